This is an optimization exercise on Yosys and OpenROAD, whose aim is small area, not a production implementation. Where RTL was checked, it was by simulation tests only, not by an equivalence proof against the original. Order is by start time. A run may have started before the one above it ended, and the first run may already hold edits. Some runs may be left out. An edit can pass the tests and still lose a function that they never use. No functional check of the RTL was part of run 6. Power and IR drop assume default switching activity.

**flow/design.v**
```verilog
module mce #(
    parameter W_T = 32,                   
    parameter W_U = 16,                   
    parameter W_A = 16                    
) (
    input  wire           clk,
    input  wire           rst,            
    input  wire [W_T-1:0] NOW,
    input  wire [1:0]     CMD,
    input  wire [W_U-1:0] UNIT_IN,
    input  wire [7:0]     PAT_IN,
    input  wire [W_A-1:0] MSG_BASE,
    input  wire [7:0]     MSG_DATA,
    input  wire [7:0]     ROM_CHAR,
    input  wire [7:0]     DEC_PAT,
    output wire           TONE_ON,
    output wire           BUSY,
    output wire [W_A-1:0] MSG_ADDR,
    output wire [7:0]     ROM_PAT,
    output wire           DEC_SPACE,
    output wire           DEC_NOSTART,
    output wire [2:0]     DEC_LEN,
    output wire [6:0]     DEC_ELEMS
);
    localparam [2:0] IDLE               = 3'd0;
    localparam [2:0] SEND_DIT           = 3'd1;
    localparam [2:0] SEND_DAH           = 3'd2;
    localparam [2:0] SEND_INTER_ELEMENT = 3'd3;
    localparam [2:0] SPACE_WAIT         = 3'd4;
    localparam [2:0] CHAR_GAP           = 3'd5;
    localparam [1:0] CMD_PLAY = 2'b01;
    localparam [1:0] CMD_SEND = 2'b10;
    localparam MODE_CHAR = 1'b0;
    localparam MODE_MSG  = 1'b1;
    localparam [7:0] SPACE_PATTERN = 8'hEF;
    localparam [7:0] MSG_TERM      = 8'h00;
    localparam [7:0] PAT_STAR      = 8'hCA;    
    localparam [7:0] PAT_HASH      = 8'h80;    
    localparam [2:0] DIT_UNITS      = 3'd1;
    localparam [2:0] DAH_UNITS      = 3'd3;
    localparam [2:0] IEG_UNITS      = 3'd1;
    localparam [2:0] SPACE_UNITS    = 3'd4;
    localparam [2:0] CHAR_GAP_UNITS = 3'd2;
    function [7:0] lookup;
        input [7:0] c;
        begin
            case (c)
                8'h41: lookup = 8'hF9;   
                8'h42: lookup = 8'hE8;   
                8'h43: lookup = 8'hEA;   
                8'h44: lookup = 8'hF4;   
                8'h45: lookup = 8'hFC;   
                8'h46: lookup = 8'hE2;   
                8'h47: lookup = 8'hF6;   
                8'h48: lookup = 8'hE0;   
                8'h49: lookup = 8'hF8;   
                8'h4A: lookup = 8'hE7;   
                8'h4B: lookup = 8'hF5;   
                8'h4C: lookup = 8'hE4;   
                8'h4D: lookup = 8'hFB;   
                8'h4E: lookup = 8'hFA;   
                8'h4F: lookup = 8'hF7;   
                8'h50: lookup = 8'hE6;   
                8'h51: lookup = 8'hED;   
                8'h52: lookup = 8'hF2;   
                8'h53: lookup = 8'hF0;   
                8'h54: lookup = 8'hFD;   
                8'h55: lookup = 8'hF1;   
                8'h56: lookup = 8'hE1;   
                8'h57: lookup = 8'hF3;   
                8'h58: lookup = 8'hE9;   
                8'h59: lookup = 8'hEB;   
                8'h5A: lookup = 8'hEC;   
                8'h30: lookup = 8'hDF;   
                8'h31: lookup = 8'hCF;   
                8'h32: lookup = 8'hC7;   
                8'h33: lookup = 8'hC3;   
                8'h34: lookup = 8'hC1;   
                8'h35: lookup = 8'hC0;   
                8'h36: lookup = 8'hD0;   
                8'h37: lookup = 8'hD8;   
                8'h38: lookup = 8'hDC;   
                8'h39: lookup = 8'hDE;   
                8'h20: lookup = SPACE_PATTERN;   
                8'h2F: lookup = 8'hD2;   
                8'h3F: lookup = 8'h8C;   
                8'h2A: lookup = PAT_STAR;        
                8'h23: lookup = PAT_HASH;        
                default: lookup = SPACE_PATTERN;
            endcase
        end
    endfunction
    function is_space;
        input [7:0] p;
        is_space = (p == SPACE_PATTERN);
    endfunction
    function [2:0] startpos;
        input [7:0] p;
        integer i;
        begin
            startpos = 3'd0;
            for (i = 0; i < 8; i = i + 1)
                if (!p[i])
                    startpos = i[2:0];
        end
    endfunction
    function has_start;
        input [7:0] p;
        has_start = (p != 8'hFF);
    endfunction
    function [2:0] nelem;
        input [7:0] p;
        begin
            if (is_space(p) || !has_start(p))
                nelem = 3'd0;
            else
                nelem = startpos(p);
        end
    endfunction
    function [W_T-1:0] dl;
        input [W_T-1:0] now;
        input [2:0]     n;
        input [W_U-1:0] u;
        dl = now + n * u;
    endfunction
    reg [2:0]     ctl;
    reg           mode;
    reg [7:0]     pattern;
    reg [2:0]     idx;
    reg [W_U-1:0] unit;
    reg [W_T-1:0] deadline;
    reg [W_A-1:0] msg_ptr;
    reg           tone;
    reg [2:0]     ctl_n;
    reg           mode_n;
    reg [7:0]     pattern_n;
    reg [2:0]     idx_n;
    reg [W_U-1:0] unit_n;
    reg [W_T-1:0] deadline_n;
    reg [W_A-1:0] msg_ptr_n;
    reg           tone_n;
    wire expired = (NOW >= deadline);
    task start_elem;
        input [7:0]     p;
        input [2:0]     i;
        input [W_U-1:0] u;
        begin
            tone_n = 1'b1;
            if (!p[i]) begin
                deadline_n = dl(NOW, DIT_UNITS, u);
                ctl_n      = SEND_DIT;
            end else begin
                deadline_n = dl(NOW, DAH_UNITS, u);
                ctl_n      = SEND_DAH;
            end
        end
    endtask
    task finish_char;
        input           m;
        input [W_U-1:0] u;
        begin
            if (m == MODE_CHAR) begin
                ctl_n = IDLE;
            end else begin
                deadline_n = dl(NOW, CHAR_GAP_UNITS, u);
                ctl_n      = CHAR_GAP;
            end
        end
    endtask
    task begin_char;
        input [7:0]     p;
        input           m;
        input [W_U-1:0] u;
        begin
            pattern_n = p;
            if (is_space(p)) begin
                deadline_n = dl(NOW, SPACE_UNITS, u);
                ctl_n      = SPACE_WAIT;
            end else if (nelem(p) == 3'd0) begin
                finish_char(m, u);
            end else begin
                idx_n = nelem(p) - 3'd1;
                start_elem(p, nelem(p) - 3'd1, u);
            end
        end
    endtask
    task fetch;
        input [W_A-1:0] a;
        input [W_U-1:0] u;
        begin
            if (MSG_DATA == MSG_TERM) begin
                ctl_n = IDLE;
            end else begin
                msg_ptr_n = a + 1'b1;
                begin_char(lookup(MSG_DATA), MODE_MSG, u);
            end
        end
    endtask
    always @* begin
        ctl_n      = ctl;
        mode_n     = mode;
        pattern_n  = pattern;
        idx_n      = idx;
        unit_n     = unit;
        deadline_n = deadline;
        msg_ptr_n  = msg_ptr;
        tone_n     = tone;
        case (ctl)
            IDLE: begin
                if (CMD == CMD_PLAY) begin
                    mode_n = MODE_CHAR;
                    unit_n = UNIT_IN;
                    begin_char(PAT_IN, MODE_CHAR, UNIT_IN);
                end else if (CMD == CMD_SEND) begin
                    mode_n    = MODE_MSG;
                    unit_n    = UNIT_IN;
                    msg_ptr_n = MSG_BASE;
                    fetch(MSG_BASE, UNIT_IN);
                end
            end
            SEND_DIT, SEND_DAH: begin
                if (expired) begin
                    tone_n     = 1'b0;
                    deadline_n = dl(NOW, IEG_UNITS, unit);
                    ctl_n      = SEND_INTER_ELEMENT;
                end
            end
            SEND_INTER_ELEMENT: begin
                if (expired) begin
                    if (idx == 3'd0) begin
                        finish_char(mode, unit);
                    end else begin
                        idx_n = idx - 3'd1;
                        start_elem(pattern, idx - 3'd1, unit);
                    end
                end
            end
            SPACE_WAIT: begin
                if (expired)
                    finish_char(mode, unit);
            end
            CHAR_GAP: begin
                if (expired)
                    fetch(msg_ptr, unit);
            end
            default: ;
        endcase
    end
    always @(posedge clk) begin
        if (rst) begin
            ctl      <= IDLE;
            mode     <= MODE_CHAR;
            pattern  <= SPACE_PATTERN;
            idx      <= 3'd0;
            unit     <= {W_U{1'b0}};
            deadline <= {W_T{1'b0}};
            msg_ptr  <= {W_A{1'b0}};
            tone     <= 1'b0;
        end else begin
            ctl      <= ctl_n;
            mode     <= mode_n;
            pattern  <= pattern_n;
            idx      <= idx_n;
            unit     <= unit_n;
            deadline <= deadline_n;
            msg_ptr  <= msg_ptr_n;
            tone     <= tone_n;
        end
    end
    assign TONE_ON  = tone;
    assign BUSY     = (ctl != IDLE);
    assign MSG_ADDR = (ctl == IDLE) ? MSG_BASE : msg_ptr;
    assign ROM_PAT = lookup(ROM_CHAR);
    assign DEC_SPACE   = is_space(DEC_PAT);
    assign DEC_NOSTART = !has_start(DEC_PAT);
    assign DEC_LEN     = nelem(DEC_PAT);
    assign DEC_ELEMS   = DEC_PAT[6:0] & ~({7{1'b1}} << DEC_LEN);
endmodule
```
**flow/config.mk**
```make
export PLATFORM = sky130hd
export DESIGN_NAME = mce
export DESIGN_NICKNAME = mce
export VERILOG_FILES = /design/flow/design.v
export SDC_FILE = /design/flow/constraint.sdc
export NUM_CORES = 4
export LEC_CHECK = 0
export CAP_MARGIN = 20
export CORE_MARGIN = 2
export CORE_UTILIZATION = 40
export SLEW_MARGIN = 20
```
**flow/constraint.sdc**
```tcl
create_clock -name core_clock -period 8.0 [get_ports {clk}]
set_input_delay 1.6000 -clock core_clock [delete_from_list [all_inputs] [get_ports {clk}]]
set_output_delay 1.6000 -clock core_clock [all_outputs]
set_load 0.01 [all_outputs]
```
**flow/run.sh**
```bash
#!/bin/bash
# synth_recipe.tcl (not shown) runs the flow's synth.tcl, then flattens the netlist and writes it again
# the make line also repeats each setting of config.mk as NAME=value (left out here)
make -C /OpenROAD-flow-scripts/flow DESIGN_CONFIG=/design/flow/config.mk WORK_HOME=/design/flow/orfs CLKGATE_MAP_FILE= SYNTH_SCRIPT=/design/flow/synth_recipe.tcl finish
```
==> results of run 1 <==
-- final cells by class --
type / count / area [um^2]
clock buffers: 10 / 239.0
multi-input cells: 2404 / 16600
fillers: 4836 / 25960
flip-flops and latches: 80 / 1603
well taps: 615 / 769.5
repair buffers: 203 / 1872
clock inverters: 5 / 65.06
inverters: 116 / 435.4
-- state kept, by name (all words and copies together), names as in the netlist --
name      count
msg_ptr      16
tone          1
pattern       8
deadline     32
idx           3
ctl           3
mode          1
unit         16
-- metrics by stage --
stage	total power [W]	instances	utilization [%]	cell area, um^2
floorplan	0.003597	2745	-	19200
global placement	0.005237	3418	44.77	21280
detailed placement	0.005281	3418	44.77	21280
CTS	0.005790	3433	45.41	21590
global route	0.006289	3433	45.41	21590
finish	0.005948	3433	45.41	21590
-- critical path, delay by kind of cell --
kind	cells	cell delay (ns)
adder cells (fa/ha/maj)	2	0.73
multiplexers	2	0.71
AND/OR/NAND/NOR	4	1.37
AO/OA/AOI/OAI	6	1.50
buffers and inverters	3	1.25
-- cell usage in the layout (no fill, tap or decap), types with 39 or more instances in the layout --
master | netlist | routed
ha_1 | 184 | 183
a211oi_1 | 62 | 61
a21o_1 | 62 | 62
nand2_1 | 327 | 327
nor3_1 | 57 | 55
inv_1 | 114 | 114
buf_4 | 4 | 66
nand3_1 | 77 | 77
a21oi_1 | 235 | 235
o21a_1 | 39 | 39
xnor2_1 | 107 | 107
xor2_1 | 78 | 78
o211ai_1 | 41 | 41
nand2b_1 | 45 | 45
mux2i_1 | 72 | 71
nor2_1 | 230 | 227
clkdlybuf4s50_1 | 0 | 135
o21ai_0 | 213 | 212
a31oi_1 | 40 | 40
dfxtp_1 | 80 | 79
-- layer usage --
layer | track usage (%) | wire [um] | up-vias | part of all wire (%)
li1 | - | - | 10336 | -
met1 | 46.67 | 37270 | 10625 | 42
met2 | 52.31 | 37560 | 1222 | 42
met3 | 7.863 | 9375 | 259 | 11
met4 | 16.76 | 4696 | 0 | 5.3
met5 | 0 | 0 | - | 0
-- worst paths after layout --
kind                                              start  slack [ns]  depth (start not counted)                        end
worst max-delay path                        MSG_DATA[1]        1.13                         17   deadline[9]$_SDFFE_PP0P_
worst min-delay path            pattern[6]$_SDFFE_PP1P_        0.47                          1    pattern[6]$_SDFFE_PP1P_
worst max register to register     unit[7]$_SDFFE_PP0P_        3.16                         13  deadline[26]$_SDFFE_PP0P_
worst min register to register  pattern[6]$_SDFFE_PP1P_        0.47                          1    pattern[6]$_SDFFE_PP1P_
-- power groups by stage --
stage	registers, W	logic (W)	clock network (W)
floorplan	0.000622	0.00297	0
global placement	0.000708	0.00453	0
detailed placement	0.000712	0.00457	0
CTS	0.000703	0.00460	0.000491
global route	0.000727	0.00506	0.000498
finish	0.000707	0.00476	0.000482
-- cell families after synthesis --
| logic type | count (synthesis) | synth area share, % |
|---|---|---|
| compound gates | 980 | 33.77 |
| xor+xnor | 185 | 8.439 |
| fa+ha+maj | 224 | 16.06 |
| buf+inv | 261 | 5.545 |
| flops | 80 | 8.341 |
| mux | 94 | 5.161 |
| other cells | 1 | 0.01953 |
| simple gates | 920 | 22.67 |
==> results.ini, run 1 <==
[sta]
final.min_clock_period_ns=6.869
fin_crit_sh_pct=85.87
clock_skew_ns=0.01140
hold_slack_ns=0.4669
drv_slew=0
max_freq_ghz=0.1456
hold_violations=0
rsz0062_at_grt=no
setup_slack_ns=1.131
relSlewSlack_pct=19.20
setup_viol=0
tightest_slew_ns=1.212
fin_tns_setup_ns=0

[place]
portBuffers=136
routabilityCongestion=1.025
place_ws_ns=0.8457
dp_hpwl_um=67180

[yosys]
synthCells=2745
synthTopCellsByCount=nand2_1, a21oi_1, nor2_1, o21ai_0, ha_1
syn_nets=3067
seq_area_frac_synth_pct=8.341
synthTopCellsByArea=ha_1, dfxtp_1, nand2_1
ys_async_sr_fraction_pct=0
yosys.cell_count.top_type=nand2_1
synth_cell_types=104
avgSynthCellArea_um2=6.995
yosysTopAreaCell=ha_1
synth_top_area_share_pct=11.99
synth_area_um2=19200
ys.flop_type=dfxtp_1
ys_ff_latch=80
synth_warnings=1
synth-edff-count=0

[drt]
wire_per_inst_um=25.90
drc=0
dr_total_vias=22442
routed_via_density=6.537
wirelength_um=88900
ant_nets=0
drt-initial-drc-count=2618
drt-pass1-iter-count=7

[final_layout]
diodes=0
drive_above_1_share_pct=5.678
fin_nets=3136
synthToLayoutAreaGrowth_pct=12.43

[clock_network]
cts_hold_buf=0
numCtsBuffers=9
cts.path.max_buffers=2
cts_tree=built
htree_levels=3
postCtsSetupBuffers=0
clock_latency_ns=0.40
cts.repair.resized=0
clkTransAtPathRegs_ns=0.08
root_buffer=clkbuf_16
clock-sinks=80

[die]
start_util_pct=40.38
ios=138
rows=80
die_y_um=223.1
die_x_um=223.1
die_area_um2=49770
core-area_um2=47550

[power_and_ir_drop]
power.switching_w=0.003484
p_comb_share_pct=80.0
pwr_density_cell_nw_per_um2=275.5
p_int_w=0.002464
peakVddDrop_v=0.0001942
pwr-share-clk_pct=8.1
p_leak_nw=8.394
power_frac_seq_pct=11.9
p_sw_share_pct=58.57

[grt]
antenna_found_initial=1
grtUsageTotal_pct=34.71
gr-total-overflow=0
grt_max_degree=65
grt_pass1_vias=20906
grt_pass1_wl_um=131800

[critical_path]
endpoint_kind=flop
arrival_ns=7.19
worstSetupStartpointType=primary input
critPathRequiredTime_ns=8.32
path_max_fanout=16
criticalPathCategory=primary input to flop
slowest_stage=nor3_4
slowest_delay_ns=0.91
crit_chain=clkdlybuf4s50_1, inv_1, ha_1, o22ai_1, a2111oi_4, o21ai_1, o211ai_2, nand2_1, ha_1, mux2_2, and4_4, nor3_4, buf_4, mux2_2, o21ai_0, nand2_1, a32oi_1

[status]
outcome=finished clean

[worst_hold_path]
hp-class=flop to flop

[job]
maxCapViolations=0

==> run 2, diff against run 1 <==
==> flow/design.v (replaced) <==
module mce #(
    parameter W_T = 32,
    parameter W_U = 16,
    parameter W_A = 16
) (
    input  wire           clk,
    input  wire           rst,
    input  wire [W_T-1:0] NOW,
    input  wire [1:0]     CMD,
    input  wire [W_U-1:0] UNIT_IN,
    input  wire [7:0]     PAT_IN,
    input  wire [W_A-1:0] MSG_BASE,
    input  wire [7:0]     MSG_DATA,
    input  wire [7:0]     ROM_CHAR,
    input  wire [7:0]     DEC_PAT,
    output wire           TONE_ON,
    output wire           BUSY,
    output wire [W_A-1:0] MSG_ADDR,
    output wire [7:0]     ROM_PAT,
    output wire           DEC_SPACE,
    output wire           DEC_NOSTART,
    output wire [2:0]     DEC_LEN,
    output wire [6:0]     DEC_ELEMS
);
    localparam [1:0] S_IDLE = 2'd0;
    localparam [1:0] S_TONE = 2'd1;
    localparam [1:0] S_WAIT = 2'd2;
    localparam [1:0] S_GAP  = 2'd3;
    function [7:0] lookup;
        input [7:0] c;
        begin
            case (c)
                8'h41: lookup = 8'hF9;  8'h42: lookup = 8'hE8;
                8'h43: lookup = 8'hEA;  8'h44: lookup = 8'hF4;
                8'h45: lookup = 8'hFC;  8'h46: lookup = 8'hE2;
                8'h47: lookup = 8'hF6;  8'h48: lookup = 8'hE0;
                8'h49: lookup = 8'hF8;  8'h4A: lookup = 8'hE7;
                8'h4B: lookup = 8'hF5;  8'h4C: lookup = 8'hE4;
                8'h4D: lookup = 8'hFB;  8'h4E: lookup = 8'hFA;
                8'h4F: lookup = 8'hF7;  8'h50: lookup = 8'hE6;
                8'h51: lookup = 8'hED;  8'h52: lookup = 8'hF2;
                8'h53: lookup = 8'hF0;  8'h54: lookup = 8'hFD;
                8'h55: lookup = 8'hF1;  8'h56: lookup = 8'hE1;
                8'h57: lookup = 8'hF3;  8'h58: lookup = 8'hE9;
                8'h59: lookup = 8'hEB;  8'h5A: lookup = 8'hEC;
                8'h30: lookup = 8'hDF;  8'h31: lookup = 8'hCF;
                8'h32: lookup = 8'hC7;  8'h33: lookup = 8'hC3;
                8'h34: lookup = 8'hC1;  8'h35: lookup = 8'hC0;
                8'h36: lookup = 8'hD0;  8'h37: lookup = 8'hD8;
                8'h38: lookup = 8'hDC;  8'h39: lookup = 8'hDE;
                8'h2F: lookup = 8'hD2;  8'h3F: lookup = 8'h8C;
                8'h2A: lookup = 8'hCA;  8'h23: lookup = 8'h80;
                default: lookup = 8'hEF;
            endcase
        end
    endfunction
    function [2:0] startpos;
        input [7:0] p;
        begin
            casez (p)
                8'b0???????: startpos = 3'd7;
                8'b10??????: startpos = 3'd6;
                8'b110?????: startpos = 3'd5;
                8'b1110????: startpos = 3'd4;
                8'b11110???: startpos = 3'd3;
                8'b111110??: startpos = 3'd2;
                8'b1111110?: startpos = 3'd1;
                default:     startpos = 3'd0;
            endcase
        end
    endfunction
    reg [1:0]     st;
    reg           mode;       
    reg [5:0]     pattern;
    reg [2:0]     e;
    reg [W_U-1:0] unit;
    reg [W_T-1:0] deadline;
    reg [W_A-1:0] msg_ptr;
    wire idle = (st == S_IDLE);
    wire expd = (NOW >= deadline);
    wire       from_msg = !idle || CMD[1];
    wire [7:0] P   = from_msg ? lookup(MSG_DATA) : PAT_IN;
    wire       sp  = (P == 8'hEF);
    wire [2:0] sps = startpos(P);
    wire       nz  = (sps != 3'd0) && !sp;        
    wire [2:0] n1  = sps - 3'd1;                  
    wire       first = P[n1];
    wire       cur = pattern[e];
    wire [W_U-1:0] u = idle ? UNIT_IN : unit;
    reg [1:0]  st_n;
    reg        mode_n;
    reg [5:0]  pattern_n;
    reg [2:0]  e_n;
    reg        ld;
    reg [2:0]  k;         
    always @* begin
        st_n = st; mode_n = mode; pattern_n = pattern; e_n = e;
        ld = 1'b0; k = 3'd1;
        case (st)
            S_IDLE: begin
                if (CMD == 2'b01) begin
                    mode_n = 1'b0;
                    begin
                    pattern_n = P[5:0];
                    if (sp) begin
                        st_n = S_WAIT; e_n = 3'd7; ld = 1'b1; k = 3'd4;
                    end else if (!nz) begin
                        if (1'b0) begin st_n = S_GAP; ld = 1'b1; k = 3'd2; end
                        else st_n = S_IDLE;
                    end else begin
                        e_n = n1 - 3'd1;
                        st_n = S_TONE; ld = 1'b1; k = first ? 3'd3 : 3'd1;
                    end
                end
                end else if (CMD == 2'b10) begin
                    mode_n = 1'b1;
                    if (MSG_DATA != 8'h00) begin
                    pattern_n = P[5:0];
                    if (sp) begin
                        st_n = S_WAIT; e_n = 3'd7; ld = 1'b1; k = 3'd4;
                    end else if (!nz) begin
                        if (1'b1) begin st_n = S_GAP; ld = 1'b1; k = 3'd2; end
                        else st_n = S_IDLE;
                    end else begin
                        e_n = n1 - 3'd1;
                        st_n = S_TONE; ld = 1'b1; k = first ? 3'd3 : 3'd1;
                    end
                end
                end
            end
            S_TONE: if (expd) begin
                st_n = S_WAIT; ld = 1'b1; k = 3'd1;
            end
            S_WAIT: if (expd) begin
                if (e == 3'd7) begin
                    if (mode) begin st_n = S_GAP; ld = 1'b1; k = 3'd2; end
                    else st_n = S_IDLE;
                end else begin
                    e_n = e - 3'd1;
                    st_n = S_TONE; ld = 1'b1; k = cur ? 3'd3 : 3'd1;
                end
            end
            S_GAP: if (expd) begin
                if (MSG_DATA == 8'h00) st_n = S_IDLE;
                else begin
                    pattern_n = P[5:0];
                    if (sp) begin
                        st_n = S_WAIT; e_n = 3'd7; ld = 1'b1; k = 3'd4;
                    end else if (!nz) begin
                        if (1'b1) begin st_n = S_GAP; ld = 1'b1; k = 3'd2; end
                        else st_n = S_IDLE;
                    end else begin
                        e_n = n1 - 3'd1;
                        st_n = S_TONE; ld = 1'b1; k = first ? 3'd3 : 3'd1;
                    end
                end
            end
        endcase
    end
    wire [W_U+1:0] ku = ({W_U+2{k[0]}} & {2'b00, u}) + ({W_U+2{k[1]}} & {1'b0, u, 1'b0})
                      + ({W_U+2{k[2]}} & {u, 2'b00});
    wire [W_T-1:0] dl = NOW + ku;
    wire inc = idle || (st == S_GAP && expd);
    always @(posedge clk) begin
        if (rst) st <= S_IDLE;
        else     st <= st_n;
        mode    <= mode_n;
        pattern <= pattern_n;
        e       <= e_n;
        unit    <= u;
        if (ld) deadline <= dl;
        msg_ptr <= MSG_ADDR + inc;
    end
    assign TONE_ON  = (st == S_TONE);
    assign BUSY     = !idle;
    assign MSG_ADDR = idle ? MSG_BASE : msg_ptr;
    assign ROM_PAT = lookup(ROM_CHAR);
    wire [2:0] dsp = startpos(DEC_PAT);
    assign DEC_SPACE   = (DEC_PAT == 8'hEF);
    assign DEC_NOSTART = (DEC_PAT == 8'hFF);
    assign DEC_LEN     = DEC_SPACE ? 3'd0 : dsp;
    assign DEC_ELEMS   = DEC_PAT[6:0] & ~(7'h7F << DEC_LEN);
endmodule
==> results.ini, run 2 <==
[status]
outcome=complete, but fails checks  ; was finished clean
violations=setup timing

[critical_path]
criticalPathCategory=primary input to flop  ; unchanged
slowest_delay_ns=0.45  ; was 0.91 ns
endpoint_kind=flop  ; unchanged
arrival_ns=8.23  ; was 7.19 ns
critPathRequiredTime_ns=8.11  ; was 8.32 ns
slowest_stage=fa_1  ; was nor3_4
worstSetupStartpointType=primary input  ; unchanged
cp_common_cell=ha_4
path_max_fanout=6  ; was 16

[drt]
dr_total_vias=8294  ; was 22442
ant_nets=0  ; unchanged
drt-pass1-iter-count=5  ; was 7
wirelength_um=23380  ; was 88900 um
drt-initial-drc-count=250  ; was 2618
wire_per_inst_um=14.56  ; was 25.90 um
routed_via_density=5.164  ; was 6.537
drc=0  ; unchanged

[die]
die_y_um=149.5  ; was 223.1 um
die_area_um2=22360  ; was 49770 um^2
start_util_pct=40.56  ; was 40.38%
ios=138  ; unchanged
core-area_um2=20890  ; was 47550 um^2
rows=53  ; was 80
die_x_um=149.5  ; was 223.1 um

[sta]
hold_violations=0  ; unchanged
drv_slew=0  ; unchanged
rsz0062_at_grt=yes  ; was no
setup_slack_ns=-0.1222  ; was 1.131 ns
max_freq_ghz=0.1231  ; was 0.1456 GHz
hold_slack_ns=0.5141  ; was 0.4669 ns
tightest_slew_ns=0.8844  ; was 1.212 ns
final.min_clock_period_ns=8.122  ; was 6.869 ns
setup_viol=14  ; was 0
fin_crit_sh_pct=101.5  ; was 85.87%
fin_tns_setup_ns=-1.214  ; was 0 ns
clock_skew_ns=0.01113  ; was 0.01140 ns
relSlewSlack_pct=39.52  ; was 19.20%

[clock_network]
numCtsBuffers=9  ; unchanged
htree_levels=3  ; unchanged
root_buffer=clkbuf_16  ; unchanged
clkTransAtPathRegs_ns=0.07  ; was 0.08 ns
cts_hold_buf=0  ; unchanged
clock-sinks=76  ; was 80
cts.path.max_buffers=2  ; unchanged
cts_tree=built  ; unchanged
clock_latency_ns=0.35  ; was 0.40 ns

[final_layout]
diodes=0  ; unchanged
fin_nets=1535  ; was 3136
fill_cells=1766  ; was 4836
postLayoutCoreUtil_pct=62.22  ; was 45.41%
largest_registers=deadline x32, msg_ptr x16, unit x16  ; unchanged
final_cell_mix=buf_4, clkdlybuf4s50_1, inv_1  ; was nand2_1, a21oi_1, nor2_1
drive_above_1_share_pct=33.13  ; was 5.678%
fin_area_um2=13000  ; was 21590 um^2
synthToLayoutAreaGrowth_pct=53.40  ; was 12.43%
largest_reg_flops=32  ; unchanged
mostFrequentLayoutCell=buf_4  ; was nand2_1
top_register=deadline  ; unchanged

[grt]
antenna_found_initial=3  ; was 1
gr-total-overflow=0  ; unchanged
grt_pass1_wl_um=37340  ; was 131800 um
grt_pass1_vias=7963  ; was 20906
grtUsageTotal_pct=20.45  ; was 34.71%
grt_max_degree=47  ; was 65

[yosys]
yosys.cell_count.top_type=inv_1  ; was nand2_1
seq_area_frac_synth_pct=22.92  ; was 8.341%
synth_warnings=1  ; unchanged
synthCells=986  ; was 2745
synth_top_area_share_pct=14.89  ; was 11.99%
ys_async_sr_fraction_pct=0  ; unchanged
avgSynthCellArea_um2=8.592  ; was 6.995 um^2
synth_cell_types=92  ; was 104
synthTopCellsByArea=edfxtp_1, ha_1, dfxtp_1  ; was ha_1, dfxtp_1, nand2_1
ys.flop_type=edfxtp_1  ; was dfxtp_1
ys_ff_latch=76  ; was 80
synth_area_um2=8472  ; was 19200 um^2
synth-edff-count=42  ; was 0
yosysTopAreaCell=edfxtp_1  ; was ha_1
synthTopCellsByCount=inv_1, ha_1, nand2_1, nor2_1, a21oi_1  ; was nand2_1, a21oi_1, nor2_1, o21ai_0, ha_1
syn_nets=1195  ; was 3067

[place]
placed_cell_area_um2=11730  ; was 21280 um^2
portBuffers=136  ; unchanged
place_ws_ns=-1.100  ; was 0.8457 ns
dp_hpwl_um=17710  ; was 67180 um
routabilityCongestion=0.8681  ; was 1.025

[power_and_ir_drop]
p_leak_nw=5.706  ; was 8.394 nW
peakVddDrop_v=0.0003258  ; was 0.0001942 V
pwr_density_cell_nw_per_um2=546.1  ; was 275.5 nW/um^2

[worst_hold_path]
hp-class=flop to flop  ; unchanged

[job]
maxCapViolations=0  ; unchanged

run 2: changes by cell type after synthesis, sizes merged, moves of 42 or more:
cell,before,now
xnor2,107,39
a21oi,237,56
nand3,79,34
ha,184,93
xor2,78,16
o21ai,228,50
nor2,232,64
a211oi,62,13
dfxtp,80,34
nand2,327,73
mux2i,72,10
clkbuf,117,15
edfxtp,0,42
run 2: layout make-up:
class / instances / area, um^2 / area share, %
tap: 275 / 344.1 / 2.648
inverter: 98 / 374.1 / 2.879
clock buffer: 11 / 254.0 / 1.954
sequential: 76 / 1942 / 14.94
clock inverter: 5 / 58.81 / 0.4525
multi-input combinational: 775 / 6761 / 52.03
timing repair buffer: 366 / 3262 / 25.10
run 2: where the power goes:
| group | total, W | switching [W] | leakage, nW | internal (W) |
|---|---|---|---|---|
| registers | 0.000826 | 0.0000535 | 0.686 | 0.000773 |
| logic | 0.00583 | 0.00278 | 4.86 | 0.00305 |
| clock network | 0.000440 | 0.000178 | 0.155 | 0.000262 |
run 2: logic make-up (layout without fill, tap and decap cells):
| logic type | after synthesis | in the layout | synth area share [%] |
|---|---|---|---|
| AND/OR/NAND/NOR | 309 | 309 | 19.29 |
| AO/OA/AOI/OAI | 260 | 260 | 22.18 |
| multiplexers | 41 | 41 | 5.435 |
| XOR/XNOR | 55 | 55 | 5.686 |
| flip-flops | 76 | 76 | 22.92 |
| other | 1 | 1 | 0.04426 |
| adder cells (fa/ha/maj) | 109 | 109 | 17.52 |
| buffers and inverters | 135 | 480 | 6.926 |
run 2: worst max-delay path: cells and delay by family:
family / cells / cell delay (ns)
compound gates: 15 / 2.48
fa+ha+maj: 7 / 1.83
simple gates: 8 / 1.48
buf+inv: 7 / 0.70
xor+xnor: 1 / 0.13
run 2: final timing paths:
| check | end | cells past startpoint | start | slack [ns] |
|---|---|---|---|---|
| worst max-delay path | deadline[22]$_DFFE_PP_ | 38 | MSG_DATA[0] | -0.12 |
| worst min-delay path | unit[14]$_DFF_P_ | 1 | unit[14]$_DFF_P_ | 0.51 |
| worst max register to register | deadline[22]$_DFFE_PP_ | 36 | st[1]$_SDFFE_PP0P_ | 0.96 |
| worst min register to register | unit[14]$_DFF_P_ | 1 | unit[14]$_DFF_P_ | 0.51 |
run 2: repair_timing:
action / CTS / global route
pin swaps: 45 / 53
setup buffers: 19 / 13
hold endpoints to repair: 0 / 0
cloned: 2 / 0
endpoints found under the setup margin: 21 / 21
gates resized for setup: 81 / 92
run 2: layer usage:
metal | track usage [%] | share of wire [%] | vias up
met4 | 5.571 | 1.4 | 2
met3 | 3.537 | 3.8 | 24
met5 | 0 | 0.056 | -
li1 | - | - | 4249
met2 | 35.11 | 49 | 152
met1 | 26.47 | 46 | 3867
run 2: per-stage QoR:
| stage | instances | power, W |
|---|---|---|
| final | 1606 | 0.007098 |
| after global routing | 1606 | 0.007697 |
| after CTS | 1596 | 0.006450 |
| after detailed placement | 1560 | 0.005592 |
| after global placement | 1560 | 0.005527 |
| after floorplan | 986 | 0.003826 |
==> run 3, diff against run 2 <==
==> flow/design.v (replaced) <==
module mce #(
    parameter W_T = 32,
    parameter W_U = 16,
    parameter W_A = 16
) (
    input  wire           clk,
    input  wire           rst,
    input  wire [W_T-1:0] NOW,
    input  wire [1:0]     CMD,
    input  wire [W_U-1:0] UNIT_IN,
    input  wire [7:0]     PAT_IN,
    input  wire [W_A-1:0] MSG_BASE,
    input  wire [7:0]     MSG_DATA,
    input  wire [7:0]     ROM_CHAR,
    input  wire [7:0]     DEC_PAT,
    output wire           TONE_ON,
    output wire           BUSY,
    output wire [W_A-1:0] MSG_ADDR,
    output wire [7:0]     ROM_PAT,
    output wire           DEC_SPACE,
    output wire           DEC_NOSTART,
    output wire [2:0]     DEC_LEN,
    output wire [6:0]     DEC_ELEMS
);
    localparam [1:0] S_IDLE = 2'd0;
    localparam [1:0] S_TONE = 2'd1;
    localparam [1:0] S_WAIT = 2'd2;
    localparam [1:0] S_GAP  = 2'd3;
    function [7:0] lookup;
        input [7:0] c;
        begin
            case (c)
                8'h41: lookup = 8'hF9;  8'h42: lookup = 8'hE8;
                8'h43: lookup = 8'hEA;  8'h44: lookup = 8'hF4;
                8'h45: lookup = 8'hFC;  8'h46: lookup = 8'hE2;
                8'h47: lookup = 8'hF6;  8'h48: lookup = 8'hE0;
                8'h49: lookup = 8'hF8;  8'h4A: lookup = 8'hE7;
                8'h4B: lookup = 8'hF5;  8'h4C: lookup = 8'hE4;
                8'h4D: lookup = 8'hFB;  8'h4E: lookup = 8'hFA;
                8'h4F: lookup = 8'hF7;  8'h50: lookup = 8'hE6;
                8'h51: lookup = 8'hED;  8'h52: lookup = 8'hF2;
                8'h53: lookup = 8'hF0;  8'h54: lookup = 8'hFD;
                8'h55: lookup = 8'hF1;  8'h56: lookup = 8'hE1;
                8'h57: lookup = 8'hF3;  8'h58: lookup = 8'hE9;
                8'h59: lookup = 8'hEB;  8'h5A: lookup = 8'hEC;
                8'h30: lookup = 8'hDF;  8'h31: lookup = 8'hCF;
                8'h32: lookup = 8'hC7;  8'h33: lookup = 8'hC3;
                8'h34: lookup = 8'hC1;  8'h35: lookup = 8'hC0;
                8'h36: lookup = 8'hD0;  8'h37: lookup = 8'hD8;
                8'h38: lookup = 8'hDC;  8'h39: lookup = 8'hDE;
                8'h2F: lookup = 8'hD2;  8'h3F: lookup = 8'h8C;
                8'h2A: lookup = 8'hCA;  8'h23: lookup = 8'h80;
                default: lookup = 8'hEF;
            endcase
        end
    endfunction
    function [2:0] startpos;
        input [7:0] p;
        begin
            casez (p)
                8'b0???????: startpos = 3'd7;
                8'b10??????: startpos = 3'd6;
                8'b110?????: startpos = 3'd5;
                8'b1110????: startpos = 3'd4;
                8'b11110???: startpos = 3'd3;
                8'b111110??: startpos = 3'd2;
                8'b1111110?: startpos = 3'd1;
                default:     startpos = 3'd0;
            endcase
        end
    endfunction
    reg [1:0]  st;
    reg        mode;        
    reg [5:0]  pattern;
    reg [2:0]  e;
    reg [15:0] unit;
    reg [31:0] nd;          
    reg [15:0] msg_ptr;
    wire idle = (st == S_IDLE);
    wire [15:0] u;
    wire [15:0] oa;
    wire [17:1] ob, xs;
    wire [18:2] cs;
    wire [18:1] cc;
    wire [17:2] pp, pg;
    wire [31:0] dn;
    wire [31:19] pre, hn;
    wire        hc;
    wire [16:1] cx;
    wire [32:17] cy;
    wire [31:0] cg, cp;
    wire        cpn16, Pall, cxl, Ghi, expd;
    wire [15:0] mp_n;
    wire [15:1] mpre, mn;
    wire        inc;
    wire [7:0] LP  = lookup(MSG_DATA);
    wire       f_z, f_sp, f_dah;
    mce_fdec fdec (.c(MSG_DATA), .z(f_z), .sp(f_sp), .dah(f_dah));
    wire [2:0] f_n  = startpos(LP);
    wire       p_sp, p_nz, p_dah;
    mce_pdec pdec (.p(PAT_IN), .sp(p_sp), .nz(p_nz), .dah(p_dah));
    wire [2:0] p_n  = startpos(PAT_IN);
    wire play = idle && (CMD == 2'b01);
    wire send = idle && (CMD == 2'b10);
    wire       b_sp    = play ? p_sp : f_sp;
    wire [2:0] b_n     = play ? p_n : f_n;
    wire       b_dah   = play ? p_dah : f_dah;
    wire [5:0] b_pat   = play ? PAT_IN[5:0] : LP[5:0];
    wire cur = pattern[e];
    reg [1:0] st_n;
    reg       mode_n;
    reg [5:0] pattern_n;
    reg [2:0] e_n;
    reg       ld;
    wire begin_c = play || send || st == S_GAP;
    wire kB2 = begin_c && b_sp;
    wire kA  = begin_c ? !b_sp : (st == S_TONE || e != 3'd7);
    wire kB1 = begin_c ? b_dah : (st == S_WAIT && (e == 3'd7 || cur));
    always @* begin
        st_n = st; mode_n = mode; pattern_n = pattern; e_n = e;
        ld = 1'b0;
        if ((play || send && !f_z) || (st == S_GAP && expd && !f_z)) begin
            if (idle) mode_n = send;
            pattern_n = b_pat;
            if (b_sp) begin
                st_n = S_WAIT; e_n = 3'd7; ld = 1'b1;
            end else if (play && !p_nz) begin
                st_n = S_IDLE;
            end else begin
                st_n = S_TONE; e_n = b_n - 3'd2; ld = 1'b1;
            end
        end else begin
            case (st)
                S_TONE: if (expd) begin
                    st_n = S_WAIT; ld = 1'b1;
                end
                S_WAIT: if (expd) begin
                    if (e == 3'd7) begin
                        if (mode) begin st_n = S_GAP; ld = 1'b1; end
                        else st_n = S_IDLE;
                    end else begin
                        e_n = e - 3'd1;
                        st_n = S_TONE; ld = 1'b1;
                    end
                end
                S_GAP: if (expd) st_n = S_IDLE;    
                default: ;
            endcase
        end
    end
    assign inc = idle || (st == S_GAP && expd);
    always @(posedge clk) begin
        if (rst) st <= S_IDLE;
        else     st <= st_n;
        mode    <= mode_n;
        pattern <= pattern_n;
        e       <= e_n;
        unit    <= u;
        if (ld) nd <= dn;
        msg_ptr <= mp_n;
    end
    assign TONE_ON = (st == S_TONE);
    assign BUSY    = !idle;
    assign ROM_PAT = lookup(ROM_CHAR);
    wire [2:0] dsp = startpos(DEC_PAT);
    assign DEC_SPACE   = (DEC_PAT == 8'hEF);
    assign DEC_NOSTART = (DEC_PAT == 8'hFF);
    assign DEC_LEN     = DEC_SPACE ? 3'd0 : dsp;
    assign DEC_ELEMS   = DEC_PAT[6:0] & ~(7'h7F << DEC_LEN);
    assign u[0] = idle?UNIT_IN[0]:unit[0];
    assign u[1] = idle?UNIT_IN[1]:unit[1];
    assign u[2] = idle?UNIT_IN[2]:unit[2];
    assign u[3] = idle?UNIT_IN[3]:unit[3];
    assign u[4] = idle?UNIT_IN[4]:unit[4];
    assign u[5] = idle?UNIT_IN[5]:unit[5];
    assign u[6] = idle?UNIT_IN[6]:unit[6];
    assign u[7] = idle?UNIT_IN[7]:unit[7];
    assign u[8] = idle?UNIT_IN[8]:unit[8];
    assign u[9] = idle?UNIT_IN[9]:unit[9];
    assign u[10] = idle?UNIT_IN[10]:unit[10];
    assign u[11] = idle?UNIT_IN[11]:unit[11];
    assign u[12] = idle?UNIT_IN[12]:unit[12];
    assign u[13] = idle?UNIT_IN[13]:unit[13];
    assign u[14] = idle?UNIT_IN[14]:unit[14];
    assign u[15] = idle?UNIT_IN[15]:unit[15];
    mce_and2 g17 (.A(u[0]), .B(kA), .X(oa[0]));
    mce_and2 g18 (.A(u[1]), .B(kA), .X(oa[1]));
    mce_and2 g19 (.A(u[2]), .B(kA), .X(oa[2]));
    mce_and2 g20 (.A(u[3]), .B(kA), .X(oa[3]));
    mce_and2 g21 (.A(u[4]), .B(kA), .X(oa[4]));
    mce_and2 g22 (.A(u[5]), .B(kA), .X(oa[5]));
    mce_and2 g23 (.A(u[6]), .B(kA), .X(oa[6]));
    mce_and2 g24 (.A(u[7]), .B(kA), .X(oa[7]));
    mce_and2 g25 (.A(u[8]), .B(kA), .X(oa[8]));
    mce_and2 g26 (.A(u[9]), .B(kA), .X(oa[9]));
    mce_and2 g27 (.A(u[10]), .B(kA), .X(oa[10]));
    mce_and2 g28 (.A(u[11]), .B(kA), .X(oa[11]));
    mce_and2 g29 (.A(u[12]), .B(kA), .X(oa[12]));
    mce_and2 g30 (.A(u[13]), .B(kA), .X(oa[13]));
    mce_and2 g31 (.A(u[14]), .B(kA), .X(oa[14]));
    mce_and2 g32 (.A(u[15]), .B(kA), .X(oa[15]));
    mce_and2 g33 (.A(u[0]), .B(kB1), .X(ob[1]));
    mce_a22o g34 (.A1(kB1), .A2(u[1]), .B1(kB2), .B2(u[0]), .X(ob[2]));
    mce_a22o g35 (.A1(kB1), .A2(u[2]), .B1(kB2), .B2(u[1]), .X(ob[3]));
    mce_a22o g36 (.A1(kB1), .A2(u[3]), .B1(kB2), .B2(u[2]), .X(ob[4]));
    mce_a22o g37 (.A1(kB1), .A2(u[4]), .B1(kB2), .B2(u[3]), .X(ob[5]));
    mce_a22o g38 (.A1(kB1), .A2(u[5]), .B1(kB2), .B2(u[4]), .X(ob[6]));
    mce_a22o g39 (.A1(kB1), .A2(u[6]), .B1(kB2), .B2(u[5]), .X(ob[7]));
    mce_a22o g40 (.A1(kB1), .A2(u[7]), .B1(kB2), .B2(u[6]), .X(ob[8]));
    mce_a22o g41 (.A1(kB1), .A2(u[8]), .B1(kB2), .B2(u[7]), .X(ob[9]));
    mce_a22o g42 (.A1(kB1), .A2(u[9]), .B1(kB2), .B2(u[8]), .X(ob[10]));
    mce_a22o g43 (.A1(kB1), .A2(u[10]), .B1(kB2), .B2(u[9]), .X(ob[11]));
    mce_a22o g44 (.A1(kB1), .A2(u[11]), .B1(kB2), .B2(u[10]), .X(ob[12]));
    mce_a22o g45 (.A1(kB1), .A2(u[12]), .B1(kB2), .B2(u[11]), .X(ob[13]));
    mce_a22o g46 (.A1(kB1), .A2(u[13]), .B1(kB2), .B2(u[12]), .X(ob[14]));
    mce_a22o g47 (.A1(kB1), .A2(u[14]), .B1(kB2), .B2(u[13]), .X(ob[15]));
    mce_a22o g48 (.A1(kB1), .A2(u[15]), .B1(kB2), .B2(u[14]), .X(ob[16]));
    mce_and2 g49 (.A(u[15]), .B(kB2), .X(ob[17]));
    mce_fa g50 (.A(NOW[1]), .B(oa[1]), .CIN(ob[1]), .COUT(cs[2]), .SUM(xs[1]));
    mce_fa g51 (.A(NOW[2]), .B(oa[2]), .CIN(ob[2]), .COUT(cs[3]), .SUM(xs[2]));
    mce_fa g52 (.A(NOW[3]), .B(oa[3]), .CIN(ob[3]), .COUT(cs[4]), .SUM(xs[3]));
    mce_fa g53 (.A(NOW[4]), .B(oa[4]), .CIN(ob[4]), .COUT(cs[5]), .SUM(xs[4]));
    mce_fa g54 (.A(NOW[5]), .B(oa[5]), .CIN(ob[5]), .COUT(cs[6]), .SUM(xs[5]));
    mce_fa g55 (.A(NOW[6]), .B(oa[6]), .CIN(ob[6]), .COUT(cs[7]), .SUM(xs[6]));
    mce_fa g56 (.A(NOW[7]), .B(oa[7]), .CIN(ob[7]), .COUT(cs[8]), .SUM(xs[7]));
    mce_fa g57 (.A(NOW[8]), .B(oa[8]), .CIN(ob[8]), .COUT(cs[9]), .SUM(xs[8]));
    mce_fa g58 (.A(NOW[9]), .B(oa[9]), .CIN(ob[9]), .COUT(cs[10]), .SUM(xs[9]));
    mce_fa g59 (.A(NOW[10]), .B(oa[10]), .CIN(ob[10]), .COUT(cs[11]), .SUM(xs[10]));
    mce_fa g60 (.A(NOW[11]), .B(oa[11]), .CIN(ob[11]), .COUT(cs[12]), .SUM(xs[11]));
    mce_fa g61 (.A(NOW[12]), .B(oa[12]), .CIN(ob[12]), .COUT(cs[13]), .SUM(xs[12]));
    mce_fa g62 (.A(NOW[13]), .B(oa[13]), .CIN(ob[13]), .COUT(cs[14]), .SUM(xs[13]));
    mce_fa g63 (.A(NOW[14]), .B(oa[14]), .CIN(ob[14]), .COUT(cs[15]), .SUM(xs[14]));
    mce_fa g64 (.A(NOW[15]), .B(oa[15]), .CIN(ob[15]), .COUT(cs[16]), .SUM(xs[15]));
    mce_fa g65 (.A(NOW[16]), .B(cs[16]), .CIN(ob[16]), .COUT(cs[17]), .SUM(xs[16]));
    mce_fa g66 (.A(NOW[17]), .B(cs[17]), .CIN(ob[17]), .COUT(cs[18]), .SUM(xs[17]));
    mce_xnor2 g67 (.A(NOW[0]), .B(oa[0]), .Y(dn[0]));
    mce_nand2 g68 (.A(NOW[0]), .B(oa[0]), .Y(cc[1]));
    assign cc[2] = ~(cc[1]|~xs[1]);
    mce_xor2 g70 (.A(xs[1]), .B(cc[1]), .X(dn[1]));
    mce_ha g71 (.A(xs[2]), .B(cs[2]), .COUT(pg[2]), .SUM(pp[2]));
    mce_a21oi g72 (.A1(pp[2]), .A2(cc[2]), .B1(pg[2]), .Y(cc[3]));
    mce_xnor2 g73 (.A(pp[2]), .B(cc[2]), .Y(dn[2]));
    mce_xnor2 g74 (.A(xs[3]), .B(cs[3]), .Y(pp[3]));
    mce_nand2 g75 (.A(xs[3]), .B(cs[3]), .Y(pg[3]));
    mce_o21ai g76 (.A1(pp[3]), .A2(cc[3]), .B1(pg[3]), .Y(cc[4]));
    mce_xnor2 g77 (.A(pp[3]), .B(cc[3]), .Y(dn[3]));
    mce_ha g78 (.A(xs[4]), .B(cs[4]), .COUT(pg[4]), .SUM(pp[4]));
    mce_a21oi g79 (.A1(pp[4]), .A2(cc[4]), .B1(pg[4]), .Y(cc[5]));
    mce_xnor2 g80 (.A(pp[4]), .B(cc[4]), .Y(dn[4]));
    mce_xnor2 g81 (.A(xs[5]), .B(cs[5]), .Y(pp[5]));
    mce_nand2 g82 (.A(xs[5]), .B(cs[5]), .Y(pg[5]));
    mce_o21ai g83 (.A1(pp[5]), .A2(cc[5]), .B1(pg[5]), .Y(cc[6]));
    mce_xnor2 g84 (.A(pp[5]), .B(cc[5]), .Y(dn[5]));
    mce_ha g85 (.A(xs[6]), .B(cs[6]), .COUT(pg[6]), .SUM(pp[6]));
    mce_a21oi g86 (.A1(pp[6]), .A2(cc[6]), .B1(pg[6]), .Y(cc[7]));
    mce_xnor2 g87 (.A(pp[6]), .B(cc[6]), .Y(dn[6]));
    mce_xnor2 g88 (.A(xs[7]), .B(cs[7]), .Y(pp[7]));
    mce_nand2 g89 (.A(xs[7]), .B(cs[7]), .Y(pg[7]));
    mce_o21ai g90 (.A1(pp[7]), .A2(cc[7]), .B1(pg[7]), .Y(cc[8]));
    mce_xnor2 g91 (.A(pp[7]), .B(cc[7]), .Y(dn[7]));
    mce_ha g92 (.A(xs[8]), .B(cs[8]), .COUT(pg[8]), .SUM(pp[8]));
    mce_a21oi g93 (.A1(pp[8]), .A2(cc[8]), .B1(pg[8]), .Y(cc[9]));
    mce_xnor2 g94 (.A(pp[8]), .B(cc[8]), .Y(dn[8]));
    mce_xnor2 g95 (.A(xs[9]), .B(cs[9]), .Y(pp[9]));
    mce_nand2 g96 (.A(xs[9]), .B(cs[9]), .Y(pg[9]));
    mce_o21ai g97 (.A1(pp[9]), .A2(cc[9]), .B1(pg[9]), .Y(cc[10]));
    mce_xnor2 g98 (.A(pp[9]), .B(cc[9]), .Y(dn[9]));
    mce_ha g99 (.A(xs[10]), .B(cs[10]), .COUT(pg[10]), .SUM(pp[10]));
    mce_a21oi g100 (.A1(pp[10]), .A2(cc[10]), .B1(pg[10]), .Y(cc[11]));
    mce_xnor2 g101 (.A(pp[10]), .B(cc[10]), .Y(dn[10]));
    mce_xnor2 g102 (.A(xs[11]), .B(cs[11]), .Y(pp[11]));
    mce_nand2 g103 (.A(xs[11]), .B(cs[11]), .Y(pg[11]));
    mce_o21ai g104 (.A1(pp[11]), .A2(cc[11]), .B1(pg[11]), .Y(cc[12]));
    mce_xnor2 g105 (.A(pp[11]), .B(cc[11]), .Y(dn[11]));
    mce_ha g106 (.A(xs[12]), .B(cs[12]), .COUT(pg[12]), .SUM(pp[12]));
    mce_a21oi g107 (.A1(pp[12]), .A2(cc[12]), .B1(pg[12]), .Y(cc[13]));
    mce_xnor2 g108 (.A(pp[12]), .B(cc[12]), .Y(dn[12]));
    mce_xnor2 g109 (.A(xs[13]), .B(cs[13]), .Y(pp[13]));
    mce_nand2 g110 (.A(xs[13]), .B(cs[13]), .Y(pg[13]));
    mce_o21ai g111 (.A1(pp[13]), .A2(cc[13]), .B1(pg[13]), .Y(cc[14]));
    mce_xnor2 g112 (.A(pp[13]), .B(cc[13]), .Y(dn[13]));
    mce_ha g113 (.A(xs[14]), .B(cs[14]), .COUT(pg[14]), .SUM(pp[14]));
    mce_a21oi g114 (.A1(pp[14]), .A2(cc[14]), .B1(pg[14]), .Y(cc[15]));
    mce_xnor2 g115 (.A(pp[14]), .B(cc[14]), .Y(dn[14]));
    mce_xnor2 g116 (.A(xs[15]), .B(cs[15]), .Y(pp[15]));
    mce_nand2 g117 (.A(xs[15]), .B(cs[15]), .Y(pg[15]));
    mce_o21ai g118 (.A1(pp[15]), .A2(cc[15]), .B1(pg[15]), .Y(cc[16]));
    mce_xnor2 g119 (.A(pp[15]), .B(cc[15]), .Y(dn[15]));
    mce_nand2 g120 (.A(xs[16]), .B(cc[16]), .Y(cc[17]));
    mce_xnor2 g121 (.A(xs[16]), .B(cc[16]), .Y(dn[16]));
    assign cc[18] = ~(cc[17]|~xs[17]);
    mce_xor2 g123 (.A(xs[17]), .B(cc[17]), .X(dn[17]));
    mce_or2 g124 (.A(cc[18]), .B(cs[18]), .X(hc));
    mce_xnor2 g125 (.A(NOW[18]), .B(hc), .Y(dn[18]));
    assign pre[19] = NOW[18];
    mce_nand2 g126 (.A(hc), .B(pre[19]), .Y(hn[19]));
    mce_xor2 g127 (.A(NOW[19]), .B(hn[19]), .X(dn[19]));
    mce_and2 g128 (.A(pre[19]), .B(NOW[19]), .X(pre[20]));
    mce_nand2 g129 (.A(hc), .B(pre[20]), .Y(hn[20]));
    mce_xor2 g130 (.A(NOW[20]), .B(hn[20]), .X(dn[20]));
    mce_and2 g131 (.A(pre[20]), .B(NOW[20]), .X(pre[21]));
    mce_nand2 g132 (.A(hc), .B(pre[21]), .Y(hn[21]));
    mce_xor2 g133 (.A(NOW[21]), .B(hn[21]), .X(dn[21]));
    mce_and2 g134 (.A(pre[21]), .B(NOW[21]), .X(pre[22]));
    mce_nand2 g135 (.A(hc), .B(pre[22]), .Y(hn[22]));
    mce_xor2 g136 (.A(NOW[22]), .B(hn[22]), .X(dn[22]));
    mce_and2 g137 (.A(pre[22]), .B(NOW[22]), .X(pre[23]));
    mce_nand2 g138 (.A(hc), .B(pre[23]), .Y(hn[23]));
    mce_xor2 g139 (.A(NOW[23]), .B(hn[23]), .X(dn[23]));
    mce_and2 g140 (.A(pre[23]), .B(NOW[23]), .X(pre[24]));
    mce_nand2 g141 (.A(hc), .B(pre[24]), .Y(hn[24]));
    mce_xor2 g142 (.A(NOW[24]), .B(hn[24]), .X(dn[24]));
    mce_and2 g143 (.A(pre[24]), .B(NOW[24]), .X(pre[25]));
    mce_nand2 g144 (.A(hc), .B(pre[25]), .Y(hn[25]));
    mce_xor2 g145 (.A(NOW[25]), .B(hn[25]), .X(dn[25]));
    mce_and2 g146 (.A(pre[25]), .B(NOW[25]), .X(pre[26]));
    mce_nand2 g147 (.A(hc), .B(pre[26]), .Y(hn[26]));
    mce_xor2 g148 (.A(NOW[26]), .B(hn[26]), .X(dn[26]));
    mce_and2 g149 (.A(pre[26]), .B(NOW[26]), .X(pre[27]));
    mce_nand2 g150 (.A(hc), .B(pre[27]), .Y(hn[27]));
    mce_xor2 g151 (.A(NOW[27]), .B(hn[27]), .X(dn[27]));
    mce_and2 g152 (.A(pre[27]), .B(NOW[27]), .X(pre[28]));
    mce_nand2 g153 (.A(hc), .B(pre[28]), .Y(hn[28]));
    mce_xor2 g154 (.A(NOW[28]), .B(hn[28]), .X(dn[28]));
    mce_and2 g155 (.A(pre[28]), .B(NOW[28]), .X(pre[29]));
    mce_nand2 g156 (.A(hc), .B(pre[29]), .Y(hn[29]));
    mce_xor2 g157 (.A(NOW[29]), .B(hn[29]), .X(dn[29]));
    mce_and2 g158 (.A(pre[29]), .B(NOW[29]), .X(pre[30]));
    mce_nand2 g159 (.A(hc), .B(pre[30]), .Y(hn[30]));
    mce_xor2 g160 (.A(NOW[30]), .B(hn[30]), .X(dn[30]));
    mce_and2 g161 (.A(pre[30]), .B(NOW[30]), .X(pre[31]));
    mce_nand2 g162 (.A(hc), .B(pre[31]), .Y(hn[31]));
    mce_xor2 g163 (.A(NOW[31]), .B(hn[31]), .X(dn[31]));
    mce_or2 g164 (.A(NOW[0]), .B(nd[0]), .X(cx[1]));
    mce_and2 g165 (.A(NOW[1]), .B(nd[1]), .X(cg[1]));
    mce_or2 g166 (.A(NOW[1]), .B(nd[1]), .X(cp[1]));
    mce_o21ai g167 (.A1(cg[1]), .A2(cx[1]), .B1(cp[1]), .Y(cx[2]));
    mce_nand2 g168 (.A(NOW[2]), .B(nd[2]), .Y(cg[2]));
    mce_nor2 g169 (.A(NOW[2]), .B(nd[2]), .Y(cp[2]));
    mce_o21ai g170 (.A1(cp[2]), .A2(cx[2]), .B1(cg[2]), .Y(cx[3]));
    mce_and2 g171 (.A(NOW[3]), .B(nd[3]), .X(cg[3]));
    mce_or2 g172 (.A(NOW[3]), .B(nd[3]), .X(cp[3]));
    mce_o21ai g173 (.A1(cg[3]), .A2(cx[3]), .B1(cp[3]), .Y(cx[4]));
    mce_nand2 g174 (.A(NOW[4]), .B(nd[4]), .Y(cg[4]));
    mce_nor2 g175 (.A(NOW[4]), .B(nd[4]), .Y(cp[4]));
    mce_o21ai g176 (.A1(cp[4]), .A2(cx[4]), .B1(cg[4]), .Y(cx[5]));
    mce_and2 g177 (.A(NOW[5]), .B(nd[5]), .X(cg[5]));
    mce_or2 g178 (.A(NOW[5]), .B(nd[5]), .X(cp[5]));
    mce_o21ai g179 (.A1(cg[5]), .A2(cx[5]), .B1(cp[5]), .Y(cx[6]));
    mce_nand2 g180 (.A(NOW[6]), .B(nd[6]), .Y(cg[6]));
    mce_nor2 g181 (.A(NOW[6]), .B(nd[6]), .Y(cp[6]));
    mce_o21ai g182 (.A1(cp[6]), .A2(cx[6]), .B1(cg[6]), .Y(cx[7]));
    mce_and2 g183 (.A(NOW[7]), .B(nd[7]), .X(cg[7]));
    mce_or2 g184 (.A(NOW[7]), .B(nd[7]), .X(cp[7]));
    mce_o21ai g185 (.A1(cg[7]), .A2(cx[7]), .B1(cp[7]), .Y(cx[8]));
    mce_nand2 g186 (.A(NOW[8]), .B(nd[8]), .Y(cg[8]));
    mce_nor2 g187 (.A(NOW[8]), .B(nd[8]), .Y(cp[8]));
    mce_o21ai g188 (.A1(cp[8]), .A2(cx[8]), .B1(cg[8]), .Y(cx[9]));
    mce_and2 g189 (.A(NOW[9]), .B(nd[9]), .X(cg[9]));
    mce_or2 g190 (.A(NOW[9]), .B(nd[9]), .X(cp[9]));
    mce_o21ai g191 (.A1(cg[9]), .A2(cx[9]), .B1(cp[9]), .Y(cx[10]));
    mce_nand2 g192 (.A(NOW[10]), .B(nd[10]), .Y(cg[10]));
    mce_nor2 g193 (.A(NOW[10]), .B(nd[10]), .Y(cp[10]));
    mce_o21ai g194 (.A1(cp[10]), .A2(cx[10]), .B1(cg[10]), .Y(cx[11]));
    mce_and2 g195 (.A(NOW[11]), .B(nd[11]), .X(cg[11]));
    mce_or2 g196 (.A(NOW[11]), .B(nd[11]), .X(cp[11]));
    mce_o21ai g197 (.A1(cg[11]), .A2(cx[11]), .B1(cp[11]), .Y(cx[12]));
    mce_nand2 g198 (.A(NOW[12]), .B(nd[12]), .Y(cg[12]));
    mce_nor2 g199 (.A(NOW[12]), .B(nd[12]), .Y(cp[12]));
    mce_o21ai g200 (.A1(cp[12]), .A2(cx[12]), .B1(cg[12]), .Y(cx[13]));
    mce_and2 g201 (.A(NOW[13]), .B(nd[13]), .X(cg[13]));
    mce_or2 g202 (.A(NOW[13]), .B(nd[13]), .X(cp[13]));
    mce_o21ai g203 (.A1(cg[13]), .A2(cx[13]), .B1(cp[13]), .Y(cx[14]));
    mce_nand2 g204 (.A(NOW[14]), .B(nd[14]), .Y(cg[14]));
    mce_nor2 g205 (.A(NOW[14]), .B(nd[14]), .Y(cp[14]));
    mce_o21ai g206 (.A1(cp[14]), .A2(cx[14]), .B1(cg[14]), .Y(cx[15]));
    mce_and2 g207 (.A(NOW[15]), .B(nd[15]), .X(cg[15]));
    mce_or2 g208 (.A(NOW[15]), .B(nd[15]), .X(cp[15]));
    mce_o21ai g209 (.A1(cg[15]), .A2(cx[15]), .B1(cp[15]), .Y(cx[16]));
    mce_nand2 g210 (.A(NOW[16]), .B(nd[16]), .Y(cy[17]));
    mce_nor2 g211 (.A(NOW[16]), .B(nd[16]), .Y(cpn16));
    mce_nand2 g212 (.A(NOW[17]), .B(nd[17]), .Y(cg[17]));
    mce_nor2 g213 (.A(NOW[17]), .B(nd[17]), .Y(cp[17]));
    mce_o21ai g214 (.A1(cp[17]), .A2(cy[17]), .B1(cg[17]), .Y(cy[18]));
    mce_and2 g215 (.A(NOW[18]), .B(nd[18]), .X(cg[18]));
    mce_or2 g216 (.A(NOW[18]), .B(nd[18]), .X(cp[18]));
    mce_o21ai g217 (.A1(cg[18]), .A2(cy[18]), .B1(cp[18]), .Y(cy[19]));
    mce_nand2 g218 (.A(NOW[19]), .B(nd[19]), .Y(cg[19]));
    mce_nor2 g219 (.A(NOW[19]), .B(nd[19]), .Y(cp[19]));
    mce_o21ai g220 (.A1(cp[19]), .A2(cy[19]), .B1(cg[19]), .Y(cy[20]));
    mce_and2 g221 (.A(NOW[20]), .B(nd[20]), .X(cg[20]));
    mce_or2 g222 (.A(NOW[20]), .B(nd[20]), .X(cp[20]));
    mce_o21ai g223 (.A1(cg[20]), .A2(cy[20]), .B1(cp[20]), .Y(cy[21]));
    mce_nand2 g224 (.A(NOW[21]), .B(nd[21]), .Y(cg[21]));
    mce_nor2 g225 (.A(NOW[21]), .B(nd[21]), .Y(cp[21]));
    mce_o21ai g226 (.A1(cp[21]), .A2(cy[21]), .B1(cg[21]), .Y(cy[22]));
    mce_and2 g227 (.A(NOW[22]), .B(nd[22]), .X(cg[22]));
    mce_or2 g228 (.A(NOW[22]), .B(nd[22]), .X(cp[22]));
    mce_o21ai g229 (.A1(cg[22]), .A2(cy[22]), .B1(cp[22]), .Y(cy[23]));
    mce_nand2 g230 (.A(NOW[23]), .B(nd[23]), .Y(cg[23]));
    mce_nor2 g231 (.A(NOW[23]), .B(nd[23]), .Y(cp[23]));
    mce_o21ai g232 (.A1(cp[23]), .A2(cy[23]), .B1(cg[23]), .Y(cy[24]));
    mce_and2 g233 (.A(NOW[24]), .B(nd[24]), .X(cg[24]));
    mce_or2 g234 (.A(NOW[24]), .B(nd[24]), .X(cp[24]));
    mce_o21ai g235 (.A1(cg[24]), .A2(cy[24]), .B1(cp[24]), .Y(cy[25]));
    mce_nand2 g236 (.A(NOW[25]), .B(nd[25]), .Y(cg[25]));
    mce_nor2 g237 (.A(NOW[25]), .B(nd[25]), .Y(cp[25]));
    mce_o21ai g238 (.A1(cp[25]), .A2(cy[25]), .B1(cg[25]), .Y(cy[26]));
    mce_and2 g239 (.A(NOW[26]), .B(nd[26]), .X(cg[26]));
    mce_or2 g240 (.A(NOW[26]), .B(nd[26]), .X(cp[26]));
    mce_o21ai g241 (.A1(cg[26]), .A2(cy[26]), .B1(cp[26]), .Y(cy[27]));
    mce_nand2 g242 (.A(NOW[27]), .B(nd[27]), .Y(cg[27]));
    mce_nor2 g243 (.A(NOW[27]), .B(nd[27]), .Y(cp[27]));
    mce_o21ai g244 (.A1(cp[27]), .A2(cy[27]), .B1(cg[27]), .Y(cy[28]));
    mce_and2 g245 (.A(NOW[28]), .B(nd[28]), .X(cg[28]));
    mce_or2 g246 (.A(NOW[28]), .B(nd[28]), .X(cp[28]));
    mce_o21ai g247 (.A1(cg[28]), .A2(cy[28]), .B1(cp[28]), .Y(cy[29]));
    mce_nand2 g248 (.A(NOW[29]), .B(nd[29]), .Y(cg[29]));
    mce_nor2 g249 (.A(NOW[29]), .B(nd[29]), .Y(cp[29]));
    mce_o21ai g250 (.A1(cp[29]), .A2(cy[29]), .B1(cg[29]), .Y(cy[30]));
    mce_and2 g251 (.A(NOW[30]), .B(nd[30]), .X(cg[30]));
    mce_or2 g252 (.A(NOW[30]), .B(nd[30]), .X(cp[30]));
    mce_o21ai g253 (.A1(cg[30]), .A2(cy[30]), .B1(cp[30]), .Y(cy[31]));
    mce_nand2 g254 (.A(NOW[31]), .B(nd[31]), .Y(cg[31]));
    mce_nor2 g255 (.A(NOW[31]), .B(nd[31]), .Y(cp[31]));
    mce_o21ai g256 (.A1(cp[31]), .A2(cy[31]), .B1(cg[31]), .Y(cy[32]));
    assign Pall = cp[18] & cp[20] & cp[22] & cp[24] & cp[26] & cp[28] & cp[30] & ~(cpn16 | cp[17] | cp[19] | cp[21] | cp[23] | cp[25] | cp[27] | cp[29] | cp[31]);
    assign cxl = ~cx[16];
    assign Ghi = cy[32];
    assign expd = Ghi | (Pall & cxl);
    assign MSG_ADDR[0] = idle?MSG_BASE[0]:msg_ptr[0];
    assign MSG_ADDR[1] = idle?MSG_BASE[1]:msg_ptr[1];
    assign MSG_ADDR[2] = idle?MSG_BASE[2]:msg_ptr[2];
    assign MSG_ADDR[3] = idle?MSG_BASE[3]:msg_ptr[3];
    assign MSG_ADDR[4] = idle?MSG_BASE[4]:msg_ptr[4];
    assign MSG_ADDR[5] = idle?MSG_BASE[5]:msg_ptr[5];
    assign MSG_ADDR[6] = idle?MSG_BASE[6]:msg_ptr[6];
    assign MSG_ADDR[7] = idle?MSG_BASE[7]:msg_ptr[7];
    assign MSG_ADDR[8] = idle?MSG_BASE[8]:msg_ptr[8];
    assign MSG_ADDR[9] = idle?MSG_BASE[9]:msg_ptr[9];
    assign MSG_ADDR[10] = idle?MSG_BASE[10]:msg_ptr[10];
    assign MSG_ADDR[11] = idle?MSG_BASE[11]:msg_ptr[11];
    assign MSG_ADDR[12] = idle?MSG_BASE[12]:msg_ptr[12];
    assign MSG_ADDR[13] = idle?MSG_BASE[13]:msg_ptr[13];
    assign MSG_ADDR[14] = idle?MSG_BASE[14]:msg_ptr[14];
    assign MSG_ADDR[15] = idle?MSG_BASE[15]:msg_ptr[15];
    mce_xor2 g273 (.A(MSG_ADDR[0]), .B(inc), .X(mp_n[0]));
    assign mpre[1] = MSG_ADDR[0];
    mce_nand2 g274 (.A(inc), .B(mpre[1]), .Y(mn[1]));
    mce_xnor2 g275 (.A(MSG_ADDR[1]), .B(mn[1]), .Y(mp_n[1]));
    mce_and2 g276 (.A(mpre[1]), .B(MSG_ADDR[1]), .X(mpre[2]));
    mce_nand2 g277 (.A(inc), .B(mpre[2]), .Y(mn[2]));
    mce_xnor2 g278 (.A(MSG_ADDR[2]), .B(mn[2]), .Y(mp_n[2]));
    mce_and2 g279 (.A(mpre[2]), .B(MSG_ADDR[2]), .X(mpre[3]));
    mce_nand2 g280 (.A(inc), .B(mpre[3]), .Y(mn[3]));
    mce_xnor2 g281 (.A(MSG_ADDR[3]), .B(mn[3]), .Y(mp_n[3]));
    mce_and2 g282 (.A(mpre[3]), .B(MSG_ADDR[3]), .X(mpre[4]));
    mce_nand2 g283 (.A(inc), .B(mpre[4]), .Y(mn[4]));
    mce_xnor2 g284 (.A(MSG_ADDR[4]), .B(mn[4]), .Y(mp_n[4]));
    mce_and2 g285 (.A(mpre[4]), .B(MSG_ADDR[4]), .X(mpre[5]));
    mce_nand2 g286 (.A(inc), .B(mpre[5]), .Y(mn[5]));
    mce_xnor2 g287 (.A(MSG_ADDR[5]), .B(mn[5]), .Y(mp_n[5]));
    mce_and2 g288 (.A(mpre[5]), .B(MSG_ADDR[5]), .X(mpre[6]));
    mce_nand2 g289 (.A(inc), .B(mpre[6]), .Y(mn[6]));
    mce_xnor2 g290 (.A(MSG_ADDR[6]), .B(mn[6]), .Y(mp_n[6]));
    mce_and2 g291 (.A(mpre[6]), .B(MSG_ADDR[6]), .X(mpre[7]));
    mce_nand2 g292 (.A(inc), .B(mpre[7]), .Y(mn[7]));
    mce_xnor2 g293 (.A(MSG_ADDR[7]), .B(mn[7]), .Y(mp_n[7]));
    mce_and2 g294 (.A(mpre[7]), .B(MSG_ADDR[7]), .X(mpre[8]));
    mce_nand2 g295 (.A(inc), .B(mpre[8]), .Y(mn[8]));
    mce_xnor2 g296 (.A(MSG_ADDR[8]), .B(mn[8]), .Y(mp_n[8]));
    mce_and2 g297 (.A(mpre[8]), .B(MSG_ADDR[8]), .X(mpre[9]));
    mce_nand2 g298 (.A(inc), .B(mpre[9]), .Y(mn[9]));
    mce_xnor2 g299 (.A(MSG_ADDR[9]), .B(mn[9]), .Y(mp_n[9]));
    mce_and2 g300 (.A(mpre[9]), .B(MSG_ADDR[9]), .X(mpre[10]));
    mce_nand2 g301 (.A(inc), .B(mpre[10]), .Y(mn[10]));
    mce_xnor2 g302 (.A(MSG_ADDR[10]), .B(mn[10]), .Y(mp_n[10]));
    mce_and2 g303 (.A(mpre[10]), .B(MSG_ADDR[10]), .X(mpre[11]));
    mce_nand2 g304 (.A(inc), .B(mpre[11]), .Y(mn[11]));
    mce_xnor2 g305 (.A(MSG_ADDR[11]), .B(mn[11]), .Y(mp_n[11]));
    mce_and2 g306 (.A(mpre[11]), .B(MSG_ADDR[11]), .X(mpre[12]));
    mce_nand2 g307 (.A(inc), .B(mpre[12]), .Y(mn[12]));
    mce_xnor2 g308 (.A(MSG_ADDR[12]), .B(mn[12]), .Y(mp_n[12]));
    mce_and2 g309 (.A(mpre[12]), .B(MSG_ADDR[12]), .X(mpre[13]));
    mce_nand2 g310 (.A(inc), .B(mpre[13]), .Y(mn[13]));
    mce_xnor2 g311 (.A(MSG_ADDR[13]), .B(mn[13]), .Y(mp_n[13]));
    mce_and2 g312 (.A(mpre[13]), .B(MSG_ADDR[13]), .X(mpre[14]));
    mce_nand2 g313 (.A(inc), .B(mpre[14]), .Y(mn[14]));
    mce_xnor2 g314 (.A(MSG_ADDR[14]), .B(mn[14]), .Y(mp_n[14]));
    mce_and2 g315 (.A(mpre[14]), .B(MSG_ADDR[14]), .X(mpre[15]));
    mce_nand2 g316 (.A(inc), .B(mpre[15]), .Y(mn[15]));
    mce_xnor2 g317 (.A(MSG_ADDR[15]), .B(mn[15]), .Y(mp_n[15]));
endmodule
module mce_a21oi (input A1, input A2, input B1, output Y);
    assign Y = ~((A1&A2)|B1);
endmodule
module mce_a22o (input A1, input A2, input B1, input B2, output X);
    assign X = (A1&A2)|(B1&B2);
endmodule
module mce_and2 (input A, input B, output X);
    assign X = A&B;
endmodule
module mce_fa (input A, input B, input CIN, output COUT, output SUM);
    assign COUT = (A&B)|(A&CIN)|(B&CIN);
    assign SUM = A^B^CIN;
endmodule
module mce_ha (input A, input B, output COUT, output SUM);
    assign COUT = A&B;
    assign SUM = A^B;
endmodule
module mce_nand2 (input A, input B, output Y);
    assign Y = ~(A&B);
endmodule
module mce_nor2 (input A, input B, output Y);
    assign Y = ~(A|B);
endmodule
module mce_o21ai (input A1, input A2, input B1, output Y);
    assign Y = ~((A1|A2)&B1);
endmodule
module mce_or2 (input A, input B, output X);
    assign X = A|B;
endmodule
module mce_xnor2 (input A, input B, output Y);
    assign Y = ~(A^B);
endmodule
module mce_xor2 (input A, input B, output X);
    assign X = A^B;
endmodule
module mce_fdec (input [7:0] c, output z, output sp, output dah);
    reg s, d;
    always @* begin
        s = 1'b0; d = 1'b0;
        case (c)
            8'h41, 8'h45, 8'h46, 8'h48, 8'h49, 8'h4A, 8'h4C, 8'h50, 8'h52,
            8'h53, 8'h55, 8'h56, 8'h57: ;
            8'h42, 8'h43, 8'h44, 8'h47, 8'h4B, 8'h4D, 8'h4E, 8'h4F, 8'h51,
            8'h54, 8'h58, 8'h59, 8'h5A: d = 1'b1;
            8'h31, 8'h32, 8'h33, 8'h34, 8'h35: ;
            8'h30, 8'h36, 8'h37, 8'h38, 8'h39: d = 1'b1;
            8'h3F, 8'h2A, 8'h23: ;
            8'h2F: d = 1'b1;
            default: s = 1'b1;
        endcase
    end
    assign z   = (c == 8'h00);
    assign sp  = s;
    assign dah = d;
endmodule
module mce_pdec (input [7:0] p, output sp, output nz, output dah);
    reg [2:0] n;
    always @* begin
        casez (p)
            8'b0???????: n = 3'd7;
            8'b10??????: n = 3'd6;
            8'b110?????: n = 3'd5;
            8'b1110????: n = 3'd4;
            8'b11110???: n = 3'd3;
            8'b111110??: n = 3'd2;
            8'b1111110?: n = 3'd1;
            default:     n = 3'd0;
        endcase
    end
    assign sp  = (p == 8'hEF);
    assign nz  = (n != 3'd0) && !sp;
    assign dah = !sp && n != 3'd0 && p[n - 3'd1];
endmodule
==> flow/flow/run.sh (new file) <==
#!/bin/bash
# Own layout flow: the standard ORFS flow (standard.sh, unchanged
# synthesis), except that the port buffers are the smallest buffer cell.
set -euo pipefail
export BUFFER_PORTS_ARGS="-buffer_cell sky130_fd_sc_hd__buf_1"
bash standard.sh finish > standard_flow.log 2>&1
==> flow/standard.sh (new file) <==
#!/bin/bash
# synth_recipe.tcl (not shown) runs the flow's synth.tcl, then flattens the netlist and writes it again
# the make line also repeats each setting of config.mk as NAME=value (left out here)
make -C /OpenROAD-flow-scripts/flow DESIGN_CONFIG=/design/flow/config.mk WORK_HOME=/design/flow/orfs CLKGATE_MAP_FILE= SYNTH_SCRIPT=/design/flow/synth_recipe.tcl "${@:-finish}"
--- a/flow/config.mk
+++ b/flow/config.mk
@@ -9,3 +9,5 @@
 export CORE_MARGIN = 2
-export CORE_UTILIZATION = 40
+export CORE_UTILIZATION = 55
+export GPL_TIMING_DRIVEN = 0
 export SLEW_MARGIN = 20
+export SYNTH_HIERARCHICAL = 1
removed: flow/run.sh
==> results.ini, run 3 <==
[status]
outcome=finished clean  ; was complete, but fails checks

[sta]
clock_skew_ns=0.008305  ; was 0.01113 ns
tightest_slew_ns=0.7145  ; was 0.8844 ns
rsz0062_at_grt=no  ; was yes
setup_viol=0  ; was 14
fin_crit_sh_pct=94.65  ; was 101.5%
setup_slack_ns=0.4283  ; was -0.1222 ns
max_freq_ghz=0.1321  ; was 0.1231 GHz
relSlewSlack_pct=52.18  ; was 39.52%
drv_slew=0  ; unchanged
hold_violations=0  ; unchanged
final.min_clock_period_ns=7.572  ; was 8.122 ns

[critical_path]
worstSetupStartpointType=primary input  ; unchanged
endpoint_kind=flop  ; unchanged
path_max_fanout=14  ; was 6
rrSetupSlack_ns=1.15  ; was 0.96 ns
slowest_delay_ns=0.47  ; was 0.45 ns
slowest_stage=fa_1  ; unchanged
critPathRequiredTime_ns=8.08  ; was 8.11 ns
arrival_ns=7.65  ; was 8.23 ns
criticalPathCategory=primary input to flop  ; unchanged

[die]
die_area_um2=13340  ; was 22360 um^2
core-area_um2=12060  ; was 20890 um^2
die_x_um=115.5  ; was 149.5 um
start_util_pct=56.69  ; was 40.56%
rows=40  ; was 53
ios=138  ; unchanged
die_y_um=115.5  ; was 149.5 um

[drt]
drc=0  ; unchanged
wire_per_inst_um=15.35  ; was 14.56 um
routed_via_density=5.720  ; was 5.164
drt-pass1-iter-count=5  ; unchanged
ant_nets=0  ; unchanged
wirelength_um=17030  ; was 23380 um
drt-initial-drc-count=597  ; was 250
dr_total_vias=6344  ; was 8294

[final_layout]
fin_area_um2=7986  ; was 13000 um^2
postLayoutCoreUtil_pct=66.21  ; was 62.22%
drive_above_1_share_pct=10.63  ; was 33.13%
diodes=0  ; unchanged
mostFrequentLayoutCell=buf_1  ; was buf_4
synthToLayoutAreaGrowth_pct=16.80  ; was 53.40%
fin_nets=1085  ; was 1535
largest_reg_flops=32  ; unchanged
top_register=nd  ; was deadline
largest_registers=nd x32, msg_ptr x16, unit x16  ; was deadline x32, msg_ptr x16, unit x16
final_cell_mix=buf_1, nand2_1, and2_1  ; was buf_4, clkdlybuf4s50_1, inv_1

[clock_network]
numCtsBuffers=9  ; unchanged
root_buffer=clkbuf_16  ; unchanged
cts_hold_buf=0  ; unchanged
cts.path.max_buffers=2  ; unchanged
clock-sinks=76  ; unchanged
clkTransAtPathRegs_ns=0.06  ; was 0.07 ns
clock_latency_ns=0.34  ; was 0.35 ns
htree_levels=3  ; unchanged
cts_tree=built  ; unchanged

[grt]
antenna_found_initial=0  ; was 3
gr-usage-met1_pct=32.01  ; was 26.47%
grt_pass1_wl_um=27790  ; was 37340 um
top_usage_layer=met2  ; unchanged
grt_pass1_vias=5964  ; was 7963
met3_usage_pct=4.550  ; was 3.537%
grtUsageTotal_pct=25.72  ; was 20.45%
grt_max_degree=19  ; was 47
gr-total-overflow=0  ; unchanged
met2_usage_pct=44.76  ; was 35.11%

[worst_hold_path]
hp-class=flop to flop  ; unchanged

[yosys]
yosys.cell_count.top_type=nand2_1  ; was inv_1
synth_cell_types=75  ; was 92
synthTopCellsByArea=edfxtp_1, dfxtp_1, ha_1  ; was edfxtp_1, ha_1, dfxtp_1
synth_warnings=9  ; was 1
ys.flop_type=edfxtp_1  ; unchanged
synth-edff-count=42  ; unchanged
yosysTopAreaCell=edfxtp_1  ; unchanged
synthCells=785  ; was 986
seq_area_frac_synth_pct=28.40  ; was 22.92%
avgSynthCellArea_um2=8.711  ; was 8.592 um^2
syn_nets=934  ; was 1195
synth_area_um2=6838  ; was 8472 um^2
ys_ff_latch=76  ; unchanged
synth_top_area_share_pct=18.44  ; was 14.89%
ys_async_sr_fraction_pct=0  ; unchanged
synthTopCellsByCount=nand2_1, and2_1, nor2_1, o21ai_1  ; was inv_1, ha_1, nand2_1, nor2_1, a21oi_1

[power_and_ir_drop]
peakVddDrop_v=0.0001639  ; was 0.0003258 V
p_leak_nw=2.944  ; was 5.706 nW
pwr_density_cell_nw_per_um2=348.8  ; was 546.1 nW/um^2

[place]
routabilityCongestion=0.8930  ; was 0.8681
placed_cell_area_um2=7597  ; was 11730 um^2
portBuffers=135  ; was 136
place_ws_ns=-1.909  ; was -1.100 ns
dp_hpwl_um=12860  ; was 17710 um

[job]
maxCapViolations=0  ; unchanged

run 3: cell types whose count changed in the layout (fill, tap and decap cells not counted), moves of 32 or more:
cell | previous run | this run
and2_1 | 5 | 62
nand2_1 | 63 | 95
buf_1 | 0 | 133
ha_1 | 73 | 32
buf_4 | 208 | 9
o21ai_1 | 9 | 45
clkdlybuf4s50_1 | 127 | 0
inv_1 | 88 | 23
run 3: worst paths after layout:
path / start / endpoint / depth (start not counted)
hold / removal: unit[15]$_DFF_P_ / unit[15]$_DFF_P_ / 1
setup / recovery: MSG_DATA[0] / nd[30]$_DFFE_PP_ / 32
setup reg to reg: st[1]$_SDFFE_PP0P_ / nd[30]$_DFFE_PP_ / 31
hold reg to reg: unit[15]$_DFF_P_ / unit[15]$_DFF_P_ / 1
run 3: power breakdown:
| group | internal, W | switching [W] |
|---|---|---|
| logic | 0.000728 | 0.000869 |
| registers | 0.000704 | 0.0000722 |
| clock network | 0.000256 | 0.000157 |
| total | 0.00169 | 0.00110 |
run 3: what timing repair did:
| item | 4_1_cts | 5_1_grt |
|---|---|---|
| pin swaps | 1 | 0 |
| hold endpoints to repair | 0 | 0 |
| setup buffers | 2 | 2 |
| setup endpoints to repair | 19 | 14 |
| resized for setup | 7 | 10 |
run 3: layout make-up:
class / instances / area, um^2
tap: 168 / 210.2
fill: 1044 / 4075
sequential: 76 / 1942
buffer: 25 / 127.6
clock inverter: 2 / 11.26
multi-input combinational: 658 / 4727
clock buffer: 14 / 296.5
timing repair buffer: 140 / 574.3
inverter: 26 / 97.59
run 3: per-stage QoR:
stage | TNS [ns] | instances | hold slack (ns) | power [W]
after floorplan | 0 | 785 | 0.4682 | 0.001982
after global placement | -26.05 | 1088 | 0.4842 | 0.002251
after detailed placement | -31.00 | 1089 | 0.4954 | 0.002336
after CTS | 0 | 1107 | 0.5104 | 0.002778
after global routing | 0 | 1109 | 0.5283 | 0.002994
final | 0 | 1109 | 0.5054 | 0.002786
run 3: critical path: cells and delay by family:
kind                       cells  cell delay, ns
AOI/OAI and AO/OA             18            3.11
xor gates and xnor gates       1            0.17
adders and majority gates      3            1.03
buffers and inverters          2            0.32
muxes                          2            0.45
and+or+nand+nor                6            0.94
run 3: logic make-up (layout without fill, tap and decap cells):
kind of cell	Yosys count	in the layout	synth area share, %
xor+xnor	59	59	7.557
buf+inv	51	207	3.294
fa+ha+maj	49	49	10.83
other cells	1	1	0.05484
compound gates	196	196	18.96
flops	76	76	28.40
simple gates	310	310	23.73
mux	43	43	7.173
run 3: per-layer routing:
| layer | share of wire [%] | up-vias |
|---|---|---|
| met2 | 49 | 253 |
| met1 | 42 | 2970 |
| li1 | - | 3087 |
| met4 | 2.5 | 0 |
| met5 | 0 | - |
| met3 | 6.3 | 34 |
run 3: Yosys stat by module (local to each module, per instance):
module | cell area (um^2) | cells | times used | flip-flops and latches
mce_pdec | 163.9 | 24 | 1 | 0
mce_xnor2 | 8.758 | 1 | 39 | 0
mce | 4345 | 438 | 1 | 76
mce_ha | 12.51 | 1 | 7 | 0
mce_a21oi | 8.758 | 1 | 7 | 0
mce_fa | 20.02 | 1 | 17 | 0
mce_a22o | 8.758 | 1 | 15 | 0
mce_xor2 | 8.758 | 1 | 16 | 0
mce_and2 | 6.256 | 1 | 59 | 0
mce_or2 | 6.256 | 1 | 17 | 0
mce_nor2 | 3.754 | 1 | 16 | 0
mce_o21ai | 5.005 | 1 | 37 | 0
mce_fdec | 306.5 | 40 | 1 | 0
mce_nand2 | 3.754 | 1 | 53 | 0
==> run 4, diff against run 3 <==
==> flow/run.sh (new file) <==
#!/bin/bash
# synth_recipe.tcl (not shown) runs the flow's synth.tcl, then flattens the netlist and writes it again
# the make line also repeats each setting of config.mk as NAME=value (left out here)
make -C /OpenROAD-flow-scripts/flow DESIGN_CONFIG=/design/flow/config.mk WORK_HOME=/design/flow/orfs CLKGATE_MAP_FILE= SYNTH_SCRIPT=/design/flow/synth_recipe.tcl finish
removed: flow/flow/run.sh
removed: flow/standard.sh
==> results.ini, run 4 <==
[drt]
routed_via_density=5.793  ; was 5.720
drt-pass1-iter-count=5  ; unchanged
wire_per_inst_um=16.08  ; was 15.35 um
dr_total_vias=6436  ; was 6344
drc=0  ; unchanged
ant_nets=0  ; unchanged
wirelength_um=17870  ; was 17030 um
drt-initial-drc-count=548  ; was 597

[yosys]
ys_async_sr_fraction_pct=0  ; unchanged
synth_area_um2=6838  ; unchanged
synth-compound-area-share_pct=18.96  ; unchanged
synthSimpleGateAreaFrac_pct=23.73  ; unchanged
ys.flop_type=edfxtp_1  ; unchanged
synth_fa_ha_area_share_pct=10.83  ; unchanged
synth_warnings=9  ; unchanged
syn_nets=934  ; unchanged
yosys.cell_count.top_type=nand2_1  ; unchanged
synth-xor-area-share_pct=7.557  ; unchanged
yosysTopAreaCell=edfxtp_1  ; unchanged
ys_ff_latch=76  ; unchanged
synth-edff-count=42  ; unchanged
synthTopCellsByArea=edfxtp_1, dfxtp_1, ha_1  ; unchanged
avgSynthCellArea_um2=8.711  ; unchanged
synth_comb_area_leader=simple AND/OR/NAND/NOR gates  ; unchanged
synth_top_area_share_pct=18.44  ; unchanged
synthMuxAreaShare_pct=7.173  ; unchanged
synthTopCellsByCount=nand2_1, and2_1, nor2_1, o21ai_1  ; unchanged
synth_cell_types=75  ; unchanged
synthCells=785  ; unchanged
seq_area_frac_synth_pct=28.40  ; unchanged

[clock_network]
numCtsBuffers=9  ; unchanged
htree_levels=3  ; unchanged
clock-sinks=76  ; unchanged
cts_hold_buf=0  ; unchanged
root_buffer=clkbuf_16  ; unchanged
cts_tree=built  ; unchanged
clkTransAtPathRegs_ns=0.06  ; about the same
cts.path.max_buffers=2  ; unchanged
clock_latency_ns=0.34  ; about the same

[critical_path]
slowest_stage=clkdlybuf4s50_1  ; was fa_1
slowest_delay_ns=0.72  ; was 0.47 ns
critPathRequiredTime_ns=8.08  ; about the same
arrival_ns=7.63  ; was 7.65 ns
worstSetupStartpointType=primary input  ; unchanged
criticalPathCategory=primary input to flop  ; unchanged
endpoint_kind=flop  ; unchanged
cp_common_cell=a21oi_2
path_max_fanout=14  ; unchanged

[grt]
grt_pass1_vias=6498  ; was 5964
grtUsageTotal_pct=27.44  ; was 25.72%
grt_max_degree=18  ; was 19
gr-total-overflow=0  ; unchanged
grt_pass1_wl_um=29550  ; was 27790 um
antenna_found_initial=0  ; unchanged

[status]
outcome=finished clean  ; unchanged

[die]
die_y_um=115.5  ; unchanged
start_util_pct=56.69  ; unchanged
ios=138  ; unchanged
core-area_um2=12060  ; unchanged
rows=40  ; unchanged
die_area_um2=13340  ; unchanged
die_x_um=115.5  ; unchanged

[sta]
clock_skew_ns=0.01084  ; was 0.008305 ns
drv_slew=0  ; unchanged
setup_slack_ns=0.4490  ; was 0.4283 ns
tightest_slew_ns=0.7098  ; was 0.7145 ns
setup_viol=0  ; unchanged
hold_violations=0  ; unchanged
final.min_clock_period_ns=7.551  ; was 7.572 ns
relSlewSlack_pct=52.68  ; was 52.18%
fin_crit_sh_pct=94.39  ; was 94.65%
rsz0062_at_grt=no  ; unchanged
max_freq_ghz=0.1324  ; was 0.1321 GHz

[power_and_ir_drop]
p_leak_nw=3.373  ; was 2.944 nW
pwr_density_cell_nw_per_um2=333.3  ; was 348.8 nW/um^2
power_w=0.002960  ; was 0.002786 W
peakVddDrop_v=0.0001497  ; was 0.0001639 V

[final_layout]
top_register=nd  ; unchanged
final_cell_mix=clkdlybuf4s50_1, nand2_1, and2_1  ; was buf_1, nand2_1, and2_1
synthToLayoutAreaGrowth_pct=29.90  ; was 16.80%
seq_area_um2=1942  ; unchanged
largest_reg_flops=32  ; unchanged
drive_above_1_share_pct=10.92  ; was 10.63%
largest_registers=nd x32, msg_ptr x16, unit x16  ; unchanged
diodes=0  ; unchanged
fill_cells=875  ; was 1044
multi_input_area_um2=4742  ; was 4727 um^2
fin_nets=1087  ; was 1085
mostFrequentLayoutCell=clkdlybuf4s50_1  ; was buf_1

[worst_hold_path]
hp-class=flop to flop  ; unchanged

[place]
dp_hpwl_um=13390  ; was 12860 um
portBuffers=135  ; unchanged
routabilityCongestion=0.8922  ; was 0.8930
place_ws_ns=-2.096  ; was -1.909 ns

[job]
maxCapViolations=0  ; unchanged

run 4: cell count changes in the layout (fill, tap and decap cells not counted), sizes merged:
cell | before | now
buf | 151 | 23
clkbuf | 28 | 26
clkdlybuf4s50 | 0 | 128
dlymetal6s2s | 0 | 5
inv | 27 | 26
run 4: per-module statistics from Yosys, one instance, submodules excluded, excerpt:
module	cells inside	copies in the design
mce_nand2	1	53
mce_pdec	24	1
mce_a21oi	1	7
mce_xnor2	1	39
mce	438	1
mce_and2	1	59
mce_ha	1	7
run 4: final timing paths:
| check | from | endpoint | slack, ns | cells past startpoint |
|---|---|---|---|---|
| hold / removal | unit[5]$_DFF_P_ | unit[5]$_DFF_P_ | 0.51 | 1 |
| hold reg to reg | unit[5]$_DFF_P_ | unit[5]$_DFF_P_ | 0.51 | 1 |
| setup / recovery | PAT_IN[4] | nd[19]$_DFFE_PP_ | 0.45 | 31 |
| setup reg to reg | st[0]$_SDFFE_PP0P_ | nd[19]$_DFFE_PP_ | 1.51 | 31 |
run 4: cell families after synthesis:
| kind of cell | count (synthesis) |
|---|---|
| other cells | 1 |
| xor+xnor | 59 |
| fa+ha+maj | 49 |
| mux | 43 |
| simple gates | 310 |
| compound gates | 196 |
| flops | 76 |
| buf+inv | 51 |
run 4: layer usage:
layer	GRT usage (%)	vias up	wire, um
li1	-	3106	-
met1	32.94	3056	7399
met2	48.77	244	8877
met3	5.439	30	1245
met4	9.880	0	344
met5	0	-	0
run 4: where the power goes:
part | total [W] | switching [W] | internal, W
registers | 0.000773 | 0.0000697 | 0.000704
clock network | 0.000443 | 0.000159 | 0.000284
logic | 0.00174 | 0.000909 | 0.000835
run 4: repair_timing:
action,in CTS,in global routing
hold endpoints to repair,0,0
setup buffers,4,2
resized for setup,12,13
setup endpoints to repair,21,15
pin swaps,1,1
run 4: cell type report:
| cell class | count | share of cell area, % |
|---|---|---|
| clock inverter | 1 | 0.05635 |
| tap | 168 | 2.367 |
| inverter | 26 | 1.099 |
| sequential | 76 | 21.86 |
| buffer | 25 | 1.437 |
| clock buffer | 15 | 3.733 |
| timing repair buffer | 142 | 16.06 |
| multi-input combinational | 658 | 53.39 |
run 4: through the flow:
stage          utilization (%)  TNS [ns]  hold WS (ns)  instance area [um^2]  cells
2_1_floorplan                -         0        0.4682                  6838    785
3_3_place_gp             69.64    -31.88        0.4914                  8399   1088
3_5_place_dp             69.99    -35.01        0.5022                  8442   1089
4_1_cts                  73.33         0        0.5138                  8845   1109
5_1_grt                  73.64         0        0.5293                  8882   1111
6_report                 73.64         0        0.5126                  8882   1111
run 4: critical path, delay by kind of cell:
kind	cells	cell delay [ns]
AND/OR/NAND/NOR	5	0.76
adder cells (fa/ha/maj)	3	1.06
buffers and inverters	2	0.84
multiplexers	1	0.23
XOR/XNOR	1	0.17
AO/OA/AOI/OAI	19	2.95
==> run 5, diff against run 4 <==
--- a/flow/design.v
+++ b/flow/design.v
@@ -28,45 +28,2 @@
     localparam [1:0] S_GAP  = 2'd3;
-    function [7:0] lookup;
-        input [7:0] c;
-        begin
-            case (c)
-                8'h41: lookup = 8'hF9;  8'h42: lookup = 8'hE8;
-                8'h43: lookup = 8'hEA;  8'h44: lookup = 8'hF4;
-                8'h45: lookup = 8'hFC;  8'h46: lookup = 8'hE2;
-                8'h47: lookup = 8'hF6;  8'h48: lookup = 8'hE0;
-                8'h49: lookup = 8'hF8;  8'h4A: lookup = 8'hE7;
-                8'h4B: lookup = 8'hF5;  8'h4C: lookup = 8'hE4;
-                8'h4D: lookup = 8'hFB;  8'h4E: lookup = 8'hFA;
-                8'h4F: lookup = 8'hF7;  8'h50: lookup = 8'hE6;
-                8'h51: lookup = 8'hED;  8'h52: lookup = 8'hF2;
-                8'h53: lookup = 8'hF0;  8'h54: lookup = 8'hFD;
-                8'h55: lookup = 8'hF1;  8'h56: lookup = 8'hE1;
-                8'h57: lookup = 8'hF3;  8'h58: lookup = 8'hE9;
-                8'h59: lookup = 8'hEB;  8'h5A: lookup = 8'hEC;
-                8'h30: lookup = 8'hDF;  8'h31: lookup = 8'hCF;
-                8'h32: lookup = 8'hC7;  8'h33: lookup = 8'hC3;
-                8'h34: lookup = 8'hC1;  8'h35: lookup = 8'hC0;
-                8'h36: lookup = 8'hD0;  8'h37: lookup = 8'hD8;
-                8'h38: lookup = 8'hDC;  8'h39: lookup = 8'hDE;
-                8'h2F: lookup = 8'hD2;  8'h3F: lookup = 8'h8C;
-                8'h2A: lookup = 8'hCA;  8'h23: lookup = 8'h80;
-                default: lookup = 8'hEF;
-            endcase
-        end
-    endfunction
-    function [2:0] startpos;
-        input [7:0] p;
-        begin
-            casez (p)
-                8'b0???????: startpos = 3'd7;
-                8'b10??????: startpos = 3'd6;
-                8'b110?????: startpos = 3'd5;
-                8'b1110????: startpos = 3'd4;
-                8'b11110???: startpos = 3'd3;
-                8'b111110??: startpos = 3'd2;
-                8'b1111110?: startpos = 3'd1;
-                default:     startpos = 3'd0;
-            endcase
-        end
-    endfunction
     reg [1:0]  st;
@@ -78,3 +35,2 @@
     reg [15:0] msg_ptr;
-    wire idle = (st == S_IDLE);
     wire [15:0] u;
@@ -95,58 +51,14 @@
     wire        inc;
-    wire [7:0] LP  = lookup(MSG_DATA);
-    wire       f_z, f_sp, f_dah;
-    mce_fdec fdec (.c(MSG_DATA), .z(f_z), .sp(f_sp), .dah(f_dah));
-    wire [2:0] f_n  = startpos(LP);
-    wire       p_sp, p_nz, p_dah;
-    mce_pdec pdec (.p(PAT_IN), .sp(p_sp), .nz(p_nz), .dah(p_dah));
-    wire [2:0] p_n  = startpos(PAT_IN);
-    wire play = idle && (CMD == 2'b01);
-    wire send = idle && (CMD == 2'b10);
-    wire       b_sp    = play ? p_sp : f_sp;
-    wire [2:0] b_n     = play ? p_n : f_n;
-    wire       b_dah   = play ? p_dah : f_dah;
-    wire [5:0] b_pat   = play ? PAT_IN[5:0] : LP[5:0];
-    wire cur = pattern[e];
-    reg [1:0] st_n;
-    reg       mode_n;
-    reg [5:0] pattern_n;
-    reg [2:0] e_n;
-    reg       ld;
-    wire begin_c = play || send || st == S_GAP;
-    wire kB2 = begin_c && b_sp;
-    wire kA  = begin_c ? !b_sp : (st == S_TONE || e != 3'd7);
-    wire kB1 = begin_c ? b_dah : (st == S_WAIT && (e == 3'd7 || cur));
-    always @* begin
-        st_n = st; mode_n = mode; pattern_n = pattern; e_n = e;
-        ld = 1'b0;
-        if ((play || send && !f_z) || (st == S_GAP && expd && !f_z)) begin
-            if (idle) mode_n = send;
-            pattern_n = b_pat;
-            if (b_sp) begin
-                st_n = S_WAIT; e_n = 3'd7; ld = 1'b1;
-            end else if (play && !p_nz) begin
-                st_n = S_IDLE;
-            end else begin
-                st_n = S_TONE; e_n = b_n - 3'd2; ld = 1'b1;
-            end
-        end else begin
-            case (st)
-                S_TONE: if (expd) begin
-                    st_n = S_WAIT; ld = 1'b1;
-                end
-                S_WAIT: if (expd) begin
-                    if (e == 3'd7) begin
-                        if (mode) begin st_n = S_GAP; ld = 1'b1; end
-                        else st_n = S_IDLE;
-                    end else begin
-                        e_n = e - 3'd1;
-                        st_n = S_TONE; ld = 1'b1;
-                    end
-                end
-                S_GAP: if (expd) st_n = S_IDLE;    
-                default: ;
-            endcase
-        end
-    end
-    assign inc = idle || (st == S_GAP && expd);
+    wire [1:0] st_n;
+    wire       mode_n;
+    wire [5:0] pattern_n;
+    wire [2:0] e_n;
+    wire       ld, kA, kB1, kB2, idle, tone;
+    mce_ctl ctl (
+        .st(st), .mode(mode), .pattern(pattern), .e(e), .CMD(CMD),
+        .PAT_IN(PAT_IN), .MSG_DATA(MSG_DATA), .expd(expd),
+        .st_n(st_n), .mode_n(mode_n), .pattern_n(pattern_n), .e_n(e_n),
+        .ld(ld), .kA(kA), .kB1(kB1), .kB2(kB2), .inc(inc), .idle(idle),
+        .tone(tone)
+    );
     always @(posedge clk) begin
@@ -161,10 +73,7 @@
     end
-    assign TONE_ON = (st == S_TONE);
+    assign TONE_ON = tone;
     assign BUSY    = !idle;
-    assign ROM_PAT = lookup(ROM_CHAR);
-    wire [2:0] dsp = startpos(DEC_PAT);
-    assign DEC_SPACE   = (DEC_PAT == 8'hEF);
-    assign DEC_NOSTART = (DEC_PAT == 8'hFF);
-    assign DEC_LEN     = DEC_SPACE ? 3'd0 : dsp;
-    assign DEC_ELEMS   = DEC_PAT[6:0] & ~(7'h7F << DEC_LEN);
+    mce_rom rom (.c(ROM_CHAR), .p(ROM_PAT));
+    mce_dec dec (.p(DEC_PAT), .space(DEC_SPACE), .nostart(DEC_NOSTART),
+                 .len(DEC_LEN), .elems(DEC_ELEMS));
     assign u[0] = idle?UNIT_IN[0]:unit[0];
@@ -528,39 +437,1990 @@
 endmodule
-module mce_fdec (input [7:0] c, output z, output sp, output dah);
-    reg s, d;
-    always @* begin
-        s = 1'b0; d = 1'b0;
-        case (c)
-            8'h41, 8'h45, 8'h46, 8'h48, 8'h49, 8'h4A, 8'h4C, 8'h50, 8'h52,
-            8'h53, 8'h55, 8'h56, 8'h57: ;
-            8'h42, 8'h43, 8'h44, 8'h47, 8'h4B, 8'h4D, 8'h4E, 8'h4F, 8'h51,
-            8'h54, 8'h58, 8'h59, 8'h5A: d = 1'b1;
-            8'h31, 8'h32, 8'h33, 8'h34, 8'h35: ;
-            8'h30, 8'h36, 8'h37, 8'h38, 8'h39: d = 1'b1;
-            8'h3F, 8'h2A, 8'h23: ;
-            8'h2F: d = 1'b1;
-            default: s = 1'b1;
-        endcase
-    end
-    assign z   = (c == 8'h00);
-    assign sp  = s;
-    assign dah = d;
-endmodule
-module mce_pdec (input [7:0] p, output sp, output nz, output dah);
-    reg [2:0] n;
-    always @* begin
-        casez (p)
-            8'b0???????: n = 3'd7;
-            8'b10??????: n = 3'd6;
-            8'b110?????: n = 3'd5;
-            8'b1110????: n = 3'd4;
-            8'b11110???: n = 3'd3;
-            8'b111110??: n = 3'd2;
-            8'b1111110?: n = 3'd1;
-            default:     n = 3'd0;
-        endcase
-    end
-    assign sp  = (p == 8'hEF);
-    assign nz  = (n != 3'd0) && !sp;
-    assign dah = !sp && n != 3'd0 && p[n - 3'd1];
+module mce_ctl(st, mode, pattern, e, CMD, PAT_IN, MSG_DATA, expd, st_n, mode_n, pattern_n, e_n, ld, kA, kB1, kB2, inc, idle, tone);
+  input [1:0] st;
+  wire [1:0] st;
+  input mode;
+  wire mode;
+  input [5:0] pattern;
+  wire [5:0] pattern;
+  input [2:0] e;
+  wire [2:0] e;
+  input [1:0] CMD;
+  wire [1:0] CMD;
+  input [7:0] PAT_IN;
+  wire [7:0] PAT_IN;
+  input [7:0] MSG_DATA;
+  wire [7:0] MSG_DATA;
+  input expd;
+  wire expd;
+  output [1:0] st_n;
+  wire [1:0] st_n;
+  output mode_n;
+  wire mode_n;
+  output [5:0] pattern_n;
+  wire [5:0] pattern_n;
+  output [2:0] e_n;
+  wire [2:0] e_n;
+  output ld;
+  wire ld;
+  output kA;
+  wire kA;
+  output kB1;
+  wire kB1;
+  output kB2;
+  wire kB2;
+  output inc;
+  wire inc;
+  output idle;
+  wire idle;
+  output tone;
+  wire tone;
+  wire _000_;
+  wire _001_;
+  wire _002_;
+  wire _003_;
+  wire _004_;
+  wire _005_;
+  wire _006_;
+  wire _007_;
+  wire _008_;
+  wire _009_;
+  wire _010_;
+  wire _011_;
+  wire _012_;
+  wire _013_;
+  wire _014_;
+  wire _015_;
+  wire _016_;
+  wire _017_;
+  wire _018_;
+  wire _019_;
+  wire _020_;
+  wire _021_;
+  wire _022_;
+  wire _023_;
+  wire _024_;
+  wire _025_;
+  wire _026_;
+  wire _027_;
+  wire _028_;
+  wire _029_;
+  wire _030_;
+  wire _031_;
+  wire _032_;
+  wire _033_;
+  wire _034_;
+  wire _035_;
+  wire _036_;
+  wire _037_;
+  wire _038_;
+  wire _039_;
+  wire _040_;
+  wire _041_;
+  wire _042_;
+  wire _043_;
+  wire _044_;
+  wire _045_;
+  wire _046_;
+  wire _047_;
+  wire _048_;
+  wire _049_;
+  wire _050_;
+  wire _051_;
+  wire _052_;
+  wire _053_;
+  wire _054_;
+  wire _055_;
+  wire _056_;
+  wire _057_;
+  wire _058_;
+  wire _059_;
+  wire _060_;
+  wire _061_;
+  wire _062_;
+  wire _063_;
+  wire _064_;
+  wire _065_;
+  wire _066_;
+  wire _067_;
+  wire _068_;
+  wire _069_;
+  wire _070_;
+  wire _071_;
+  wire _072_;
+  wire _073_;
+  wire _074_;
+  wire _075_;
+  wire _076_;
+  wire _077_;
+  wire _078_;
+  wire _079_;
+  wire _080_;
+  wire _081_;
+  wire _082_;
+  wire _083_;
+  wire _084_;
+  wire _085_;
+  wire _086_;
+  wire _087_;
+  wire _088_;
+  wire _089_;
+  wire _090_;
+  wire _091_;
+  wire _092_;
+  wire _093_;
+  wire _094_;
+  wire _095_;
+  wire _096_;
+  wire _097_;
+  wire _098_;
+  wire _099_;
+  wire _100_;
+  wire _101_;
+  wire _102_;
+  wire _103_;
+  wire _104_;
+  wire _105_;
+  wire _106_;
+  wire _107_;
+  wire _108_;
+  wire _109_;
+  wire _110_;
+  wire _111_;
+  wire _112_;
+  wire _113_;
+  wire _114_;
+  wire _115_;
+  wire _116_;
+  wire _117_;
+  wire _118_;
+  wire _119_;
+  wire _120_;
+  wire _121_;
+  wire _122_;
+  wire _123_;
+  wire _124_;
+  wire _125_;
+  wire _126_;
+  wire _127_;
+  wire _128_;
+  wire _129_;
+  wire _130_;
+  wire _131_;
+  wire _132_;
+  wire _133_;
+  wire _134_;
+  wire _135_;
+  wire _136_;
+  wire _137_;
+  wire _138_;
+  wire _139_;
+  wire _140_;
+  wire _141_;
+  wire _142_;
+  wire _143_;
+  wire _144_;
+  wire _145_;
+  wire _146_;
+  wire _147_;
+  wire _148_;
+  wire _149_;
+  wire _150_;
+  wire _151_;
+  wire _152_;
+  wire _153_;
+  wire _154_;
+  wire _155_;
+  wire _156_;
+  wire _157_;
+  wire _158_;
+  wire _159_;
+  wire _160_;
+  wire _161_;
+  wire _162_;
+  wire _163_;
+  wire _164_;
+  wire _165_;
+  wire _166_;
+  wire _167_;
+  wire _168_;
+  wire _169_;
+  wire _170_;
+  wire _171_;
+  wire _172_;
+  wire _173_;
+  wire _174_;
+  wire _175_;
+  wire _176_;
+  wire [7:0] LP;
+  mce_g_inv_1 _177_ (
+    .A(PAT_IN[4]),
+    .Y(_134_)
+  );
+  mce_g_nor2_1 _178_ (
+    .A(st[0]),
+    .B(st[1]),
+    .Y(idle)
+  );
+  mce_g_inv_1 _179_ (
+    .A(CMD[0]),
+    .Y(_135_)
+  );
+  mce_g_nor2_1 _180_ (
+    .A(CMD[1]),
+    .B(_135_),
+    .Y(_136_)
+  );
+  mce_g_nand2_1 _181_ (
+    .A(idle),
+    .B(_136_),
+    .Y(_137_)
+  );
+  mce_g_inv_1 _182_ (
+    .A(_137_),
+    .Y(_138_)
+  );
+  mce_g_inv_1 _183_ (
+    .A(MSG_DATA[6]),
+    .Y(_139_)
+  );
+  mce_g_nor2_1 _184_ (
+    .A(MSG_DATA[0]),
+    .B(MSG_DATA[1]),
+    .Y(_140_)
+  );
+  mce_g_nor2_1 _185_ (
+    .A(MSG_DATA[5]),
+    .B(MSG_DATA[7]),
+    .Y(_141_)
+  );
+  mce_g_nor2_1 _186_ (
+    .A(MSG_DATA[3]),
+    .B(MSG_DATA[2]),
+    .Y(_142_)
+  );
+  mce_g_inv_1 _187_ (
+    .A(_142_),
+    .Y(_143_)
+  );
+  mce_g_nor2_1 _188_ (
+    .A(MSG_DATA[4]),
+    .B(_143_),
+    .Y(_144_)
+  );
+  mce_g_nand4_1 _189_ (
+    .A(_139_),
+    .B(_140_),
+    .C(_141_),
+    .D(_144_),
+    .Y(_145_)
+  );
+  mce_g_and3_1 _190_ (
+    .A(CMD[1]),
+    .B(idle),
+    .C(_135_),
+    .X(_146_)
+  );
+  mce_g_nand2_1 _191_ (
+    .A(_145_),
+    .B(_146_),
+    .Y(_147_)
+  );
+  mce_g_and3_1 _192_ (
+    .A(expd),
+    .B(st[1]),
+    .C(st[0]),
+    .X(_148_)
+  );
+  mce_g_nand2_1 _193_ (
+    .A(_145_),
+    .B(_148_),
+    .Y(_149_)
+  );
+  mce_g_nand2_1 _194_ (
+    .A(_147_),
+    .B(_149_),
+    .Y(_150_)
+  );
+  mce_g_nor2_1 _195_ (
+    .A(_138_),
+    .B(_150_),
+    .Y(_151_)
+  );
+  mce_g_nand2_1 _196_ (
+    .A(pattern[4]),
+    .B(_151_),
+    .Y(_152_)
+  );
+  mce_g_o21ai_0 _197_ (
+    .A1(_134_),
+    .A2(_137_),
+    .B1(_152_),
+    .Y(pattern_n[4])
+  );
+  mce_g_inv_1 _198_ (
+    .A(MSG_DATA[0]),
+    .Y(_153_)
+  );
+  mce_g_nor2_1 _199_ (
+    .A(_153_),
+    .B(MSG_DATA[1]),
+    .Y(_001_)
+  );
+  mce_g_inv_1 _200_ (
+    .A(MSG_DATA[4]),
+    .Y(_154_)
+  );
+  mce_g_inv_1 _201_ (
+    .A(MSG_DATA[3]),
+    .Y(_155_)
+  );
+  mce_g_nor2_1 _202_ (
+    .A(_154_),
+    .B(_155_),
+    .Y(_156_)
+  );
+  mce_g_nand2_1 _203_ (
+    .A(MSG_DATA[6]),
+    .B(_141_),
+    .Y(_157_)
+  );
+  mce_g_inv_1 _204_ (
+    .A(MSG_DATA[2]),
+    .Y(_158_)
+  );
+  mce_g_nor2_1 _205_ (
+    .A(_154_),
+    .B(_158_),
+    .Y(_159_)
+  );
+  mce_g_nor2_1 _206_ (
+    .A(_155_),
+    .B(_158_),
+    .Y(_160_)
+  );
+  mce_g_nand3_1 _207_ (
+    .A(_153_),
+    .B(MSG_DATA[1]),
+    .C(_160_),
+    .Y(_161_)
+  );
+  mce_g_nand2_1 _208_ (
+    .A(_140_),
+    .B(_159_),
+    .Y(_162_)
+  );
+  mce_g_o311ai_0 _209_ (
+    .A1(_153_),
+    .A2(MSG_DATA[1]),
+    .A3(_159_),
+    .B1(_161_),
+    .C1(_162_),
+    .Y(_163_)
+  );
+  mce_g_nand2_1 _210_ (
+    .A(_155_),
+    .B(MSG_DATA[1]),
+    .Y(_164_)
+  );
+  mce_g_o21ai_0 _211_ (
+    .A1(_155_),
+    .A2(MSG_DATA[1]),
+    .B1(_164_),
+    .Y(_165_)
+  );
+  mce_g_o21ai_0 _212_ (
+    .A1(MSG_DATA[2]),
+    .A2(_165_),
+    .B1(_154_),
+    .Y(_166_)
+  );
+  mce_g_nor2_1 _213_ (
+    .A(MSG_DATA[6]),
+    .B(MSG_DATA[7]),
+    .Y(_167_)
+  );
+  mce_g_inv_1 _214_ (
+    .A(MSG_DATA[1]),
+    .Y(_168_)
+  );
+  mce_g_nor2_1 _215_ (
+    .A(_142_),
+    .B(_160_),
+    .Y(_169_)
+  );
+  mce_g_inv_1 _216_ (
+    .A(_169_),
+    .Y(_170_)
+  );
+  mce_g_nor2_1 _217_ (
+    .A(_153_),
+    .B(_170_),
+    .Y(_171_)
+  );
+  mce_g_o21ai_0 _218_ (
+    .A1(_168_),
+    .A2(_171_),
+    .B1(_154_),
+    .Y(_172_)
+  );
+  mce_g_o2111a_1 _219_ (
+    .A1(MSG_DATA[0]),
+    .A2(_166_),
+    .B1(MSG_DATA[5]),
+    .C1(_167_),
+    .D1(_172_),
+    .X(_173_)
+  );
+  mce_g_inv_1 _220_ (
+    .A(_173_),
+    .Y(_174_)
+  );
+  mce_g_nor2_1 _221_ (
+    .A(_153_),
+    .B(_164_),
+    .Y(_175_)
+  );
+  mce_g_nand2_1 _222_ (
+    .A(_158_),
+    .B(_165_),
+    .Y(_176_)
+  );
+  mce_g_o21a_1 _223_ (
+    .A1(_158_),
+    .A2(_175_),
+    .B1(_176_),
+    .X(_003_)
+  );
+  mce_g_o32a_1 _224_ (
+    .A1(_144_),
+    .A2(_157_),
+    .A3(_163_),
+    .B1(_174_),
+    .B2(_003_),
+    .X(_004_)
+  );
+  mce_g_o21ai_0 _225_ (
+    .A1(_156_),
+    .A2(_004_),
+    .B1(_150_),
+    .Y(_005_)
+  );
+  mce_g_nand2_1 _226_ (
+    .A(pattern[3]),
+    .B(_151_),
+    .Y(_006_)
+  );
+  mce_g_nand2_1 _227_ (
+    .A(PAT_IN[3]),
+    .B(_138_),
+    .Y(_007_)
+  );
+  mce_g_nand3_1 _228_ (
+    .A(_005_),
+    .B(_006_),
+    .C(_007_),
+    .Y(pattern_n[3])
+  );
+  mce_g_nand2_1 _229_ (
+    .A(_153_),
+    .B(MSG_DATA[1]),
+    .Y(_000_)
+  );
+  mce_g_inv_1 _230_ (
+    .A(PAT_IN[2]),
+    .Y(_008_)
+  );
+  mce_g_nor2_1 _231_ (
+    .A(_156_),
+    .B(_004_),
+    .Y(_009_)
+  );
+  mce_g_inv_1 _232_ (
+    .A(_001_),
+    .Y(_010_)
+  );
+  mce_g_nor2_1 _233_ (
+    .A(MSG_DATA[3]),
+    .B(_158_),
+    .Y(_011_)
+  );
+  mce_g_o22ai_1 _234_ (
+    .A1(_158_),
+    .A2(_000_),
+    .B1(_010_),
+    .B2(_011_),
+    .Y(_012_)
+  );
+  mce_g_inv_1 _235_ (
+    .A(_012_),
+    .Y(_013_)
+  );
+  mce_g_o21a_1 _236_ (
+    .A1(MSG_DATA[4]),
+    .A2(_013_),
+    .B1(_176_),
+    .X(_014_)
+  );
+  mce_g_nor2_1 _237_ (
+    .A(MSG_DATA[4]),
+    .B(_168_),
+    .Y(_015_)
+  );
+  mce_g_o21ai_0 _238_ (
+    .A1(_175_),
+    .A2(_015_),
+    .B1(_173_),
+    .Y(_016_)
+  );
+  mce_g_o21ai_0 _239_ (
+    .A1(_157_),
+    .A2(_014_),
+    .B1(_016_),
+    .Y(_017_)
+  );
+  mce_g_nor2_1 _240_ (
+    .A(_009_),
+    .B(_017_),
+    .Y(_018_)
+  );
+  mce_g_o21ai_0 _241_ (
+    .A1(_159_),
+    .A2(_017_),
+    .B1(_150_),
+    .Y(_019_)
+  );
+  mce_g_inv_1 _242_ (
+    .A(_151_),
+    .Y(_020_)
+  );
+  mce_g_o22ai_1 _243_ (
+    .A1(_018_),
+    .A2(_019_),
+    .B1(pattern[2]),
+    .B2(_020_),
+    .Y(_021_)
+  );
+  mce_g_a31oi_1 _244_ (
+    .A1(idle),
+    .A2(_136_),
+    .A3(_008_),
+    .B1(_021_),
+    .Y(pattern_n[2])
+  );
+  mce_g_nand2_1 _245_ (
+    .A(PAT_IN[1]),
+    .B(_138_),
+    .Y(_022_)
+  );
+  mce_g_nand2_1 _246_ (
+    .A(pattern[1]),
+    .B(_151_),
+    .Y(_023_)
+  );
+  mce_g_inv_1 _247_ (
+    .A(_157_),
+    .Y(_024_)
+  );
+  mce_g_inv_1 _248_ (
+    .A(_140_),
+    .Y(_025_)
+  );
+  mce_g_nand2_1 _249_ (
+    .A(_155_),
+    .B(_001_),
+    .Y(_026_)
+  );
+  mce_g_nor2_1 _250_ (
+    .A(_144_),
+    .B(_156_),
+    .Y(_027_)
+  );
+  mce_g_nand2_1 _251_ (
+    .A(_158_),
+    .B(_027_),
+    .Y(_028_)
+  );
+  mce_g_a31oi_1 _252_ (
+    .A1(_154_),
+    .A2(_142_),
+    .A3(MSG_DATA[1]),
+    .B1(MSG_DATA[0]),
+    .Y(_029_)
+  );
+  mce_g_o21a_1 _253_ (
+    .A1(_154_),
+    .A2(_170_),
+    .B1(_029_),
+    .X(_030_)
+  );
+  mce_g_a21o_1 _254_ (
+    .A1(MSG_DATA[0]),
+    .A2(_028_),
+    .B1(_030_),
+    .X(_031_)
+  );
+  mce_g_o311ai_0 _255_ (
+    .A1(_025_),
+    .A2(_159_),
+    .A3(_142_),
+    .B1(_026_),
+    .C1(_031_),
+    .Y(_032_)
+  );
+  mce_g_nand2_1 _256_ (
+    .A(_024_),
+    .B(_032_),
+    .Y(_033_)
+  );
+  mce_g_nor2_1 _257_ (
+    .A(_171_),
+    .B(_027_),
+    .Y(_034_)
+  );
+  mce_g_nand2_1 _258_ (
+    .A(MSG_DATA[4]),
+    .B(_158_),
+    .Y(_035_)
+  );
+  mce_g_nand2_1 _259_ (
+    .A(MSG_DATA[1]),
+    .B(_144_),
+    .Y(_036_)
+  );
+  mce_g_o22ai_1 _260_ (
+    .A1(_158_),
+    .A2(_165_),
+    .B1(_164_),
+    .B2(_035_),
+    .Y(_037_)
+  );
+  mce_g_a31oi_1 _261_ (
+    .A1(MSG_DATA[0]),
+    .A2(_035_),
+    .A3(_036_),
+    .B1(_037_),
+    .Y(_038_)
+  );
+  mce_g_nor2_1 _262_ (
+    .A(_012_),
+    .B(_038_),
+    .Y(_039_)
+  );
+  mce_g_inv_1 _263_ (
+    .A(_039_),
+    .Y(_040_)
+  );
+  mce_g_a31oi_1 _264_ (
+    .A1(_156_),
+    .A2(_176_),
+    .A3(_040_),
+    .B1(_174_),
+    .Y(_041_)
+  );
+  mce_g_o21ai_0 _265_ (
+    .A1(_159_),
+    .A2(_034_),
+    .B1(_041_),
+    .Y(_042_)
+  );
+  mce_g_nand3_1 _266_ (
+    .A(_150_),
+    .B(_033_),
+    .C(_042_),
+    .Y(_043_)
+  );
+  mce_g_nand3_1 _267_ (
+    .A(_022_),
+    .B(_023_),
+    .C(_043_),
+    .Y(pattern_n[1])
+  );
+  mce_g_inv_1 _268_ (
+    .A(st[0]),
+    .Y(_044_)
+  );
+  mce_g_nor2_1 _269_ (
+    .A(_044_),
+    .B(st[1]),
+    .Y(tone)
+  );
+  mce_g_nand2_1 _270_ (
+    .A(_140_),
+    .B(_011_),
+    .Y(_045_)
+  );
+  mce_g_o21a_1 _271_ (
+    .A1(_154_),
+    .A2(_143_),
+    .B1(_045_),
+    .X(_046_)
+  );
+  mce_g_nor2_1 _272_ (
+    .A(_024_),
+    .B(_046_),
+    .Y(_047_)
+  );
+  mce_g_nand2_1 _273_ (
+    .A(MSG_DATA[0]),
+    .B(_160_),
+    .Y(_048_)
+  );
+  mce_g_o21ai_0 _274_ (
+    .A1(_002_),
+    .A2(_035_),
+    .B1(_166_),
+    .Y(_049_)
+  );
+  mce_g_a31oi_1 _275_ (
+    .A1(_024_),
+    .A2(_048_),
+    .A3(_049_),
+    .B1(_041_),
+    .Y(_050_)
+  );
+  mce_g_o21ai_0 _276_ (
+    .A1(_047_),
+    .A2(_050_),
+    .B1(_150_),
+    .Y(_051_)
+  );
+  mce_g_nand2_1 _277_ (
+    .A(pattern[0]),
+    .B(_151_),
+    .Y(_052_)
+  );
+  mce_g_nand2_1 _278_ (
+    .A(PAT_IN[0]),
+    .B(_138_),
+    .Y(_053_)
+  );
+  mce_g_nand3_1 _279_ (
+    .A(_051_),
+    .B(_052_),
+    .C(_053_),
+    .Y(pattern_n[0])
+  );
+  mce_g_nand2_1 _280_ (
+    .A(PAT_IN[4]),
+    .B(PAT_IN[5]),
+    .Y(_054_)
+  );
+  mce_g_inv_1 _281_ (
+    .A(PAT_IN[7]),
+    .Y(_055_)
+  );
+  mce_g_inv_1 _282_ (
+    .A(PAT_IN[6]),
+    .Y(_056_)
+  );
+  mce_g_nor2_1 _283_ (
+    .A(_055_),
+    .B(_056_),
+    .Y(_057_)
+  );
+  mce_g_inv_1 _284_ (
+    .A(PAT_IN[3]),
+    .Y(_058_)
+  );
+  mce_g_nor2_1 _285_ (
+    .A(_058_),
+    .B(_008_),
+    .Y(_059_)
+  );
+  mce_g_nand4_1 _286_ (
+    .A(PAT_IN[1]),
+    .B(_138_),
+    .C(_057_),
+    .D(_059_),
+    .Y(_060_)
+  );
+  mce_g_o21ai_0 _287_ (
+    .A1(_054_),
+    .A2(_060_),
+    .B1(_020_),
+    .Y(_061_)
+  );
+  mce_g_inv_1 _288_ (
+    .A(_061_),
+    .Y(_062_)
+  );
+  mce_g_inv_1 _289_ (
+    .A(PAT_IN[5]),
+    .Y(_063_)
+  );
+  mce_g_nor2_1 _290_ (
+    .A(PAT_IN[4]),
+    .B(_063_),
+    .Y(_064_)
+  );
+  mce_g_nand2_1 _291_ (
+    .A(PAT_IN[0]),
+    .B(_064_),
+    .Y(_065_)
+  );
+  mce_g_nand4_1 _292_ (
+    .A(_137_),
+    .B(_033_),
+    .C(_050_),
+    .D(_018_),
+    .Y(_066_)
+  );
+  mce_g_o21a_1 _293_ (
+    .A1(_060_),
+    .A2(_065_),
+    .B1(_066_),
+    .X(_067_)
+  );
+  mce_g_nand2_1 _294_ (
+    .A(_062_),
+    .B(_067_),
+    .Y(_068_)
+  );
+  mce_g_nand3_1 _295_ (
+    .A(e[0]),
+    .B(e[2]),
+    .C(e[1]),
+    .Y(_069_)
+  );
+  mce_g_inv_1 _296_ (
+    .A(st[1]),
+    .Y(_070_)
+  );
+  mce_g_nor2_1 _297_ (
+    .A(st[0]),
+    .B(_070_),
+    .Y(_071_)
+  );
+  mce_g_nand2_1 _298_ (
+    .A(expd),
+    .B(_071_),
+    .Y(_072_)
+  );
+  mce_g_inv_1 _299_ (
+    .A(_072_),
+    .Y(_073_)
+  );
+  mce_g_o21ai_0 _300_ (
+    .A1(mode),
+    .A2(_069_),
+    .B1(_073_),
+    .Y(_074_)
+  );
+  mce_g_nand2_1 _301_ (
+    .A(_068_),
+    .B(_074_),
+    .Y(_075_)
+  );
+  mce_g_o21bai_1 _302_ (
+    .A1(expd),
+    .A2(_044_),
+    .B1_N(_075_),
+    .Y(st_n[0])
+  );
+  mce_g_nor2_1 _303_ (
+    .A(e[0]),
+    .B(_072_),
+    .Y(_076_)
+  );
+  mce_g_inv_1 _304_ (
+    .A(_076_),
+    .Y(_077_)
+  );
+  mce_g_nor2_1 _305_ (
+    .A(e[1]),
+    .B(_077_),
+    .Y(_078_)
+  );
+  mce_g_inv_1 _306_ (
+    .A(e[1]),
+    .Y(_079_)
+  );
+  mce_g_nor2_1 _307_ (
+    .A(_079_),
+    .B(_076_),
+    .Y(_080_)
+  );
+  mce_g_nor2_1 _308_ (
+    .A(_078_),
+    .B(_080_),
+    .Y(_081_)
+  );
+  mce_g_nand2_1 _309_ (
+    .A(_138_),
+    .B(_057_),
+    .Y(_082_)
+  );
+  mce_g_nor2_1 _310_ (
+    .A(_054_),
+    .B(_059_),
+    .Y(_083_)
+  );
+  mce_g_or2_0 _311_ (
+    .A(_139_),
+    .B(_038_),
+    .X(_084_)
+  );
+  mce_g_nor2_1 _312_ (
+    .A(_169_),
+    .B(_042_),
+    .Y(_085_)
+  );
+  mce_g_nor2_1 _313_ (
+    .A(_138_),
+    .B(_085_),
+    .Y(_086_)
+  );
+  mce_g_o21ai_0 _314_ (
+    .A1(_018_),
+    .A2(_084_),
+    .B1(_086_),
+    .Y(_087_)
+  );
+  mce_g_o21a_1 _315_ (
+    .A1(_082_),
+    .A2(_083_),
+    .B1(_087_),
+    .X(_088_)
+  );
+  mce_g_o22ai_1 _316_ (
+    .A1(_062_),
+    .A2(_081_),
+    .B1(_061_),
+    .B2(_088_),
+    .Y(e_n[1])
+  );
+  mce_g_a311oi_1 _317_ (
+    .A1(PAT_IN[3]),
+    .A2(PAT_IN[5]),
+    .A3(_008_),
+    .B1(_056_),
+    .C1(_064_),
+    .Y(_089_)
+  );
+  mce_g_o21ai_0 _318_ (
+    .A1(_055_),
+    .A2(_089_),
+    .B1(_138_),
+    .Y(_090_)
+  );
+  mce_g_o21ai_0 _319_ (
+    .A1(_173_),
+    .A2(_039_),
+    .B1(_086_),
+    .Y(_091_)
+  );
+  mce_g_inv_1 _320_ (
+    .A(_068_),
+    .Y(_092_)
+  );
+  mce_g_inv_1 _321_ (
+    .A(e[0]),
+    .Y(_093_)
+  );
+  mce_g_o21ai_0 _322_ (
+    .A1(_093_),
+    .A2(_073_),
+    .B1(_077_),
+    .Y(_094_)
+  );
+  mce_g_nor2_1 _323_ (
+    .A(_062_),
+    .B(_094_),
+    .Y(_095_)
+  );
+  mce_g_a32oi_1 _324_ (
+    .A1(_090_),
+    .A2(_091_),
+    .A3(_092_),
+    .B1(_069_),
+    .B2(_095_),
+    .Y(e_n[0])
+  );
+  mce_g_inv_1 _325_ (
+    .A(mode),
+    .Y(_096_)
+  );
+  mce_g_nand4_1 _326_ (
+    .A(e[0]),
+    .B(e[1]),
+    .C(e[2]),
+    .D(_044_),
+    .Y(_097_)
+  );
+  mce_g_o21a_1 _327_ (
+    .A1(_096_),
+    .A2(_097_),
+    .B1(expd),
+    .X(_098_)
+  );
+  mce_g_nand2_1 _328_ (
+    .A(expd),
+    .B(tone),
+    .Y(_099_)
+  );
+  mce_g_o21ai_0 _329_ (
+    .A1(_070_),
+    .A2(_098_),
+    .B1(_099_),
+    .Y(_100_)
+  );
+  mce_g_o21bai_1 _330_ (
+    .A1(_151_),
+    .A2(_067_),
+    .B1_N(_100_),
+    .Y(st_n[1])
+  );
+  mce_g_o22a_1 _331_ (
+    .A1(_054_),
+    .A2(_082_),
+    .B1(_138_),
+    .B2(_084_),
+    .X(_101_)
+  );
+  mce_g_or2_0 _332_ (
+    .A(_088_),
+    .B(_101_),
+    .X(_102_)
+  );
+  mce_g_nand2_1 _333_ (
+    .A(_088_),
+    .B(_101_),
+    .Y(_103_)
+  );
+  mce_g_nand2_1 _334_ (
+    .A(e[2]),
+    .B(_078_),
+    .Y(_104_)
+  );
+  mce_g_o21ai_0 _335_ (
+    .A1(e[2]),
+    .A2(_078_),
+    .B1(_104_),
+    .Y(_105_)
+  );
+  mce_g_a32oi_1 _336_ (
+    .A1(_092_),
+    .A2(_102_),
+    .A3(_103_),
+    .B1(_061_),
+    .B2(_105_),
+    .Y(e_n[2])
+  );
+  mce_g_o21ai_0 _337_ (
+    .A1(_096_),
+    .A2(_138_),
+    .B1(_147_),
+    .Y(mode_n)
+  );
+  mce_g_or2_0 _338_ (
+    .A(idle),
+    .B(_148_),
+    .X(inc)
+  );
+  mce_g_o22ai_1 _339_ (
+    .A1(pattern[2]),
+    .A2(_079_),
+    .B1(pattern[0]),
+    .B2(e[1]),
+    .Y(_106_)
+  );
+  mce_g_a31oi_1 _340_ (
+    .A1(_079_),
+    .A2(e[2]),
+    .A3(pattern[4]),
+    .B1(e[0]),
+    .Y(_107_)
+  );
+  mce_g_o21ai_0 _341_ (
+    .A1(e[2]),
+    .A2(_106_),
+    .B1(_107_),
+    .Y(_108_)
+  );
+  mce_g_inv_1 _342_ (
+    .A(e[2]),
+    .Y(_109_)
+  );
+  mce_g_nand2_1 _343_ (
+    .A(pattern[1]),
+    .B(_079_),
+    .Y(_110_)
+  );
+  mce_g_nand2_1 _344_ (
+    .A(pattern[3]),
+    .B(e[1]),
+    .Y(_111_)
+  );
+  mce_g_inv_1 _345_ (
+    .A(pattern[5]),
+    .Y(_112_)
+  );
+  mce_g_nor2_1 _346_ (
+    .A(e[1]),
+    .B(_109_),
+    .Y(_113_)
+  );
+  mce_g_a32oi_1 _347_ (
+    .A1(_109_),
+    .A2(_110_),
+    .A3(_111_),
+    .B1(_112_),
+    .B2(_113_),
+    .Y(_114_)
+  );
+  mce_g_or2_0 _348_ (
+    .A(_093_),
+    .B(_114_),
+    .X(_115_)
+  );
+  mce_g_nor2_1 _349_ (
+    .A(_138_),
+    .B(_146_),
+    .Y(_116_)
+  );
+  mce_g_o21ai_0 _350_ (
+    .A1(_044_),
+    .A2(_070_),
+    .B1(_116_),
+    .Y(_117_)
+  );
+  mce_g_o21ai_0 _351_ (
+    .A1(_055_),
+    .A2(_063_),
+    .B1(_056_),
+    .Y(_118_)
+  );
+  mce_g_nor2_1 _352_ (
+    .A(_134_),
+    .B(PAT_IN[1]),
+    .Y(_119_)
+  );
+  mce_g_nor2_1 _353_ (
+    .A(_058_),
+    .B(PAT_IN[0]),
+    .Y(_120_)
+  );
+  mce_g_nor2_1 _354_ (
+    .A(_008_),
+    .B(_120_),
+    .Y(_121_)
+  );
+  mce_g_o21ai_0 _355_ (
+    .A1(_063_),
+    .A2(_121_),
+    .B1(PAT_IN[4]),
+    .Y(_122_)
+  );
+  mce_g_o311ai_0 _356_ (
+    .A1(_058_),
+    .A2(_063_),
+    .A3(_119_),
+    .B1(_057_),
+    .C1(_122_),
+    .Y(_123_)
+  );
+  mce_g_inv_1 _357_ (
+    .A(_156_),
+    .Y(_124_)
+  );
+  mce_g_o311ai_0 _358_ (
+    .A1(MSG_DATA[4]),
+    .A2(_168_),
+    .A3(_029_),
+    .B1(_124_),
+    .C1(_161_),
+    .Y(_125_)
+  );
+  mce_g_nor2_1 _359_ (
+    .A(_010_),
+    .B(_035_),
+    .Y(_126_)
+  );
+  mce_g_nand2_1 _360_ (
+    .A(_045_),
+    .B(_048_),
+    .Y(_127_)
+  );
+  mce_g_o22ai_1 _361_ (
+    .A1(_158_),
+    .A2(_168_),
+    .B1(_025_),
+    .B2(_159_),
+    .Y(_128_)
+  );
+  mce_g_o32a_1 _362_ (
+    .A1(_126_),
+    .A2(_127_),
+    .A3(_173_),
+    .B1(_174_),
+    .B2(_128_),
+    .X(_129_)
+  );
+  mce_g_o21a_1 _363_ (
+    .A1(_125_),
+    .A2(_129_),
+    .B1(_086_),
+    .X(_130_)
+  );
+  mce_g_a31o_1 _364_ (
+    .A1(_138_),
+    .A2(_118_),
+    .A3(_123_),
+    .B1(_130_),
+    .X(_131_)
+  );
+  mce_g_and3_1 _365_ (
+    .A(_067_),
+    .B(_117_),
+    .C(_131_),
+    .X(_132_)
+  );
+  mce_g_a31o_1 _366_ (
+    .A1(_071_),
+    .A2(_108_),
+    .A3(_115_),
+    .B1(_132_),
+    .X(kB1)
+  );
+  mce_g_o22ai_1 _367_ (
+    .A1(_063_),
+    .A2(_137_),
+    .B1(_112_),
+    .B2(_020_),
+    .Y(pattern_n[5])
+  );
+  mce_g_nand2b_1 _368_ (
+    .A_N(_067_),
+    .B(_117_),
+    .Y(_133_)
+  );
+  mce_g_o31a_1 _369_ (
+    .A1(_138_),
+    .A2(_146_),
+    .A3(_097_),
+    .B1(_133_),
+    .X(kA)
+  );
+  mce_g_inv_1 _370_ (
+    .A(_133_),
+    .Y(kB2)
+  );
+  mce_g_nand3_1 _371_ (
+    .A(_061_),
+    .B(_099_),
+    .C(_074_),
+    .Y(ld)
+  );
+  assign _002_ = MSG_DATA[3] ? _000_ : _001_;
+  assign LP = 8'b1xxxxxxx;
+endmodule
+module mce_rom(c, p);
+  input [7:0] c;
+  wire [7:0] c;
+  output [7:0] p;
+  wire [7:0] p;
+  wire _000_;
+  wire _001_;
+  wire _002_;
+  wire _003_;
+  wire _004_;
+  wire _005_;
+  wire _006_;
+  wire _007_;
+  wire _008_;
+  wire _009_;
+  wire _010_;
+  wire _011_;
+  wire _012_;
+  wire _013_;
+  wire _014_;
+  wire _015_;
+  wire _016_;
+  wire _017_;
+  wire _018_;
+  wire _019_;
+  wire _020_;
+  wire _021_;
+  wire _022_;
+  wire _023_;
+  wire _024_;
+  wire _025_;
+  wire _026_;
+  wire _027_;
+  wire _028_;
+  wire _029_;
+  wire _030_;
+  wire _031_;
+  wire _032_;
+  wire _033_;
+  wire _034_;
+  wire _035_;
+  wire _036_;
+  wire _037_;
+  wire _038_;
+  wire _039_;
+  wire _040_;
+  wire _041_;
+  wire _042_;
+  wire _043_;
+  wire _044_;
+  wire _045_;
+  wire _046_;
+  wire _047_;
+  wire _048_;
+  wire _049_;
+  wire _050_;
+  wire _051_;
+  wire _052_;
+  wire _053_;
+  wire _054_;
+  wire _055_;
+  wire _056_;
+  wire _057_;
+  wire _058_;
+  wire _059_;
+  wire _060_;
+  wire _061_;
+  mce_g_inv_1 _062_ (
+    .A(c[0]),
+    .Y(_003_)
+  );
+  mce_g_nand2_1 _063_ (
+    .A(c[1]),
+    .B(_003_),
+    .Y(_000_)
+  );
+  mce_g_inv_1 _064_ (
+    .A(c[3]),
+    .Y(_004_)
+  );
+  mce_g_nor2_1 _065_ (
+    .A(c[2]),
+    .B(_004_),
+    .Y(_005_)
+  );
+  mce_g_o21ai_0 _066_ (
+    .A1(c[0]),
+    .A2(_005_),
+    .B1(c[1]),
+    .Y(_006_)
+  );
+  mce_g_inv_1 _067_ (
+    .A(c[6]),
+    .Y(_007_)
+  );
+  mce_g_and3b_1 _068_ (
+    .A_N(c[7]),
+    .B(c[5]),
+    .C(_007_),
+    .X(_008_)
+  );
+  mce_g_inv_1 _069_ (
+    .A(c[2]),
+    .Y(_009_)
+  );
+  mce_g_nor2_1 _070_ (
+    .A(_009_),
+    .B(_004_),
+    .Y(_010_)
+  );
+  mce_g_nor2_1 _071_ (
+    .A(c[2]),
+    .B(c[3]),
+    .Y(_011_)
+  );
+  mce_g_nor2_1 _072_ (
+    .A(_010_),
+    .B(_011_),
+    .Y(_012_)
+  );
+  mce_g_o21ai_0 _073_ (
+    .A1(c[4]),
+    .A2(c[0]),
+    .B1(_012_),
+    .Y(_013_)
+  );
+  mce_g_nand2_1 _074_ (
+    .A(_008_),
+    .B(_013_),
+    .Y(_014_)
+  );
+  mce_g_nor2_1 _075_ (
+    .A(_006_),
+    .B(_014_),
+    .Y(_015_)
+  );
+  mce_g_nor2_1 _076_ (
+    .A(c[2]),
+    .B(c[1]),
+    .Y(_016_)
+  );
+  mce_g_o211a_1 _077_ (
+    .A1(_004_),
+    .A2(_016_),
+    .B1(c[4]),
+    .C1(_008_),
+    .X(_017_)
+  );
+  mce_g_nor2_1 _078_ (
+    .A(_015_),
+    .B(_017_),
+    .Y(p[5])
+  );
+  mce_g_nor2_1 _079_ (
+    .A(c[4]),
+    .B(_003_),
+    .Y(_018_)
+  );
+  mce_g_nor2_1 _080_ (
+    .A(_009_),
+    .B(_018_),
+    .Y(_019_)
+  );
+  mce_g_nor2_1 _081_ (
+    .A(_004_),
+    .B(_019_),
+    .Y(_020_)
+  );
+  mce_g_inv_1 _082_ (
+    .A(c[1]),
+    .Y(_021_)
+  );
+  mce_g_nor2_1 _083_ (
+    .A(_021_),
+    .B(c[4]),
+    .Y(_022_)
+  );
+  mce_g_nor2_1 _084_ (
+    .A(c[2]),
+    .B(_022_),
+    .Y(_023_)
+  );
+  mce_g_inv_1 _085_ (
+    .A(_023_),
+    .Y(_024_)
+  );
+  mce_g_a32oi_1 _086_ (
+    .A1(_009_),
+    .A2(c[4]),
+    .A3(_007_),
+    .B1(_020_),
+    .B2(_024_),
+    .Y(_025_)
+  );
+  mce_g_inv_1 _087_ (
+    .A(_025_),
+    .Y(_026_)
+  );
+  mce_g_nor2_1 _088_ (
+    .A(p[5]),
+    .B(_026_),
+    .Y(_027_)
+  );
+  mce_g_nor2_1 _089_ (
+    .A(c[1]),
+    .B(_003_),
+    .Y(_001_)
+  );
+  mce_g_or3_1 _090_ (
+    .A(c[4]),
+    .B(_011_),
+    .C(_001_),
+    .X(_028_)
+  );
+  mce_g_o21ai_0 _091_ (
+    .A1(c[3]),
+    .A2(_003_),
+    .B1(_028_),
+    .Y(_029_)
+  );
+  mce_g_nand2_1 _092_ (
+    .A(_021_),
+    .B(_029_),
+    .Y(_030_)
+  );
+  mce_g_and3_1 _093_ (
+    .A(c[4]),
+    .B(_012_),
+    .C(_003_),
+    .X(_031_)
+  );
+  mce_g_nor2_1 _094_ (
+    .A(c[3]),
+    .B(_003_),
+    .Y(_032_)
+  );
+  mce_g_a32o_1 _095_ (
+    .A1(_009_),
+    .A2(c[4]),
+    .A3(_032_),
+    .B1(_005_),
+    .B2(_018_),
+    .X(_033_)
+  );
+  mce_g_nor2_1 _096_ (
+    .A(_031_),
+    .B(_033_),
+    .Y(_034_)
+  );
+  mce_g_or3_1 _097_ (
+    .A(_021_),
+    .B(c[4]),
+    .C(_029_),
+    .X(_035_)
+  );
+  mce_g_or3_1 _098_ (
+    .A(_007_),
+    .B(c[5]),
+    .C(c[7]),
+    .X(_036_)
+  );
+  mce_g_o22ai_1 _099_ (
+    .A1(_015_),
+    .A2(_027_),
+    .B1(_004_),
+    .B2(_022_),
+    .Y(_037_)
+  );
+  mce_g_o21ai_0 _100_ (
+    .A1(c[3]),
+    .A2(_021_),
+    .B1(c[2]),
+    .Y(_038_)
+  );
+  mce_g_nor2_1 _101_ (
+    .A(c[0]),
+    .B(_038_),
+    .Y(_039_)
+  );
+  mce_g_nand2_1 _102_ (
+    .A(_030_),
+    .B(_039_),
+    .Y(_040_)
+  );
+  mce_g_inv_1 _103_ (
+    .A(_040_),
+    .Y(_041_)
+  );
+  mce_g_nor2_1 _104_ (
+    .A(p[5]),
+    .B(_041_),
+    .Y(_042_)
+  );
+  mce_g_nand2_1 _105_ (
+    .A(_021_),
+    .B(_042_),
+    .Y(_043_)
+  );
+  mce_g_o32a_1 _106_ (
+    .A1(_009_),
+    .A2(_021_),
+    .A3(_037_),
+    .B1(_032_),
+    .B2(_043_),
+    .X(_044_)
+  );
+  mce_g_a32oi_1 _107_ (
+    .A1(_030_),
+    .A2(_034_),
+    .A3(_035_),
+    .B1(_036_),
+    .B2(_044_),
+    .Y(_045_)
+  );
+  mce_g_nor2_1 _108_ (
+    .A(_027_),
+    .B(_045_),
+    .Y(p[1])
+  );
+  mce_g_o22ai_1 _109_ (
+    .A1(c[4]),
+    .A2(_003_),
+    .B1(c[3]),
+    .B2(_021_),
+    .Y(_046_)
+  );
+  mce_g_inv_1 _110_ (
+    .A(_046_),
+    .Y(_047_)
+  );
+  mce_g_o21ai_0 _111_ (
+    .A1(c[2]),
+    .A2(c[3]),
+    .B1(_018_),
+    .Y(_048_)
+  );
+  mce_g_o21a_1 _112_ (
+    .A1(_022_),
+    .A2(_031_),
+    .B1(_048_),
+    .X(_049_)
+  );
+  mce_g_nor2_1 _113_ (
+    .A(_004_),
+    .B(_022_),
+    .Y(_050_)
+  );
+  mce_g_o22a_1 _114_ (
+    .A1(_047_),
+    .A2(_049_),
+    .B1(_050_),
+    .B2(_038_),
+    .X(_051_)
+  );
+  mce_g_o21ai_0 _115_ (
+    .A1(_036_),
+    .A2(_051_),
+    .B1(_044_),
+    .Y(p[4])
+  );
+  mce_g_inv_1 _116_ (
+    .A(_036_),
+    .Y(_052_)
+  );
+  mce_g_inv_1 _117_ (
+    .A(_016_),
+    .Y(_053_)
+  );
+  mce_g_o21ai_0 _118_ (
+    .A1(_003_),
+    .A2(_053_),
+    .B1(c[4]),
+    .Y(_054_)
+  );
+  mce_g_o21ai_0 _119_ (
+    .A1(c[3]),
+    .A2(_054_),
+    .B1(_028_),
+    .Y(_055_)
+  );
+  mce_g_a32o_1 _120_ (
+    .A1(_006_),
+    .A2(_053_),
+    .A3(_017_),
+    .B1(_015_),
+    .B2(_046_),
+    .X(_056_)
+  );
+  mce_g_a31oi_1 _121_ (
+    .A1(_052_),
+    .A2(_055_),
+    .A3(_040_),
+    .B1(_056_),
+    .Y(p[3])
+  );
+  mce_g_o22ai_1 _122_ (
+    .A1(_021_),
+    .A2(c[4]),
+    .B1(c[3]),
+    .B2(_003_),
+    .Y(_057_)
+  );
+  mce_g_a222oi_1 _123_ (
+    .A1(_046_),
+    .A2(_048_),
+    .B1(_019_),
+    .B2(_057_),
+    .C1(_021_),
+    .C2(_020_),
+    .Y(_058_)
+  );
+  mce_g_o21a_1 _124_ (
+    .A1(_036_),
+    .A2(_058_),
+    .B1(_037_),
+    .X(p[2])
+  );
+  mce_g_nand2_1 _125_ (
+    .A(c[4]),
+    .B(c[6]),
+    .Y(_059_)
+  );
+  mce_g_o21ai_0 _126_ (
+    .A1(c[2]),
+    .A2(_002_),
+    .B1(c[4]),
+    .Y(_060_)
+  );
+  mce_g_a31oi_1 _127_ (
+    .A1(_052_),
+    .A2(_060_),
+    .A3(_025_),
+    .B1(_042_),
+    .Y(_061_)
+  );
+  mce_g_a31o_1 _128_ (
+    .A1(_023_),
+    .A2(_059_),
+    .A3(_004_),
+    .B1(_061_),
+    .X(p[0])
+  );
+  mce_g_nand2_1 _129_ (
+    .A(_015_),
+    .B(_025_),
+    .Y(p[6])
+  );
+  assign _002_ = c[3] ? _000_ : _001_;
+  assign p[7] = 1'h1;
+endmodule
+module mce_dec(p, space, nostart, len, elems);
+  input [7:0] p;
+  wire [7:0] p;
+  output space;
+  wire space;
+  output nostart;
+  wire nostart;
+  output [2:0] len;
+  wire [2:0] len;
+  output [6:0] elems;
+  wire [6:0] elems;
+  wire _00_;
+  wire _01_;
+  wire _02_;
+  wire _03_;
+  wire _04_;
+  wire _05_;
+  wire _06_;
+  wire _07_;
+  wire _08_;
+  wire _09_;
+  wire _10_;
+  wire _11_;
+  wire _12_;
+  wire _13_;
+  wire _14_;
+  wire _15_;
+  wire _16_;
+  wire _17_;
+  mce_g_inv_1 _18_ (
+    .A(p[2]),
+    .Y(_00_)
+  );
+  mce_g_inv_1 _19_ (
+    .A(p[3]),
+    .Y(_01_)
+  );
+  mce_g_nor2_1 _20_ (
+    .A(_00_),
+    .B(_01_),
+    .Y(_02_)
+  );
+  mce_g_inv_1 _21_ (
+    .A(p[5]),
+    .Y(_03_)
+  );
+  mce_g_nand2_1 _22_ (
+    .A(p[7]),
+    .B(p[6]),
+    .Y(_04_)
+  );
+  mce_g_nor2_1 _23_ (
+    .A(_03_),
+    .B(_04_),
+    .Y(_05_)
+  );
+  mce_g_nand4_1 _24_ (
+    .A(p[0]),
+    .B(p[1]),
+    .C(_02_),
+    .D(_05_),
+    .Y(_06_)
+  );
+  mce_g_nor2_1 _25_ (
+    .A(p[4]),
+    .B(_06_),
+    .Y(space)
+  );
+  mce_g_nand2_1 _26_ (
+    .A(p[4]),
+    .B(_05_),
+    .Y(_07_)
+  );
+  mce_g_inv_1 _27_ (
+    .A(_04_),
+    .Y(_08_)
+  );
+  mce_g_o21ai_0 _28_ (
+    .A1(_02_),
+    .A2(_07_),
+    .B1(_08_),
+    .Y(len[1])
+  );
+  mce_g_nor2_1 _29_ (
+    .A(_03_),
+    .B(_08_),
+    .Y(elems[5])
+  );
+  mce_g_nand2_1 _30_ (
+    .A(_06_),
+    .B(_07_),
+    .Y(_09_)
+  );
+  mce_g_inv_1 _31_ (
+    .A(_09_),
+    .Y(len[2])
+  );
+  mce_g_inv_1 _32_ (
+    .A(p[6]),
+    .Y(_10_)
+  );
+  mce_g_inv_1 _33_ (
+    .A(p[4]),
+    .Y(_11_)
+  );
+  mce_g_nor2_1 _34_ (
+    .A(p[1]),
+    .B(_00_),
+    .Y(_12_)
+  );
+  mce_g_nor2_1 _35_ (
+    .A(_01_),
+    .B(_12_),
+    .Y(_13_)
+  );
+  mce_g_nor2_1 _36_ (
+    .A(_11_),
+    .B(_13_),
+    .Y(_14_)
+  );
+  mce_g_nor2_1 _37_ (
+    .A(_03_),
+    .B(_14_),
+    .Y(_15_)
+  );
+  mce_g_o21ai_0 _38_ (
+    .A1(_10_),
+    .A2(_15_),
+    .B1(p[7]),
+    .Y(len[0])
+  );
+  mce_g_nor2_1 _39_ (
+    .A(_11_),
+    .B(_05_),
+    .Y(elems[4])
+  );
+  mce_g_nor2_1 _40_ (
+    .A(_01_),
+    .B(_09_),
+    .Y(elems[3])
+  );
+  mce_g_nor2_1 _41_ (
+    .A(len[1]),
+    .B(len[2]),
+    .Y(_16_)
+  );
+  mce_g_nor2_1 _42_ (
+    .A(_00_),
+    .B(_16_),
+    .Y(elems[2])
+  );
+  mce_g_inv_1 _43_ (
+    .A(p[1]),
+    .Y(_17_)
+  );
+  mce_g_nor2_1 _44_ (
+    .A(_17_),
+    .B(_16_),
+    .Y(elems[1])
+  );
+  mce_g_and2_0 _45_ (
+    .A(p[0]),
+    .B(_06_),
+    .X(elems[0])
+  );
+  mce_g_nor2_1 _46_ (
+    .A(p[7]),
+    .B(_10_),
+    .Y(elems[6])
+  );
+  mce_g_nor2_1 _47_ (
+    .A(_11_),
+    .B(_06_),
+    .Y(nostart)
+  );
+endmodule
+module mce_g_a21o_1 (input A1, input A2, input B1, output X);
+    assign X = (A1&A2) | (B1);
+endmodule
+module mce_g_a222oi_1 (input A1, input A2, input B1, input B2, input C1, input C2, output Y);
+    assign Y = (~A1&~B1&~C1) | (~A1&~B1&~C2) | (~A1&~B2&~C1) | (~A2&~B1&~C1) | (~A1&~B2&~C2) | (~A2&~B1&~C2) | (~A2&~B2&~C1) | (~A2&~B2&~C2);
+endmodule
+module mce_g_a311oi_1 (input A1, input A2, input A3, input B1, input C1, output Y);
+    assign Y = (~A1&~B1&~C1) | (~A2&~B1&~C1) | (~A3&~B1&~C1);
+endmodule
+module mce_g_a31o_1 (input A1, input A2, input A3, input B1, output X);
+    assign X = (A1&A2&A3) | (B1);
+endmodule
+module mce_g_a31oi_1 (input A1, input A2, input A3, input B1, output Y);
+    assign Y = (~A1&~B1) | (~A2&~B1) | (~A3&~B1);
+endmodule
+module mce_g_a32o_1 (input A1, input A2, input A3, input B1, input B2, output X);
+    assign X = (A1&A2&A3) | (B1&B2);
+endmodule
+module mce_g_a32oi_1 (input A1, input A2, input A3, input B1, input B2, output Y);
+    assign Y = (~A1&~B1) | (~A1&~B2) | (~A2&~B1) | (~A3&~B1) | (~A2&~B2) | (~A3&~B2);
+endmodule
+module mce_g_and2_0 (input A, input B, output X);
+    assign X = (A&B);
+endmodule
+module mce_g_and3_1 (input A, input B, input C, output X);
+    assign X = (A&B&C);
+endmodule
+module mce_g_and3b_1 (input A_N, input B, input C, output X);
+    assign X = (~A_N&B&C);
+endmodule
+module mce_g_inv_1 (input A, output Y);
+    assign Y = (~A);
+endmodule
+module mce_g_nand2_1 (input A, input B, output Y);
+    assign Y = (~A) | (~B);
+endmodule
+module mce_g_nand2b_1 (input A_N, input B, output Y);
+    assign Y = (A_N) | (~B);
+endmodule
+module mce_g_nand3_1 (input A, input B, input C, output Y);
+    assign Y = (~A) | (~B) | (~C);
+endmodule
+module mce_g_nand4_1 (input A, input B, input C, input D, output Y);
+    assign Y = (~A) | (~B) | (~C) | (~D);
+endmodule
+module mce_g_nor2_1 (input A, input B, output Y);
+    assign Y = (~A&~B);
+endmodule
+module mce_g_o2111a_1 (input A1, input A2, input B1, input C1, input D1, output X);
+    assign X = (A1&B1&C1&D1) | (A2&B1&C1&D1);
+endmodule
+module mce_g_o211a_1 (input A1, input A2, input B1, input C1, output X);
+    assign X = (A1&B1&C1) | (A2&B1&C1);
+endmodule
+module mce_g_o21a_1 (input A1, input A2, input B1, output X);
+    assign X = (A1&B1) | (A2&B1);
+endmodule
+module mce_g_o21ai_0 (input A1, input A2, input B1, output Y);
+    assign Y = (~A1&~A2) | (~B1);
+endmodule
+module mce_g_o21bai_1 (input A1, input A2, input B1_N, output Y);
+    assign Y = (~A1&~A2) | (B1_N);
+endmodule
+module mce_g_o22a_1 (input A1, input A2, input B1, input B2, output X);
+    assign X = (A1&B1) | (A2&B1) | (A1&B2) | (A2&B2);
+endmodule
+module mce_g_o22ai_1 (input A1, input A2, input B1, input B2, output Y);
+    assign Y = (~B1&~B2) | (~A1&~A2);
+endmodule
+module mce_g_o311ai_0 (input A1, input A2, input A3, input B1, input C1, output Y);
+    assign Y = (~A1&~A2&~A3) | (~B1) | (~C1);
+endmodule
+module mce_g_o31a_1 (input A1, input A2, input A3, input B1, output X);
+    assign X = (A1&B1) | (A2&B1) | (A3&B1);
+endmodule
+module mce_g_o32a_1 (input A1, input A2, input A3, input B1, input B2, output X);
+    assign X = (A1&B1) | (A1&B2) | (A2&B1) | (A3&B1) | (A2&B2) | (A3&B2);
+endmodule
+module mce_g_or2_0 (input A, input B, output X);
+    assign X = (A) | (B);
+endmodule
+module mce_g_or3_1 (input A, input B, input C, output X);
+    assign X = (A) | (B) | (C);
 endmodule
==> flow/flow/run.sh (new file) <==
#!/bin/bash
# Own layout flow: the standard ORFS flow (standard.sh, unchanged
# synthesis), except that the port buffers are the smallest buffer cell.
set -euo pipefail
export BUFFER_PORTS_ARGS="-buffer_cell sky130_fd_sc_hd__buf_1"
bash standard.sh finish > standard_flow.log 2>&1
==> flow/standard.sh (new file) <==
#!/bin/bash
# synth_recipe.tcl (not shown) runs the flow's synth.tcl, then flattens the netlist and writes it again
# the make line also repeats each setting of config.mk as NAME=value (left out here)
make -C /OpenROAD-flow-scripts/flow DESIGN_CONFIG=/design/flow/config.mk WORK_HOME=/design/flow/orfs CLKGATE_MAP_FILE= SYNTH_SCRIPT=/design/flow/synth_recipe.tcl "${@:-finish}"
removed: flow/run.sh
==> results.ini, run 5 <==
[sta]
hold_violations=0  ; unchanged
relSlewSlack_pct=62.99  ; was 52.68%
setup_slack_ns=0.3448  ; was 0.4490 ns
clock_skew_ns=0.01361  ; was 0.01084 ns
final.min_clock_period_ns=7.655  ; was 7.551 ns
drv_slew=0  ; unchanged
max_freq_ghz=0.1306  ; was 0.1324 GHz
hold_slack_ns=0.4727  ; was 0.5126 ns
setup_viol=0  ; unchanged
fin_crit_sh_pct=95.69  ; was 94.39%
tightest_slew_ns=0.5552  ; was 0.7098 ns

[critical_path]
worstSetupStartpointType=primary input  ; unchanged
slowest_delay_ns=0.53  ; was 0.72 ns
path_max_fanout=16  ; was 14
criticalPathCategory=primary input to flop  ; unchanged
cp_top_family=compound AO/OA/AOI/OAI gates  ; unchanged
slowest_stage=fa_1  ; was clkdlybuf4s50_1
r2r-start=st[1]$_SDFF_PP0_  ; was st[0]$_SDFFE_PP0P_
cp-startpoint=MSG_DATA[0]  ; was PAT_IN[4]
cp.buffers_inverters=5  ; was 2
arrival_ns=7.75  ; was 7.63 ns
endpoint_kind=flop  ; unchanged
critPathRequiredTime_ns=8.10  ; was 8.08 ns
cp_common_cell=o21ai_2  ; was a21oi_2

[grt]
gr-total-overflow=0  ; unchanged
grt_max_degree=25  ; was 18
grtUsageTotal_pct=25.06  ; was 27.44%
antenna_found_initial=0  ; unchanged
grt_pass1_vias=5371  ; was 6498
grt_pass1_wl_um=23300  ; was 29550 um

[final_layout]
synthToLayoutAreaGrowth_pct=18.50  ; was 29.90%
fin_area_um2=6877  ; was 8882 um^2
fin_nets=985  ; was 1087
drive_above_1_share_pct=10.85  ; was 10.92%
fin_cells=1002  ; was 1111
largest_registers=nd x32, msg_ptr x16, unit x16  ; unchanged
fill_cells=947  ; was 875
largest_reg_flops=32  ; unchanged
top_register=nd  ; unchanged
multi_input_area_um2=3817  ; was 4742 um^2
diodes=0  ; unchanged
mostFrequentLayoutCell=buf_1  ; was clkdlybuf4s50_1
seq_area_um2=1842  ; was 1942 um^2
postLayoutCoreUtil_pct=66.91  ; was 73.64%
final_cell_mix=buf_1, nand2_1, nor2_1  ; was clkdlybuf4s50_1, nand2_1, and2_1

[yosys]
syn_nets=829  ; was 934
synthCells=705  ; was 785
synthTopCellsByArea=edfxtp_1, dfxtp_1, and2_1  ; was edfxtp_1, dfxtp_1, ha_1
synth_area_um2=5803  ; was 6838 um^2
ys_async_sr_fraction_pct=0  ; unchanged
avgSynthCellArea_um2=8.231  ; was 8.711 um^2
synth_cell_types=48  ; was 75
synth-edff-count=32  ; was 42
synth_warnings=7  ; was 9
seq_area_frac_synth_pct=31.74  ; was 28.40%
synthTopCellsByCount=nand2_1, nor2_1, o21ai_1, and2_1, inv_1  ; was nand2_1, and2_1, nor2_1, o21ai_1
yosysTopAreaCell=edfxtp_1  ; unchanged
ys.flop_type=dfxtp_1  ; was edfxtp_1
synth_top_area_share_pct=16.56  ; was 18.44%
yosys.cell_count.top_type=nand2_1  ; unchanged
ys_ff_latch=76  ; unchanged

[die]
die_x_um=106.7  ; was 115.5 um
ios=138  ; unchanged
core-area_um2=10280  ; was 12060 um^2
die_y_um=106.7  ; was 115.5 um
start_util_pct=56.46  ; was 56.69%
die_area_um2=11390  ; was 13340 um^2
rows=37  ; was 40

[clock_network]
cts_hold_buf=0  ; unchanged
root_buffer=clkbuf_8  ; was clkbuf_16
cts_tree=built  ; unchanged
clock-sinks=76  ; unchanged
numCtsBuffers=9  ; unchanged
clkTransAtPathRegs_ns=0.08  ; was 0.06 ns
clock_latency_ns=0.36  ; was 0.34 ns
cts.path.max_buffers=2  ; unchanged
htree_levels=3  ; unchanged

[place]
portBuffers=136  ; was 135
routabilityCongestion=0.8867  ; was 0.8922
dp_hpwl_um=10980  ; was 13390 um
dp_cells=978  ; was 1089
place_ws_ns=-1.248  ; was -2.096 ns
placed_cell_area_um2=6509  ; was 8442 um^2

[drt]
drc=0  ; unchanged
wirelength_um=14240  ; was 17870 um
drt-pass1-iter-count=5  ; unchanged
drt-initial-drc-count=281  ; was 548
routed_via_density=5.473  ; was 5.793
dr_total_vias=5484  ; was 6436
ant_nets=0  ; unchanged
wire_per_inst_um=14.21  ; was 16.08 um

[power_and_ir_drop]
pwr_density_cell_nw_per_um2=348.7  ; was 333.3 nW/um^2
peakVddDrop_v=0.0001910  ; was 0.0001497 V
p_leak_nw=2.698  ; was 3.373 nW

[job]
maxCapViolations=0  ; unchanged

[status]
outcome=finished clean  ; unchanged

[worst_hold_path]
hp-class=flop to flop  ; unchanged
hold_start=pattern[5]$_DFF_P_  ; was unit[5]$_DFF_P_

-- run 5: layout make-up --
type                       count  share of cell area, %
buffer                         6                 0.4913
clock buffer                  11                  2.220
clock inverter                 5                 0.8370
inverter                      56                  3.148
multi-input combinational    568                  55.51
sequential                    76                  26.78
tap                          136                  2.475
timing repair buffer         144                  8.533
-- run 5: power breakdown --
| part | internal [W] | leakage, nW | switching, W |
|---|---|---|---|
| logic | 0.000648 | 1.91 | 0.000731 |
| clock network | 0.000163 | 0.105 | 0.000150 |
| registers | 0.000639 | 0.679 | 0.0000659 |
-- run 5: worst min-delay path, delay by kind of cell, from the launching register on --
family | cells | cell delay [ns]
flip-flops | 1 | 0.30
AO/OA/AOI/OAI | 1 | 0.07
buffers and inverters | 1 | 0.06
-- run 5: worst paths after layout --
| path | end | slack [ns] | cells after the start |
|---|---|---|---|
| worst max register to register | nd[21]$_DFFE_PP_ | 1.90 | 30 |
| worst min-delay path | pattern[5]$_DFF_P_ | 0.47 | 2 |
| worst min register to register | pattern[5]$_DFF_P_ | 0.47 | 2 |
| worst max-delay path | nd[21]$_DFFE_PP_ | 0.34 | 35 |
-- run 5: cell families (layout without fill, tap and decap cells) --
logic type / Yosys count / count (layout) / synth area share [%]
and+or+nand+nor: 303 / 304 / 24.47
AOI/OAI and AO/OA: 150 / 150 / 17.12
DFF: 76 / 76 / 31.74
buffers and inverters: 62 / 222 / 4.204
xor gates and xnor gates: 55 / 55 / 8.301
muxes: 34 / 34 / 6.727
adders and majority gates: 24 / 24 / 7.374
other: 1 / 1 / 0.06462
-- run 5: repair_timing --
action / 4_1_cts / 5_1_grt
gates cloned: 1 / 0
resized for setup: 15 / 15
setup endpoints to repair: 16 / 15
pin swaps: 1 / 15
hold endpoints to repair: 0 / 0
setup buffers: 0 / 7
-- run 5: Yosys stat by module, one instance, submodules excluded, excerpt --
module	flops+latches	cells
mce_g_and2_0	0	1
mce_xor2	0	1
mce_g_and3_1	0	1
mce_g_o311ai_0	0	1
mce_g_a222oi_1	0	1
mce_g_o31a_1	0	1
-- run 5: metrics by stage --
stage | setup TNS (ns) | power, W
final | 0 | 0.002398
after global routing | -0.7081 | 0.002579
after CTS | 0 | 0.002332
after detailed placement | -18.24 | 0.001961
after global placement | -15.61 | 0.001891
after floorplan | 0 | 0.001679
-- run 5: metal layers --
metal	GRT usage, %	vias up	share of wire, %
li1	-	2722	-
met2	44.18	210	49
met3	4.863	33	6.8
met5	0	-	0
met4	7.978	0	1.8
met1	30.83	2519	42
--- run 6: outline of the changes from run 5 ---
flow/design.v: 2426 -> 2338 lines; modules unchanged: 35
  mce: edited, 402 -> 415 lines, shown in part
  mce_a21o: new, 3 lines
  mce_nand2b: new, 3 lines
  mce_nand4: new, 3 lines
  mce_or4: new, 3 lines
  mce_ctl: edited, 1279 -> 1182 lines
  mce_rom: edited, 450 -> 431 lines
  mce_g_a221o_1: new, 3 lines
  mce_g_a22o_1: new, 3 lines
  mce_g_a311o_1: new, 3 lines
  mce_g_and4_1: new, 3 lines
  mce_g_o221a_1: new, 3 lines
  mce_g_or4_1: new, 3 lines
  removed: mce_g_and3b_1, mce_g_o2111a_1, mce_g_o211a_1, mce_g_o31a_1, mce_g_o32a_1
==> module mce, changes in run 6, first 32 of 392 lines <==
@@ -40,2 +40,4 @@
     wire [18:1] cc;
+    wire [16:9] gk;
+    wire        skn1, skn2, skp, c16, c17n, c18n;
     wire [17:2] pp, pg;
@@ -195,142 +197,153 @@
     mce_nand2 g117 (.A(xs[15]), .B(cs[15]), .Y(pg[15]));
-    mce_o21ai g118 (.A1(pp[15]), .A2(cc[15]), .B1(pg[15]), .Y(cc[16]));
-    mce_xnor2 g119 (.A(pp[15]), .B(cc[15]), .Y(dn[15]));
-    mce_nand2 g120 (.A(xs[16]), .B(cc[16]), .Y(cc[17]));
-    mce_xnor2 g121 (.A(xs[16]), .B(cc[16]), .Y(dn[16]));
-    assign cc[18] = ~(cc[17]|~xs[17]);
-    mce_xor2 g123 (.A(xs[17]), .B(cc[17]), .X(dn[17]));
-    mce_or2 g124 (.A(cc[18]), .B(cs[18]), .X(hc));
-    mce_xnor2 g125 (.A(NOW[18]), .B(hc), .Y(dn[18]));
+    mce_xnor2 g118 (.A(pp[15]), .B(cc[15]), .Y(dn[15]));
+    mce_nand2 g119 (.A(xs[8]), .B(cs[8]), .Y(gk[9]));
+    mce_o21ai g120 (.A1(pp[9]), .A2(gk[9]), .B1(pg[9]), .Y(gk[10]));
+    mce_a21oi g121 (.A1(pp[10]), .A2(gk[10]), .B1(pg[10]), .Y(gk[11]));
+    mce_o21ai g122 (.A1(pp[11]), .A2(gk[11]), .B1(pg[11]), .Y(gk[12]));
+    mce_a21oi g123 (.A1(pp[12]), .A2(gk[12]), .B1(pg[12]), .Y(gk[13]));
+    mce_o21ai g124 (.A1(pp[13]), .A2(gk[13]), .B1(pg[13]), .Y(gk[14]));
+    mce_a21oi g125 (.A1(pp[14]), .A2(gk[14]), .B1(pg[14]), .Y(gk[15]));
+    mce_o21ai g126 (.A1(pp[15]), .A2(gk[15]), .B1(pg[15]), .Y(gk[16]));
+    mce_nand4 g127 (.A(pp[8]), .B(pp[10]), .C(pp[12]), .D(pp[14]), .Y(skn1));
+    mce_or4 g128 (.A(pp[9]), .B(pp[11]), .C(pp[13]), .D(pp[15]), .X(skn2));
+    mce_nor2 g129 (.A(skn1), .B(skn2), .Y(skp));
+    mce_a21o g130 (.A1(skp), .A2(cc[8]), .B1(gk[16]), .X(c16));
+    mce_xnor2 g131 (.A(xs[16]), .B(c16), .Y(dn[16]));
+    mce_nand2 g132 (.A(xs[16]), .B(c16), .Y(c17n));
+    mce_xor2 g133 (.A(xs[17]), .B(c17n), .X(dn[17]));
+    mce_nand2b g134 (.A_N(c17n), .B(xs[17]), .Y(c18n));
==> module mce_a21o as of run 6 <==
module mce_a21o (input A1, input A2, input B1, output X);
    assign X = (A1&A2)|B1;
endmodule
==> module mce_nand2b as of run 6 <==
module mce_nand2b (input A_N, input B, output Y);
    assign Y = ~(~A_N&B);
endmodule
==> module mce_nand4 as of run 6 <==
module mce_nand4 (input A, input B, input C, input D, output Y);
    assign Y = ~(A&B&C&D);
endmodule
==> module mce_or4 as of run 6 <==
module mce_or4 (input A, input B, input C, input D, output X);
    assign X = A|B|C|D;
endmodule
==> module mce_ctl as of run 6 <==
module mce_ctl(st, mode, pattern, e, CMD, PAT_IN, MSG_DATA, expd, st_n, mode_n, pattern_n, e_n, ld, kA, kB1, kB2, inc, idle, tone);
  input [1:0] st;
  wire [1:0] st;
  input mode;
  wire mode;
  input [5:0] pattern;
  wire [5:0] pattern;
  input [2:0] e;
  wire [2:0] e;
  input [1:0] CMD;
  wire [1:0] CMD;
  input [7:0] PAT_IN;
  wire [7:0] PAT_IN;
  input [7:0] MSG_DATA;
  wire [7:0] MSG_DATA;
  input expd;
  wire expd;
  output [1:0] st_n;
  wire [1:0] st_n;
  output mode_n;
  wire mode_n;
  output [5:0] pattern_n;
  wire [5:0] pattern_n;
  output [2:0] e_n;
  wire [2:0] e_n;
  output ld;
  wire ld;
  output kA;
  wire kA;
  output kB1;
  wire kB1;
  output kB2;
  wire kB2;
  output inc;
  wire inc;
  output idle;
  wire idle;
  output tone;
  wire tone;
  wire _000_;
  wire _001_;
  wire _002_;
  wire _003_;
  wire _004_;
  wire _005_;
  wire _006_;
  wire _007_;
  wire _008_;
  wire _009_;
  wire _010_;
  wire _011_;
  wire _012_;
  wire _013_;
  wire _014_;
  wire _015_;
  wire _016_;
  wire _017_;
  wire _018_;
  wire _019_;
  wire _020_;
  wire _021_;
  wire _022_;
  wire _023_;
  wire _024_;
  wire _025_;
  wire _026_;
  wire _027_;
  wire _028_;
  wire _029_;
  wire _030_;
  wire _031_;
  wire _032_;
  wire _033_;
  wire _034_;
  wire _035_;
  wire _036_;
  wire _037_;
  wire _038_;
  wire _039_;
  wire _040_;
  wire _041_;
  wire _042_;
  wire _043_;
  wire _044_;
  wire _045_;
  wire _046_;
  wire _047_;
  wire _048_;
  wire _049_;
  wire _050_;
  wire _051_;
  wire _052_;
  wire _053_;
  wire _054_;
  wire _055_;
  wire _056_;
  wire _057_;
  wire _058_;
  wire _059_;
  wire _060_;
  wire _061_;
  wire _062_;
  wire _063_;
  wire _064_;
  wire _065_;
  wire _066_;
  wire _067_;
  wire _068_;
  wire _069_;
  wire _070_;
  wire _071_;
  wire _072_;
  wire _073_;
  wire _074_;
  wire _075_;
  wire _076_;
  wire _077_;
  wire _078_;
  wire _079_;
  wire _080_;
  wire _081_;
  wire _082_;
  wire _083_;
  wire _084_;
  wire _085_;
  wire _086_;
  wire _087_;
  wire _088_;
  wire _089_;
  wire _090_;
  wire _091_;
  wire _092_;
  wire _093_;
  wire _094_;
  wire _095_;
  wire _096_;
  wire _097_;
  wire _098_;
  wire _099_;
  wire _100_;
  wire _101_;
  wire _102_;
  wire _103_;
  wire _104_;
  wire _105_;
  wire _106_;
  wire _107_;
  wire _108_;
  wire _109_;
  wire _110_;
  wire _111_;
  wire _112_;
  wire _113_;
  wire _114_;
  wire _115_;
  wire _116_;
  wire _117_;
  wire _118_;
  wire _119_;
  wire _120_;
  wire _121_;
  wire _122_;
  wire _123_;
  wire _124_;
  wire _125_;
  wire _126_;
  wire _127_;
  wire _128_;
  wire _129_;
  wire _130_;
  wire _131_;
  wire _132_;
  wire _133_;
  wire _134_;
  wire _135_;
  wire _136_;
  wire _137_;
  wire _138_;
  wire _139_;
  wire _140_;
  wire _141_;
  wire _142_;
  wire _143_;
  wire _144_;
  wire _145_;
  wire _146_;
  wire _147_;
  wire _148_;
  wire _149_;
  wire _150_;
  wire _151_;
  wire _152_;
  wire _153_;
  wire _154_;
  wire _155_;
  wire _156_;
  wire _157_;
  wire _158_;
  wire [7:0] LP;
  mce_g_inv_1 _159_ (
    .A(PAT_IN[4]),
    .Y(_117_)
  );
  mce_g_nor2_1 _160_ (
    .A(st[0]),
    .B(st[1]),
    .Y(idle)
  );
  mce_g_inv_1 _161_ (
    .A(CMD[0]),
    .Y(_118_)
  );
  mce_g_nor2_1 _162_ (
    .A(CMD[1]),
    .B(_118_),
    .Y(_119_)
  );
  mce_g_nand2_1 _163_ (
    .A(idle),
    .B(_119_),
    .Y(_120_)
  );
  mce_g_inv_1 _164_ (
    .A(_120_),
    .Y(_121_)
  );
  mce_g_nand3_1 _165_ (
    .A(CMD[1]),
    .B(idle),
    .C(_118_),
    .Y(_122_)
  );
  mce_g_inv_1 _166_ (
    .A(_122_),
    .Y(_123_)
  );
  mce_g_and3_1 _167_ (
    .A(st[0]),
    .B(st[1]),
    .C(expd),
    .X(_124_)
  );
  mce_g_nor2_1 _168_ (
    .A(MSG_DATA[5]),
    .B(MSG_DATA[7]),
    .Y(_125_)
  );
  mce_g_nand2_1 _169_ (
    .A(MSG_DATA[6]),
    .B(_125_),
    .Y(_126_)
  );
  mce_g_inv_1 _170_ (
    .A(_126_),
    .Y(_127_)
  );
  mce_g_inv_1 _171_ (
    .A(MSG_DATA[0]),
    .Y(_128_)
  );
  mce_g_inv_1 _172_ (
    .A(MSG_DATA[1]),
    .Y(_129_)
  );
  mce_g_inv_1 _173_ (
    .A(MSG_DATA[3]),
    .Y(_130_)
  );
  mce_g_nor2_1 _174_ (
    .A(MSG_DATA[3]),
    .B(MSG_DATA[2]),
    .Y(_131_)
  );
  mce_g_a32oi_1 _175_ (
    .A1(_128_),
    .A2(_129_),
    .A3(_130_),
    .B1(MSG_DATA[4]),
    .B2(_131_),
    .Y(_132_)
  );
  mce_g_nor2_1 _176_ (
    .A(_127_),
    .B(_132_),
    .Y(_133_)
  );
  mce_g_nor2_1 _177_ (
    .A(MSG_DATA[4]),
    .B(MSG_DATA[2]),
    .Y(_134_)
  );
  mce_g_nand3_1 _178_ (
    .A(_133_),
    .B(_134_),
    .C(_125_),
    .Y(_135_)
  );
  mce_g_o21a_1 _179_ (
    .A1(_123_),
    .A2(_124_),
    .B1(_135_),
    .X(_136_)
  );
  mce_g_nor2_1 _180_ (
    .A(_121_),
    .B(_136_),
    .Y(_137_)
  );
  mce_g_nand2_1 _181_ (
    .A(pattern[4]),
    .B(_137_),
    .Y(_138_)
  );
  mce_g_o21ai_0 _182_ (
    .A1(_117_),
    .A2(_120_),
    .B1(_138_),
    .Y(pattern_n[4])
  );
  mce_g_nor2_1 _183_ (
    .A(_128_),
    .B(MSG_DATA[1]),
    .Y(_001_)
  );
  mce_g_inv_1 _184_ (
    .A(MSG_DATA[2]),
    .Y(_139_)
  );
  mce_g_nor2_1 _185_ (
    .A(_130_),
    .B(_139_),
    .Y(_140_)
  );
  mce_g_o21ai_0 _186_ (
    .A1(MSG_DATA[0]),
    .A2(MSG_DATA[1]),
    .B1(_140_),
    .Y(_141_)
  );
  mce_g_inv_1 _187_ (
    .A(MSG_DATA[4]),
    .Y(_142_)
  );
  mce_g_nor2_1 _188_ (
    .A(_128_),
    .B(_129_),
    .Y(_143_)
  );
  mce_g_nor2_1 _189_ (
    .A(MSG_DATA[4]),
    .B(_143_),
    .Y(_144_)
  );
  mce_g_inv_1 _190_ (
    .A(_144_),
    .Y(_145_)
  );
  mce_g_inv_1 _191_ (
    .A(_131_),
    .Y(_146_)
  );
  mce_g_nor2_1 _192_ (
    .A(_129_),
    .B(_146_),
    .Y(_147_)
  );
  mce_g_o22ai_1 _193_ (
    .A1(_142_),
    .A2(MSG_DATA[3]),
    .B1(_145_),
    .B2(_147_),
    .Y(_148_)
  );
  mce_g_nand2_1 _194_ (
    .A(_139_),
    .B(_129_),
    .Y(_149_)
  );
  mce_g_nor2_1 _195_ (
    .A(MSG_DATA[0]),
    .B(_149_),
    .Y(_150_)
  );
  mce_g_or4_1 _196_ (
    .A(MSG_DATA[5]),
    .B(MSG_DATA[1]),
    .C(_150_),
    .D(_132_),
    .X(_151_)
  );
  mce_g_nor2_1 _197_ (
    .A(_139_),
    .B(_129_),
    .Y(_152_)
  );
  mce_g_o21ai_0 _198_ (
    .A1(_150_),
    .A2(_152_),
    .B1(MSG_DATA[5]),
    .Y(_153_)
  );
  mce_g_and4_1 _199_ (
    .A(_141_),
    .B(_148_),
    .C(_151_),
    .D(_153_),
    .X(_154_)
  );
  mce_g_nor2_1 _200_ (
    .A(MSG_DATA[0]),
    .B(_129_),
    .Y(_155_)
  );
  mce_g_inv_1 _201_ (
    .A(_155_),
    .Y(_000_)
  );
  mce_g_o22ai_1 _202_ (
    .A1(MSG_DATA[3]),
    .A2(_000_),
    .B1(MSG_DATA[4]),
    .B2(_155_),
    .Y(_156_)
  );
  mce_g_nor2_1 _203_ (
    .A(MSG_DATA[6]),
    .B(MSG_DATA[7]),
    .Y(_157_)
  );
  mce_g_inv_1 _204_ (
    .A(_143_),
    .Y(_158_)
  );
  mce_g_nor2_1 _205_ (
    .A(_131_),
    .B(_140_),
    .Y(_003_)
  );
  mce_g_nor2_1 _206_ (
    .A(_158_),
    .B(_003_),
    .Y(_004_)
  );
  mce_g_a311o_1 _207_ (
    .A1(MSG_DATA[3]),
    .A2(_139_),
    .A3(_155_),
    .B1(MSG_DATA[4]),
    .C1(_004_),
    .X(_005_)
  );
  mce_g_nand3_1 _208_ (
    .A(MSG_DATA[5]),
    .B(_157_),
    .C(_005_),
    .Y(_006_)
  );
  mce_g_inv_1 _209_ (
    .A(_006_),
    .Y(_007_)
  );
  mce_g_o21ai_0 _210_ (
    .A1(_131_),
    .A2(_001_),
    .B1(_142_),
    .Y(_008_)
  );
  mce_g_a32o_1 _211_ (
    .A1(_149_),
    .A2(_145_),
    .A3(_007_),
    .B1(_127_),
    .B2(_008_),
    .X(_009_)
  );
  mce_g_o21ai_0 _212_ (
    .A1(_154_),
    .A2(_156_),
    .B1(_009_),
    .Y(_010_)
  );
  mce_g_a222oi_1 _213_ (
    .A1(_136_),
    .A2(_010_),
    .B1(PAT_IN[3]),
    .B2(_121_),
    .C1(pattern[3]),
    .C2(_137_),
    .Y(_011_)
  );
  mce_g_inv_1 _214_ (
    .A(_011_),
    .Y(pattern_n[3])
  );
  mce_g_a31oi_1 _215_ (
    .A1(MSG_DATA[0]),
    .A2(MSG_DATA[1]),
    .A3(_130_),
    .B1(_142_),
    .Y(_012_)
  );
  mce_g_nand2_1 _216_ (
    .A(_142_),
    .B(_152_),
    .Y(_013_)
  );
  mce_g_nand2_1 _217_ (
    .A(_128_),
    .B(_013_),
    .Y(_014_)
  );
  mce_g_o22ai_1 _218_ (
    .A1(_142_),
    .A2(_146_),
    .B1(MSG_DATA[3]),
    .B2(MSG_DATA[1]),
    .Y(_015_)
  );
  mce_g_nand2_1 _219_ (
    .A(_149_),
    .B(_015_),
    .Y(_016_)
  );
  mce_g_o22ai_1 _220_ (
    .A1(_129_),
    .A2(_146_),
    .B1(_130_),
    .B2(_149_),
    .Y(_017_)
  );
  mce_g_a31oi_1 _221_ (
    .A1(_144_),
    .A2(_014_),
    .A3(_016_),
    .B1(_017_),
    .Y(_018_)
  );
  mce_g_o22ai_1 _222_ (
    .A1(_006_),
    .A2(_012_),
    .B1(_126_),
    .B2(_018_),
    .Y(_019_)
  );
  mce_g_nand2b_1 _223_ (
    .A_N(_019_),
    .B(_010_),
    .Y(_020_)
  );
  mce_g_o21bai_1 _224_ (
    .A1(_142_),
    .A2(_139_),
    .B1_N(_019_),
    .Y(_021_)
  );
  mce_g_inv_1 _225_ (
    .A(_137_),
    .Y(_022_)
  );
  mce_g_o22ai_1 _226_ (
    .A1(PAT_IN[2]),
    .A2(_120_),
    .B1(pattern[2]),
    .B2(_022_),
    .Y(_023_)
  );
  mce_g_a31oi_1 _227_ (
    .A1(_136_),
    .A2(_020_),
    .A3(_021_),
    .B1(_023_),
    .Y(pattern_n[2])
  );
  mce_g_inv_1 _228_ (
    .A(_134_),
    .Y(_024_)
  );
  mce_g_nor2_1 _229_ (
    .A(_024_),
    .B(_017_),
    .Y(_025_)
  );
  mce_g_nor2_1 _230_ (
    .A(_014_),
    .B(_025_),
    .Y(_026_)
  );
  mce_g_o21a_1 _231_ (
    .A1(_142_),
    .A2(_003_),
    .B1(_026_),
    .X(_027_)
  );
  mce_g_nor2_1 _232_ (
    .A(_130_),
    .B(_024_),
    .Y(_028_)
  );
  mce_g_nor2_1 _233_ (
    .A(_015_),
    .B(_028_),
    .Y(_029_)
  );
  mce_g_nor2_1 _234_ (
    .A(_128_),
    .B(_029_),
    .Y(_030_)
  );
  mce_g_o21ai_0 _235_ (
    .A1(_027_),
    .A2(_030_),
    .B1(_127_),
    .Y(_031_)
  );
  mce_g_o22ai_1 _236_ (
    .A1(_142_),
    .A2(_139_),
    .B1(MSG_DATA[4]),
    .B2(MSG_DATA[3]),
    .Y(_032_)
  );
  mce_g_nand3_1 _237_ (
    .A(MSG_DATA[4]),
    .B(MSG_DATA[3]),
    .C(_149_),
    .Y(_033_)
  );
  mce_g_o21ai_0 _238_ (
    .A1(_004_),
    .A2(_033_),
    .B1(_007_),
    .Y(_034_)
  );
  mce_g_o21bai_1 _239_ (
    .A1(_027_),
    .A2(_032_),
    .B1_N(_034_),
    .Y(_035_)
  );
  mce_g_nand3_1 _240_ (
    .A(_031_),
    .B(_035_),
    .C(_136_),
    .Y(_036_)
  );
  mce_g_nand2_1 _241_ (
    .A(PAT_IN[1]),
    .B(_121_),
    .Y(_037_)
  );
  mce_g_nand2_1 _242_ (
    .A(pattern[1]),
    .B(_137_),
    .Y(_038_)
  );
  mce_g_nand3_1 _243_ (
    .A(_036_),
    .B(_037_),
    .C(_038_),
    .Y(pattern_n[1])
  );
  mce_g_inv_1 _244_ (
    .A(st[0]),
    .Y(_039_)
  );
  mce_g_nor2_1 _245_ (
    .A(_039_),
    .B(st[1]),
    .Y(tone)
  );
  mce_g_o21ai_0 _246_ (
    .A1(MSG_DATA[2]),
    .A2(_002_),
    .B1(MSG_DATA[4]),
    .Y(_040_)
  );
  mce_g_nand2_1 _247_ (
    .A(MSG_DATA[0]),
    .B(_140_),
    .Y(_041_)
  );
  mce_g_nand3_1 _248_ (
    .A(_127_),
    .B(_040_),
    .C(_041_),
    .Y(_042_)
  );
  mce_g_o21a_1 _249_ (
    .A1(_025_),
    .A2(_042_),
    .B1(_034_),
    .X(_043_)
  );
  mce_g_o21ai_0 _250_ (
    .A1(_133_),
    .A2(_043_),
    .B1(_136_),
    .Y(_044_)
  );
  mce_g_nand2_1 _251_ (
    .A(PAT_IN[0]),
    .B(_121_),
    .Y(_045_)
  );
  mce_g_nand2_1 _252_ (
    .A(pattern[0]),
    .B(_137_),
    .Y(_046_)
  );
  mce_g_nand3_1 _253_ (
    .A(_044_),
    .B(_045_),
    .C(_046_),
    .Y(pattern_n[0])
  );
  mce_g_nand2_1 _254_ (
    .A(PAT_IN[4]),
    .B(PAT_IN[5]),
    .Y(_047_)
  );
  mce_g_and2_0 _255_ (
    .A(PAT_IN[3]),
    .B(PAT_IN[2]),
    .X(_048_)
  );
  mce_g_nand2_1 _256_ (
    .A(PAT_IN[7]),
    .B(PAT_IN[6]),
    .Y(_049_)
  );
  mce_g_nor2_1 _257_ (
    .A(_120_),
    .B(_049_),
    .Y(_050_)
  );
  mce_g_nand3_1 _258_ (
    .A(PAT_IN[1]),
    .B(_048_),
    .C(_050_),
    .Y(_051_)
  );
  mce_g_o21ai_0 _259_ (
    .A1(_047_),
    .A2(_051_),
    .B1(_022_),
    .Y(_052_)
  );
  mce_g_nand3_1 _260_ (
    .A(_120_),
    .B(_043_),
    .C(_031_),
    .Y(_053_)
  );
  mce_g_nand3_1 _261_ (
    .A(_117_),
    .B(PAT_IN[5]),
    .C(PAT_IN[0]),
    .Y(_054_)
  );
  mce_g_o22ai_1 _262_ (
    .A1(_020_),
    .A2(_053_),
    .B1(_051_),
    .B2(_054_),
    .Y(_055_)
  );
  mce_g_nor2_1 _263_ (
    .A(_052_),
    .B(_055_),
    .Y(_056_)
  );
  mce_g_nand3_1 _264_ (
    .A(e[0]),
    .B(e[2]),
    .C(e[1]),
    .Y(_057_)
  );
  mce_g_inv_1 _265_ (
    .A(st[1]),
    .Y(_058_)
  );
  mce_g_nor2_1 _266_ (
    .A(st[0]),
    .B(_058_),
    .Y(_059_)
  );
  mce_g_nand2_1 _267_ (
    .A(expd),
    .B(_059_),
    .Y(_060_)
  );
  mce_g_inv_1 _268_ (
    .A(_060_),
    .Y(_061_)
  );
  mce_g_o21ai_0 _269_ (
    .A1(mode),
    .A2(_057_),
    .B1(_061_),
    .Y(_062_)
  );
  mce_g_o21ai_0 _270_ (
    .A1(expd),
    .A2(_039_),
    .B1(_062_),
    .Y(_063_)
  );
  mce_g_or2_0 _271_ (
    .A(_056_),
    .B(_063_),
    .X(st_n[0])
  );
  mce_g_inv_1 _272_ (
    .A(_052_),
    .Y(_064_)
  );
  mce_g_nor2_1 _273_ (
    .A(e[0]),
    .B(_060_),
    .Y(_065_)
  );
  mce_g_inv_1 _274_ (
    .A(_065_),
    .Y(_066_)
  );
  mce_g_nor2_1 _275_ (
    .A(e[1]),
    .B(_066_),
    .Y(_067_)
  );
  mce_g_inv_1 _276_ (
    .A(e[1]),
    .Y(_068_)
  );
  mce_g_nor2_1 _277_ (
    .A(_068_),
    .B(_065_),
    .Y(_069_)
  );
  mce_g_nor2_1 _278_ (
    .A(_067_),
    .B(_069_),
    .Y(_070_)
  );
  mce_g_o21ai_0 _279_ (
    .A1(_003_),
    .A2(_035_),
    .B1(_120_),
    .Y(_071_)
  );
  mce_g_nor2_1 _280_ (
    .A(MSG_DATA[2]),
    .B(_028_),
    .Y(_072_)
  );
  mce_g_inv_1 _281_ (
    .A(_032_),
    .Y(_073_)
  );
  mce_g_o22a_1 _282_ (
    .A1(_128_),
    .A2(_072_),
    .B1(MSG_DATA[1]),
    .B2(_073_),
    .X(_074_)
  );
  mce_g_nand3_1 _283_ (
    .A(_141_),
    .B(_016_),
    .C(_074_),
    .Y(_075_)
  );
  mce_g_and3_1 _284_ (
    .A(MSG_DATA[6]),
    .B(_075_),
    .C(_020_),
    .X(_076_)
  );
  mce_g_inv_1 _285_ (
    .A(_050_),
    .Y(_077_)
  );
  mce_g_nor2_1 _286_ (
    .A(_047_),
    .B(_048_),
    .Y(_078_)
  );
  mce_g_o22a_1 _287_ (
    .A1(_071_),
    .A2(_076_),
    .B1(_077_),
    .B2(_078_),
    .X(_079_)
  );
  mce_g_o22ai_1 _288_ (
    .A1(_064_),
    .A2(_070_),
    .B1(_052_),
    .B2(_079_),
    .Y(e_n[1])
  );
  mce_g_or2_0 _289_ (
    .A(_001_),
    .B(_074_),
    .X(_080_)
  );
  mce_g_a31o_1 _290_ (
    .A1(_006_),
    .A2(_016_),
    .A3(_080_),
    .B1(_071_),
    .X(_081_)
  );
  mce_g_inv_1 _291_ (
    .A(PAT_IN[7]),
    .Y(_082_)
  );
  mce_g_inv_1 _292_ (
    .A(PAT_IN[5]),
    .Y(_083_)
  );
  mce_g_nand2_1 _293_ (
    .A(PAT_IN[3]),
    .B(PAT_IN[5]),
    .Y(_084_)
  );
  mce_g_o221a_1 _294_ (
    .A1(PAT_IN[4]),
    .A2(_083_),
    .B1(PAT_IN[2]),
    .B2(_084_),
    .C1(PAT_IN[6]),
    .X(_085_)
  );
  mce_g_o21ai_0 _295_ (
    .A1(_082_),
    .A2(_085_),
    .B1(_121_),
    .Y(_086_)
  );
  mce_g_inv_1 _296_ (
    .A(e[0]),
    .Y(_087_)
  );
  mce_g_o21ai_0 _297_ (
    .A1(_087_),
    .A2(_061_),
    .B1(_066_),
    .Y(_088_)
  );
  mce_g_nor2_1 _298_ (
    .A(_064_),
    .B(_088_),
    .Y(_089_)
  );
  mce_g_a32oi_1 _299_ (
    .A1(_081_),
    .A2(_086_),
    .A3(_056_),
    .B1(_057_),
    .B2(_089_),
    .Y(e_n[0])
  );
  mce_g_inv_1 _300_ (
    .A(_055_),
    .Y(_090_)
  );
  mce_g_nand2_1 _301_ (
    .A(expd),
    .B(tone),
    .Y(_091_)
  );
  mce_g_o221a_1 _302_ (
    .A1(expd),
    .A2(_058_),
    .B1(_057_),
    .B2(_062_),
    .C1(_091_),
    .X(_092_)
  );
  mce_g_o21ai_0 _303_ (
    .A1(_137_),
    .A2(_090_),
    .B1(_092_),
    .Y(st_n[1])
  );
  mce_g_nor2_1 _304_ (
    .A(_047_),
    .B(_077_),
    .Y(_093_)
  );
  mce_g_a31oi_1 _305_ (
    .A1(MSG_DATA[6]),
    .A2(_075_),
    .A3(_120_),
    .B1(_093_),
    .Y(_094_)
  );
  mce_g_or2_0 _306_ (
    .A(_079_),
    .B(_094_),
    .X(_095_)
  );
  mce_g_nand2_1 _307_ (
    .A(_079_),
    .B(_094_),
    .Y(_096_)
  );
  mce_g_nand2_1 _308_ (
    .A(e[2]),
    .B(_067_),
    .Y(_097_)
  );
  mce_g_o21ai_0 _309_ (
    .A1(e[2]),
    .A2(_067_),
    .B1(_097_),
    .Y(_098_)
  );
  mce_g_a32oi_1 _310_ (
    .A1(_056_),
    .A2(_095_),
    .A3(_096_),
    .B1(_052_),
    .B2(_098_),
    .Y(e_n[2])
  );
  mce_g_a22o_1 _311_ (
    .A1(_135_),
    .A2(_123_),
    .B1(mode),
    .B2(_120_),
    .X(mode_n)
  );
  mce_g_or2_0 _312_ (
    .A(idle),
    .B(_124_),
    .X(inc)
  );
  mce_g_nor2_1 _313_ (
    .A(_121_),
    .B(_123_),
    .Y(_099_)
  );
  mce_g_o21ai_0 _314_ (
    .A1(_039_),
    .A2(_058_),
    .B1(_099_),
    .Y(_100_)
  );
  mce_g_nor2_1 _315_ (
    .A(_117_),
    .B(PAT_IN[1]),
    .Y(_101_)
  );
  mce_g_nor2_1 _316_ (
    .A(_084_),
    .B(_101_),
    .Y(_102_)
  );
  mce_g_o221a_1 _317_ (
    .A1(PAT_IN[2]),
    .A2(_083_),
    .B1(PAT_IN[0]),
    .B2(_084_),
    .C1(PAT_IN[4]),
    .X(_103_)
  );
  mce_g_o21bai_1 _318_ (
    .A1(_082_),
    .A2(_083_),
    .B1_N(PAT_IN[6]),
    .Y(_104_)
  );
  mce_g_o311ai_0 _319_ (
    .A1(_049_),
    .A2(_102_),
    .A3(_103_),
    .B1(_121_),
    .C1(_104_),
    .Y(_105_)
  );
  mce_g_o21ai_0 _320_ (
    .A1(_154_),
    .A2(_071_),
    .B1(_105_),
    .Y(_106_)
  );
  mce_g_or3_1 _321_ (
    .A(_068_),
    .B(e[2]),
    .C(pattern[3]),
    .X(_107_)
  );
  mce_g_inv_1 _322_ (
    .A(e[2]),
    .Y(_108_)
  );
  mce_g_a221o_1 _323_ (
    .A1(e[2]),
    .A2(pattern[5]),
    .B1(pattern[1]),
    .B2(_108_),
    .C1(e[1]),
    .X(_109_)
  );
  mce_g_or2_0 _324_ (
    .A(pattern[4]),
    .B(_108_),
    .X(_110_)
  );
  mce_g_or2_0 _325_ (
    .A(pattern[0]),
    .B(e[2]),
    .X(_111_)
  );
  mce_g_nor2_1 _326_ (
    .A(_068_),
    .B(e[2]),
    .Y(_112_)
  );
  mce_g_a32o_1 _327_ (
    .A1(_110_),
    .A2(_111_),
    .A3(_068_),
    .B1(pattern[2]),
    .B2(_112_),
    .X(_113_)
  );
  mce_g_a32o_1 _328_ (
    .A1(e[0]),
    .A2(_107_),
    .A3(_109_),
    .B1(_087_),
    .B2(_113_),
    .X(_114_)
  );
  mce_g_a32o_1 _329_ (
    .A1(_090_),
    .A2(_100_),
    .A3(_106_),
    .B1(_059_),
    .B2(_114_),
    .X(kB1)
  );
  mce_g_nand2_1 _330_ (
    .A(pattern[5]),
    .B(_137_),
    .Y(_115_)
  );
  mce_g_o21ai_0 _331_ (
    .A1(_083_),
    .A2(_120_),
    .B1(_115_),
    .Y(pattern_n[5])
  );
  mce_g_nor2_1 _332_ (
    .A(st[0]),
    .B(_057_),
    .Y(_116_)
  );
  mce_g_and2_0 _333_ (
    .A(_055_),
    .B(_100_),
    .X(kB2)
  );
  mce_g_a31oi_1 _334_ (
    .A1(_120_),
    .A2(_122_),
    .A3(_116_),
    .B1(kB2),
    .Y(kA)
  );
  mce_g_nand3_1 _335_ (
    .A(_052_),
    .B(_091_),
    .C(_062_),
    .Y(ld)
  );
  assign _002_ = MSG_DATA[3] ? _000_ : _001_;
  assign LP = 8'b1xxxxxxx;
endmodule
==> module mce_rom as of run 6 <==
module mce_rom(c, p);
  input [7:0] c;
  wire [7:0] c;
  output [7:0] p;
  wire [7:0] p;
  wire _000_;
  wire _001_;
  wire _002_;
  wire _003_;
  wire _004_;
  wire _005_;
  wire _006_;
  wire _007_;
  wire _008_;
  wire _009_;
  wire _010_;
  wire _011_;
  wire _012_;
  wire _013_;
  wire _014_;
  wire _015_;
  wire _016_;
  wire _017_;
  wire _018_;
  wire _019_;
  wire _020_;
  wire _021_;
  wire _022_;
  wire _023_;
  wire _024_;
  wire _025_;
  wire _026_;
  wire _027_;
  wire _028_;
  wire _029_;
  wire _030_;
  wire _031_;
  wire _032_;
  wire _033_;
  wire _034_;
  wire _035_;
  wire _036_;
  wire _037_;
  wire _038_;
  wire _039_;
  wire _040_;
  wire _041_;
  wire _042_;
  wire _043_;
  wire _044_;
  wire _045_;
  wire _046_;
  wire _047_;
  wire _048_;
  wire _049_;
  wire _050_;
  wire _051_;
  wire _052_;
  wire _053_;
  wire _054_;
  wire _055_;
  wire _056_;
  wire _057_;
  wire _058_;
  wire _059_;
  mce_g_inv_1 _060_ (
    .A(c[0]),
    .Y(_003_)
  );
  mce_g_nand2_1 _061_ (
    .A(c[1]),
    .B(_003_),
    .Y(_000_)
  );
  mce_g_inv_1 _062_ (
    .A(c[3]),
    .Y(_004_)
  );
  mce_g_inv_1 _063_ (
    .A(c[7]),
    .Y(_005_)
  );
  mce_g_nand2_1 _064_ (
    .A(_005_),
    .B(c[5]),
    .Y(_006_)
  );
  mce_g_nor2_1 _065_ (
    .A(c[6]),
    .B(_006_),
    .Y(_007_)
  );
  mce_g_nand2_1 _066_ (
    .A(c[3]),
    .B(c[4]),
    .Y(_008_)
  );
  mce_g_inv_1 _067_ (
    .A(c[1]),
    .Y(_009_)
  );
  mce_g_o21ai_0 _068_ (
    .A1(c[2]),
    .A2(_008_),
    .B1(_009_),
    .Y(_010_)
  );
  mce_g_nor2_1 _069_ (
    .A(c[3]),
    .B(c[0]),
    .Y(_011_)
  );
  mce_g_nor2_1 _070_ (
    .A(_004_),
    .B(_003_),
    .Y(_012_)
  );
  mce_g_nor2_1 _071_ (
    .A(c[2]),
    .B(c[4]),
    .Y(_013_)
  );
  mce_g_inv_1 _072_ (
    .A(_013_),
    .Y(_014_)
  );
  mce_g_nand2_1 _073_ (
    .A(c[2]),
    .B(_012_),
    .Y(_015_)
  );
  mce_g_o311ai_0 _074_ (
    .A1(_011_),
    .A2(_012_),
    .A3(_014_),
    .B1(c[1]),
    .C1(_015_),
    .Y(_016_)
  );
  mce_g_nand3_1 _075_ (
    .A(_007_),
    .B(_010_),
    .C(_016_),
    .Y(_017_)
  );
  mce_g_inv_1 _076_ (
    .A(_017_),
    .Y(_018_)
  );
  mce_g_a31oi_1 _077_ (
    .A1(_004_),
    .A2(c[4]),
    .A3(_007_),
    .B1(_018_),
    .Y(p[5])
  );
  mce_g_inv_1 _078_ (
    .A(c[4]),
    .Y(_019_)
  );
  mce_g_nor2_1 _079_ (
    .A(c[3]),
    .B(_019_),
    .Y(_020_)
  );
  mce_g_nand3_1 _080_ (
    .A(_007_),
    .B(_020_),
    .C(c[2]),
    .Y(_021_)
  );
  mce_g_nand2_1 _081_ (
    .A(c[2]),
    .B(c[4]),
    .Y(_022_)
  );
  mce_g_nor2_1 _082_ (
    .A(c[1]),
    .B(_003_),
    .Y(_001_)
  );
  mce_g_nand2_1 _083_ (
    .A(c[6]),
    .B(_005_),
    .Y(_023_)
  );
  mce_g_nor2_1 _084_ (
    .A(c[5]),
    .B(_023_),
    .Y(_024_)
  );
  mce_g_nand2_1 _085_ (
    .A(_004_),
    .B(_013_),
    .Y(_025_)
  );
  mce_g_a31oi_1 _086_ (
    .A1(c[2]),
    .A2(c[4]),
    .A3(c[0]),
    .B1(p[5]),
    .Y(_026_)
  );
  mce_g_nor2_1 _087_ (
    .A(c[3]),
    .B(_009_),
    .Y(_027_)
  );
  mce_g_inv_1 _088_ (
    .A(_027_),
    .Y(_028_)
  );
  mce_g_o21ai_0 _089_ (
    .A1(c[4]),
    .A2(_003_),
    .B1(_028_),
    .Y(_029_)
  );
  mce_g_a32oi_1 _090_ (
    .A1(_008_),
    .A2(_024_),
    .A3(_025_),
    .B1(_026_),
    .B2(_029_),
    .Y(_030_)
  );
  mce_g_a21o_1 _091_ (
    .A1(_022_),
    .A2(_001_),
    .B1(_030_),
    .X(_031_)
  );
  mce_g_nor2_1 _092_ (
    .A(_004_),
    .B(c[1]),
    .Y(_032_)
  );
  mce_g_nor2_1 _093_ (
    .A(_027_),
    .B(_032_),
    .Y(_033_)
  );
  mce_g_o21ai_0 _094_ (
    .A1(c[0]),
    .A2(_033_),
    .B1(c[2]),
    .Y(_034_)
  );
  mce_g_nor2_1 _095_ (
    .A(c[1]),
    .B(_021_),
    .Y(_035_)
  );
  mce_g_o21ai_0 _096_ (
    .A1(c[2]),
    .A2(_019_),
    .B1(_027_),
    .Y(_036_)
  );
  mce_g_inv_1 _097_ (
    .A(_021_),
    .Y(_037_)
  );
  mce_g_o21ai_0 _098_ (
    .A1(c[1]),
    .A2(c[0]),
    .B1(_008_),
    .Y(_038_)
  );
  mce_g_and2_0 _099_ (
    .A(_026_),
    .B(_038_),
    .X(_039_)
  );
  mce_g_a311oi_1 _100_ (
    .A1(_029_),
    .A2(_024_),
    .A3(_036_),
    .B1(_037_),
    .C1(_039_),
    .Y(_040_)
  );
  mce_g_o22ai_1 _101_ (
    .A1(_031_),
    .A2(_034_),
    .B1(_035_),
    .B2(_040_),
    .Y(p[4])
  );
  mce_g_inv_1 _102_ (
    .A(p[4]),
    .Y(_041_)
  );
  mce_g_nand3_1 _103_ (
    .A(c[0]),
    .B(_041_),
    .C(_018_),
    .Y(p[6])
  );
  mce_g_o21ai_0 _104_ (
    .A1(_004_),
    .A2(_013_),
    .B1(_036_),
    .Y(_042_)
  );
  mce_g_nor2_1 _105_ (
    .A(c[0]),
    .B(_032_),
    .Y(_043_)
  );
  mce_g_nor2_1 _106_ (
    .A(_042_),
    .B(_043_),
    .Y(_044_)
  );
  mce_g_o21ai_0 _107_ (
    .A1(c[1]),
    .A2(c[4]),
    .B1(c[2]),
    .Y(_045_)
  );
  mce_g_o221a_1 _108_ (
    .A1(_020_),
    .A2(_045_),
    .B1(c[2]),
    .B2(_042_),
    .C1(_003_),
    .X(_046_)
  );
  mce_g_o22ai_1 _109_ (
    .A1(_018_),
    .A2(_024_),
    .B1(_044_),
    .B2(_046_),
    .Y(_047_)
  );
  mce_g_and3_1 _110_ (
    .A(_021_),
    .B(p[6]),
    .C(_047_),
    .X(p[1])
  );
  mce_g_inv_1 _111_ (
    .A(_045_),
    .Y(_048_)
  );
  mce_g_a31oi_1 _112_ (
    .A1(_003_),
    .A2(_028_),
    .A3(_048_),
    .B1(_031_),
    .Y(_049_)
  );
  mce_g_nor2_1 _113_ (
    .A(_035_),
    .B(_049_),
    .Y(p[3])
  );
  mce_g_inv_1 _114_ (
    .A(_011_),
    .Y(_050_)
  );
  mce_g_inv_1 _115_ (
    .A(c[2]),
    .Y(_051_)
  );
  mce_g_a31oi_1 _116_ (
    .A1(_019_),
    .A2(c[0]),
    .A3(_004_),
    .B1(_038_),
    .Y(_052_)
  );
  mce_g_inv_1 _117_ (
    .A(_033_),
    .Y(_053_)
  );
  mce_g_nor2_1 _118_ (
    .A(_012_),
    .B(_041_),
    .Y(_054_)
  );
  mce_g_o221a_1 _119_ (
    .A1(_051_),
    .A2(_052_),
    .B1(_053_),
    .B2(_054_),
    .C1(_024_),
    .X(_055_)
  );
  mce_g_a311oi_1 _120_ (
    .A1(c[1]),
    .A2(_050_),
    .A3(_026_),
    .B1(_037_),
    .C1(_055_),
    .Y(p[2])
  );
  mce_g_o21ai_0 _121_ (
    .A1(c[2]),
    .A2(_002_),
    .B1(c[4]),
    .Y(_056_)
  );
  mce_g_and3_1 _122_ (
    .A(_015_),
    .B(_024_),
    .C(_056_),
    .X(_057_)
  );
  mce_g_o21ai_0 _123_ (
    .A1(_014_),
    .A2(_053_),
    .B1(_057_),
    .Y(_058_)
  );
  mce_g_o21ai_0 _124_ (
    .A1(c[1]),
    .A2(c[0]),
    .B1(_037_),
    .Y(_059_)
  );
  mce_g_and3_1 _125_ (
    .A(_017_),
    .B(_058_),
    .C(_059_),
    .X(p[0])
  );
  assign _002_ = c[3] ? _000_ : _001_;
  assign p[7] = 1'h1;
endmodule
==> module mce_g_a221o_1 as of run 6 <==
module mce_g_a221o_1 (input A1, input A2, input B1, input B2, input C1, output X);
    assign X = (B1&B2) | (A1&A2) | (C1);
endmodule
==> module mce_g_a22o_1 as of run 6 <==
module mce_g_a22o_1 (input A1, input A2, input B1, input B2, output X);
    assign X = (B1&B2) | (A1&A2);
endmodule
==> module mce_g_a311o_1 as of run 6 <==
module mce_g_a311o_1 (input A1, input A2, input A3, input B1, input C1, output X);
    assign X = (A1&A2&A3) | (B1) | (C1);
endmodule
==> module mce_g_and4_1 as of run 6 <==
module mce_g_and4_1 (input A, input B, input C, input D, output X);
    assign X = (A&B&C&D);
endmodule
==> module mce_g_o221a_1 as of run 6 <==
module mce_g_o221a_1 (input A1, input A2, input B1, input B2, input C1, output X);
    assign X = (A1&B1&C1) | (A2&B1&C1) | (A1&B2&C1) | (A2&B2&C1);
endmodule
==> module mce_g_or4_1 as of run 6 <==
module mce_g_or4_1 (input A, input B, input C, input D, output X);
    assign X = (A) | (B) | (C) | (D);
endmodule
==> flow/flow/run.sh (replaced) <==
#!/bin/bash
# Own layout flow: the standard ORFS flow (standard.sh, unchanged
# synthesis), except that the port buffers are the smallest buffer cell and
# clock tree synthesis inserts no dummy loads.
set -euo pipefail
export BUFFER_PORTS_ARGS="-buffer_cell sky130_fd_sc_hd__buf_1"
export CTS_ARGS="-sink_clustering_enable -repair_clock_nets -dont_use_dummy_load -buf_list sky130_fd_sc_hd__clkbuf_8"
bash standard.sh finish > standard_flow.log 2>&1
--- a/flow/config.mk
+++ b/flow/config.mk
@@ -9,3 +9,4 @@
 export CORE_MARGIN = 2
-export CORE_UTILIZATION = 55
+export CORE_UTILIZATION = 65
+export CTS_BUF_LIST = sky130_fd_sc_hd__clkbuf_8
 export GPL_TIMING_DRIVEN = 0
==> results.ini, run 6 <==
[final_layout]
drive_above_1_share_pct=7.720  ; was 10.85%
synthToLayoutAreaGrowth_pct=14.10  ; was 18.50%
fin_nets=968  ; was 985
largest_registers=nd x32, msg_ptr x16, unit x16  ; unchanged
fill_cells=668  ; was 947
diodes=0  ; unchanged
fin_area_um2=6621  ; was 6877 um^2
largest_reg_flops=32  ; unchanged
postLayoutCoreUtil_pct=76.30  ; was 66.91%
mostFrequentLayoutCell=buf_1  ; unchanged
final_cell_mix=buf_1, nor2_1, nand2_1  ; was buf_1, nand2_1, nor2_1
top_register=nd  ; unchanged

[yosys]
avgSynthCellArea_um2=8.338  ; was 8.231 um^2
ys.flop_type=dfxtp_1  ; unchanged
synthTopCellsByCount=nor2_1, nand2_1, o21ai_1, and2_1, inv_1  ; was nand2_1, nor2_1, o21ai_1, and2_1, inv_1
seq_area_frac_synth_pct=31.74  ; unchanged
ys_ff_latch=76  ; unchanged
synth_warnings=7  ; unchanged
yosysTopAreaCell=edfxtp_1  ; unchanged
syn_nets=820  ; was 829
synth-edff-count=32  ; unchanged
synthTopCellsByArea=edfxtp_1, dfxtp_1, and2_1  ; unchanged
synth_area_um2=5803  ; unchanged
yosys.cell_count.top_type=nor2_1  ; was nand2_1
ys_async_sr_fraction_pct=0  ; unchanged
synth_top_area_share_pct=16.56  ; unchanged
synthCells=696  ; was 705
synth_cell_types=48  ; unchanged

[sta]
clock_skew_ns=0.03108  ; was 0.01361 ns
tightest_slew_ns=0.6193  ; was 0.5552 ns
final.min_clock_period_ns=7.580  ; was 7.655 ns
max_freq_ghz=0.1319  ; was 0.1306 GHz
setup_viol=0  ; unchanged
drv_slew=0  ; unchanged
rsz0062_at_grt=no
fin_crit_sh_pct=94.76  ; was 95.69%
fin_tns_setup_ns=0  ; unchanged
hold_violations=0  ; unchanged
hold_slack_ns=0.4595  ; was 0.4727 ns
relSlewSlack_pct=58.72  ; was 62.99%

[job]
maxCapViolations=0  ; unchanged

[power_and_ir_drop]
peakVddDrop_v=0.0001756  ; was 0.0001910 V
pwr_density_cell_nw_per_um2=363.1  ; was 348.7 nW/um^2
power_w=0.002404  ; was 0.002398 W
p_leak_nw=2.582  ; was 2.698 nW

[die]
die_x_um=98.49  ; was 106.7 um
start_util_pct=66.87  ; was 56.46%
ios=138  ; unchanged
die_y_um=98.49  ; was 106.7 um
core-area_um2=8678  ; was 10280 um^2
die_area_um2=9699  ; was 11390 um^2
rows=34  ; was 37

[drt]
drt-pass1-iter-count=6  ; was 5
ant_nets=0  ; unchanged
dr_total_vias=5560  ; was 5484
routed_via_density=5.853  ; was 5.473
wirelength_um=13990  ; was 14240 um
drc=0  ; unchanged
wire_per_inst_um=14.73  ; was 14.21 um
drt-initial-drc-count=412  ; was 281

[clock_network]
root_buffer=clkbuf_8  ; unchanged
numCtsBuffers=9  ; unchanged
clock_latency_ns=0.35  ; was 0.36 ns
cts_hold_buf=0  ; unchanged
cts.path.max_buffers=2  ; unchanged
clkTransAtPathRegs_ns=0.08  ; about the same
cts_tree=built  ; unchanged
clock-sinks=76  ; unchanged
htree_levels=3  ; unchanged

[critical_path]
slowest_delay_ns=0.44  ; was 0.53 ns
criticalPathCategory=primary input to flop  ; unchanged
arrival_ns=7.68  ; was 7.75 ns
critPathRequiredTime_ns=8.09  ; was 8.10 ns
slowest_stage=fa_1  ; unchanged
endpoint_kind=flop  ; unchanged
cp_common_cell=a21oi_2  ; was o21ai_2
r2r_cells=24  ; was 30
worstSetupStartpointType=primary input  ; unchanged
path_max_fanout=16  ; unchanged

[grt]
grtUsageTotal_pct=29.02  ; was 25.06%
grt_pass1_vias=5426  ; was 5371
grt_max_degree=27  ; was 25
gr-total-overflow=0  ; unchanged
antenna_found_initial=0  ; unchanged
grt_pass1_wl_um=23450  ; was 23300 um

[worst_hold_path]
hp-class=flop to flop  ; unchanged
hold_depth=2  ; unchanged

[place]
portBuffers=136  ; unchanged
routabilityCongestion=1.026  ; was 0.8867
dp_hpwl_um=10960  ; was 10980 um
placed_cell_area_um2=6474  ; was 6509 um^2

[status]
outcome=finished clean  ; unchanged

[run 6: cell types whose count changed after synthesis, moves of 3 or more]
cell     change
a21oi_2      +3
nand3_1     +10
nor2_1       -6
and2_1       +3
nand4_1      -3
o221a_1      +5
o32a_1       -3
nand2_1     -14
o21a_1       -7
[run 6: path summary, 6_finish.rpt]
path                      startpoint                  to  slack [ns]
hold reg to reg   pattern[4]$_DFF_P_  pattern[4]$_DFF_P_        0.46
hold / removal    pattern[4]$_DFF_P_  pattern[4]$_DFF_P_        0.46
setup reg to reg    st[0]$_SDFF_PP0_    nd[15]$_DFFE_PP_        2.24
setup / recovery         MSG_DATA[2]    nd[15]$_DFFE_PP_        0.42
[run 6: critical path: cells and delay by family]
| kind | cells | cell delay [ns] |
|---|---|---|
| buf+inv | 4 | 0.53 |
| compound gates | 19 | 3.91 |
| simple gates | 5 | 0.68 |
| xor+xnor | 1 | 0.14 |
| fa+ha+maj | 2 | 0.78 |
[run 6: layout make-up]
| cell class | instances | area, um^2 | area share, % |
|---|---|---|---|
| multi-input cells | 560 | 3752 | 56.67 |
| flip-flops and latches | 76 | 1842 | 27.82 |
| repair buffers | 137 | 531.8 | 8.031 |
| inverters | 54 | 202.7 | 3.061 |
| well taps | 108 | 135.1 | 2.041 |
| clock buffers | 9 | 123.9 | 1.871 |
| plain buffers | 6 | 33.78 | 0.5102 |
[run 6: cell families (layout without fill, tap and decap cells)]
| family | after synthesis | in the layout | synth area share, % |
|---|---|---|---|
| and+or+nand+nor | 296 | 296 | 24.41 |
| AOI/OAI and AO/OA | 150 | 150 | 17.31 |
| DFF | 76 | 76 | 31.74 |
| buffers and inverters | 60 | 206 | 4.075 |
| xor gates and xnor gates | 55 | 55 | 8.301 |
| muxes | 34 | 34 | 6.727 |
| adders and majority gates | 24 | 24 | 7.374 |
| other | 1 | 1 | 0.06462 |
[run 6: Yosys stat by module, one instance, submodules excluded, a selection]
module	cells	cell area, um^2	times used
mce_rom	3	26.28	1
mce_ha	1	12.51	7
mce_g_a222oi_1	1	10.01	1
mce_xor2	1	8.758	16
mce_xnor2	1	8.758	39
mce_g_a31o_1	1	8.758	1
mce_g_o22a_1	1	8.758	2
mce_a21o	1	7.507	1
mce_g_o22ai_1	1	6.256	11
mce_and2	1	6.256	59
mce_g_nand4_1	1	6.256	1
mce_nand2b	1	6.256	2
mce_g_and2_0	1	6.256	4
mce_g_o21ai_0	1	5.005	32
mce_g_nand3_1	1	5.005	17
mce_g_inv_1	1	3.754	53
[run 6: where the power goes]
part | total [W] | switching, W | internal, W
registers | 0.000721 | 0.0000673 | 0.000654
clock network | 0.000228 | 0.000128 | 0.000101
logic | 0.00145 | 0.000812 | 0.000643
[run 6: what timing repair did]
action                     in CTS  in global routing
gates resized for setup         2                  5
setup endpoints to repair      16                 16
setup buffers                   0                  0
pin swaps                       0                  0
hold endpoints to repair        0                  0
[run 6: metal layers]
layer	global-route usage (%)	part of all wire (%)	vias up
met5	0	0	-
met2	51.33	49	246
li1	-	-	2686
met4	9.273	1.9	0
met3	5.816	7.4	37
met1	35.68	41	2591
[run 6: through the flow]
stage	setup slack (ns)	instances
after floorplan	0.9683	696
after global placement	-0.4648	940
after detailed placement	-0.6727	941
after CTS	0.1818	950
after global routing	0.01797	950
final	0.4196	950
==> run 7, diff against run 6 <==
--- a/flow/design.v
+++ b/flow/design.v
@@ -660,87 +660,108 @@
   wire _158_;
-  wire [7:0] LP;
-  mce_g_inv_1 _159_ (
-    .A(PAT_IN[4]),
-    .Y(_117_)
-  );
-  mce_g_nor2_1 _160_ (
-    .A(st[0]),
-    .B(st[1]),
+  wire _159_;
+  wire _160_;
+  wire [7:0] c;
+  mce_g_nor2_1 _161_ (
+    .A(st[1]),
+    .B(st[0]),
     .Y(idle)
   );
-  mce_g_inv_1 _161_ (
+  mce_g_inv_1 _162_ (
     .A(CMD[0]),
+    .Y(_113_)
+  );
+  mce_g_and3_1 _163_ (
+    .A(st[1]),
+    .B(st[0]),
+    .C(expd),
+    .X(_114_)
+  );
+  mce_g_a31oi_1 _164_ (
+    .A1(CMD[1]),
+    .A2(_113_),
+    .A3(idle),
+    .B1(_114_),
+    .Y(_115_)
+  );
+  mce_g_nor2_1 _165_ (
+    .A(MSG_DATA[5]),
+    .B(MSG_DATA[7]),
+    .Y(_116_)
+  );
+  mce_g_inv_1 _166_ (
+    .A(MSG_DATA[0]),
+    .Y(_117_)
+  );
+  mce_g_nor2_1 _167_ (
+    .A(MSG_DATA[1]),
+    .B(MSG_DATA[2]),
     .Y(_118_)
   );
-  mce_g_nor2_1 _162_ (
-    .A(CMD[1]),
-    .B(_118_),
+  mce_g_nor2_1 _168_ (
+    .A(MSG_DATA[3]),
+    .B(MSG_DATA[4]),
     .Y(_119_)
   );
-  mce_g_nand2_1 _163_ (
-    .A(idle),
-    .B(_119_),
+  mce_g_nand3_1 _169_ (
+    .A(_117_),
+    .B(_118_),
+    .C(_119_),
     .Y(_120_)
   );
-  mce_g_inv_1 _164_ (
-    .A(_120_),
+  mce_g_nor2_1 _170_ (
+    .A(MSG_DATA[6]),
+    .B(_120_),
     .Y(_121_)
   );
-  mce_g_nand3_1 _165_ (
-    .A(CMD[1]),
-    .B(idle),
-    .C(_118_),
-    .Y(_122_)
+  mce_g_and2_0 _171_ (
+    .A(_116_),
+    .B(_121_),
+    .X(_122_)
   );
-  mce_g_inv_1 _166_ (
-    .A(_122_),
+  mce_g_inv_1 _172_ (
+    .A(MSG_DATA[2]),
     .Y(_123_)
   );
-  mce_g_and3_1 _167_ (
-    .A(st[0]),
-    .B(st[1]),
-    .C(expd),
-    .X(_124_)
+  mce_g_nor2_1 _173_ (
+    .A(_117_),
+    .B(_123_),
+    .Y(_124_)
   );
-  mce_g_nor2_1 _168_ (
-    .A(MSG_DATA[5]),
-    .B(MSG_DATA[7]),
+  mce_g_inv_1 _174_ (
+    .A(_124_),
     .Y(_125_)
   );
-  mce_g_nand2_1 _169_ (
-    .A(MSG_DATA[6]),
-    .B(_125_),
+  mce_g_inv_1 _175_ (
+    .A(MSG_DATA[1]),
     .Y(_126_)
   );
-  mce_g_inv_1 _170_ (
+  mce_g_nor2_1 _176_ (
     .A(_126_),
+    .B(MSG_DATA[5]),
     .Y(_127_)
   );
-  mce_g_inv_1 _171_ (
-    .A(MSG_DATA[0]),
+  mce_g_inv_1 _177_ (
+    .A(_127_),
     .Y(_128_)
   );
-  mce_g_inv_1 _172_ (
-    .A(MSG_DATA[1]),
+  mce_g_nand2_1 _178_ (
+    .A(_125_),
+    .B(_128_),
     .Y(_129_)
   );
-  mce_g_inv_1 _173_ (
-    .A(MSG_DATA[3]),
+  mce_g_inv_1 _179_ (
+    .A(_119_),
     .Y(_130_)
   );
-  mce_g_nor2_1 _174_ (
-    .A(MSG_DATA[3]),
-    .B(MSG_DATA[2]),
+  mce_g_nor2_1 _180_ (
+    .A(_126_),
+    .B(_117_),
     .Y(_131_)
   );
-  mce_g_a32oi_1 _175_ (
-    .A1(_128_),
-    .A2(_129_),
-    .A3(_130_),
-    .B1(MSG_DATA[4]),
-    .B2(_131_),
+  mce_g_inv_1 _181_ (
+    .A(_131_),
     .Y(_132_)
   );
-  mce_g_nor2_1 _176_ (
-    .A(_127_),
+  mce_g_nor2_1 _182_ (
+    .A(_123_),
     .B(_132_),
@@ -748,26 +769,22 @@
   );
-  mce_g_nor2_1 _177_ (
-    .A(MSG_DATA[4]),
-    .B(MSG_DATA[2]),
+  mce_g_nor2_1 _183_ (
+    .A(_130_),
+    .B(_133_),
     .Y(_134_)
   );
-  mce_g_nand3_1 _178_ (
-    .A(_133_),
-    .B(_134_),
-    .C(_125_),
+  mce_g_nor2_1 _184_ (
+    .A(_126_),
+    .B(_123_),
     .Y(_135_)
   );
-  mce_g_o21a_1 _179_ (
-    .A1(_123_),
-    .A2(_124_),
-    .B1(_135_),
-    .X(_136_)
+  mce_g_inv_1 _185_ (
+    .A(_135_),
+    .Y(_136_)
   );
-  mce_g_nor2_1 _180_ (
-    .A(_121_),
-    .B(_136_),
+  mce_g_inv_1 _186_ (
+    .A(MSG_DATA[3]),
     .Y(_137_)
   );
-  mce_g_nand2_1 _181_ (
-    .A(pattern[4]),
+  mce_g_nor2_1 _187_ (
+    .A(MSG_DATA[0]),
     .B(_137_),
@@ -775,69 +792,61 @@
   );
-  mce_g_o21ai_0 _182_ (
-    .A1(_117_),
-    .A2(_120_),
-    .B1(_138_),
-    .Y(pattern_n[4])
-  );
-  mce_g_nor2_1 _183_ (
-    .A(_128_),
-    .B(MSG_DATA[1]),
-    .Y(_001_)
-  );
-  mce_g_inv_1 _184_ (
-    .A(MSG_DATA[2]),
+  mce_g_inv_1 _188_ (
+    .A(MSG_DATA[5]),
     .Y(_139_)
   );
-  mce_g_nor2_1 _185_ (
-    .A(_130_),
-    .B(_139_),
+  mce_g_inv_1 _189_ (
+    .A(MSG_DATA[4]),
     .Y(_140_)
   );
-  mce_g_o21ai_0 _186_ (
-    .A1(MSG_DATA[0]),
-    .A2(MSG_DATA[1]),
-    .B1(_140_),
+  mce_g_o21ai_0 _190_ (
+    .A1(_137_),
+    .A2(_140_),
+    .B1(_130_),
     .Y(_141_)
   );
-  mce_g_inv_1 _187_ (
-    .A(MSG_DATA[4]),
+  mce_g_o21ai_0 _191_ (
+    .A1(_126_),
+    .A2(MSG_DATA[2]),
+    .B1(MSG_DATA[4]),
     .Y(_142_)
   );
-  mce_g_nor2_1 _188_ (
-    .A(_128_),
-    .B(_129_),
+  mce_g_o22ai_1 _192_ (
+    .A1(_139_),
+    .A2(_141_),
+    .B1(_124_),
+    .B2(_142_),
     .Y(_143_)
   );
-  mce_g_nor2_1 _189_ (
-    .A(MSG_DATA[4]),
-    .B(_143_),
-    .Y(_144_)
+  mce_g_a221o_1 _193_ (
+    .A1(_129_),
+    .A2(_134_),
+    .B1(_136_),
+    .B2(_138_),
+    .C1(_143_),
+    .X(_144_)
   );
-  mce_g_inv_1 _190_ (
-    .A(_144_),
+  mce_g_nor2_1 _194_ (
+    .A(CMD[1]),
+    .B(_113_),
     .Y(_145_)
   );
-  mce_g_inv_1 _191_ (
-    .A(_131_),
+  mce_g_nand2_1 _195_ (
+    .A(idle),
+    .B(_145_),
     .Y(_146_)
   );
-  mce_g_nor2_1 _192_ (
-    .A(_129_),
-    .B(_146_),
+  mce_g_inv_1 _196_ (
+    .A(PAT_IN[1]),
     .Y(_147_)
   );
-  mce_g_o22ai_1 _193_ (
-    .A1(_142_),
-    .A2(MSG_DATA[3]),
-    .B1(_145_),
-    .B2(_147_),
+  mce_g_inv_1 _197_ (
+    .A(PAT_IN[2]),
     .Y(_148_)
   );
-  mce_g_nand2_1 _194_ (
-    .A(_139_),
-    .B(_129_),
+  mce_g_inv_1 _198_ (
+    .A(PAT_IN[3]),
     .Y(_149_)
   );
-  mce_g_nor2_1 _195_ (
-    .A(MSG_DATA[0]),
+  mce_g_nor2_1 _199_ (
+    .A(_148_),
     .B(_149_),
@@ -845,54 +854,75 @@
   );
-  mce_g_or4_1 _196_ (
-    .A(MSG_DATA[5]),
-    .B(MSG_DATA[1]),
-    .C(_150_),
-    .D(_132_),
-    .X(_151_)
+  mce_g_o21ai_0 _200_ (
+    .A1(e[1]),
+    .A2(_147_),
+    .B1(_150_),
+    .Y(_151_)
   );
-  mce_g_nor2_1 _197_ (
-    .A(_139_),
-    .B(_129_),
+  mce_g_nand2_1 _201_ (
+    .A(PAT_IN[7]),
+    .B(PAT_IN[6]),
     .Y(_152_)
   );
-  mce_g_o21ai_0 _198_ (
-    .A1(_150_),
-    .A2(_152_),
-    .B1(MSG_DATA[5]),
+  mce_g_a31oi_1 _202_ (
+    .A1(PAT_IN[4]),
+    .A2(PAT_IN[5]),
+    .A3(_151_),
+    .B1(_152_),
     .Y(_153_)
   );
-  mce_g_and4_1 _199_ (
-    .A(_141_),
-    .B(_148_),
-    .C(_151_),
-    .D(_153_),
+  mce_g_o32a_1 _203_ (
+    .A1(_115_),
+    .A2(_122_),
+    .A3(_144_),
+    .B1(_146_),
+    .B2(_153_),
     .X(_154_)
   );
-  mce_g_nor2_1 _200_ (
-    .A(MSG_DATA[0]),
-    .B(_129_),
+  mce_g_nor2_1 _204_ (
+    .A(PAT_IN[0]),
+    .B(_149_),
     .Y(_155_)
   );
-  mce_g_inv_1 _201_ (
-    .A(_155_),
-    .Y(_000_)
-  );
-  mce_g_o22ai_1 _202_ (
-    .A1(MSG_DATA[3]),
-    .A2(_000_),
-    .B1(MSG_DATA[4]),
-    .B2(_155_),
+  mce_g_nor2_1 _205_ (
+    .A(_148_),
+    .B(_155_),
     .Y(_156_)
   );
-  mce_g_nor2_1 _203_ (
-    .A(MSG_DATA[6]),
-    .B(MSG_DATA[7]),
+  mce_g_inv_1 _206_ (
+    .A(PAT_IN[5]),
     .Y(_157_)
   );
-  mce_g_inv_1 _204_ (
-    .A(_143_),
+  mce_g_nor2_1 _207_ (
+    .A(_157_),
+    .B(_149_),
     .Y(_158_)
   );
-  mce_g_nor2_1 _205_ (
-    .A(_131_),
+  mce_g_and3_1 _208_ (
+    .A(PAT_IN[4]),
+    .B(PAT_IN[5]),
+    .C(_150_),
+    .X(_159_)
+  );
+  mce_g_nor2_1 _209_ (
+    .A(_146_),
+    .B(_152_),
+    .Y(_160_)
+  );
+  mce_g_inv_1 _210_ (
+    .A(_160_),
+    .Y(_000_)
+  );
+  mce_g_nor2_1 _211_ (
+    .A(_159_),
+    .B(_000_),
+    .Y(_001_)
+  );
+  mce_g_nand3_1 _212_ (
+    .A(_156_),
+    .B(_158_),
+    .C(_001_),
+    .Y(_002_)
+  );
+  mce_g_nor2_1 _213_ (
+    .A(_137_),
     .B(_140_),
@@ -900,84 +930,68 @@
   );
-  mce_g_nor2_1 _206_ (
-    .A(_158_),
-    .B(_003_),
+  mce_g_o21ai_0 _214_ (
+    .A1(MSG_DATA[2]),
+    .A2(_131_),
+    .B1(_003_),
     .Y(_004_)
   );
-  mce_g_a311o_1 _207_ (
-    .A1(MSG_DATA[3]),
-    .A2(_139_),
-    .A3(_155_),
-    .B1(MSG_DATA[4]),
-    .C1(_004_),
-    .X(_005_)
+  mce_g_nand4_1 _215_ (
+    .A(MSG_DATA[6]),
+    .B(_116_),
+    .C(_120_),
+    .D(_004_),
+    .Y(_005_)
   );
-  mce_g_nand3_1 _208_ (
-    .A(MSG_DATA[5]),
-    .B(_157_),
-    .C(_005_),
+  mce_g_inv_1 _216_ (
+    .A(_118_),
     .Y(_006_)
   );
-  mce_g_inv_1 _209_ (
-    .A(_006_),
+  mce_g_nor2_1 _217_ (
+    .A(_140_),
+    .B(_006_),
     .Y(_007_)
   );
-  mce_g_o21ai_0 _210_ (
-    .A1(_131_),
-    .A2(_001_),
-    .B1(_142_),
+  mce_g_nor2_1 _218_ (
+    .A(_126_),
+    .B(MSG_DATA[4]),
     .Y(_008_)
   );
-  mce_g_a32o_1 _211_ (
-    .A1(_149_),
-    .A2(_145_),
-    .A3(_007_),
-    .B1(_127_),
-    .B2(_008_),
-    .X(_009_)
+  mce_g_o21ai_0 _219_ (
+    .A1(MSG_DATA[2]),
+    .A2(_138_),
+    .B1(_008_),
+    .Y(_009_)
   );
-  mce_g_o21ai_0 _212_ (
-    .A1(_154_),
-    .A2(_156_),
-    .B1(_009_),
+  mce_g_inv_1 _220_ (
+    .A(_009_),
     .Y(_010_)
   );
-  mce_g_a222oi_1 _213_ (
-    .A1(_136_),
-    .A2(_010_),
-    .B1(PAT_IN[3]),
-    .B2(_121_),
-    .C1(pattern[3]),
-    .C2(_137_),
+  mce_g_nor2_1 _221_ (
+    .A(MSG_DATA[2]),
+    .B(_131_),
     .Y(_011_)
   );
-  mce_g_inv_1 _214_ (
-    .A(_011_),
-    .Y(pattern_n[3])
-  );
-  mce_g_a31oi_1 _215_ (
-    .A1(MSG_DATA[0]),
-    .A2(MSG_DATA[1]),
-    .A3(_130_),
-    .B1(_142_),
+  mce_g_nor2_1 _222_ (
+    .A(MSG_DATA[3]),
+    .B(_011_),
     .Y(_012_)
   );
-  mce_g_nand2_1 _216_ (
-    .A(_142_),
-    .B(_152_),
+  mce_g_nor2_1 _223_ (
+    .A(_010_),
+    .B(_012_),
     .Y(_013_)
   );
-  mce_g_nand2_1 _217_ (
-    .A(_128_),
-    .B(_013_),
+  mce_g_o21ai_0 _224_ (
+    .A1(_137_),
+    .A2(_133_),
+    .B1(_130_),
     .Y(_014_)
   );
-  mce_g_o22ai_1 _218_ (
-    .A1(_142_),
-    .A2(_146_),
-    .B1(MSG_DATA[3]),
-    .B2(MSG_DATA[1]),
+  mce_g_o21ai_0 _225_ (
+    .A1(MSG_DATA[2]),
+    .A2(_013_),
+    .B1(_014_),
     .Y(_015_)
   );
-  mce_g_nand2_1 _219_ (
-    .A(_149_),
+  mce_g_nor2_1 _226_ (
+    .A(_007_),
     .B(_015_),
@@ -985,84 +999,68 @@
   );
-  mce_g_o22ai_1 _220_ (
-    .A1(_129_),
-    .A2(_146_),
-    .B1(_130_),
-    .B2(_149_),
-    .Y(_017_)
+  mce_g_or4_1 _227_ (
+    .A(_139_),
+    .B(MSG_DATA[7]),
+    .C(MSG_DATA[6]),
+    .D(_016_),
+    .X(_017_)
   );
-  mce_g_a31oi_1 _221_ (
-    .A1(_144_),
-    .A2(_014_),
-    .A3(_016_),
-    .B1(_017_),
+  mce_g_nand3_1 _228_ (
+    .A(_146_),
+    .B(_005_),
+    .C(_017_),
     .Y(_018_)
   );
-  mce_g_o22ai_1 _222_ (
-    .A1(_006_),
-    .A2(_012_),
-    .B1(_126_),
-    .B2(_018_),
+  mce_g_o21ai_0 _229_ (
+    .A1(_147_),
+    .A2(_002_),
+    .B1(_018_),
     .Y(_019_)
   );
-  mce_g_nand2b_1 _223_ (
-    .A_N(_019_),
-    .B(_010_),
+  mce_g_inv_1 _230_ (
+    .A(_146_),
     .Y(_020_)
   );
-  mce_g_o21bai_1 _224_ (
-    .A1(_142_),
-    .A2(_139_),
-    .B1_N(_019_),
+  mce_g_nor2_1 _231_ (
+    .A(_115_),
+    .B(_122_),
     .Y(_021_)
   );
-  mce_g_inv_1 _225_ (
-    .A(_137_),
+  mce_g_nor2_1 _232_ (
+    .A(_020_),
+    .B(_021_),
     .Y(_022_)
   );
-  mce_g_o22ai_1 _226_ (
-    .A1(PAT_IN[2]),
-    .A2(_120_),
-    .B1(pattern[2]),
-    .B2(_022_),
+  mce_g_inv_1 _233_ (
+    .A(_022_),
     .Y(_023_)
   );
-  mce_g_a31oi_1 _227_ (
-    .A1(_136_),
-    .A2(_020_),
-    .A3(_021_),
-    .B1(_023_),
-    .Y(pattern_n[2])
-  );
-  mce_g_inv_1 _228_ (
-    .A(_134_),
+  mce_g_inv_1 _234_ (
+    .A(e[1]),
     .Y(_024_)
   );
-  mce_g_nor2_1 _229_ (
-    .A(_024_),
-    .B(_017_),
+  mce_g_inv_1 _235_ (
+    .A(st[1]),
     .Y(_025_)
   );
-  mce_g_nor2_1 _230_ (
-    .A(_014_),
-    .B(_025_),
+  mce_g_nor2_1 _236_ (
+    .A(_025_),
+    .B(st[0]),
     .Y(_026_)
   );
-  mce_g_o21a_1 _231_ (
-    .A1(_142_),
-    .A2(_003_),
-    .B1(_026_),
-    .X(_027_)
+  mce_g_nand2_1 _237_ (
+    .A(expd),
+    .B(_026_),
+    .Y(_027_)
   );
-  mce_g_nor2_1 _232_ (
-    .A(_130_),
-    .B(_024_),
+  mce_g_nor2_1 _238_ (
+    .A(e[0]),
+    .B(_027_),
     .Y(_028_)
   );
-  mce_g_nor2_1 _233_ (
-    .A(_015_),
-    .B(_028_),
+  mce_g_inv_1 _239_ (
+    .A(_028_),
     .Y(_029_)
   );
-  mce_g_nor2_1 _234_ (
-    .A(_128_),
+  mce_g_nor2_1 _240_ (
+    .A(e[1]),
     .B(_029_),
@@ -1070,346 +1068,445 @@
   );
-  mce_g_o21ai_0 _235_ (
-    .A1(_027_),
-    .A2(_030_),
-    .B1(_127_),
+  mce_g_inv_1 _241_ (
+    .A(_030_),
     .Y(_031_)
   );
-  mce_g_o22ai_1 _236_ (
-    .A1(_142_),
-    .A2(_139_),
-    .B1(MSG_DATA[4]),
-    .B2(MSG_DATA[3]),
+  mce_g_o21ai_0 _242_ (
+    .A1(_024_),
+    .A2(_028_),
+    .B1(_031_),
     .Y(_032_)
   );
-  mce_g_nand3_1 _237_ (
-    .A(MSG_DATA[4]),
-    .B(MSG_DATA[3]),
-    .C(_149_),
+  mce_g_o22a_1 _243_ (
+    .A1(_154_),
+    .A2(_019_),
+    .B1(_023_),
+    .B2(_032_),
+    .X(e_n[1])
+  );
+  mce_g_inv_1 _244_ (
+    .A(st[0]),
     .Y(_033_)
   );
-  mce_g_o21ai_0 _238_ (
-    .A1(_004_),
-    .A2(_033_),
-    .B1(_007_),
+  mce_g_nor2_1 _245_ (
+    .A(st[1]),
+    .B(_033_),
+    .Y(tone)
+  );
+  mce_g_inv_1 _246_ (
+    .A(_019_),
     .Y(_034_)
   );
-  mce_g_o21bai_1 _239_ (
-    .A1(_027_),
-    .A2(_032_),
-    .B1_N(_034_),
+  mce_g_a31oi_1 _247_ (
+    .A1(_159_),
+    .A2(_160_),
+    .A3(PAT_IN[1]),
+    .B1(_022_),
     .Y(_035_)
   );
-  mce_g_nand3_1 _240_ (
-    .A(_031_),
+  mce_g_nand2_1 _248_ (
+    .A(_034_),
     .B(_035_),
-    .C(_136_),
     .Y(_036_)
   );
-  mce_g_nand2_1 _241_ (
-    .A(PAT_IN[1]),
-    .B(_121_),
+  mce_g_nand3_1 _249_ (
+    .A(e[1]),
+    .B(e[2]),
+    .C(e[0]),
     .Y(_037_)
   );
-  mce_g_nand2_1 _242_ (
-    .A(pattern[1]),
-    .B(_137_),
+  mce_g_o21bai_1 _250_ (
+    .A1(mode),
+    .A2(_037_),
+    .B1_N(_027_),
     .Y(_038_)
   );
-  mce_g_nand3_1 _243_ (
+  mce_g_nand2_1 _251_ (
     .A(_036_),
-    .B(_037_),
-    .C(_038_),
-    .Y(pattern_n[1])
-  );
-  mce_g_inv_1 _244_ (
-    .A(st[0]),
+    .B(_038_),
     .Y(_039_)
   );
-  mce_g_nor2_1 _245_ (
-    .A(_039_),
-    .B(st[1]),
-    .Y(tone)
-  );
-  mce_g_o21ai_0 _246_ (
-    .A1(MSG_DATA[2]),
-    .A2(_002_),
-    .B1(MSG_DATA[4]),
+  mce_g_o21bai_1 _252_ (
+    .A1(_033_),
+    .A2(expd),
+    .B1_N(_039_),
+    .Y(st_n[0])
+  );
+  mce_g_nand2_1 _253_ (
+    .A(_123_),
+    .B(MSG_DATA[4]),
     .Y(_040_)
   );
-  mce_g_nand2_1 _247_ (
-    .A(MSG_DATA[0]),
-    .B(_140_),
+  mce_g_nor2_1 _254_ (
+    .A(_117_),
+    .B(MSG_DATA[5]),
     .Y(_041_)
   );
-  mce_g_nand3_1 _248_ (
-    .A(_127_),
-    .B(_040_),
-    .C(_041_),
+  mce_g_nor2_1 _255_ (
+    .A(_040_),
+    .B(_041_),
     .Y(_042_)
   );
-  mce_g_o21a_1 _249_ (
-    .A1(_025_),
-    .A2(_042_),
-    .B1(_034_),
-    .X(_043_)
+  mce_g_nor2_1 _256_ (
+    .A(MSG_DATA[1]),
+    .B(_137_),
+    .Y(_043_)
   );
-  mce_g_o21ai_0 _250_ (
-    .A1(_133_),
-    .A2(_043_),
-    .B1(_136_),
+  mce_g_o22ai_1 _257_ (
+    .A1(MSG_DATA[0]),
+    .A2(_137_),
+    .B1(_042_),
+    .B2(_043_),
     .Y(_044_)
   );
-  mce_g_nand2_1 _251_ (
-    .A(PAT_IN[0]),
-    .B(_121_),
+  mce_g_o21ai_0 _258_ (
+    .A1(_119_),
+    .A2(_135_),
+    .B1(_041_),
     .Y(_045_)
   );
-  mce_g_nand2_1 _252_ (
-    .A(pattern[0]),
-    .B(_137_),
-    .Y(_046_)
-  );
-  mce_g_nand3_1 _253_ (
+  mce_g_nand4_1 _259_ (
     .A(_044_),
     .B(_045_),
-    .C(_046_),
-    .Y(pattern_n[0])
+    .C(_021_),
+    .D(_009_),
+    .Y(_046_)
+  );
+  mce_g_o221a_1 _260_ (
+    .A1(pattern[1]),
+    .A2(_023_),
+    .B1(PAT_IN[1]),
+    .B2(_146_),
+    .C1(_046_),
+    .X(pattern_n[1])
   );
-  mce_g_nand2_1 _254_ (
+  mce_g_inv_1 _261_ (
     .A(PAT_IN[4]),
-    .B(PAT_IN[5]),
     .Y(_047_)
   );
-  mce_g_and2_0 _255_ (
-    .A(PAT_IN[3]),
-    .B(PAT_IN[2]),
-    .X(_048_)
+  mce_g_inv_1 _262_ (
+    .A(PAT_IN[6]),
+    .Y(_048_)
   );
-  mce_g_nand2_1 _256_ (
-    .A(PAT_IN[7]),
-    .B(PAT_IN[6]),
-    .Y(_049_)
+  mce_g_a221o_1 _263_ (
+    .A1(_047_),
+    .A2(PAT_IN[5]),
+    .B1(_148_),
+    .B2(_158_),
+    .C1(_048_),
+    .X(_049_)
   );
-  mce_g_nor2_1 _257_ (
-    .A(_120_),
-    .B(_049_),
+  mce_g_nand2_1 _264_ (
+    .A(_123_),
+    .B(_119_),
     .Y(_050_)
   );
-  mce_g_nand3_1 _258_ (
-    .A(PAT_IN[1]),
-    .B(_048_),
-    .C(_050_),
+  mce_g_o311ai_0 _265_ (
+    .A1(MSG_DATA[3]),
+    .A2(_135_),
+    .A3(_118_),
+    .B1(_139_),
+    .C1(_132_),
     .Y(_051_)
   );
-  mce_g_o21ai_0 _259_ (
-    .A1(_047_),
-    .A2(_051_),
-    .B1(_022_),
+  mce_g_nand3_1 _266_ (
+    .A(_004_),
+    .B(_050_),
+    .C(_051_),
     .Y(_052_)
   );
-  mce_g_nand3_1 _260_ (
-    .A(_120_),
-    .B(_043_),
-    .C(_031_),
+  mce_g_a32oi_1 _267_ (
+    .A1(PAT_IN[7]),
+    .A2(_020_),
+    .A3(_049_),
+    .B1(_146_),
+    .B2(_052_),
     .Y(_053_)
   );
-  mce_g_nand3_1 _261_ (
-    .A(_117_),
-    .B(PAT_IN[5]),
-    .C(PAT_IN[0]),
+  mce_g_nand2_1 _268_ (
+    .A(e[0]),
+    .B(_027_),
     .Y(_054_)
   );
-  mce_g_o22ai_1 _262_ (
-    .A1(_020_),
-    .A2(_053_),
-    .B1(_051_),
-    .B2(_054_),
+  mce_g_nand3_1 _269_ (
+    .A(_029_),
+    .B(_054_),
+    .C(_037_),
     .Y(_055_)
   );
-  mce_g_nor2_1 _263_ (
-    .A(_052_),
-    .B(_055_),
+  mce_g_o22a_1 _270_ (
+    .A1(_036_),
+    .A2(_053_),
+    .B1(_035_),
+    .B2(_055_),
+    .X(e_n[0])
+  );
+  mce_g_o21ai_0 _271_ (
+    .A1(MSG_DATA[0]),
+    .A2(MSG_DATA[4]),
+    .B1(_006_),
     .Y(_056_)
   );
-  mce_g_nand3_1 _264_ (
-    .A(e[0]),
-    .B(e[2]),
-    .C(e[1]),
-    .Y(_057_)
+  mce_g_and3_1 _272_ (
+    .A(_050_),
+    .B(_056_),
+    .C(_016_),
+    .X(_057_)
   );
-  mce_g_inv_1 _265_ (
-    .A(st[1]),
+  mce_g_nor2_1 _273_ (
+    .A(_137_),
+    .B(MSG_DATA[5]),
     .Y(_058_)
   );
-  mce_g_nor2_1 _266_ (
-    .A(st[0]),
-    .B(_058_),
-    .Y(_059_)
-  );
-  mce_g_nand2_1 _267_ (
-    .A(expd),
-    .B(_059_),
-    .Y(_060_)
+  mce_g_and4_1 _274_ (
+    .A(_137_),
+    .B(_136_),
+    .C(MSG_DATA[5]),
+    .D(_125_),
+    .X(_059_)
+  );
+  mce_g_o32a_1 _275_ (
+    .A1(_127_),
+    .A2(_041_),
+    .A3(_059_),
+    .B1(_126_),
+    .B2(MSG_DATA[4]),
+    .X(_060_)
   );
-  mce_g_inv_1 _268_ (
-    .A(_060_),
+  mce_g_o22ai_1 _276_ (
+    .A1(_128_),
+    .A2(_040_),
+    .B1(_058_),
+    .B2(_060_),
     .Y(_061_)
   );
-  mce_g_o21ai_0 _269_ (
-    .A1(mode),
-    .A2(_057_),
-    .B1(_061_),
+  mce_g_o21ai_0 _277_ (
+    .A1(_057_),
+    .A2(_061_),
+    .B1(_021_),
     .Y(_062_)
   );
-  mce_g_o21ai_0 _270_ (
-    .A1(expd),
-    .A2(_039_),
-    .B1(_062_),
+  mce_g_o221a_1 _278_ (
+    .A1(PAT_IN[0]),
+    .A2(_146_),
+    .B1(pattern[0]),
+    .B2(_023_),
+    .C1(_062_),
+    .X(pattern_n[0])
+  );
+  mce_g_nand2_1 _279_ (
+    .A(pattern[4]),
+    .B(_022_),
     .Y(_063_)
   );
-  mce_g_or2_0 _271_ (
-    .A(_056_),
-    .B(_063_),
-    .X(st_n[0])
+  mce_g_o21ai_0 _280_ (
+    .A1(_047_),
+    .A2(_146_),
+    .B1(_063_),
+    .Y(pattern_n[4])
   );
-  mce_g_inv_1 _272_ (
-    .A(_052_),
+  mce_g_nand2_1 _281_ (
+    .A(pattern[5]),
+    .B(_022_),
     .Y(_064_)
   );
-  mce_g_nor2_1 _273_ (
-    .A(e[0]),
-    .B(_060_),
+  mce_g_o21ai_0 _282_ (
+    .A1(_157_),
+    .A2(_146_),
+    .B1(_064_),
+    .Y(pattern_n[5])
+  );
+  mce_g_nand2_1 _283_ (
+    .A(_019_),
+    .B(_023_),
     .Y(_065_)
   );
-  mce_g_inv_1 _274_ (
-    .A(_065_),
+  mce_g_inv_1 _284_ (
+    .A(expd),
     .Y(_066_)
   );
-  mce_g_nor2_1 _275_ (
-    .A(e[1]),
-    .B(_066_),
+  mce_g_inv_1 _285_ (
+    .A(mode),
     .Y(_067_)
   );
-  mce_g_inv_1 _276_ (
+  mce_g_nand4_1 _286_ (
     .A(e[1]),
+    .B(e[0]),
+    .C(e[2]),
+    .D(_033_),
     .Y(_068_)
   );
-  mce_g_nor2_1 _277_ (
-    .A(_068_),
-    .B(_065_),
+  mce_g_nor2_1 _287_ (
+    .A(_067_),
+    .B(_068_),
     .Y(_069_)
   );
-  mce_g_nor2_1 _278_ (
-    .A(_067_),
-    .B(_069_),
+  mce_g_o21ai_0 _288_ (
+    .A1(_066_),
+    .A2(_069_),
+    .B1(st[1]),
     .Y(_070_)
   );
-  mce_g_o21ai_0 _279_ (
-    .A1(_003_),
-    .A2(_035_),
-    .B1(_120_),
+  mce_g_nand2_1 _289_ (
+    .A(expd),
+    .B(tone),
     .Y(_071_)
   );
-  mce_g_nor2_1 _280_ (
-    .A(MSG_DATA[2]),
-    .B(_028_),
+  mce_g_nand3_1 _290_ (
+    .A(_065_),
+    .B(_070_),
+    .C(_071_),
+    .Y(st_n[1])
+  );
+  mce_g_nand4_1 _291_ (
+    .A(_004_),
+    .B(_050_),
+    .C(_051_),
+    .D(_144_),
     .Y(_072_)
   );
-  mce_g_inv_1 _281_ (
-    .A(_032_),
-    .Y(_073_)
+  mce_g_or2_0 _292_ (
+    .A(MSG_DATA[5]),
+    .B(_072_),
+    .X(_073_)
   );
-  mce_g_o22a_1 _282_ (
-    .A1(_128_),
-    .A2(_072_),
-    .B1(MSG_DATA[1]),
-    .B2(_073_),
-    .X(_074_)
+  mce_g_nand2_1 _293_ (
+    .A(MSG_DATA[5]),
+    .B(_072_),
+    .Y(_074_)
   );
-  mce_g_nand3_1 _283_ (
-    .A(_141_),
-    .B(_016_),
-    .C(_074_),
+  mce_g_a31oi_1 _294_ (
+    .A1(_146_),
+    .A2(_073_),
+    .A3(_074_),
+    .B1(_001_),
     .Y(_075_)
   );
-  mce_g_and3_1 _284_ (
-    .A(MSG_DATA[6]),
-    .B(_075_),
-    .C(_020_),
-    .X(_076_)
+  mce_g_inv_1 _295_ (
+    .A(e[2]),
+    .Y(_076_)
   );
-  mce_g_inv_1 _285_ (
-    .A(_050_),
+  mce_g_o22ai_1 _296_ (
+    .A1(_076_),
+    .A2(_030_),
+    .B1(e[2]),
+    .B2(_031_),
     .Y(_077_)
   );
-  mce_g_nor2_1 _286_ (
-    .A(_047_),
-    .B(_048_),
+  mce_g_o22a_1 _297_ (
+    .A1(_036_),
+    .A2(_075_),
+    .B1(_035_),
+    .B2(_077_),
+    .X(e_n[2])
+  );
+  mce_g_nand3_1 _298_ (
+    .A(CMD[1]),
+    .B(idle),
+    .C(_113_),
     .Y(_078_)
   );
-  mce_g_o22a_1 _287_ (
-    .A1(_071_),
-    .A2(_076_),
-    .B1(_077_),
-    .B2(_078_),
-    .X(_079_)
-  );
-  mce_g_o22ai_1 _288_ (
-    .A1(_064_),
-    .A2(_070_),
-    .B1(_052_),
-    .B2(_079_),
-    .Y(e_n[1])
-  );
-  mce_g_or2_0 _289_ (
-    .A(_001_),
-    .B(_074_),
-    .X(_080_)
+  mce_g_o21ai_0 _299_ (
+    .A1(_025_),
+    .A2(_033_),
+    .B1(_078_),
+    .Y(_079_)
   );
-  mce_g_a31o_1 _290_ (
-    .A1(_006_),
-    .A2(_016_),
-    .A3(_080_),
-    .B1(_071_),
-    .X(_081_)
+  mce_g_nor2_1 _300_ (
+    .A(_020_),
+    .B(_079_),
+    .Y(_080_)
   );
-  mce_g_inv_1 _291_ (
-    .A(PAT_IN[7]),
+  mce_g_o32a_1 _301_ (
+    .A1(_020_),
+    .A2(_079_),
+    .A3(_068_),
+    .B1(_034_),
+    .B2(_080_),
+    .X(kA)
+  );
+  mce_g_nand3b_1 _302_ (
+    .A_N(_035_),
+    .B(_071_),
+    .C(_038_),
+    .Y(ld)
+  );
+  mce_g_a31oi_1 _303_ (
+    .A1(MSG_DATA[2]),
+    .A2(_131_),
+    .A3(MSG_DATA[4]),
+    .B1(_056_),
+    .Y(_081_)
+  );
+  mce_g_inv_1 _304_ (
+    .A(_115_),
     .Y(_082_)
   );
-  mce_g_inv_1 _292_ (
-    .A(PAT_IN[5]),
-    .Y(_083_)
+  mce_g_o22a_1 _305_ (
+    .A1(_115_),
+    .A2(_081_),
+    .B1(_149_),
+    .B2(_082_),
+    .X(_083_)
   );
-  mce_g_nand2_1 _293_ (
-    .A(PAT_IN[3]),
-    .B(PAT_IN[5]),
+  mce_g_inv_1 _306_ (
+    .A(pattern[3]),
     .Y(_084_)
   );
-  mce_g_o221a_1 _294_ (
-    .A1(PAT_IN[4]),
+  mce_g_o22ai_1 _307_ (
+    .A1(_022_),
     .A2(_083_),
-    .B1(PAT_IN[2]),
-    .B2(_084_),
-    .C1(PAT_IN[6]),
-    .X(_085_)
-  );
-  mce_g_o21ai_0 _295_ (
-    .A1(_082_),
-    .A2(_085_),
-    .B1(_121_),
+    .B1(_084_),
+    .B2(_023_),
+    .Y(pattern_n[3])
+  );
+  mce_g_nor2_1 _308_ (
+    .A(_034_),
+    .B(_080_),
+    .Y(kB2)
+  );
+  mce_g_nor2_1 _309_ (
+    .A(MSG_DATA[4]),
+    .B(_058_),
+    .Y(_085_)
+  );
+  mce_g_a311oi_1 _310_ (
+    .A1(MSG_DATA[3]),
+    .A2(_139_),
+    .A3(_118_),
+    .B1(_085_),
+    .C1(_012_),
     .Y(_086_)
   );
-  mce_g_inv_1 _296_ (
-    .A(e[0]),
+  mce_g_a222oi_1 _311_ (
+    .A1(pattern[2]),
+    .A2(_022_),
+    .B1(PAT_IN[2]),
+    .B2(_020_),
+    .C1(_021_),
+    .C2(_086_),
     .Y(_087_)
   );
-  mce_g_o21ai_0 _297_ (
-    .A1(_087_),
-    .A2(_061_),
-    .B1(_066_),
+  mce_g_inv_1 _312_ (
+    .A(_087_),
+    .Y(pattern_n[2])
+  );
+  mce_g_o22ai_1 _313_ (
+    .A1(_067_),
+    .A2(_020_),
+    .B1(_078_),
+    .B2(_122_),
+    .Y(mode_n)
+  );
+  mce_g_or2_0 _314_ (
+    .A(idle),
+    .B(_114_),
+    .X(inc)
+  );
+  mce_g_nand2_1 _315_ (
+    .A(PAT_IN[7]),
+    .B(PAT_IN[5]),
     .Y(_088_)
   );
-  mce_g_nor2_1 _298_ (
-    .A(_064_),
+  mce_g_nand2_1 _316_ (
+    .A(_048_),
     .B(_088_),
@@ -1417,228 +1514,144 @@
   );
-  mce_g_a32oi_1 _299_ (
-    .A1(_081_),
-    .A2(_086_),
-    .A3(_056_),
-    .B1(_057_),
-    .B2(_089_),
-    .Y(e_n[0])
-  );
-  mce_g_inv_1 _300_ (
-    .A(_055_),
+  mce_g_nor2_1 _317_ (
+    .A(_157_),
+    .B(_156_),
     .Y(_090_)
   );
-  mce_g_nand2_1 _301_ (
-    .A(expd),
-    .B(tone),
-    .Y(_091_)
+  mce_g_o21a_1 _318_ (
+    .A1(_047_),
+    .A2(PAT_IN[1]),
+    .B1(_158_),
+    .X(_091_)
   );
-  mce_g_o221a_1 _302_ (
-    .A1(expd),
-    .A2(_058_),
-    .B1(_057_),
-    .B2(_062_),
-    .C1(_091_),
-    .X(_092_)
+  mce_g_nor2_1 _319_ (
+    .A(_152_),
+    .B(_091_),
+    .Y(_092_)
   );
-  mce_g_o21ai_0 _303_ (
-    .A1(_137_),
+  mce_g_o21ai_0 _320_ (
+    .A1(_047_),
     .A2(_090_),
     .B1(_092_),
-    .Y(st_n[1])
-  );
-  mce_g_nor2_1 _304_ (
-    .A(_047_),
-    .B(_077_),
     .Y(_093_)
   );
-  mce_g_a31oi_1 _305_ (
-    .A1(MSG_DATA[6]),
-    .A2(_075_),
-    .A3(_120_),
-    .B1(_093_),
+  mce_g_nor2_1 _321_ (
+    .A(_117_),
+    .B(_003_),
     .Y(_094_)
   );
-  mce_g_or2_0 _306_ (
-    .A(_079_),
-    .B(_094_),
-    .X(_095_)
-  );
-  mce_g_nand2_1 _307_ (
-    .A(_079_),
-    .B(_094_),
+  mce_g_nor2_1 _322_ (
+    .A(MSG_DATA[1]),
+    .B(_139_),
+    .Y(_095_)
+  );
+  mce_g_nor2_1 _323_ (
+    .A(_141_),
+    .B(_095_),
     .Y(_096_)
   );
-  mce_g_nand2_1 _308_ (
-    .A(e[2]),
-    .B(_067_),
-    .Y(_097_)
+  mce_g_or3_1 _324_ (
+    .A(_127_),
+    .B(_041_),
+    .C(_095_),
+    .X(_097_)
   );
-  mce_g_o21ai_0 _309_ (
-    .A1(e[2]),
-    .A2(_067_),
-    .B1(_097_),
+  mce_g_nor2_1 _325_ (
+    .A(_086_),
+    .B(_097_),
     .Y(_098_)
   );
-  mce_g_a32oi_1 _310_ (
-    .A1(_056_),
-    .A2(_095_),
-    .A3(_096_),
-    .B1(_052_),
-    .B2(_098_),
-    .Y(e_n[2])
-  );
-  mce_g_a22o_1 _311_ (
-    .A1(_135_),
-    .A2(_123_),
-    .B1(mode),
-    .B2(_120_),
-    .X(mode_n)
-  );
-  mce_g_or2_0 _312_ (
-    .A(idle),
-    .B(_124_),
-    .X(inc)
-  );
-  mce_g_nor2_1 _313_ (
-    .A(_121_),
-    .B(_123_),
-    .Y(_099_)
-  );
-  mce_g_o21ai_0 _314_ (
-    .A1(_039_),
-    .A2(_058_),
-    .B1(_099_),
+  mce_g_and2_0 _326_ (
+    .A(_086_),
+    .B(_097_),
+    .X(_099_)
+  );
+  mce_g_o21ai_0 _327_ (
+    .A1(_098_),
+    .A2(_099_),
+    .B1(MSG_DATA[2]),
     .Y(_100_)
   );
-  mce_g_nor2_1 _315_ (
-    .A(_117_),
-    .B(PAT_IN[1]),
+  mce_g_o21ai_0 _328_ (
+    .A1(_008_),
+    .A2(_007_),
+    .B1(_041_),
     .Y(_101_)
   );
-  mce_g_nor2_1 _316_ (
-    .A(_084_),
-    .B(_101_),
+  mce_g_o311ai_0 _329_ (
+    .A1(MSG_DATA[2]),
+    .A2(_094_),
+    .A3(_096_),
+    .B1(_100_),
+    .C1(_101_),
     .Y(_102_)
   );
-  mce_g_o221a_1 _317_ (
-    .A1(PAT_IN[2]),
-    .A2(_083_),
-    .B1(PAT_IN[0]),
-    .B2(_084_),
-    .C1(PAT_IN[4]),
-    .X(_103_)
+  mce_g_a32oi_1 _330_ (
+    .A1(_020_),
+    .A2(_089_),
+    .A3(_093_),
+    .B1(_079_),
+    .B2(_102_),
+    .Y(_103_)
   );
-  mce_g_o21bai_1 _318_ (
-    .A1(_082_),
-    .A2(_083_),
-    .B1_N(PAT_IN[6]),
+  mce_g_nand2_1 _331_ (
+    .A(e[2]),
+    .B(pattern[5]),
     .Y(_104_)
   );
-  mce_g_o311ai_0 _319_ (
-    .A1(_049_),
-    .A2(_102_),
-    .A3(_103_),
-    .B1(_121_),
-    .C1(_104_),
+  mce_g_nand2_1 _332_ (
+    .A(_076_),
+    .B(pattern[1]),
     .Y(_105_)
   );
-  mce_g_o21ai_0 _320_ (
-    .A1(_154_),
-    .A2(_071_),
-    .B1(_105_),
-    .Y(_106_)
-  );
-  mce_g_or3_1 _321_ (
-    .A(_068_),
+  mce_g_nor2_1 _333_ (
+    .A(_024_),
     .B(e[2]),
-    .C(pattern[3]),
-    .X(_107_)
+    .Y(_106_)
   );
-  mce_g_inv_1 _322_ (
-    .A(e[2]),
+  mce_g_a32oi_1 _334_ (
+    .A1(_024_),
+    .A2(_104_),
+    .A3(_105_),
+    .B1(_084_),
+    .B2(_106_),
+    .Y(_107_)
+  );
+  mce_g_nand2b_1 _335_ (
+    .A_N(_107_),
+    .B(e[0]),
     .Y(_108_)
   );
-  mce_g_a221o_1 _323_ (
-    .A1(e[2]),
-    .A2(pattern[5]),
-    .B1(pattern[1]),
-    .B2(_108_),
-    .C1(e[1]),
-    .X(_109_)
+  mce_g_o22ai_1 _336_ (
+    .A1(_076_),
+    .A2(pattern[4]),
+    .B1(e[2]),
+    .B2(pattern[0]),
+    .Y(_109_)
   );
-  mce_g_or2_0 _324_ (
-    .A(pattern[4]),
-    .B(_108_),
-    .X(_110_)
-  );
-  mce_g_or2_0 _325_ (
-    .A(pattern[0]),
-    .B(e[2]),
-    .X(_111_)
+  mce_g_a31oi_1 _337_ (
+    .A1(e[1]),
+    .A2(_076_),
+    .A3(pattern[2]),
+    .B1(e[0]),
+    .Y(_110_)
+  );
+  mce_g_o21ai_0 _338_ (
+    .A1(e[1]),
+    .A2(_109_),
+    .B1(_110_),
+    .Y(_111_)
   );
-  mce_g_nor2_1 _326_ (
-    .A(_068_),
-    .B(e[2]),
+  mce_g_nand3_1 _339_ (
+    .A(_026_),
+    .B(_108_),
+    .C(_111_),
     .Y(_112_)
   );
-  mce_g_a32o_1 _327_ (
-    .A1(_110_),
-    .A2(_111_),
-    .A3(_068_),
-    .B1(pattern[2]),
-    .B2(_112_),
-    .X(_113_)
-  );
-  mce_g_a32o_1 _328_ (
-    .A1(e[0]),
-    .A2(_107_),
-    .A3(_109_),
-    .B1(_087_),
-    .B2(_113_),
-    .X(_114_)
-  );
-  mce_g_a32o_1 _329_ (
-    .A1(_090_),
-    .A2(_100_),
-    .A3(_106_),
-    .B1(_059_),
-    .B2(_114_),
-    .X(kB1)
-  );
-  mce_g_nand2_1 _330_ (
-    .A(pattern[5]),
-    .B(_137_),
-    .Y(_115_)
-  );
-  mce_g_o21ai_0 _331_ (
-    .A1(_083_),
-    .A2(_120_),
-    .B1(_115_),
-    .Y(pattern_n[5])
-  );
-  mce_g_nor2_1 _332_ (
-    .A(st[0]),
-    .B(_057_),
-    .Y(_116_)
-  );
-  mce_g_and2_0 _333_ (
-    .A(_055_),
-    .B(_100_),
-    .X(kB2)
-  );
-  mce_g_a31oi_1 _334_ (
-    .A1(_120_),
-    .A2(_122_),
-    .A3(_116_),
-    .B1(kB2),
-    .Y(kA)
-  );
-  mce_g_nand3_1 _335_ (
-    .A(_052_),
-    .B(_091_),
-    .C(_062_),
-    .Y(ld)
+  mce_g_o21ai_0 _340_ (
+    .A1(_019_),
+    .A2(_103_),
+    .B1(_112_),
+    .Y(kB1)
   );
-  assign _002_ = MSG_DATA[3] ? _000_ : _001_;
-  assign LP = 8'b1xxxxxxx;
+  assign c = MSG_DATA;
 endmodule
@@ -1705,7 +1718,3 @@
   wire _055_;
-  wire _056_;
-  wire _057_;
-  wire _058_;
-  wire _059_;
-  mce_g_inv_1 _060_ (
+  mce_g_inv_1 _056_ (
     .A(c[0]),
@@ -1713,3 +1722,3 @@
   );
-  mce_g_nand2_1 _061_ (
+  mce_g_nand2_1 _057_ (
     .A(c[1]),
@@ -1718,355 +1727,345 @@
   );
-  mce_g_inv_1 _062_ (
-    .A(c[3]),
+  mce_g_inv_1 _058_ (
+    .A(c[4]),
     .Y(_004_)
   );
-  mce_g_inv_1 _063_ (
-    .A(c[7]),
+  mce_g_nor2_1 _059_ (
+    .A(c[2]),
+    .B(_004_),
     .Y(_005_)
   );
-  mce_g_nand2_1 _064_ (
+  mce_g_inv_1 _060_ (
     .A(_005_),
-    .B(c[5]),
     .Y(_006_)
   );
-  mce_g_nor2_1 _065_ (
-    .A(c[6]),
-    .B(_006_),
+  mce_g_inv_1 _061_ (
+    .A(c[3]),
     .Y(_007_)
   );
-  mce_g_nand2_1 _066_ (
-    .A(c[3]),
-    .B(c[4]),
+  mce_g_inv_1 _062_ (
+    .A(c[1]),
     .Y(_008_)
   );
-  mce_g_inv_1 _067_ (
-    .A(c[1]),
+  mce_g_nand2_1 _063_ (
+    .A(_007_),
+    .B(_008_),
     .Y(_009_)
   );
-  mce_g_o21ai_0 _068_ (
-    .A1(c[2]),
-    .A2(_008_),
-    .B1(_009_),
+  mce_g_inv_1 _064_ (
+    .A(c[2]),
     .Y(_010_)
   );
-  mce_g_nor2_1 _069_ (
-    .A(c[3]),
-    .B(c[0]),
+  mce_g_nor2_1 _065_ (
+    .A(_010_),
+    .B(_008_),
     .Y(_011_)
   );
-  mce_g_nor2_1 _070_ (
-    .A(_004_),
-    .B(_003_),
+  mce_g_o21ai_0 _066_ (
+    .A1(c[0]),
+    .A2(_011_),
+    .B1(_004_),
     .Y(_012_)
   );
-  mce_g_nor2_1 _071_ (
-    .A(c[2]),
-    .B(c[4]),
+  mce_g_nand3_1 _067_ (
+    .A(c[3]),
+    .B(c[1]),
+    .C(_010_),
     .Y(_013_)
   );
-  mce_g_inv_1 _072_ (
-    .A(_013_),
+  mce_g_nor2_1 _068_ (
+    .A(_003_),
+    .B(_013_),
     .Y(_014_)
   );
-  mce_g_nand2_1 _073_ (
+  mce_g_nand3_1 _069_ (
     .A(c[2]),
-    .B(_012_),
+    .B(_000_),
+    .C(_007_),
     .Y(_015_)
   );
-  mce_g_o311ai_0 _074_ (
-    .A1(_011_),
-    .A2(_012_),
-    .A3(_014_),
-    .B1(c[1]),
-    .C1(_015_),
+  mce_g_nor2_1 _070_ (
+    .A(c[6]),
+    .B(c[7]),
     .Y(_016_)
   );
-  mce_g_nand3_1 _075_ (
-    .A(_007_),
-    .B(_010_),
-    .C(_016_),
+  mce_g_a31oi_1 _071_ (
+    .A1(c[3]),
+    .A2(c[1]),
+    .A3(_010_),
+    .B1(c[4]),
     .Y(_017_)
   );
-  mce_g_inv_1 _076_ (
-    .A(_017_),
+  mce_g_o22ai_1 _072_ (
+    .A1(_008_),
+    .A2(_003_),
+    .B1(_017_),
+    .B2(_005_),
     .Y(_018_)
   );
-  mce_g_a31oi_1 _077_ (
-    .A1(_004_),
-    .A2(c[4]),
-    .A3(_007_),
-    .B1(_018_),
-    .Y(p[5])
-  );
-  mce_g_inv_1 _078_ (
-    .A(c[4]),
+  mce_g_o21ai_0 _073_ (
+    .A1(_008_),
+    .A2(_003_),
+    .B1(c[2]),
     .Y(_019_)
   );
-  mce_g_nor2_1 _079_ (
-    .A(c[3]),
-    .B(_019_),
+  mce_g_inv_1 _074_ (
+    .A(c[5]),
     .Y(_020_)
   );
-  mce_g_nand3_1 _080_ (
-    .A(_007_),
+  mce_g_nand2_1 _075_ (
+    .A(c[6]),
     .B(_020_),
-    .C(c[2]),
     .Y(_021_)
   );
-  mce_g_nand2_1 _081_ (
-    .A(c[2]),
-    .B(c[4]),
+  mce_g_nor2_1 _076_ (
+    .A(c[7]),
+    .B(_021_),
     .Y(_022_)
   );
-  mce_g_nor2_1 _082_ (
-    .A(c[1]),
-    .B(_003_),
-    .Y(_001_)
-  );
-  mce_g_nand2_1 _083_ (
-    .A(c[6]),
-    .B(_005_),
+  mce_g_o21ai_0 _077_ (
+    .A1(c[0]),
+    .A2(_009_),
+    .B1(_022_),
     .Y(_023_)
   );
-  mce_g_nor2_1 _084_ (
-    .A(c[5]),
-    .B(_023_),
+  mce_g_a31oi_1 _078_ (
+    .A1(c[3]),
+    .A2(c[1]),
+    .A3(_019_),
+    .B1(_023_),
     .Y(_024_)
   );
-  mce_g_nand2_1 _085_ (
-    .A(_004_),
-    .B(_013_),
-    .Y(_025_)
+  mce_g_a31o_1 _079_ (
+    .A1(c[5]),
+    .A2(_016_),
+    .A3(_018_),
+    .B1(_024_),
+    .X(_025_)
   );
-  mce_g_a31oi_1 _086_ (
-    .A1(c[2]),
-    .A2(c[4]),
-    .A3(c[0]),
-    .B1(p[5]),
+  mce_g_o21ai_0 _080_ (
+    .A1(c[4]),
+    .A2(_015_),
+    .B1(_025_),
     .Y(_026_)
   );
-  mce_g_nor2_1 _087_ (
-    .A(c[3]),
-    .B(_009_),
+  mce_g_a311oi_1 _081_ (
+    .A1(c[2]),
+    .A2(c[3]),
+    .A3(_012_),
+    .B1(_014_),
+    .C1(_026_),
     .Y(_027_)
   );
-  mce_g_inv_1 _088_ (
-    .A(_027_),
+  mce_g_o21ai_0 _082_ (
+    .A1(_006_),
+    .A2(_009_),
+    .B1(_027_),
+    .Y(p[2])
+  );
+  mce_g_nand4_1 _083_ (
+    .A(c[4]),
+    .B(_016_),
+    .C(_013_),
+    .D(_019_),
     .Y(_028_)
   );
-  mce_g_o21ai_0 _089_ (
-    .A1(c[4]),
-    .A2(_003_),
-    .B1(_028_),
+  mce_g_nand2_1 _084_ (
+    .A(p[2]),
+    .B(_028_),
     .Y(_029_)
   );
-  mce_g_a32oi_1 _090_ (
-    .A1(_008_),
-    .A2(_024_),
-    .A3(_025_),
-    .B1(_026_),
-    .B2(_029_),
+  mce_g_nand2_1 _085_ (
+    .A(c[5]),
+    .B(_029_),
+    .Y(p[5])
+  );
+  mce_g_inv_1 _086_ (
+    .A(_022_),
     .Y(_030_)
   );
-  mce_g_a21o_1 _091_ (
-    .A1(_022_),
-    .A2(_001_),
-    .B1(_030_),
+  mce_g_o22a_1 _087_ (
+    .A1(c[3]),
+    .A2(c[4]),
+    .B1(_007_),
+    .B2(_004_),
     .X(_031_)
   );
-  mce_g_nor2_1 _092_ (
-    .A(_004_),
-    .B(c[1]),
+  mce_g_a32oi_1 _088_ (
+    .A1(c[2]),
+    .A2(_000_),
+    .A3(_004_),
+    .B1(_010_),
+    .B2(_031_),
     .Y(_032_)
   );
-  mce_g_nor2_1 _093_ (
-    .A(_027_),
-    .B(_032_),
+  mce_g_o21ai_0 _089_ (
+    .A1(_030_),
+    .A2(_032_),
+    .B1(p[5]),
     .Y(_033_)
   );
-  mce_g_o21ai_0 _094_ (
-    .A1(c[0]),
-    .A2(_033_),
-    .B1(c[2]),
+  mce_g_inv_1 _090_ (
+    .A(_033_),
     .Y(_034_)
   );
-  mce_g_nor2_1 _095_ (
+  mce_g_nor2_1 _091_ (
     .A(c[1]),
-    .B(_021_),
-    .Y(_035_)
+    .B(_003_),
+    .Y(_001_)
   );
-  mce_g_o21ai_0 _096_ (
-    .A1(c[2]),
-    .A2(_019_),
-    .B1(_027_),
+  mce_g_or3_1 _092_ (
+    .A(c[3]),
+    .B(_026_),
+    .C(_010_),
+    .X(_035_)
+  );
+  mce_g_o21ai_0 _093_ (
+    .A1(_034_),
+    .A2(_001_),
+    .B1(_035_),
     .Y(_036_)
   );
-  mce_g_inv_1 _097_ (
-    .A(_021_),
+  mce_g_nand2_1 _094_ (
+    .A(_010_),
+    .B(_031_),
     .Y(_037_)
   );
-  mce_g_o21ai_0 _098_ (
-    .A1(c[1]),
-    .A2(c[0]),
-    .B1(_008_),
+  mce_g_nand2_1 _095_ (
+    .A(c[2]),
+    .B(c[3]),
     .Y(_038_)
   );
-  mce_g_and2_0 _099_ (
-    .A(_026_),
-    .B(_038_),
-    .X(_039_)
+  mce_g_nand3_1 _096_ (
+    .A(c[4]),
+    .B(_037_),
+    .C(_038_),
+    .Y(_039_)
   );
-  mce_g_a311oi_1 _100_ (
-    .A1(_029_),
-    .A2(_024_),
-    .A3(_036_),
-    .B1(_037_),
-    .C1(_039_),
+  mce_g_o21ai_0 _097_ (
+    .A1(c[2]),
+    .A2(_009_),
+    .B1(_017_),
     .Y(_040_)
   );
-  mce_g_o22ai_1 _101_ (
-    .A1(_031_),
-    .A2(_034_),
-    .B1(_035_),
-    .B2(_040_),
-    .Y(p[4])
-  );
-  mce_g_inv_1 _102_ (
-    .A(p[4]),
-    .Y(_041_)
+  mce_g_or2_0 _098_ (
+    .A(_011_),
+    .B(_040_),
+    .X(_041_)
   );
-  mce_g_nand3_1 _103_ (
+  mce_g_nand3_1 _099_ (
     .A(c[0]),
-    .B(_041_),
-    .C(_018_),
-    .Y(p[6])
-  );
-  mce_g_o21ai_0 _104_ (
-    .A1(_004_),
-    .A2(_013_),
-    .B1(_036_),
+    .B(_009_),
+    .C(_037_),
     .Y(_042_)
   );
-  mce_g_nor2_1 _105_ (
-    .A(c[0]),
-    .B(_032_),
+  mce_g_nand2_1 _100_ (
+    .A(_022_),
+    .B(_042_),
     .Y(_043_)
   );
-  mce_g_nor2_1 _106_ (
-    .A(_042_),
-    .B(_043_),
+  mce_g_a31oi_1 _101_ (
+    .A1(_003_),
+    .A2(_039_),
+    .A3(_041_),
+    .B1(_043_),
     .Y(_044_)
   );
-  mce_g_o21ai_0 _107_ (
-    .A1(c[1]),
-    .A2(c[4]),
-    .B1(c[2]),
+  mce_g_a31oi_1 _102_ (
+    .A1(_030_),
+    .A2(_032_),
+    .A3(_036_),
+    .B1(_044_),
+    .Y(p[1])
+  );
+  mce_g_nor2_1 _103_ (
+    .A(_008_),
+    .B(_031_),
     .Y(_045_)
   );
-  mce_g_o221a_1 _108_ (
-    .A1(_020_),
+  mce_g_o21ai_0 _104_ (
+    .A1(_012_),
     .A2(_045_),
-    .B1(c[2]),
-    .B2(_042_),
-    .C1(_003_),
-    .X(_046_)
-  );
-  mce_g_o22ai_1 _109_ (
-    .A1(_018_),
-    .A2(_024_),
-    .B1(_044_),
-    .B2(_046_),
-    .Y(_047_)
+    .B1(_015_),
+    .Y(_046_)
   );
-  mce_g_and3_1 _110_ (
-    .A(_021_),
-    .B(p[6]),
-    .C(_047_),
-    .X(p[1])
+  mce_g_inv_1 _105_ (
+    .A(p[5]),
+    .Y(_047_)
   );
-  mce_g_inv_1 _111_ (
-    .A(_045_),
+  mce_g_o21ai_0 _106_ (
+    .A1(c[3]),
+    .A2(_003_),
+    .B1(_008_),
     .Y(_048_)
   );
-  mce_g_a31oi_1 _112_ (
-    .A1(_003_),
-    .A2(_028_),
-    .A3(_048_),
-    .B1(_031_),
+  mce_g_nor2_1 _107_ (
+    .A(c[2]),
+    .B(_048_),
     .Y(_049_)
   );
-  mce_g_nor2_1 _113_ (
-    .A(_035_),
-    .B(_049_),
-    .Y(p[3])
-  );
-  mce_g_inv_1 _114_ (
-    .A(_011_),
-    .Y(_050_)
+  mce_g_o211a_1 _108_ (
+    .A1(c[2]),
+    .A2(_020_),
+    .B1(c[1]),
+    .C1(_027_),
+    .X(_050_)
   );
-  mce_g_inv_1 _115_ (
-    .A(c[2]),
+  mce_g_a222oi_1 _109_ (
+    .A1(_022_),
+    .A2(_046_),
+    .B1(_047_),
+    .B2(_049_),
+    .C1(_033_),
+    .C2(_050_),
     .Y(_051_)
   );
-  mce_g_a31oi_1 _116_ (
-    .A1(_019_),
-    .A2(c[0]),
-    .A3(_004_),
-    .B1(_038_),
-    .Y(_052_)
+  mce_g_inv_1 _110_ (
+    .A(_051_),
+    .Y(p[4])
   );
-  mce_g_inv_1 _117_ (
-    .A(_033_),
+  mce_g_or2_0 _111_ (
+    .A(_028_),
+    .B(_051_),
+    .X(_052_)
+  );
+  mce_g_o311ai_0 _112_ (
+    .A1(_007_),
+    .A2(p[5]),
+    .A3(p[4]),
+    .B1(_036_),
+    .C1(_052_),
+    .Y(p[3])
+  );
+  mce_g_nand3_1 _113_ (
+    .A(c[2]),
+    .B(c[3]),
+    .C(c[0]),
     .Y(_053_)
   );
-  mce_g_nor2_1 _118_ (
-    .A(_012_),
-    .B(_041_),
+  mce_g_o21ai_0 _114_ (
+    .A1(_002_),
+    .A2(_006_),
+    .B1(_040_),
     .Y(_054_)
   );
-  mce_g_o221a_1 _119_ (
-    .A1(_051_),
-    .A2(_052_),
-    .B1(_053_),
-    .B2(_054_),
-    .C1(_024_),
-    .X(_055_)
-  );
-  mce_g_a311oi_1 _120_ (
-    .A1(c[1]),
-    .A2(_050_),
-    .A3(_026_),
-    .B1(_037_),
-    .C1(_055_),
-    .Y(p[2])
-  );
-  mce_g_o21ai_0 _121_ (
-    .A1(c[2]),
-    .A2(_002_),
-    .B1(c[4]),
-    .Y(_056_)
-  );
-  mce_g_and3_1 _122_ (
-    .A(_015_),
-    .B(_024_),
-    .C(_056_),
-    .X(_057_)
+  mce_g_a32oi_1 _115_ (
+    .A1(_007_),
+    .A2(_008_),
+    .A3(_003_),
+    .B1(_007_),
+    .B2(_005_),
+    .Y(_055_)
   );
-  mce_g_o21ai_0 _123_ (
-    .A1(_014_),
+  mce_g_a32oi_1 _116_ (
+    .A1(_022_),
     .A2(_053_),
-    .B1(_057_),
-    .Y(_058_)
+    .A3(_054_),
+    .B1(_047_),
+    .B2(_055_),
+    .Y(p[0])
   );
-  mce_g_o21ai_0 _124_ (
-    .A1(c[1]),
-    .A2(c[0]),
-    .B1(_037_),
-    .Y(_059_)
-  );
-  mce_g_and3_1 _125_ (
-    .A(_017_),
-    .B(_058_),
-    .C(_059_),
-    .X(p[0])
+  mce_g_nand2_1 _117_ (
+    .A(_047_),
+    .B(_045_),
+    .Y(p[6])
   );
@@ -2251,5 +2250,2 @@
 endmodule
-module mce_g_a21o_1 (input A1, input A2, input B1, output X);
-    assign X = (A1&A2) | (B1);
-endmodule
 module mce_g_a221o_1 (input A1, input A2, input B1, input B2, input C1, output X);
@@ -2260,8 +2256,2 @@
 endmodule
-module mce_g_a22o_1 (input A1, input A2, input B1, input B2, output X);
-    assign X = (B1&B2) | (A1&A2);
-endmodule
-module mce_g_a311o_1 (input A1, input A2, input A3, input B1, input C1, output X);
-    assign X = (A1&A2&A3) | (B1) | (C1);
-endmodule
 module mce_g_a311oi_1 (input A1, input A2, input A3, input B1, input C1, output Y);
@@ -2275,5 +2265,2 @@
 endmodule
-module mce_g_a32o_1 (input A1, input A2, input A3, input B1, input B2, output X);
-    assign X = (A1&A2&A3) | (B1&B2);
-endmodule
 module mce_g_a32oi_1 (input A1, input A2, input A3, input B1, input B2, output Y);
@@ -2302,2 +2289,5 @@
 endmodule
+module mce_g_nand3b_1 (input A_N, input B, input C, output Y);
+    assign Y = (A_N) | (~B) | (~C);
+endmodule
 module mce_g_nand4_1 (input A, input B, input C, input D, output Y);
@@ -2308,2 +2298,5 @@
 endmodule
+module mce_g_o211a_1 (input A1, input A2, input B1, input C1, output X);
+    assign X = (A1&B1&C1) | (A2&B1&C1);
+endmodule
 module mce_g_o21a_1 (input A1, input A2, input B1, output X);
@@ -2329,2 +2322,5 @@
 endmodule
+module mce_g_o32a_1 (input A1, input A2, input A3, input B1, input B2, output X);
+    assign X = (A1&B1) | (A1&B2) | (A2&B1) | (A3&B1) | (A2&B2) | (A3&B2);
+endmodule
 module mce_g_or2_0 (input A, input B, output X);
==> results.ini, run 7 <==
[yosys]
synthTopCellsByCount=nor2_1, nand2_1, o21ai_1, and2_1, inv_1  ; unchanged
yosysTopAreaCell=edfxtp_1  ; unchanged
seq_area_frac_synth_pct=31.88  ; was 31.74%
synth-edff-count=32  ; unchanged
synth_top_area_share_pct=16.63  ; was 16.56%
yosys.cell_count.top_type=nor2_1  ; unchanged
syn_nets=818  ; was 820
avgSynthCellArea_um2=8.326  ; was 8.338 um^2
synth_area_um2=5778  ; was 5803 um^2
synthTopCellsByArea=edfxtp_1, dfxtp_1, and2_1  ; unchanged
synth_cell_types=49  ; was 48
synthCells=694  ; was 696
synth_warnings=7  ; unchanged
ys_ff_latch=76  ; unchanged
ys.flop_type=dfxtp_1  ; unchanged
ys_async_sr_fraction_pct=0  ; unchanged

[die]
core-area_um2=8678  ; unchanged
die_y_um=98.29  ; was 98.49 um
start_util_pct=66.58  ; was 66.87%
die_area_um2=9660  ; was 9699 um^2
rows=34  ; unchanged
ios=138  ; unchanged
die_x_um=98.29  ; was 98.49 um

[clock_network]
cts_tree=built  ; unchanged
root_buffer=clkbuf_8  ; unchanged
numCtsBuffers=9  ; unchanged
postCtsSetupBuffers=0  ; unchanged
clock_latency_ns=0.35  ; about the same
clkTransAtPathRegs_ns=0.06  ; was 0.08 ns
clock-sinks=76  ; unchanged
htree_levels=3  ; unchanged
cts.path.max_buffers=2  ; unchanged

[status]
outcome=finished clean  ; unchanged

[worst_hold_path]
hp-class=flop to flop  ; unchanged
hold_start=pattern[4]$_DFF_P_  ; unchanged

[final_layout]
synthToLayoutAreaGrowth_pct=14.03  ; was 14.10%
fin_cells=949  ; was 950
final_cell_mix=buf_1, nor2_1, nand2_1  ; unchanged
largest_reg_flops=32  ; unchanged
postLayoutCoreUtil_pct=75.92  ; was 76.30%
fin_nets=967  ; was 968
largest_registers=nd x32, msg_ptr x16, unit x16  ; unchanged
drive_above_1_share_pct=7.372  ; was 7.720%
top_register=nd  ; unchanged
fill_cells=637  ; was 668
diodes=0  ; unchanged
mostFrequentLayoutCell=buf_1  ; unchanged

[drt]
routed_via_density=5.764  ; was 5.853
drt-pass1-iter-count=5  ; was 6
dr_wl_met3_um=1171  ; was 1038 um
dr_total_vias=5470  ; was 5560
drt-initial-drc-count=292  ; was 412
wl_met2_um=6625  ; was 6922 um
wirelength_um=13870  ; was 13990 um
m1WireLength_um=5905  ; was 5772 um
drc=0  ; unchanged
wire_per_inst_um=14.62  ; was 14.73 um
ant_nets=0  ; unchanged
routed.top_layer=met4  ; unchanged

[sta]
tightest_slew_ns=0.7084  ; was 0.6193 ns
hold_violations=0  ; unchanged
hold_slack_ns=0.4761  ; was 0.4595 ns
drv_slew=0  ; unchanged
final.min_clock_period_ns=7.485  ; was 7.580 ns
setup_slack_ns=0.5152  ; was 0.4196 ns
clock_skew_ns=0.03475  ; was 0.03108 ns
fin_crit_sh_pct=93.56  ; was 94.76%
relSlewSlack_pct=52.72  ; was 58.72%
rsz0062_at_grt=no  ; unchanged
setup_viol=0  ; unchanged
max_freq_ghz=0.1336  ; was 0.1319 GHz

[critical_path]
slowest_delay_ns=0.47  ; was 0.44 ns
arrival_ns=7.56  ; was 7.68 ns
critPathRequiredTime_ns=8.08  ; was 8.09 ns
cp_common_cell=o21ai_1  ; was a21oi_2
r2r-start=st[0]$_SDFF_PP0_  ; unchanged
endpoint_kind=flop  ; unchanged
worstSetupStartpointType=primary input  ; unchanged
cp-startpoint=MSG_DATA[1]  ; was MSG_DATA[2]
criticalPathCategory=primary input to flop  ; unchanged
path_max_fanout=16  ; unchanged
slowest_stage=or4_1  ; was fa_1

[grt]
gr-total-overflow=0  ; unchanged
grt_pass1_wl_um=22980  ; was 23450 um
antenna_found_initial=0  ; unchanged
grtUsageTotal_pct=28.70  ; was 29.02%
grt_pass1_vias=5216  ; was 5426
grt_max_degree=17  ; was 27

[power_and_ir_drop]
p_leak_nw=2.566  ; was 2.582 nW
peakVddDrop_v=0.0001770  ; was 0.0001756 V
power_w=0.002143  ; was 0.002404 W
pwr_density_cell_nw_per_um2=325.2  ; was 363.1 nW/um^2

[place]
dp_cells=940  ; was 941
routabilityCongestion=0.9246  ; was 1.026
dp_hpwl_um=10720  ; was 10960 um
place_ws_ns=0.1417  ; was -0.6727 ns
portBuffers=136  ; unchanged

[job]
maxCapViolations=0  ; unchanged

[run 7: cell count changes in the layout (fill, tap and decap cells not counted), moves of 3 or more]
| cell | before | now |
|---|---|---|
| o22ai_1 | 11 | 8 |
| nand4_1 | 3 | 8 |
| o221a_1 | 5 | 2 |
| o22a_1 | 2 | 5 |
| a32o_1 | 3 | 0 |
[run 7: final timing paths]
kind,slack [ns],endpoint,depth (start not counted)
worst max-delay path,0.52,nd[15]$_DFFE_PP_,30
worst min-delay path,0.48,pattern[4]$_DFF_P_,2
worst max register to register,1.60,nd[15]$_DFFE_PP_,26
worst min register to register,0.48,pattern[4]$_DFF_P_,2
[run 7: final cells by class]
type	instances	area [um^2]	area share (%)
timing repair buffer	138	536.8	8.147
clock buffer	9	123.9	1.880
sequential	76	1842	27.95
buffer	6	33.78	0.5127
inverter	55	206.4	3.133
multi-input combinational	557	3711	56.32
tap	108	135.1	2.051
[run 7: kinds of logic (layout without fill, tap and decap cells)]
| group | count (synthesis) | in the layout | share of synthesized area, % |
|---|---|---|---|
| simple gates | 295 | 295 | 24.49 |
| compound gates | 149 | 149 | 17.17 |
| xor+xnor | 55 | 55 | 8.337 |
| other cells | 1 | 1 | 0.06490 |
| fa+ha+maj | 24 | 24 | 7.406 |
| flops | 76 | 76 | 31.88 |
| buf+inv | 61 | 208 | 4.157 |
| mux | 33 | 33 | 6.496 |
[run 7: worst max-delay path: cells and delay by family]
| kind | cells | cell delay, ns |
|---|---|---|
| compound gates | 16 | 3.18 |
| buf+inv | 3 | 0.47 |
| xor+xnor | 1 | 0.13 |
| fa+ha+maj | 2 | 0.78 |
| simple gates | 8 | 1.40 |
[run 7: timing repair]
action                                  4_1_cts  5_1_grt
gates resized for setup                       0        2
hold buffers                                  0        0
endpoints found under the hold margin         0        0
endpoints found under the setup margin        0        2
[run 7: power by group]
group          internal, W  total (W)  switching, W  leakage, nW
registers         0.000622   0.000682     0.0000601        0.678
logic             0.000545    0.00124      0.000692         1.82
clock network     0.000100   0.000224      0.000124       0.0647
[run 7: per-module statistics from Yosys (local to each module, per instance), excerpt]
module | cell area [um^2] | flip-flops and latches
mce_g_a221o_1 | 10.01 | 0
mce_or4 | 7.507 | 0
mce_g_or4_1 | 7.507 | 0
mce_xnor2 | 8.758 | 0
mce_rom | 26.28 | 0
mce_fa | 20.02 | 0
mce_g_o311ai_0 | 8.758 | 0
mce_g_a32oi_1 | 8.758 | 0
mce_g_a31o_1 | 8.758 | 0
mce_g_o22a_1 | 8.758 | 0
[run 7: per-layer routing]
metal,up-vias,global-route usage (%)
met3,23,5.512
li1,2695,-
met4,0,7.587
met1,2481,37.87
met2,271,48.61
met5,-,0
[run 7: through the flow]
step / setup TNS (ns) / cell area [um^2]
after CTS: 0 / 6578
after floorplan: 0 / 5778
after global placement: -0.08124 / 6424
final: 0 / 6589
after detailed placement: 0 / 6454
after global routing: 0 / 6589
==> run 8: too many edits to list; what changed since run 7 <==
flow/design.v: 2334 -> 2357 lines; modules unchanged: 35
  mce: edited, 415 -> 392 lines, shown in part
  mce_a222oi: new, 3 lines
  mce_ctl: edited, 1195 -> 1224 lines, not shown
  mce_rom: edited, 417 -> 437 lines
  mce_dec: edited, 176 -> 176 lines
  mce_g_a21o_1: new, 3 lines
  mce_g_a22o_1: new, 3 lines
  mce_g_a32o_1: new, 3 lines
  mce_g_and2_1: new, 3 lines
  mce_g_o311a_1: new, 3 lines
  mce_g_xor2_1: new, 3 lines
  removed: mce_g_a221o_1, mce_g_a222oi_1, mce_g_and2_0, mce_g_and4_1, mce_g_o21a_1, mce_g_o32a_1, mce_g_or2_0, mce_g_or4_1
==> module mce, changes in run 8, first 38 of 340 lines <==
@@ -57,3 +57,3 @@
     wire [2:0] e_n;
-    wire       ld, kA, kB1, kB2, idle, tone;
+    wire       ld, kA, kB1, kB2, idle, busy, tone;
     mce_ctl ctl (
@@ -62,3 +62,3 @@
         .st_n(st_n), .mode_n(mode_n), .pattern_n(pattern_n), .e_n(e_n),
-        .ld(ld), .kA(kA), .kB1(kB1), .kB2(kB2), .inc(inc), .idle(idle),
+        .ld(ld), .kA(kA), .kB1(kB1), .kB2(kB2), .inc(inc), .idle(idle), .busy(busy),
         .tone(tone)
@@ -76,3 +76,3 @@
     assign TONE_ON = tone;
-    assign BUSY    = !idle;
+    assign BUSY    = busy;
     mce_rom rom (.c(ROM_CHAR), .p(ROM_PAT));
@@ -80,18 +80,18 @@
                  .len(DEC_LEN), .elems(DEC_ELEMS));
-    assign u[0] = idle?UNIT_IN[0]:unit[0];
-    assign u[1] = idle?UNIT_IN[1]:unit[1];
-    assign u[2] = idle?UNIT_IN[2]:unit[2];
-    assign u[3] = idle?UNIT_IN[3]:unit[3];
-    assign u[4] = idle?UNIT_IN[4]:unit[4];
-    assign u[5] = idle?UNIT_IN[5]:unit[5];
-    assign u[6] = idle?UNIT_IN[6]:unit[6];
-    assign u[7] = idle?UNIT_IN[7]:unit[7];
-    assign u[8] = idle?UNIT_IN[8]:unit[8];
-    assign u[9] = idle?UNIT_IN[9]:unit[9];
-    assign u[10] = idle?UNIT_IN[10]:unit[10];
-    assign u[11] = idle?UNIT_IN[11]:unit[11];
-    assign u[12] = idle?UNIT_IN[12]:unit[12];
-    assign u[13] = idle?UNIT_IN[13]:unit[13];
-    assign u[14] = idle?UNIT_IN[14]:unit[14];
-    assign u[15] = idle?UNIT_IN[15]:unit[15];
+    mce_a22o g1 (.A1(idle), .A2(UNIT_IN[0]), .B1(busy), .B2(unit[0]), .X(u[0]));
+    mce_a22o g2 (.A1(idle), .A2(UNIT_IN[1]), .B1(busy), .B2(unit[1]), .X(u[1]));
+    mce_a22o g3 (.A1(idle), .A2(UNIT_IN[2]), .B1(busy), .B2(unit[2]), .X(u[2]));
+    mce_a22o g4 (.A1(idle), .A2(UNIT_IN[3]), .B1(busy), .B2(unit[3]), .X(u[3]));
+    mce_a22o g5 (.A1(idle), .A2(UNIT_IN[4]), .B1(busy), .B2(unit[4]), .X(u[4]));
==> module mce_a222oi as of run 8 <==
module mce_a222oi (input A1, input A2, input B1, input B2, input C1, input C2, output Y);
    assign Y = ~((A1&A2)|(B1&B2)|(C1&C2));
endmodule
==> module mce_rom as of run 8 <==
module mce_rom(c, p);
  input [7:0] c;
  wire [7:0] c;
  output [7:0] p;
  wire [7:0] p;
  wire _000_;
  wire _001_;
  wire _002_;
  wire _003_;
  wire _004_;
  wire _005_;
  wire _006_;
  wire _007_;
  wire _008_;
  wire _009_;
  wire _010_;
  wire _011_;
  wire _012_;
  wire _013_;
  wire _014_;
  wire _015_;
  wire _016_;
  wire _017_;
  wire _018_;
  wire _019_;
  wire _020_;
  wire _021_;
  wire _022_;
  wire _023_;
  wire _024_;
  wire _025_;
  wire _026_;
  wire _027_;
  wire _028_;
  wire _029_;
  wire _030_;
  wire _031_;
  wire _032_;
  wire _033_;
  wire _034_;
  wire _035_;
  wire _036_;
  wire _037_;
  wire _038_;
  wire _039_;
  wire _040_;
  wire _041_;
  wire _042_;
  wire _043_;
  wire _044_;
  wire _045_;
  wire _046_;
  wire _047_;
  wire _048_;
  wire _049_;
  wire _050_;
  wire _051_;
  wire _052_;
  wire _053_;
  wire _054_;
  wire _055_;
  wire _056_;
  wire _057_;
  wire _058_;
  wire _059_;
  wire _060_;
  mce_g_inv_1 _061_ (
    .A(c[0]),
    .Y(_003_)
  );
  mce_g_nand2_1 _062_ (
    .A(_003_),
    .B(c[1]),
    .Y(_000_)
  );
  mce_g_inv_1 _063_ (
    .A(c[4]),
    .Y(_004_)
  );
  mce_g_nor2_1 _064_ (
    .A(c[3]),
    .B(c[1]),
    .Y(_005_)
  );
  mce_g_inv_1 _065_ (
    .A(c[2]),
    .Y(_006_)
  );
  mce_g_nand2_1 _066_ (
    .A(_005_),
    .B(_006_),
    .Y(_007_)
  );
  mce_g_nand3_1 _067_ (
    .A(_006_),
    .B(c[3]),
    .C(c[1]),
    .Y(_008_)
  );
  mce_g_inv_1 _068_ (
    .A(c[1]),
    .Y(_009_)
  );
  mce_g_o21ai_0 _069_ (
    .A1(_006_),
    .A2(_009_),
    .B1(_003_),
    .Y(_010_)
  );
  mce_g_nand2_1 _070_ (
    .A(_010_),
    .B(_004_),
    .Y(_011_)
  );
  mce_g_inv_1 _071_ (
    .A(c[3]),
    .Y(_012_)
  );
  mce_g_nor2_1 _072_ (
    .A(_006_),
    .B(_012_),
    .Y(_013_)
  );
  mce_g_nand2_1 _073_ (
    .A(_011_),
    .B(_013_),
    .Y(_014_)
  );
  mce_g_nor2_1 _074_ (
    .A(c[2]),
    .B(_004_),
    .Y(_015_)
  );
  mce_g_a31oi_1 _075_ (
    .A1(_006_),
    .A2(c[3]),
    .A3(c[1]),
    .B1(c[4]),
    .Y(_016_)
  );
  mce_g_o22ai_1 _076_ (
    .A1(_009_),
    .A2(_003_),
    .B1(_015_),
    .B2(_016_),
    .Y(_017_)
  );
  mce_g_nor2_1 _077_ (
    .A(c[6]),
    .B(c[7]),
    .Y(_018_)
  );
  mce_g_o21ai_0 _078_ (
    .A1(_009_),
    .A2(_003_),
    .B1(c[2]),
    .Y(_019_)
  );
  mce_g_inv_1 _079_ (
    .A(c[7]),
    .Y(_020_)
  );
  mce_g_inv_1 _080_ (
    .A(c[5]),
    .Y(_021_)
  );
  mce_g_nand3_1 _081_ (
    .A(_020_),
    .B(_021_),
    .C(c[6]),
    .Y(_022_)
  );
  mce_g_inv_1 _082_ (
    .A(_005_),
    .Y(_023_)
  );
  mce_g_nor2_1 _083_ (
    .A(c[0]),
    .B(_023_),
    .Y(_024_)
  );
  mce_g_a311oi_1 _084_ (
    .A1(_019_),
    .A2(c[3]),
    .A3(c[1]),
    .B1(_022_),
    .C1(_024_),
    .Y(_025_)
  );
  mce_g_a31o_1 _085_ (
    .A1(_017_),
    .A2(c[5]),
    .A3(_018_),
    .B1(_025_),
    .X(_026_)
  );
  mce_g_nand2_1 _086_ (
    .A(_000_),
    .B(c[2]),
    .Y(_027_)
  );
  mce_g_nor2_1 _087_ (
    .A(c[3]),
    .B(_027_),
    .Y(_028_)
  );
  mce_g_nand2_1 _088_ (
    .A(_028_),
    .B(_004_),
    .Y(_029_)
  );
  mce_g_and2_1 _089_ (
    .A(_026_),
    .B(_029_),
    .X(_030_)
  );
  mce_g_o211a_1 _090_ (
    .A1(_003_),
    .A2(_008_),
    .B1(_014_),
    .C1(_030_),
    .X(_031_)
  );
  mce_g_o21ai_0 _091_ (
    .A1(_004_),
    .A2(_007_),
    .B1(_031_),
    .Y(p[2])
  );
  mce_g_nand4_1 _092_ (
    .A(_019_),
    .B(c[4]),
    .C(_008_),
    .D(_018_),
    .Y(_032_)
  );
  mce_g_nand2_1 _093_ (
    .A(p[2]),
    .B(_032_),
    .Y(_033_)
  );
  mce_g_nand2_1 _094_ (
    .A(_033_),
    .B(c[5]),
    .Y(p[5])
  );
  mce_g_xor2_1 _095_ (
    .A(c[3]),
    .B(c[4]),
    .X(_034_)
  );
  mce_g_nand2_1 _096_ (
    .A(_034_),
    .B(_006_),
    .Y(_035_)
  );
  mce_g_o21ai_0 _097_ (
    .A1(c[4]),
    .A2(_027_),
    .B1(_035_),
    .Y(_036_)
  );
  mce_g_inv_1 _098_ (
    .A(_036_),
    .Y(_037_)
  );
  mce_g_o21ai_0 _099_ (
    .A1(_022_),
    .A2(_037_),
    .B1(p[5]),
    .Y(_038_)
  );
  mce_g_o21ai_0 _100_ (
    .A1(c[1]),
    .A2(_003_),
    .B1(_038_),
    .Y(_039_)
  );
  mce_g_nand3_1 _101_ (
    .A(_030_),
    .B(c[2]),
    .C(_012_),
    .Y(_040_)
  );
  mce_g_nand2_1 _102_ (
    .A(_039_),
    .B(_040_),
    .Y(_041_)
  );
  mce_g_nand2_1 _103_ (
    .A(_016_),
    .B(_007_),
    .Y(_042_)
  );
  mce_g_a21o_1 _104_ (
    .A1(c[2]),
    .A2(c[1]),
    .B1(_042_),
    .X(_043_)
  );
  mce_g_nor2_1 _105_ (
    .A(_004_),
    .B(_013_),
    .Y(_044_)
  );
  mce_g_nand2_1 _106_ (
    .A(_035_),
    .B(_044_),
    .Y(_045_)
  );
  mce_g_nand3_1 _107_ (
    .A(_043_),
    .B(_003_),
    .C(_045_),
    .Y(_046_)
  );
  mce_g_a31oi_1 _108_ (
    .A1(_035_),
    .A2(c[0]),
    .A3(_023_),
    .B1(_022_),
    .Y(_047_)
  );
  mce_g_a32oi_1 _109_ (
    .A1(_041_),
    .A2(_022_),
    .A3(_037_),
    .B1(_046_),
    .B2(_047_),
    .Y(p[1])
  );
  mce_g_nor2_1 _110_ (
    .A(c[1]),
    .B(_003_),
    .Y(_001_)
  );
  mce_g_o21ai_0 _111_ (
    .A1(c[3]),
    .A2(_003_),
    .B1(_009_),
    .Y(_048_)
  );
  mce_g_nor2_1 _112_ (
    .A(_009_),
    .B(_034_),
    .Y(_049_)
  );
  mce_g_nor2_1 _113_ (
    .A(_011_),
    .B(_049_),
    .Y(_050_)
  );
  mce_g_inv_1 _114_ (
    .A(_022_),
    .Y(_051_)
  );
  mce_g_o21ai_0 _115_ (
    .A1(_028_),
    .A2(_050_),
    .B1(_051_),
    .Y(_052_)
  );
  mce_g_nand2_1 _116_ (
    .A(_006_),
    .B(c[5]),
    .Y(_053_)
  );
  mce_g_nand4_1 _117_ (
    .A(_038_),
    .B(c[1]),
    .C(_031_),
    .D(_053_),
    .Y(_054_)
  );
  mce_g_o311ai_0 _118_ (
    .A1(c[2]),
    .A2(p[5]),
    .A3(_048_),
    .B1(_052_),
    .C1(_054_),
    .Y(p[4])
  );
  mce_g_nand2b_1 _119_ (
    .A_N(_032_),
    .B(p[4]),
    .Y(_055_)
  );
  mce_g_o311ai_0 _120_ (
    .A1(_012_),
    .A2(p[5]),
    .A3(p[4]),
    .B1(_041_),
    .C1(_055_),
    .Y(p[3])
  );
  mce_g_inv_1 _121_ (
    .A(_015_),
    .Y(_056_)
  );
  mce_g_o21ai_0 _122_ (
    .A1(_002_),
    .A2(_056_),
    .B1(_042_),
    .Y(_057_)
  );
  mce_g_nand2_1 _123_ (
    .A(_013_),
    .B(c[0]),
    .Y(_058_)
  );
  mce_g_inv_1 _124_ (
    .A(p[5]),
    .Y(_059_)
  );
  mce_g_a31oi_1 _125_ (
    .A1(_006_),
    .A2(_012_),
    .A3(c[4]),
    .B1(_024_),
    .Y(_060_)
  );
  mce_g_a32oi_1 _126_ (
    .A1(_051_),
    .A2(_057_),
    .A3(_058_),
    .B1(_059_),
    .B2(_060_),
    .Y(p[0])
  );
  mce_g_nand2_1 _127_ (
    .A(_059_),
    .B(_049_),
    .Y(p[6])
  );
  assign _002_ = c[3] ? _000_ : _001_;
  assign p[7] = 1'h1;
endmodule
==> module mce_dec as of run 8 <==
module mce_dec(p, space, nostart, len, elems);
  input [7:0] p;
  wire [7:0] p;
  output space;
  wire space;
  output nostart;
  wire nostart;
  output [2:0] len;
  wire [2:0] len;
  output [6:0] elems;
  wire [6:0] elems;
  wire _00_;
  wire _01_;
  wire _02_;
  wire _03_;
  wire _04_;
  wire _05_;
  wire _06_;
  wire _07_;
  wire _08_;
  wire _09_;
  wire _10_;
  wire _11_;
  wire _12_;
  wire _13_;
  wire _14_;
  wire _15_;
  wire _16_;
  wire _17_;
  mce_g_inv_1 _18_ (
    .A(p[5]),
    .Y(_00_)
  );
  mce_g_nand2_1 _19_ (
    .A(p[7]),
    .B(p[6]),
    .Y(_01_)
  );
  mce_g_nor2_1 _20_ (
    .A(_00_),
    .B(_01_),
    .Y(_02_)
  );
  mce_g_inv_1 _21_ (
    .A(p[2]),
    .Y(_03_)
  );
  mce_g_inv_1 _22_ (
    .A(p[3]),
    .Y(_04_)
  );
  mce_g_nor2_1 _23_ (
    .A(_03_),
    .B(_04_),
    .Y(_05_)
  );
  mce_g_nand4_1 _24_ (
    .A(_02_),
    .B(_05_),
    .C(p[0]),
    .D(p[1]),
    .Y(_06_)
  );
  mce_g_nor2_1 _25_ (
    .A(p[4]),
    .B(_06_),
    .Y(space)
  );
  mce_g_nand2_1 _26_ (
    .A(_02_),
    .B(p[4]),
    .Y(_07_)
  );
  mce_g_inv_1 _27_ (
    .A(_01_),
    .Y(_08_)
  );
  mce_g_o21ai_0 _28_ (
    .A1(_05_),
    .A2(_07_),
    .B1(_08_),
    .Y(len[1])
  );
  mce_g_nor2_1 _29_ (
    .A(_00_),
    .B(_08_),
    .Y(elems[5])
  );
  mce_g_nand2_1 _30_ (
    .A(_06_),
    .B(_07_),
    .Y(_09_)
  );
  mce_g_inv_1 _31_ (
    .A(_09_),
    .Y(len[2])
  );
  mce_g_o21ai_0 _32_ (
    .A1(p[1]),
    .A2(_03_),
    .B1(p[3]),
    .Y(_10_)
  );
  mce_g_nand2_1 _33_ (
    .A(_10_),
    .B(p[4]),
    .Y(_11_)
  );
  mce_g_nand2_1 _34_ (
    .A(_11_),
    .B(p[5]),
    .Y(_12_)
  );
  mce_g_nand2_1 _35_ (
    .A(_12_),
    .B(p[6]),
    .Y(_13_)
  );
  mce_g_nand2_1 _36_ (
    .A(_13_),
    .B(p[7]),
    .Y(len[0])
  );
  mce_g_inv_1 _37_ (
    .A(p[4]),
    .Y(_14_)
  );
  mce_g_nor2_1 _38_ (
    .A(_14_),
    .B(_02_),
    .Y(elems[4])
  );
  mce_g_nor2_1 _39_ (
    .A(_04_),
    .B(_09_),
    .Y(elems[3])
  );
  mce_g_nor2_1 _40_ (
    .A(len[1]),
    .B(len[2]),
    .Y(_15_)
  );
  mce_g_nor2_1 _41_ (
    .A(_03_),
    .B(_15_),
    .Y(elems[2])
  );
  mce_g_inv_1 _42_ (
    .A(p[1]),
    .Y(_16_)
  );
  mce_g_nor2_1 _43_ (
    .A(_16_),
    .B(_15_),
    .Y(elems[1])
  );
  mce_g_and2_1 _44_ (
    .A(_06_),
    .B(p[0]),
    .X(elems[0])
  );
  mce_g_inv_1 _45_ (
    .A(p[6]),
    .Y(_17_)
  );
  mce_g_nor2_1 _46_ (
    .A(p[7]),
    .B(_17_),
    .Y(elems[6])
  );
  mce_g_nor2_1 _47_ (
    .A(_14_),
    .B(_06_),
    .Y(nostart)
  );
endmodule
==> module mce_g_a21o_1 as of run 8 <==
module mce_g_a21o_1 (input A1, input A2, input B1, output X);
    assign X = (A1&A2) | (B1);
endmodule
==> module mce_g_a22o_1 as of run 8 <==
module mce_g_a22o_1 (input A1, input A2, input B1, input B2, output X);
    assign X = (B1&B2) | (A1&A2);
endmodule
==> module mce_g_a32o_1 as of run 8 <==
module mce_g_a32o_1 (input A1, input A2, input A3, input B1, input B2, output X);
    assign X = (A1&A2&A3) | (B1&B2);
endmodule
==> module mce_g_and2_1 as of run 8 <==
module mce_g_and2_1 (input A, input B, output X);
    assign X = (A&B);
endmodule
==> module mce_g_o311a_1 as of run 8 <==
module mce_g_o311a_1 (input A1, input A2, input A3, input B1, input C1, output X);
    assign X = (A1&B1&C1) | (A2&B1&C1) | (A3&B1&C1);
endmodule
==> module mce_g_xor2_1 as of run 8 <==
module mce_g_xor2_1 (input A, input B, output X);
    assign X = (A&~B) | (~A&B);
endmodule
==> results.ini, run 8 <==
[status]
outcome=finished clean  ; unchanged

[final_layout]
largest_reg_flops=32  ; unchanged
final_cell_mix=buf_1, nand2_1, nor2_1  ; was buf_1, nor2_1, nand2_1
fin_nets=952  ; was 967
top_register=nd  ; unchanged
fill_cells=576  ; was 637
multi_input_area_um2=3575  ; was 3711 um^2
mostFrequentLayoutCell=buf_1  ; unchanged
synthToLayoutAreaGrowth_pct=14.71  ; was 14.03%
fin_area_um2=6429  ; was 6589 um^2
seq_area_um2=1842  ; unchanged
drive_above_1_share_pct=3.995  ; was 7.372%
largest_registers=nd x32, msg_ptr x16, unit x16  ; unchanged
diodes=0  ; unchanged
postLayoutCoreUtil_pct=77.46  ; was 75.92%

[critical_path]
arrival_ns=7.69  ; was 7.56 ns
r2r-start=st[1]$_SDFF_PP0_  ; was st[0]$_SDFF_PP0_
endpoint_kind=flop  ; unchanged
criticalPathCategory=primary input to flop  ; unchanged
cp-startpoint=CMD[1]  ; was MSG_DATA[1]
critPathRequiredTime_ns=8.09  ; was 8.08 ns
slowest_stage=nor2_2  ; was or4_1
worstSetupStartpointType=primary input  ; unchanged
cp_common_cell=a21oi_2  ; was o21ai_1
slowest_delay_ns=0.64  ; was 0.47 ns
path_max_fanout=17  ; was 16

[power_and_ir_drop]
peakVddDrop_v=0.0002260  ; was 0.0001770 V
power_w=0.002436  ; was 0.002143 W
pwr_density_cell_nw_per_um2=379.0  ; was 325.2 nW/um^2
p_leak_nw=2.518  ; was 2.566 nW

[place]
portBuffers=136  ; unchanged
place_ws_ns=-0.3303  ; was 0.1417 ns
routabilityCongestion=0.9702  ; was 0.9246
dp_hpwl_um=11020  ; was 10720 um
placed_cell_area_um2=6279  ; was 6454 um^2

[job]
maxCapViolations=0  ; unchanged

[die]
start_util_pct=67.53  ; was 66.58%
die_y_um=96.86  ; was 98.29 um
die_area_um2=9381  ; was 9660 um^2
ios=138  ; unchanged
core-area_um2=8299  ; was 8678 um^2
die_x_um=96.86  ; was 98.29 um
rows=33  ; was 34

[drt]
dr_total_vias=5576  ; was 5470
drt-pass1-iter-count=10  ; was 5
drc=0  ; unchanged
ant_nets=0  ; unchanged
wirelength_um=14630  ; was 13870 um
drt-initial-drc-count=518  ; was 292
routed_via_density=5.989  ; was 5.764
wire_per_inst_um=15.72  ; was 14.62 um

[yosys]
synthTopCellsByCount=nand2_1, nor2_1, o21ai_1, inv_1, a22o_1  ; was nor2_1, nand2_1, o21ai_1, and2_1, inv_1
synth_cell_types=42  ; was 49
synth_warnings=7  ; unchanged
syn_nets=802  ; was 818
synthCells=678  ; was 694
ys.flop_type=dfxtp_1  ; unchanged
seq_area_frac_synth_pct=32.86  ; was 31.88%
synth-edff-count=32  ; unchanged
synth_top_area_share_pct=17.15  ; was 16.63%
synthTopCellsByArea=edfxtp_1, dfxtp_1, nand2_1  ; was edfxtp_1, dfxtp_1, and2_1
yosys.cell_count.top_type=nand2_1  ; was nor2_1
yosysTopAreaCell=edfxtp_1  ; unchanged
ys_ff_latch=76  ; unchanged
avgSynthCellArea_um2=8.266  ; was 8.326 um^2
synth_area_um2=5604  ; was 5778 um^2
ys_async_sr_fraction_pct=0  ; unchanged

[clock_network]
cts.path.max_buffers=2  ; unchanged
clock_latency_ns=0.36  ; was 0.35 ns
clock-sinks=76  ; unchanged
root_buffer=clkbuf_8  ; unchanged
numCtsBuffers=9  ; unchanged
cts_tree=built  ; unchanged
clkTransAtPathRegs_ns=0.06  ; about the same
htree_levels=3  ; unchanged

[sta]
relSlewSlack_pct=44.32  ; was 52.72%
max_freq_ghz=0.1315  ; was 0.1336 GHz
rsz0062_at_grt=no  ; unchanged
setup_viol=0  ; unchanged
clock_skew_ns=0.03585  ; was 0.03475 ns
fin_tns_setup_ns=0  ; unchanged
fin_crit_sh_pct=95.05  ; was 93.56%
final.min_clock_period_ns=7.604  ; was 7.485 ns
tightest_slew_ns=0.8343  ; was 0.7084 ns
setup_slack_ns=0.3959  ; was 0.5152 ns
hold_violations=0  ; unchanged
drv_slew=0  ; unchanged

[grt]
grt_pass1_vias=5245  ; was 5216
grt_max_degree=36  ; was 17
grt_pass1_wl_um=23630  ; was 22980 um
gr-total-overflow=0  ; unchanged
antenna_found_initial=0  ; unchanged
grtUsageTotal_pct=30.07  ; was 28.70%

[worst_hold_path]
hp-class=flop to flop  ; unchanged
hold_start=mode$_DFF_P_  ; was pattern[4]$_DFF_P_

==> run 8: cell type report <==
class | instances | share of cell area, %
clock buffer | 9 | 1.927
inverter | 54 | 3.211
timing repair inverter | 1 | 0.07785
timing repair buffer | 137 | 8.252
tap | 105 | 2.044
buffer | 2 | 0.2336
multi-input combinational | 547 | 55.61
sequential | 76 | 28.65
==> run 8: what timing repair did <==
action	in CTS	in global routing
hold buffers	0	0
setup buffers	0	0
gates cloned	0	2
gates resized for setup	1	2
setup endpoints to repair	17	45
pin swaps	0	1
==> run 8: critical path: cells and delay by family <==
family	cells	cell delay [ns]
xor+xnor	1	0.13
simple gates	8	2.01
compound gates	14	2.76
fa+ha+maj	1	0.54
buf+inv	5	0.63
==> run 8: kinds of logic after synthesis <==
group | share of synthesized area, %
other cells | 0.06691
compound gates | 22.62
flops | 32.86
simple gates | 23.91
buf+inv | 3.885
mux | 0.2678
xor+xnor | 8.752
fa+ha+maj | 7.636
==> run 8: report_power, final <==
group,total (W),switching [W],internal [W]
Clock,0.000225,0.000125,0.000100
Combinational,0.00146,0.000840,0.000618
Sequential,0.000753,0.0000860,0.000667
Total,0.00244,0.00105,0.00139
==> run 8: per-module statistics from Yosys, one instance, submodules excluded, a selection <==
| module | flops+latches | cells inside | copies in the design | cell area (um^2) |
|---|---|---|---|---|
| mce_a22o | 0 | 1 | 47 | 8.758 |
| mce_g_nand3b_1 | 0 | 1 | 1 | 7.507 |
| mce_g_nor2_1 | 0 | 1 | 56 | 3.754 |
| mce_g_o21bai_1 | 0 | 1 | 1 | 7.507 |
| mce_g_o22a_1 | 0 | 1 | 1 | 8.758 |
| mce_g_o22ai_1 | 0 | 1 | 4 | 6.256 |
| mce_g_or3_1 | 0 | 1 | 1 | 6.256 |
| mce_g_xor2_1 | 0 | 1 | 1 | 8.758 |
| mce_ha | 0 | 1 | 7 | 12.51 |
| mce_nand2 | 0 | 1 | 54 | 3.754 |
| mce_o21ai | 0 | 1 | 25 | 5.005 |
==> run 8: per-layer routing <==
metal  vias to the layer above  share of wire [%]  global-route usage [%]
met4                         0                1.7                   11.59
met1                      2559                 42                   39.06
met5                         -                  0                       0
met3                        29                8.0                   5.853
met2                       284                 48                   49.68
li1                       2704                  -                       -
==> run 8: path summary, 6_finish.rpt <==
check,to,depth (start not counted),slack (ns)
setup / recovery,nd[15]$_DFFE_PP_,29,0.40
hold / removal,mode$_DFF_P_,2,0.48
setup reg to reg,nd[15]$_DFFE_PP_,28,0.59
hold reg to reg,mode$_DFF_P_,2,0.48
==> run 8: stage by stage <==
stage          std cells  hold slack [ns]
2_1_floorplan        678           0.4411
3_3_place_gp         919           0.4648
3_5_place_dp         920           0.4716
4_1_cts              929           0.4810
5_1_grt              931           0.4991
6_report             931           0.4826
==> run 9, diff against run 8 <==
--- a/flow/design.v
+++ b/flow/design.v
@@ -51,3 +51,4 @@
     wire [15:0] mp_n;
-    wire [15:1] mpre, mn;
+    wire [16:1] mc;
+    wire        ma0, ma1, ma8, mc8;
     wire        inc;
@@ -345,48 +346,22 @@
     mce_a22o g260 (.A1(idle), .A2(MSG_BASE[15]), .B1(busy), .B2(msg_ptr[15]), .X(MSG_ADDR[15]));
-    mce_xor2 g261 (.A(MSG_ADDR[0]), .B(inc), .X(mp_n[0]));
-    assign mpre[1] = MSG_ADDR[0];
-    mce_nand2 g262 (.A(inc), .B(mpre[1]), .Y(mn[1]));
-    mce_xnor2 g263 (.A(MSG_ADDR[1]), .B(mn[1]), .Y(mp_n[1]));
-    mce_and2 g264 (.A(mpre[1]), .B(MSG_ADDR[1]), .X(mpre[2]));
-    mce_nand2 g265 (.A(inc), .B(mpre[2]), .Y(mn[2]));
-    mce_xnor2 g266 (.A(MSG_ADDR[2]), .B(mn[2]), .Y(mp_n[2]));
-    mce_and2 g267 (.A(mpre[2]), .B(MSG_ADDR[2]), .X(mpre[3]));
-    mce_nand2 g268 (.A(inc), .B(mpre[3]), .Y(mn[3]));
-    mce_xnor2 g269 (.A(MSG_ADDR[3]), .B(mn[3]), .Y(mp_n[3]));
-    mce_and2 g270 (.A(mpre[3]), .B(MSG_ADDR[3]), .X(mpre[4]));
-    mce_nand2 g271 (.A(inc), .B(mpre[4]), .Y(mn[4]));
-    mce_xnor2 g272 (.A(MSG_ADDR[4]), .B(mn[4]), .Y(mp_n[4]));
-    mce_and2 g273 (.A(mpre[4]), .B(MSG_ADDR[4]), .X(mpre[5]));
-    mce_nand2 g274 (.A(inc), .B(mpre[5]), .Y(mn[5]));
-    mce_xnor2 g275 (.A(MSG_ADDR[5]), .B(mn[5]), .Y(mp_n[5]));
-    mce_and2 g276 (.A(mpre[5]), .B(MSG_ADDR[5]), .X(mpre[6]));
-    mce_nand2 g277 (.A(inc), .B(mpre[6]), .Y(mn[6]));
-    mce_xnor2 g278 (.A(MSG_ADDR[6]), .B(mn[6]), .Y(mp_n[6]));
-    mce_and2 g279 (.A(mpre[6]), .B(MSG_ADDR[6]), .X(mpre[7]));
-    mce_nand2 g280 (.A(inc), .B(mpre[7]), .Y(mn[7]));
-    mce_xnor2 g281 (.A(MSG_ADDR[7]), .B(mn[7]), .Y(mp_n[7]));
-    mce_and2 g282 (.A(mpre[7]), .B(MSG_ADDR[7]), .X(mpre[8]));
-    mce_nand2 g283 (.A(inc), .B(mpre[8]), .Y(mn[8]));
-    mce_xnor2 g284 (.A(MSG_ADDR[8]), .B(mn[8]), .Y(mp_n[8]));
-    mce_and2 g285 (.A(mpre[8]), .B(MSG_ADDR[8]), .X(mpre[9]));
-    mce_nand2 g286 (.A(inc), .B(mpre[9]), .Y(mn[9]));
-    mce_xnor2 g287 (.A(MSG_ADDR[9]), .B(mn[9]), .Y(mp_n[9]));
-    mce_and2 g288 (.A(mpre[9]), .B(MSG_ADDR[9]), .X(mpre[10]));
-    mce_nand2 g289 (.A(inc), .B(mpre[10]), .Y(mn[10]));
-    mce_xnor2 g290 (.A(MSG_ADDR[10]), .B(mn[10]), .Y(mp_n[10]));
-    mce_and2 g291 (.A(mpre[10]), .B(MSG_ADDR[10]), .X(mpre[11]));
-    mce_nand2 g292 (.A(inc), .B(mpre[11]), .Y(mn[11]));
-    mce_xnor2 g293 (.A(MSG_ADDR[11]), .B(mn[11]), .Y(mp_n[11]));
-    mce_and2 g294 (.A(mpre[11]), .B(MSG_ADDR[11]), .X(mpre[12]));
-    mce_nand2 g295 (.A(inc), .B(mpre[12]), .Y(mn[12]));
-    mce_xnor2 g296 (.A(MSG_ADDR[12]), .B(mn[12]), .Y(mp_n[12]));
-    mce_and2 g297 (.A(mpre[12]), .B(MSG_ADDR[12]), .X(mpre[13]));
-    mce_nand2 g298 (.A(inc), .B(mpre[13]), .Y(mn[13]));
-    mce_xnor2 g299 (.A(MSG_ADDR[13]), .B(mn[13]), .Y(mp_n[13]));
-    mce_and2 g300 (.A(mpre[13]), .B(MSG_ADDR[13]), .X(mpre[14]));
-    mce_nand2 g301 (.A(inc), .B(mpre[14]), .Y(mn[14]));
-    mce_xnor2 g302 (.A(MSG_ADDR[14]), .B(mn[14]), .Y(mp_n[14]));
-    mce_and2 g303 (.A(mpre[14]), .B(MSG_ADDR[14]), .X(mpre[15]));
-    mce_nand2 g304 (.A(inc), .B(mpre[15]), .Y(mn[15]));
-    mce_xnor2 g305 (.A(MSG_ADDR[15]), .B(mn[15]), .Y(mp_n[15]));
+    mce_ha g261 (.A(MSG_ADDR[0]), .B(inc), .COUT(mc[1]), .SUM(mp_n[0]));
+    mce_ha g262 (.A(MSG_ADDR[1]), .B(mc[1]), .COUT(mc[2]), .SUM(mp_n[1]));
+    mce_ha g263 (.A(MSG_ADDR[2]), .B(mc[2]), .COUT(mc[3]), .SUM(mp_n[2]));
+    mce_ha g264 (.A(MSG_ADDR[3]), .B(mc[3]), .COUT(mc[4]), .SUM(mp_n[3]));
+    mce_ha g265 (.A(MSG_ADDR[4]), .B(mc[4]), .COUT(mc[5]), .SUM(mp_n[4]));
+    mce_ha g266 (.A(MSG_ADDR[5]), .B(mc[5]), .COUT(mc[6]), .SUM(mp_n[5]));
+    mce_ha g267 (.A(MSG_ADDR[6]), .B(mc[6]), .COUT(mc[7]), .SUM(mp_n[6]));
+    mce_ha g268 (.A(MSG_ADDR[7]), .B(mc[7]), .COUT(mc[8]), .SUM(mp_n[7]));
+    mce_ha g269 (.A(MSG_ADDR[8]), .B(mc8), .COUT(mc[9]), .SUM(mp_n[8]));
+    mce_ha g270 (.A(MSG_ADDR[9]), .B(mc[9]), .COUT(mc[10]), .SUM(mp_n[9]));
+    mce_ha g271 (.A(MSG_ADDR[10]), .B(mc[10]), .COUT(mc[11]), .SUM(mp_n[10]));
+    mce_ha g272 (.A(MSG_ADDR[11]), .B(mc[11]), .COUT(mc[12]), .SUM(mp_n[11]));
+    mce_ha g273 (.A(MSG_ADDR[12]), .B(mc[12]), .COUT(mc[13]), .SUM(mp_n[12]));
+    mce_ha g274 (.A(MSG_ADDR[13]), .B(mc[13]), .COUT(mc[14]), .SUM(mp_n[13]));
+    mce_ha g275 (.A(MSG_ADDR[14]), .B(mc[14]), .COUT(mc[15]), .SUM(mp_n[14]));
+    mce_ha g276 (.A(MSG_ADDR[15]), .B(mc[15]), .COUT(mc[16]), .SUM(mp_n[15]));
+    mce_nand4 g277 (.A(MSG_ADDR[0]), .B(MSG_ADDR[1]), .C(MSG_ADDR[2]), .D(MSG_ADDR[3]), .Y(ma0));
+    mce_nand4 g278 (.A(MSG_ADDR[4]), .B(MSG_ADDR[5]), .C(MSG_ADDR[6]), .D(MSG_ADDR[7]), .Y(ma1));
+    mce_nor2 g279 (.A(ma0), .B(ma1), .Y(ma8));
+    mce_and2 g280 (.A(inc), .B(ma8), .X(mc8));
 endmodule
@@ -631,23 +606,4 @@
   wire _147_;
-  wire _148_;
-  wire _149_;
-  wire _150_;
-  wire _151_;
-  wire _152_;
-  wire _153_;
-  wire _154_;
-  wire _155_;
-  wire _156_;
-  wire _157_;
-  wire _158_;
-  wire _159_;
-  wire _160_;
-  wire _161_;
-  wire _162_;
-  wire _163_;
-  wire _164_;
-  wire _165_;
-  wire _166_;
   wire [7:0] c;
-  mce_g_nor2_1 _167_ (
+  mce_g_nor2_1 _148_ (
     .A(st[1]),
@@ -656,113 +612,218 @@
   );
+  mce_g_inv_1 _149_ (
+    .A(st[1]),
+    .Y(_102_)
+  );
+  mce_g_nor2_1 _150_ (
+    .A(_102_),
+    .B(st[0]),
+    .Y(_103_)
+  );
+  mce_g_nand2_1 _151_ (
+    .A(expd),
+    .B(_103_),
+    .Y(_104_)
+  );
+  mce_g_inv_1 _152_ (
+    .A(e[2]),
+    .Y(_105_)
+  );
+  mce_g_inv_1 _153_ (
+    .A(e[1]),
+    .Y(_106_)
+  );
+  mce_g_nor2_1 _154_ (
+    .A(_105_),
+    .B(_106_),
+    .Y(_107_)
+  );
+  mce_g_o21ai_0 _155_ (
+    .A1(_104_),
+    .A2(_107_),
+    .B1(e[0]),
+    .Y(_108_)
+  );
+  mce_g_nor2_1 _156_ (
+    .A(e[0]),
+    .B(_104_),
+    .Y(_109_)
+  );
+  mce_g_inv_1 _157_ (
+    .A(_109_),
+    .Y(_110_)
+  );
+  mce_g_inv_1 _158_ (
+    .A(CMD[0]),
+    .Y(_111_)
+  );
+  mce_g_inv_1 _159_ (
+    .A(idle),
+    .Y(busy)
+  );
+  mce_g_or3_1 _160_ (
+    .A(_111_),
+    .B(busy),
+    .C(CMD[1]),
+    .X(_112_)
+  );
+  mce_g_inv_1 _161_ (
+    .A(_112_),
+    .Y(_113_)
+  );
+  mce_g_nor2_1 _162_ (
+    .A(MSG_DATA[3]),
+    .B(MSG_DATA[4]),
+    .Y(_114_)
+  );
+  mce_g_inv_1 _163_ (
+    .A(MSG_DATA[1]),
+    .Y(_115_)
+  );
+  mce_g_inv_1 _164_ (
+    .A(MSG_DATA[2]),
+    .Y(_116_)
+  );
+  mce_g_inv_1 _165_ (
+    .A(MSG_DATA[0]),
+    .Y(_117_)
+  );
+  mce_g_and3_1 _166_ (
+    .A(_115_),
+    .B(_116_),
+    .C(_117_),
+    .X(_118_)
+  );
+  mce_g_nand2_1 _167_ (
+    .A(_114_),
+    .B(_118_),
+    .Y(_119_)
+  );
   mce_g_inv_1 _168_ (
-    .A(CMD[1]),
+    .A(MSG_DATA[5]),
+    .Y(_120_)
+  );
+  mce_g_inv_1 _169_ (
+    .A(MSG_DATA[4]),
     .Y(_121_)
   );
-  mce_g_nand3_1 _169_ (
-    .A(idle),
+  mce_g_nor2_1 _170_ (
+    .A(_116_),
     .B(_121_),
-    .C(CMD[0]),
     .Y(_122_)
   );
-  mce_g_inv_1 _170_ (
-    .A(_122_),
+  mce_g_nand2_1 _171_ (
+    .A(MSG_DATA[3]),
+    .B(_122_),
     .Y(_123_)
   );
-  mce_g_nor2_1 _171_ (
-    .A(MSG_DATA[1]),
-    .B(MSG_DATA[2]),
+  mce_g_nand3_1 _172_ (
+    .A(_120_),
+    .B(_123_),
+    .C(_119_),
     .Y(_124_)
   );
-  mce_g_inv_1 _172_ (
-    .A(_124_),
+  mce_g_nand2_1 _173_ (
+    .A(MSG_DATA[6]),
+    .B(_124_),
     .Y(_125_)
   );
-  mce_g_nor2_1 _173_ (
-    .A(MSG_DATA[0]),
-    .B(_125_),
+  mce_g_inv_1 _174_ (
+    .A(MSG_DATA[3]),
     .Y(_126_)
   );
-  mce_g_nor2_1 _174_ (
-    .A(MSG_DATA[3]),
-    .B(MSG_DATA[4]),
+  mce_g_o21ai_0 _175_ (
+    .A1(MSG_DATA[0]),
+    .A2(_126_),
+    .B1(_116_),
     .Y(_127_)
   );
-  mce_g_nand2_1 _175_ (
-    .A(_126_),
+  mce_g_nand3_1 _176_ (
+    .A(MSG_DATA[1]),
     .B(_127_),
+    .C(_121_),
     .Y(_128_)
   );
-  mce_g_inv_1 _176_ (
-    .A(MSG_DATA[3]),
+  mce_g_nor2_1 _177_ (
+    .A(MSG_DATA[1]),
+    .B(MSG_DATA[2]),
     .Y(_129_)
   );
-  mce_g_inv_1 _177_ (
-    .A(MSG_DATA[2]),
+  mce_g_nor2_1 _178_ (
+    .A(_126_),
+    .B(_129_),
     .Y(_130_)
   );
-  mce_g_o21ai_0 _178_ (
-    .A1(MSG_DATA[0]),
-    .A2(_129_),
-    .B1(_130_),
+  mce_g_nor2_1 _179_ (
+    .A(_115_),
+    .B(_117_),
     .Y(_131_)
   );
-  mce_g_inv_1 _179_ (
-    .A(MSG_DATA[4]),
+  mce_g_inv_1 _180_ (
+    .A(_131_),
     .Y(_132_)
   );
-  mce_g_nand3_1 _180_ (
-    .A(_131_),
-    .B(MSG_DATA[1]),
-    .C(_132_),
+  mce_g_nand2_1 _181_ (
+    .A(_126_),
+    .B(MSG_DATA[2]),
     .Y(_133_)
   );
-  mce_g_nor2_1 _181_ (
+  mce_g_nand2_1 _182_ (
     .A(MSG_DATA[3]),
-    .B(_130_),
+    .B(_116_),
     .Y(_134_)
   );
-  mce_g_inv_1 _182_ (
-    .A(_134_),
+  mce_g_nand2_1 _183_ (
+    .A(_133_),
+    .B(_134_),
     .Y(_135_)
   );
-  mce_g_inv_1 _183_ (
-    .A(MSG_DATA[1]),
+  mce_g_o21ai_0 _184_ (
+    .A1(_117_),
+    .A2(_121_),
+    .B1(_120_),
     .Y(_136_)
   );
-  mce_g_inv_1 _184_ (
-    .A(MSG_DATA[0]),
-    .Y(_137_)
+  mce_g_o221a_1 _185_ (
+    .A1(_121_),
+    .A2(_130_),
+    .B1(_132_),
+    .B2(_135_),
+    .C1(_136_),
+    .X(_137_)
   );
-  mce_g_nor2_1 _185_ (
-    .A(_136_),
-    .B(_137_),
+  mce_g_o21ai_0 _186_ (
+    .A1(MSG_DATA[2]),
+    .A2(_128_),
+    .B1(_137_),
     .Y(_138_)
   );
-  mce_g_nand2_1 _186_ (
-    .A(_130_),
-    .B(MSG_DATA[3]),
+  mce_g_nand3b_1 _187_ (
+    .A_N(MSG_DATA[7]),
+    .B(_125_),
+    .C(_138_),
     .Y(_139_)
   );
-  mce_g_nand2_1 _187_ (
-    .A(_125_),
-    .B(MSG_DATA[3]),
+  mce_g_nor2_1 _188_ (
+    .A(_119_),
+    .B(_139_),
     .Y(_140_)
   );
-  mce_g_nand2_1 _188_ (
-    .A(_140_),
-    .B(MSG_DATA[4]),
+  mce_g_nand3_1 _189_ (
+    .A(CMD[1]),
+    .B(idle),
+    .C(_111_),
     .Y(_141_)
   );
-  mce_g_inv_1 _189_ (
-    .A(MSG_DATA[5]),
+  mce_g_inv_1 _190_ (
+    .A(_141_),
     .Y(_142_)
   );
-  mce_g_o21ai_0 _190_ (
-    .A1(_137_),
-    .A2(_132_),
-    .B1(_142_),
-    .Y(_143_)
+  mce_g_and3_1 _191_ (
+    .A(st[1]),
+    .B(st[0]),
+    .C(expd),
+    .X(_143_)
   );
-  mce_g_nand2_1 _191_ (
-    .A(_141_),
+  mce_g_nor2_1 _192_ (
+    .A(_142_),
     .B(_143_),
@@ -770,148 +831,51 @@
   );
-  mce_g_a31oi_1 _192_ (
-    .A1(_135_),
-    .A2(_138_),
-    .A3(_139_),
-    .B1(_144_),
+  mce_g_nor2_1 _193_ (
+    .A(_140_),
+    .B(_144_),
     .Y(_145_)
   );
-  mce_g_o21ai_0 _193_ (
-    .A1(MSG_DATA[2]),
-    .A2(_133_),
-    .B1(_145_),
+  mce_g_nor2_1 _194_ (
+    .A(_113_),
+    .B(_145_),
     .Y(_146_)
   );
-  mce_g_nor2_1 _194_ (
-    .A(_130_),
-    .B(_132_),
+  mce_g_nand2_1 _195_ (
+    .A(PAT_IN[7]),
+    .B(_113_),
     .Y(_147_)
   );
-  mce_g_nand2_1 _195_ (
-    .A(_147_),
-    .B(MSG_DATA[3]),
-    .Y(_148_)
+  mce_g_a221o_1 _196_ (
+    .A1(PAT_IN[6]),
+    .A2(_113_),
+    .B1(st[1]),
+    .B2(st[0]),
+    .C1(_142_),
+    .X(_000_)
   );
-  mce_g_nand3_1 _196_ (
-    .A(_128_),
-    .B(_142_),
-    .C(_148_),
-    .Y(_149_)
-  );
-  mce_g_nand2_1 _197_ (
-    .A(_149_),
-    .B(MSG_DATA[6]),
-    .Y(_150_)
+  mce_g_inv_1 _197_ (
+    .A(_000_),
+    .Y(_001_)
   );
-  mce_g_nand3b_1 _198_ (
-    .A_N(MSG_DATA[7]),
-    .B(_146_),
-    .C(_150_),
-    .Y(_151_)
+  mce_g_nor2_1 _198_ (
+    .A(_147_),
+    .B(_001_),
+    .Y(_002_)
   );
-  mce_g_nor2_1 _199_ (
-    .A(_128_),
-    .B(_151_),
-    .Y(_152_)
+  mce_g_and3_1 _199_ (
+    .A(PAT_IN[5]),
+    .B(PAT_IN[3]),
+    .C(PAT_IN[1]),
+    .X(_003_)
   );
   mce_g_inv_1 _200_ (
-    .A(_152_),
-    .Y(_153_)
-  );
-  mce_g_inv_1 _201_ (
-    .A(idle),
-    .Y(busy)
-  );
-  mce_g_or3_1 _202_ (
-    .A(_121_),
-    .B(CMD[0]),
-    .C(busy),
-    .X(_154_)
-  );
-  mce_g_nand3_1 _203_ (
-    .A(expd),
-    .B(st[1]),
-    .C(st[0]),
-    .Y(_155_)
-  );
-  mce_g_nand2_1 _204_ (
-    .A(_154_),
-    .B(_155_),
-    .Y(_156_)
-  );
-  mce_g_nand2_1 _205_ (
-    .A(_153_),
-    .B(_156_),
-    .Y(_157_)
-  );
-  mce_g_inv_1 _206_ (
-    .A(_157_),
-    .Y(_158_)
-  );
-  mce_g_nor2_1 _207_ (
-    .A(_123_),
-    .B(_158_),
-    .Y(_159_)
-  );
-  mce_g_inv_1 _208_ (
-    .A(_159_),
-    .Y(_160_)
-  );
-  mce_g_nand2_1 _209_ (
-    .A(_123_),
-    .B(PAT_IN[6]),
-    .Y(_161_)
-  );
-  mce_g_nand2_1 _210_ (
-    .A(st[1]),
-    .B(st[0]),
-    .Y(_162_)
-  );
-  mce_g_nand3_1 _211_ (
-    .A(_154_),
-    .B(_161_),
-    .C(_162_),
-    .Y(_163_)
-  );
-  mce_g_and2_1 _212_ (
-    .A(_123_),
-    .B(PAT_IN[7]),
-    .X(_164_)
-  );
-  mce_g_nand2_1 _213_ (
-    .A(_163_),
-    .B(_164_),
-    .Y(_165_)
-  );
-  mce_g_inv_1 _214_ (
-    .A(_165_),
-    .Y(_166_)
-  );
-  mce_g_inv_1 _215_ (
     .A(PAT_IN[3]),
-    .Y(_000_)
+    .Y(_004_)
   );
-  mce_g_o21ai_0 _216_ (
+  mce_g_o21ai_0 _201_ (
     .A1(PAT_IN[2]),
-    .A2(_000_),
+    .A2(_004_),
     .B1(PAT_IN[4]),
-    .Y(_001_)
-  );
-  mce_g_inv_1 _217_ (
-    .A(_001_),
-    .Y(_002_)
-  );
-  mce_g_inv_1 _218_ (
-    .A(PAT_IN[1]),
-    .Y(_003_)
-  );
-  mce_g_inv_1 _219_ (
-    .A(PAT_IN[5]),
-    .Y(_004_)
-  );
-  mce_g_nor2_1 _220_ (
-    .A(_004_),
-    .B(_000_),
     .Y(_005_)
   );
-  mce_g_inv_1 _221_ (
+  mce_g_inv_1 _202_ (
     .A(_005_),
@@ -919,28 +883,29 @@
   );
-  mce_g_nor2_1 _222_ (
-    .A(_003_),
-    .B(_006_),
-    .Y(_007_)
+  mce_g_and3_1 _203_ (
+    .A(_002_),
+    .B(_003_),
+    .C(_006_),
+    .X(_007_)
   );
-  mce_g_nand3_1 _223_ (
-    .A(_166_),
-    .B(_002_),
-    .C(_007_),
-    .Y(_008_)
+  mce_g_or2_0 _204_ (
+    .A(_146_),
+    .B(_007_),
+    .X(_008_)
   );
-  mce_g_nand2_1 _224_ (
-    .A(_160_),
-    .B(_008_),
+  mce_g_nor2_1 _205_ (
+    .A(_115_),
+    .B(_133_),
     .Y(_009_)
   );
-  mce_g_inv_1 _225_ (
-    .A(e[2]),
+  mce_g_nor2_1 _206_ (
+    .A(MSG_DATA[3]),
+    .B(_009_),
     .Y(_010_)
   );
-  mce_g_inv_1 _226_ (
-    .A(e[1]),
+  mce_g_inv_1 _207_ (
+    .A(_010_),
     .Y(_011_)
   );
-  mce_g_nor2_1 _227_ (
-    .A(_010_),
+  mce_g_nor2_1 _208_ (
+    .A(MSG_DATA[4]),
     .B(_011_),
@@ -948,86 +913,93 @@
   );
-  mce_g_inv_1 _228_ (
-    .A(st[1]),
+  mce_g_a31oi_1 _209_ (
+    .A1(MSG_DATA[2]),
+    .A2(MSG_DATA[4]),
+    .A3(MSG_DATA[3]),
+    .B1(_012_),
     .Y(_013_)
   );
-  mce_g_nor2_1 _229_ (
-    .A(st[0]),
-    .B(_013_),
+  mce_g_nand2_1 _210_ (
+    .A(_115_),
+    .B(_120_),
     .Y(_014_)
   );
-  mce_g_nand2_1 _230_ (
-    .A(_014_),
-    .B(expd),
+  mce_g_nand2_1 _211_ (
+    .A(_013_),
+    .B(_014_),
     .Y(_015_)
   );
-  mce_g_o21ai_0 _231_ (
-    .A1(_012_),
-    .A2(_015_),
-    .B1(e[0]),
+  mce_g_a32oi_1 _212_ (
+    .A1(_117_),
+    .A2(_120_),
+    .A3(_011_),
+    .B1(_133_),
+    .B2(_015_),
     .Y(_016_)
   );
-  mce_g_nor2_1 _232_ (
-    .A(e[0]),
-    .B(_015_),
+  mce_g_inv_1 _213_ (
+    .A(PAT_IN[5]),
     .Y(_017_)
   );
-  mce_g_inv_1 _233_ (
-    .A(_017_),
-    .Y(_018_)
+  mce_g_o21a_1 _214_ (
+    .A1(_017_),
+    .A2(_006_),
+    .B1(PAT_IN[6]),
+    .X(_018_)
   );
-  mce_g_nor2_1 _234_ (
-    .A(MSG_DATA[5]),
-    .B(MSG_DATA[6]),
+  mce_g_o22ai_1 _215_ (
+    .A1(_113_),
+    .A2(_016_),
+    .B1(_147_),
+    .B2(_018_),
     .Y(_019_)
   );
-  mce_g_o21ai_0 _235_ (
-    .A1(_019_),
-    .A2(_151_),
-    .B1(_122_),
-    .Y(_020_)
+  mce_g_and2_0 _216_ (
+    .A(PAT_IN[0]),
+    .B(PAT_IN[2]),
+    .X(_020_)
   );
-  mce_g_nor2_1 _236_ (
-    .A(_001_),
-    .B(_006_),
+  mce_g_inv_1 _217_ (
+    .A(_002_),
     .Y(_021_)
   );
-  mce_g_inv_1 _237_ (
-    .A(_021_),
+  mce_g_nand2_1 _218_ (
+    .A(PAT_IN[5]),
+    .B(PAT_IN[3]),
     .Y(_022_)
   );
-  mce_g_and2_1 _238_ (
-    .A(PAT_IN[0]),
-    .B(PAT_IN[2]),
-    .X(_023_)
-  );
-  mce_g_nand4_1 _239_ (
-    .A(_166_),
+  mce_g_nor2_1 _219_ (
+    .A(_005_),
     .B(_022_),
-    .C(_023_),
-    .D(_007_),
+    .Y(_023_)
+  );
+  mce_g_nor2_1 _220_ (
+    .A(_021_),
+    .B(_023_),
     .Y(_024_)
   );
-  mce_g_nand2_1 _240_ (
-    .A(_020_),
-    .B(_024_),
+  mce_g_o21bai_1 _221_ (
+    .A1(MSG_DATA[5]),
+    .A2(MSG_DATA[6]),
+    .B1_N(_139_),
     .Y(_025_)
   );
-  mce_g_nor2_1 _241_ (
-    .A(_025_),
-    .B(_009_),
+  mce_g_a32oi_1 _222_ (
+    .A1(_020_),
+    .A2(_003_),
+    .A3(_024_),
+    .B1(_112_),
+    .B2(_025_),
     .Y(_026_)
   );
-  mce_g_o21ai_0 _242_ (
-    .A1(_004_),
-    .A2(_002_),
-    .B1(PAT_IN[6]),
+  mce_g_inv_1 _223_ (
+    .A(_146_),
     .Y(_027_)
   );
-  mce_g_nor2_1 _243_ (
-    .A(_136_),
-    .B(_135_),
+  mce_g_nand2_1 _224_ (
+    .A(_026_),
+    .B(_027_),
     .Y(_028_)
   );
-  mce_g_nor2_1 _244_ (
-    .A(MSG_DATA[3]),
+  mce_g_nor2_1 _225_ (
+    .A(_007_),
     .B(_028_),
@@ -1035,629 +1007,533 @@
   );
-  mce_g_nand2_1 _245_ (
-    .A(_137_),
-    .B(_142_),
+  mce_g_a32oi_1 _226_ (
+    .A1(_108_),
+    .A2(_110_),
+    .A3(_008_),
+    .B1(_019_),
+    .B2(_029_),
+    .Y(e_n[0])
+  );
+  mce_g_inv_1 _227_ (
+    .A(st[0]),
     .Y(_030_)
   );
-  mce_g_nor2_1 _246_ (
-    .A(MSG_DATA[1]),
-    .B(MSG_DATA[5]),
+  mce_g_nor2_1 _228_ (
+    .A(st[1]),
+    .B(_030_),
+    .Y(tone)
+  );
+  mce_g_nor2_1 _229_ (
+    .A(_120_),
+    .B(_010_),
     .Y(_031_)
   );
-  mce_g_inv_1 _247_ (
-    .A(_127_),
+  mce_g_nor2_1 _230_ (
+    .A(MSG_DATA[1]),
+    .B(MSG_DATA[3]),
     .Y(_032_)
   );
-  mce_g_o21ai_0 _248_ (
-    .A1(_032_),
-    .A2(_028_),
-    .B1(_148_),
+  mce_g_nand2_1 _231_ (
+    .A(MSG_DATA[1]),
+    .B(_120_),
     .Y(_033_)
   );
-  mce_g_nor2_1 _249_ (
-    .A(_031_),
-    .B(_033_),
+  mce_g_nand3_1 _232_ (
+    .A(_117_),
+    .B(_120_),
+    .C(_032_),
     .Y(_034_)
   );
-  mce_g_o22ai_1 _250_ (
-    .A1(_029_),
-    .A2(_030_),
-    .B1(_134_),
-    .B2(_034_),
-    .Y(_035_)
-  );
-  mce_g_a22o_1 _251_ (
-    .A1(_164_),
-    .A2(_027_),
-    .B1(_035_),
-    .B2(_122_),
-    .X(_036_)
+  mce_g_o31a_1 _233_ (
+    .A1(MSG_DATA[2]),
+    .A2(_121_),
+    .A3(_033_),
+    .B1(_034_),
+    .X(_035_)
   );
-  mce_g_a32oi_1 _252_ (
-    .A1(_009_),
-    .A2(_016_),
-    .A3(_018_),
-    .B1(_026_),
-    .B2(_036_),
-    .Y(e_n[0])
+  mce_g_nor2_1 _234_ (
+    .A(_117_),
+    .B(MSG_DATA[5]),
+    .Y(_036_)
   );
-  mce_g_inv_1 _253_ (
-    .A(st[0]),
+  mce_g_nor2_1 _235_ (
+    .A(_116_),
+    .B(_036_),
     .Y(_037_)
   );
-  mce_g_nor2_1 _254_ (
-    .A(st[1]),
-    .B(_037_),
-    .Y(tone)
-  );
-  mce_g_nor2_1 _255_ (
-    .A(_142_),
-    .B(_029_),
+  mce_g_o21ai_0 _236_ (
+    .A1(MSG_DATA[0]),
+    .A2(_121_),
+    .B1(_037_),
     .Y(_038_)
   );
-  mce_g_nor2_1 _256_ (
-    .A(MSG_DATA[2]),
-    .B(_132_),
+  mce_g_o311ai_0 _237_ (
+    .A1(_130_),
+    .A2(_032_),
+    .A3(MSG_DATA[4]),
+    .B1(_035_),
+    .C1(_038_),
     .Y(_039_)
   );
-  mce_g_nor2_1 _257_ (
-    .A(MSG_DATA[1]),
-    .B(MSG_DATA[3]),
+  mce_g_o21ai_0 _238_ (
+    .A1(_031_),
+    .A2(_039_),
+    .B1(_145_),
     .Y(_040_)
   );
-  mce_g_inv_1 _258_ (
-    .A(_040_),
-    .Y(_041_)
+  mce_g_o221a_1 _239_ (
+    .A1(pattern[0]),
+    .A2(_027_),
+    .B1(PAT_IN[0]),
+    .B2(_112_),
+    .C1(_040_),
+    .X(pattern_n[0])
   );
-  mce_g_nor2_1 _259_ (
-    .A(_030_),
-    .B(_041_),
+  mce_g_or2_0 _240_ (
+    .A(expd),
+    .B(_030_),
+    .X(_041_)
+  );
+  mce_g_nand3_1 _241_ (
+    .A(e[0]),
+    .B(_107_),
+    .C(_030_),
     .Y(_042_)
   );
-  mce_g_a31oi_1 _260_ (
-    .A1(MSG_DATA[1]),
-    .A2(_142_),
-    .A3(_039_),
-    .B1(_042_),
+  mce_g_o21bai_1 _242_ (
+    .A1(mode),
+    .A2(_042_),
+    .B1_N(_104_),
     .Y(_043_)
   );
-  mce_g_nand3_1 _261_ (
-    .A(_140_),
+  mce_g_nand3b_1 _243_ (
+    .A_N(_029_),
     .B(_041_),
-    .C(_132_),
+    .C(_043_),
+    .Y(st_n[0])
+  );
+  mce_g_a22o_1 _244_ (
+    .A1(PAT_IN[4]),
+    .A2(_113_),
+    .B1(pattern[4]),
+    .B2(_146_),
+    .X(pattern_n[4])
+  );
+  mce_g_inv_1 _245_ (
+    .A(pattern[3]),
     .Y(_044_)
   );
-  mce_g_nor2_1 _262_ (
-    .A(MSG_DATA[5]),
-    .B(_137_),
+  mce_g_a222oi_1 _246_ (
+    .A1(_115_),
+    .A2(_116_),
+    .B1(_122_),
+    .B2(_131_),
+    .C1(_117_),
+    .C2(_121_),
     .Y(_045_)
   );
-  mce_g_nor2_1 _263_ (
-    .A(_130_),
-    .B(_045_),
+  mce_g_a222oi_1 _247_ (
+    .A1(_044_),
+    .A2(_146_),
+    .B1(_145_),
+    .B2(_045_),
+    .C1(_004_),
+    .C2(_113_),
+    .Y(pattern_n[3])
+  );
+  mce_g_nand2_1 _248_ (
+    .A(PAT_IN[4]),
+    .B(PAT_IN[5]),
     .Y(_046_)
   );
-  mce_g_o21ai_0 _264_ (
-    .A1(MSG_DATA[0]),
-    .A2(_132_),
-    .B1(_046_),
+  mce_g_o21ai_0 _249_ (
+    .A1(_023_),
+    .A2(_046_),
+    .B1(_002_),
     .Y(_047_)
   );
-  mce_g_nand3_1 _265_ (
-    .A(_043_),
-    .B(_044_),
-    .C(_047_),
+  mce_g_inv_1 _250_ (
+    .A(_036_),
     .Y(_048_)
   );
-  mce_g_o21ai_0 _266_ (
-    .A1(_038_),
-    .A2(_048_),
-    .B1(_158_),
+  mce_g_nor2_1 _251_ (
+    .A(MSG_DATA[2]),
+    .B(_121_),
     .Y(_049_)
   );
-  mce_g_o221a_1 _267_ (
-    .A1(PAT_IN[0]),
-    .A2(_122_),
-    .B1(pattern[0]),
-    .B2(_160_),
-    .C1(_049_),
-    .X(pattern_n[0])
-  );
-  mce_g_nor2_1 _268_ (
-    .A(expd),
-    .B(_037_),
+  mce_g_o22ai_1 _252_ (
+    .A1(_135_),
+    .A2(_033_),
+    .B1(_048_),
+    .B2(_049_),
     .Y(_050_)
   );
-  mce_g_nor2_1 _269_ (
-    .A(_050_),
-    .B(_026_),
+  mce_g_o21ai_0 _253_ (
+    .A1(_013_),
+    .A2(_129_),
+    .B1(_050_),
     .Y(_051_)
   );
-  mce_g_nand3_1 _270_ (
-    .A(_012_),
-    .B(e[0]),
-    .C(_037_),
-    .Y(_052_)
-  );
-  mce_g_o21bai_1 _271_ (
-    .A1(mode),
-    .A2(_052_),
-    .B1_N(_015_),
-    .Y(_053_)
+  mce_g_or2_0 _254_ (
+    .A(_013_),
+    .B(_050_),
+    .X(_052_)
   );
-  mce_g_nand2_1 _272_ (
+  mce_g_nand3_1 _255_ (
     .A(_051_),
-    .B(_053_),
-    .Y(st_n[0])
-  );
-  mce_g_a22o_1 _273_ (
-    .A1(PAT_IN[4]),
-    .A2(_123_),
-    .B1(_159_),
-    .B2(pattern[4]),
-    .X(pattern_n[4])
+    .B(_052_),
+    .C(_112_),
+    .Y(_053_)
   );
-  mce_g_o21ai_0 _274_ (
-    .A1(MSG_DATA[0]),
-    .A2(MSG_DATA[4]),
-    .B1(_125_),
+  mce_g_inv_1 _256_ (
+    .A(_028_),
     .Y(_054_)
   );
-  mce_g_a31oi_1 _275_ (
-    .A1(MSG_DATA[2]),
-    .A2(MSG_DATA[4]),
-    .A3(_138_),
-    .B1(_054_),
+  mce_g_nand2_1 _257_ (
+    .A(_106_),
+    .B(_109_),
     .Y(_055_)
   );
-  mce_g_nand2_1 _276_ (
-    .A(_158_),
-    .B(_055_),
-    .Y(_056_)
-  );
-  mce_g_o221a_1 _277_ (
-    .A1(PAT_IN[3]),
-    .A2(_122_),
-    .B1(pattern[3]),
-    .B2(_160_),
-    .C1(_056_),
-    .X(pattern_n[3])
+  mce_g_o21a_1 _258_ (
+    .A1(_106_),
+    .A2(_109_),
+    .B1(_055_),
+    .X(_056_)
+  );
+  mce_g_a32oi_1 _259_ (
+    .A1(_047_),
+    .A2(_053_),
+    .A3(_054_),
+    .B1(_008_),
+    .B2(_056_),
+    .Y(e_n[1])
   );
-  mce_g_nand2_1 _278_ (
-    .A(_017_),
-    .B(_011_),
+  mce_g_nand2_1 _260_ (
+    .A(pattern[5]),
+    .B(_146_),
     .Y(_057_)
   );
-  mce_g_nand2_1 _279_ (
-    .A(_018_),
-    .B(e[1]),
+  mce_g_o21ai_0 _261_ (
+    .A1(_017_),
+    .A2(_112_),
+    .B1(_057_),
+    .Y(pattern_n[5])
+  );
+  mce_g_inv_1 _262_ (
+    .A(mode),
     .Y(_058_)
   );
-  mce_g_nor2_1 _280_ (
-    .A(_025_),
-    .B(_159_),
-    .Y(_059_)
+  mce_g_o21a_1 _263_ (
+    .A1(_058_),
+    .A2(_042_),
+    .B1(expd),
+    .X(_059_)
   );
-  mce_g_nand3_1 _281_ (
-    .A(_022_),
-    .B(PAT_IN[4]),
-    .C(PAT_IN[5]),
+  mce_g_nand2_1 _264_ (
+    .A(expd),
+    .B(tone),
     .Y(_060_)
   );
-  mce_g_nand2_1 _282_ (
-    .A(_166_),
-    .B(_060_),
+  mce_g_o21ai_0 _265_ (
+    .A1(_102_),
+    .A2(_059_),
+    .B1(_060_),
     .Y(_061_)
   );
-  mce_g_nand2_1 _283_ (
-    .A(_033_),
-    .B(_125_),
+  mce_g_nor2_1 _266_ (
+    .A(_027_),
+    .B(_061_),
     .Y(_062_)
   );
-  mce_g_nand4_1 _284_ (
-    .A(_135_),
-    .B(_139_),
-    .C(MSG_DATA[1]),
-    .D(_142_),
+  mce_g_nor2_1 _267_ (
+    .A(_054_),
+    .B(_062_),
+    .Y(st_n[1])
+  );
+  mce_g_nand3_1 _268_ (
+    .A(_114_),
+    .B(_033_),
+    .C(_045_),
     .Y(_063_)
   );
-  mce_g_o21ai_0 _285_ (
-    .A1(MSG_DATA[2]),
-    .A2(_132_),
-    .B1(_045_),
+  mce_g_nand3_1 _269_ (
+    .A(_122_),
+    .B(_051_),
+    .C(_015_),
     .Y(_064_)
   );
-  mce_g_nand2_1 _286_ (
-    .A(_063_),
-    .B(_064_),
+  mce_g_a31oi_1 _270_ (
+    .A1(_112_),
+    .A2(_063_),
+    .A3(_064_),
+    .B1(_024_),
     .Y(_065_)
   );
-  mce_g_nand2_1 _287_ (
-    .A(_062_),
-    .B(_065_),
+  mce_g_nor2_1 _271_ (
+    .A(_105_),
+    .B(e[1]),
     .Y(_066_)
   );
-  mce_g_nand3_1 _288_ (
-    .A(_033_),
-    .B(_063_),
-    .C(_064_),
+  mce_g_nand2_1 _272_ (
+    .A(_109_),
+    .B(_066_),
     .Y(_067_)
   );
-  mce_g_nand3_1 _289_ (
-    .A(_066_),
-    .B(_122_),
-    .C(_067_),
+  mce_g_o21ai_0 _273_ (
+    .A1(_028_),
+    .A2(_065_),
+    .B1(_067_),
     .Y(_068_)
   );
-  mce_g_and3_1 _290_ (
-    .A(_059_),
-    .B(_061_),
-    .C(_068_),
-    .X(_069_)
+  mce_g_a31oi_1 _274_ (
+    .A1(_105_),
+    .A2(_055_),
+    .A3(_008_),
+    .B1(_068_),
+    .Y(e_n[2])
   );
-  mce_g_a31oi_1 _291_ (
-    .A1(_009_),
-    .A2(_057_),
-    .A3(_058_),
-    .B1(_069_),
-    .Y(e_n[1])
+  mce_g_o22ai_1 _275_ (
+    .A1(_141_),
+    .A2(_140_),
+    .B1(_058_),
+    .B2(_113_),
+    .Y(mode_n)
   );
-  mce_g_inv_1 _292_ (
-    .A(pattern[5]),
-    .Y(_070_)
+  mce_g_nand3_1 _276_ (
+    .A(_008_),
+    .B(_060_),
+    .C(_043_),
+    .Y(ld)
   );
-  mce_g_o22ai_1 _293_ (
-    .A1(_004_),
-    .A2(_122_),
-    .B1(_070_),
-    .B2(_160_),
-    .Y(pattern_n[5])
+  mce_g_nand2_1 _277_ (
+    .A(pattern[2]),
+    .B(_146_),
+    .Y(_069_)
+  );
+  mce_g_o22a_1 _278_ (
+    .A1(_014_),
+    .A2(_134_),
+    .B1(_120_),
+    .B2(MSG_DATA[4]),
+    .X(_070_)
   );
-  mce_g_inv_1 _294_ (
-    .A(_052_),
+  mce_g_nand2_1 _279_ (
+    .A(_132_),
+    .B(_049_),
     .Y(_071_)
   );
-  mce_g_nand2_1 _295_ (
-    .A(_071_),
-    .B(mode),
+  mce_g_nand2_1 _280_ (
+    .A(_126_),
+    .B(_071_),
     .Y(_072_)
   );
-  mce_g_nand2_1 _296_ (
-    .A(_072_),
-    .B(expd),
+  mce_g_nand3_1 _281_ (
+    .A(_145_),
+    .B(_070_),
+    .C(_072_),
     .Y(_073_)
   );
-  mce_g_nand2_1 _297_ (
-    .A(_073_),
-    .B(st[1]),
+  mce_g_nand2_1 _282_ (
+    .A(PAT_IN[2]),
+    .B(_113_),
     .Y(_074_)
   );
-  mce_g_nand2_1 _298_ (
-    .A(tone),
-    .B(expd),
+  mce_g_nand3_1 _283_ (
+    .A(_069_),
+    .B(_073_),
+    .C(_074_),
+    .Y(pattern_n[2])
+  );
+  mce_g_nor2_1 _284_ (
+    .A(_001_),
+    .B(_026_),
+    .Y(kB2)
+  );
+  mce_g_inv_1 _285_ (
+    .A(_042_),
     .Y(_075_)
   );
-  mce_g_a31oi_1 _299_ (
-    .A1(_159_),
-    .A2(_074_),
+  mce_g_a31oi_1 _286_ (
+    .A1(_112_),
+    .A2(_141_),
     .A3(_075_),
-    .B1(_059_),
-    .Y(st_n[1])
+    .B1(kB2),
+    .Y(kA)
   );
-  mce_g_nand2_1 _300_ (
-    .A(_066_),
-    .B(_147_),
+  mce_g_inv_1 _287_ (
+    .A(_127_),
     .Y(_076_)
   );
-  mce_g_nand2_1 _301_ (
-    .A(_142_),
-    .B(MSG_DATA[1]),
+  mce_g_nor2_1 _288_ (
+    .A(_010_),
+    .B(_076_),
     .Y(_077_)
   );
-  mce_g_a31oi_1 _302_ (
-    .A1(_055_),
-    .A2(_127_),
-    .A3(_077_),
-    .B1(_123_),
+  mce_g_o21ai_0 _289_ (
+    .A1(_012_),
+    .A2(_077_),
+    .B1(_036_),
     .Y(_078_)
   );
-  mce_g_o21ai_0 _303_ (
-    .A1(_034_),
-    .A2(_076_),
-    .B1(_078_),
+  mce_g_nand3_1 _290_ (
+    .A(MSG_DATA[4]),
+    .B(_048_),
+    .C(_076_),
     .Y(_079_)
   );
-  mce_g_o21ai_0 _304_ (
-    .A1(_165_),
-    .A2(_021_),
-    .B1(_079_),
-    .Y(_080_)
-  );
-  mce_g_a32o_1 _305_ (
-    .A1(e[2]),
-    .A2(_011_),
-    .A3(_017_),
-    .B1(_059_),
-    .B2(_080_),
-    .X(_081_)
+  mce_g_o311a_1 _291_ (
+    .A1(MSG_DATA[1]),
+    .A2(_126_),
+    .A3(_117_),
+    .B1(_128_),
+    .C1(_079_),
+    .X(_080_)
   );
-  mce_g_a31oi_1 _306_ (
-    .A1(_010_),
-    .A2(_009_),
-    .A3(_057_),
+  mce_g_o22ai_1 _292_ (
+    .A1(pattern[1]),
+    .A2(_027_),
+    .B1(PAT_IN[1]),
+    .B2(_112_),
+    .Y(_081_)
+  );
+  mce_g_a31oi_1 _293_ (
+    .A1(_078_),
+    .A2(_080_),
+    .A3(_145_),
     .B1(_081_),
-    .Y(e_n[2])
-  );
-  mce_g_nand2_1 _307_ (
-    .A(_122_),
-    .B(mode),
-    .Y(_082_)
+    .Y(pattern_n[1])
   );
-  mce_g_o21ai_0 _308_ (
-    .A1(_154_),
-    .A2(_152_),
-    .B1(_082_),
-    .Y(mode_n)
+  mce_g_or2_0 _294_ (
+    .A(idle),
+    .B(_143_),
+    .X(inc)
   );
-  mce_g_nand3_1 _309_ (
-    .A(_009_),
-    .B(_053_),
-    .C(_075_),
-    .Y(ld)
+  mce_g_nor2_1 _295_ (
+    .A(_135_),
+    .B(_033_),
+    .Y(_082_)
   );
-  mce_g_inv_1 _310_ (
-    .A(_138_),
+  mce_g_nor2_1 _296_ (
+    .A(_010_),
+    .B(_132_),
     .Y(_083_)
   );
-  mce_g_a31oi_1 _311_ (
-    .A1(_083_),
-    .A2(MSG_DATA[4]),
-    .A3(_130_),
-    .B1(MSG_DATA[3]),
+  mce_g_o21ai_0 _297_ (
+    .A1(_082_),
+    .A2(_083_),
+    .B1(_121_),
     .Y(_084_)
   );
-  mce_g_nand3_1 _312_ (
-    .A(_031_),
-    .B(MSG_DATA[3]),
-    .C(_130_),
+  mce_g_nor2_1 _298_ (
+    .A(MSG_DATA[2]),
+    .B(MSG_DATA[4]),
     .Y(_085_)
   );
-  mce_g_o21ai_0 _313_ (
-    .A1(_142_),
-    .A2(MSG_DATA[4]),
-    .B1(_085_),
+  mce_g_nor2_1 _299_ (
+    .A(_009_),
+    .B(_118_),
     .Y(_086_)
   );
-  mce_g_nand2_1 _314_ (
-    .A(_123_),
-    .B(PAT_IN[2]),
-    .Y(_087_)
-  );
-  mce_g_nand2_1 _315_ (
-    .A(_159_),
-    .B(pattern[2]),
+  mce_g_o32a_1 _300_ (
+    .A1(_126_),
+    .A2(_085_),
+    .A3(_037_),
+    .B1(_120_),
+    .B2(_086_),
+    .X(_087_)
+  );
+  mce_g_o22ai_1 _301_ (
+    .A1(_048_),
+    .A2(_071_),
+    .B1(_116_),
+    .B2(_034_),
     .Y(_088_)
   );
-  mce_g_o311ai_0 _316_ (
-    .A1(_157_),
-    .A2(_084_),
-    .A3(_086_),
-    .B1(_087_),
-    .C1(_088_),
-    .Y(pattern_n[2])
-  );
-  mce_g_inv_1 _317_ (
-    .A(_163_),
+  mce_g_nor2_1 _302_ (
+    .A(_113_),
+    .B(_088_),
     .Y(_089_)
   );
-  mce_g_inv_1 _318_ (
-    .A(_025_),
+  mce_g_nand3_1 _303_ (
+    .A(_084_),
+    .B(_087_),
+    .C(_089_),
     .Y(_090_)
   );
-  mce_g_nor2_1 _319_ (
-    .A(_089_),
-    .B(_090_),
-    .Y(kB2)
-  );
-  mce_g_a31oi_1 _320_ (
-    .A1(_122_),
-    .A2(_154_),
-    .A3(_071_),
-    .B1(kB2),
-    .Y(kA)
-  );
-  mce_g_and2_1 _321_ (
-    .A(_131_),
-    .B(_041_),
-    .X(_091_)
+  mce_g_nor2_1 _304_ (
+    .A(_017_),
+    .B(_147_),
+    .Y(_091_)
   );
-  mce_g_nor2_1 _322_ (
-    .A(_032_),
-    .B(_028_),
+  mce_g_o21ai_0 _305_ (
+    .A1(_017_),
+    .A2(PAT_IN[2]),
+    .B1(PAT_IN[4]),
     .Y(_092_)
   );
-  mce_g_o21ai_0 _323_ (
-    .A1(_091_),
-    .A2(_092_),
-    .B1(_045_),
+  mce_g_nand2_1 _306_ (
+    .A(_022_),
+    .B(_092_),
     .Y(_093_)
   );
-  mce_g_nand3_1 _324_ (
-    .A(_136_),
-    .B(MSG_DATA[0]),
-    .C(MSG_DATA[3]),
-    .Y(_094_)
-  );
-  mce_g_o311a_1 _325_ (
-    .A1(_132_),
-    .A2(_045_),
-    .A3(_131_),
-    .B1(_094_),
-    .C1(_133_),
-    .X(_095_)
-  );
-  mce_g_o22ai_1 _326_ (
+  mce_g_o41a_1 _307_ (
     .A1(PAT_IN[1]),
-    .A2(_122_),
-    .B1(pattern[1]),
-    .B2(_160_),
-    .Y(_096_)
-  );
-  mce_g_a31oi_1 _327_ (
-    .A1(_158_),
-    .A2(_093_),
-    .A3(_095_),
-    .B1(_096_),
-    .Y(pattern_n[1])
+    .A2(_004_),
+    .A3(_020_),
+    .A4(_046_),
+    .B1(_093_),
+    .X(_094_)
   );
-  mce_g_nand2_1 _328_ (
-    .A(busy),
-    .B(_155_),
-    .Y(inc)
-  );
-  mce_g_o21ai_0 _329_ (
-    .A1(_083_),
-    .A2(_029_),
-    .B1(_063_),
-    .Y(_097_)
-  );
-  mce_g_nand2_1 _330_ (
-    .A(_097_),
-    .B(_132_),
-    .Y(_098_)
-  );
-  mce_g_a32oi_1 _331_ (
-    .A1(_083_),
-    .A2(_045_),
-    .A3(_039_),
-    .B1(_042_),
-    .B2(MSG_DATA[2]),
-    .Y(_099_)
-  );
-  mce_g_o21ai_0 _332_ (
-    .A1(MSG_DATA[2]),
-    .A2(MSG_DATA[4]),
-    .B1(MSG_DATA[3]),
-    .Y(_100_)
-  );
-  mce_g_nor2_1 _333_ (
-    .A(_126_),
-    .B(_028_),
-    .Y(_101_)
-  );
-  mce_g_o22a_1 _334_ (
-    .A1(_046_),
-    .A2(_100_),
-    .B1(_142_),
-    .B2(_101_),
-    .X(_102_)
-  );
-  mce_g_nand4_1 _335_ (
-    .A(_098_),
-    .B(_122_),
-    .C(_099_),
-    .D(_102_),
-    .Y(_103_)
-  );
-  mce_g_nand2_1 _336_ (
-    .A(_003_),
-    .B(PAT_IN[4]),
-    .Y(_104_)
-  );
-  mce_g_o21ai_0 _337_ (
-    .A1(_104_),
-    .A2(_023_),
-    .B1(_005_),
-    .Y(_105_)
-  );
-  mce_g_nand2_1 _338_ (
-    .A(_000_),
-    .B(PAT_IN[2]),
-    .Y(_106_)
+  mce_g_o22a_1 _308_ (
+    .A1(_091_),
+    .A2(_000_),
+    .B1(_021_),
+    .B2(_094_),
+    .X(_095_)
   );
-  mce_g_nand2_1 _339_ (
+  mce_g_or2_0 _309_ (
     .A(_106_),
-    .B(PAT_IN[5]),
-    .Y(_107_)
-  );
-  mce_g_nand2_1 _340_ (
-    .A(_107_),
-    .B(PAT_IN[4]),
-    .Y(_108_)
-  );
-  mce_g_nand2_1 _341_ (
-    .A(_164_),
-    .B(PAT_IN[5]),
-    .Y(_109_)
-  );
-  mce_g_a32oi_1 _342_ (
-    .A1(_166_),
-    .A2(_105_),
-    .A3(_108_),
-    .B1(_109_),
-    .B2(_089_),
-    .Y(_110_)
-  );
-  mce_g_nand2_1 _343_ (
-    .A(_011_),
-    .B(pattern[1]),
-    .Y(_111_)
+    .B(pattern[2]),
+    .X(_096_)
   );
-  mce_g_nand2_1 _344_ (
-    .A(pattern[3]),
+  mce_g_or2_0 _310_ (
+    .A(pattern[0]),
     .B(e[1]),
-    .Y(_112_)
+    .X(_097_)
   );
-  mce_g_nand3_1 _345_ (
-    .A(_111_),
-    .B(_010_),
-    .C(_112_),
-    .Y(_113_)
-  );
-  mce_g_inv_1 _346_ (
-    .A(e[0]),
-    .Y(_114_)
-  );
-  mce_g_a31oi_1 _347_ (
-    .A1(_011_),
-    .A2(e[2]),
-    .A3(_070_),
-    .B1(_114_),
-    .Y(_115_)
+  mce_g_a32oi_1 _311_ (
+    .A1(_096_),
+    .A2(_097_),
+    .A3(_105_),
+    .B1(pattern[4]),
+    .B2(_066_),
+    .Y(_098_)
   );
-  mce_g_o21ai_0 _348_ (
-    .A1(pattern[0]),
+  mce_g_a221o_1 _312_ (
+    .A1(pattern[3]),
     .A2(e[1]),
-    .B1(_010_),
-    .Y(_116_)
-  );
-  mce_g_nor2_1 _349_ (
-    .A(pattern[2]),
-    .B(_011_),
-    .Y(_117_)
+    .B1(_106_),
+    .B2(pattern[1]),
+    .C1(e[2]),
+    .X(_099_)
   );
-  mce_g_nand3_1 _350_ (
-    .A(_011_),
-    .B(e[2]),
-    .C(pattern[4]),
-    .Y(_118_)
-  );
-  mce_g_o21ai_0 _351_ (
-    .A1(_116_),
-    .A2(_117_),
-    .B1(_118_),
-    .Y(_119_)
+  mce_g_o311ai_0 _313_ (
+    .A1(_105_),
+    .A2(e[1]),
+    .A3(pattern[5]),
+    .B1(e[0]),
+    .C1(_099_),
+    .Y(_100_)
   );
-  mce_g_a22o_1 _352_ (
-    .A1(_113_),
-    .A2(_115_),
-    .B1(_119_),
-    .B2(_114_),
-    .X(_120_)
+  mce_g_o21ai_0 _314_ (
+    .A1(e[0]),
+    .A2(_098_),
+    .B1(_100_),
+    .Y(_101_)
   );
-  mce_g_a32o_1 _353_ (
+  mce_g_a32o_1 _315_ (
     .A1(_090_),
-    .A2(_103_),
-    .A3(_110_),
-    .B1(_014_),
-    .B2(_120_),
+    .A2(_095_),
+    .A3(_026_),
+    .B1(_103_),
+    .B2(_101_),
     .X(kB1)
@@ -1727,8 +1603,3 @@
   wire _055_;
-  wire _056_;
-  wire _057_;
-  wire _058_;
-  wire _059_;
-  wire _060_;
-  mce_g_inv_1 _061_ (
+  mce_g_inv_1 _056_ (
     .A(c[0]),
@@ -1736,8 +1607,8 @@
   );
-  mce_g_nand2_1 _062_ (
-    .A(_003_),
-    .B(c[1]),
+  mce_g_nand2_1 _057_ (
+    .A(c[1]),
+    .B(_003_),
     .Y(_000_)
   );
-  mce_g_inv_1 _063_ (
+  mce_g_inv_1 _058_ (
     .A(c[4]),
@@ -1745,48 +1616,47 @@
   );
-  mce_g_nor2_1 _064_ (
-    .A(c[3]),
-    .B(c[1]),
+  mce_g_nor2_1 _059_ (
+    .A(c[2]),
+    .B(_004_),
     .Y(_005_)
   );
-  mce_g_inv_1 _065_ (
-    .A(c[2]),
+  mce_g_inv_1 _060_ (
+    .A(_005_),
     .Y(_006_)
   );
-  mce_g_nand2_1 _066_ (
-    .A(_005_),
-    .B(_006_),
+  mce_g_inv_1 _061_ (
+    .A(c[3]),
     .Y(_007_)
   );
-  mce_g_nand3_1 _067_ (
-    .A(_006_),
-    .B(c[3]),
-    .C(c[1]),
+  mce_g_inv_1 _062_ (
+    .A(c[1]),
     .Y(_008_)
   );
-  mce_g_inv_1 _068_ (
-    .A(c[1]),
+  mce_g_nand2_1 _063_ (
+    .A(_007_),
+    .B(_008_),
     .Y(_009_)
   );
-  mce_g_o21ai_0 _069_ (
-    .A1(_006_),
-    .A2(_009_),
-    .B1(_003_),
+  mce_g_inv_1 _064_ (
+    .A(c[2]),
     .Y(_010_)
   );
-  mce_g_nand2_1 _070_ (
+  mce_g_nor2_1 _065_ (
     .A(_010_),
-    .B(_004_),
+    .B(_008_),
     .Y(_011_)
   );
-  mce_g_inv_1 _071_ (
-    .A(c[3]),
+  mce_g_o21ai_0 _066_ (
+    .A1(c[0]),
+    .A2(_011_),
+    .B1(_004_),
     .Y(_012_)
   );
-  mce_g_nor2_1 _072_ (
-    .A(_006_),
-    .B(_012_),
+  mce_g_nand3_1 _067_ (
+    .A(c[3]),
+    .B(c[1]),
+    .C(_010_),
     .Y(_013_)
   );
-  mce_g_nand2_1 _073_ (
-    .A(_011_),
+  mce_g_nor2_1 _068_ (
+    .A(_003_),
     .B(_013_),
@@ -1794,28 +1664,29 @@
   );
-  mce_g_nor2_1 _074_ (
+  mce_g_nand3_1 _069_ (
     .A(c[2]),
-    .B(_004_),
+    .B(_000_),
+    .C(_007_),
     .Y(_015_)
   );
-  mce_g_a31oi_1 _075_ (
-    .A1(_006_),
-    .A2(c[3]),
-    .A3(c[1]),
-    .B1(c[4]),
+  mce_g_nor2_1 _070_ (
+    .A(c[6]),
+    .B(c[7]),
     .Y(_016_)
   );
-  mce_g_o22ai_1 _076_ (
-    .A1(_009_),
-    .A2(_003_),
-    .B1(_015_),
-    .B2(_016_),
+  mce_g_a31oi_1 _071_ (
+    .A1(c[3]),
+    .A2(c[1]),
+    .A3(_010_),
+    .B1(c[4]),
     .Y(_017_)
   );
-  mce_g_nor2_1 _077_ (
-    .A(c[6]),
-    .B(c[7]),
+  mce_g_o22ai_1 _072_ (
+    .A1(_008_),
+    .A2(_003_),
+    .B1(_017_),
+    .B2(_005_),
     .Y(_018_)
   );
-  mce_g_o21ai_0 _078_ (
-    .A1(_009_),
+  mce_g_o21ai_0 _073_ (
+    .A1(_008_),
     .A2(_003_),
@@ -1824,103 +1695,116 @@
   );
-  mce_g_inv_1 _079_ (
-    .A(c[7]),
+  mce_g_inv_1 _074_ (
+    .A(c[5]),
     .Y(_020_)
   );
-  mce_g_inv_1 _080_ (
-    .A(c[5]),
+  mce_g_nand2_1 _075_ (
+    .A(c[6]),
+    .B(_020_),
     .Y(_021_)
   );
-  mce_g_nand3_1 _081_ (
-    .A(_020_),
+  mce_g_nor2_1 _076_ (
+    .A(c[7]),
     .B(_021_),
-    .C(c[6]),
     .Y(_022_)
   );
-  mce_g_inv_1 _082_ (
-    .A(_005_),
+  mce_g_o21ai_0 _077_ (
+    .A1(c[0]),
+    .A2(_009_),
+    .B1(_022_),
     .Y(_023_)
   );
-  mce_g_nor2_1 _083_ (
-    .A(c[0]),
-    .B(_023_),
+  mce_g_a31oi_1 _078_ (
+    .A1(c[3]),
+    .A2(c[1]),
+    .A3(_019_),
+    .B1(_023_),
     .Y(_024_)
   );
-  mce_g_a311oi_1 _084_ (
-    .A1(_019_),
-    .A2(c[3]),
-    .A3(c[1]),
-    .B1(_022_),
-    .C1(_024_),
-    .Y(_025_)
-  );
-  mce_g_a31o_1 _085_ (
-    .A1(_017_),
-    .A2(c[5]),
+  mce_g_a31o_1 _079_ (
+    .A1(c[5]),
+    .A2(_016_),
     .A3(_018_),
+    .B1(_024_),
+    .X(_025_)
+  );
+  mce_g_o21ai_0 _080_ (
+    .A1(c[4]),
+    .A2(_015_),
     .B1(_025_),
-    .X(_026_)
+    .Y(_026_)
   );
-  mce_g_nand2_1 _086_ (
-    .A(_000_),
-    .B(c[2]),
+  mce_g_a311oi_1 _081_ (
+    .A1(c[2]),
+    .A2(c[3]),
+    .A3(_012_),
+    .B1(_014_),
+    .C1(_026_),
     .Y(_027_)
   );
-  mce_g_nor2_1 _087_ (
-    .A(c[3]),
-    .B(_027_),
+  mce_g_o21ai_0 _082_ (
+    .A1(_006_),
+    .A2(_009_),
+    .B1(_027_),
+    .Y(p[2])
+  );
+  mce_g_nand4_1 _083_ (
+    .A(c[4]),
+    .B(_016_),
+    .C(_013_),
+    .D(_019_),
     .Y(_028_)
   );
-  mce_g_nand2_1 _088_ (
-    .A(_028_),
-    .B(_004_),
+  mce_g_nand2_1 _084_ (
+    .A(p[2]),
+    .B(_028_),
     .Y(_029_)
   );
-  mce_g_and2_1 _089_ (
-    .A(_026_),
+  mce_g_nand2_1 _085_ (
+    .A(c[5]),
     .B(_029_),
-    .X(_030_)
+    .Y(p[5])
   );
-  mce_g_o211a_1 _090_ (
-    .A1(_003_),
-    .A2(_008_),
-    .B1(_014_),
-    .C1(_030_),
-    .X(_031_)
+  mce_g_inv_1 _086_ (
+    .A(_022_),
+    .Y(_030_)
   );
-  mce_g_o21ai_0 _091_ (
-    .A1(_004_),
-    .A2(_007_),
-    .B1(_031_),
-    .Y(p[2])
+  mce_g_o22a_1 _087_ (
+    .A1(c[3]),
+    .A2(c[4]),
+    .B1(_007_),
+    .B2(_004_),
+    .X(_031_)
   );
-  mce_g_nand4_1 _092_ (
-    .A(_019_),
-    .B(c[4]),
-    .C(_008_),
-    .D(_018_),
+  mce_g_a32oi_1 _088_ (
+    .A1(c[2]),
+    .A2(_000_),
+    .A3(_004_),
+    .B1(_010_),
+    .B2(_031_),
     .Y(_032_)
   );
-  mce_g_nand2_1 _093_ (
-    .A(p[2]),
-    .B(_032_),
+  mce_g_o21ai_0 _089_ (
+    .A1(_030_),
+    .A2(_032_),
+    .B1(p[5]),
     .Y(_033_)
   );
-  mce_g_nand2_1 _094_ (
+  mce_g_inv_1 _090_ (
     .A(_033_),
-    .B(c[5]),
-    .Y(p[5])
+    .Y(_034_)
   );
-  mce_g_xor2_1 _095_ (
-    .A(c[3]),
-    .B(c[4]),
-    .X(_034_)
+  mce_g_nor2_1 _091_ (
+    .A(c[1]),
+    .B(_003_),
+    .Y(_001_)
   );
-  mce_g_nand2_1 _096_ (
-    .A(_034_),
-    .B(_006_),
-    .Y(_035_)
+  mce_g_or3_1 _092_ (
+    .A(c[3]),
+    .B(_026_),
+    .C(_010_),
+    .X(_035_)
   );
-  mce_g_o21ai_0 _097_ (
-    .A1(c[4]),
-    .A2(_027_),
+  mce_g_o21ai_0 _093_ (
+    .A1(_034_),
+    .A2(_001_),
     .B1(_035_),
@@ -1928,172 +1812,144 @@
   );
-  mce_g_inv_1 _098_ (
-    .A(_036_),
+  mce_g_nand2_1 _094_ (
+    .A(_010_),
+    .B(_031_),
     .Y(_037_)
   );
-  mce_g_o21ai_0 _099_ (
-    .A1(_022_),
-    .A2(_037_),
-    .B1(p[5]),
+  mce_g_nand2_1 _095_ (
+    .A(c[2]),
+    .B(c[3]),
     .Y(_038_)
   );
-  mce_g_o21ai_0 _100_ (
-    .A1(c[1]),
-    .A2(_003_),
-    .B1(_038_),
+  mce_g_nand3_1 _096_ (
+    .A(c[4]),
+    .B(_037_),
+    .C(_038_),
     .Y(_039_)
   );
-  mce_g_nand3_1 _101_ (
-    .A(_030_),
-    .B(c[2]),
-    .C(_012_),
+  mce_g_o21ai_0 _097_ (
+    .A1(c[2]),
+    .A2(_009_),
+    .B1(_017_),
     .Y(_040_)
   );
-  mce_g_nand2_1 _102_ (
-    .A(_039_),
+  mce_g_or2_0 _098_ (
+    .A(_011_),
     .B(_040_),
-    .Y(_041_)
+    .X(_041_)
   );
-  mce_g_nand2_1 _103_ (
-    .A(_016_),
-    .B(_007_),
+  mce_g_nand3_1 _099_ (
+    .A(c[0]),
+    .B(_009_),
+    .C(_037_),
     .Y(_042_)
   );
-  mce_g_a21o_1 _104_ (
-    .A1(c[2]),
-    .A2(c[1]),
-    .B1(_042_),
-    .X(_043_)
+  mce_g_nand2_1 _100_ (
+    .A(_022_),
+    .B(_042_),
+    .Y(_043_)
   );
-  mce_g_nor2_1 _105_ (
-    .A(_004_),
-    .B(_013_),
+  mce_g_a31oi_1 _101_ (
+    .A1(_003_),
+    .A2(_039_),
+    .A3(_041_),
+    .B1(_043_),
     .Y(_044_)
   );
-  mce_g_nand2_1 _106_ (
-    .A(_035_),
-    .B(_044_),
+  mce_g_a31oi_1 _102_ (
+    .A1(_030_),
+    .A2(_032_),
+    .A3(_036_),
+    .B1(_044_),
+    .Y(p[1])
+  );
+  mce_g_nor2_1 _103_ (
+    .A(_008_),
+    .B(_031_),
     .Y(_045_)
   );
-  mce_g_nand3_1 _107_ (
-    .A(_043_),
-    .B(_003_),
-    .C(_045_),
+  mce_g_o21ai_0 _104_ (
+    .A1(_012_),
+    .A2(_045_),
+    .B1(_015_),
     .Y(_046_)
   );
-  mce_g_a31oi_1 _108_ (
-    .A1(_035_),
-    .A2(c[0]),
-    .A3(_023_),
-    .B1(_022_),
+  mce_g_inv_1 _105_ (
+    .A(p[5]),
     .Y(_047_)
   );
-  mce_g_a32oi_1 _109_ (
-    .A1(_041_),
-    .A2(_022_),
-    .A3(_037_),
-    .B1(_046_),
-    .B2(_047_),
-    .Y(p[1])
-  );
-  mce_g_nor2_1 _110_ (
-    .A(c[1]),
-    .B(_003_),
-    .Y(_001_)
-  );
-  mce_g_o21ai_0 _111_ (
+  mce_g_o21ai_0 _106_ (
     .A1(c[3]),
     .A2(_003_),
-    .B1(_009_),
+    .B1(_008_),
     .Y(_048_)
   );
-  mce_g_nor2_1 _112_ (
-    .A(_009_),
-    .B(_034_),
+  mce_g_nor2_1 _107_ (
+    .A(c[2]),
+    .B(_048_),
     .Y(_049_)
   );
-  mce_g_nor2_1 _113_ (
-    .A(_011_),
-    .B(_049_),
-    .Y(_050_)
+  mce_g_o211a_1 _108_ (
+    .A1(c[2]),
+    .A2(_020_),
+    .B1(c[1]),
+    .C1(_027_),
+    .X(_050_)
   );
-  mce_g_inv_1 _114_ (
-    .A(_022_),
+  mce_g_a222oi_1 _109_ (
+    .A1(_022_),
+    .A2(_046_),
+    .B1(_047_),
+    .B2(_049_),
+    .C1(_033_),
+    .C2(_050_),
     .Y(_051_)
   );
-  mce_g_o21ai_0 _115_ (
-    .A1(_028_),
-    .A2(_050_),
-    .B1(_051_),
-    .Y(_052_)
-  );
-  mce_g_nand2_1 _116_ (
-    .A(_006_),
-    .B(c[5]),
-    .Y(_053_)
-  );
-  mce_g_nand4_1 _117_ (
-    .A(_038_),
-    .B(c[1]),
-    .C(_031_),
-    .D(_053_),
-    .Y(_054_)
-  );
-  mce_g_o311ai_0 _118_ (
-    .A1(c[2]),
-    .A2(p[5]),
-    .A3(_048_),
-    .B1(_052_),
-    .C1(_054_),
+  mce_g_inv_1 _110_ (
+    .A(_051_),
     .Y(p[4])
   );
-  mce_g_nand2b_1 _119_ (
-    .A_N(_032_),
-    .B(p[4]),
-    .Y(_055_)
+  mce_g_or2_0 _111_ (
+    .A(_028_),
+    .B(_051_),
+    .X(_052_)
   );
-  mce_g_o311ai_0 _120_ (
-    .A1(_012_),
+  mce_g_o311ai_0 _112_ (
+    .A1(_007_),
     .A2(p[5]),
     .A3(p[4]),
-    .B1(_041_),
-    .C1(_055_),
+    .B1(_036_),
+    .C1(_052_),
     .Y(p[3])
   );
-  mce_g_inv_1 _121_ (
-    .A(_015_),
-    .Y(_056_)
+  mce_g_nand3_1 _113_ (
+    .A(c[2]),
+    .B(c[3]),
+    .C(c[0]),
+    .Y(_053_)
   );
-  mce_g_o21ai_0 _122_ (
+  mce_g_o21ai_0 _114_ (
     .A1(_002_),
-    .A2(_056_),
-    .B1(_042_),
-    .Y(_057_)
-  );
-  mce_g_nand2_1 _123_ (
-    .A(_013_),
-    .B(c[0]),
-    .Y(_058_)
-  );
-  mce_g_inv_1 _124_ (
-    .A(p[5]),
-    .Y(_059_)
+    .A2(_006_),
+    .B1(_040_),
+    .Y(_054_)
   );
-  mce_g_a31oi_1 _125_ (
-    .A1(_006_),
-    .A2(_012_),
-    .A3(c[4]),
-    .B1(_024_),
-    .Y(_060_)
+  mce_g_a32oi_1 _115_ (
+    .A1(_007_),
+    .A2(_008_),
+    .A3(_003_),
+    .B1(_007_),
+    .B2(_005_),
+    .Y(_055_)
   );
-  mce_g_a32oi_1 _126_ (
-    .A1(_051_),
-    .A2(_057_),
-    .A3(_058_),
-    .B1(_059_),
-    .B2(_060_),
+  mce_g_a32oi_1 _116_ (
+    .A1(_022_),
+    .A2(_053_),
+    .A3(_054_),
+    .B1(_047_),
+    .B2(_055_),
     .Y(p[0])
   );
-  mce_g_nand2_1 _127_ (
-    .A(_059_),
-    .B(_049_),
+  mce_g_nand2_1 _117_ (
+    .A(_047_),
+    .B(_045_),
     .Y(p[6])
@@ -2133,8 +1989,7 @@
   mce_g_inv_1 _18_ (
-    .A(p[5]),
+    .A(p[2]),
     .Y(_00_)
   );
-  mce_g_nand2_1 _19_ (
-    .A(p[7]),
-    .B(p[6]),
+  mce_g_inv_1 _19_ (
+    .A(p[3]),
     .Y(_01_)
@@ -2147,7 +2002,8 @@
   mce_g_inv_1 _21_ (
-    .A(p[2]),
+    .A(p[5]),
     .Y(_03_)
   );
-  mce_g_inv_1 _22_ (
-    .A(p[3]),
+  mce_g_nand2_1 _22_ (
+    .A(p[7]),
+    .B(p[6]),
     .Y(_04_)
@@ -2160,6 +2016,6 @@
   mce_g_nand4_1 _24_ (
-    .A(_02_),
-    .B(_05_),
-    .C(p[0]),
-    .D(p[1]),
+    .A(p[0]),
+    .B(p[1]),
+    .C(_02_),
+    .D(_05_),
     .Y(_06_)
@@ -2172,4 +2028,4 @@
   mce_g_nand2_1 _26_ (
-    .A(_02_),
-    .B(p[4]),
+    .A(p[4]),
+    .B(_05_),
     .Y(_07_)
@@ -2177,3 +2033,3 @@
   mce_g_inv_1 _27_ (
-    .A(_01_),
+    .A(_04_),
     .Y(_08_)
@@ -2181,3 +2037,3 @@
   mce_g_o21ai_0 _28_ (
-    .A1(_05_),
+    .A1(_02_),
     .A2(_07_),
@@ -2187,3 +2043,3 @@
   mce_g_nor2_1 _29_ (
-    .A(_00_),
+    .A(_03_),
     .B(_08_),
@@ -2200,39 +2056,43 @@
   );
-  mce_g_o21ai_0 _32_ (
-    .A1(p[1]),
-    .A2(_03_),
-    .B1(p[3]),
+  mce_g_inv_1 _32_ (
+    .A(p[6]),
     .Y(_10_)
   );
-  mce_g_nand2_1 _33_ (
-    .A(_10_),
-    .B(p[4]),
+  mce_g_inv_1 _33_ (
+    .A(p[4]),
     .Y(_11_)
   );
-  mce_g_nand2_1 _34_ (
-    .A(_11_),
-    .B(p[5]),
+  mce_g_nor2_1 _34_ (
+    .A(p[1]),
+    .B(_00_),
     .Y(_12_)
   );
-  mce_g_nand2_1 _35_ (
-    .A(_12_),
-    .B(p[6]),
+  mce_g_nor2_1 _35_ (
+    .A(_01_),
+    .B(_12_),
     .Y(_13_)
   );
-  mce_g_nand2_1 _36_ (
-    .A(_13_),
-    .B(p[7]),
-    .Y(len[0])
-  );
-  mce_g_inv_1 _37_ (
-    .A(p[4]),
+  mce_g_nor2_1 _36_ (
+    .A(_11_),
+    .B(_13_),
     .Y(_14_)
   );
-  mce_g_nor2_1 _38_ (
-    .A(_14_),
-    .B(_02_),
-    .Y(elems[4])
+  mce_g_nor2_1 _37_ (
+    .A(_03_),
+    .B(_14_),
+    .Y(_15_)
+  );
+  mce_g_o21ai_0 _38_ (
+    .A1(_10_),
+    .A2(_15_),
+    .B1(p[7]),
+    .Y(len[0])
   );
   mce_g_nor2_1 _39_ (
-    .A(_04_),
+    .A(_11_),
+    .B(_05_),
+    .Y(elems[4])
+  );
+  mce_g_nor2_1 _40_ (
+    .A(_01_),
     .B(_09_),
@@ -2240,33 +2100,29 @@
   );
-  mce_g_nor2_1 _40_ (
+  mce_g_nor2_1 _41_ (
     .A(len[1]),
     .B(len[2]),
-    .Y(_15_)
+    .Y(_16_)
   );
-  mce_g_nor2_1 _41_ (
-    .A(_03_),
-    .B(_15_),
+  mce_g_nor2_1 _42_ (
+    .A(_00_),
+    .B(_16_),
     .Y(elems[2])
   );
-  mce_g_inv_1 _42_ (
+  mce_g_inv_1 _43_ (
     .A(p[1]),
-    .Y(_16_)
+    .Y(_17_)
   );
-  mce_g_nor2_1 _43_ (
-    .A(_16_),
-    .B(_15_),
+  mce_g_nor2_1 _44_ (
+    .A(_17_),
+    .B(_16_),
     .Y(elems[1])
   );
-  mce_g_and2_1 _44_ (
-    .A(_06_),
-    .B(p[0]),
+  mce_g_and2_0 _45_ (
+    .A(p[0]),
+    .B(_06_),
     .X(elems[0])
   );
-  mce_g_inv_1 _45_ (
-    .A(p[6]),
-    .Y(_17_)
-  );
   mce_g_nor2_1 _46_ (
     .A(p[7]),
-    .B(_17_),
+    .B(_10_),
     .Y(elems[6])
@@ -2274,3 +2130,3 @@
   mce_g_nor2_1 _47_ (
-    .A(_14_),
+    .A(_11_),
     .B(_06_),
@@ -2279,4 +2135,7 @@
 endmodule
-module mce_g_a21o_1 (input A1, input A2, input B1, output X);
-    assign X = (A1&A2) | (B1);
+module mce_g_a221o_1 (input A1, input A2, input B1, input B2, input C1, output X);
+    assign X = (B1&B2) | (A1&A2) | (C1);
+endmodule
+module mce_g_a222oi_1 (input A1, input A2, input B1, input B2, input C1, input C2, output Y);
+    assign Y = (~A1&~B1&~C1) | (~A1&~B1&~C2) | (~A1&~B2&~C1) | (~A2&~B1&~C1) | (~A1&~B2&~C2) | (~A2&~B1&~C2) | (~A2&~B2&~C1) | (~A2&~B2&~C2);
 endmodule
@@ -2300,3 +2159,3 @@
 endmodule
-module mce_g_and2_1 (input A, input B, output X);
+module mce_g_and2_0 (input A, input B, output X);
     assign X = (A&B);
@@ -2312,5 +2171,2 @@
 endmodule
-module mce_g_nand2b_1 (input A_N, input B, output Y);
-    assign Y = (A_N) | (~B);
-endmodule
 module mce_g_nand3_1 (input A, input B, input C, output Y);
@@ -2330,2 +2186,5 @@
 endmodule
+module mce_g_o21a_1 (input A1, input A2, input B1, output X);
+    assign X = (A1&B1) | (A2&B1);
+endmodule
 module mce_g_o21ai_0 (input A1, input A2, input B1, output Y);
@@ -2351,2 +2210,14 @@
 endmodule
+module mce_g_o31a_1 (input A1, input A2, input A3, input B1, output X);
+    assign X = (A1&B1) | (A2&B1) | (A3&B1);
+endmodule
+module mce_g_o32a_1 (input A1, input A2, input A3, input B1, input B2, output X);
+    assign X = (A1&B1) | (A1&B2) | (A2&B1) | (A3&B1) | (A2&B2) | (A3&B2);
+endmodule
+module mce_g_o41a_1 (input A1, input A2, input A3, input A4, input B1, output X);
+    assign X = (A1&B1) | (A2&B1) | (A3&B1) | (A4&B1);
+endmodule
+module mce_g_or2_0 (input A, input B, output X);
+    assign X = (A) | (B);
+endmodule
 module mce_g_or3_1 (input A, input B, input C, output X);
@@ -2354,4 +2225 @@
 endmodule
-module mce_g_xor2_1 (input A, input B, output X);
-    assign X = (A&~B) | (~A&B);
-endmodule
==> results.ini, run 9 <==
[sta]
fin_tns_setup_ns=0  ; unchanged
rsz0062_at_grt=no  ; unchanged
tightest_slew_ns=0.8436  ; was 0.8343 ns
max_freq_ghz=0.1314  ; was 0.1315 GHz
fin_crit_sh_pct=95.14  ; was 95.05%
setup_slack_ns=0.3889  ; was 0.3959 ns
setup_viol=0  ; unchanged
final.min_clock_period_ns=7.611  ; was 7.604 ns
relSlewSlack_pct=43.70  ; was 44.32%
hold_violations=0  ; unchanged
clock_skew_ns=0.01950  ; was 0.03585 ns
drv_slew=0  ; unchanged

[final_layout]
fin_area_um2=6524  ; was 6429 um^2
multi_input_area_um2=3670  ; was 3575 um^2
fin_cells=883  ; was 931
final_cell_mix=buf_1, nor2_1, nand2_1  ; was buf_1, nand2_1, nor2_1
drive_above_1_share_pct=6.812  ; was 3.995%
fill_cells=597  ; was 576
largest_reg_flops=32  ; unchanged
mostFrequentLayoutCell=buf_1  ; unchanged
seq_area_um2=1842  ; unchanged
largest_registers=nd x32, msg_ptr x16, unit x16  ; unchanged
fin_nets=920  ; was 952
top_register=nd  ; unchanged
synthToLayoutAreaGrowth_pct=18.45  ; was 14.71%
diodes=0  ; unchanged

[clock_network]
numCtsBuffers=9  ; unchanged
cts.path.max_buffers=2  ; unchanged
cts_tree=built  ; unchanged
clock_latency_ns=0.36  ; about the same
htree_levels=3  ; unchanged
clkTransAtPathRegs_ns=0.06  ; about the same
root_buffer=clkbuf_8  ; unchanged
clock-sinks=76  ; unchanged

[die]
die_x_um=96.05  ; was 96.86 um
core-area_um2=8217  ; was 8299 um^2
ios=138  ; unchanged
rows=33  ; unchanged
start_util_pct=67.03  ; was 67.53%
die_y_um=96.05  ; was 96.86 um
die_area_um2=9226  ; was 9381 um^2

[power_and_ir_drop]
pwr_density_cell_nw_per_um2=373.6  ; was 379.0 nW/um^2
peakVddDrop_v=0.0002528  ; was 0.0002260 V
p_leak_nw=2.509  ; was 2.518 nW

[worst_hold_path]
hold_depth=2  ; unchanged
hp-class=flop to flop  ; unchanged

[critical_path]
crit_end=nd[15]$_DFFE_PP_  ; unchanged
criticalPathCategory=primary input to flop  ; unchanged
path_max_fanout=17  ; unchanged
worstSetupStartpointType=primary input  ; unchanged
critPathRequiredTime_ns=8.09  ; about the same
cp-startpoint=MSG_DATA[2]  ; was CMD[1]
r2r-end=nd[15]$_DFFE_PP_  ; unchanged
arrival_ns=7.70  ; was 7.69 ns
r2r-start=st[1]$_SDFF_PP0_  ; unchanged
r2r_cells=29  ; was 28
endpoint_kind=flop  ; unchanged
rrSetupSlack_ns=0.66  ; was 0.59 ns

[yosys]
yosys.cell_count.top_type=nor2_1  ; was nand2_1
synthCells=628  ; was 678
synthTopCellsByCount=nor2_1, nand2_1, o21ai_1, a22o_1, inv_1  ; was nand2_1, nor2_1, o21ai_1, inv_1, a22o_1
synth_top_area_share_pct=17.45  ; was 17.15%
synthTopCellsByArea=edfxtp_1, dfxtp_1, a22o_1  ; was edfxtp_1, dfxtp_1, nand2_1
synth_warnings=7  ; unchanged
seq_area_frac_synth_pct=33.44  ; was 32.86%
ys_ff_latch=76  ; unchanged
ys.flop_type=dfxtp_1  ; unchanged
syn_nets=768  ; was 802
synth_cell_types=47  ; was 42
synth-edff-count=32  ; unchanged
avgSynthCellArea_um2=8.770  ; was 8.266 um^2
ys_async_sr_fraction_pct=0  ; unchanged
yosysTopAreaCell=edfxtp_1  ; unchanged
synth_area_um2=5508  ; was 5604 um^2

[grt]
grt_pass1_wl_um=22410  ; was 23630 um
grt_pass1_vias=5009  ; was 5245
gr-total-overflow=0  ; unchanged
grt_max_degree=26  ; was 36
grtUsageTotal_pct=31.12  ; was 30.07%
antenna_found_initial=0  ; unchanged

[drt]
drt-pass1-iter-count=9  ; was 10
wire_per_inst_um=16.31  ; was 15.72 um
ant_nets=0  ; unchanged
drt-initial-drc-count=453  ; was 518
wirelength_um=14400  ; was 14630 um
dr_total_vias=5375  ; was 5576
drc=0  ; unchanged
routed_via_density=6.087  ; was 5.989

[status]
outcome=finished clean  ; unchanged

[place]
dp_hpwl_um=10860  ; was 11020 um
dp_cells=870  ; was 920
place_ws_ns=-0.8186  ; was -0.3303 ns
portBuffers=136  ; unchanged
routabilityCongestion=0.9839  ; was 0.9702
placed_cell_area_um2=6190  ; was 6279 um^2

[job]
maxCapViolations=0  ; unchanged

## run 9: modules after synthesis (local to each module, per instance), excerpt
module          flip-flops and latches  cell area, um^2  times used  cells inside
mce_g_o311ai_0                       0            8.758           3             1
mce_nand2                            0            3.754          39             1
mce_g_or2_0                          0            6.256           8             1
mce_g_o22ai_1                        0            6.256           6             1
mce_g_o41a_1                         0            11.26           1             1
mce_g_nand3_1                        0            5.005          18             1
mce_a21oi                            0            8.758          10             1
mce_a222oi                           0            10.01          15             1
## run 9: worst min-delay path by stage
stage | end | startpoint
after detailed placement | pattern[5]$_DFF_P_ | pattern[5]$_DFF_P_
after CTS | pattern[5]$_DFF_P_ | pattern[5]$_DFF_P_
after global placement | pattern[5]$_DFF_P_ | pattern[5]$_DFF_P_
final | pattern[5]$_DFF_P_ | pattern[5]$_DFF_P_
after floorplan | pattern[2]$_DFF_P_ | pattern[2]$_DFF_P_
after global routing | pattern[5]$_DFF_P_ | pattern[5]$_DFF_P_
## run 9: area by class of cell
type	count	area share, %
buffer	1	0.1151
clock buffer	9	1.899
inverter	48	2.819
multi-input combinational	504	56.25
sequential	76	28.23
tap	105	2.014
timing repair buffer	139	8.592
timing repair inverter	1	0.07672
## run 9: repair_timing
item                       in CTS  in global routing
setup buffers                   0                  2
hold buffers                    0                  0
pin swaps                       1                 21
cloned                          2                  0
resized for setup               2                 33
setup endpoints to repair      19                 20
## run 9: cell families (layout without fill, tap and decap cells)
group / count (synthesis) / in the layout / synth area share [%]
compound gates: 178 / 178 / 24.47
xor+xnor: 39 / 39 / 6.202
fa+ha+maj: 40 / 40 / 11.40
buf+inv: 49 / 198 / 3.408
flops: 76 / 76 / 33.44
mux: 1 / 1 / 0.2725
other cells: 1 / 1 / 0.06809
simple gates: 244 / 245 / 20.74
## run 9: per-layer routing
metal | global-route usage [%] | vias to the layer above | wire length [um]
met5 | 0 | - | 0
met4 | 9.286 | 0 | 204
met3 | 6.343 | 24 | 1220
met2 | 54.51 | 257 | 7040
met1 | 38.52 | 2487 | 5938
li1 | - | 2607 | -
## run 9: where the power goes
| part | internal (W) | switching, W | leakage, nW |
|---|---|---|---|
| clock network | 0.000101 | 0.000130 | 0.0647 |
| logic | 0.000624 | 0.000836 | 1.77 |
| registers | 0.000667 | 0.0000803 | 0.679 |
## run 9: critical path, cell delays in order
cell      delay [ns]
buf_1           0.30
inv_1           0.21
nand2_1         0.13
nand2_1         0.11
o221a_1         0.25
o21ai_1         0.08
nand3b_1        0.11
o21bai_1        0.20
a32oi_1         0.37
nor2_4          0.18
a31oi_2         0.57
and2_1          0.25
fa_1            0.43
ha_1            0.34
a21oi_2         0.08
o21ai_1         0.23
a21oi_2         0.11
o21ai_1         0.25
a21oi_2         0.12
o21ai_1         0.36
a21oi_2         0.13
o21ai_1         0.29
a21oi_2         0.12
o21ai_1         0.28
a21oi_2         0.14
o21ai_1         0.26
a21oi_2         0.09
xnor2_1         0.12
## run 9: stage by stage
step                hold WS [ns]  utilization, %  power (W)
CTS                       0.4801           77.05   0.002382
detailed placement        0.4704           75.33   0.002139
finish                    0.4779           79.40   0.002437
global placement          0.4607           74.84   0.002036
global route              0.4975           79.40   0.002612
floorplan                 0.4341               -   0.001796
==> run 10, diff against run 9 <==
--- a/flow/design.v
+++ b/flow/design.v
@@ -51,4 +51,3 @@
     wire [15:0] mp_n;
-    wire [16:1] mc;
-    wire        ma0, ma1, ma8, mc8;
+    wire [15:1] mpre, mn;
     wire        inc;
@@ -346,22 +345,48 @@
     mce_a22o g260 (.A1(idle), .A2(MSG_BASE[15]), .B1(busy), .B2(msg_ptr[15]), .X(MSG_ADDR[15]));
-    mce_ha g261 (.A(MSG_ADDR[0]), .B(inc), .COUT(mc[1]), .SUM(mp_n[0]));
-    mce_ha g262 (.A(MSG_ADDR[1]), .B(mc[1]), .COUT(mc[2]), .SUM(mp_n[1]));
-    mce_ha g263 (.A(MSG_ADDR[2]), .B(mc[2]), .COUT(mc[3]), .SUM(mp_n[2]));
-    mce_ha g264 (.A(MSG_ADDR[3]), .B(mc[3]), .COUT(mc[4]), .SUM(mp_n[3]));
-    mce_ha g265 (.A(MSG_ADDR[4]), .B(mc[4]), .COUT(mc[5]), .SUM(mp_n[4]));
-    mce_ha g266 (.A(MSG_ADDR[5]), .B(mc[5]), .COUT(mc[6]), .SUM(mp_n[5]));
-    mce_ha g267 (.A(MSG_ADDR[6]), .B(mc[6]), .COUT(mc[7]), .SUM(mp_n[6]));
-    mce_ha g268 (.A(MSG_ADDR[7]), .B(mc[7]), .COUT(mc[8]), .SUM(mp_n[7]));
-    mce_ha g269 (.A(MSG_ADDR[8]), .B(mc8), .COUT(mc[9]), .SUM(mp_n[8]));
-    mce_ha g270 (.A(MSG_ADDR[9]), .B(mc[9]), .COUT(mc[10]), .SUM(mp_n[9]));
-    mce_ha g271 (.A(MSG_ADDR[10]), .B(mc[10]), .COUT(mc[11]), .SUM(mp_n[10]));
-    mce_ha g272 (.A(MSG_ADDR[11]), .B(mc[11]), .COUT(mc[12]), .SUM(mp_n[11]));
-    mce_ha g273 (.A(MSG_ADDR[12]), .B(mc[12]), .COUT(mc[13]), .SUM(mp_n[12]));
-    mce_ha g274 (.A(MSG_ADDR[13]), .B(mc[13]), .COUT(mc[14]), .SUM(mp_n[13]));
-    mce_ha g275 (.A(MSG_ADDR[14]), .B(mc[14]), .COUT(mc[15]), .SUM(mp_n[14]));
-    mce_ha g276 (.A(MSG_ADDR[15]), .B(mc[15]), .COUT(mc[16]), .SUM(mp_n[15]));
-    mce_nand4 g277 (.A(MSG_ADDR[0]), .B(MSG_ADDR[1]), .C(MSG_ADDR[2]), .D(MSG_ADDR[3]), .Y(ma0));
-    mce_nand4 g278 (.A(MSG_ADDR[4]), .B(MSG_ADDR[5]), .C(MSG_ADDR[6]), .D(MSG_ADDR[7]), .Y(ma1));
-    mce_nor2 g279 (.A(ma0), .B(ma1), .Y(ma8));
-    mce_and2 g280 (.A(inc), .B(ma8), .X(mc8));
+    mce_xor2 g261 (.A(MSG_ADDR[0]), .B(inc), .X(mp_n[0]));
+    assign mpre[1] = MSG_ADDR[0];
+    mce_nand2 g262 (.A(inc), .B(mpre[1]), .Y(mn[1]));
+    mce_xnor2 g263 (.A(MSG_ADDR[1]), .B(mn[1]), .Y(mp_n[1]));
+    mce_and2 g264 (.A(mpre[1]), .B(MSG_ADDR[1]), .X(mpre[2]));
+    mce_nand2 g265 (.A(inc), .B(mpre[2]), .Y(mn[2]));
+    mce_xnor2 g266 (.A(MSG_ADDR[2]), .B(mn[2]), .Y(mp_n[2]));
+    mce_and2 g267 (.A(mpre[2]), .B(MSG_ADDR[2]), .X(mpre[3]));
+    mce_nand2 g268 (.A(inc), .B(mpre[3]), .Y(mn[3]));
+    mce_xnor2 g269 (.A(MSG_ADDR[3]), .B(mn[3]), .Y(mp_n[3]));
+    mce_and2 g270 (.A(mpre[3]), .B(MSG_ADDR[3]), .X(mpre[4]));
+    mce_nand2 g271 (.A(inc), .B(mpre[4]), .Y(mn[4]));
+    mce_xnor2 g272 (.A(MSG_ADDR[4]), .B(mn[4]), .Y(mp_n[4]));
+    mce_and2 g273 (.A(mpre[4]), .B(MSG_ADDR[4]), .X(mpre[5]));
+    mce_nand2 g274 (.A(inc), .B(mpre[5]), .Y(mn[5]));
+    mce_xnor2 g275 (.A(MSG_ADDR[5]), .B(mn[5]), .Y(mp_n[5]));
+    mce_and2 g276 (.A(mpre[5]), .B(MSG_ADDR[5]), .X(mpre[6]));
+    mce_nand2 g277 (.A(inc), .B(mpre[6]), .Y(mn[6]));
+    mce_xnor2 g278 (.A(MSG_ADDR[6]), .B(mn[6]), .Y(mp_n[6]));
+    mce_and2 g279 (.A(mpre[6]), .B(MSG_ADDR[6]), .X(mpre[7]));
+    mce_nand2 g280 (.A(inc), .B(mpre[7]), .Y(mn[7]));
+    mce_xnor2 g281 (.A(MSG_ADDR[7]), .B(mn[7]), .Y(mp_n[7]));
+    mce_and2 g282 (.A(mpre[7]), .B(MSG_ADDR[7]), .X(mpre[8]));
+    mce_nand2 g283 (.A(inc), .B(mpre[8]), .Y(mn[8]));
+    mce_xnor2 g284 (.A(MSG_ADDR[8]), .B(mn[8]), .Y(mp_n[8]));
+    mce_and2 g285 (.A(mpre[8]), .B(MSG_ADDR[8]), .X(mpre[9]));
+    mce_nand2 g286 (.A(inc), .B(mpre[9]), .Y(mn[9]));
+    mce_xnor2 g287 (.A(MSG_ADDR[9]), .B(mn[9]), .Y(mp_n[9]));
+    mce_and2 g288 (.A(mpre[9]), .B(MSG_ADDR[9]), .X(mpre[10]));
+    mce_nand2 g289 (.A(inc), .B(mpre[10]), .Y(mn[10]));
+    mce_xnor2 g290 (.A(MSG_ADDR[10]), .B(mn[10]), .Y(mp_n[10]));
+    mce_and2 g291 (.A(mpre[10]), .B(MSG_ADDR[10]), .X(mpre[11]));
+    mce_nand2 g292 (.A(inc), .B(mpre[11]), .Y(mn[11]));
+    mce_xnor2 g293 (.A(MSG_ADDR[11]), .B(mn[11]), .Y(mp_n[11]));
+    mce_and2 g294 (.A(mpre[11]), .B(MSG_ADDR[11]), .X(mpre[12]));
+    mce_nand2 g295 (.A(inc), .B(mpre[12]), .Y(mn[12]));
+    mce_xnor2 g296 (.A(MSG_ADDR[12]), .B(mn[12]), .Y(mp_n[12]));
+    mce_and2 g297 (.A(mpre[12]), .B(MSG_ADDR[12]), .X(mpre[13]));
+    mce_nand2 g298 (.A(inc), .B(mpre[13]), .Y(mn[13]));
+    mce_xnor2 g299 (.A(MSG_ADDR[13]), .B(mn[13]), .Y(mp_n[13]));
+    mce_and2 g300 (.A(mpre[13]), .B(MSG_ADDR[13]), .X(mpre[14]));
+    mce_nand2 g301 (.A(inc), .B(mpre[14]), .Y(mn[14]));
+    mce_xnor2 g302 (.A(MSG_ADDR[14]), .B(mn[14]), .Y(mp_n[14]));
+    mce_and2 g303 (.A(mpre[14]), .B(MSG_ADDR[14]), .X(mpre[15]));
+    mce_nand2 g304 (.A(inc), .B(mpre[15]), .Y(mn[15]));
+    mce_xnor2 g305 (.A(MSG_ADDR[15]), .B(mn[15]), .Y(mp_n[15]));
 endmodule
==> results.ini, run 10 <==
[status]
outcome=finished clean  ; unchanged

[die]
start_util_pct=67.53  ; was 67.03%
core-area_um2=8258  ; was 8217 um^2
rows=33  ; unchanged
die_y_um=96.63  ; was 96.05 um
ios=138  ; unchanged
die_x_um=96.63  ; was 96.05 um
die_area_um2=9336  ; was 9226 um^2

[place]
routabilityCongestion=0.9572  ; was 0.9839
dp_hpwl_um=11190  ; was 10860 um
portBuffers=136  ; unchanged

[power_and_ir_drop]
power.switching_w=0.001072  ; was 0.001046 W
p_leak_nw=2.473  ; was 2.509 nW
power_frac_seq_pct=30.5  ; was 30.7%
p_comb_share_pct=60.3  ; was 59.9%
pwr-share-clk_pct=9.2  ; was 9.5%
power_w=0.002471  ; was 0.002437 W
pwr_density_cell_nw_per_um2=383.9  ; was 373.6 nW/um^2
peakVddDrop_v=0.0002538  ; was 0.0002528 V
p_sw_share_pct=43.39  ; was 42.92%
p_int_w=0.001399  ; was 0.001391 W

[grt]
gr-total-overflow=0  ; unchanged
grt_pass1_wl_um=24450  ; was 22410 um
grt_max_degree=25  ; was 26
antenna_found_initial=0  ; unchanged
grt_pass1_vias=5436  ; was 5009
grtUsageTotal_pct=31.36  ; was 31.12%

[critical_path]
worstSetupStartpointType=primary input  ; unchanged
cp-startpoint=CMD[0]  ; was MSG_DATA[2]
cp_num_cells=28  ; unchanged
critPathRequiredTime_ns=8.09  ; about the same
endpoint_kind=flop  ; unchanged
slowest_stage=a32o_1  ; was a31oi_2
arrival_ns=7.75  ; was 7.70 ns
cp_top_family=compound AO/OA/AOI/OAI gates  ; unchanged
slowest_delay_ns=0.53  ; was 0.57 ns
cp.buffers_inverters=5  ; was 2
path_max_fanout=16  ; was 17
cp_common_cell=a21oi_2
criticalPathCategory=primary input to flop  ; unchanged
r2r_cells=28  ; was 29
r2r-start=st[1]$_SDFF_PP0_  ; unchanged

[clock_network]
numCtsBuffers=9  ; unchanged
clock-sinks=76  ; unchanged
cts_tree=built  ; unchanged
htree_levels=3  ; unchanged
root_buffer=clkbuf_8  ; unchanged
cts.path.max_buffers=2  ; unchanged
clock_latency_ns=0.36  ; about the same
clkTransAtPathRegs_ns=0.07  ; was 0.06 ns

[drt]
drt-pass1-iter-count=9  ; unchanged
ant_nets=0  ; unchanged
dr_total_vias=5570  ; was 5375
drc=0  ; unchanged
wire_per_inst_um=16.55  ; was 16.31 um
wirelength_um=15060  ; was 14400 um
drt-initial-drc-count=581  ; was 453
routed_via_density=6.121  ; was 6.087

[yosys]
avgSynthCellArea_um2=8.527  ; was 8.770 um^2
synth_top_area_share_pct=17.23  ; was 17.45%
yosysTopAreaCell=edfxtp_1  ; unchanged
seq_area_frac_synth_pct=33.03  ; was 33.44%
synthTopCellsByArea=edfxtp_1, dfxtp_1, a22o_1  ; unchanged
ys.flop_type=dfxtp_1  ; unchanged
ys_async_sr_fraction_pct=0  ; unchanged
yosys.cell_count.top_type=nand2_1  ; was nor2_1
synth_cell_types=47  ; unchanged
syn_nets=778  ; was 768
synthCells=654  ; was 628
synth-edff-count=32  ; unchanged
ys_ff_latch=76  ; unchanged
synthTopCellsByCount=nand2_1, nor2_1, o21ai_1, a22o_1, inv_1  ; was nor2_1, nand2_1, o21ai_1, a22o_1, inv_1
synth_area_um2=5577  ; was 5508 um^2
synth_warnings=7  ; unchanged

[sta]
fin_tns_setup_ns=0  ; unchanged
relSlewSlack_pct=45.33  ; was 43.70%
setup_viol=0  ; unchanged
tightest_slew_ns=0.8191  ; was 0.8436 ns
max_freq_ghz=0.1306  ; was 0.1314 GHz
drv_slew=0  ; unchanged
fin_crit_sh_pct=95.70  ; was 95.14%
clock_skew_ns=0.03586  ; was 0.01950 ns
hold_violations=0  ; unchanged
final.min_clock_period_ns=7.656  ; was 7.611 ns

[final_layout]
largest_registers=nd x32, msg_ptr x16, unit x16  ; unchanged
multi_input_area_um2=3575  ; was 3670 um^2
synthToLayoutAreaGrowth_pct=15.41  ; was 18.45%
fin_nets=931  ; was 920
drive_above_1_share_pct=4.472  ; was 6.812%
top_register=nd  ; unchanged
mostFrequentLayoutCell=buf_1  ; unchanged
seq_area_um2=1842  ; unchanged
fill_cells=553  ; was 597
diodes=0  ; unchanged
largest_reg_flops=32  ; unchanged
final_cell_mix=buf_1, nand2_1, nor2_1  ; was buf_1, nor2_1, nand2_1

[worst_hold_path]
hp-class=flop to flop  ; unchanged
hold_start=pattern[5]$_DFF_P_  ; unchanged
hold_depth=2  ; unchanged

[job]
maxCapViolations=0  ; unchanged

## run 10: cell types whose count changed after synthesis, sizes merged
| cell | before | now |
|---|---|---|
| nand2 | 74 | 89 |
| xor2 | 15 | 16 |
| buf | 1 | 2 |
| xnor2 | 24 | 39 |
| nand4 | 6 | 4 |
| nor2 | 79 | 78 |
| ha | 23 | 7 |
| and2 | 33 | 46 |
## run 10: cell type report
| class | count | share of cell area, % |
|---|---|---|
| multi-input cells | 529 | 55.54 |
| flip-flops and latches | 76 | 28.62 |
| repair buffers | 140 | 8.709 |
| inverters | 48 | 2.858 |
| well taps | 105 | 2.041 |
| clock buffers | 9 | 1.925 |
| plain buffers | 2 | 0.2333 |
| repair inverters | 1 | 0.07776 |
## run 10: worst min-delay path, delay by kind of cell, from the launching register on
family             cells  cell delay [ns]
and+or+nand+nor        1             0.06
AOI/OAI and AO/OA      1             0.05
DFF                    1             0.32
## run 10: path summary, 6_finish.rpt
kind | slack, ns | endpoint
max reg2reg | 0.56 | nd[15]$_DFFE_PP_
min | 0.48 | pattern[5]$_DFF_P_
max | 0.34 | nd[15]$_DFFE_PP_
min reg2reg | 0.48 | pattern[5]$_DFF_P_
## run 10: repair_timing
item                                    CTS  global route
gates cloned                              2             0
setup buffers                             0             3
pin swaps                                 1             1
gates resized for setup                   3             1
hold buffers                              0             0
endpoints found under the setup margin   21            39
## run 10: cells by family (layout without fill, tap and decap cells)
logic type / Yosys count / count (layout) / share of synthesized area (%)
AO/OA/AOI/OAI: 178 / 178 / 24.16
XOR/XNOR: 55 / 55 / 8.638
adder cells (fa/ha/maj): 24 / 24 / 7.673
buffers and inverters: 50 / 200 / 3.500
flip-flops: 76 / 76 / 33.03
multiplexers: 1 / 1 / 0.2692
other: 1 / 1 / 0.06725
AND/OR/NAND/NOR: 269 / 270 / 22.66
## run 10: per-module statistics from Yosys (local to each module, per instance), excerpt
module | copies in the design | flip-flops and latches
mce_xor2 | 16 | 0
mce | 1 | 76
mce_g_or2_0 | 8 | 0
mce_g_a311oi_1 | 1 | 0
mce_or2 | 8 | 0
mce_g_nand4_1 | 2 | 0
mce_g_a31o_1 | 1 | 0
mce_xnor2 | 39 | 0
mce_g_a31oi_1 | 9 | 0
mce_g_o21bai_1 | 2 | 0
mce_g_o211a_1 | 1 | 0
## run 10: stage by stage
step                      area, um^2  setup slack (ns)  util (%)  instances  hold slack (ns)
after floorplan                 5577           0.09340         -        654           0.4341
after global placement          6218            -1.958     75.30        895           0.4561
after detailed placement        6259           -0.8738     75.79        896           0.4679
after CTS                       6405            0.1896     77.56        907           0.4790
after global routing            6436         -0.005421     77.94        910           0.5059
final                           6436            0.3441     77.94        910           0.4793
## run 10: power by group through the flow
stage,Combinational [W],Clock (W),Sequential [W]
final,0.00149,0.000228,0.000753
after global routing,0.00162,0.000246,0.000771
after CTS,0.00146,0.000229,0.000750
after detailed placement,0.00144,0,0.000754
after global placement,0.00133,0,0.000745
after floorplan,0.00111,0,0.000729
## run 10: metal layers
metal,share of wire [%],routed length (um),vias up,global-route usage (%)
met5,0,0,-,0
met4,2.2,327,0,12.57
met3,8.6,1293,35,6.431
met2,49,7326,313,53.69
met1,41,6109,2560,38.73
li1,-,-,2662,-
==> run 11, diff against run 10 <==
--- a/flow/config.mk
+++ b/flow/config.mk
@@ -9,3 +9,3 @@
 export CORE_MARGIN = 2
-export CORE_UTILIZATION = 65
+export CORE_UTILIZATION = 75
 export CTS_BUF_LIST = sky130_fd_sc_hd__clkbuf_8
==> results.ini, run 11 <==
[sta]
hold_violations=0  ; unchanged
clock_skew_ns=0.02671  ; was 0.03586 ns
hold_slack_ns=0.4820  ; was 0.4793 ns
final.min_clock_period_ns=7.669  ; was 7.656 ns
relSlewSlack_pct=46.46  ; was 45.33%
tightest_slew_ns=0.8022  ; was 0.8191 ns
setup_viol=0  ; unchanged
max_freq_ghz=0.1304  ; was 0.1306 GHz
fin_crit_sh_pct=95.87  ; was 95.70%
drv_slew=0  ; unchanged

[die]
rows=31  ; was 33
start_util_pct=77.30  ; was 67.53%
ios=138  ; unchanged
die_y_um=90.23  ; was 96.63 um
core-area_um2=7214  ; was 8258 um^2
die_area_um2=8141  ; was 9336 um^2
die_x_um=90.23  ; was 96.63 um

[clock_network]
cts_hold_buf=0  ; unchanged
clock-sinks=76  ; unchanged
numCtsBuffers=9  ; unchanged
cts.path.max_buffers=2  ; unchanged
cts_tree=built  ; unchanged
htree_levels=3  ; unchanged
clock_latency_ns=0.35  ; was 0.36 ns
root_buffer=clkbuf_8  ; unchanged
clkTransAtPathRegs_ns=0.07  ; about the same

[power_and_ir_drop]
peakVddDrop_v=0.0002411  ; was 0.0002538 V
pwr_density_cell_nw_per_um2=390.7  ; was 383.9 nW/um^2
power.switching_w=0.001116  ; was 0.001072 W
power_w=0.002507  ; was 0.002471 W
p_leak_nw=2.463  ; was 2.473 nW
power_frac_seq_pct=30.1  ; was 30.5%
p_comb_share_pct=60.6  ; was 60.3%
pwr-share-clk_pct=9.3  ; was 9.2%
p_sw_share_pct=44.50  ; was 43.39%
p_int_w=0.001392  ; was 0.001399 W

[grt]
grtUsageTotal_pct=38.91  ; was 31.36%
gr-usage-met1_pct=48.01  ; was 38.73%
grt_max_degree=33  ; was 25
grt_pass1_wl_um=25800  ; was 24450 um
met2_usage_pct=66.48  ; was 53.69%
antenna_found_initial=0  ; unchanged
top_usage_layer=met2  ; unchanged
met3_usage_pct=7.544  ; was 6.431%
gr-total-overflow=0  ; unchanged
grt_pass1_vias=5678  ; was 5436

[place]
dp_cells=889  ; was 896
dp_hpwl_um=11110  ; was 11190 um
routabilityCongestion=1.131  ; was 0.9572
portBuffers=136  ; unchanged

[yosys]
avgSynthCellArea_um2=8.527  ; unchanged
synth_top_area_share_pct=17.23  ; unchanged
synthTopCellsByArea=edfxtp_1, dfxtp_1, a22o_1  ; unchanged
synth_cell_types=47  ; unchanged
synthCells=654  ; unchanged
seq_area_frac_synth_pct=33.03  ; unchanged
ys_async_sr_fraction_pct=0  ; unchanged
syn_nets=778  ; unchanged
ys_ff_latch=76  ; unchanged
yosys.cell_count.top_type=nand2_1  ; unchanged
synthTopCellsByCount=nand2_1, nor2_1, o21ai_1, a22o_1, inv_1  ; unchanged
yosysTopAreaCell=edfxtp_1  ; unchanged
synth-edff-count=32  ; unchanged
synth_area_um2=5577  ; unchanged
ys.flop_type=dfxtp_1  ; unchanged
synth_warnings=7  ; unchanged

[status]
outcome=finished clean  ; unchanged

[final_layout]
drive_above_1_share_pct=4.110  ; was 4.472%
synthToLayoutAreaGrowth_pct=15.08  ; was 15.41%
largest_reg_flops=32  ; unchanged
fin_nets=929  ; was 931
mostFrequentLayoutCell=buf_1  ; unchanged
diodes=0  ; unchanged
fin_cells=902  ; was 910
largest_registers=nd x32, msg_ptr x16, unit x16  ; unchanged
final_cell_mix=buf_1, nand2_1, nor2_1  ; unchanged
fill_cells=362  ; was 553
top_register=nd  ; unchanged

[job]
maxCapViolations=0  ; unchanged

[critical_path]
path_max_fanout=17  ; was 16
arrival_ns=7.76  ; was 7.75 ns
cp_common_cell=a21oi_2  ; unchanged
slowest_delay_ns=0.55  ; was 0.53 ns
endpoint_kind=flop  ; unchanged
slowest_stage=fa_1  ; was a32o_1
rrSetupSlack_ns=0.53  ; was 0.56 ns
critPathRequiredTime_ns=8.09  ; about the same
worstSetupStartpointType=primary input  ; unchanged
criticalPathCategory=primary input to flop  ; unchanged

[drt]
wire_per_inst_um=18.32  ; was 16.55 um
routed_via_density=6.581  ; was 6.121
drc=0  ; unchanged
dr_total_vias=5936  ; was 5570
ant_nets=0  ; unchanged
drt-pass1-iter-count=9  ; unchanged
wirelength_um=16530  ; was 15060 um
drt-initial-drc-count=794  ; was 581

[worst_hold_path]
hp-class=flop to flop  ; unchanged

## run 11: kinds of logic (layout without fill, tap and decap cells)
logic type | Yosys count | after routing | share of synthesized area (%)
XOR/XNOR | 55 | 55 | 8.638
other | 1 | 1 | 0.06725
AND/OR/NAND/NOR | 269 | 271 | 22.66
adder cells (fa/ha/maj) | 24 | 24 | 7.673
flip-flops | 76 | 76 | 33.03
multiplexers | 1 | 1 | 0.2692
AO/OA/AOI/OAI | 178 | 178 | 24.16
buffers and inverters | 50 | 197 | 3.500
## run 11: critical path: cells and delay by family
family / cells / cell delay [ns]
adder cells (fa/ha/maj): 1 / 0.55
AO/OA/AOI/OAI: 16 / 3.07
AND/OR/NAND/NOR: 6 / 1.82
XOR/XNOR: 1 / 0.13
buffers and inverters: 5 / 0.62
## run 11: what timing repair did
action	in CTS	in global routing
gates resized for setup	2	4
gates cloned	2	1
setup buffers	0	1
pin swaps	1	0
endpoints found under the setup margin	19	49
## run 11: worst paths after layout
path                 startpoint            endpoint  cells after the start
min reg2reg  pattern[5]$_DFF_P_  pattern[5]$_DFF_P_                      2
max                      CMD[0]    nd[15]$_DFFE_PP_                     29
max reg2reg    st[0]$_SDFF_PP0_    nd[15]$_DFFE_PP_                     29
min          pattern[5]$_DFF_P_  pattern[5]$_DFF_P_                      2
## run 11: per-module statistics from Yosys (local to each module, per instance), a selection
module         flip-flops and latches  cells inside  copies in the design  area, um^2
mce_a21o                            0             1                     1       7.507
mce_g_a22o_1                        0             1                     1       8.758
mce_g_a32oi_1                       0             1                     8       8.758
mce_g_inv_1                         0             1                    48       3.754
mce_g_o211a_1                       0             1                     1       10.01
mce_g_o221a_1                       0             1                     2       11.26
mce_o21ai                           0             1                    25       5.005
## run 11: area by class of cell
cell class	count	area [um^2]	share of cell area [%]
timing repair inverter	1	5.005	0.07799
clock buffer	9	123.9	1.930
timing repair buffer	137	518.0	8.072
tap	99	123.9	1.930
buffer	2	15.01	0.2340
inverter	48	183.9	2.866
multi-input combinational	530	3606	56.19
sequential	76	1842	28.70
## run 11: layer usage
metal,wire length [um],up-vias
li1,-,2663
met1,6156,2716
met2,7998,472
met3,1746,85
met4,625,0
met5,0,-
## run 11: per-stage QoR
step	util [%]	setup WS [ns]	TNS, ns	area (um^2)
after CTS	88.22	0.02466	0	6365
after detailed placement	86.26	-0.7319	-9.930	6223
final	88.95	0.3308	0	6417
after global routing	88.95	-0.002460	-0.01089	6417
after floorplan	-	0.09340	0	5577
after global placement	86.09	-1.922	-48.40	6211
## run 11: power groups by stage
| stage | Combinational, W | Sequential, W | Clock (W) |
|---|---|---|---|
| after CTS | 0.00144 | 0.000753 | 0.000227 |
| after global routing | 0.00164 | 0.000772 | 0.000246 |
| after global placement | 0.00131 | 0.000744 | 0 |
| after detailed placement | 0.00140 | 0.000755 | 0 |
| after floorplan | 0.00111 | 0.000729 | 0 |
| final | 0.00152 | 0.000756 | 0.000233 |
==> run 12, diff against run 11 <==
--- a/flow/config.mk
+++ b/flow/config.mk
@@ -9,3 +9,3 @@
 export CORE_MARGIN = 2
-export CORE_UTILIZATION = 75
+export CORE_UTILIZATION = 85
 export CTS_BUF_LIST = sky130_fd_sc_hd__clkbuf_8
==> results.ini, run 12 <==
[status]
outcome=stopped before the end  ; was finished clean
failed_stage=global placement (3_3_place_gp)
first-error=[ERROR GPL-0301] Utilization 106.961 % exceeds 100%.

[yosys]
synthSimpleGateAreaFrac_pct=22.66  ; unchanged
synth_comb_area_leader=compound AO/OA/AOI/OAI gates  ; unchanged
syn_nets=778  ; unchanged
synthTopCellsByArea=edfxtp_1, dfxtp_1, a22o_1  ; unchanged
yosysTopAreaCell=edfxtp_1  ; unchanged
synthMuxAreaShare_pct=0.2692  ; unchanged
synth-edff-count=32  ; unchanged
ys_async_sr_fraction_pct=0  ; unchanged
ys_ff_latch=76  ; unchanged
ys.flop_type=dfxtp_1  ; unchanged
synth-xor-area-share_pct=8.638  ; unchanged
synthCells=654  ; unchanged
synth_cell_types=47  ; unchanged
synth-compound-area-share_pct=24.16  ; unchanged
yosys.cell_count.top_type=nand2_1  ; unchanged
synth_warnings=7  ; unchanged
seq_area_frac_synth_pct=33.03  ; unchanged
synthTopCellsByCount=nand2_1, nor2_1, o21ai_1, a22o_1, inv_1  ; unchanged
synth_fa_ha_area_share_pct=7.673  ; unchanged
synth_area_um2=5577  ; unchanged
avgSynthCellArea_um2=8.527  ; unchanged
synth_top_area_share_pct=17.23  ; unchanged

[place]
portBuffers=136  ; unchanged

[die]
die_y_um=85  ; was 90.23 um
ios=138  ; unchanged
rows=29  ; was 31
die_x_um=85  ; was 90.23 um
start_util_pct=87.82  ; was 77.30%

run 12: cell counts after synthesis:
No cell type changed its count.
run 12: kinds of logic after synthesis:
logic type | count (synthesis)
adder cells (fa/ha/maj) | 24
buffers and inverters | 50
XOR/XNOR | 55
other | 1
AND/OR/NAND/NOR | 269
multiplexers | 1
AO/OA/AOI/OAI | 178
flip-flops | 76
run 12: per-module statistics from Yosys, one instance, submodules excluded, a selection:
module	flops+latches	cells inside
mce_a22o	0	1
mce_xnor2	0	1
mce_g_o22a_1	0	1
mce_g_o21bai_1	0	1
mce_xor2	0	1
mce_g_nand2_1	0	1
==> run 13, diff against run 12 <==
--- a/flow/flow/run.sh
+++ b/flow/flow/run.sh
@@ -6,3 +6,3 @@
 export BUFFER_PORTS_ARGS="-buffer_cell sky130_fd_sc_hd__buf_1"
-export CTS_ARGS="-sink_clustering_enable -repair_clock_nets -dont_use_dummy_load -buf_list sky130_fd_sc_hd__clkbuf_8"
+export CTS_ARGS="-repair_clock_nets -dont_use_dummy_load -buf_list sky130_fd_sc_hd__clkbuf_8"
 bash standard.sh finish > standard_flow.log 2>&1
--- a/flow/config.mk
+++ b/flow/config.mk
@@ -9,3 +9,3 @@
 export CORE_MARGIN = 2
-export CORE_UTILIZATION = 85
+export CORE_UTILIZATION = 75
 export CTS_BUF_LIST = sky130_fd_sc_hd__clkbuf_8
==> results.ini, run 13 <==
[drt]
ant_nets=0
drc=0
dr_total_vias=5936
drt-pass1-iter-count=9
wire_per_inst_um=18.32
routed_via_density=6.581
drt-initial-drc-count=794
wirelength_um=16530

[sta]
fin_crit_sh_pct=95.87
setup_viol=0
clock_skew_ns=0.02671
relSlewSlack_pct=46.46
tightest_slew_ns=0.8022
drv_slew=0
final.min_clock_period_ns=7.669
setup_slack_ns=0.3308
max_freq_ghz=0.1304
hold_violations=0

[yosys]
synth_top_area_share_pct=17.23  ; unchanged
ys_async_sr_fraction_pct=0  ; unchanged
synth_warnings=7  ; unchanged
ys_ff_latch=76  ; unchanged
synth-edff-count=32  ; unchanged
ys.flop_type=dfxtp_1  ; unchanged
syn_nets=778  ; unchanged
synth_area_um2=5577  ; unchanged
seq_area_frac_synth_pct=33.03  ; unchanged
avgSynthCellArea_um2=8.527  ; unchanged
yosysTopAreaCell=edfxtp_1  ; unchanged
synthTopCellsByCount=nand2_1, nor2_1, o21ai_1, a22o_1, inv_1  ; unchanged
synth_cell_types=47  ; unchanged
synthCells=654  ; unchanged
synthTopCellsByArea=edfxtp_1, dfxtp_1, a22o_1  ; unchanged
yosys.cell_count.top_type=nand2_1  ; unchanged

[critical_path]
r2r_cells=29
cp.buffers_inverters=5
worstSetupStartpointType=primary input
slowest_stage=fa_1
endpoint_kind=flop
criticalPathCategory=primary input to flop
cp_top_family=compound AO/OA/AOI/OAI gates
cp_common_cell=a21oi_2
r2r-start=st[0]$_SDFF_PP0_
arrival_ns=7.76
path_max_fanout=17
critPathRequiredTime_ns=8.09
rrSetupSlack_ns=0.53
slowest_delay_ns=0.55
r2r-end=nd[15]$_DFFE_PP_
cp_num_cells=29

[worst_hold_path]
hold_start=pattern[5]$_DFF_P_
worst_hold_path.endpoint=pattern[5]$_DFF_P_
hp-class=flop to flop
hold_depth=2

[power_and_ir_drop]
p_comb_share_pct=60.6
power.switching_w=0.001116
p_leak_nw=2.463
peakVddDrop_v=0.0002411
power_frac_seq_pct=30.1
power_w=0.002507
p_sw_share_pct=44.50
p_int_w=0.001392
pwr-share-clk_pct=9.3
pwr_density_cell_nw_per_um2=390.7

[final_layout]
diodes=0
seq_area_um2=1842
largest_reg_flops=32
drive_above_1_share_pct=4.110
multi_input_area_um2=3606
mostFrequentLayoutCell=buf_1
top_register=nd
largest_registers=nd x32, msg_ptr x16, unit x16
fin_nets=929
fill_cells=362
synthToLayoutAreaGrowth_pct=15.08
final_cell_mix=buf_1, nand2_1, nor2_1

[grt]
grt_max_degree=33
antenna_found_initial=0
met3_usage_pct=7.544
grtUsageTotal_pct=38.91
grt_pass1_vias=5678
top_usage_layer=met2
gr-total-overflow=0
grt_pass1_wl_um=25800
met2_usage_pct=66.48
gr-usage-met1_pct=48.01

[die]
die_x_um=90.23  ; was 85 um
die_area_um2=8141
rows=31  ; was 29
die_y_um=90.23  ; was 85 um
start_util_pct=77.30  ; was 87.82%
core-area_um2=7214
ios=138  ; unchanged

[place]
dp_hpwl_um=11110
routabilityCongestion=1.131
portBuffers=136  ; unchanged
place_ws_ns=-0.7319

[clock_network]
clkTransAtPathRegs_ns=0.07
clock-sinks=76
cts.path.max_buffers=2
cts_hold_buf=0
root_buffer=clkbuf_8
cts_tree=built
htree_levels=3
clock_latency_ns=0.35
numCtsBuffers=9

[job]
maxCapViolations=0

[status]
outcome=finished clean  ; was stopped before the end

## run 13: worst reg2reg max path: cells and delay by family (launching register included)
kind            cells  cell delay [ns]
flops               1             0.41
fa+ha+maj           1             0.55
simple gates        7             2.35
compound gates     16             3.07
buf+inv             4             0.73
xor+xnor            1             0.13
## run 13: kinds of logic after synthesis
logic type,Yosys count,share of synthesized area [%]
buf+inv,50,3.500
xor+xnor,55,8.638
other cells,1,0.06725
fa+ha+maj,24,7.673
simple gates,269,22.66
compound gates,178,24.16
flops,76,33.03
mux,1,0.2692
## run 13: cell type report
| type | instances | share of cell area (%) |
|---|---|---|
| Buffer | 2 | 0.2340 |
| Clock buffer | 9 | 1.930 |
| Inverter | 48 | 2.866 |
| Multi-Input combinational cell | 530 | 56.19 |
| Sequential cell | 76 | 28.70 |
| Tap cell | 99 | 1.930 |
| Timing Repair Buffer | 137 | 8.072 |
| Timing Repair inverter | 1 | 0.07799 |
## run 13: routing by layer
layer / part of all wire (%) / vias up
li1: - / 2663
met1: 37 / 2716
met2: 48 / 472
met3: 11 / 85
met4: 3.8 / 0
met5: 0 / -
## run 13: worst max-delay path by stage
stage	start	slack (ns)	endpoint
final	CMD[0]	0.33	nd[15]$_DFFE_PP_
after global routing	NOW[0]	-0.002	nd[13]$_DFFE_PP_
after CTS	st[1]$_SDFF_PP0_	0.02	nd[15]$_DFFE_PP_
after detailed placement	st[0]$_SDFF_PP0_	-0.73	nd[15]$_DFFE_PP_
after global placement	st[0]$_SDFF_PP0_	-1.92	nd[15]$_DFFE_PP_
after floorplan	st[0]$_SDFF_PP0_	0.09	nd[15]$_DFFE_PP_
## run 13: timing repair
item | 4_1_cts | 5_1_grt
gates cloned | 2 | 1
setup buffers | 0 | 1
endpoints found under the setup margin | 19 | 49
pin swaps | 1 | 0
resized for setup | 2 | 4
## run 13: modules after synthesis (local to each module, per instance), excerpt
| module | cells | flip-flops and latches |
|---|---|---|
| mce_g_nor2_1 | 1 | 0 |
| mce_g_a221o_1 | 1 | 0 |
| mce_g_a32oi_1 | 1 | 0 |
| mce_g_a222oi_1 | 1 | 0 |
| mce_xnor2 | 1 | 0 |
| mce_g_a31oi_1 | 1 | 0 |
| mce_rom | 3 | 0 |
| mce_g_or2_0 | 1 | 0 |
| mce_a21o | 1 | 0 |
| mce_nand2b | 1 | 0 |
| mce_g_a22o_1 | 1 | 0 |
## run 13: stage by stage
stage	area [um^2]	cells	setup TNS [ns]	hold slack, ns	util (%)
2_1_floorplan	5577	654	0	0.4341	-
3_3_place_gp	6211	889	-48.40	0.4547	86.09
3_5_place_dp	6223	889	-9.930	0.4675	86.26
4_1_cts	6365	900	0	0.4771	88.22
5_1_grt	6417	902	-0.01089	0.5004	88.95
6_report	6417	902	0	0.4820	88.95
## run 13: power by group through the flow
stage          clock network, W  registers, W  logic (W)
6_report               0.000233      0.000756    0.00152
5_1_grt                0.000246      0.000772    0.00164
4_1_cts                0.000227      0.000753    0.00144
3_5_place_dp                  0      0.000755    0.00140
3_3_place_gp                  0      0.000744    0.00131
2_1_floorplan                 0      0.000729    0.00111
==> run 14, diff against run 13 <==
--- a/flow/flow/run.sh
+++ b/flow/flow/run.sh
@@ -6,3 +6,3 @@
 export BUFFER_PORTS_ARGS="-buffer_cell sky130_fd_sc_hd__buf_1"
-export CTS_ARGS="-repair_clock_nets -dont_use_dummy_load -buf_list sky130_fd_sc_hd__clkbuf_8"
+export CTS_ARGS="-sink_clustering_enable -repair_clock_nets -dont_use_dummy_load -buf_list {sky130_fd_sc_hd__clkbuf_4 sky130_fd_sc_hd__clkbuf_8}"
 bash standard.sh finish > standard_flow.log 2>&1
==> results.ini, run 14 <==
[critical_path]
criticalPathCategory=primary input to flop  ; unchanged
cp_common_cell=a21oi_2  ; unchanged
r2r_cells=29  ; unchanged
cp_num_cells=29  ; unchanged
r2r-start=st[0]$_SDFF_PP0_  ; unchanged
endpoint_kind=flop  ; unchanged
arrival_ns=7.76  ; about the same
slowest_stage=fa_1  ; unchanged
rrSetupSlack_ns=0.53  ; about the same
cp.buffers_inverters=5  ; unchanged
r2r-end=nd[15]$_DFFE_PP_  ; unchanged
worstSetupStartpointType=primary input  ; unchanged
cp_top_family=compound AO/OA/AOI/OAI gates  ; unchanged
slowest_delay_ns=0.55  ; about the same
path_max_fanout=17  ; unchanged
critPathRequiredTime_ns=8.09  ; about the same

[power_and_ir_drop]
p_sw_share_pct=44.50  ; unchanged
peakVddDrop_v=0.0002411  ; unchanged
p_leak_nw=2.463  ; unchanged
pwr_density_cell_nw_per_um2=390.7  ; unchanged
p_comb_share_pct=60.6  ; about the same
pwr-share-clk_pct=9.3  ; about the same
p_int_w=0.001392  ; unchanged
power.switching_w=0.001116  ; unchanged
power_frac_seq_pct=30.1  ; about the same

[grt]
antenna_found_initial=0  ; unchanged
grt_pass1_wl_um=25800  ; unchanged
grt_pass1_vias=5678  ; unchanged
gr-total-overflow=0  ; unchanged
grt_max_degree=33  ; unchanged
grtUsageTotal_pct=38.91  ; unchanged

[sta]
fin_tns_setup_ns=0  ; unchanged
drv_slew=0  ; unchanged
tightest_slew_ns=0.8022  ; unchanged
setup_viol=0  ; unchanged
hold_violations=0  ; unchanged
max_freq_ghz=0.1304  ; unchanged
fin_crit_sh_pct=95.87  ; unchanged
relSlewSlack_pct=46.46  ; unchanged
clock_skew_ns=0.02671  ; unchanged
hold_slack_ns=0.4820  ; unchanged
final.min_clock_period_ns=7.669  ; unchanged

[place]
dp_hpwl_um=11110  ; unchanged
portBuffers=136  ; unchanged
routabilityCongestion=1.131  ; unchanged

[die]
start_util_pct=77.30  ; unchanged
die_x_um=90.23  ; unchanged
die_area_um2=8141  ; unchanged
rows=31  ; unchanged
die_y_um=90.23  ; unchanged
core-area_um2=7214  ; unchanged
ios=138  ; unchanged

[drt]
wirelength_um=16530  ; unchanged
wire_per_inst_um=18.32  ; unchanged
dr_total_vias=5936  ; unchanged
ant_nets=0  ; unchanged
drt-pass1-iter-count=9  ; unchanged
drt-initial-drc-count=794  ; unchanged
routed_via_density=6.581  ; unchanged
drc=0  ; unchanged

[yosys]
ys_ff_latch=76  ; unchanged
synth-edff-count=32  ; unchanged
syn_nets=778  ; unchanged
avgSynthCellArea_um2=8.527  ; unchanged
synth_cell_types=47  ; unchanged
yosysTopAreaCell=edfxtp_1  ; unchanged
synth_top_area_share_pct=17.23  ; unchanged
ys.flop_type=dfxtp_1  ; unchanged
synthTopCellsByArea=edfxtp_1, dfxtp_1, a22o_1  ; unchanged
seq_area_frac_synth_pct=33.03  ; unchanged
synthCells=654  ; unchanged
ys_async_sr_fraction_pct=0  ; unchanged
synthTopCellsByCount=nand2_1, nor2_1, o21ai_1, a22o_1, inv_1  ; unchanged
synth_warnings=7  ; unchanged
synth_area_um2=5577  ; unchanged
yosys.cell_count.top_type=nand2_1  ; unchanged

[status]
outcome=finished clean  ; unchanged

[job]
maxCapViolations=0  ; unchanged

[worst_hold_path]
hold_start=pattern[5]$_DFF_P_  ; unchanged
hp-class=flop to flop  ; unchanged
worst_hold_path.endpoint=pattern[5]$_DFF_P_  ; unchanged
hold_depth=2  ; unchanged

[final_layout]
drive_above_1_share_pct=4.110  ; unchanged
synthToLayoutAreaGrowth_pct=15.08  ; unchanged
fin_nets=929  ; unchanged
largest_reg_flops=32  ; unchanged
multi_input_area_um2=3606  ; unchanged
largest_registers=nd x32, msg_ptr x16, unit x16  ; unchanged
diodes=0  ; unchanged
fill_cells=362  ; unchanged
top_register=nd  ; unchanged
seq_area_um2=1842  ; unchanged
mostFrequentLayoutCell=buf_1  ; unchanged
final_cell_mix=buf_1, nand2_1, nor2_1  ; unchanged
postLayoutCoreUtil_pct=88.95  ; unchanged

[clock_network]
clock_latency_ns=0.35  ; about the same
cts_tree=built  ; unchanged
root_buffer=clkbuf_8  ; unchanged
clkTransAtPathRegs_ns=0.07  ; about the same
numCtsBuffers=9  ; unchanged
clock-sinks=76  ; unchanged
cts.path.max_buffers=2  ; unchanged
htree_levels=3  ; unchanged

==> run 14: cell counts after synthesis <==
Identical to the previous run, type by type.
==> run 14: final cells by class <==
type | instances | area share [%]
tap | 99 | 1.930
clock buffer | 9 | 1.930
timing repair inverter | 1 | 0.07799
multi-input combinational | 530 | 56.19
sequential | 76 | 28.70
timing repair buffer | 137 | 8.072
buffer | 2 | 0.2340
inverter | 48 | 2.866
==> run 14: repair_timing <==
action                     in CTS  in global routing
gates cloned                    2                  1
setup endpoints to repair      19                 49
hold buffers                    0                  0
hold endpoints to repair        0                  0
setup buffers                   0                  1
pin swaps                       1                  0
resized for setup               2                  4
==> run 14: through the flow <==
stage	power (W)	cell area (um^2)	std cells	setup slack, ns
final	0.002507	6417	902	0.3308
after global routing	0.002656	6417	902	-0.002460
after CTS	0.002420	6365	900	0.02466
after detailed placement	0.002155	6223	889	-0.7319
after global placement	0.002058	6211	889	-1.922
after floorplan	0.001835	5577	654	0.09340
==> run 14: worst max path at each step <==
stage	to	start
floorplan	nd[15]$_DFFE_PP_	st[0]$_SDFF_PP0_
global placement	nd[15]$_DFFE_PP_	st[0]$_SDFF_PP0_
detailed placement	nd[15]$_DFFE_PP_	st[0]$_SDFF_PP0_
CTS	nd[15]$_DFFE_PP_	st[1]$_SDFF_PP0_
global route	nd[13]$_DFFE_PP_	NOW[0]
finish	nd[15]$_DFFE_PP_	CMD[0]
==> run 14: tightest hold or removal path: cells and delay by family, from the launching register on <==
family | cells | cell delay [ns]
flip-flops | 1 | 0.32
AND/OR/NAND/NOR | 1 | 0.06
AO/OA/AOI/OAI | 1 | 0.05
==> run 14: cells by family after synthesis <==
logic type               count (synthesis)  share of synthesized area (%)
AO/OA/AOI/OAI                          178                          24.16
XOR/XNOR                                55                          8.638
adder cells (fa/ha/maj)                 24                          7.673
buffers and inverters                   50                          3.500
flip-flops                              76                          33.03
multiplexers                             1                         0.2692
other                                    1                        0.06725
AND/OR/NAND/NOR                        269                          22.66
==> run 14: Yosys stat by module (local to each module, per instance), a selection <==
| module | flip-flops and latches | cells inside |
|---|---|---|
| mce_g_nand4_1 | 0 | 1 |
| mce_a21o | 0 | 1 |
| mce_g_o21bai_1 | 0 | 1 |
| mce_g_o311ai_0 | 0 | 1 |
| mce | 76 | 87 |
| mce_a21oi | 0 | 1 |
| mce_g_o21a_1 | 0 | 1 |
| mce_a22o | 0 | 1 |
| mce_nand2 | 0 | 1 |
| mce_g_or2_0 | 0 | 1 |
| mce_g_o211a_1 | 0 | 1 |
==> run 14: metal layers <==
layer,track usage [%],share of wire (%)
met5,0,0
met4,17.18,3.8
met3,7.544,11
met2,66.48,48
met1,48.01,37
==> run 14: power by group through the flow <==
stage                     registers, W  logic (W)  clock network [W]
after CTS                     0.000753    0.00144           0.000227
after floorplan               0.000729    0.00111                  0
after global routing          0.000772    0.00164           0.000246
final                         0.000756    0.00152           0.000233
after global placement        0.000744    0.00131                  0
after detailed placement      0.000755    0.00140                  0

==> port drivers added, routing unchanged <==
Ports are ideal in the flow. The routed layouts listed here were re-timed in OpenROAD. Step 1, drivers: a clkbuf_16 drives clk and a buf_2 each remaining input, both assumed. Step 2 moves the port delays by t, midway between the first and last clock arrival at a register: inputs arrive t later, outputs are due t later. That takes back most of the time a late clock gives input paths. Three values: no drivers, after step 1, after step 2; two values: the first two.
run | t (ns) | slack for setup (ns) | worst setup path after step 2 | latest minus earliest clock arrival (ns) | cell pins on the clock port's net
run 1 | 0.448 | 1.131 / 1.164 / 0.717 | input to register | 0.011 / 0.011 | 1
run 2 | 0.393 | -0.122 / -0.114 / -0.506 | input to register | 0.012 / 0.011 | 1
run 3 | 0.379 | 0.428 / 0.450 / 0.071 | input to register | 0.008 / 0.009 | 1
run 4 | 0.376 | 0.449 / 0.456 / 0.080 | input to register | 0.011 / 0.011 | 1
run 5 | 0.385 | 0.345 / 0.357 / -0.027 | input to register | 0.013 / 0.013 | 1
run 6 | 0.371 | 0.420 / 0.434 / 0.063 | input to register | 0.032 / 0.032 | 1
run 7 | 0.366 | 0.515 / 0.528 / 0.161 | input to register | 0.035 / 0.035 | 1
run 8 | 0.370 | 0.396 / 0.390 / 0.020 | input to register | 0.036 / 0.036 | 1
run 9 | 0.380 | 0.389 / 0.393 / 0.013 | input to register | 0.020 / 0.020 | 1
run 10 | 0.379 | 0.344 / 0.334 / -0.045 | input to register | 0.036 / 0.036 | 1
run 11 | 0.371 | 0.331 / 0.338 / -0.033 | input to register | 0.027 / 0.027 | 1
run 13 | 0.371 | 0.331 / 0.338 / -0.033 | input to register | 0.027 / 0.027 | 1
run 14 | 0.371 | 0.331 / 0.338 / -0.033 | input to register | 0.027 / 0.027 | 1
Met with ideal ports but missed after step 2: setup timing in 5 of these runs. The setup slack of run 1, which loses most, moves by +0.033 ns with the drivers and by -0.414 ns with both steps.
